Context: an optimization exercise on an open-source flow, tuned for small area and a short achievable clock period. The choices shown serve that exercise and are no tape-out recipe.
At most, simulation tests tie the RTL to the original design; equivalence was not proved.
Order is by start time. A run may have started before the one above it ended, and the first run may already hold edits.
Some runs may be left out. An edit can pass the tests and still lose a function that they never use.
No functional check of the RTL was part of runs 2 to 6, 13, 14 and 16.
Power is estimated from default activity; no workload was simulated.

[design.v]
module ava_core (
    input  wire        clk,
    input  wire        rst,           
    input  wire [15:0] prog_len,      
    output wire [15:0] prog_addr,     
    input  wire [7:0]  prog_data,     
    output reg  [31:0] stk_w_data,
    output reg         stk_w_valid,
    input  wire        stk_w_ready,
    input  wire [31:0] stk_r_data,
    input  wire        stk_r_valid,
    output reg         stk_r_ready,
    output reg  [7:0]  out_data,
    output reg         out_valid,
    input  wire        out_ready,
    output wire        halt,
    output wire        fault,
    output wire [2:0]  cause,
    output wire        push_lost,
    output wire        out_lost
);
    localparam [3:0] S_INIT     = 4'd0;
    localparam [3:0] S_DECODE   = 4'd1;
    localparam [3:0] S_PUSHIMM1 = 4'd2;
    localparam [3:0] S_PUSHIMM2 = 4'd3;
    localparam [3:0] S_PUSHVAR1 = 4'd4;
    localparam [3:0] S_PUSHVAR2 = 4'd5;
    localparam [3:0] S_PUSHVAR3 = 4'd6;
    localparam [3:0] S_LET      = 4'd7;
    localparam [3:0] S_PRINT    = 4'd8;
    localparam [3:0] S_ALU1     = 4'd9;
    localparam [3:0] S_ALU2     = 4'd10;
    localparam [3:0] S_ALU3     = 4'd11;
    localparam [3:0] S_ALU4     = 4'd12;
    localparam [3:0] S_DONE     = 4'd13;
    localparam [7:0] OPC_PUSH_IMM  = 8'h01;
    localparam [7:0] OPC_PUSH_VAR  = 8'h0a;
    localparam [7:0] OPC_LET       = 8'h20;
    localparam [7:0] OPC_PRINT     = 8'h80;
    localparam [7:0] OPC_PRINT_LF  = 8'h82;
    localparam [7:0] OPC_ADD       = 8'ha0;
    localparam [7:0] OPC_MUL       = 8'ha5;
    localparam [2:0] OP_ADD  = 3'd0;
    localparam [2:0] OP_MUL  = 3'd1;
    localparam [2:0] TYP_INTEGER = 3'd0;
    localparam [2:0] C_NONE      = 3'd0;
    localparam [2:0] C_END       = 3'd1;
    localparam [2:0] C_UNKNOWN   = 3'd2;
    localparam [2:0] C_TYPE      = 3'd3;
    localparam [2:0] C_UNIMPL    = 3'd4;
    localparam [2:0] C_TRUNC     = 3'd6;
    localparam [2:0] C_BADSLOT   = 3'd7;
    reg  [3:0]  st;
    reg  [15:0] pc;
    reg  [7:0]  immlo;
    reg  [2:0]  op;
    reg  [2:0]  typ;
    reg  [31:0] opa;
    reg  [31:0] opb;
    reg         dst_valid;
    reg  [1:0]  dst;
    reg  [1:0]  sra;
    reg  [31:0] srd;
    reg  [2:0]  cause_r;
    reg         push_lost_r;
    reg         out_lost_r;
    reg  [31:0] slot [0:3];
    wire [7:0] fb = prog_data;    
    assign prog_addr = pc;
    assign halt      = (st == S_DONE);
    assign fault     = (st == S_DONE) && (cause_r >= C_TYPE);
    assign cause     = cause_r;
    assign push_lost = push_lost_r;
    assign out_lost  = out_lost_r;
    wire       first_let = (st == S_LET) && !dst_valid;
    wire       fb_big    = (fb > 8'd3);
    wire       bad_slot  = fb_big && ((st == S_PUSHVAR1) || first_let);
    wire [1:0] let_idx   = dst_valid ? dst : fb[1:0];
    wire       slot_w_en = (st == S_LET) && !bad_slot && stk_r_valid;
    wire signed [15:0] lhs = opa[15:0];
    wire signed [15:0] rhs = opb[15:0];
    wire signed [16:0] sum17  = lhs + rhs;
    wire signed [31:0] prod32 = lhs * rhs;
    reg  [31:0] alu_result;
    reg         alu_fatal;
    reg  [2:0]  alu_cause;
    always @(*) begin
        alu_result = 32'd0;
        alu_fatal  = 1'b0;
        alu_cause  = C_NONE;
        if (typ != TYP_INTEGER) begin
            alu_fatal = 1'b1;
            alu_cause = C_TYPE;
        end else begin
            case (op)
                OP_ADD:  alu_result = {{16{sum17[16]}}, sum17[15:0]};
                OP_MUL:  alu_result = prod32;
                default: begin
                    alu_fatal = 1'b1;
                    alu_cause = C_UNIMPL;
                end
            endcase
        end
    end
    always @(*) begin
        stk_w_valid = 1'b0;
        stk_w_data  = 32'd0;
        stk_r_ready = 1'b0;
        out_valid   = 1'b0;
        out_data    = 8'd0;
        case (st)
            S_DECODE: begin
                if (fb == OPC_PRINT_LF) begin
                    out_valid = 1'b1;
                    out_data  = 8'h0a;
                end
            end
            S_PUSHIMM2: begin
                stk_w_valid = 1'b1;
                stk_w_data  = {16'd0, fb, immlo};
            end
            S_PUSHVAR3: begin
                stk_w_valid = 1'b1;
                stk_w_data  = srd;
            end
            S_LET: begin
                stk_r_ready = stk_r_valid && !bad_slot;
            end
            S_PRINT: begin
                stk_r_ready = stk_r_valid;
                out_valid   = stk_r_valid;
                out_data    = 8'h30 + stk_r_data[7:0];
            end
            S_ALU1, S_ALU3: begin
                stk_r_ready = stk_r_valid;
            end
            S_ALU4: begin
                stk_w_valid = !alu_fatal;
                stk_w_data  = alu_result;
            end
            default: ;
        endcase
    end
    wire at_end = (pc == prog_len);
    always @(posedge clk) begin
        if (rst) begin
            st          <= S_INIT;
            pc          <= 16'd0;
            dst_valid   <= 1'b0;
            cause_r     <= C_NONE;
            push_lost_r <= 1'b0;
            out_lost_r  <= 1'b0;
        end else begin
            if (stk_w_valid && !stk_w_ready)
                push_lost_r <= 1'b1;
            if (out_valid && !out_ready)
                out_lost_r <= 1'b1;
            case (st)
                S_INIT: begin
                    pc <= pc + 16'd1;
                    if (pc + 16'd1 == prog_len) begin
                        st      <= S_DONE;
                        cause_r <= C_END;
                    end else begin
                        st <= S_DECODE;
                    end
                end
                S_DECODE: begin
                    case (fb)
                        OPC_PUSH_IMM, OPC_PUSH_VAR, OPC_LET: begin
                            if (at_end) begin
                                st      <= S_DONE;
                                cause_r <= C_TRUNC;
                            end else begin
                                pc <= pc + 16'd1;
                                if (fb == OPC_PUSH_IMM)
                                    st <= S_PUSHIMM1;
                                else if (fb == OPC_PUSH_VAR)
                                    st <= S_PUSHVAR1;
                                else
                                    st <= S_LET;
                            end
                        end
                        OPC_PRINT: begin
                            st <= S_PRINT;
                        end
                        OPC_PRINT_LF: begin
                            if (at_end) begin
                                st      <= S_DONE;
                                cause_r <= C_END;
                            end else begin
                                pc <= pc + 16'd1;
                                st <= S_DECODE;
                            end
                        end
                        OPC_ADD: begin
                            op  <= OP_ADD;
                            typ <= TYP_INTEGER;
                            st  <= S_ALU1;
                        end
                        OPC_MUL: begin
                            op  <= OP_MUL;
                            typ <= TYP_INTEGER;
                            st  <= S_ALU1;
                        end
                        default: begin
                            st      <= S_DONE;
                            cause_r <= C_UNKNOWN;
                        end
                    endcase
                end
                S_PUSHIMM1: begin
                    immlo <= fb;
                    if (at_end) begin
                        st      <= S_DONE;
                        cause_r <= C_TRUNC;
                    end else begin
                        pc <= pc + 16'd1;
                        st <= S_PUSHIMM2;
                    end
                end
                S_PUSHIMM2, S_PUSHVAR3: begin
                    if (at_end) begin
                        st      <= S_DONE;
                        cause_r <= C_END;
                    end else begin
                        pc <= pc + 16'd1;
                        st <= S_DECODE;
                    end
                end
                S_PUSHVAR1: begin
                    if (bad_slot) begin
                        st      <= S_DONE;
                        cause_r <= C_BADSLOT;
                    end else begin
                        sra <= fb[1:0];
                        st  <= S_PUSHVAR2;
                    end
                end
                S_PUSHVAR2: begin
                    srd <= slot[sra];
                    st  <= S_PUSHVAR3;
                end
                S_LET: begin
                    if (bad_slot) begin
                        st      <= S_DONE;
                        cause_r <= C_BADSLOT;
                    end else if (stk_r_valid) begin
                        dst_valid <= 1'b0;
                        if (at_end) begin
                            st      <= S_DONE;
                            cause_r <= C_END;
                        end else begin
                            pc <= pc + 16'd1;
                            st <= S_DECODE;
                        end
                    end else begin
                        dst       <= let_idx;
                        dst_valid <= 1'b1;
                    end
                end
                S_PRINT: begin
                    if (stk_r_valid) begin
                        if (at_end) begin
                            st      <= S_DONE;
                            cause_r <= C_END;
                        end else begin
                            pc <= pc + 16'd1;
                            st <= S_DECODE;
                        end
                    end
                end
                S_ALU1: begin
                    if (stk_r_valid) begin
                        opb <= stk_r_data;
                        st  <= S_ALU2;
                    end
                end
                S_ALU2: begin
                    st <= S_ALU3;
                end
                S_ALU3: begin
                    if (stk_r_valid) begin
                        opa <= stk_r_data;
                        st  <= S_ALU4;
                    end
                end
                S_ALU4: begin
                    if (alu_fatal) begin
                        st      <= S_DONE;
                        cause_r <= alu_cause;
                    end else if (at_end) begin
                        st      <= S_DONE;
                        cause_r <= C_END;
                    end else begin
                        pc <= pc + 16'd1;
                        st <= S_DECODE;
                    end
                end
                S_DONE: ;
                default: st <= S_DONE;
            endcase
        end
    end
    always @(posedge clk) begin
        if (!rst && slot_w_en)
            slot[let_idx] <= stk_r_data;
    end
endmodule
[run.sh]
#!/bin/bash
# synth_recipe.tcl (not shown) runs the flow's synth.tcl, then flattens the netlist and writes it again
# the make line also repeats each setting of config.mk as NAME=value (left out here)
make -C /OpenROAD-flow-scripts/flow DESIGN_CONFIG=/design/flow/config.mk WORK_HOME=/design/flow/orfs CLKGATE_MAP_FILE= SYNTH_SCRIPT=/design/flow/synth_recipe.tcl finish
[config.mk]
export PLATFORM = sky130hd
export DESIGN_NAME = ava_core
export DESIGN_NICKNAME = ava_core
export VERILOG_FILES = /design/flow/design.v
export SDC_FILE = /design/flow/constraint.sdc
export NUM_CORES = 4
export LEC_CHECK = 0
export CAP_MARGIN = 20
export CORE_MARGIN = 2
export CORE_UTILIZATION = 40
export SLEW_MARGIN = 20
[constraint.sdc]
create_clock -name core_clock -period 10.0 [get_ports {clk}]
set_input_delay 2.0000 -clock core_clock [delete_from_list [all_inputs] [get_ports {clk}]]
set_output_delay 2.0000 -clock core_clock [all_outputs]
set_load 0.01 [all_outputs]
==> results.sh, run 1 <==
export IMPL_leakage_power_figure_nw=9.88
export IMPL_r2r_cells=6
export IMPL_drc=0
export IMPL_final_max_slew_violation_count=0
export IMPL_hold_path_class="reg2reg"
export IMPL_r2r_start="st[2]"
export IMPL_nFillCells=4735
export IMPL_layout_area_seq_mm2=0.00668
export IMPL_io_buffer_count=126
export IMPL_drive_above_1_share_pct=8.66
export IMPL_initialDrtViolationCount=1122
export IMPL_grt_use_met3_pct=1.65
export IMPL_groute_layer_met2_usage_pct=35.5
export IMPL_synth_distinct_cells=82
export IMPL_design_portCount=127
export IMPL_fmax_mhz=103
export IMPL_gp_congestion=0.933
export IMPL_nNetsFinal=2477
export IMPL_drt_pass1_iter_count=6
export IMPL_cts_buffers=24
export IMPL_crit_required_ns=8.00
export IMPL_max_cap_violations=0
export IMPL_cts_tree="done"
export IMPL_grt_start_max_net_pins=47
export IMPL_timing_rr_end="slot[2][20]"
export IMPL_clock_latency_at_the_later_pin_of_the_worst_skew_pair_ns=0.55
export IMPL_worstHoldEndpoint="push_lost_r"
export IMPL_dpl_hpwl_mm=42.5
export IMPL_standard_cell_rows=83
export IMPL_fp_dieArea_mm2=0.0537
export IMPL_report_final_setup_viol=0
export IMPL_floorplan_core_area_mm2=0.0513
export IMPL_first_global_vias=15300
export IMPL_areaGrowthSynthToFinish_pct=15.6
export IMPL_clkSlewWorstSetupHoldPaths_ns=0.06
export IMPL_final_hold_viol_count=0
export IMPL_timing_worst_slew_pin_value_ns=1.05
export IMPL_antenna_cells_inserted=0
export IMPL_vdd_ir_drop_worst_uv=202
export IMPL_critPathCaptureType="primary output"
export IMPL_async_flop_share_pct=0
export IMPL_grtUsageTotal_pct=20.7
export IMPL_mappedNetlistNets=2334
export IMPL_cts_hold_buffers=0
export IMPL_finish_utilization_pct=46.7
export IMPL_initial_core_util_pct=40.4
export IMPL_grt_overflow=0
export IMPL_die_w_um=232
export IMPL_mappedNetlistArea_mm2=0.0207
export IMPL_path_max_fanout=12
export IMPL_power_density_mw_per_mm2=187
export IMPL_routed_wl_mm=54.3
export IMPL_clock_sinks=231
export IMPL_timing_hold_worst_start="push_lost_r"
export IMPL_routed_wire_length_per_instance_um=19.8
export IMPL_synth_top_flop_cell="edfxtp_1"
export IMPL_worst_ep_arrival_time_ns=7.73
export IMPL_synth_ff_latch_count=231
export IMPL_cts_buffer_depth=3
export IMPL_dr_total_vias=14400
export IMPL_avgViaCountPerCell=5.26
export IMPL_top_usage_layer="met2"
export IMPL_number_of_cells_produced_by_synthesis=1909
export IMPL_worstSetupStartpoint="opa[15]"
export IMPL_rsz0062_at_grt="no"
export IMPL_post_synth_cell_area_avg_um2=10.9
export IMPL_final_antenna_net_count=0
export IMPL_synth_edf_count=205
export IMPL_multi_input_comb_area_mm2=0.0126
export IMPL_status="finished clean"
export IMPL_fin_skew_ns=0.0321
export IMPL_clock_root_buffer="clkbuf_16"
export IMPL_start_to_end_type_of_the_worst_setup_path="reg2out"
export IMPL_crit_path_start_kind="flop"
export IMPL_die_y_um=232
export IMPL_synth_warnings=1
export IMPL_min_path_cells=2
export IMPL_ctsHtreeMaxLevel=1
export IMPL_grt_use_met1_pct=28.7
export IMPL_grt_antenna_before_repair=0
export IMPL_timing_setup_tns_ns=0
export IMPL_timing_slew_headroom_pct=29.8
export IMPL_grt_first_pass_wirelength_mm=86.2
export IMPL_final_period_utilization_pct=97.3
export IMPL_r2r_setup_slack_ns=6.69
export IMPL_period_needed_ns=9.73
export IMPL_synth_seq_area_share_pct=32.2
## worst max path at each step
stage | to | cells past startpoint | slack (ns)
floorplan | stk_w_data[31] | 22 | 1.49
global placement | stk_w_data[31] | 20 | 0.50
detailed placement | stk_w_data[31] | 20 | 0.35
CTS | stk_w_data[31] | 19 | 0.03
global route | stk_w_data[31] | 23 | 0.002
finish | stk_w_data[31] | 22 | 0.27
## timing repair
action / 4_1_cts / 5_1_grt
pin swaps: 0 / 1
resized for setup: 1 / 2
setup buffers: 7 / 30
endpoints found under the setup margin: 1 / 1
## registers in the layout, indices dropped and copies added, names as in the netlist
| register | cells |
|---|---|
| op | 1 |
| st | 4 |
| out_lost_r | 1 |
| cause_r | 3 |
| push_lost_r | 1 |
| opa | 16 |
| immlo | 8 |
| sra | 2 |
| dst | 2 |
| dst_valid | 1 |
| pc | 16 |
| srd | 32 |
| opb | 16 |
| slot | 128 |
## critical path, stage by stage, from the launching register on
cell	delay, ns
edfxtp_1	0.52
buf_4	0.21
buf_4	0.19
nand2_1	0.15
fa_1	0.51
inv_1	0.05
fa_1	0.48
fa_1	0.58
fa_1	0.43
fa_1	0.49
inv_1	0.05
fa_1	0.47
inv_1	0.04
ha_1	0.37
a211oi_1	0.40
nor2_1	0.10
nor2_1	0.12
nand4_1	0.18
a2111o_1	0.47
and4_1	0.22
o31ai_2	0.29
a22o_1	0.29
clkdlybuf4s50_1	0.57
## layout by cell type, fill, tap and decap left out, drive strengths merged, types with 11 or more instances in the layout
cell           count
a211oi            13
a21o              15
a21oi             55
a22oi             15
and2             119
buf               73
clkbuf            29
clkdlybuf4s50    126
dfxtp             26
edfxtp           205
fa               263
ha               101
inv              312
mux4              32
nand2            179
nand2b            17
nand3             22
nand4             15
nor2             103
nor3              27
o211ai            11
o21a              13
o21ai             57
xnor2             51
xor2              32
## per-layer routing
metal	vias to the layer above	wire length, um
met2	433	26500
met1	7331	24000
met4	0	1240
met5	-	0
li1	6615	-
met3	67	2680
## Yosys cell counts, types with 3 or more instances
master,number,share of area [%]
o21bai_1,7,0.25
a211o_1,4,0.17
o311a_1,3,0.14
buf_2,7,0.17
nor2b_1,10,0.30
xnor2_1,50,2.1
nand2_1,179,3.2
and2_1,119,3.6
ha_1,101,6.1
a21o_1,15,0.54
nand3_1,21,0.51
a22oi_1,15,0.54
buf_1,6,0.11
o21ai_0,57,1.4
a21boi_0,8,0.29
edfxtp_1,205,30
xor2_1,32,1.4
o211ai_1,11,0.40
nand3b_1,3,0.11
mux4_2,32,3.5
nor3b_1,3,0.11
a31o_2,4,0.17
and3_1,8,0.24
dfxtp_1,26,2.5
or3_1,4,0.12
or2_2,5,0.15
a31oi_1,7,0.21
fa_1,263,25
o31ai_1,4,0.14
nand2b_1,17,0.51
nor4_1,7,0.21
a211oi_1,12,0.43
mux2i_1,10,0.48
or4_1,3,0.11
a21oi_1,54,1.3
nor3_1,27,0.65
clkbuf_1,62,1.1
nand4_1,14,0.42
buf_4,6,0.22
o21a_1,13,0.47
nor2_1,102,1.8
inv_1,310,5.6
a22o_1,9,0.38
a221o_1,4,0.19
## where the power goes
part	switching, mW	leakage (nW)	internal [mW]
combinational	1.47	7.46	1.03
clock	0.382	0.359	0.474
sequential	0.0571	2.06	1.08
## cell families after synthesis
logic type	Yosys count	share of synthesized area [%]
flops	231	32.2
fa+ha+maj	364	31.5
mux	43	4.01
xor+xnor	83	3.60
simple gates	540	13.0
buf+inv	392	7.28
compound gates	256	8.43
## per-stage QoR
| step | std cells | setup WS [ns] | power, mW | instance area [um^2] | hold slack, ns |
|---|---|---|---|---|---|
| after floorplan | 1909 | 1.49 | 2.89 | 20700 | 0.505 |
| after global placement | 2666 | 0.504 | 3.60 | 22800 | 0.452 |
| after detailed placement | 2666 | 0.353 | 3.62 | 22800 | 0.467 |
| after CTS | 2715 | 0.0310 | 4.50 | 23600 | 0.488 |
| after global routing | 2748 | 0.00201 | 4.84 | 24000 | 0.499 |
| final | 2748 | 0.274 | 4.49 | 24000 | 0.488 |
## cell type report
cell class / count / share of cell area, %
clock buffer: 29 / 2.58
clock inverter: 13 / 0.532
inverter: 310 / 4.87
multi-input combinational: 1286 / 52.6
sequential: 231 / 27.8
tap: 680 / 3.55
timing repair buffer: 199 / 7.99
==> run 2, diff against run 1 <==
==> design.v (replaced) <==
module ava_core (
    input  wire        clk,
    input  wire        rst,           
    input  wire [15:0] prog_len,      
    output wire [15:0] prog_addr,     
    input  wire [7:0]  prog_data,     
    output reg  [31:0] stk_w_data,
    output reg         stk_w_valid,
    input  wire        stk_w_ready,
    input  wire [31:0] stk_r_data,
    input  wire        stk_r_valid,
    output reg         stk_r_ready,
    output reg  [7:0]  out_data,
    output reg         out_valid,
    input  wire        out_ready,
    output wire        halt,
    output wire        fault,
    output wire [2:0]  cause,
    output wire        push_lost,
    output wire        out_lost
);
    localparam [3:0] S_INIT     = 4'd0;
    localparam [3:0] S_DECODE   = 4'd1;
    localparam [3:0] S_PUSHIMM1 = 4'd2;
    localparam [3:0] S_PUSHIMM2 = 4'd3;
    localparam [3:0] S_PUSHVAR1 = 4'd4;
    localparam [3:0] S_PUSHVAR2 = 4'd5;
    localparam [3:0] S_PUSHVAR3 = 4'd6;
    localparam [3:0] S_LET1     = 4'd7;    
    localparam [3:0] S_LETW     = 4'd8;    
    localparam [3:0] S_PRINT    = 4'd9;
    localparam [3:0] S_ALU1     = 4'd10;
    localparam [3:0] S_ALU2     = 4'd11;
    localparam [3:0] S_ALU3     = 4'd12;
    localparam [3:0] S_ALU4     = 4'd13;
    localparam [3:0] S_DONE     = 4'd14;
    localparam [7:0] OPC_PUSH_IMM  = 8'h01;
    localparam [7:0] OPC_PUSH_VAR  = 8'h0a;
    localparam [7:0] OPC_LET       = 8'h20;
    localparam [7:0] OPC_PRINT     = 8'h80;
    localparam [7:0] OPC_PRINT_LF  = 8'h82;
    localparam [7:0] OPC_ADD       = 8'ha0;
    localparam [7:0] OPC_MUL       = 8'ha5;
    localparam [2:0] C_NONE      = 3'd0;
    localparam [2:0] C_END       = 3'd1;
    localparam [2:0] C_UNKNOWN   = 3'd2;
    localparam [2:0] C_TRUNC     = 3'd6;
    localparam [2:0] C_BADSLOT   = 3'd7;
    reg  [3:0]  st;
    reg  [15:0] pc;
    reg  [7:0]  fb1;       
    reg         op_mul;
    reg  [15:0] opa;       
    reg  [15:0] opb;
    reg  [2:0]  cause_r;
    reg         push_lost_r;
    reg         out_lost_r;
    reg  [31:0] slot0, slot1, slot2, slot3;
    wire [7:0] fb = prog_data;
    assign prog_addr = pc;
    assign halt      = (cause_r != C_NONE);
    assign fault     = cause_r[2];
    assign cause     = cause_r;
    assign push_lost = push_lost_r;
    assign out_lost  = out_lost_r;
    wire s_init  = (st == S_INIT);
    wire s_dec   = (st == S_DECODE);
    wire s_pi1   = (st == S_PUSHIMM1);
    wire s_pi2   = (st == S_PUSHIMM2);
    wire s_pv1   = (st == S_PUSHVAR1);
    wire s_pv2   = (st == S_PUSHVAR2);
    wire s_pv3   = (st == S_PUSHVAR3);
    wire s_let1  = (st == S_LET1);
    wire s_letw  = (st == S_LETW);
    wire s_print = (st == S_PRINT);
    wire s_alu1  = (st == S_ALU1);
    wire s_alu2  = (st == S_ALU2);
    wire s_alu3  = (st == S_ALU3);
    wire s_alu4  = (st == S_ALU4);
    wire fb_big   = (fb[7:2] != 6'd0);
    wire let_ok   = s_letw || (s_let1 && !fb_big);
    wire [1:0] let_idx = s_letw ? fb1[1:0] : fb[1:0];
    wire slot_w_en = let_ok && stk_r_valid;
    wire signed [15:0] lhs = opa;
    wire signed [15:0] rhs = opb;
    wire signed [16:0] sum17  = lhs + rhs;
    wire signed [31:0] prod32 = lhs * rhs;
    wire [31:0] alu_result = op_mul ? prod32 : {{16{sum17[16]}}, sum17[15:0]};
    reg [31:0] slot_rd;
    always @(*) begin
        case (fb1[1:0])
            2'd0: slot_rd = slot0;
            2'd1: slot_rd = slot1;
            2'd2: slot_rd = slot2;
            default: slot_rd = slot3;
        endcase
    end
    always @(*) begin
        stk_w_valid = s_pi2 || s_pv3 || s_alu4;
        stk_r_ready = stk_r_valid && (let_ok || s_print || s_alu1 || s_alu3);
        out_valid   = (s_dec && fb == OPC_PRINT_LF) || (s_print && stk_r_valid);
        out_data    = s_print ? {stk_r_data[7:4] + 4'd3, stk_r_data[3:0]} : 8'h0a;
        if (s_pi2)
            stk_w_data = {16'd0, fb, fb1};
        else if (s_pv3)
            stk_w_data = slot_rd;
        else
            stk_w_data = alu_result;
    end
    wire at_end = ({pc[15:1], pc[0] | s_init} == prog_len);
    always @(posedge clk) begin
        opa <= stk_r_data[15:0];
        fb1[7:2] <= fb[7:2];
        if (!(s_letw || s_pv2))
            fb1[1:0] <= fb[1:0];
        if (s_alu1)
            opb <= stk_r_data[15:0];
        if (s_dec)
            op_mul <= fb[0];
    end
    always @(posedge clk) begin
        if (rst) begin
            st          <= S_INIT;
            pc          <= 16'd0;
            cause_r     <= C_NONE;
            push_lost_r <= 1'b0;
            out_lost_r  <= 1'b0;
        end else begin
            if (stk_w_valid && !stk_w_ready)
                push_lost_r <= 1'b1;
            if (out_valid && !out_ready)
                out_lost_r <= 1'b1;
            case (st)
                S_INIT: begin
                    pc <= pc + 16'd1;
                    if (at_end) begin
                        st      <= S_DONE;
                        cause_r <= C_END;
                    end else begin
                        st <= S_DECODE;
                    end
                end
                S_DECODE: begin
                    case (fb)
                        OPC_PUSH_IMM, OPC_PUSH_VAR, OPC_LET: begin
                            if (at_end) begin
                                st      <= S_DONE;
                                cause_r <= C_TRUNC;
                            end else begin
                                pc <= pc + 16'd1;
                                if (fb == OPC_PUSH_IMM)
                                    st <= S_PUSHIMM1;
                                else if (fb == OPC_PUSH_VAR)
                                    st <= S_PUSHVAR1;
                                else
                                    st <= S_LET1;
                            end
                        end
                        OPC_PRINT:    st <= S_PRINT;
                        OPC_PRINT_LF: begin
                            if (at_end) begin
                                st      <= S_DONE;
                                cause_r <= C_END;
                            end else begin
                                pc <= pc + 16'd1;
                                st <= S_DECODE;
                            end
                        end
                        OPC_ADD, OPC_MUL: st <= S_ALU1;
                        default: begin
                            st      <= S_DONE;
                            cause_r <= C_UNKNOWN;
                        end
                    endcase
                end
                S_PUSHIMM1: begin
                    if (at_end) begin
                        st      <= S_DONE;
                        cause_r <= C_TRUNC;
                    end else begin
                        pc <= pc + 16'd1;
                        st <= S_PUSHIMM2;
                    end
                end
                S_PUSHVAR1: begin
                    if (fb_big) begin
                        st      <= S_DONE;
                        cause_r <= C_BADSLOT;
                    end else begin
                        st <= S_PUSHVAR2;
                    end
                end
                S_PUSHVAR2: st <= S_PUSHVAR3;
                S_LET1: begin
                    if (fb_big) begin
                        st      <= S_DONE;
                        cause_r <= C_BADSLOT;
                    end else if (!stk_r_valid) begin
                        st <= S_LETW;
                    end else if (at_end) begin
                        st      <= S_DONE;
                        cause_r <= C_END;
                    end else begin
                        pc <= pc + 16'd1;
                        st <= S_DECODE;
                    end
                end
                S_LETW, S_PRINT: begin
                    if (stk_r_valid) begin
                        if (at_end) begin
                            st      <= S_DONE;
                            cause_r <= C_END;
                        end else begin
                            pc <= pc + 16'd1;
                            st <= S_DECODE;
                        end
                    end
                end
                S_ALU1: if (stk_r_valid) st <= S_ALU2;
                S_ALU2: st <= S_ALU3;
                S_ALU3: if (stk_r_valid) st <= S_ALU4;
                S_PUSHIMM2, S_PUSHVAR3, S_ALU4: begin
                    if (at_end) begin
                        st      <= S_DONE;
                        cause_r <= C_END;
                    end else begin
                        pc <= pc + 16'd1;
                        st <= S_DECODE;
                    end
                end
                default: ;
            endcase
        end
    end
    always @(posedge clk) begin
        if (!rst && slot_w_en) begin
            case (let_idx)
                2'd0: slot0 <= stk_r_data;
                2'd1: slot1 <= stk_r_data;
                2'd2: slot2 <= stk_r_data;
                default: slot3 <= stk_r_data;
            endcase
        end
    end
endmodule
==> results.sh, run 2 <==
export IMPL_post_synth_cell_area_avg_um2=10.3
export IMPL_io_buffer_count=126
export IMPL_critPathCaptureType="primary output"
export IMPL_grt_overflow=0
export IMPL_max_cap_violations=0
export IMPL_grt_antenna_before_repair=4
export IMPL_avgViaCountPerCell=5.39
export IMPL_cts_buffer_depth=2
export IMPL_synthMostInstantiatedCell="inv_1"
export IMPL_routed_wire_length_per_instance_um=19.7
export IMPL_fp_dieArea_mm2=0.0502
export IMPL_synth_ff_latch_count=194
export IMPL_rsz0062_at_grt="no"
export IMPL_synth_mux_area_fraction_pct=4.20
export IMPL_layout_cells_most_common_list="inv_1 (315), fa_1 (261), nand2_1 (173)"
export IMPL_floorplan_core_area_mm2=0.0477
export IMPL_timing_worst_slew_pin_value_ns=0.825
export IMPL_drive_above_1_share_pct=7.73
export IMPL_grt_first_pass_wirelength_mm=83.2
export IMPL_layout_area_seq_mm2=0.00537
export IMPL_fmax_mhz=104
export IMPL_first_global_vias=15000
export IMPL_synth_distinct_cells=86
export IMPL_synth_comb_area_leader="adder cells"
export IMPL_finish_utilization_pct=46.5
export IMPL_nFillCells=4395
export IMPL_start_to_end_type_of_the_worst_setup_path="reg2out"
export IMPL_standard_cell_rows=80
export IMPL_synth_compound_area_share_pct=9.47
export IMPL_status="finished clean"
export IMPL_clock_root_buffer="clkbuf_16"
export IMPL_async_flop_share_pct=0
export IMPL_cts_tree="done"
export IMPL_final_antenna_net_count=0
export IMPL_hold_path_class="reg2reg"
export IMPL_design_portCount=127
export IMPL_synth_top_flop_cell="edfxtp_1"
export IMPL_synth_area_leaders="fa_1 (27%), edfxtp_1 (23%), ha_1 (6.5%), inv_1 (6.1%), dfxtp_1 (4.9%)"
export IMPL_ctsHtreeMaxLevel=4
export IMPL_report_final_setup_viol=0
export IMPL_timing_setup_tns_ns=0
export IMPL_clkSlewWorstSetupHoldPaths_ns=0.07
export IMPL_synth_warnings=1
export IMPL_initialDrtViolationCount=944
export IMPL_crit_required_ns=8.00
export IMPL_nNetsFinal=2416
export IMPL_cts_hold_buffers=0
export IMPL_clock_sinks=194
export IMPL_most_area_hungry_cell_type_in_the_yosys_netlist="fa_1"
export IMPL_dpl_hpwl_mm=40.1
export IMPL_routed_wl_mm=51.5
export IMPL_synth_seq_area_share_pct=27.6
export IMPL_synth_top_area_share_pct=27.2
export IMPL_final_period_utilization_pct=96.6
export IMPL_die_y_um=224
export IMPL_grtUsageTotal_pct=21.5
export IMPL_number_of_cells_produced_by_synthesis=1876
export IMPL_path_max_fanout=8
export IMPL_fin_skew_ns=0.0117
export IMPL_die_w_um=224
export IMPL_multi_input_comb_area_mm2=0.0125
export IMPL_clock_latency_at_the_later_pin_of_the_worst_skew_pair_ns=0.46
export IMPL_areaGrowthSynthToFinish_pct=14.5
export IMPL_gp_congestion=0.896
export IMPL_drc=0
export IMPL_crit_path_start_kind="flop"
export IMPL_mappedNetlistArea_mm2=0.0194
export IMPL_worst_ep_arrival_time_ns=7.66
export IMPL_antenna_cells_inserted=0
export IMPL_timing_slew_headroom_pct=44.9
export IMPL_final_max_slew_violation_count=0
export IMPL_synth_fa_ha_area_share_pct=33.7
export IMPL_netlist_top_cells_count="inv_1 (315), fa_1 (263), nand2_1 (173), edfxtp_1 (147), and2_1 (126)"
export IMPL_grt_start_max_net_pins=47
export IMPL_cts_buffers=17
export IMPL_final_hold_viol_count=0
export IMPL_period_needed_ns=9.66
export IMPL_synth_edf_count=147
export IMPL_post_synth_xor_area_fraction_pct=2.94
export IMPL_mappedNetlistNets=2301
export IMPL_dr_total_vias=14100
export IMPL_synthSimpleGateAreaFrac_pct=13.9
export IMPL_initial_core_util_pct=40.6
export IMPL_layout_commonest_cell="inv_1"
export IMPL_drt_pass1_iter_count=5
-- run 2: changes by cell type in the layout (fill, tap and decap cells not counted), moves of 9 or more --
| cell | delta |
|---|---|
| dfxtp_1 | +14 |
| a22oi_1 | -11 |
| buf_4 | -16 |
| xnor2_1 | -24 |
| edfxtp_1 | -58 |
| nor2_1 | -10 |
| o22ai_1 | +9 |
| a21oi_1 | +11 |
-- run 2: path summary, 6_finish.rpt --
check             slack, ns        start  cells after the start              to
setup / recovery       0.34       opb[8]                     23  stk_w_data[29]
setup reg to reg       6.35        st[2]                      7       slot3[22]
hold reg to reg        0.47  push_lost_r                      2     push_lost_r
hold / removal         0.47  push_lost_r                      2     push_lost_r
-- run 2: stage by stage --
stage               hold WS (ns)  worst slack [ns]  area, um^2  cells
finish                     0.475             0.341       22200   2619
global route               0.517           0.00219       22200   2619
CTS                        0.485            0.0400       22000   2597
detailed placement         0.463             0.480       21300   2562
global placement           0.460             0.533       21200   2560
floorplan                  0.498              1.55       19400   1876
-- run 2: layer usage --
metal  vias up  GRT usage (%)  part of all wire, %
li1       6436              -                    -
met4         8           6.17                  2.4
met5         -              0                0.089
met2       406           36.4                   49
met3        69           3.40                  5.4
met1      7190           28.7                   43
-- run 2: timing repair --
item,4_1_cts,5_1_grt
resized for setup,1,10
setup buffers,3,22
setup endpoints to repair,1,6
gates cloned,0,0
-- run 2: critical path, cell delays in order, from the launching register on --
cell             delay (ns)
edfxtp_1               0.55
buf_4                  0.25
nand2_1                0.09
fa_1                   0.56
inv_1                  0.06
fa_1                   0.50
inv_1                  0.06
fa_1                   0.54
inv_1                  0.05
fa_1                   0.45
fa_1                   0.50
inv_1                  0.06
fa_1                   0.51
inv_1                  0.05
ha_1                   0.38
a211o_1                0.34
a311oi_2               0.24
buf_4                  0.18
nor3_2                 0.08
a2111oi_4              0.42
o21bai_1               0.17
or4b_1                 0.47
and3_1                 0.19
clkdlybuf4s50_1        0.50
-- run 2: cells by family after synthesis --
| group | Yosys count |
|---|---|
| xor+xnor | 65 |
| simple gates | 534 |
| fa+ha+maj | 365 |
| flops | 194 |
| buf+inv | 401 |
| compound gates | 276 |
| mux | 41 |
-- run 2: area by class of cell --
| cell class | instances | area share [%] |
|---|---|---|
| Sequential cell | 194 | 24.2 |
| Tap cell | 615 | 3.47 |
| Clock buffer | 17 | 1.92 |
| Inverter | 318 | 5.38 |
| Timing Repair Buffer | 179 | 7.77 |
| Multi-Input combinational cell | 1281 | 56.3 |
| Clock inverter | 15 | 0.982 |
Power of run 2 is not shown: default switching activity piles up to over one toggle a cycle in this logic, so the estimate is an artifact.
==> run 3, diff against run 2 <==
--- a/config.mk
+++ b/config.mk
@@ -6,6 +6,8 @@
 export NUM_CORES = 4
 export LEC_CHECK = 0
+export ABC_CLOCK_PERIOD_IN_PS = 5000
 export CAP_MARGIN = 20
 export CORE_MARGIN = 2
-export CORE_UTILIZATION = 40
+export CORE_UTILIZATION = 55
+export SETUP_SLACK_MARGIN = 4.5
 export SLEW_MARGIN = 20
==> results.sh, run 3 <==
export IMPL_status="finished clean"
export IMPL_report_final_setup_viol=0
export IMPL_initialDrtViolationCount=1187
export IMPL_fin_skew_ns=0.0146
export IMPL_layout_commonest_cell="inv_1"
export IMPL_timing_setup_tns_ns=0
export IMPL_path_max_fanout=6
export IMPL_grtUsageTotal_pct=30.2
export IMPL_worstSetupStartpoint="opb[6]"
export IMPL_final_antenna_net_count=0
export IMPL_timing_rr_end="st[2]"
export IMPL_synth_top_area_share_pct=27.2
export IMPL_gp_congestion=0.898
export IMPL_ctsHtreeMaxLevel=4
export IMPL_synth_edf_count=147
export IMPL_synth_warnings=1
export IMPL_clock_sinks=194
export IMPL_nNetsFinal=2469
export IMPL_cts_buffer_depth=2
export IMPL_grt_overflow=0
export IMPL_grt_antenna_before_repair=1
export IMPL_routed_wl_mm=52.0
export IMPL_clkSlewWorstSetupHoldPaths_ns=0.08
export IMPL_fin_worst_hold_slack_ns=0.476
export IMPL_synth_compound_area_share_pct=9.47
export IMPL_cts_tree="done"
export IMPL_synth_fa_ha_area_share_pct=33.7
export IMPL_synth_area_leaders="fa_1 (27%), edfxtp_1 (23%), ha_1 (6.5%), inv_1 (6.1%), dfxtp_1 (4.9%)"
export IMPL_timing_worst_slew_pin_value_ns=0.943
export IMPL_drc=0
export IMPL_synth_seq_area_share_pct=27.6
export IMPL_synth_top_flop_cell="edfxtp_1"
export IMPL_netlist_top_cells_count="inv_1 (315), fa_1 (263), nand2_1 (173), edfxtp_1 (147), and2_1 (126)"
export IMPL_grt_first_pass_wirelength_mm=84.3
export IMPL_final_max_slew_violation_count=0
export IMPL_dpl_hpwl_mm=38.8
export IMPL_fp_dieArea_mm2=0.0368
export IMPL_synth_ff_latch_count=194
export IMPL_final_period_utilization_pct=86.9
export IMPL_crit_required_ns=8.00
export IMPL_first_global_vias=15400
export IMPL_die_y_um=192
export IMPL_synthMostInstantiatedCell="inv_1"
export IMPL_cts_buffers=17
export IMPL_mappedNetlistNets=2301
export IMPL_crit_path_start_kind="flop"
export IMPL_r2r_start="st[3]"
export IMPL_clock_latency_at_the_later_pin_of_the_worst_skew_pair_ns=0.44
export IMPL_mappedNetlistArea_mm2=0.0194
export IMPL_synth_distinct_cells=86
export IMPL_post_synth_cell_area_avg_um2=10.3
export IMPL_number_of_cells_produced_by_synthesis=1876
export IMPL_initial_core_util_pct=56.0
export IMPL_design_portCount=127
export IMPL_dr_total_vias=14600
export IMPL_r2r_cells=8
export IMPL_max_cap_violations=0
export IMPL_synthSimpleGateAreaFrac_pct=13.9
export IMPL_drt_pass1_iter_count=5
export IMPL_critPathCaptureType="primary output"
export IMPL_post_synth_xor_area_fraction_pct=2.94
export IMPL_nFillCells=2695
export IMPL_areaGrowthSynthToFinish_pct=20.4
export IMPL_crit_path_end="stk_w_data[29]"
export IMPL_layout_cells_most_common_list="inv_1 (302), fa_1 (252), nand2_1 (168)"
export IMPL_worst_ep_arrival_time_ns=6.69
export IMPL_drive_above_1_share_pct=19.6
export IMPL_fmax_mhz=115
export IMPL_min_path_cells=2
export IMPL_r2r_setup_slack_ns=6.71
export IMPL_clock_root_buffer="clkbuf_16"
export IMPL_grt_start_max_net_pins=47
export IMPL_final_hold_viol_count=0
export IMPL_synth_comb_area_leader="adder cells"
export IMPL_hold_path_class="reg2reg"
export IMPL_rsz0062_at_grt="yes"
export IMPL_floorplan_core_area_mm2=0.0346
export IMPL_standard_cell_rows=68
export IMPL_routed_wire_length_per_instance_um=20.7
export IMPL_die_w_um=192
export IMPL_async_flop_share_pct=0
export IMPL_avgViaCountPerCell=5.80
export IMPL_start_to_end_type_of_the_worst_setup_path="reg2out"
export IMPL_io_buffer_count=126
export IMPL_most_area_hungry_cell_type_in_the_yosys_netlist="fa_1"
export IMPL_cts_hold_buffers=0
export IMPL_period_needed_ns=8.69
export IMPL_timing_slew_headroom_pct=36.5
export IMPL_synth_mux_area_fraction_pct=4.20
[run 3: cell counts after synthesis]
Identical to the previous run, type by type.
[run 3: critical path: stages (launching register included)]
cell and delay (ns):
edfxtp_1 0.51, buf_12 0.19, and2_1 0.16, fa_1 0.50, inv_2 0.04, fa_2 0.42
fa_1 0.51, inv_2 0.05, fa_1 0.51, fa_1 0.53, inv_1 0.05, fa_1 0.50
inv_2 0.05, ha_4 0.21, a211o_1 0.32, a311oi_4 0.30, buf_4 0.18, nor3_4 0.05
a2111oi_4 0.28, o21bai_2 0.14, or4b_1 0.47, and3_4 0.16, buf_2 0.14
[run 3: worst min path at each step]
| stage | to | slack [ns] | start |
|---|---|---|---|
| floorplan | cause_r[1] | 0.50 | cause_r[1] |
| global placement | push_lost_r | 0.45 | push_lost_r |
| detailed placement | push_lost_r | 0.46 | push_lost_r |
| CTS | push_lost_r | 0.48 | push_lost_r |
| global route | out_lost_r | 0.51 | out_lost_r |
| finish | push_lost_r | 0.48 | push_lost_r |
[run 3: layout make-up]
class	count	area [um^2]	share of cell area, %
well taps	455	569	2.44
clock inverters	15	156	0.670
diodes	1	2.50	0.0107
flip-flops and latches	194	5400	23.1
multi-input cells	1281	13500	57.7
repair buffers	232	2110	9.04
inverters	318	1200	5.15
clock buffers	17	425	1.82
[run 3: stage by stage]
step | area [um^2] | std cells | utilization, % | worst slack (ns)
2_1_floorplan | 20000 | 1876 | - | 2.26
3_3_place_gp | 21400 | 2390 | 61.9 | 1.05
5_1_grt | 23300 | 2512 | 67.4 | 1.04
4_1_cts | 23100 | 2497 | 66.6 | 1.34
3_5_place_dp | 21400 | 2390 | 61.9 | 0.954
6_report | 23300 | 2513 | 67.4 | 1.31
[run 3: kinds of logic (layout without fill, tap and decap cells)]
kind of cell	Yosys count	after routing
AO/OA/AOI/OAI	276	276
XOR/XNOR	65	65
adder cells (fa/ha/maj)	365	365
buffers and inverters	401	582
flip-flops	194	194
multiplexers	41	41
other	0	1
AND/OR/NAND/NOR	534	534
[run 3: metal layers]
| layer | routed length, um | global-route usage, % |
|---|---|---|
| met4 | 1180 | 8.05 |
| met3 | 3110 | 3.29 |
| met5 | 0 | 0 |
| met2 | 25100 | 49.8 |
| met1 | 22700 | 43.0 |
[run 3: timing repair]
action                                 4_1_cts  5_1_grt
setup buffers                               75       13
gates resized for setup                    245       41
setup endpoints to repair                   37       34
endpoints found under the hold margin        0        0
pin swaps                                   81       33
Power of run 3 is left out for the same reason.
==> run 4, diff against run 3 <==
--- a/design.v
+++ b/design.v
@@ -51,6 +51,6 @@
     reg  [7:0]  fb1;       
     reg         op_mul;
-    reg  [15:0] opa;       
     reg  [15:0] opb;
+    reg  [31:0] csx, csy;  
     reg  [2:0]  cause_r;
     reg         push_lost_r;
@@ -82,9 +82,324 @@
     wire [1:0] let_idx = s_letw ? fb1[1:0] : fb[1:0];
     wire slot_w_en = let_ok && stk_r_valid;
-    wire signed [15:0] lhs = opa;
-    wire signed [15:0] rhs = opb;
-    wire signed [16:0] sum17  = lhs + rhs;
-    wire signed [31:0] prod32 = lhs * rhs;
-    wire [31:0] alu_result = op_mul ? prod32 : {{16{sum17[16]}}, sum17[15:0]};
+    wire        addm = !op_mul;
+    wire        mulm = op_mul;
+    wire [15:0] a    = stk_r_data[15:0];
+    wire [16:0] b    = {opb, 1'b0};
+    reg  [7:0]  one, two, neg;
+    integer i;
+    always @(*) begin
+        for (i = 0; i < 8; i = i + 1) begin
+            one[i] = mulm & (b[2*i+1] ^ b[2*i]);
+            two[i] = mulm & ((b[2*i+2] & ~b[2*i+1] & ~b[2*i]) | (~b[2*i+2] & b[2*i+1] & b[2*i]));
+            neg[i] = mulm & b[2*i+2] & ~(b[2*i+1] & b[2*i]);
+        end
+        one[0] = addm | one[0];
+    end
+    wire [16:0] as = {a[15], a};
+    wire [16:0] a2 = {a, 1'b0};
+    wire [16:0] addb = addm ? {3'b000, ~opb[15], opb[14:2]} : 17'd0;
+    wire [16:0] pp0 = (({17{one[0]}} & as) | ({17{two[0]}} & a2)) ^ {17{neg[0]}};
+    wire [16:0] pp1 = ((({17{one[1]}} & as) | ({17{two[1]}} & a2)) ^ {17{neg[1]}}) | addb;
+    wire [16:0] pp2 = (({17{one[2]}} & as) | ({17{two[2]}} & a2)) ^ {17{neg[2]}};
+    wire [16:0] pp3 = (({17{one[3]}} & as) | ({17{two[3]}} & a2)) ^ {17{neg[3]}};
+    wire [16:0] pp4 = (({17{one[4]}} & as) | ({17{two[4]}} & a2)) ^ {17{neg[4]}};
+    wire [16:0] pp5 = (({17{one[5]}} & as) | ({17{two[5]}} & a2)) ^ {17{neg[5]}};
+    wire [16:0] pp6 = (({17{one[6]}} & as) | ({17{two[6]}} & a2)) ^ {17{neg[6]}};
+    wire [16:0] pp7 = (({17{one[7]}} & as) | ({17{two[7]}} & a2)) ^ {17{neg[7]}};
+    wire        ng0 = addm ? opb[0] : neg[0];
+    wire        ng1 = neg[1], ng2 = neg[2], ng3 = neg[3], ng4 = neg[4],
+                ng5 = neg[5], ng6 = neg[6], ng7 = neg[7];
+    wire        ab1 = addm & opb[1];
+    wire [31:0] cs_x, cs_y;
+    wire h10_0, g10_0, h11_1, g11_1, s12_0, k12_0, h12_2, g12_2, s13_1, k13_1, h13_3, g13_3, s14_2, k14_2, s14_3, k14_3, h14_4, g14_4, s15_4, k15_4, s15_5, k15_5, s15_6, k15_6, s16_7, k16_7, s16_8, k16_8, s16_9, k16_9, s17_10, k17_10, s17_11, k17_11, h17_5, g17_5, s18_12, k18_12, s18_13, k18_13, s19_14, k19_14, h19_6, g19_6, s20_15, k20_15, h21_7, g21_7, h6_8, g6_8, h7_9, g7_9, s8_16, k8_16, h8_10, g8_10, s9_17, k9_17, h9_11, g9_11, s10_18, k10_18, s10_19, k10_19, s11_20, k11_20, s11_21, k11_21, s12_22, k12_22, s12_23, k12_23, s13_24, k13_24, s13_25, k13_25, s14_26, k14_26, s14_27, k14_27, s15_28, k15_28, s15_29, k15_29, s16_30, k16_30, s16_31, k16_31, s17_32, k17_32, s17_33, k17_33, s18_34, k18_34, s18_35, k18_35, s19_36, k19_36, s19_37, k19_37, s20_38, k20_38, s20_39, k20_39, s21_40, k21_40, s21_41, k21_41, s22_42, k22_42, s22_43, k22_43, s23_44, k23_44, h23_12, g23_12, s24_45, k24_45, h25_13, g25_13, h4_14, g4_14, h5_15, g5_15, s6_46, k6_46, s7_47, k7_47, s8_48, k8_48, s9_49, k9_49, s10_50, k10_50, s11_51, k11_51, s12_52, k12_52, s13_53, k13_53, s14_54, k14_54, s15_55, k15_55, s16_56, k16_56, s17_57, k17_57, s18_58, k18_58, s19_59, k19_59, s20_60, k20_60, s21_61, k21_61, s22_62, k22_62, s23_63, k23_63, s24_64, k24_64, s25_65, k25_65, s26_66, k26_66, h27_16, g27_16, h2_17, g2_17, h3_18, g3_18, s4_67, k4_67, s5_68, k5_68, s6_69, k6_69, s7_70, k7_70, s8_71, k8_71, s9_72, k9_72, s10_73, k10_73, s11_74, k11_74, s12_75, k12_75, s13_76, k13_76, s14_77, k14_77, s15_78, k15_78, s16_79, k16_79, s17_80, k17_80, s18_81, k18_81, s19_82, k19_82, s20_83, k20_83, s21_84, k21_84, s22_85, k22_85, s23_86, k23_86, s24_87, k24_87, s25_88, k25_88, s26_89, k26_89, s27_90, k27_90, s28_91, k28_91, h29_19, g29_19;
+    assign h10_0 = pp0[10] ^ pp1[8];
+    assign g10_0 = pp0[10] & pp1[8];
+    assign h11_1 = pp0[11] ^ pp1[9];
+    assign g11_1 = pp0[11] & pp1[9];
+    assign s12_0 = pp0[12] ^ pp1[10] ^ pp2[8];
+    assign k12_0 = (pp0[12] & pp1[10]) | (pp0[12] & pp2[8]) | (pp1[10] & pp2[8]);
+    assign h12_2 = pp3[6] ^ pp4[4];
+    assign g12_2 = pp3[6] & pp4[4];
+    assign s13_1 = pp0[13] ^ pp1[11] ^ pp2[9];
+    assign k13_1 = (pp0[13] & pp1[11]) | (pp0[13] & pp2[9]) | (pp1[11] & pp2[9]);
+    assign h13_3 = pp3[7] ^ pp4[5];
+    assign g13_3 = pp3[7] & pp4[5];
+    assign s14_2 = pp0[14] ^ pp1[12] ^ pp2[10];
+    assign k14_2 = (pp0[14] & pp1[12]) | (pp0[14] & pp2[10]) | (pp1[12] & pp2[10]);
+    assign s14_3 = pp3[8] ^ pp4[6] ^ pp5[4];
+    assign k14_3 = (pp3[8] & pp4[6]) | (pp3[8] & pp5[4]) | (pp4[6] & pp5[4]);
+    assign h14_4 = pp6[2] ^ pp7[0];
+    assign g14_4 = pp6[2] & pp7[0];
+    assign s15_4 = pp0[15] ^ pp1[13] ^ pp2[11];
+    assign k15_4 = (pp0[15] & pp1[13]) | (pp0[15] & pp2[11]) | (pp1[13] & pp2[11]);
+    assign s15_5 = pp3[9] ^ pp4[7] ^ pp5[5];
+    assign k15_5 = (pp3[9] & pp4[7]) | (pp3[9] & pp5[5]) | (pp4[7] & pp5[5]);
+    assign s15_6 = pp6[3] ^ pp7[1] ^ addm;
+    assign k15_6 = (pp6[3] & pp7[1]) | (pp6[3] & addm) | (pp7[1] & addm);
+    assign s16_7 = ~pp0[16] ^ pp1[14] ^ pp2[12];
+    assign k16_7 = (~pp0[16] & pp1[14]) | (~pp0[16] & pp2[12]) | (pp1[14] & pp2[12]);
+    assign s16_8 = pp3[10] ^ pp4[8] ^ pp5[6];
+    assign k16_8 = (pp3[10] & pp4[8]) | (pp3[10] & pp5[6]) | (pp4[8] & pp5[6]);
+    assign s16_9 = pp6[4] ^ pp7[2] ^ mulm;
+    assign k16_9 = (pp6[4] & pp7[2]) | (pp6[4] & mulm) | (pp7[2] & mulm);
+    assign s17_10 = pp1[15] ^ pp2[13] ^ pp3[11];
+    assign k17_10 = (pp1[15] & pp2[13]) | (pp1[15] & pp3[11]) | (pp2[13] & pp3[11]);
+    assign s17_11 = pp4[9] ^ pp5[7] ^ pp6[5];
+    assign k17_11 = (pp4[9] & pp5[7]) | (pp4[9] & pp6[5]) | (pp5[7] & pp6[5]);
+    assign h17_5 = pp7[3] ^ 1'b1;
+    assign g17_5 = pp7[3] & 1'b1;
+    assign s18_12 = ~pp1[16] ^ pp2[14] ^ pp3[12];
+    assign k18_12 = (~pp1[16] & pp2[14]) | (~pp1[16] & pp3[12]) | (pp2[14] & pp3[12]);
+    assign s18_13 = pp4[10] ^ pp5[8] ^ pp6[6];
+    assign k18_13 = (pp4[10] & pp5[8]) | (pp4[10] & pp6[6]) | (pp5[8] & pp6[6]);
+    assign s19_14 = pp2[15] ^ pp3[13] ^ pp4[11];
+    assign k19_14 = (pp2[15] & pp3[13]) | (pp2[15] & pp4[11]) | (pp3[13] & pp4[11]);
+    assign h19_6 = pp5[9] ^ pp6[7];
+    assign g19_6 = pp5[9] & pp6[7];
+    assign s20_15 = ~pp2[16] ^ pp3[14] ^ pp4[12];
+    assign k20_15 = (~pp2[16] & pp3[14]) | (~pp2[16] & pp4[12]) | (pp3[14] & pp4[12]);
+    assign h21_7 = pp3[15] ^ pp4[13];
+    assign g21_7 = pp3[15] & pp4[13];
+    assign h6_8 = pp0[6] ^ pp1[4];
+    assign g6_8 = pp0[6] & pp1[4];
+    assign h7_9 = pp0[7] ^ pp1[5];
+    assign g7_9 = pp0[7] & pp1[5];
+    assign s8_16 = pp0[8] ^ pp1[6] ^ pp2[4];
+    assign k8_16 = (pp0[8] & pp1[6]) | (pp0[8] & pp2[4]) | (pp1[6] & pp2[4]);
+    assign h8_10 = pp3[2] ^ pp4[0];
+    assign g8_10 = pp3[2] & pp4[0];
+    assign s9_17 = pp0[9] ^ pp1[7] ^ pp2[5];
+    assign k9_17 = (pp0[9] & pp1[7]) | (pp0[9] & pp2[5]) | (pp1[7] & pp2[5]);
+    assign h9_11 = pp3[3] ^ pp4[1];
+    assign g9_11 = pp3[3] & pp4[1];
+    assign s10_18 = h10_0 ^ pp2[6] ^ pp3[4];
+    assign k10_18 = (h10_0 & pp2[6]) | (h10_0 & pp3[4]) | (pp2[6] & pp3[4]);
+    assign s10_19 = pp4[2] ^ pp5[0] ^ ng5;
+    assign k10_19 = (pp4[2] & pp5[0]) | (pp4[2] & ng5) | (pp5[0] & ng5);
+    assign s11_20 = h11_1 ^ pp2[7] ^ pp3[5];
+    assign k11_20 = (h11_1 & pp2[7]) | (h11_1 & pp3[5]) | (pp2[7] & pp3[5]);
+    assign s11_21 = pp4[3] ^ pp5[1] ^ g10_0;
+    assign k11_21 = (pp4[3] & pp5[1]) | (pp4[3] & g10_0) | (pp5[1] & g10_0);
+    assign s12_22 = s12_0 ^ h12_2 ^ pp5[2];
+    assign k12_22 = (s12_0 & h12_2) | (s12_0 & pp5[2]) | (h12_2 & pp5[2]);
+    assign s12_23 = pp6[0] ^ ng6 ^ g11_1;
+    assign k12_23 = (pp6[0] & ng6) | (pp6[0] & g11_1) | (ng6 & g11_1);
+    assign s13_24 = s13_1 ^ h13_3 ^ pp5[3];
+    assign k13_24 = (s13_1 & h13_3) | (s13_1 & pp5[3]) | (h13_3 & pp5[3]);
+    assign s13_25 = pp6[1] ^ k12_0 ^ g12_2;
+    assign k13_25 = (pp6[1] & k12_0) | (pp6[1] & g12_2) | (k12_0 & g12_2);
+    assign s14_26 = s14_2 ^ s14_3 ^ h14_4;
+    assign k14_26 = (s14_2 & s14_3) | (s14_2 & h14_4) | (s14_3 & h14_4);
+    assign s14_27 = ng7 ^ k13_1 ^ g13_3;
+    assign k14_27 = (ng7 & k13_1) | (ng7 & g13_3) | (k13_1 & g13_3);
+    assign s15_28 = s15_4 ^ s15_5 ^ s15_6;
+    assign k15_28 = (s15_4 & s15_5) | (s15_4 & s15_6) | (s15_5 & s15_6);
+    assign s15_29 = k14_2 ^ k14_3 ^ g14_4;
+    assign k15_29 = (k14_2 & k14_3) | (k14_2 & g14_4) | (k14_3 & g14_4);
+    assign s16_30 = s16_7 ^ s16_8 ^ s16_9;
+    assign k16_30 = (s16_7 & s16_8) | (s16_7 & s16_9) | (s16_8 & s16_9);
+    assign s16_31 = k15_4 ^ k15_5 ^ k15_6;
+    assign k16_31 = (k15_4 & k15_5) | (k15_4 & k15_6) | (k15_5 & k15_6);
+    assign s17_32 = s17_10 ^ s17_11 ^ h17_5;
+    assign k17_32 = (s17_10 & s17_11) | (s17_10 & h17_5) | (s17_11 & h17_5);
+    assign s17_33 = k16_7 ^ k16_8 ^ k16_9;
+    assign k17_33 = (k16_7 & k16_8) | (k16_7 & k16_9) | (k16_8 & k16_9);
+    assign s18_34 = s18_12 ^ s18_13 ^ pp7[4];
+    assign k18_34 = (s18_12 & s18_13) | (s18_12 & pp7[4]) | (s18_13 & pp7[4]);
+    assign s18_35 = k17_10 ^ k17_11 ^ g17_5;
+    assign k18_35 = (k17_10 & k17_11) | (k17_10 & g17_5) | (k17_11 & g17_5);
+    assign s19_36 = s19_14 ^ h19_6 ^ pp7[5];
+    assign k19_36 = (s19_14 & h19_6) | (s19_14 & pp7[5]) | (h19_6 & pp7[5]);
+    assign s19_37 = k18_12 ^ k18_13 ^ 1'b1;
+    assign k19_37 = (k18_12 & k18_13) | (k18_12 & 1'b1) | (k18_13 & 1'b1);
+    assign s20_38 = s20_15 ^ pp5[10] ^ pp6[8];
+    assign k20_38 = (s20_15 & pp5[10]) | (s20_15 & pp6[8]) | (pp5[10] & pp6[8]);
+    assign s20_39 = pp7[6] ^ k19_14 ^ g19_6;
+    assign k20_39 = (pp7[6] & k19_14) | (pp7[6] & g19_6) | (k19_14 & g19_6);
+    assign s21_40 = h21_7 ^ pp5[11] ^ pp6[9];
+    assign k21_40 = (h21_7 & pp5[11]) | (h21_7 & pp6[9]) | (pp5[11] & pp6[9]);
+    assign s21_41 = pp7[7] ^ k20_15 ^ 1'b1;
+    assign k21_41 = (pp7[7] & k20_15) | (pp7[7] & 1'b1) | (k20_15 & 1'b1);
+    assign s22_42 = ~pp3[16] ^ pp4[14] ^ pp5[12];
+    assign k22_42 = (~pp3[16] & pp4[14]) | (~pp3[16] & pp5[12]) | (pp4[14] & pp5[12]);
+    assign s22_43 = pp6[10] ^ pp7[8] ^ g21_7;
+    assign k22_43 = (pp6[10] & pp7[8]) | (pp6[10] & g21_7) | (pp7[8] & g21_7);
+    assign s23_44 = pp4[15] ^ pp5[13] ^ pp6[11];
+    assign k23_44 = (pp4[15] & pp5[13]) | (pp4[15] & pp6[11]) | (pp5[13] & pp6[11]);
+    assign h23_12 = pp7[9] ^ 1'b1;
+    assign g23_12 = pp7[9] & 1'b1;
+    assign s24_45 = ~pp4[16] ^ pp5[14] ^ pp6[12];
+    assign k24_45 = (~pp4[16] & pp5[14]) | (~pp4[16] & pp6[12]) | (pp5[14] & pp6[12]);
+    assign h25_13 = pp5[15] ^ pp6[13];
+    assign g25_13 = pp5[15] & pp6[13];
+    assign h4_14 = pp0[4] ^ pp1[2];
+    assign g4_14 = pp0[4] & pp1[2];
+    assign h5_15 = pp0[5] ^ pp1[3];
+    assign g5_15 = pp0[5] & pp1[3];
+    assign s6_46 = h6_8 ^ pp2[2] ^ pp3[0];
+    assign k6_46 = (h6_8 & pp2[2]) | (h6_8 & pp3[0]) | (pp2[2] & pp3[0]);
+    assign s7_47 = h7_9 ^ pp2[3] ^ pp3[1];
+    assign k7_47 = (h7_9 & pp2[3]) | (h7_9 & pp3[1]) | (pp2[3] & pp3[1]);
+    assign s8_48 = s8_16 ^ h8_10 ^ ng4;
+    assign k8_48 = (s8_16 & h8_10) | (s8_16 & ng4) | (h8_10 & ng4);
+    assign s9_49 = s9_17 ^ h9_11 ^ k8_16;
+    assign k9_49 = (s9_17 & h9_11) | (s9_17 & k8_16) | (h9_11 & k8_16);
+    assign s10_50 = s10_18 ^ s10_19 ^ k9_17;
+    assign k10_50 = (s10_18 & s10_19) | (s10_18 & k9_17) | (s10_19 & k9_17);
+    assign s11_51 = s11_20 ^ s11_21 ^ k10_18;
+    assign k11_51 = (s11_20 & s11_21) | (s11_20 & k10_18) | (s11_21 & k10_18);
+    assign s12_52 = s12_22 ^ s12_23 ^ k11_20;
+    assign k12_52 = (s12_22 & s12_23) | (s12_22 & k11_20) | (s12_23 & k11_20);
+    assign s13_53 = s13_24 ^ s13_25 ^ k12_22;
+    assign k13_53 = (s13_24 & s13_25) | (s13_24 & k12_22) | (s13_25 & k12_22);
+    assign s14_54 = s14_26 ^ s14_27 ^ k13_24;
+    assign k14_54 = (s14_26 & s14_27) | (s14_26 & k13_24) | (s14_27 & k13_24);
+    assign s15_55 = s15_28 ^ s15_29 ^ k14_26;
+    assign k15_55 = (s15_28 & s15_29) | (s15_28 & k14_26) | (s15_29 & k14_26);
+    assign s16_56 = s16_30 ^ s16_31 ^ k15_28;
+    assign k16_56 = (s16_30 & s16_31) | (s16_30 & k15_28) | (s16_31 & k15_28);
+    assign s17_57 = s17_32 ^ s17_33 ^ k16_30;
+    assign k17_57 = (s17_32 & s17_33) | (s17_32 & k16_30) | (s17_33 & k16_30);
+    assign s18_58 = s18_34 ^ s18_35 ^ k17_32;
+    assign k18_58 = (s18_34 & s18_35) | (s18_34 & k17_32) | (s18_35 & k17_32);
+    assign s19_59 = s19_36 ^ s19_37 ^ k18_34;
+    assign k19_59 = (s19_36 & s19_37) | (s19_36 & k18_34) | (s19_37 & k18_34);
+    assign s20_60 = s20_38 ^ s20_39 ^ k19_36;
+    assign k20_60 = (s20_38 & s20_39) | (s20_38 & k19_36) | (s20_39 & k19_36);
+    assign s21_61 = s21_40 ^ s21_41 ^ k20_38;
+    assign k21_61 = (s21_40 & s21_41) | (s21_40 & k20_38) | (s21_41 & k20_38);
+    assign s22_62 = s22_42 ^ s22_43 ^ k21_40;
+    assign k22_62 = (s22_42 & s22_43) | (s22_42 & k21_40) | (s22_43 & k21_40);
+    assign s23_63 = s23_44 ^ h23_12 ^ k22_42;
+    assign k23_63 = (s23_44 & h23_12) | (s23_44 & k22_42) | (h23_12 & k22_42);
+    assign s24_64 = s24_45 ^ pp7[10] ^ k23_44;
+    assign k24_64 = (s24_45 & pp7[10]) | (s24_45 & k23_44) | (pp7[10] & k23_44);
+    assign s25_65 = h25_13 ^ pp7[11] ^ k24_45;
+    assign k25_65 = (h25_13 & pp7[11]) | (h25_13 & k24_45) | (pp7[11] & k24_45);
+    assign s26_66 = ~pp5[16] ^ pp6[14] ^ pp7[12];
+    assign k26_66 = (~pp5[16] & pp6[14]) | (~pp5[16] & pp7[12]) | (pp6[14] & pp7[12]);
+    assign h27_16 = pp6[15] ^ pp7[13];
+    assign g27_16 = pp6[15] & pp7[13];
+    assign h2_17 = pp0[2] ^ pp1[0];
+    assign g2_17 = pp0[2] & pp1[0];
+    assign h3_18 = pp0[3] ^ pp1[1];
+    assign g3_18 = pp0[3] & pp1[1];
+    assign s4_67 = h4_14 ^ pp2[0] ^ ng2;
+    assign k4_67 = (h4_14 & pp2[0]) | (h4_14 & ng2) | (pp2[0] & ng2);
+    assign s5_68 = h5_15 ^ pp2[1] ^ g4_14;
+    assign k5_68 = (h5_15 & pp2[1]) | (h5_15 & g4_14) | (pp2[1] & g4_14);
+    assign s6_69 = s6_46 ^ ng3 ^ g5_15;
+    assign k6_69 = (s6_46 & ng3) | (s6_46 & g5_15) | (ng3 & g5_15);
+    assign s7_70 = s7_47 ^ g6_8 ^ k6_46;
+    assign k7_70 = (s7_47 & g6_8) | (s7_47 & k6_46) | (g6_8 & k6_46);
+    assign s8_71 = s8_48 ^ g7_9 ^ k7_47;
+    assign k8_71 = (s8_48 & g7_9) | (s8_48 & k7_47) | (g7_9 & k7_47);
+    assign s9_72 = s9_49 ^ g8_10 ^ k8_48;
+    assign k9_72 = (s9_49 & g8_10) | (s9_49 & k8_48) | (g8_10 & k8_48);
+    assign s10_73 = s10_50 ^ g9_11 ^ k9_49;
+    assign k10_73 = (s10_50 & g9_11) | (s10_50 & k9_49) | (g9_11 & k9_49);
+    assign s11_74 = s11_51 ^ k10_19 ^ k10_50;
+    assign k11_74 = (s11_51 & k10_19) | (s11_51 & k10_50) | (k10_19 & k10_50);
+    assign s12_75 = s12_52 ^ k11_21 ^ k11_51;
+    assign k12_75 = (s12_52 & k11_21) | (s12_52 & k11_51) | (k11_21 & k11_51);
+    assign s13_76 = s13_53 ^ k12_23 ^ k12_52;
+    assign k13_76 = (s13_53 & k12_23) | (s13_53 & k12_52) | (k12_23 & k12_52);
+    assign s14_77 = s14_54 ^ k13_25 ^ k13_53;
+    assign k14_77 = (s14_54 & k13_25) | (s14_54 & k13_53) | (k13_25 & k13_53);
+    assign s15_78 = s15_55 ^ k14_27 ^ k14_54;
+    assign k15_78 = (s15_55 & k14_27) | (s15_55 & k14_54) | (k14_27 & k14_54);
+    assign s16_79 = s16_56 ^ k15_29 ^ k15_55;
+    assign k16_79 = (s16_56 & k15_29) | (s16_56 & k15_55) | (k15_29 & k15_55);
+    assign s17_80 = s17_57 ^ k16_31 ^ k16_56;
+    assign k17_80 = (s17_57 & k16_31) | (s17_57 & k16_56) | (k16_31 & k16_56);
+    assign s18_81 = s18_58 ^ k17_33 ^ k17_57;
+    assign k18_81 = (s18_58 & k17_33) | (s18_58 & k17_57) | (k17_33 & k17_57);
+    assign s19_82 = s19_59 ^ k18_35 ^ k18_58;
+    assign k19_82 = (s19_59 & k18_35) | (s19_59 & k18_58) | (k18_35 & k18_58);
+    assign s20_83 = s20_60 ^ k19_37 ^ k19_59;
+    assign k20_83 = (s20_60 & k19_37) | (s20_60 & k19_59) | (k19_37 & k19_59);
+    assign s21_84 = s21_61 ^ k20_39 ^ k20_60;
+    assign k21_84 = (s21_61 & k20_39) | (s21_61 & k20_60) | (k20_39 & k20_60);
+    assign s22_85 = s22_62 ^ k21_41 ^ k21_61;
+    assign k22_85 = (s22_62 & k21_41) | (s22_62 & k21_61) | (k21_41 & k21_61);
+    assign s23_86 = s23_63 ^ k22_43 ^ k22_62;
+    assign k23_86 = (s23_63 & k22_43) | (s23_63 & k22_62) | (k22_43 & k22_62);
+    assign s24_87 = s24_64 ^ g23_12 ^ k23_63;
+    assign k24_87 = (s24_64 & g23_12) | (s24_64 & k23_63) | (g23_12 & k23_63);
+    assign s25_88 = s25_65 ^ k24_64 ^ 1'b1;
+    assign k25_88 = (s25_65 & k24_64) | (s25_65 & 1'b1) | (k24_64 & 1'b1);
+    assign s26_89 = s26_66 ^ g25_13 ^ k25_65;
+    assign k26_89 = (s26_66 & g25_13) | (s26_66 & k25_65) | (g25_13 & k25_65);
+    assign s27_90 = h27_16 ^ k26_66 ^ 1'b1;
+    assign k27_90 = (h27_16 & k26_66) | (h27_16 & 1'b1) | (k26_66 & 1'b1);
+    assign s28_91 = ~pp6[16] ^ pp7[14] ^ g27_16;
+    assign k28_91 = (~pp6[16] & pp7[14]) | (~pp6[16] & g27_16) | (pp7[14] & g27_16);
+    assign h29_19 = pp7[15] ^ 1'b1;
+    assign g29_19 = pp7[15] & 1'b1;
+    assign cs_x[0] = pp0[0];
+    assign cs_y[0] = ng0;
+    assign cs_x[1] = pp0[1];
+    assign cs_y[1] = ab1;
+    assign cs_x[2] = h2_17;
+    assign cs_y[2] = ng1;
+    assign cs_x[3] = h3_18;
+    assign cs_y[3] = g2_17;
+    assign cs_x[4] = s4_67;
+    assign cs_y[4] = g3_18;
+    assign cs_x[5] = s5_68;
+    assign cs_y[5] = k4_67;
+    assign cs_x[6] = s6_69;
+    assign cs_y[6] = k5_68;
+    assign cs_x[7] = s7_70;
+    assign cs_y[7] = k6_69;
+    assign cs_x[8] = s8_71;
+    assign cs_y[8] = k7_70;
+    assign cs_x[9] = s9_72;
+    assign cs_y[9] = k8_71;
+    assign cs_x[10] = s10_73;
+    assign cs_y[10] = k9_72;
+    assign cs_x[11] = s11_74;
+    assign cs_y[11] = k10_73;
+    assign cs_x[12] = s12_75;
+    assign cs_y[12] = k11_74;
+    assign cs_x[13] = s13_76;
+    assign cs_y[13] = k12_75;
+    assign cs_x[14] = s14_77;
+    assign cs_y[14] = k13_76;
+    assign cs_x[15] = s15_78;
+    assign cs_y[15] = k14_77;
+    assign cs_x[16] = s16_79;
+    assign cs_y[16] = k15_78;
+    assign cs_x[17] = s17_80;
+    assign cs_y[17] = k16_79;
+    assign cs_x[18] = s18_81;
+    assign cs_y[18] = k17_80;
+    assign cs_x[19] = s19_82;
+    assign cs_y[19] = k18_81;
+    assign cs_x[20] = s20_83;
+    assign cs_y[20] = k19_82;
+    assign cs_x[21] = s21_84;
+    assign cs_y[21] = k20_83;
+    assign cs_x[22] = s22_85;
+    assign cs_y[22] = k21_84;
+    assign cs_x[23] = s23_86;
+    assign cs_y[23] = k22_85;
+    assign cs_x[24] = s24_87;
+    assign cs_y[24] = k23_86;
+    assign cs_x[25] = s25_88;
+    assign cs_y[25] = k24_87;
+    assign cs_x[26] = s26_89;
+    assign cs_y[26] = k25_88;
+    assign cs_x[27] = s27_90;
+    assign cs_y[27] = k26_89;
+    assign cs_x[28] = s28_91;
+    assign cs_y[28] = k27_90;
+    assign cs_x[29] = h29_19;
+    assign cs_y[29] = k28_91;
+    assign cs_x[30] = ~pp7[16];
+    assign cs_y[30] = g29_19;
+    assign cs_x[31] = 1'b1;
+    assign cs_y[31] = 1'b0;
+    wire [31:0] alu_result = csx + csy;
     reg [31:0] slot_rd;
     always @(*) begin
@@ -110,5 +425,6 @@
     wire at_end = ({pc[15:1], pc[0] | s_init} == prog_len);
     always @(posedge clk) begin
-        opa <= stk_r_data[15:0];
+        csx <= cs_x;
+        csy <= cs_y;
         fb1[7:2] <= fb[7:2];
         if (!(s_letw || s_pv2))
--- a/config.mk
+++ b/config.mk
@@ -6,8 +6,6 @@
 export NUM_CORES = 4
 export LEC_CHECK = 0
-export ABC_CLOCK_PERIOD_IN_PS = 5000
 export CAP_MARGIN = 20
 export CORE_MARGIN = 2
 export CORE_UTILIZATION = 55
-export SETUP_SLACK_MARGIN = 4.5
 export SLEW_MARGIN = 20
==> results.sh, run 4 <==
export IMPL_status="finished clean"
export IMPL_synth_distinct_cells=81
export IMPL_clkSlewWorstSetupHoldPaths_ns=0.06
export IMPL_timing_worst_slew_pin_value_ns=1.18
export IMPL_clock_latency_at_the_later_pin_of_the_worst_skew_pair_ns=0.55
export IMPL_floorplan_core_area_mm2=0.0289
export IMPL_grt_antenna_before_repair=2
export IMPL_timing_setup_tns_ns=0
export IMPL_cp_common_cell="clkdlybuf4s50_1"
export IMPL_share_comb_of_total_power_pct=62.5
export IMPL_synth_area_leaders="edfxtp_1 (27%), dfxtp_1 (11%), fa_1 (11%), a22oi_1 (5.0%), xnor2_1 (4.8%)"
export IMPL_standard_cell_rows=62
export IMPL_cts_buffer_depth=3
export IMPL_nFillCells=2386
export IMPL_start_to_end_type_of_the_worst_setup_path="in2out"
export IMPL_grt_start_max_net_pins=36
export IMPL_multi_input_comb_area_mm2=0.00898
export IMPL_grtUsageTotal_pct=30.1
export IMPL_areaGrowthSynthToFinish_pct=15.4
export IMPL_period_needed_ns=6.55
export IMPL_layout_cells_most_common_list="edfxtp_1 (147), clkdlybuf4s50_1 (125), inv_1 (113)"
export IMPL_final_period_utilization_pct=65.5
export IMPL_cts_setup_buffers=0
export IMPL_nNetsFinal=1825
export IMPL_synth_top_area_share_pct=27.3
export IMPL_rsz0062_at_grt="no"
export IMPL_layout_commonest_cell="edfxtp_1"
export IMPL_fp_dieArea_mm2=0.0308
export IMPL_cts_hold_buffers=0
export IMPL_avgViaCountPerCell=6.20
export IMPL_initialDrtViolationCount=1418
export IMPL_crit_path_start_kind="input port"
export IMPL_max_cap_violations=0
export IMPL_slowest_delay_ns=0.65
export IMPL_cts_buffers=27
export IMPL_synth_warnings=1
export IMPL_mappedNetlistArea_mm2=0.0162
export IMPL_final_max_slew_violation_count=0
export IMPL_most_area_hungry_cell_type_in_the_yosys_netlist="edfxtp_1"
export IMPL_sw_frac_of_total_pct=42.8
export IMPL_mappedNetlistNets=1752
export IMPL_first_global_vias=12400
export IMPL_layout_area_seq_mm2=0.00628
export IMPL_number_of_cells_produced_by_synthesis=1544
export IMPL_worst_path_max_delay_cell="clkdlybuf4s50_1"
export IMPL_synthMostInstantiatedCell="edfxtp_1"
export IMPL_drive_above_1_share_pct=8.97
export IMPL_drc=0
export IMPL_routed_wl_mm=46.0
export IMPL_die_w_um=176
export IMPL_internal_power_mw=3.58
export IMPL_p_clk_share_pct=16.2
export IMPL_drt_pass1_iter_count=5
export IMPL_fin_skew_ns=0.0150
export IMPL_vdd_ir_drop_worst_uv=218
export IMPL_io_buffer_count=126
export IMPL_critPathCaptureType="primary output"
export IMPL_post_synth_cell_area_avg_um2=10.5
export IMPL_initial_core_util_pct=56.1
export IMPL_report_final_setup_viol=0
export IMPL_power_density_mw_per_mm2=335
export IMPL_timing_slew_headroom_pct=21.0
export IMPL_grt_first_pass_wirelength_mm=71.5
export IMPL_synth_top_flop_cell="edfxtp_1"
export IMPL_design_portCount=127
export IMPL_grt_overflow=0
export IMPL_crit_required_ns=8.00
export IMPL_finish_utilization_pct=64.7
export IMPL_async_flop_share_pct=0
export IMPL_clock_sinks=240
export IMPL_post_cts_resized=0
export IMPL_synth_seq_area_share_pct=38.8
export IMPL_cts_tree="done"
export IMPL_final_hold_viol_count=0
export IMPL_fmax_mhz=153
export IMPL_dr_total_vias=12500
export IMPL_netlist_top_cells_count="edfxtp_1 (147), inv_1 (113), a22oi_1 (108), a21oi_1 (100), clkbuf_1 (98)"
export IMPL_synth_ff_latch_count=240
export IMPL_hold_path_class="reg2reg"
export IMPL_routed_wire_length_per_instance_um=22.7
export IMPL_synth_edf_count=147
export IMPL_setup_slack_ns=3.45
export IMPL_worstSetupStartpoint="prog_data[5]"
export IMPL_worst_ep_arrival_time_ns=4.55
export IMPL_sw_power_mw=2.67
export IMPL_sequentialPowerShare_pct=21.3
export IMPL_gp_congestion=0.903
export IMPL_leakage_power_figure_nw=7.08
export IMPL_die_y_um=176
export IMPL_final_antenna_net_count=0
export IMPL_timing_hold_worst_start="push_lost_r"
export IMPL_ctsHtreeMaxLevel=1
export IMPL_cell_by_cell_listing_of_the_critical_path="clkdlybuf4s50_1 -> nor3_1 -> nand3_1 -> o41ai_1 -> clkdlybuf4s50_1"
export IMPL_preCtsSetupSlack_ns=3.44
export IMPL_clock_root_buffer="clkbuf_16"
export IMPL_r2r_start="opb[1]"
export IMPL_dpl_hpwl_mm=31.8
export IMPL_totalPowerFinal_mw=6.25
export IMPL_path_max_fanout=12
run 4: changes by cell type after synthesis, moves of 35 or more:
cell	delta
inv_1	-202
fa_1	-177
and2_1	-112
a22oi_1	+104
nand2_1	-81
xnor2_1	+62
dfxtp_1	+46
ha_1	-40
a21oi_1	+35
clkbuf_1	+35
run 4: area by class of cell:
type                       instances  share of cell area (%)
tap                              384                    2.57
sequential                       240                    33.6
clock buffer                      34                    3.93
clock inverter                    16                   0.971
timing repair buffer             165                    8.51
inverter                         116                    2.33
multi-input combinational       1067                    48.1
antenna                            2                  0.0268
run 4: kinds of logic (layout without fill, tap and decap cells):
group                    Yosys count  in the layout  share of synthesized area (%)
XOR/XNOR                         159            159                           8.60
AND/OR/NAND/NOR                  311            311                           9.52
multiplexers                      46             46                           5.32
AO/OA/AOI/OAI                    404            404                           16.5
other                              0              2                              0
adder cells (fa/ha/maj)          147            147                           15.3
buffers and inverters            237            331                           5.94
flip-flops                       240            240                           38.8
run 4: critical path, delay by kind of cell:
kind,cells,cell delay [ns]
buf+inv,2,1.27
simple gates,2,0.76
compound gates,1,0.53
run 4: power groups by stage:
stage | clock network (mW) | registers [mW] | logic, mW
after detailed placement | 0 | 1.35 | 3.91
after global routing | 1.08 | 1.35 | 4.38
final | 1.01 | 1.33 | 3.91
after floorplan | 0 | 1.33 | 2.50
after global placement | 0 | 1.35 | 3.81
after CTS | 1.03 | 1.34 | 3.94
run 4: stage by stage:
step,hold WS (ns),cells,instance area (um^2)
finish,0.478,2024,18700
global route,0.522,2024,18700
CTS,0.483,2020,18600
detailed placement,0.468,1970,17700
global placement,0.454,1968,17700
floorplan,0.502,1544,16200
run 4: routing by layer:
metal / part of all wire, % / track usage (%)
met2: 47 / 48.5
met4: 2.9 / 9.64
met1: 41 / 42.1
met3: 8.7 / 4.83
met5: 0 / 0
run 4: path summary, 6_finish.rpt:
path | endpoint | slack [ns] | depth (start not counted)
worst max-delay path | out_valid | 3.45 | 5
worst min-delay path | push_lost_r | 0.48 | 2
worst max register to register | csx[12] | 5.24 | 10
worst min register to register | push_lost_r | 0.48 | 2
==> run 5, diff against run 4 <==
--- a/config.mk
+++ b/config.mk
@@ -6,6 +6,8 @@
 export NUM_CORES = 4
 export LEC_CHECK = 0
+export ABC_CLOCK_PERIOD_IN_PS = 4500
 export CAP_MARGIN = 20
 export CORE_MARGIN = 2
 export CORE_UTILIZATION = 55
+export SETUP_SLACK_MARGIN = 5
 export SLEW_MARGIN = 20
==> results.sh, run 5 <==
export IMPL_grt_first_pass_wirelength_mm=75.9
export IMPL_timing_setup_tns_ns=0
export IMPL_status="finished clean"
export IMPL_path_max_fanout=3
export IMPL_period_needed_ns=5.47
export IMPL_grt_overflow=0
export IMPL_die_w_um=176
export IMPL_synth_top_area_share_pct=27.3
export IMPL_most_area_hungry_cell_type_in_the_yosys_netlist="edfxtp_1"
export IMPL_crit_required_ns=8.00
export IMPL_final_hold_viol_count=0
export IMPL_standard_cell_rows=62
export IMPL_synth_distinct_cells=81
export IMPL_critPathCaptureType="primary output"
export IMPL_die_y_um=176
export IMPL_grtUsageTotal_pct=32.2
export IMPL_final_max_slew_violation_count=0
export IMPL_layout_commonest_cell="edfxtp_1"
export IMPL_slowest_delay_ns=0.36
export IMPL_timing_hold_worst_start="push_lost_r"
export IMPL_finish_utilization_pct=68.8
export IMPL_worst_ep_arrival_time_ns=3.47
export IMPL_number_of_cells_produced_by_synthesis=1544
export IMPL_routed_wl_mm=49.6
export IMPL_clock_latency_at_the_later_pin_of_the_worst_skew_pair_ns=0.57
export IMPL_drive_above_1_share_pct=19.8
export IMPL_timing_worst_slew_pin_value_ns=1.13
export IMPL_async_flop_share_pct=0
export IMPL_cts_buffer_depth=3
export IMPL_power_density_mw_per_mm2=329
export IMPL_routed_wire_length_per_instance_um=24.0
export IMPL_setup_slack_ns=4.53
export IMPL_clkSlewWorstSetupHoldPaths_ns=0.06
export IMPL_io_buffer_count=126
export IMPL_mappedNetlistArea_mm2=0.0162
export IMPL_synth_top_flop_cell="edfxtp_1"
export IMPL_floorplan_core_area_mm2=0.0289
export IMPL_sw_power_mw=2.90
export IMPL_synth_seq_area_share_pct=38.8
export IMPL_fmax_mhz=183
export IMPL_sw_frac_of_total_pct=44.3
export IMPL_worst_path_max_delay_cell="fa_2"
export IMPL_timing_rr_end="csx[14]"
export IMPL_initialDrtViolationCount=1410
export IMPL_synth_warnings=1
export IMPL_design_portCount=127
export IMPL_report_final_setup_viol=0
export IMPL_areaGrowthSynthToFinish_pct=22.7
export IMPL_dp_cells=1973
export IMPL_clock_sinks=240
export IMPL_nFillCells=2259
export IMPL_cts_tree="done"
export IMPL_drt_pass1_iter_count=6
export IMPL_clock_root_buffer="clkbuf_16"
export IMPL_rsz0062_at_grt="yes"
export IMPL_start_to_end_type_of_the_worst_setup_path="reg2out"
export IMPL_finalNonFillerCells=2066
export IMPL_synthMostInstantiatedCell="edfxtp_1"
export IMPL_hold_path_class="reg2reg"
export IMPL_final_antenna_net_count=0
export IMPL_avgViaCountPerCell=6.22
export IMPL_max_cap_violations=0
export IMPL_r2r_cells=10
export IMPL_p_clk_share_pct=15.6
export IMPL_synth_ff_latch_count=240
export IMPL_cts_buffers=27
export IMPL_fin_skew_ns=0.0338
export IMPL_mappedNetlistNets=1752
export IMPL_initial_core_util_pct=56.1
export IMPL_preCtsSetupSlack_ns=3.73
export IMPL_layout_area_seq_mm2=0.00628
export IMPL_final_period_utilization_pct=54.7
export IMPL_dr_total_vias=12900
export IMPL_dpl_hpwl_mm=32.7
export IMPL_grt_start_max_net_pins=36
export IMPL_synth_edf_count=147
export IMPL_r2r_start="opb[1]"
export IMPL_internal_power_mw=3.64
export IMPL_r2r_setup_slack_ns=5.34
export IMPL_synth_area_leaders="edfxtp_1 (27%), dfxtp_1 (11%), fa_1 (11%), a22oi_1 (5.0%), xnor2_1 (4.8%)"
export IMPL_netlist_top_cells_count="edfxtp_1 (147), inv_1 (113), a22oi_1 (108), a21oi_1 (100), clkbuf_1 (98)"
export IMPL_crit_path_end="stk_w_data[30]"
export IMPL_grt_antenna_before_repair=2
export IMPL_post_synth_cell_area_avg_um2=10.5
export IMPL_multi_input_comb_area_mm2=0.00961
export IMPL_layout_cells_most_common_list="edfxtp_1 (147), inv_1 (112), a22oi_1 (108)"
export IMPL_ctsHtreeMaxLevel=1
export IMPL_timing_slew_headroom_pct=24.2
export IMPL_gp_congestion=0.883
export IMPL_first_global_vias=12700
export IMPL_fp_dieArea_mm2=0.0308
export IMPL_worstSetupStartpoint="csx[0]"
export IMPL_fin_worst_hold_slack_ns=0.472
export IMPL_share_comb_of_total_power_pct=64.0
export IMPL_leakage_power_figure_nw=7.68
export IMPL_sequentialPowerShare_pct=20.4
export IMPL_nNetsFinal=1868
export IMPL_drc=0
export IMPL_cell_by_cell_listing_of_the_critical_path="ha_4 -> inv_2 -> fa_2 -> nor2b_4 -> o2111ai_4 -> a311oi_2 -> buf_4 -> nor4b_4 -> o31ai_2 -> a21oi_2 -> o31ai_4 -> xnor2_2 -> o31ai_1 -> buf_2"
export IMPL_vdd_ir_drop_worst_uv=194
export IMPL_crit_path_start_kind="flop"
## run 5: cell counts after synthesis
Identical to the previous run, type by type.
## run 5: repair_timing
action / CTS / global route
cloned: 8 / 0
endpoints found under the setup margin: 66 / 49
resized for setup: 337 / 65
setup buffers: 23 / 11
pin swaps: 57 / 32
hold buffers: 0 / 0
## run 5: layout make-up
class	instances	area share [%]
Antenna cell	1	0.0126
Clock buffer	40	4.12
Clock inverter	10	0.516
Inverter	116	2.20
Multi-Input combinational cell	1067	48.4
Sequential cell	240	31.6
Tap cell	384	2.42
Timing Repair Buffer	208	10.7
## run 5: worst min path at each step
stage                        endpoint  depth (start not counted)  slack [ns]
after floorplan            out_lost_r                          2        0.50
final                     push_lost_r                          2        0.47
after detailed placement  push_lost_r                          2        0.46
after global routing      push_lost_r                          2        0.51
after CTS                 push_lost_r                          2        0.48
after global placement    push_lost_r                          2        0.45
## run 5: logic make-up after synthesis
family | share of synthesized area (%)
AO/OA/AOI/OAI | 16.5
AND/OR/NAND/NOR | 9.52
flip-flops | 38.8
buffers and inverters | 5.94
XOR/XNOR | 8.60
adder cells (fa/ha/maj) | 15.3
multiplexers | 5.32
## run 5: worst max-delay path: cells and delay by family, from the launching register on
family,cells,cell delay [ns]
buf+inv,3,0.37
compound gates,6,1.27
simple gates,2,0.23
fa+ha+maj,2,0.50
flops,1,0.35
xor+xnor,1,0.17
## run 5: layer usage
layer	vias to the layer above	global-route usage, %	wire length (um)
met4	2	8.68	1360
met3	98	5.17	4420
li1	5773	-	-
met2	641	52.8	23500
met1	6339	44.8	20300
met5	-	0	13
## run 5: metrics by stage
stage	total power, mW	cell area, um^2
after floorplan	3.84	16200
after global placement	5.15	17700
after detailed placement	5.24	17800
after CTS	6.45	19700
after global routing	7.06	19900
final	6.53	19900
## run 5: power groups by stage
stage | clock (mW) | combinational (mW) | sequential (mW)
floorplan | 0 | 2.51 | 1.33
global placement | 0 | 3.81 | 1.35
detailed placement | 0 | 3.89 | 1.35
CTS | 1.03 | 4.09 | 1.34
global route | 1.07 | 4.64 | 1.35
finish | 1.02 | 4.18 | 1.34
==> run 6, diff against run 5 <==
--- a/design.v
+++ b/design.v
@@ -401,5 +401,21 @@
     assign cs_x[31] = 1'b1;
     assign cs_y[31] = 1'b0;
-    wire [31:0] alu_result = csx + csy;
+    reg  [31:0] bk_p, bk_g, alu_result;
+    integer bi, bj;
+    always @(*) begin
+        bk_p = csx ^ csy;
+        bk_g = csx & csy;
+        for (bi = 1; bi <= 5; bi = bi + 1)
+            for (bj = (1 << bi) - 1; bj < 32; bj = bj + (1 << bi)) begin
+                bk_g[bj] = bk_g[bj] | (bk_p[bj] & bk_g[bj - (1 << (bi - 1))]);
+                bk_p[bj] = bk_p[bj] & bk_p[bj - (1 << (bi - 1))];
+            end
+        for (bi = 5; bi > 0; bi = bi - 1)
+            for (bj = (1 << bi) + (1 << (bi - 1)) - 1; bj < 32; bj = bj + (1 << bi)) begin
+                bk_g[bj] = bk_g[bj] | (bk_p[bj] & bk_g[bj - (1 << (bi - 1))]);
+                bk_p[bj] = bk_p[bj] & bk_p[bj - (1 << (bi - 1))];
+            end
+        alu_result = (csx ^ csy) ^ {bk_g[30:0], 1'b0};
+    end
     reg [31:0] slot_rd;
     always @(*) begin
==> results.sh, run 6 <==
export IMPL_final_antenna_net_count=0
export IMPL_post_synth_cell_area_avg_um2=10.7
export IMPL_synth_edf_count=147
export IMPL_nNetsFinal=1841
export IMPL_placement_cell_area_mm2=0.0177
export IMPL_finalInstanceArea_mm2=0.0193
export IMPL_clock_root_buffer="clkbuf_16"
export IMPL_first_global_vias=12700
export IMPL_cts_tree="done"
export IMPL_crit_required_ns=8.00
export IMPL_io_buffer_count=126
export IMPL_fin_worst_hold_slack_ns=0.477
export IMPL_number_of_cells_produced_by_synthesis=1499
export IMPL_die_y_um=175
export IMPL_gp_congestion=0.958
export IMPL_start_to_end_type_of_the_worst_setup_path="reg2out"
export IMPL_fmax_mhz=169
export IMPL_design_portCount=127
export IMPL_mappedNetlistNets=1720
export IMPL_status="finished clean"
export IMPL_fp_dieArea_mm2=0.0305
export IMPL_drt_pass1_iter_count=6
export IMPL_fin_skew_ns=0.0126
export IMPL_mappedNetlistArea_mm2=0.0160
export IMPL_rsz0062_at_grt="yes"
export IMPL_dp_cells=1934
export IMPL_ctsHtreeMaxLevel=1
export IMPL_synth_top_area_share_pct=27.6
export IMPL_synth_warnings=1
export IMPL_timing_slew_headroom_pct=29.9
export IMPL_grt_start_max_net_pins=33
export IMPL_cts_buffers=26
export IMPL_max_cap_violations=0
export IMPL_standard_cell_rows=62
export IMPL_cts_buffer_depth=3
export IMPL_netlist_top_cells_count="edfxtp_1 (147), inv_1 (128), a21oi_1 (103), clkbuf_1 (101), fa_1 (101)"
export IMPL_dr_total_vias=12400
export IMPL_clkSlewWorstSetupHoldPaths_ns=0.06
export IMPL_synth_ff_latch_count=240
export IMPL_synthMostInstantiatedCell="edfxtp_1"
export IMPL_final_max_slew_violation_count=0
export IMPL_timing_worst_slew_pin_value_ns=1.05
export IMPL_path_max_fanout=3
export IMPL_grt_overflow=0
export IMPL_synth_top_flop_cell="edfxtp_1"
export IMPL_grt_first_pass_wirelength_mm=73.9
export IMPL_avgViaCountPerCell=6.15
export IMPL_clock_latency_at_the_later_pin_of_the_worst_skew_pair_ns=0.56
export IMPL_timing_setup_tns_ns=0
export IMPL_power_density_mw_per_mm2=314
export IMPL_vdd_ir_drop_worst_uv=261
export IMPL_most_area_hungry_cell_type_in_the_yosys_netlist="edfxtp_1"
export IMPL_layout_cells_most_common_list="edfxtp_1 (147), inv_1 (126), a22oi_1 (97)"
export IMPL_report_final_setup_viol=0
export IMPL_grt_antenna_before_repair=1
export IMPL_areaGrowthSynthToFinish_pct=20.6
export IMPL_layout_commonest_cell="edfxtp_1"
export IMPL_floorplan_core_area_mm2=0.0287
export IMPL_synth_seq_area_share_pct=39.2
export IMPL_drc=0
export IMPL_final_hold_viol_count=0
export IMPL_routed_wl_mm=48.2
export IMPL_leakage_power_figure_nw=7.47
export IMPL_worst_ep_arrival_time_ns=3.92
export IMPL_async_flop_share_pct=0
export IMPL_cell_by_cell_listing_of_the_critical_path="ha_4 -> fa_2 -> a211o_1 -> a211oi_4 -> a211oi_4 -> a21oi_2 -> a21oi_2 -> a41o_1 -> o41a_1 -> fa_1 -> nand2_2 -> a21oi_2 -> buf_2"
export IMPL_initialDrtViolationCount=1139
export IMPL_cts_hold_buffers=0
export IMPL_routed_wire_length_per_instance_um=23.8
export IMPL_final_period_utilization_pct=59.2
export IMPL_critPathCaptureType="primary output"
export IMPL_grtUsageTotal_pct=31.8
export IMPL_period_needed_ns=5.92
export IMPL_clock_sinks=240
export IMPL_slowest_delay_ns=0.51
export IMPL_crit_path_start_kind="flop"
export IMPL_hold_path_class="reg2reg"
export IMPL_cp_common_cell="a21oi_2"
export IMPL_dpl_hpwl_mm=31.1
export IMPL_worst_path_max_delay_cell="fa_1"
export IMPL_finish_utilization_pct=67.3
export IMPL_synth_distinct_cells=73
export IMPL_initial_core_util_pct=55.8
export IMPL_drive_above_1_share_pct=17.2
export IMPL_die_w_um=175
export IMPL_synth_area_leaders="edfxtp_1 (28%), fa_1 (13%), dfxtp_1 (12%), xnor2_1 (4.8%), ha_1 (4.6%)"
export IMPL_finalNonFillerCells=2025
==> run 6: cell count changes in the layout (fill, tap and decap cells not counted), sizes merged, moves of 6 or more <==
| cell | delta |
|---|---|
| o21ai | -25 |
| a221o | +15 |
| fa | +15 |
| xor2 | -15 |
| a21o | -12 |
| a22oi | -11 |
| inv | +11 |
| a221oi | -9 |
| and3 | -7 |
| clkdlybuf4s50 | +7 |
| dlygate4sd2 | -7 |
| a31oi | -6 |
| nor3 | -6 |
==> run 6: kinds of logic after synthesis <==
kind of cell             share of synthesized area, %
adder cells (fa/ha/maj)                          17.3
XOR/XNOR                                         7.88
AO/OA/AOI/OAI                                    15.4
multiplexers                                     5.44
buffers and inverters                            5.90
flip-flops                                       39.2
AND/OR/NAND/NOR                                  8.90
==> run 6: metal layers <==
metal | vias up | part of all wire [%] | GRT usage, %
li1 | 5555 | - | -
met1 | 6155 | 38 | 38.9
met2 | 589 | 51 | 56.0
met3 | 145 | 6.7 | 4.26
met4 | 0 | 5.0 | 15.0
met5 | - | 0 | 0
==> run 6: cell type report <==
| cell class | count | area, um^2 |
|---|---|---|
| diodes | 1 | 2.50 |
| clock buffers | 38 | 737 |
| clock inverters | 10 | 106 |
| fillers | 2228 | 9400 |
| inverters | 133 | 507 |
| multi-input cells | 1011 | 9150 |
| flip-flops and latches | 240 | 6290 |
| well taps | 384 | 480 |
| repair buffers | 208 | 2040 |
==> run 6: per-stage QoR <==
| stage | worst slack (ns) | power, mW |
|---|---|---|
| 2_1_floorplan | 4.88 | 3.59 |
| 3_3_place_gp | 3.54 | 4.89 |
| 3_5_place_dp | 3.48 | 4.96 |
| 4_1_cts | 3.90 | 6.00 |
| 5_1_grt | 3.97 | 6.50 |
| 6_report | 4.08 | 6.06 |
==> run 6: what timing repair did <==
item	4_1_cts	5_1_grt
setup buffers	21	13
setup endpoints to repair	65	37
gates resized for setup	244	68
pin swaps	38	26
gates cloned	8	0
==> run 6: power breakdown <==
part | internal [mW] | switching [mW] | leakage (nW)
combinational | 1.65 | 2.10 | 4.96
clock | 0.542 | 0.405 | 0.413
sequential | 1.25 | 0.116 | 2.10
==> run 6: critical path, delay by kind of cell (launching register included) <==
family | cells | cell delay (ns)
AO/OA/AOI/OAI | 8 | 1.83
adder cells (fa/ha/maj) | 3 | 1.00
buffers and inverters | 1 | 0.13
flip-flops | 1 | 0.33
AND/OR/NAND/NOR | 1 | 0.08
==> run 6: path summary, 6_finish.rpt <==
path / start / to / slack, ns / cells after the start
max: csy[0] / stk_w_data[30] / 4.08 / 13
min: out_lost_r / out_lost_r / 0.48 / 2
max reg2reg: opb[1] / csx[12] / 5.31 / 12
min reg2reg: out_lost_r / out_lost_r / 0.48 / 2
==> run 7, diff against run 6 <==
--- a/design.v
+++ b/design.v
@@ -401,20 +401,14 @@
     assign cs_x[31] = 1'b1;
     assign cs_y[31] = 1'b0;
-    reg  [31:0] bk_p, bk_g, alu_result;
-    integer bi, bj;
+    reg  [31:0] ks_p, ks_g, alu_result;
+    integer ki;
     always @(*) begin
-        bk_p = csx ^ csy;
-        bk_g = csx & csy;
-        for (bi = 1; bi <= 5; bi = bi + 1)
-            for (bj = (1 << bi) - 1; bj < 32; bj = bj + (1 << bi)) begin
-                bk_g[bj] = bk_g[bj] | (bk_p[bj] & bk_g[bj - (1 << (bi - 1))]);
-                bk_p[bj] = bk_p[bj] & bk_p[bj - (1 << (bi - 1))];
-            end
-        for (bi = 5; bi > 0; bi = bi - 1)
-            for (bj = (1 << bi) + (1 << (bi - 1)) - 1; bj < 32; bj = bj + (1 << bi)) begin
-                bk_g[bj] = bk_g[bj] | (bk_p[bj] & bk_g[bj - (1 << (bi - 1))]);
-                bk_p[bj] = bk_p[bj] & bk_p[bj - (1 << (bi - 1))];
-            end
-        alu_result = (csx ^ csy) ^ {bk_g[30:0], 1'b0};
+        ks_p = csx;
+        ks_g = csy;
+        for (ki = 1; ki < 32; ki = ki * 2) begin
+            ks_g = ks_g | (ks_p & (ks_g << ki));
+            ks_p = ks_p & ((ks_p << ki) | ((32'd1 << ki) - 32'd1));
+        end
+        alu_result = csx ^ {ks_g[30:0], 1'b0};
     end
     reg [31:0] slot_rd;
@@ -441,6 +435,6 @@
     wire at_end = ({pc[15:1], pc[0] | s_init} == prog_len);
     always @(posedge clk) begin
-        csx <= cs_x;
-        csy <= cs_y;
+        csx <= cs_x ^ cs_y;
+        csy <= cs_x & cs_y;
         fb1[7:2] <= fb[7:2];
         if (!(s_letw || s_pv2))
==> results.sh, run 7 <==
export IMPL_antenna_cells_inserted=0
export IMPL_gp_congestion=0.906
export IMPL_synth_top_area_share_pct=27.2
export IMPL_fin_skew_ns=0.0206
export IMPL_post_synth_cell_area_avg_um2=10.3
export IMPL_drt_pass1_iter_count=6
export IMPL_cts_hold_buffers=0
export IMPL_grtUsageTotal_pct=32.8
export IMPL_most_area_hungry_cell_type_in_the_yosys_netlist="edfxtp_1"
export IMPL_mappedNetlistNets=1774
export IMPL_final_antenna_net_count=0
export IMPL_synth_edf_count=147
export IMPL_ctsHtreeMaxLevel=1
export IMPL_synth_distinct_cells=66
export IMPL_avgViaCountPerCell=6.33
export IMPL_slowest_delay_ns=0.36
export IMPL_die_y_um=176
export IMPL_areaGrowthSynthToFinish_pct=23.0
export IMPL_cell_by_cell_listing_of_the_critical_path="ha_4 -> o211ai_1 -> a211oi_2 -> nor4b_2 -> buf_4 -> o221ai_2 -> o31a_1 -> buf_4 -> xnor2_1 -> a211oi_2 -> buf_2"
export IMPL_clock_latency_at_the_later_pin_of_the_worst_skew_pair_ns=0.55
export IMPL_synth_warnings=1
export IMPL_timing_worst_slew_pin_value_ns=1.07
export IMPL_report_final_setup_viol=0
export IMPL_fmax_mhz=190
export IMPL_cts_buffers=27
export IMPL_die_w_um=176
export IMPL_initialDrtViolationCount=1215
export IMPL_synth_seq_area_share_pct=38.7
export IMPL_final_hold_viol_count=0
export IMPL_grt_antenna_before_repair=0
export IMPL_async_flop_share_pct=0
export IMPL_layout_cells_most_common_list="edfxtp_1 (147), inv_1 (118), nand2_1 (114)"
export IMPL_grt_overflow=0
export IMPL_crit_path_end="stk_w_data[16]"
export IMPL_synth_ff_latch_count=240
export IMPL_final_period_utilization_pct=52.5
export IMPL_clock_sinks=240
export IMPL_rsz0062_at_grt="yes"
export IMPL_dpl_hpwl_mm=31.7
export IMPL_dr_total_vias=13300
export IMPL_max_cap_violations=0
export IMPL_timing_rr_end="csx[16]"
export IMPL_cts_tree="done"
export IMPL_leakage_power_figure_nw=7.75
export IMPL_netlist_top_cells_count="edfxtp_1 (147), inv_1 (122), nand2_1 (117), a21oi_1 (109), a22oi_1 (97)"
export IMPL_worstSetupStartpoint="csx[1]"
export IMPL_power_density_mw_per_mm2=318
export IMPL_io_buffer_count=126
export IMPL_number_of_cells_produced_by_synthesis=1566
export IMPL_critPathCaptureType="primary output"
export IMPL_crit_path_start_kind="flop"
export IMPL_first_global_vias=13100
export IMPL_mappedNetlistArea_mm2=0.0162
export IMPL_routed_wire_length_per_instance_um=24.6
export IMPL_timing_slew_headroom_pct=28.6
export IMPL_timing_setup_tns_ns=0
export IMPL_floorplan_core_area_mm2=0.0289
export IMPL_layout_commonest_cell="edfxtp_1"
export IMPL_crit_required_ns=8.00
export IMPL_routed_wl_mm=51.7
export IMPL_fp_dieArea_mm2=0.0309
export IMPL_initial_core_util_pct=56.2
export IMPL_drc=0
export IMPL_synth_top_flop_cell="edfxtp_1"
export IMPL_grt_start_max_net_pins=36
export IMPL_start_to_end_type_of_the_worst_setup_path="reg2out"
export IMPL_drive_above_1_share_pct=17.6
export IMPL_final_max_slew_violation_count=0
export IMPL_grt_first_pass_wirelength_mm=76.9
export IMPL_design_portCount=127
export IMPL_standard_cell_rows=62
export IMPL_cts_buffer_depth=3
export IMPL_clock_root_buffer="clkbuf_16"
export IMPL_vdd_ir_drop_worst_uv=202
export IMPL_worst_path_max_delay_cell="dfxtp_4"
export IMPL_nNetsFinal=1904
export IMPL_hold_path_class="reg2reg"
export IMPL_r2r_start="op_mul"
export IMPL_totalPowerFinal_mw=6.35
export IMPL_synth_area_leaders="edfxtp_1 (27%), dfxtp_1 (11%), fa_1 (11%), xnor2_1 (4.8%), ha_1 (4.8%)"
export IMPL_r2r_setup_slack_ns=5.18
export IMPL_synthMostInstantiatedCell="edfxtp_1"
export IMPL_clkSlewWorstSetupHoldPaths_ns=0.06
export IMPL_period_needed_ns=5.25
export IMPL_path_max_fanout=3
export IMPL_r2r_cells=11
export IMPL_status="finished clean"
export IMPL_worst_ep_arrival_time_ns=3.25
run 7: worst min-delay path by stage:
stage,startpoint,endpoint,slack [ns],cells past startpoint
3_3_place_gp,push_lost_r,push_lost_r,0.45,2
6_report,push_lost_r,push_lost_r,0.47,2
2_1_floorplan,out_lost_r,out_lost_r,0.50,2
5_1_grt,push_lost_r,push_lost_r,0.51,2
4_1_cts,push_lost_r,push_lost_r,0.48,2
3_5_place_dp,push_lost_r,push_lost_r,0.46,2
run 7: routing by layer:
metal  vias up  part of all wire (%)  track usage, %
met1      6575                    40            43.6
met3       149                   9.5            6.86
met5         -                     0               0
li1       5857                     -               -
met2       714                    47            53.2
met4         0                   4.1            12.3
run 7: critical path: cells and delay by family (launching register included):
kind	cells	cell delay, ns
flops	1	0.36
xor+xnor	1	0.13
fa+ha+maj	1	0.15
simple gates	1	0.30
buf+inv	3	0.54
compound gates	5	1.21
run 7: area by class of cell:
| class | instances | area [um^2] |
|---|---|---|
| flip-flops and latches | 240 | 6310 |
| repair buffers | 218 | 2370 |
| inverters | 127 | 494 |
| fillers | 2220 | 8920 |
| multi-input cells | 1082 | 9440 |
| clock buffers | 35 | 716 |
| well taps | 384 | 480 |
| clock inverters | 13 | 135 |
run 7: what timing repair did:
action	in CTS	in global routing
gates resized for setup	265	56
pin swaps	36	28
gates cloned	9	5
endpoints found under the hold margin	0	0
setup endpoints to repair	68	39
setup buffers	20	14
run 7: power breakdown:
part | switching, mW | leakage, nW | internal, mW | total [mW]
Combinational | 2.19 | 5.24 | 1.72 | 3.90
Sequential | 0.196 | 2.10 | 1.28 | 1.48
Clock | 0.406 | 0.415 | 0.558 | 0.964
run 7: cell families after synthesis:
| family | count (synthesis) | synth area share (%) |
|---|---|---|
| and+or+nand+nor | 324 | 9.48 |
| AOI/OAI and AO/OA | 396 | 16.2 |
| xor gates and xnor gates | 161 | 8.70 |
| DFF | 240 | 38.7 |
| buffers and inverters | 244 | 5.74 |
| adders and majority gates | 147 | 15.3 |
| muxes | 54 | 5.82 |
run 7: per-stage QoR:
stage	instances	instance area [um^2]	utilization [%]	worst slack (ns)	hold slack, ns
floorplan	1566	16400	-	4.95	0.502
global placement	2003	17900	62.2	3.79	0.450
detailed placement	2003	17900	62.2	3.76	0.464
CTS	2080	19600	67.8	4.81	0.478
global route	2099	19900	69.1	4.64	0.513
finish	2099	19900	69.1	4.75	0.471
==> run 8, diff against run 7 <==
--- a/config.mk
+++ b/config.mk
@@ -10,4 +10,7 @@
 export CORE_MARGIN = 2
 export CORE_UTILIZATION = 55
+export CTS_BUF_LIST = sky130_fd_sc_hd__clkbuf_8
+export CTS_CLUSTER_DIAMETER = 50
+export CTS_CLUSTER_SIZE = 16
 export SETUP_SLACK_MARGIN = 5
 export SLEW_MARGIN = 20
==> results.sh, run 8 <==
export IMPL_antenna_cells_inserted=0
export IMPL_io_buffer_count=126
export IMPL_standard_cell_rows=62
export IMPL_sw_power_mw=2.77
export IMPL_drc=0
export IMPL_clkSlewWorstSetupHoldPaths_ns=0.09
export IMPL_start_to_end_type_of_the_worst_setup_path="reg2out"
export IMPL_routed_wire_length_per_instance_um=24.2
export IMPL_power_density_mw_per_mm2=308
export IMPL_sequentialPowerShare_pct=24.2
export IMPL_report_final_setup_viol=0
export IMPL_crit_required_ns=8.00
export IMPL_routed_wl_mm=51.1
export IMPL_clock_latency_at_the_later_pin_of_the_worst_skew_pair_ns=0.59
export IMPL_synth_area_leaders="edfxtp_1 (27%), dfxtp_1 (11%), fa_1 (11%), xnor2_1 (4.8%), ha_1 (4.8%)"
export IMPL_design_portCount=127
export IMPL_netlist_top_cells_count="edfxtp_1 (147), inv_1 (122), nand2_1 (117), a21oi_1 (109), a22oi_1 (97)"
export IMPL_initial_core_util_pct=56.2
export IMPL_synth_top_flop_cell="edfxtp_1"
export IMPL_grt_first_pass_wirelength_mm=76.0
export IMPL_clock_sinks=240
export IMPL_fp_dieArea_mm2=0.0309
export IMPL_gp_congestion=0.906
export IMPL_synth_top_area_share_pct=27.2
export IMPL_cts_buffer_depth=3
export IMPL_internal_power_mw=3.31
export IMPL_nFillCells=2274
export IMPL_critPathCaptureType="primary output"
export IMPL_first_global_vias=13000
export IMPL_grt_overflow=0
export IMPL_path_max_fanout=3
export IMPL_final_hold_viol_count=0
export IMPL_synthMostInstantiatedCell="edfxtp_1"
export IMPL_layout_cells_most_common_list="edfxtp_1 (147), inv_1 (121), nand2_1 (114)"
export IMPL_fin_skew_ns=0.0233
export IMPL_min_path_cells=2
export IMPL_r2r_cells=11
export IMPL_share_comb_of_total_power_pct=63.9
export IMPL_final_max_slew_violation_count=0
export IMPL_leakage_power_figure_nw=7.66
export IMPL_async_flop_share_pct=0
export IMPL_fmax_mhz=187
export IMPL_timing_worst_slew_pin_value_ns=1.08
export IMPL_final_period_utilization_pct=53.4
export IMPL_max_cap_violations=0
export IMPL_timing_setup_tns_ns=0
export IMPL_timing_slew_headroom_pct=28.2
export IMPL_final_antenna_net_count=0
export IMPL_post_synth_cell_area_avg_um2=10.3
export IMPL_synth_distinct_cells=66
export IMPL_cts_hold_buffers=0
export IMPL_cts_buffers=28
export IMPL_floorplan_core_area_mm2=0.0289
export IMPL_layout_commonest_cell="edfxtp_1"
export IMPL_drive_above_1_share_pct=19.1
export IMPL_hold_path_class="reg2reg"
export IMPL_synth_seq_area_share_pct=38.7
export IMPL_drt_pass1_iter_count=6
export IMPL_dpl_hpwl_mm=31.7
export IMPL_ctsHtreeMaxLevel=1
export IMPL_cts_tree="done"
export IMPL_p_clk_share_pct=11.9
export IMPL_dr_total_vias=13200
export IMPL_mappedNetlistArea_mm2=0.0162
export IMPL_status="finished clean"
export IMPL_period_needed_ns=5.34
export IMPL_crit_path_start_kind="flop"
export IMPL_rsz0062_at_grt="yes"
export IMPL_synth_warnings=1
export IMPL_most_area_hungry_cell_type_in_the_yosys_netlist="edfxtp_1"
export IMPL_mappedNetlistNets=1774
export IMPL_avgViaCountPerCell=6.27
export IMPL_finalNonFillerCells=2108
export IMPL_synth_edf_count=147
export IMPL_number_of_cells_produced_by_synthesis=1566
export IMPL_nNetsFinal=1912
export IMPL_worst_ep_arrival_time_ns=3.34
export IMPL_dp_cells=2003
export IMPL_grt_antenna_before_repair=0
export IMPL_die_w_um=176
export IMPL_vdd_ir_drop_worst_uv=191
export IMPL_initialDrtViolationCount=1182
export IMPL_grt_start_max_net_pins=36
export IMPL_synth_ff_latch_count=240
export IMPL_clock_root_buffer="clkbuf_8"
export IMPL_areaGrowthSynthToFinish_pct=21.6
export IMPL_die_y_um=176
export IMPL_sw_frac_of_total_pct=45.6
export IMPL_grtUsageTotal_pct=32.3
-- run 8: cell counts after synthesis --
Identical to the previous run, type by type.
-- run 8: layout make-up --
class	instances	area (um^2)	area share, %
multi-input cells	1082	9480	48.1
flip-flops and latches	240	6300	31.9
repair buffers	225	2370	12.0
inverters	127	498	2.53
well taps	384	480	2.44
clock buffers	30	413	2.09
clock inverters	20	178	0.901
-- run 8: final timing paths --
path / start / to / slack [ns]
worst max register to register: opb[1] / csx[18] / 5.18
worst max-delay path: csy[0] / stk_w_data[16] / 4.66
worst min register to register: push_lost_r / push_lost_r / 0.48
worst min-delay path: push_lost_r / push_lost_r / 0.48
-- run 8: critical path: stages, from the launching register on --
cell and delay (ns):
dfxtp_4 0.36, ha_4 0.15, o211ai_1 0.27, a211oi_2 0.16
nor4b_2 0.30, buf_4 0.19, o221ai_4 0.10, o31a_1 0.35
buf_4 0.15, xnor2_1 0.13, a211oi_2 0.37, buf_2 0.22
-- run 8: what timing repair did --
item | in CTS | in global routing
setup endpoints to repair | 68 | 46
pin swaps | 39 | 43
resized for setup | 263 | 84
setup buffers | 20 | 22
cloned | 8 | 5
endpoints found under the hold margin | 0 | 0
-- run 8: layer usage --
layer	share of wire [%]	global-route usage (%)	wire length (um)
met5	0	0	0
met4	3.5	11.3	1800
met3	9.0	5.82	4620
met2	47	52.8	24200
met1	40	43.5	20500
-- run 8: cells by family after synthesis --
kind of cell	Yosys count	share of synthesized area [%]
muxes	54	5.82
xor gates and xnor gates	161	8.70
and+or+nand+nor	324	9.48
buffers and inverters	244	5.74
DFF	240	38.7
AOI/OAI and AO/OA	396	16.2
adders and majority gates	147	15.3
-- run 8: metrics by stage --
step	setup slack, ns	hold WS (ns)	power [mW]	cell area (um^2)	util, %
2_1_floorplan	4.95	0.502	3.88	16400	-
3_3_place_gp	3.79	0.450	5.08	17900	62.2
3_5_place_dp	3.76	0.464	5.20	17900	62.2
4_1_cts	4.78	0.482	6.01	19300	66.7
5_1_grt	4.56	0.518	6.62	19700	68.3
6_report	4.66	0.476	6.08	19700	68.3
-- run 8: power groups by stage --
| stage | Sequential, mW | Combinational [mW] | Clock, mW |
|---|---|---|---|
| 2_1_floorplan | 1.40 | 2.48 | 0 |
| 3_3_place_gp | 1.47 | 3.61 | 0 |
| 3_5_place_dp | 1.47 | 3.73 | 0 |
| 4_1_cts | 1.46 | 3.82 | 0.731 |
| 5_1_grt | 1.48 | 4.37 | 0.767 |
| 6_report | 1.47 | 3.89 | 0.722 |
==> run 9, diff against run 8 <==
==> config.mk (replaced) <==
export PLATFORM = sky130hd
export DESIGN_NAME = ava_core
export DESIGN_NICKNAME = ava_core
export VERILOG_FILES = /design/flow/design.v
export SDC_FILE = /design/flow/constraint.sdc
export NUM_CORES = 4
export LEC_CHECK = 0
export ABC_CLOCK_PERIOD_IN_PS = 2000
export CAP_MARGIN = 20
export CORE_MARGIN = 2
export CORE_UTILIZATION = 55
export SETUP_SLACK_MARGIN = 5
export SLEW_MARGIN = 20
==> results.sh, run 9 <==
export IMPL_cell_by_cell_listing_of_the_critical_path="ha_4 -> o211ai_1 -> a211oi_2 -> nor4b_2 -> buf_4 -> o221ai_2 -> o31a_1 -> buf_4 -> xnor2_1 -> a211oi_2 -> buf_2"
export IMPL_leakage_power_figure_nw=7.75
export IMPL_period_needed_ns=5.25
export IMPL_synth_area_leaders="edfxtp_1 (27%), dfxtp_1 (11%), fa_1 (11%), xnor2_1 (4.8%), ha_1 (4.8%)"
export IMPL_vdd_ir_drop_worst_uv=202
export IMPL_finalInstanceArea_mm2=0.0199
export IMPL_p_clk_share_pct=15.2
export IMPL_avgViaCountPerCell=6.33
export IMPL_sequentialPowerShare_pct=23.3
export IMPL_sw_frac_of_total_pct=43.9
export IMPL_slowest_delay_ns=0.36
export IMPL_synthMostInstantiatedCell="edfxtp_1"
export IMPL_crit_required_ns=8.00
export IMPL_design_portCount=127
export IMPL_timing_worst_slew_pin_value_ns=1.07
export IMPL_drt_pass1_iter_count=6
export IMPL_worst_path_max_delay_cell="dfxtp_4"
export IMPL_clock_sinks=240
export IMPL_clock_root_buffer="clkbuf_16"
export IMPL_rsz0062_at_grt="yes"
export IMPL_synth_top_flop_cell="edfxtp_1"
export IMPL_gp_congestion=0.906
export IMPL_areaGrowthSynthToFinish_pct=23.0
export IMPL_worstSetupStartpoint="csx[1]"
export IMPL_path_max_fanout=3
export IMPL_post_synth_xor_area_fraction_pct=8.70
export IMPL_die_w_um=176
export IMPL_worst_ep_arrival_time_ns=3.25
export IMPL_synth_comb_area_leader="compound AO/OA/AOI/OAI gates"
export IMPL_synth_seq_area_share_pct=38.7
export IMPL_grt_start_max_net_pins=36
export IMPL_routed_wl_mm=51.7
export IMPL_sw_power_mw=2.79
export IMPL_mappedNetlistArea_mm2=0.0162
export IMPL_grt_first_pass_wirelength_mm=76.9
export IMPL_synth_edf_count=147
export IMPL_netlist_top_cells_count="edfxtp_1 (147), inv_1 (122), nand2_1 (117), a21oi_1 (109), a22oi_1 (97)"
export IMPL_die_y_um=176
export IMPL_synth_top_area_share_pct=27.2
export IMPL_cts_hold_buffers=0
export IMPL_share_comb_of_total_power_pct=61.5
export IMPL_cts_buffer_depth=3
export IMPL_synth_fa_ha_area_share_pct=15.3
export IMPL_grtUsageTotal_pct=32.8
export IMPL_layout_commonest_cell="edfxtp_1"
export IMPL_final_antenna_net_count=0
export IMPL_final_hold_viol_count=0
export IMPL_timing_slew_headroom_pct=28.6
export IMPL_hold_path_class="reg2reg"
export IMPL_io_buffer_count=126
export IMPL_synth_mux_area_fraction_pct=5.82
export IMPL_antenna_cells_inserted=0
export IMPL_ctsHtreeMaxLevel=1
export IMPL_standard_cell_rows=62
export IMPL_final_period_utilization_pct=52.5
export IMPL_routed_wire_length_per_instance_um=24.6
export IMPL_crit_path_start_kind="flop"
export IMPL_placement_cell_area_mm2=0.0179
export IMPL_dr_total_vias=13300
export IMPL_clock_latency_at_the_later_pin_of_the_worst_skew_pair_ns=0.55
export IMPL_initialDrtViolationCount=1215
export IMPL_fin_skew_ns=0.0206
export IMPL_timing_setup_tns_ns=0
export IMPL_fp_dieArea_mm2=0.0309
export IMPL_grt_antenna_before_repair=0
export IMPL_status="finished clean"
export IMPL_cts_tree="done"
export IMPL_post_synth_cell_area_avg_um2=10.3
export IMPL_start_to_end_type_of_the_worst_setup_path="reg2out"
export IMPL_synth_distinct_cells=66
export IMPL_most_area_hungry_cell_type_in_the_yosys_netlist="edfxtp_1"
export IMPL_synth_compound_area_share_pct=16.2
export IMPL_clkSlewWorstSetupHoldPaths_ns=0.06
export IMPL_dpl_hpwl_mm=31.7
export IMPL_grt_overflow=0
export IMPL_max_cap_violations=0
export IMPL_timing_hold_worst_start="push_lost_r"
export IMPL_fmax_mhz=190
export IMPL_nNetsFinal=1904
export IMPL_first_global_vias=13100
export IMPL_synth_ff_latch_count=240
export IMPL_initial_core_util_pct=56.2
export IMPL_number_of_cells_produced_by_synthesis=1566
export IMPL_async_flop_share_pct=0
export IMPL_layout_cells_most_common_list="edfxtp_1 (147), inv_1 (118), nand2_1 (114)"
export IMPL_drive_above_1_share_pct=17.6
export IMPL_power_density_mw_per_mm2=318
export IMPL_mappedNetlistNets=1774
export IMPL_synthSimpleGateAreaFrac_pct=9.48
export IMPL_final_max_slew_violation_count=0
export IMPL_internal_power_mw=3.56
export IMPL_floorplan_core_area_mm2=0.0289
export IMPL_critPathCaptureType="primary output"
export IMPL_drc=0
export IMPL_cts_buffers=27
export IMPL_synth_warnings=1
export IMPL_report_final_setup_viol=0
export IMPL_r2r_start="op_mul"
-- run 9: cell counts after synthesis --
Identical to the previous run, type by type.
-- run 9: per-stage QoR --
stage          instances  utilization [%]  power, mW  setup WS [ns]  hold slack, ns
6_report            2099             69.1       6.35           4.75           0.471
5_1_grt             2099             69.1       6.89           4.64           0.513
3_3_place_gp        2003             62.2       5.08           3.79           0.450
4_1_cts             2080             67.8       6.25           4.81           0.478
3_5_place_dp        2003             62.2       5.20           3.76           0.464
2_1_floorplan       1566                -       3.88           4.95           0.502
-- run 9: power groups by stage --
stage	Clock (mW)	Combinational, mW	Sequential (mW)
after floorplan	0	2.48	1.40
after global placement	0	3.61	1.47
after detailed placement	0	3.73	1.47
after CTS	0.971	3.82	1.46
after global routing	1.01	4.39	1.49
final	0.964	3.90	1.48
-- run 9: final cells by class --
class | instances | area (um^2)
timing repair buffer | 218 | 2370
fill | 2220 | 8920
multi-input combinational | 1082 | 9440
sequential | 240 | 6310
inverter | 127 | 494
tap | 384 | 480
clock inverter | 13 | 135
clock buffer | 35 | 716
-- run 9: kinds of logic after synthesis --
group / Yosys count
flip-flops: 240
adder cells (fa/ha/maj): 147
AO/OA/AOI/OAI: 396
buffers and inverters: 244
AND/OR/NAND/NOR: 324
multiplexers: 54
XOR/XNOR: 161
-- run 9: path summary, 6_finish.rpt --
check	depth (start not counted)	to	slack, ns
worst max register to register	11	csx[16]	5.18
worst max-delay path	11	stk_w_data[16]	4.75
worst min register to register	2	push_lost_r	0.47
worst min-delay path	2	push_lost_r	0.47
-- run 9: worst max-delay path: cells and delay by family, from the launching register on --
kind / cells / cell delay [ns]
compound gates: 5 / 1.21
xor+xnor: 1 / 0.13
fa+ha+maj: 1 / 0.15
buf+inv: 3 / 0.54
flops: 1 / 0.36
simple gates: 1 / 0.30
-- run 9: what timing repair did --
action | in CTS | in global routing
resized for setup | 265 | 56
gates cloned | 9 | 5
pin swaps | 36 | 28
setup buffers | 20 | 14
setup endpoints to repair | 68 | 39
-- run 9: metal layers --
layer | global-route usage [%] | vias to the layer above | wire, um
met5 | 0 | - | 0
met4 | 12.3 | 0 | 2110
met3 | 6.86 | 149 | 4910
met2 | 53.2 | 714 | 24300
met1 | 43.6 | 6575 | 20400
li1 | - | 5857 | -
==> run 10, diff against run 9 <==
==> flow/run.sh (new file) <==
#!/bin/bash
# The standard layout, with plain buffers (not delay cells) on the ports.
set -euo pipefail
export BUFFER_PORTS_ARGS="-buffer_cell sky130_fd_sc_hd__buf_2"
bash standard.sh finish > standard_flow.log 2>&1
==> standard.sh (new file) <==
#!/bin/bash
# synth_recipe.tcl (not shown) runs the flow's synth.tcl, then flattens the netlist and writes it again
# the make line also repeats each setting of config.mk as NAME=value (left out here)
make -C /OpenROAD-flow-scripts/flow DESIGN_CONFIG=/design/flow/config.mk WORK_HOME=/design/flow/orfs CLKGATE_MAP_FILE= SYNTH_SCRIPT=/design/flow/synth_recipe.tcl "${@:-finish}"
--- a/config.mk
+++ b/config.mk
@@ -6,5 +6,5 @@
 export NUM_CORES = 4
 export LEC_CHECK = 0
-export ABC_CLOCK_PERIOD_IN_PS = 2000
+export ABC_CLOCK_PERIOD_IN_PS = 4500
 export CAP_MARGIN = 20
 export CORE_MARGIN = 2
removed: run.sh
==> results.sh, run 10 <==
export IMPL_status="finished clean"
export IMPL_leakage_power_figure_nw=7.33
export IMPL_synth_ff_latch_count=240
export IMPL_final_hold_viol_count=0
export IMPL_mappedNetlistNets=1774
export IMPL_synth_top_flop_cell="edfxtp_1"
export IMPL_met2RoutedLength_mm=21.8
export IMPL_areaGrowthSynthToFinish_pct=15.5
export IMPL_dr_wl_met3_mm=3.62
export IMPL_crit_required_ns=8.00
export IMPL_dpl_hpwl_mm=32.4
export IMPL_fin_skew_ns=0.00996
export IMPL_routed_wl_mm=47.0
export IMPL_synthMostInstantiatedCell="edfxtp_1"
export IMPL_cts_tree="done"
export IMPL_slowest_delay_ns=0.36
export IMPL_synth_fa_ha_area_share_pct=15.3
export IMPL_placement_cell_area_mm2=0.0172
export IMPL_clock_sinks=240
export IMPL_netlist_top_cells_count="edfxtp_1 (147), inv_1 (122), nand2_1 (117), a21oi_1 (109), a22oi_1 (97)"
export IMPL_avgViaCountPerCell=6.18
export IMPL_number_of_cells_produced_by_synthesis=1566
export IMPL_synth_distinct_cells=66
export IMPL_cts_hold_buffers=0
export IMPL_finish_utilization_pct=64.8
export IMPL_synth_mux_area_fraction_pct=5.82
export IMPL_clkSlewWorstSetupHoldPaths_ns=0.05
export IMPL_grt_start_max_net_pins=36
export IMPL_clock_root_buffer="clkbuf_16"
export IMPL_grtUsageTotal_pct=30.6
export IMPL_final_period_utilization_pct=52.0
export IMPL_worstSetupStartpoint="prog_data[2]"
export IMPL_r2r_start="op_mul"
export IMPL_initialDrtViolationCount=1275
export IMPL_ctsHtreeMaxLevel=1
export IMPL_design_portCount=127
export IMPL_period_needed_ns=5.20
export IMPL_rsz0062_at_grt="yes"
export IMPL_io_buffer_count=126
export IMPL_drt_pass1_iter_count=7
export IMPL_totalPowerFinal_mw=6.05
export IMPL_routed_wire_length_per_instance_um=22.7
export IMPL_timing_hold_worst_start="push_lost_r"
export IMPL_standard_cell_rows=62
export IMPL_synth_comb_area_leader="compound AO/OA/AOI/OAI gates"
export IMPL_initial_core_util_pct=56.2
export IMPL_cts_buffers=27
export IMPL_synth_compound_area_share_pct=16.2
export IMPL_worst_path_max_delay_cell="or3_4"
export IMPL_grt_antenna_before_repair=0
export IMPL_layout_commonest_cell="edfxtp_1"
export IMPL_dr_total_vias=12800
export IMPL_finalInstanceArea_mm2=0.0187
export IMPL_start_to_end_type_of_the_worst_setup_path="in2out"
export IMPL_async_flop_share_pct=0
export IMPL_hold_path_class="reg2reg"
export IMPL_fp_dieArea_mm2=0.0309
export IMPL_timing_worst_slew_pin_value_ns=1.01
export IMPL_report_final_setup_viol=0
export IMPL_synth_edf_count=147
export IMPL_timing_setup_tns_ns=0
export IMPL_first_global_vias=12300
export IMPL_drc=0
export IMPL_maxUsedRoutingLayer="met4"
export IMPL_layout_cells_most_common_list="edfxtp_1 (147), inv_1 (122), buf_2 (119)"
export IMPL_worst_ep_arrival_time_ns=3.20
export IMPL_synthSimpleGateAreaFrac_pct=9.48
export IMPL_cell_by_cell_listing_of_the_critical_path="buf_4 -> or3_4 -> nor3_4 -> nand3b_1 -> buf_4 -> o22ai_4 -> buf_2"
export IMPL_final_max_slew_violation_count=0
export IMPL_path_max_fanout=9
export IMPL_cts_buffer_depth=3
export IMPL_max_cap_violations=0
export IMPL_cp_common_cell="buf_4"
export IMPL_final_antenna_net_count=0
export IMPL_gp_congestion=0.923
export IMPL_crit_path_start_kind="input port"
export IMPL_synth_top_area_share_pct=27.2
export IMPL_synth_warnings=1
export IMPL_die_w_um=176
export IMPL_die_y_um=176
export IMPL_critPathCaptureType="primary output"
export IMPL_grt_first_pass_wirelength_mm=72.6
export IMPL_mappedNetlistArea_mm2=0.0162
export IMPL_grt_overflow=0
export IMPL_nNetsFinal=1879
export IMPL_floorplan_core_area_mm2=0.0289
export IMPL_post_synth_cell_area_avg_um2=10.3
export IMPL_post_synth_xor_area_fraction_pct=8.70
export IMPL_most_area_hungry_cell_type_in_the_yosys_netlist="edfxtp_1"
export IMPL_clock_latency_at_the_later_pin_of_the_worst_skew_pair_ns=0.55
export IMPL_met1_length_mm=20.4
export IMPL_synth_seq_area_share_pct=38.7
export IMPL_power_density_mw_per_mm2=323
export IMPL_fmax_mhz=192
export IMPL_synth_area_leaders="edfxtp_1 (27%), dfxtp_1 (11%), fa_1 (11%), xnor2_1 (4.8%), ha_1 (4.8%)"
export IMPL_vdd_ir_drop_worst_uv=312
export IMPL_timing_slew_headroom_pct=32.4
export IMPL_drive_above_1_share_pct=20.6
run 10: cell types whose count changed in the layout (fill, tap and decap cells not counted), sizes merged, moves of 2 or more:
cell,change
bufbuf,-9
clkdlybuf4s50,-67
buf,+90
dlymetal6s2s,-8
diode,+2
clkbuf,-6
inv,+3
dlygate4sd2,-17
clkdlybuf4s15,-7
clkinvlp,-3
run 10: worst paths after layout:
kind	endpoint	slack, ns	depth (start not counted)
setup / recovery	out_valid	4.80	7
hold / removal	push_lost_r	0.47	2
setup reg to reg	csx[15]	5.15	11
hold reg to reg	push_lost_r	0.47	2
run 10: cell type report:
type | count | area (um^2)
Tap cell | 384 | 480
Clock buffer | 35 | 726
Multi-Input combinational cell | 1082 | 9350
Clock inverter | 13 | 110
Timing Repair Buffer | 193 | 1250
Sequential cell | 240 | 6310
Antenna cell | 2 | 5.00
Fill cell | 2392 | 10100
Inverter | 127 | 482
run 10: metrics by stage:
step | worst slack, ns | std cells | hold WS [ns]
after floorplan | 4.95 | 1566 | 0.502
after global placement | 4.61 | 1983 | 0.448
after detailed placement | 4.58 | 1983 | 0.474
after CTS | 4.89 | 2062 | 0.487
after global routing | 4.74 | 2074 | 0.516
final | 4.80 | 2076 | 0.472
run 10: cells by family after synthesis:
logic type	Yosys count
AO/OA/AOI/OAI	396
multiplexers	54
AND/OR/NAND/NOR	324
buffers and inverters	244
XOR/XNOR	161
flip-flops	240
adder cells (fa/ha/maj)	147
run 10: worst max-delay path, delay by kind of cell:
kind | cells | cell delay [ns]
compound gates | 1 | 0.11
buf+inv | 3 | 0.48
simple gates | 3 | 0.61
run 10: power by group:
group          switching [mW]  total [mW]  internal, mW
Sequential              0.214        1.50          1.28
Combinational            2.09        3.61          1.52
Clock                   0.403       0.942         0.538
Total                    2.71        6.05          3.35
run 10: what timing repair did:
item,in CTS,in global routing
setup endpoints to repair,41,27
gates cloned,0,0
setup buffers,31,11
pin swaps,21,25
gates resized for setup,46,58
run 10: per-layer routing:
metal | GRT usage [%] | up-vias
met4 | 8.23 | 0
met3 | 4.20 | 80
met1 | 43.8 | 6354
met5 | 0 | -
met2 | 49.3 | 594
li1 | - | 5795
==> run 11, diff against run 10 <==
==> run.sh (new file) <==
#!/bin/bash
# synth_recipe.tcl (not shown) runs the flow's synth.tcl, then flattens the netlist and writes it again
# the make line also repeats each setting of config.mk as NAME=value (left out here)
make -C /OpenROAD-flow-scripts/flow DESIGN_CONFIG=/design/flow/config.mk WORK_HOME=/design/flow/orfs CLKGATE_MAP_FILE= SYNTH_SCRIPT=/design/flow/synth_recipe.tcl finish
--- a/config.mk
+++ b/config.mk
@@ -6,8 +6,7 @@
 export NUM_CORES = 4
 export LEC_CHECK = 0
-export ABC_CLOCK_PERIOD_IN_PS = 4500
 export CAP_MARGIN = 20
 export CORE_MARGIN = 2
 export CORE_UTILIZATION = 55
-export SETUP_SLACK_MARGIN = 5
+export SETUP_SLACK_MARGIN = 4.7
 export SLEW_MARGIN = 20
removed: flow/run.sh
removed: standard.sh
==> results.sh, run 11 <==
export IMPL_clock_root_buffer="clkbuf_16"
export IMPL_critPathBufInv=4
export IMPL_final_period_utilization_pct=52.4
export IMPL_layout_cells_most_common_list="edfxtp_1 (147), inv_1 (121), nand2_1 (112)"
export IMPL_slowest_delay_ns=0.29
export IMPL_critical_path_depth=7
export IMPL_synth_warnings=1
export IMPL_crit_family="buffers and inverters"
export IMPL_synth_ff_latch_count=240
export IMPL_cts_buffers=28
export IMPL_timing_setup_tns_ns=0
export IMPL_path_max_fanout=13
export IMPL_hold_path_class="reg2reg"
export IMPL_fin_skew_ns=0.0456
export IMPL_leakage_power_figure_nw=7.44
export IMPL_mappedNetlistNets=1774
export IMPL_mappedNetlistArea_mm2=0.0162
export IMPL_critPathCaptureType="primary output"
export IMPL_rsz0062_at_grt="yes"
export IMPL_r2r_start="op_mul"
export IMPL_design_portCount=127
export IMPL_layout_commonest_cell="edfxtp_1"
export IMPL_drt_pass1_iter_count=6
export IMPL_most_area_hungry_cell_type_in_the_yosys_netlist="edfxtp_1"
export IMPL_placement_cell_area_mm2=0.0178
export IMPL_grt_first_pass_wirelength_mm=71.9
export IMPL_antenna_cells_inserted=0
export IMPL_die_w_um=176
export IMPL_grt_antenna_before_repair=0
export IMPL_async_flop_share_pct=0
export IMPL_drc=0
export IMPL_routed_wire_length_per_instance_um=22.5
export IMPL_die_y_um=176
export IMPL_min_path_cells=2
export IMPL_status="finished clean"
export IMPL_grtUsageTotal_pct=30.1
export IMPL_ctsHtreeMaxLevel=1
export IMPL_synthMostInstantiatedCell="edfxtp_1"
export IMPL_start_to_end_type_of_the_worst_setup_path="in2out"
export IMPL_final_max_slew_violation_count=0
export IMPL_nNetsFinal=1872
export IMPL_areaGrowthSynthToFinish_pct=19.4
export IMPL_crit_required_ns=8.00
export IMPL_finalInstanceArea_mm2=0.0193
export IMPL_timing_rr_end="csx[16]"
export IMPL_first_global_vias=12600
export IMPL_io_buffer_count=126
export IMPL_number_of_cells_produced_by_synthesis=1566
export IMPL_clock_sinks=240
export IMPL_cts_buffer_depth=3
export IMPL_synth_seq_area_share_pct=38.7
export IMPL_r2r_cells=11
export IMPL_cp_common_cell="dlygate4sd2_1"
export IMPL_max_cap_violations=0
export IMPL_crit_path_start_kind="input port"
export IMPL_clock_latency_at_the_later_pin_of_the_worst_skew_pair_ns=0.58
export IMPL_dpl_hpwl_mm=31.6
export IMPL_cts_tree="done"
export IMPL_worstSetupStartpoint="stk_r_data[4]"
export IMPL_worst_ep_arrival_time_ns=3.24
export IMPL_crit_path_end="out_data[6]"
export IMPL_routed_wl_mm=46.5
export IMPL_cell_by_cell_listing_of_the_critical_path="dlygate4sd2_1 -> buf_12 -> inv_1 -> ha_1 -> xor2_1 -> nor2_1 -> dlygate4sd2_1"
export IMPL_netlist_top_cells_count="edfxtp_1 (147), inv_1 (122), nand2_1 (117), a21oi_1 (109), a22oi_1 (97)"
export IMPL_power_density_mw_per_mm2=326
export IMPL_period_needed_ns=5.24
export IMPL_final_hold_viol_count=0
export IMPL_synth_top_flop_cell="edfxtp_1"
export IMPL_synth_distinct_cells=66
export IMPL_synth_top_area_share_pct=27.2
export IMPL_drive_above_1_share_pct=14.5
export IMPL_timing_worst_slew_pin_value_ns=0.852
export IMPL_gp_congestion=0.917
export IMPL_final_antenna_net_count=0
export IMPL_initial_core_util_pct=56.2
export IMPL_dr_total_vias=12700
export IMPL_grt_overflow=0
export IMPL_post_synth_cell_area_avg_um2=10.3
export IMPL_clkSlewWorstSetupHoldPaths_ns=0.06
export IMPL_vdd_ir_drop_worst_uv=177
export IMPL_report_final_setup_viol=0
export IMPL_r2r_setup_slack_ns=5.17
export IMPL_grt_start_max_net_pins=36
export IMPL_synth_area_leaders="edfxtp_1 (27%), dfxtp_1 (11%), fa_1 (11%), xnor2_1 (4.8%), ha_1 (4.8%)"
export IMPL_floorplan_core_area_mm2=0.0289
export IMPL_standard_cell_rows=62
export IMPL_initialDrtViolationCount=1205
export IMPL_worst_path_max_delay_cell="dlygate4sd2_1"
export IMPL_synth_edf_count=147
export IMPL_timing_slew_headroom_pct=43.2
export IMPL_avgViaCountPerCell=6.13
export IMPL_timing_hold_worst_start="push_lost_r"
export IMPL_fmax_mhz=191
export IMPL_fp_dieArea_mm2=0.0309
## run 11: cell counts after synthesis
No cell type changed its count.
## run 11: stage by stage
step / worst slack [ns] / hold WS [ns] / instances / util, % / total power, mW
global placement: 3.74 / 0.452 / 1997 / 61.7 / 5.08
detailed placement: 3.67 / 0.467 / 1998 / 61.8 / 5.18
CTS: 4.52 / 0.484 / 2059 / 66.4 / 6.28
finish: 4.76 / 0.477 / 2069 / 67.1 / 6.30
floorplan: 3.37 / 0.502 / 1566 / - / 3.87
global route: 4.63 / 0.527 / 2069 / 67.1 / 6.90
## run 11: tightest hold or removal path: cells and delay by family (launching register included)
family           cells  cell delay, ns
AND/OR/NAND/NOR      1            0.07
flip-flops           1            0.33
AO/OA/AOI/OAI        1            0.04
## run 11: area by class of cell
class	count	area (um^2)
inverters	127	480
repair buffers	185	1810
multi-input cells	1082	9420
well taps	384	480
fillers	2324	9510
clock buffers	35	758
clock inverters	16	115
flip-flops and latches	240	6290
## run 11: logic make-up after synthesis
logic type,synth area share (%)
buf+inv,5.74
mux,5.82
fa+ha+maj,15.3
simple gates,9.48
flops,38.7
xor+xnor,8.70
compound gates,16.2
## run 11: how the worst min path moves through the flow
stage                       end  slack [ns]
floorplan            out_lost_r        0.50
global placement    push_lost_r        0.45
detailed placement  push_lost_r        0.47
CTS                 push_lost_r        0.48
global route         cause_r[1]        0.53
finish              push_lost_r        0.48
## run 11: what timing repair did
| item | CTS | global route |
|---|---|---|
| hold buffers | 0 | 0 |
| resized for setup | 169 | 53 |
| setup buffers | 8 | 8 |
| cloned | 2 | 1 |
| pin swaps | 25 | 26 |
| setup endpoints to repair | 66 | 43 |
## run 11: routing by layer
metal | GRT usage [%] | wire, um | part of all wire (%) | vias up
li1 | - | - | - | 5784
met1 | 42.1 | 19800 | 42 | 6218
met2 | 48.4 | 21400 | 46 | 609
met3 | 4.87 | 3940 | 8.5 | 81
met4 | 9.26 | 1400 | 3.0 | 0
met5 | 0 | 0 | 0 | -
## run 11: report_power, final
group / switching [mW] / leakage (nW) / internal [mW]
logic: 2.16 / 4.90 / 1.72
registers: 0.189 / 2.10 / 1.28
clock network: 0.412 / 0.438 / 0.541
==> run 12, diff against run 11 <==
==> flow/run.sh (new file) <==
#!/bin/bash
# The standard layout, with plain buffers (not delay cells) on the ports.
set -euo pipefail
export BUFFER_PORTS_ARGS="-buffer_cell sky130_fd_sc_hd__buf_1"
bash standard.sh finish > standard_flow.log 2>&1
==> standard.sh (new file) <==
#!/bin/bash
# synth_recipe.tcl (not shown) runs the flow's synth.tcl, then flattens the netlist and writes it again
# the make line also repeats each setting of config.mk as NAME=value (left out here)
make -C /OpenROAD-flow-scripts/flow DESIGN_CONFIG=/design/flow/config.mk WORK_HOME=/design/flow/orfs CLKGATE_MAP_FILE= SYNTH_SCRIPT=/design/flow/synth_recipe.tcl "${@:-finish}"
--- a/config.mk
+++ b/config.mk
@@ -6,7 +6,8 @@
 export NUM_CORES = 4
 export LEC_CHECK = 0
+export ABC_CLOCK_PERIOD_IN_PS = 4500
 export CAP_MARGIN = 20
 export CORE_MARGIN = 2
 export CORE_UTILIZATION = 55
-export SETUP_SLACK_MARGIN = 4.7
+export SETUP_SLACK_MARGIN = 5
 export SLEW_MARGIN = 20
removed: run.sh
==> results.sh, run 12 <==
export IMPL_worst_ep_arrival_time_ns=3.17
export IMPL_grt_start_max_net_pins=36
export IMPL_mappedNetlistNets=1774
export IMPL_totalPowerFinal_mw=6.14
export IMPL_layout_cells_most_common_list="edfxtp_1 (147), inv_1 (120), nand2_1 (115)"
export IMPL_areaGrowthSynthToFinish_pct=16.1
export IMPL_synth_warnings=1
export IMPL_path_max_fanout=3
export IMPL_routed_wire_length_per_instance_um=23.4
export IMPL_dpl_hpwl_mm=32.3
export IMPL_synth_edf_count=147
export IMPL_internal_power_mw=3.42
export IMPL_timing_setup_tns_ns=0
export IMPL_synth_distinct_cells=66
export IMPL_cts_tree="done"
export IMPL_rsz0062_at_grt="yes"
export IMPL_sequentialPowerShare_pct=24.3
export IMPL_synth_area_leaders="edfxtp_1 (27%), dfxtp_1 (11%), fa_1 (11%), xnor2_1 (4.8%), ha_1 (4.8%)"
export IMPL_final_period_utilization_pct=51.7
export IMPL_period_needed_ns=5.17
export IMPL_grt_first_pass_wirelength_mm=74.8
export IMPL_nFillCells=2395
export IMPL_layout_commonest_cell="edfxtp_1"
export IMPL_hold_path_class="reg2reg"
export IMPL_timing_hold_worst_start="push_lost_r"
export IMPL_design_portCount=127
export IMPL_drive_above_1_share_pct=15.8
export IMPL_synth_top_area_share_pct=27.2
export IMPL_clkSlewWorstSetupHoldPaths_ns=0.06
export IMPL_synthMostInstantiatedCell="edfxtp_1"
export IMPL_crit_path_start_kind="flop"
export IMPL_standard_cell_rows=62
export IMPL_power_density_mw_per_mm2=326
export IMPL_sw_power_mw=2.72
export IMPL_post_synth_cell_area_avg_um2=10.3
export IMPL_r2r_setup_slack_ns=5.20
export IMPL_nNetsFinal=1882
export IMPL_avgViaCountPerCell=6.24
export IMPL_grtUsageTotal_pct=31.7
export IMPL_antenna_cells_inserted=0
export IMPL_mappedNetlistArea_mm2=0.0162
export IMPL_cts_buffer_depth=3
export IMPL_netlist_top_cells_count="edfxtp_1 (147), inv_1 (122), nand2_1 (117), a21oi_1 (109), a22oi_1 (97)"
export IMPL_fin_skew_ns=0.0127
export IMPL_synth_seq_area_share_pct=38.7
export IMPL_critPathCaptureType="primary output"
export IMPL_async_flop_share_pct=0
export IMPL_start_to_end_type_of_the_worst_setup_path="reg2out"
export IMPL_die_w_um=176
export IMPL_fmax_mhz=193
export IMPL_gp_congestion=0.932
export IMPL_report_final_setup_viol=0
export IMPL_synth_top_flop_cell="edfxtp_1"
export IMPL_initial_core_util_pct=56.2
export IMPL_clock_root_buffer="clkbuf_16"
export IMPL_drt_pass1_iter_count=7
export IMPL_dr_total_vias=13000
export IMPL_ctsHtreeMaxLevel=1
export IMPL_timing_worst_slew_pin_value_ns=1.14
export IMPL_layout_area_seq_mm2=0.00629
export IMPL_final_antenna_net_count=0
export IMPL_timing_rr_end="csx[15]"
export IMPL_worstSetupStartpoint="csy[0]"
export IMPL_r2r_start="op_mul"
export IMPL_finalInstanceArea_mm2=0.0188
export IMPL_final_hold_viol_count=0
export IMPL_share_comb_of_total_power_pct=59.0
export IMPL_drc=0
export IMPL_number_of_cells_produced_by_synthesis=1566
export IMPL_leakage_power_figure_nw=7.11
export IMPL_synth_ff_latch_count=240
export IMPL_finish_utilization_pct=65.2
export IMPL_timing_slew_headroom_pct=23.7
export IMPL_routed_wl_mm=48.6
export IMPL_clock_latency_at_the_later_pin_of_the_worst_skew_pair_ns=0.56
export IMPL_most_area_hungry_cell_type_in_the_yosys_netlist="edfxtp_1"
export IMPL_status="finished clean"
export IMPL_grt_antenna_before_repair=1
export IMPL_max_cap_violations=0
export IMPL_die_y_um=176
export IMPL_multi_input_comb_area_mm2=0.00943
export IMPL_fp_dieArea_mm2=0.0309
export IMPL_placement_cell_area_mm2=0.0171
export IMPL_clock_sinks=240
export IMPL_cts_hold_buffers=0
export IMPL_cts_buffers=27
export IMPL_sw_frac_of_total_pct=44.3
export IMPL_initialDrtViolationCount=1348
export IMPL_crit_required_ns=8.00
export IMPL_final_max_slew_violation_count=0
export IMPL_floorplan_core_area_mm2=0.0289
export IMPL_first_global_vias=12800
export IMPL_grt_overflow=0
export IMPL_r2r_cells=12
export IMPL_p_clk_share_pct=16.7
export IMPL_io_buffer_count=126
export IMPL_crit_path_end="stk_w_data[22]"
export IMPL_vdd_ir_drop_worst_uv=246
==> run 12: cell counts after synthesis <==
Identical to the previous run, type by type.
==> run 12: cells by family (layout without fill, tap and decap cells) <==
group	after synthesis	count (layout)	share of synthesized area, %
simple gates	324	324	9.48
compound gates	396	396	16.2
xor+xnor	161	161	8.70
mux	54	54	5.82
flops	240	240	38.7
buf+inv	244	373	5.74
fa+ha+maj	147	147	15.3
==> run 12: per-stage QoR <==
stage / hold WS (ns) / cells / worst slack [ns]
5_1_grt: 0.500 / 2079 / 4.65
3_3_place_gp: 0.450 / 2000 / 4.30
6_report: 0.460 / 2079 / 4.83
2_1_floorplan: 0.502 / 1566 / 4.95
4_1_cts: 0.466 / 2067 / 4.79
3_5_place_dp: 0.451 / 2000 / 4.26
==> run 12: cell type report <==
class / instances / area share (%)
Inverter: 127 / 2.63
Clock inverter: 9 / 0.612
Sequential cell: 240 / 33.5
Multi-Input combinational cell: 1082 / 50.1
Tap cell: 384 / 2.55
Clock buffer: 41 / 4.27
Timing Repair Buffer: 196 / 6.34
==> run 12: timing repair <==
action | CTS | global route
gates resized for setup | 87 | 57
cloned | 2 | 0
setup buffers | 15 | 11
setup endpoints to repair | 55 | 40
pin swaps | 33 | 23
==> run 12: power by group through the flow <==
stage | registers [mW] | clock network (mW) | logic (mW)
final | 1.49 | 1.03 | 3.63
after global routing | 1.51 | 1.08 | 4.21
after CTS | 1.47 | 1.04 | 3.54
after detailed placement | 1.49 | 0 | 3.41
after global placement | 1.49 | 0 | 3.28
after floorplan | 1.40 | 0 | 2.48
==> run 12: how the worst min path moves through the flow <==
stage / cells past startpoint / slack [ns] / to
4_1_cts: 2 / 0.47 / push_lost_r
2_1_floorplan: 2 / 0.50 / out_lost_r
5_1_grt: 2 / 0.50 / out_lost_r
6_report: 2 / 0.46 / push_lost_r
3_5_place_dp: 2 / 0.45 / push_lost_r
3_3_place_gp: 2 / 0.45 / push_lost_r
==> run 12: critical path, cell delays in order (launching register included) <==
cell      delay (ns)
dfxtp_2         0.34
ha_4            0.16
o211ai_1        0.25
a211oi_2        0.14
nor4b_2         0.26
buf_4           0.18
o221ai_4        0.10
o31a_1          0.35
buf_4           0.15
nand2_1         0.08
nand3_1         0.08
a21o_1          0.24
a21oi_2         0.15
buf_6           0.13
==> run 12: routing by layer <==
metal  share of wire [%]  wire, um  track usage (%)
met1                  41     19900             43.2
met2                  47     22800             51.5
met3                 9.3      4510             6.00
met4                 2.9      1410             10.4
met5                   0         0                0
==> run 13, diff against run 12 <==
--- a/design.v
+++ b/design.v
@@ -401,15 +401,162 @@
     assign cs_x[31] = 1'b1;
     assign cs_y[31] = 1'b0;
-    reg  [31:0] ks_p, ks_g, alu_result;
-    integer ki;
-    always @(*) begin
-        ks_p = csx;
-        ks_g = csy;
-        for (ki = 1; ki < 32; ki = ki * 2) begin
-            ks_g = ks_g | (ks_p & (ks_g << ki));
-            ks_p = ks_p & ((ks_p << ki) | ((32'd1 << ki) - 32'd1));
-        end
-        alu_result = csx ^ {ks_g[30:0], 1'b0};
-    end
+    wire [30:0] ks_c;
+    wire ksg1_1, ksg1_2, ksp1_2, ksg1_3, ksp1_3, ksg1_4, ksp1_4, ksg1_5, ksp1_5, ksg1_6, ksp1_6, ksg1_7, ksp1_7, ksg1_8, ksp1_8, ksg1_9, ksp1_9, ksg1_10, ksp1_10, ksg1_11, ksp1_11, ksg1_12, ksp1_12, ksg1_13, ksp1_13, ksg1_14, ksp1_14, ksg1_15, ksp1_15, ksg1_16, ksp1_16, ksg1_17, ksp1_17, ksg1_18, ksp1_18, ksg1_19, ksp1_19, ksg1_20, ksp1_20, ksg1_21, ksp1_21, ksg1_22, ksp1_22, ksg1_23, ksp1_23, ksg1_24, ksp1_24, ksg1_25, ksp1_25, ksg1_26, ksp1_26, ksg1_27, ksp1_27, ksg1_28, ksp1_28, ksg1_29, ksp1_29, ksg1_30, ksp1_30, ksg2_2, ksg2_3, ksg2_4, ksp2_4, ksg2_5, ksp2_5, ksg2_6, ksp2_6, ksg2_7, ksp2_7, ksg2_8, ksp2_8, ksg2_9, ksp2_9, ksg2_10, ksp2_10, ksg2_11, ksp2_11, ksg2_12, ksp2_12, ksg2_13, ksp2_13, ksg2_14, ksp2_14, ksg2_15, ksp2_15, ksg2_16, ksp2_16, ksg2_17, ksp2_17, ksg2_18, ksp2_18, ksg2_19, ksp2_19, ksg2_20, ksp2_20, ksg2_21, ksp2_21, ksg2_22, ksp2_22, ksg2_23, ksp2_23, ksg2_24, ksp2_24, ksg2_25, ksp2_25, ksg2_26, ksp2_26, ksg2_27, ksp2_27, ksg2_28, ksp2_28, ksg2_29, ksp2_29, ksg2_30, ksp2_30, ksg3_4, ksg3_5, ksg3_6, ksg3_7, ksg3_8, ksp3_8, ksg3_9, ksp3_9, ksg3_10, ksp3_10, ksg3_11, ksp3_11, ksg3_12, ksp3_12, ksg3_13, ksp3_13, ksg3_14, ksp3_14, ksg3_15, ksp3_15, ksg3_16, ksp3_16, ksg3_17, ksp3_17, ksg3_18, ksp3_18, ksg3_19, ksp3_19, ksg3_20, ksp3_20, ksg3_21, ksp3_21, ksg3_22, ksp3_22, ksg3_23, ksp3_23, ksg3_24, ksp3_24, ksg3_25, ksp3_25, ksg3_26, ksp3_26, ksg3_27, ksp3_27, ksg3_28, ksp3_28, ksg3_29, ksp3_29, ksg3_30, ksp3_30, ksg4_8, ksg4_9, ksg4_10, ksg4_11, ksg4_12, ksg4_13, ksg4_14, ksg4_15, ksg4_16, ksp4_16, ksg4_17, ksp4_17, ksg4_18, ksp4_18, ksg4_19, ksp4_19, ksg4_20, ksp4_20, ksg4_21, ksp4_21, ksg4_22, ksp4_22, ksg4_23, ksp4_23, ksg4_24, ksp4_24, ksg4_25, ksp4_25, ksg4_26, ksp4_26, ksg4_27, ksp4_27, ksg4_28, ksp4_28, ksg4_29, ksp4_29, ksg4_30, ksp4_30, ksg5_16, ksg5_17, ksg5_18, ksg5_19, ksg5_20, ksg5_21, ksg5_22, ksg5_23, ksg5_24, ksg5_25, ksg5_26, ksg5_27, ksg5_28, ksg5_29, ksg5_30;
+    ava_gc ksc1_1 (.g1(csy[1]), .p1(csx[1]), .g0(csy[0]), .g(ksg1_1));
+    ava_pg ksc1_2 (.g1(csy[2]), .p1(csx[2]), .g0(csy[1]), .p0(csx[1]), .g(ksg1_2), .p(ksp1_2));
+    ava_pg ksc1_3 (.g1(csy[3]), .p1(csx[3]), .g0(csy[2]), .p0(csx[2]), .g(ksg1_3), .p(ksp1_3));
+    ava_pg ksc1_4 (.g1(csy[4]), .p1(csx[4]), .g0(csy[3]), .p0(csx[3]), .g(ksg1_4), .p(ksp1_4));
+    ava_pg ksc1_5 (.g1(csy[5]), .p1(csx[5]), .g0(csy[4]), .p0(csx[4]), .g(ksg1_5), .p(ksp1_5));
+    ava_pg ksc1_6 (.g1(csy[6]), .p1(csx[6]), .g0(csy[5]), .p0(csx[5]), .g(ksg1_6), .p(ksp1_6));
+    ava_pg ksc1_7 (.g1(csy[7]), .p1(csx[7]), .g0(csy[6]), .p0(csx[6]), .g(ksg1_7), .p(ksp1_7));
+    ava_pg ksc1_8 (.g1(csy[8]), .p1(csx[8]), .g0(csy[7]), .p0(csx[7]), .g(ksg1_8), .p(ksp1_8));
+    ava_pg ksc1_9 (.g1(csy[9]), .p1(csx[9]), .g0(csy[8]), .p0(csx[8]), .g(ksg1_9), .p(ksp1_9));
+    ava_pg ksc1_10 (.g1(csy[10]), .p1(csx[10]), .g0(csy[9]), .p0(csx[9]), .g(ksg1_10), .p(ksp1_10));
+    ava_pg ksc1_11 (.g1(csy[11]), .p1(csx[11]), .g0(csy[10]), .p0(csx[10]), .g(ksg1_11), .p(ksp1_11));
+    ava_pg ksc1_12 (.g1(csy[12]), .p1(csx[12]), .g0(csy[11]), .p0(csx[11]), .g(ksg1_12), .p(ksp1_12));
+    ava_pg ksc1_13 (.g1(csy[13]), .p1(csx[13]), .g0(csy[12]), .p0(csx[12]), .g(ksg1_13), .p(ksp1_13));
+    ava_pg ksc1_14 (.g1(csy[14]), .p1(csx[14]), .g0(csy[13]), .p0(csx[13]), .g(ksg1_14), .p(ksp1_14));
+    ava_pg ksc1_15 (.g1(csy[15]), .p1(csx[15]), .g0(csy[14]), .p0(csx[14]), .g(ksg1_15), .p(ksp1_15));
+    ava_pg ksc1_16 (.g1(csy[16]), .p1(csx[16]), .g0(csy[15]), .p0(csx[15]), .g(ksg1_16), .p(ksp1_16));
+    ava_pg ksc1_17 (.g1(csy[17]), .p1(csx[17]), .g0(csy[16]), .p0(csx[16]), .g(ksg1_17), .p(ksp1_17));
+    ava_pg ksc1_18 (.g1(csy[18]), .p1(csx[18]), .g0(csy[17]), .p0(csx[17]), .g(ksg1_18), .p(ksp1_18));
+    ava_pg ksc1_19 (.g1(csy[19]), .p1(csx[19]), .g0(csy[18]), .p0(csx[18]), .g(ksg1_19), .p(ksp1_19));
+    ava_pg ksc1_20 (.g1(csy[20]), .p1(csx[20]), .g0(csy[19]), .p0(csx[19]), .g(ksg1_20), .p(ksp1_20));
+    ava_pg ksc1_21 (.g1(csy[21]), .p1(csx[21]), .g0(csy[20]), .p0(csx[20]), .g(ksg1_21), .p(ksp1_21));
+    ava_pg ksc1_22 (.g1(csy[22]), .p1(csx[22]), .g0(csy[21]), .p0(csx[21]), .g(ksg1_22), .p(ksp1_22));
+    ava_pg ksc1_23 (.g1(csy[23]), .p1(csx[23]), .g0(csy[22]), .p0(csx[22]), .g(ksg1_23), .p(ksp1_23));
+    ava_pg ksc1_24 (.g1(csy[24]), .p1(csx[24]), .g0(csy[23]), .p0(csx[23]), .g(ksg1_24), .p(ksp1_24));
+    ava_pg ksc1_25 (.g1(csy[25]), .p1(csx[25]), .g0(csy[24]), .p0(csx[24]), .g(ksg1_25), .p(ksp1_25));
+    ava_pg ksc1_26 (.g1(csy[26]), .p1(csx[26]), .g0(csy[25]), .p0(csx[25]), .g(ksg1_26), .p(ksp1_26));
+    ava_pg ksc1_27 (.g1(csy[27]), .p1(csx[27]), .g0(csy[26]), .p0(csx[26]), .g(ksg1_27), .p(ksp1_27));
+    ava_pg ksc1_28 (.g1(csy[28]), .p1(csx[28]), .g0(csy[27]), .p0(csx[27]), .g(ksg1_28), .p(ksp1_28));
+    ava_pg ksc1_29 (.g1(csy[29]), .p1(csx[29]), .g0(csy[28]), .p0(csx[28]), .g(ksg1_29), .p(ksp1_29));
+    ava_pg ksc1_30 (.g1(csy[30]), .p1(csx[30]), .g0(csy[29]), .p0(csx[29]), .g(ksg1_30), .p(ksp1_30));
+    ava_gc ksc2_2 (.g1(ksg1_2), .p1(ksp1_2), .g0(csy[0]), .g(ksg2_2));
+    ava_gc ksc2_3 (.g1(ksg1_3), .p1(ksp1_3), .g0(ksg1_1), .g(ksg2_3));
+    ava_pg ksc2_4 (.g1(ksg1_4), .p1(ksp1_4), .g0(ksg1_2), .p0(ksp1_2), .g(ksg2_4), .p(ksp2_4));
+    ava_pg ksc2_5 (.g1(ksg1_5), .p1(ksp1_5), .g0(ksg1_3), .p0(ksp1_3), .g(ksg2_5), .p(ksp2_5));
+    ava_pg ksc2_6 (.g1(ksg1_6), .p1(ksp1_6), .g0(ksg1_4), .p0(ksp1_4), .g(ksg2_6), .p(ksp2_6));
+    ava_pg ksc2_7 (.g1(ksg1_7), .p1(ksp1_7), .g0(ksg1_5), .p0(ksp1_5), .g(ksg2_7), .p(ksp2_7));
+    ava_pg ksc2_8 (.g1(ksg1_8), .p1(ksp1_8), .g0(ksg1_6), .p0(ksp1_6), .g(ksg2_8), .p(ksp2_8));
+    ava_pg ksc2_9 (.g1(ksg1_9), .p1(ksp1_9), .g0(ksg1_7), .p0(ksp1_7), .g(ksg2_9), .p(ksp2_9));
+    ava_pg ksc2_10 (.g1(ksg1_10), .p1(ksp1_10), .g0(ksg1_8), .p0(ksp1_8), .g(ksg2_10), .p(ksp2_10));
+    ava_pg ksc2_11 (.g1(ksg1_11), .p1(ksp1_11), .g0(ksg1_9), .p0(ksp1_9), .g(ksg2_11), .p(ksp2_11));
+    ava_pg ksc2_12 (.g1(ksg1_12), .p1(ksp1_12), .g0(ksg1_10), .p0(ksp1_10), .g(ksg2_12), .p(ksp2_12));
+    ava_pg ksc2_13 (.g1(ksg1_13), .p1(ksp1_13), .g0(ksg1_11), .p0(ksp1_11), .g(ksg2_13), .p(ksp2_13));
+    ava_pg ksc2_14 (.g1(ksg1_14), .p1(ksp1_14), .g0(ksg1_12), .p0(ksp1_12), .g(ksg2_14), .p(ksp2_14));
+    ava_pg ksc2_15 (.g1(ksg1_15), .p1(ksp1_15), .g0(ksg1_13), .p0(ksp1_13), .g(ksg2_15), .p(ksp2_15));
+    ava_pg ksc2_16 (.g1(ksg1_16), .p1(ksp1_16), .g0(ksg1_14), .p0(ksp1_14), .g(ksg2_16), .p(ksp2_16));
+    ava_pg ksc2_17 (.g1(ksg1_17), .p1(ksp1_17), .g0(ksg1_15), .p0(ksp1_15), .g(ksg2_17), .p(ksp2_17));
+    ava_pg ksc2_18 (.g1(ksg1_18), .p1(ksp1_18), .g0(ksg1_16), .p0(ksp1_16), .g(ksg2_18), .p(ksp2_18));
+    ava_pg ksc2_19 (.g1(ksg1_19), .p1(ksp1_19), .g0(ksg1_17), .p0(ksp1_17), .g(ksg2_19), .p(ksp2_19));
+    ava_pg ksc2_20 (.g1(ksg1_20), .p1(ksp1_20), .g0(ksg1_18), .p0(ksp1_18), .g(ksg2_20), .p(ksp2_20));
+    ava_pg ksc2_21 (.g1(ksg1_21), .p1(ksp1_21), .g0(ksg1_19), .p0(ksp1_19), .g(ksg2_21), .p(ksp2_21));
+    ava_pg ksc2_22 (.g1(ksg1_22), .p1(ksp1_22), .g0(ksg1_20), .p0(ksp1_20), .g(ksg2_22), .p(ksp2_22));
+    ava_pg ksc2_23 (.g1(ksg1_23), .p1(ksp1_23), .g0(ksg1_21), .p0(ksp1_21), .g(ksg2_23), .p(ksp2_23));
+    ava_pg ksc2_24 (.g1(ksg1_24), .p1(ksp1_24), .g0(ksg1_22), .p0(ksp1_22), .g(ksg2_24), .p(ksp2_24));
+    ava_pg ksc2_25 (.g1(ksg1_25), .p1(ksp1_25), .g0(ksg1_23), .p0(ksp1_23), .g(ksg2_25), .p(ksp2_25));
+    ava_pg ksc2_26 (.g1(ksg1_26), .p1(ksp1_26), .g0(ksg1_24), .p0(ksp1_24), .g(ksg2_26), .p(ksp2_26));
+    ava_pg ksc2_27 (.g1(ksg1_27), .p1(ksp1_27), .g0(ksg1_25), .p0(ksp1_25), .g(ksg2_27), .p(ksp2_27));
+    ava_pg ksc2_28 (.g1(ksg1_28), .p1(ksp1_28), .g0(ksg1_26), .p0(ksp1_26), .g(ksg2_28), .p(ksp2_28));
+    ava_pg ksc2_29 (.g1(ksg1_29), .p1(ksp1_29), .g0(ksg1_27), .p0(ksp1_27), .g(ksg2_29), .p(ksp2_29));
+    ava_pg ksc2_30 (.g1(ksg1_30), .p1(ksp1_30), .g0(ksg1_28), .p0(ksp1_28), .g(ksg2_30), .p(ksp2_30));
+    ava_gc ksc3_4 (.g1(ksg2_4), .p1(ksp2_4), .g0(csy[0]), .g(ksg3_4));
+    ava_gc ksc3_5 (.g1(ksg2_5), .p1(ksp2_5), .g0(ksg1_1), .g(ksg3_5));
+    ava_gc ksc3_6 (.g1(ksg2_6), .p1(ksp2_6), .g0(ksg2_2), .g(ksg3_6));
+    ava_gc ksc3_7 (.g1(ksg2_7), .p1(ksp2_7), .g0(ksg2_3), .g(ksg3_7));
+    ava_pg ksc3_8 (.g1(ksg2_8), .p1(ksp2_8), .g0(ksg2_4), .p0(ksp2_4), .g(ksg3_8), .p(ksp3_8));
+    ava_pg ksc3_9 (.g1(ksg2_9), .p1(ksp2_9), .g0(ksg2_5), .p0(ksp2_5), .g(ksg3_9), .p(ksp3_9));
+    ava_pg ksc3_10 (.g1(ksg2_10), .p1(ksp2_10), .g0(ksg2_6), .p0(ksp2_6), .g(ksg3_10), .p(ksp3_10));
+    ava_pg ksc3_11 (.g1(ksg2_11), .p1(ksp2_11), .g0(ksg2_7), .p0(ksp2_7), .g(ksg3_11), .p(ksp3_11));
+    ava_pg ksc3_12 (.g1(ksg2_12), .p1(ksp2_12), .g0(ksg2_8), .p0(ksp2_8), .g(ksg3_12), .p(ksp3_12));
+    ava_pg ksc3_13 (.g1(ksg2_13), .p1(ksp2_13), .g0(ksg2_9), .p0(ksp2_9), .g(ksg3_13), .p(ksp3_13));
+    ava_pg ksc3_14 (.g1(ksg2_14), .p1(ksp2_14), .g0(ksg2_10), .p0(ksp2_10), .g(ksg3_14), .p(ksp3_14));
+    ava_pg ksc3_15 (.g1(ksg2_15), .p1(ksp2_15), .g0(ksg2_11), .p0(ksp2_11), .g(ksg3_15), .p(ksp3_15));
+    ava_pg ksc3_16 (.g1(ksg2_16), .p1(ksp2_16), .g0(ksg2_12), .p0(ksp2_12), .g(ksg3_16), .p(ksp3_16));
+    ava_pg ksc3_17 (.g1(ksg2_17), .p1(ksp2_17), .g0(ksg2_13), .p0(ksp2_13), .g(ksg3_17), .p(ksp3_17));
+    ava_pg ksc3_18 (.g1(ksg2_18), .p1(ksp2_18), .g0(ksg2_14), .p0(ksp2_14), .g(ksg3_18), .p(ksp3_18));
+    ava_pg ksc3_19 (.g1(ksg2_19), .p1(ksp2_19), .g0(ksg2_15), .p0(ksp2_15), .g(ksg3_19), .p(ksp3_19));
+    ava_pg ksc3_20 (.g1(ksg2_20), .p1(ksp2_20), .g0(ksg2_16), .p0(ksp2_16), .g(ksg3_20), .p(ksp3_20));
+    ava_pg ksc3_21 (.g1(ksg2_21), .p1(ksp2_21), .g0(ksg2_17), .p0(ksp2_17), .g(ksg3_21), .p(ksp3_21));
+    ava_pg ksc3_22 (.g1(ksg2_22), .p1(ksp2_22), .g0(ksg2_18), .p0(ksp2_18), .g(ksg3_22), .p(ksp3_22));
+    ava_pg ksc3_23 (.g1(ksg2_23), .p1(ksp2_23), .g0(ksg2_19), .p0(ksp2_19), .g(ksg3_23), .p(ksp3_23));
+    ava_pg ksc3_24 (.g1(ksg2_24), .p1(ksp2_24), .g0(ksg2_20), .p0(ksp2_20), .g(ksg3_24), .p(ksp3_24));
+    ava_pg ksc3_25 (.g1(ksg2_25), .p1(ksp2_25), .g0(ksg2_21), .p0(ksp2_21), .g(ksg3_25), .p(ksp3_25));
+    ava_pg ksc3_26 (.g1(ksg2_26), .p1(ksp2_26), .g0(ksg2_22), .p0(ksp2_22), .g(ksg3_26), .p(ksp3_26));
+    ava_pg ksc3_27 (.g1(ksg2_27), .p1(ksp2_27), .g0(ksg2_23), .p0(ksp2_23), .g(ksg3_27), .p(ksp3_27));
+    ava_pg ksc3_28 (.g1(ksg2_28), .p1(ksp2_28), .g0(ksg2_24), .p0(ksp2_24), .g(ksg3_28), .p(ksp3_28));
+    ava_pg ksc3_29 (.g1(ksg2_29), .p1(ksp2_29), .g0(ksg2_25), .p0(ksp2_25), .g(ksg3_29), .p(ksp3_29));
+    ava_pg ksc3_30 (.g1(ksg2_30), .p1(ksp2_30), .g0(ksg2_26), .p0(ksp2_26), .g(ksg3_30), .p(ksp3_30));
+    ava_gc ksc4_8 (.g1(ksg3_8), .p1(ksp3_8), .g0(csy[0]), .g(ksg4_8));
+    ava_gc ksc4_9 (.g1(ksg3_9), .p1(ksp3_9), .g0(ksg1_1), .g(ksg4_9));
+    ava_gc ksc4_10 (.g1(ksg3_10), .p1(ksp3_10), .g0(ksg2_2), .g(ksg4_10));
+    ava_gc ksc4_11 (.g1(ksg3_11), .p1(ksp3_11), .g0(ksg2_3), .g(ksg4_11));
+    ava_gc ksc4_12 (.g1(ksg3_12), .p1(ksp3_12), .g0(ksg3_4), .g(ksg4_12));
+    ava_gc ksc4_13 (.g1(ksg3_13), .p1(ksp3_13), .g0(ksg3_5), .g(ksg4_13));
+    ava_gc ksc4_14 (.g1(ksg3_14), .p1(ksp3_14), .g0(ksg3_6), .g(ksg4_14));
+    ava_gc ksc4_15 (.g1(ksg3_15), .p1(ksp3_15), .g0(ksg3_7), .g(ksg4_15));
+    ava_pg ksc4_16 (.g1(ksg3_16), .p1(ksp3_16), .g0(ksg3_8), .p0(ksp3_8), .g(ksg4_16), .p(ksp4_16));
+    ava_pg ksc4_17 (.g1(ksg3_17), .p1(ksp3_17), .g0(ksg3_9), .p0(ksp3_9), .g(ksg4_17), .p(ksp4_17));
+    ava_pg ksc4_18 (.g1(ksg3_18), .p1(ksp3_18), .g0(ksg3_10), .p0(ksp3_10), .g(ksg4_18), .p(ksp4_18));
+    ava_pg ksc4_19 (.g1(ksg3_19), .p1(ksp3_19), .g0(ksg3_11), .p0(ksp3_11), .g(ksg4_19), .p(ksp4_19));
+    ava_pg ksc4_20 (.g1(ksg3_20), .p1(ksp3_20), .g0(ksg3_12), .p0(ksp3_12), .g(ksg4_20), .p(ksp4_20));
+    ava_pg ksc4_21 (.g1(ksg3_21), .p1(ksp3_21), .g0(ksg3_13), .p0(ksp3_13), .g(ksg4_21), .p(ksp4_21));
+    ava_pg ksc4_22 (.g1(ksg3_22), .p1(ksp3_22), .g0(ksg3_14), .p0(ksp3_14), .g(ksg4_22), .p(ksp4_22));
+    ava_pg ksc4_23 (.g1(ksg3_23), .p1(ksp3_23), .g0(ksg3_15), .p0(ksp3_15), .g(ksg4_23), .p(ksp4_23));
+    ava_pg ksc4_24 (.g1(ksg3_24), .p1(ksp3_24), .g0(ksg3_16), .p0(ksp3_16), .g(ksg4_24), .p(ksp4_24));
+    ava_pg ksc4_25 (.g1(ksg3_25), .p1(ksp3_25), .g0(ksg3_17), .p0(ksp3_17), .g(ksg4_25), .p(ksp4_25));
+    ava_pg ksc4_26 (.g1(ksg3_26), .p1(ksp3_26), .g0(ksg3_18), .p0(ksp3_18), .g(ksg4_26), .p(ksp4_26));
+    ava_pg ksc4_27 (.g1(ksg3_27), .p1(ksp3_27), .g0(ksg3_19), .p0(ksp3_19), .g(ksg4_27), .p(ksp4_27));
+    ava_pg ksc4_28 (.g1(ksg3_28), .p1(ksp3_28), .g0(ksg3_20), .p0(ksp3_20), .g(ksg4_28), .p(ksp4_28));
+    ava_pg ksc4_29 (.g1(ksg3_29), .p1(ksp3_29), .g0(ksg3_21), .p0(ksp3_21), .g(ksg4_29), .p(ksp4_29));
+    ava_pg ksc4_30 (.g1(ksg3_30), .p1(ksp3_30), .g0(ksg3_22), .p0(ksp3_22), .g(ksg4_30), .p(ksp4_30));
+    ava_gc ksc5_16 (.g1(ksg4_16), .p1(ksp4_16), .g0(csy[0]), .g(ksg5_16));
+    ava_gc ksc5_17 (.g1(ksg4_17), .p1(ksp4_17), .g0(ksg1_1), .g(ksg5_17));
+    ava_gc ksc5_18 (.g1(ksg4_18), .p1(ksp4_18), .g0(ksg2_2), .g(ksg5_18));
+    ava_gc ksc5_19 (.g1(ksg4_19), .p1(ksp4_19), .g0(ksg2_3), .g(ksg5_19));
+    ava_gc ksc5_20 (.g1(ksg4_20), .p1(ksp4_20), .g0(ksg3_4), .g(ksg5_20));
+    ava_gc ksc5_21 (.g1(ksg4_21), .p1(ksp4_21), .g0(ksg3_5), .g(ksg5_21));
+    ava_gc ksc5_22 (.g1(ksg4_22), .p1(ksp4_22), .g0(ksg3_6), .g(ksg5_22));
+    ava_gc ksc5_23 (.g1(ksg4_23), .p1(ksp4_23), .g0(ksg3_7), .g(ksg5_23));
+    ava_gc ksc5_24 (.g1(ksg4_24), .p1(ksp4_24), .g0(ksg4_8), .g(ksg5_24));
+    ava_gc ksc5_25 (.g1(ksg4_25), .p1(ksp4_25), .g0(ksg4_9), .g(ksg5_25));
+    ava_gc ksc5_26 (.g1(ksg4_26), .p1(ksp4_26), .g0(ksg4_10), .g(ksg5_26));
+    ava_gc ksc5_27 (.g1(ksg4_27), .p1(ksp4_27), .g0(ksg4_11), .g(ksg5_27));
+    ava_gc ksc5_28 (.g1(ksg4_28), .p1(ksp4_28), .g0(ksg4_12), .g(ksg5_28));
+    ava_gc ksc5_29 (.g1(ksg4_29), .p1(ksp4_29), .g0(ksg4_13), .g(ksg5_29));
+    ava_gc ksc5_30 (.g1(ksg4_30), .p1(ksp4_30), .g0(ksg4_14), .g(ksg5_30));
+    assign ks_c[0] = csy[0];
+    assign ks_c[1] = ksg1_1;
+    assign ks_c[2] = ksg2_2;
+    assign ks_c[3] = ksg2_3;
+    assign ks_c[4] = ksg3_4;
+    assign ks_c[5] = ksg3_5;
+    assign ks_c[6] = ksg3_6;
+    assign ks_c[7] = ksg3_7;
+    assign ks_c[8] = ksg4_8;
+    assign ks_c[9] = ksg4_9;
+    assign ks_c[10] = ksg4_10;
+    assign ks_c[11] = ksg4_11;
+    assign ks_c[12] = ksg4_12;
+    assign ks_c[13] = ksg4_13;
+    assign ks_c[14] = ksg4_14;
+    assign ks_c[15] = ksg4_15;
+    assign ks_c[16] = ksg5_16;
+    assign ks_c[17] = ksg5_17;
+    assign ks_c[18] = ksg5_18;
+    assign ks_c[19] = ksg5_19;
+    assign ks_c[20] = ksg5_20;
+    assign ks_c[21] = ksg5_21;
+    assign ks_c[22] = ksg5_22;
+    assign ks_c[23] = ksg5_23;
+    assign ks_c[24] = ksg5_24;
+    assign ks_c[25] = ksg5_25;
+    assign ks_c[26] = ksg5_26;
+    assign ks_c[27] = ksg5_27;
+    assign ks_c[28] = ksg5_28;
+    assign ks_c[29] = ksg5_29;
+    assign ks_c[30] = ksg5_30;
+    wire [31:0] alu_result = csx ^ {ks_c, 1'b0};
     reg [31:0] slot_rd;
     always @(*) begin
@@ -570,2 +717,15 @@
     end
 endmodule
+module ava_pg (
+    input  wire g1, p1, g0, p0,
+    output wire g, p
+);
+    assign g = g1 | (p1 & g0);
+    assign p = p1 & p0;
+endmodule
+module ava_gc (
+    input  wire g1, p1, g0,
+    output wire g
+);
+    assign g = g1 | (p1 & g0);
+endmodule
==> flow/run.sh (replaced) <==
#!/bin/bash
# The standard layout, with plain buffers (not delay cells) on the ports.
set -euo pipefail
export BUFFER_PORTS_ARGS="-buffer_cell sky130_fd_sc_hd__buf_2"
bash standard.sh finish > standard_flow.log 2>&1
--- a/config.mk
+++ b/config.mk
@@ -6,8 +6,8 @@
 export NUM_CORES = 4
 export LEC_CHECK = 0
-export ABC_CLOCK_PERIOD_IN_PS = 4500
 export CAP_MARGIN = 20
 export CORE_MARGIN = 2
 export CORE_UTILIZATION = 55
-export SETUP_SLACK_MARGIN = 5
+export SETUP_SLACK_MARGIN = 4.7
 export SLEW_MARGIN = 20
+export SYNTH_HIERARCHICAL = 1
==> results.sh, run 13 <==
export IMPL_status="finished clean"
export IMPL_synth_area_leaders="edfxtp_1 (26%), dfxtp_1 (11%), fa_1 (10%), a21o_1 (5.6%), xnor2_1 (4.9%)"
export IMPL_finalInstanceArea_mm2=0.0190
export IMPL_timing_hold_worst_start="out_lost_r"
export IMPL_layout_commonest_cell="edfxtp_1"
export IMPL_initialDrtViolationCount=1032
export IMPL_final_period_utilization_pct=52.3
export IMPL_dpl_hpwl_mm=33.8
export IMPL_placement_cell_area_mm2=0.0179
export IMPL_gp_congestion=0.928
export IMPL_sw_power_mw=2.64
export IMPL_crit_path_start_kind="input port"
export IMPL_clkSlewWorstSetupHoldPaths_ns=0.07
export IMPL_cts_tree="done"
export IMPL_cts_buffers=28
export IMPL_vdd_ir_drop_worst_uv=188
export IMPL_worst_ep_arrival_time_ns=3.23
export IMPL_cell_by_cell_listing_of_the_critical_path="buf_6 -> or4_4 -> nor3_4 -> nand4_1 -> a21oi_2 -> buf_2"
export IMPL_first_global_vias=13200
export IMPL_io_buffer_count=126
export IMPL_initial_core_util_pct=55.6
export IMPL_timing_rr_end="csx[16]"
export IMPL_final_max_slew_violation_count=0
export IMPL_fmax_mhz=191
export IMPL_timing_slew_headroom_pct=26.0
export IMPL_timing_worst_slew_pin_value_ns=1.11
export IMPL_synth_warnings=7
export IMPL_final_antenna_net_count=0
export IMPL_slowest_delay_ns=0.57
export IMPL_p_clk_share_pct=17.3
export IMPL_critPathCaptureType="primary output"
export IMPL_power_density_mw_per_mm2=319
export IMPL_die_y_um=180
export IMPL_worstHoldEndpoint="out_lost_r"
export IMPL_drive_above_1_share_pct=15.5
export IMPL_final_hold_viol_count=0
export IMPL_layout_cells_most_common_list="edfxtp_1 (147), a21o_1 (127), buf_2 (121)"
export IMPL_drc=0
export IMPL_grtUsageTotal_pct=30.1
export IMPL_clock_sinks=240
export IMPL_min_path_cells=2
export IMPL_synth_seq_area_share_pct=37.0
export IMPL_start_to_end_type_of_the_worst_setup_path="in2out"
export IMPL_sequentialPowerShare_pct=23.3
export IMPL_grt_antenna_before_repair=1
export IMPL_r2r_start="opb[7]"
export IMPL_critPathBufInv=2
export IMPL_post_synth_cell_area_avg_um2=10.5
export IMPL_crit_required_ns=8.00
export IMPL_antenna_cells_inserted=0
export IMPL_ctsHtreeMaxLevel=1
export IMPL_hold_path_class="reg2reg"
export IMPL_setup_slack_ns=4.77
export IMPL_areaGrowthSynthToFinish_pct=12.1
export IMPL_synth_top_area_share_pct=26.0
export IMPL_fp_dieArea_mm2=0.0323
export IMPL_share_comb_of_total_power_pct=59.4
export IMPL_grt_overflow=0
export IMPL_period_needed_ns=5.23
export IMPL_mappedNetlistNets=1830
export IMPL_drt_pass1_iter_count=6
export IMPL_synth_edf_count=147
export IMPL_worst_path_max_delay_cell="or4_4"
export IMPL_timing_setup_tns_ns=0
export IMPL_report_final_setup_viol=0
export IMPL_grt_start_max_net_pins=43
export IMPL_clock_latency_at_the_later_pin_of_the_worst_skew_pair_ns=0.55
export IMPL_netlist_top_cells_count="edfxtp_1 (147), a21o_1 (127), inv_1 (108), and2_1 (105), a22oi_1 (96)"
export IMPL_floorplan_core_area_mm2=0.0305
export IMPL_design_portCount=127
export IMPL_finish_utilization_pct=62.3
export IMPL_dr_total_vias=13200
export IMPL_r2r_cells=11
export IMPL_sw_frac_of_total_pct=43.5
export IMPL_routed_wire_length_per_instance_um=23.1
export IMPL_path_max_fanout=5
export IMPL_number_of_cells_produced_by_synthesis=1623
export IMPL_fin_skew_ns=0.0165
export IMPL_most_area_hungry_cell_type_in_the_yosys_netlist="edfxtp_1"
export IMPL_async_flop_share_pct=0
export IMPL_internal_power_mw=3.43
export IMPL_avgViaCountPerCell=6.24
export IMPL_synth_ff_latch_count=240
export IMPL_cts_hold_buffers=0
export IMPL_cts_buffer_depth=3
export IMPL_crit_family="simple AND/OR/NAND/NOR gates"
export IMPL_mappedNetlistArea_mm2=0.0170
export IMPL_die_w_um=180
export IMPL_worstSetupStartpoint="prog_data[4]"
export IMPL_synth_distinct_cells=72
export IMPL_nNetsFinal=1903
export IMPL_max_cap_violations=0
export IMPL_leakage_power_figure_nw=8.17
export IMPL_r2r_setup_slack_ns=5.11
export IMPL_synth_top_flop_cell="edfxtp_1"
export IMPL_rsz0062_at_grt="yes"
export IMPL_grt_first_pass_wirelength_mm=76.2
export IMPL_synthMostInstantiatedCell="edfxtp_1"
export IMPL_standard_cell_rows=64
export IMPL_clock_root_buffer="clkbuf_16"
export IMPL_routed_wl_mm=48.8
export IMPL_preCtsSetupSlack_ns=4.30
run 13: area by class of cell:
cell class              count  area (um^2)
clock inverters            15          148
clock buffers              37          820
flip-flops and latches    240         6280
repair buffers            156          888
well taps                 396          495
multi-input cells        1158         9970
inverters                 112          420
fillers                  2561        11500
run 13: logic make-up (layout without fill, tap and decap cells):
family	Yosys count	after routing	share of synthesized area (%)
compound gates	424	424	17.8
simple gates	366	366	11.4
flops	240	240	37.0
buf+inv	225	320	5.03
xor+xnor	169	169	8.73
fa+ha+maj	146	146	14.5
mux	53	53	5.49
run 13: routing by layer:
metal | GRT usage [%] | share of wire [%] | wire (um) | vias up
li1 | - | - | - | 5950
met1 | 40.4 | 41 | 20000 | 6544
met2 | 50.5 | 49 | 23900 | 609
met3 | 4.27 | 6.9 | 3360 | 88
met4 | 9.98 | 3.2 | 1560 | 0
met5 | 0 | 0 | 0 | -
run 13: how the worst max path moves through the flow:
stage / to / slack, ns / cells after the start
after detailed placement: stk_r_ready / 4.30 / 6
after CTS: stk_r_ready / 4.65 / 6
final: stk_r_ready / 4.77 / 6
after floorplan: slot2[0] / 4.57 / 8
after global routing: stk_r_ready / 4.67 / 6
after global placement: out_valid / 4.32 / 6
run 13: modules after synthesis (local to each module, per instance):
module    area (um^2)  cells  times used  flops+latches
ava_pg           13.8      2          94              0
ava_gc           7.51      1          30              0
ava_core        15400   1405           1            240
run 13: worst min-delay path: cells and delay by family (launching register included):
kind             cells  cell delay, ns
flip-flops           1            0.32
AND/OR/NAND/NOR      1            0.06
AO/OA/AOI/OAI        1            0.04
run 13: timing repair:
item	4_1_cts	5_1_grt
gates resized for setup	5	13
pin swaps	1	4
setup buffers	2	2
setup endpoints to repair	2	7
cloned	0	0
run 13: power groups by stage:
stage | sequential [mW] | clock [mW] | combinational (mW)
6_report | 1.42 | 1.05 | 3.60
5_1_grt | 1.44 | 1.11 | 4.12
4_1_cts | 1.42 | 1.07 | 3.63
3_5_place_dp | 1.43 | 0 | 3.61
3_3_place_gp | 1.44 | 0 | 3.52
2_1_floorplan | 1.38 | 0 | 2.51
run 13: metrics by stage:
step	hold WS, ns	power [mW]	instances
2_1_floorplan	0.502	3.89	1623
3_3_place_gp	0.447	4.96	2057
3_5_place_dp	0.452	5.04	2057
4_1_cts	0.469	6.12	2111
5_1_grt	0.481	6.67	2114
6_report	0.461	6.07	2114
==> run 14, diff against run 13 <==
--- a/design.v
+++ b/design.v
@@ -568,8 +568,21 @@
         endcase
     end
+    wire pop_any = s_letw || s_print || s_alu1 || s_alu3;
+    wire dec_lf_n, rq_n1, rq_n2, rq_n3, rq_n4, rq_dec, rq_prt, rq_let, rq_pop, rq_ready, rq_out;
+    ava_nor3  rq_g1 (.a(fb[6]), .b(fb[5]), .c(fb[4]), .y(rq_n1));
+    ava_nor3  rq_g2 (.a(fb[3]), .b(fb[2]), .c(fb[0]), .y(rq_n2));
+    ava_nor3  rq_g3 (.a(fb[7]), .b(fb[6]), .c(fb[5]), .y(rq_n3));
+    ava_nor3  rq_g4 (.a(fb[4]), .b(fb[3]), .c(fb[2]), .y(rq_n4));
+    ava_and3  rq_g5 (.a(fb[7]), .b(fb[1]), .c(s_dec), .y(dec_lf_n));
+    ava_nand3 rq_g6 (.a(rq_n1), .b(rq_n2), .c(dec_lf_n), .y(rq_dec));
+    ava_nand2 rq_g7 (.a(s_print), .b(stk_r_valid), .y(rq_prt));
+    ava_nand2 rq_g8 (.a(rq_dec), .b(rq_prt), .y(rq_out));
+    ava_nand4 rq_g9 (.a(stk_r_valid), .b(s_let1), .c(rq_n3), .d(rq_n4), .y(rq_let));
+    ava_nand2 rq_g10 (.a(stk_r_valid), .b(pop_any), .y(rq_pop));
+    ava_nand2 rq_g11 (.a(rq_let), .b(rq_pop), .y(rq_ready));
     always @(*) begin
         stk_w_valid = s_pi2 || s_pv3 || s_alu4;
-        stk_r_ready = stk_r_valid && (let_ok || s_print || s_alu1 || s_alu3);
-        out_valid   = (s_dec && fb == OPC_PRINT_LF) || (s_print && stk_r_valid);
+        stk_r_ready = rq_ready;
+        out_valid   = rq_out;
         out_data    = s_print ? {stk_r_data[7:4] + 4'd3, stk_r_data[3:0]} : 8'h0a;
         if (s_pi2)
@@ -730,2 +743,17 @@
     assign g = g1 | (p1 & g0);
 endmodule
+module ava_nor3 (input wire a, b, c, output wire y);
+    assign y = ~(a | b | c);
+endmodule
+module ava_and3 (input wire a, b, c, output wire y);
+    assign y = a & b & c;
+endmodule
+module ava_nand2 (input wire a, b, output wire y);
+    assign y = ~(a & b);
+endmodule
+module ava_nand3 (input wire a, b, c, output wire y);
+    assign y = ~(a & b & c);
+endmodule
+module ava_nand4 (input wire a, b, c, d, output wire y);
+    assign y = ~(a & b & c & d);
+endmodule
==> results.sh, run 14 <==
export IMPL_status="finished clean"
export IMPL_r2r_start="opb[1]"
export IMPL_mappedNetlistNets=1834
export IMPL_avgViaCountPerCell=6.12
export IMPL_clock_latency_at_the_later_pin_of_the_worst_skew_pair_ns=0.56
export IMPL_leakage_power_figure_nw=8.08
export IMPL_r2r_setup_slack_ns=5.01
export IMPL_grt_start_max_net_pins=36
export IMPL_io_buffer_count=126
export IMPL_synth_edf_count=147
export IMPL_synth_area_leaders="edfxtp_1 (26%), dfxtp_1 (11%), fa_1 (10%), a21o_1 (5.7%), xnor2_1 (5.1%)"
export IMPL_first_global_vias=12700
export IMPL_grt_overflow=0
export IMPL_timing_rr_end="csx[14]"
export IMPL_clock_root_buffer="clkbuf_16"
export IMPL_die_w_um=180
export IMPL_async_flop_share_pct=0
export IMPL_grt_first_pass_wirelength_mm=75.3
export IMPL_drive_above_1_share_pct=14.7
export IMPL_areaGrowthSynthToFinish_pct=10.7
export IMPL_initial_core_util_pct=55.6
export IMPL_final_hold_viol_count=0
export IMPL_totalPowerFinal_mw=5.72
export IMPL_crit_path_start_kind="input port"
export IMPL_worstHoldEndpoint="out_lost_r"
export IMPL_worst_ep_arrival_time_ns=3.29
export IMPL_sequentialPowerShare_pct=24.6
export IMPL_hold_path_class="reg2reg"
export IMPL_layout_cells_most_common_list="edfxtp_1 (147), a21o_1 (129), buf_2 (125)"
export IMPL_drt_pass1_iter_count=6
export IMPL_synthMostInstantiatedCell="edfxtp_1"
export IMPL_vdd_ir_drop_worst_uv=219
export IMPL_internal_power_mw=3.22
export IMPL_routed_wl_mm=48.4
export IMPL_sw_power_mw=2.50
export IMPL_timing_slew_headroom_pct=29.4
export IMPL_dpl_hpwl_mm=35.0
export IMPL_synth_warnings=7
export IMPL_clkSlewWorstSetupHoldPaths_ns=0.06
export IMPL_most_area_hungry_cell_type_in_the_yosys_netlist="edfxtp_1"
export IMPL_crit_required_ns=8.00
export IMPL_cts_hold_buffers=0
export IMPL_rsz0062_at_grt="yes"
export IMPL_grtUsageTotal_pct=30.1
export IMPL_timing_hold_worst_start="out_lost_r"
export IMPL_nNetsFinal=1898
export IMPL_dr_total_vias=12900
export IMPL_number_of_cells_produced_by_synthesis=1627
export IMPL_p_clk_share_pct=17.5
export IMPL_cts_buffers=26
export IMPL_final_max_slew_violation_count=0
export IMPL_standard_cell_rows=64
export IMPL_grt_antenna_before_repair=2
export IMPL_antenna_cells_inserted=0
export IMPL_share_comb_of_total_power_pct=57.8
export IMPL_mappedNetlistArea_mm2=0.0170
export IMPL_netlist_top_cells_count="edfxtp_1 (147), a21o_1 (129), inv_1 (105), and2_1 (103), xnor2_1 (99)"
export IMPL_r2r_cells=13
export IMPL_period_needed_ns=5.29
export IMPL_final_period_utilization_pct=52.9
export IMPL_fin_skew_ns=0.00888
export IMPL_final_antenna_net_count=0
export IMPL_design_portCount=127
export IMPL_floorplan_core_area_mm2=0.0305
export IMPL_routed_wire_length_per_instance_um=23.0
export IMPL_cts_setup_buffers=0
export IMPL_power_density_mw_per_mm2=304
export IMPL_synth_seq_area_share_pct=37.0
export IMPL_synth_distinct_cells=70
export IMPL_synth_ff_latch_count=240
export IMPL_cts_buffer_depth=3
export IMPL_gp_congestion=0.880
export IMPL_nFillCells=2557
export IMPL_clock_sinks=240
export IMPL_initialDrtViolationCount=1339
export IMPL_timing_worst_slew_pin_value_ns=1.06
export IMPL_max_cap_violations=0
export IMPL_die_y_um=180
export IMPL_cts_tree="done"
export IMPL_post_synth_cell_area_avg_um2=10.4
export IMPL_ctsHtreeMaxLevel=1
export IMPL_layout_commonest_cell="edfxtp_1"
export IMPL_drc=0
export IMPL_fmax_mhz=189
export IMPL_sw_frac_of_total_pct=43.8
export IMPL_path_max_fanout=25
export IMPL_synth_top_area_share_pct=26.0
export IMPL_min_path_cells=2
export IMPL_critPathCaptureType="primary output"
export IMPL_fp_dieArea_mm2=0.0323
export IMPL_timing_setup_tns_ns=0
export IMPL_synth_top_flop_cell="edfxtp_1"
export IMPL_start_to_end_type_of_the_worst_setup_path="in2out"
export IMPL_report_final_setup_viol=0
[run 14: repair_timing]
item,CTS,global route
endpoints found under the setup margin,10,11
resized for setup,1,3
pin swaps,0,0
[run 14: cell type report]
type / instances / area, um^2 / area share (%)
multi-input combinational: 1164 / 9890 / 52.6
tap: 396 / 495 / 2.64
inverter: 108 / 409 / 2.18
timing repair buffer: 151 / 821 / 4.37
clock buffer: 34 / 732 / 3.89
clock inverter: 13 / 168 / 0.892
sequential: 240 / 6280 / 33.4
[run 14: through the flow]
step	instance area [um^2]	util, %	hold slack (ns)	setup WS, ns	std cells
floorplan	17000	-	0.502	4.73	1627
global placement	17900	58.6	0.449	4.64	2059
finish	18800	61.6	0.462	4.71	2106
detailed placement	17900	58.6	0.455	4.57	2059
CTS	18800	61.6	0.469	4.71	2106
global route	18800	61.6	0.494	4.68	2106
[run 14: metal layers]
layer	up-vias	share of wire (%)	global-route usage, %
li1	5914	-	-
met1	6333	44	43.9
met2	549	44	46.3
met3	97	7.9	5.13
met4	4	3.4	9.14
met5	-	0.050	0
[run 14: logic make-up (layout without fill, tap and decap cells)]
kind of cell	after synthesis	in the layout	share of synthesized area, %
buf+inv	223	306	5.00
compound gates	415	415	17.5
mux	52	52	5.43
xor+xnor	168	168	8.67
simple gates	383	383	11.9
flops	240	240	37.0
fa+ha+maj	146	146	14.5
[run 14: critical path, stage by stage]
cell	delay, ns
buf_2	0.44
inv_1	0.09
ha_1	0.21
xor2_1	0.14
nor2_1	0.21
buf_2	0.18
[run 14: how the worst max path moves through the flow]
stage	slack (ns)	endpoint	from	cells past startpoint
final	4.71	out_data[6]	stk_r_data[5]	6
after global routing	4.68	out_data[6]	stk_r_data[5]	6
after CTS	4.71	out_data[6]	stk_r_data[4]	6
after detailed placement	4.57	csx[15]	stk_r_data[0]	11
after global placement	4.64	csx[15]	stk_r_data[0]	11
after floorplan	4.73	csx[15]	stk_r_data[1]	12
[run 14: modules after synthesis, one instance, submodules excluded]
module     flops+latches  cells
ava_pg                 0      2
ava_gc                 0      1
ava_nand3              0      1
ava_nand4              0      1
ava_nand2              0      1
ava_core             240   1398
ava_nor3               0      1
ava_and3               0      1
[run 14: power by group through the flow]
stage / logic, mW / clock network, mW / registers, mW
floorplan: 2.28 / 0 / 1.36
global placement: 3.23 / 0 / 1.43
detailed placement: 3.30 / 0 / 1.43
CTS: 3.32 / 1.02 / 1.41
global route: 3.76 / 1.06 / 1.43
finish: 3.31 / 1.00 / 1.41
==> run 15, diff against run 14 <==
==> design.v: back to that of run 7 <==
--- a/config.mk
+++ b/config.mk
@@ -11,3 +11,2 @@
 export SETUP_SLACK_MARGIN = 4.7
 export SLEW_MARGIN = 20
-export SYNTH_HIERARCHICAL = 1
==> results.sh, run 15 <==
export IMPL_status="finished clean"
export IMPL_worstHoldEndpoint="push_lost_r"
export IMPL_final_period_utilization_pct=52.5
export IMPL_worst_ep_arrival_time_ns=3.25
export IMPL_setup_slack_ns=4.75
export IMPL_grt_start_max_net_pins=36
export IMPL_max_cap_violations=0
export IMPL_nNetsFinal=1839
export IMPL_slowest_delay_ns=0.44
export IMPL_placement_cell_area_mm2=0.0171
export IMPL_dr_total_vias=12500
export IMPL_worst_path_max_delay_cell="or3_1"
export IMPL_power_density_mw_per_mm2=335
export IMPL_synthMostInstantiatedCell="edfxtp_1"
export IMPL_async_flop_share_pct=0
export IMPL_timing_worst_slew_pin_value_ns=0.968
export IMPL_clock_sinks=240
export IMPL_mappedNetlistNets=1774
export IMPL_first_global_vias=12200
export IMPL_areaGrowthSynthToFinish_pct=11.9
export IMPL_initialDrtViolationCount=1346
export IMPL_critPathBufInv=2
export IMPL_layout_cells_most_common_list="edfxtp_1 (147), buf_2 (126), inv_1 (122)"
export IMPL_routed_wire_length_per_instance_um=22.1
export IMPL_crit_family="simple AND/OR/NAND/NOR gates"
export IMPL_cell_by_cell_listing_of_the_critical_path="buf_2 -> or3_1 -> nor3_2 -> nand3b_1 -> o22ai_2 -> buf_2"
export IMPL_final_antenna_net_count=0
export IMPL_die_w_um=176
export IMPL_grt_antenna_before_repair=0
export IMPL_r2r_start="opb[1]"
export IMPL_antenna_cells_inserted=0
export IMPL_critPathCaptureType="primary output"
export IMPL_layout_area_seq_mm2=0.00628
export IMPL_avgViaCountPerCell=6.12
export IMPL_netlist_top_cells_count="edfxtp_1 (147), inv_1 (122), nand2_1 (117), a21oi_1 (109), a22oi_1 (97)"
export IMPL_start_to_end_type_of_the_worst_setup_path="in2out"
export IMPL_initial_core_util_pct=56.2
export IMPL_cts_hold_buffers=0
export IMPL_mappedNetlistArea_mm2=0.0162
export IMPL_final_max_slew_violation_count=0
export IMPL_vdd_ir_drop_worst_uv=181
export IMPL_synth_top_area_share_pct=27.2
export IMPL_crit_path_start_kind="input port"
export IMPL_drive_above_1_share_pct=16.6
export IMPL_nFillCells=2432
export IMPL_grt_overflow=0
export IMPL_synth_seq_area_share_pct=38.7
export IMPL_most_area_hungry_cell_type_in_the_yosys_netlist="edfxtp_1"
export IMPL_io_buffer_count=126
export IMPL_preCtsSetupSlack_ns=4.58
export IMPL_clkSlewWorstSetupHoldPaths_ns=0.06
export IMPL_report_final_setup_viol=0
export IMPL_dpl_hpwl_mm=31.4
export IMPL_fmax_mhz=190
export IMPL_synth_warnings=1
export IMPL_timing_hold_worst_start="push_lost_r"
export IMPL_standard_cell_rows=62
export IMPL_synth_area_leaders="edfxtp_1 (27%), dfxtp_1 (11%), fa_1 (11%), xnor2_1 (4.8%), ha_1 (4.8%)"
export IMPL_hold_path_class="reg2reg"
export IMPL_timing_rr_end="csx[13]"
export IMPL_timing_slew_headroom_pct=35.5
export IMPL_gp_congestion=0.934
export IMPL_grt_first_pass_wirelength_mm=70.3
export IMPL_totalPowerFinal_mw=6.08
export IMPL_floorplan_core_area_mm2=0.0289
export IMPL_r2r_cells=13
export IMPL_crit_required_ns=8.00
export IMPL_layout_commonest_cell="edfxtp_1"
export IMPL_synth_ff_latch_count=240
export IMPL_r2r_setup_slack_ns=5.13
export IMPL_synth_edf_count=147
export IMPL_cts_buffers=27
export IMPL_die_y_um=176
export IMPL_min_path_cells=2
export IMPL_cts_buffer_depth=3
export IMPL_clock_root_buffer="clkbuf_16"
export IMPL_fin_skew_ns=0.0289
export IMPL_cts_tree="done"
export IMPL_clock_latency_at_the_later_pin_of_the_worst_skew_pair_ns=0.56
export IMPL_routed_wl_mm=45.0
export IMPL_synth_distinct_cells=66
export IMPL_number_of_cells_produced_by_synthesis=1566
export IMPL_grtUsageTotal_pct=29.4
export IMPL_drc=0
export IMPL_period_needed_ns=5.25
export IMPL_timing_setup_tns_ns=0
export IMPL_fp_dieArea_mm2=0.0309
export IMPL_synth_top_flop_cell="edfxtp_1"
export IMPL_leakage_power_figure_nw=7.12
export IMPL_multi_input_comb_area_mm2=0.00916
export IMPL_cp_common_cell="buf_2"
export IMPL_rsz0062_at_grt="yes"
export IMPL_design_portCount=127
export IMPL_ctsHtreeMaxLevel=1
export IMPL_post_synth_cell_area_avg_um2=10.3
export IMPL_final_hold_viol_count=0
export IMPL_finalInstanceArea_mm2=0.0181
export IMPL_path_max_fanout=5
export IMPL_finish_utilization_pct=62.8
export IMPL_drt_pass1_iter_count=5
-- run 15: worst register-to-register path, stage by stage, from the launching register on --
cell and delay (ns):
edfxtp_1 0.51, ha_1 0.27, nor2b_1 0.23, nand2_1 0.43
inv_1 0.65, a21oi_1 0.09, a221o_1 0.31, fa_1 0.49
fa_1 0.49, inv_1 0.05, fa_1 0.47, inv_1 0.05
fa_1 0.44, ha_1 0.28
-- run 15: per-layer routing --
metal / wire, um / global-route usage (%) / up-vias
met5: 0 / 0 / -
met4: 1350 / 7.82 / 0
met3: 3660 / 4.85 / 88
met2: 20600 / 47.3 / 589
met1: 19400 / 41.6 / 6071
li1: - / - / 5717
-- run 15: worst max-delay path by stage --
stage                            start        endpoint  cells past startpoint
after floorplan           prog_data[7]        slot2[0]                      6
after global placement    prog_data[7]     stk_r_ready                      6
after detailed placement  prog_data[7]     stk_r_ready                      6
after CTS                       csx[1]  stk_w_data[28]                     12
after global routing            csx[1]  stk_w_data[28]                     12
final                     prog_data[6]       out_valid                      6
-- run 15: kinds of logic (layout without fill, tap and decap cells) --
kind of cell | Yosys count | after routing | share of synthesized area (%)
AOI/OAI and AO/OA | 396 | 396 | 16.2
adders and majority gates | 147 | 147 | 15.3
muxes | 54 | 54 | 5.82
xor gates and xnor gates | 161 | 161 | 8.70
buffers and inverters | 244 | 330 | 5.74
and+or+nand+nor | 324 | 324 | 9.48
DFF | 240 | 240 | 38.7
-- run 15: cell type report --
type	instances	share of cell area, %
Tap cell	384	2.65
Clock buffer	35	3.97
Sequential cell	240	34.6
Clock inverter	15	0.966
Multi-Input combinational cell	1082	50.5
Inverter	127	2.63
Timing Repair Buffer	153	4.60
-- run 15: power breakdown --
group,internal (mW),leakage [nW],switching [mW]
registers,1.27,2.10,0.187
logic,1.51,4.59,2.12
clock network,0.588,0.431,0.396
-- run 15: timing repair --
| action | CTS | global route |
|---|---|---|
| resized for setup | 15 | 12 |
| setup endpoints to repair | 30 | 19 |
| pin swaps | 1 | 6 |
| endpoints found under the hold margin | 0 | 0 |
| setup buffers | 1 | 2 |
-- run 15: through the flow --
step,hold WS [ns],std cells
2_1_floorplan,0.502,1566
3_3_place_gp,0.447,1983
3_5_place_dp,0.462,1983
4_1_cts,0.477,2034
5_1_grt,0.504,2036
6_report,0.469,2036
==> run 16, diff against run 15 <==
--- a/design.v
+++ b/design.v
@@ -52,5 +52,7 @@
     reg         op_mul;
     reg  [15:0] opb;
-    reg  [31:0] csx, csy;  
+    reg  [31:8] csx, csy;  
+    reg  [7:0]  lo_sum;    
+    reg         lo_cy;     
     reg  [2:0]  cause_r;
     reg         push_lost_r;
@@ -401,14 +403,25 @@
     assign cs_x[31] = 1'b1;
     assign cs_y[31] = 1'b0;
-    reg  [31:0] ks_p, ks_g, alu_result;
+    wire [31:0] cs_p = cs_x ^ cs_y;
+    wire [31:0] cs_g = cs_x & cs_y;
+    reg  [8:0]  lo_c;
+    integer li;
+    always @(*) begin
+        lo_c[0] = 1'b0;
+        for (li = 0; li < 8; li = li + 1)
+            lo_c[li + 1] = cs_g[li] | (cs_p[li] & lo_c[li]);
+    end
+    reg  [23:0] ks_p, ks_g;
+    reg  [31:0] alu_result;
     integer ki;
     always @(*) begin
         ks_p = csx;
         ks_g = csy;
-        for (ki = 1; ki < 32; ki = ki * 2) begin
+        ks_g[0] = csy[8] | (csx[8] & lo_cy);
+        for (ki = 1; ki < 24; ki = ki * 2) begin
             ks_g = ks_g | (ks_p & (ks_g << ki));
-            ks_p = ks_p & ((ks_p << ki) | ((32'd1 << ki) - 32'd1));
+            ks_p = ks_p & ((ks_p << ki) | ((24'd1 << ki) - 24'd1));
         end
-        alu_result = csx ^ {ks_g[30:0], 1'b0};
+        alu_result = {csx ^ {ks_g[22:0], lo_cy}, lo_sum};
     end
     reg [31:0] slot_rd;
@@ -435,6 +448,8 @@
     wire at_end = ({pc[15:1], pc[0] | s_init} == prog_len);
     always @(posedge clk) begin
-        csx <= cs_x ^ cs_y;
-        csy <= cs_x & cs_y;
+        csx <= cs_p[31:8];
+        csy <= cs_g[31:8];
+        lo_sum <= cs_p[7:0] ^ lo_c[7:0];
+        lo_cy <= lo_c[8];
         fb1[7:2] <= fb[7:2];
         if (!(s_letw || s_pv2))
==> results.sh, run 16 <==
export IMPL_status="finished clean"
export IMPL_nNetsFinal=1782
export IMPL_dpl_hpwl_mm=30.7
export IMPL_clock_sinks=233
export IMPL_timing_setup_tns_ns=0
export IMPL_worstSetupStartpoint="prog_data[4]"
export IMPL_synthMostInstantiatedCell="edfxtp_1"
export IMPL_post_synth_cell_area_avg_um2=10.5
export IMPL_die_w_um=174
export IMPL_io_buffer_count=126
export IMPL_synth_edf_count=147
export IMPL_hold_path_class="reg2reg"
export IMPL_mappedNetlistNets=1719
export IMPL_ctsHtreeMaxLevel=1
export IMPL_timing_hold_worst_start="out_lost_r"
export IMPL_preCtsSetupSlack_ns=4.06
export IMPL_grt_antenna_before_repair=0
export IMPL_critPathCaptureType="primary output"
export IMPL_synth_top_flop_cell="edfxtp_1"
export IMPL_layout_commonest_cell="edfxtp_1"
export IMPL_clock_root_buffer="clkbuf_16"
export IMPL_start_to_end_type_of_the_worst_setup_path="in2out"
export IMPL_synth_top_area_share_pct=27.9
export IMPL_final_period_utilization_pct=56.6
export IMPL_max_cap_violations=0
export IMPL_groute_layer_met2_usage_pct=47.9
export IMPL_initial_core_util_pct=55.4
export IMPL_standard_cell_rows=62
export IMPL_initialDrtViolationCount=974
export IMPL_clock_latency_at_the_later_pin_of_the_worst_skew_pair_ns=0.55
export IMPL_routed_wl_mm=44.3
export IMPL_worst_ep_arrival_time_ns=3.66
export IMPL_routed_wire_length_per_instance_um=22.4
export IMPL_fp_dieArea_mm2=0.0301
export IMPL_r2r_start="op_mul"
export IMPL_avgViaCountPerCell=6.08
export IMPL_timing_worst_slew_pin_value_ns=1.00
export IMPL_grt_use_met3_pct=5.72
export IMPL_synth_seq_area_share_pct=38.8
export IMPL_synth_warnings=1
export IMPL_rsz0062_at_grt="yes"
export IMPL_final_max_slew_violation_count=0
export IMPL_dr_total_vias=12000
export IMPL_areaGrowthSynthToFinish_pct=12.8
export IMPL_cts_hold_buffers=0
export IMPL_slowest_delay_ns=0.55
export IMPL_synth_area_leaders="edfxtp_1 (28%), fa_1 (12%), dfxtp_1 (11%), a22oi_1 (5.7%), xnor2_1 (4.7%)"
export IMPL_grt_first_pass_wirelength_mm=68.7
export IMPL_most_area_hungry_cell_type_in_the_yosys_netlist="edfxtp_1"
export IMPL_first_global_vias=12000
export IMPL_floorplan_core_area_mm2=0.0285
export IMPL_cts_tree="done"
export IMPL_cp_common_cell="or3_4"
export IMPL_timing_slew_headroom_pct=33.0
export IMPL_final_hold_viol_count=0
export IMPL_leakage_power_figure_nw=7.01
export IMPL_path_max_fanout=2
export IMPL_cts_buffers=26
export IMPL_synth_distinct_cells=72
export IMPL_crit_path_start_kind="input port"
export IMPL_number_of_cells_produced_by_synthesis=1510
export IMPL_grt_overflow=0
export IMPL_grt_start_max_net_pins=34
export IMPL_setup_slack_ns=4.34
export IMPL_grtUsageTotal_pct=29.3
export IMPL_crit_required_ns=8.00
export IMPL_grt_use_met1_pct=39.2
export IMPL_netlist_top_cells_count="edfxtp_1 (147), inv_1 (129), a22oi_1 (120), nand2_1 (106), clkbuf_1 (104)"
export IMPL_drive_above_1_share_pct=17.6
export IMPL_cell_by_cell_listing_of_the_critical_path="buf_8 -> or4_4 -> or3_4 -> or3_4 -> a21oi_4 -> buf_2"
export IMPL_drc=0
export IMPL_mappedNetlistArea_mm2=0.0158
export IMPL_period_needed_ns=5.66
export IMPL_cts_buffer_depth=3
export IMPL_antenna_cells_inserted=0
export IMPL_worst_path_max_delay_cell="or4_4"
export IMPL_fmax_mhz=177
export IMPL_layout_cells_most_common_list="edfxtp_1 (147), inv_1 (128), buf_2 (121)"
export IMPL_clkSlewWorstSetupHoldPaths_ns=0.05
export IMPL_vdd_ir_drop_worst_uv=197
export IMPL_nFillCells=2469
export IMPL_die_y_um=174
export IMPL_async_flop_share_pct=0
export IMPL_drt_pass1_iter_count=7
export IMPL_gp_congestion=0.891
export IMPL_crit_family="simple AND/OR/NAND/NOR gates"
export IMPL_report_final_setup_viol=0
export IMPL_synth_ff_latch_count=233
export IMPL_design_portCount=127
export IMPL_critPathBufInv=2
export IMPL_top_usage_layer="met2"
export IMPL_power_density_mw_per_mm2=299
export IMPL_fin_skew_ns=0.0168
export IMPL_final_antenna_net_count=0
## run 16: cell count changes after synthesis, moves of 8 or more
cell,change
xor2_1,-9
nand3_1,-10
clkbuf_1,+9
and3_1,+8
a21oi_1,-26
a221o_1,-11
a22oi_1,+23
nand2_1,-11
nor2_1,-11
## run 16: cell type report
class	count	area [um^2]	share of cell area, %
clock inverters	9	125	0.701
inverters	134	508	2.85
multi-input cells	1022	8910	49.9
well taps	384	480	2.69
flip-flops and latches	233	6140	34.4
repair buffers	156	938	5.26
clock buffers	39	744	4.17
## run 16: stage by stage
stage               area [um^2]  std cells  total power, mW  hold slack, ns  utilization, %
global placement          16700       1916             4.27           0.449            58.4
global route              17800       1977             5.84           0.523            62.5
floorplan                 15900       1510             3.42           0.502               -
CTS                       17700       1972             5.37           0.480            62.1
finish                    17800       1977             5.33           0.471            62.5
detailed placement        16700       1919             4.37           0.467            58.6
## run 16: power breakdown
| group | total, mW | switching [mW] | internal, mW |
|---|---|---|---|
| clock network | 0.960 | 0.389 | 0.570 |
| registers | 1.36 | 0.137 | 1.22 |
| logic | 3.01 | 1.76 | 1.26 |
| total | 5.33 | 2.28 | 3.05 |
## run 16: kinds of logic after synthesis
kind of cell    share of synthesized area (%)
xor+xnor                                 8.14
fa+ha+maj                                16.1
simple gates                             9.43
compound gates                           15.9
mux                                      5.57
flops                                    38.8
buf+inv                                  6.14
## run 16: path summary, 6_finish.rpt
path	to	slack, ns	depth (start not counted)
setup / recovery	stk_r_ready	4.34	6
hold / removal	out_lost_r	0.47	2
setup reg to reg	csx[20]	5.04	12
hold reg to reg	out_lost_r	0.47	2
## run 16: tightest hold or removal path: cells and delay by family, from the launching register on
family | cells | cell delay (ns)
simple gates | 1 | 0.07
compound gates | 1 | 0.04
flops | 1 | 0.32
## run 16: metal layers
metal	routed length (um)	vias up
li1	-	5511
met2	20700	551
met3	3440	102
met5	0	-
met1	18600	5863
met4	1630	0
## run 16: what timing repair did
item / 4_1_cts / 5_1_grt
resized for setup: 24 / 13
setup endpoints to repair: 15 / 20
setup buffers: 5 / 3
pin swaps: 11 / 4
==> run 17, diff against run 16 <==
--- a/design.v
+++ b/design.v
@@ -405,11 +405,13 @@
     wire [31:0] cs_p = cs_x ^ cs_y;
     wire [31:0] cs_g = cs_x & cs_y;
-    reg  [8:0]  lo_c;
-    integer li;
-    always @(*) begin
-        lo_c[0] = 1'b0;
-        for (li = 0; li < 8; li = li + 1)
-            lo_c[li + 1] = cs_g[li] | (cs_p[li] & lo_c[li]);
-    end
+    wire [8:0]  lo_c;
+    assign lo_c[0] = 1'b0;
+    assign lo_c[1] = cs_g[0];
+    genvar lg;
+    generate
+        for (lg = 1; lg < 8; lg = lg + 1) begin : lo_ripple
+            ava_gc lo_cell (.g1(cs_g[lg]), .p1(cs_p[lg]), .g0(lo_c[lg]), .g(lo_c[lg + 1]));
+        end
+    endgenerate
     reg  [23:0] ks_p, ks_g;
     reg  [31:0] alu_result;
@@ -434,8 +436,21 @@
         endcase
     end
+    wire pop_any = s_letw || s_print || s_alu1 || s_alu3;
+    wire dec_lf_n, rq_n1, rq_n2, rq_n3, rq_n4, rq_dec, rq_prt, rq_let, rq_pop, rq_ready, rq_out;
+    ava_nor3  rq_g1 (.a(fb[6]), .b(fb[5]), .c(fb[4]), .y(rq_n1));
+    ava_nor3  rq_g2 (.a(fb[3]), .b(fb[2]), .c(fb[0]), .y(rq_n2));
+    ava_nor3  rq_g3 (.a(fb[7]), .b(fb[6]), .c(fb[5]), .y(rq_n3));
+    ava_nor3  rq_g4 (.a(fb[4]), .b(fb[3]), .c(fb[2]), .y(rq_n4));
+    ava_and3  rq_g5 (.a(fb[7]), .b(fb[1]), .c(s_dec), .y(dec_lf_n));
+    ava_nand3 rq_g6 (.a(rq_n1), .b(rq_n2), .c(dec_lf_n), .y(rq_dec));
+    ava_nand2 rq_g7 (.a(s_print), .b(stk_r_valid), .y(rq_prt));
+    ava_nand2 rq_g8 (.a(rq_dec), .b(rq_prt), .y(rq_out));
+    ava_nand4 rq_g9 (.a(stk_r_valid), .b(s_let1), .c(rq_n3), .d(rq_n4), .y(rq_let));
+    ava_nand2 rq_g10 (.a(stk_r_valid), .b(pop_any), .y(rq_pop));
+    ava_nand2 rq_g11 (.a(rq_let), .b(rq_pop), .y(rq_ready));
     always @(*) begin
         stk_w_valid = s_pi2 || s_pv3 || s_alu4;
-        stk_r_ready = stk_r_valid && (let_ok || s_print || s_alu1 || s_alu3);
-        out_valid   = (s_dec && fb == OPC_PRINT_LF) || (s_print && stk_r_valid);
+        stk_r_ready = rq_ready;
+        out_valid   = rq_out;
         out_data    = s_print ? {stk_r_data[7:4] + 4'd3, stk_r_data[3:0]} : 8'h0a;
         if (s_pi2)
@@ -585,2 +600,20 @@
     end
 endmodule
+module ava_gc (input wire g1, p1, g0, output wire g);
+    assign g = g1 | (p1 & g0);
+endmodule
+module ava_nor3 (input wire a, b, c, output wire y);
+    assign y = ~(a | b | c);
+endmodule
+module ava_and3 (input wire a, b, c, output wire y);
+    assign y = a & b & c;
+endmodule
+module ava_nand2 (input wire a, b, output wire y);
+    assign y = ~(a & b);
+endmodule
+module ava_nand3 (input wire a, b, c, output wire y);
+    assign y = ~(a & b & c);
+endmodule
+module ava_nand4 (input wire a, b, c, d, output wire y);
+    assign y = ~(a & b & c & d);
+endmodule
--- a/config.mk
+++ b/config.mk
@@ -11,2 +11,3 @@
 export SETUP_SLACK_MARGIN = 4.7
 export SLEW_MARGIN = 20
+export SYNTH_HIERARCHICAL = 1
==> results.sh, run 17 <==
export IMPL_status="finished clean"
export IMPL_timing_hold_worst_start="push_lost_r"
export IMPL_floorplan_core_area_mm2=0.0285
export IMPL_number_of_cells_produced_by_synthesis=1511
export IMPL_r2r_cells=11
export IMPL_first_global_vias=12100
export IMPL_drt_pass1_iter_count=6
export IMPL_preCtsSetupSlack_ns=4.55
export IMPL_async_flop_share_pct=0
export IMPL_mappedNetlistArea_mm2=0.0159
export IMPL_final_period_utilization_pct=52.5
export IMPL_timing_worst_slew_pin_value_ns=0.807
export IMPL_die_y_um=174
export IMPL_gp_congestion=0.942
export IMPL_crit_required_ns=8.00
export IMPL_routed_wl_mm=44.1
export IMPL_report_final_setup_viol=0
export IMPL_finalNonFillerCells=1983
export IMPL_finish_utilization_pct=62.6
export IMPL_io_buffer_count=126
export IMPL_initial_core_util_pct=55.7
export IMPL_drive_above_1_share_pct=17.2
export IMPL_timing_rr_end="csx[15]"
export IMPL_grtUsageTotal_pct=29.2
export IMPL_placement_cell_area_mm2=0.0168
export IMPL_layout_commonest_cell="edfxtp_1"
export IMPL_standard_cell_rows=62
export IMPL_finalInstanceArea_mm2=0.0179
export IMPL_most_area_hungry_cell_type_in_the_yosys_netlist="edfxtp_1"
export IMPL_start_to_end_type_of_the_worst_setup_path="reg2out"
export IMPL_totalPowerFinal_mw=5.41
export IMPL_die_w_um=174
export IMPL_fp_dieArea_mm2=0.0303
export IMPL_fin_skew_ns=0.0199
export IMPL_cts_hold_buffers=0
export IMPL_ctsHtreeMaxLevel=1
export IMPL_drc=0
export IMPL_period_needed_ns=5.25
export IMPL_synth_top_flop_cell="edfxtp_1"
export IMPL_leakage_power_figure_nw=7.07
export IMPL_clock_latency_at_the_later_pin_of_the_worst_skew_pair_ns=0.53
export IMPL_vdd_ir_drop_worst_uv=175
export IMPL_grt_first_pass_wirelength_mm=69.4
export IMPL_timing_slew_headroom_pct=46.2
export IMPL_synth_warnings=7
export IMPL_cts_tree="done"
export IMPL_routed_wire_length_per_instance_um=22.2
export IMPL_rsz0062_at_grt="yes"
export IMPL_grt_start_max_net_pins=35
export IMPL_r2r_setup_slack_ns=5.17
export IMPL_hold_path_class="reg2reg"
export IMPL_cts_buffer_depth=3
export IMPL_initialDrtViolationCount=1207
export IMPL_path_max_fanout=3
export IMPL_dr_total_vias=12100
export IMPL_min_path_cells=2
export IMPL_clkSlewWorstSetupHoldPaths_ns=0.06
export IMPL_antenna_cells_inserted=0
export IMPL_synthMostInstantiatedCell="edfxtp_1"
export IMPL_fin_worst_hold_slack_ns=0.470
export IMPL_layout_cells_most_common_list="edfxtp_1 (147), buf_2 (125), inv_1 (119), a22oi_1 (119), nand2_1 (104)"
export IMPL_max_cap_violations=0
export IMPL_design_portCount=127
export IMPL_timing_setup_tns_ns=0
export IMPL_synth_area_leaders="edfxtp_1 (28%), dfxtp_1 (11%), fa_1 (11%), a22oi_1 (5.6%), ha_1 (5.0%)"
export IMPL_synth_seq_area_share_pct=38.6
export IMPL_critPathCaptureType="primary output"
export IMPL_clock_root_buffer="clkbuf_16"
export IMPL_dpl_hpwl_mm=31.0
export IMPL_netlist_top_cells_count="edfxtp_1 (147), a22oi_1 (119), inv_1 (119), nand2_1 (105), clkbuf_1 (97)"
export IMPL_post_synth_cell_area_avg_um2=10.5
export IMPL_power_density_mw_per_mm2=302
export IMPL_grt_overflow=0
export IMPL_worst_ep_arrival_time_ns=3.25
export IMPL_final_antenna_net_count=0
export IMPL_clock_sinks=233
export IMPL_cts_buffers=25
export IMPL_areaGrowthSynthToFinish_pct=12.5
export IMPL_crit_path_start_kind="flop"
export IMPL_final_hold_viol_count=0
export IMPL_avgViaCountPerCell=6.09
export IMPL_synth_distinct_cells=73
export IMPL_worstHoldEndpoint="push_lost_r"
export IMPL_fmax_mhz=191
export IMPL_nNetsFinal=1790
export IMPL_synth_top_area_share_pct=27.8
export IMPL_grt_antenna_before_repair=0
export IMPL_synth_ff_latch_count=233
export IMPL_final_max_slew_violation_count=0
export IMPL_dp_cells=1928
export IMPL_synth_edf_count=147
export IMPL_setup_slack_ns=4.75
export IMPL_r2r_start="op_mul"
export IMPL_mappedNetlistNets=1720
[run 17: cell count changes after synthesis, moves of 7 or more]
cell | before | now
nor2_1 | 76 | 56
a31oi_1 | 5 | 16
nand3_1 | 11 | 22
inv_1 | 129 | 119
or3_1 | 8 | 17
xor2_1 | 63 | 72
a21o_1 | 8 | 15
and3_1 | 15 | 8
clkbuf_1 | 104 | 97
fa_1 | 92 | 85
ha_1 | 56 | 63
o21ai_0 | 70 | 63
[run 17: repair_timing]
item,in CTS,in global routing
setup endpoints to repair,9,16
endpoints found under the hold margin,0,0
pin swaps,12,5
resized for setup,21,8
setup buffers,5,1
[run 17: logic make-up (layout without fill, tap and decap cells)]
logic type	after synthesis	in the layout	share of synthesized area, %
buffers and inverters	239	327	5.74
AO/OA/AOI/OAI	395	395	16.7
adder cells (fa/ha/maj)	148	148	15.7
XOR/XNOR	153	153	8.43
flip-flops	233	233	38.6
multiplexers	48	48	5.55
AND/OR/NAND/NOR	295	295	9.32
[run 17: cell type report]
cell class | count | area, um^2
repair buffers | 160 | 940
flip-flops and latches | 233 | 6140
clock inverters | 10 | 133
multi-input cells | 1039 | 9050
fillers | 2434 | 10700
inverters | 122 | 458
clock buffers | 35 | 683
well taps | 384 | 480
[run 17: power by group]
group	internal [mW]	total, mW	switching [mW]
Combinational	1.32	3.13	1.81
Sequential	1.22	1.35	0.135
Clock	0.554	0.923	0.368
Total	3.09	5.41	2.32
[run 17: Yosys stat by module, one instance, submodules excluded]
module	copies in the design	cell area, um^2	cells inside
ava_nor3	4	10.0	1
ava_nand4	1	6.26	1
ava_gc	7	7.51	1
ava_nand3	1	5.00	1
ava_and3	1	6.26	1
ava_nand2	4	3.75	1
ava_core	1	15800	1493
[run 17: layer usage]
layer | vias up | wire [um] | track usage (%)
met2 | 563 | 21000 | 48.8
met4 | 0 | 1280 | 8.72
met1 | 5870 | 18500 | 39.5
met3 | 76 | 3390 | 4.55
met5 | - | 0 | 0
li1 | 5567 | - | -
[run 17: worst max path at each step]
stage	startpoint	slack, ns	endpoint	depth (start not counted)
detailed placement	csx[8]	4.55	stk_w_data[28]	12
global placement	csx[8]	4.56	stk_w_data[28]	12
finish	csx[8]	4.75	stk_w_data[28]	12
global route	csx[8]	4.60	stk_w_data[28]	12
CTS	csx[8]	4.65	stk_w_data[28]	12
floorplan	stk_r_data[5]	4.73	csx[18]	12
[run 17: worst max-delay path, cell delays in order (launching register included)]
cell and delay [ns]:
dfxtp_2 0.33, ha_4 0.15, or2_4 0.23, ha_4 0.16, o211a_1 0.23, o211a_1 0.26, o311ai_4 0.30, a211oi_4 0.12
or3_1 0.33, a21oi_2 0.15, nor2_1 0.06, a211oi_2 0.21, buf_2 0.19
==> run 18, diff against run 17 <==
==> flow/run.sh (replaced) <==
#!/bin/bash
# The standard layout, with plain buffers (not delay cells) on the ports and
# a clock tree of smaller leaf buffers.
set -euo pipefail
export BUFFER_PORTS_ARGS="-buffer_cell sky130_fd_sc_hd__buf_2"
export CTS_ARGS="-sink_clustering_enable -repair_clock_nets -root_buf sky130_fd_sc_hd__clkbuf_16 -buf_list {sky130_fd_sc_hd__clkbuf_8} -sink_clustering_size 10 -sink_clustering_max_diameter 50 -sink_clustering_buffer sky130_fd_sc_hd__clkbuf_4 -dont_use_dummy_load"
bash standard.sh finish > standard_flow.log 2>&1
==> results.sh, run 18 <==
export IMPL_max_cap_violations=0
export IMPL_grt_overflow=0
export IMPL_slowest_delay_ns=0.34
export IMPL_initial_core_util_pct=55.7
export IMPL_synth_edf_count=147
export IMPL_async_flop_share_pct=0
export IMPL_rsz0062_at_grt="yes"
export IMPL_path_max_fanout=3
export IMPL_synth_top_area_share_pct=27.8
export IMPL_drt_pass1_iter_count=6
export IMPL_final_period_utilization_pct=52.4
export IMPL_avgViaCountPerCell=6.14
export IMPL_critical_path_depth=12
export IMPL_r2r_start="op_mul"
export IMPL_cts_buffer_depth=3
export IMPL_routed_wl_mm=44.2
export IMPL_io_buffer_count=126
export IMPL_cell_by_cell_listing_of_the_critical_path="ha_4 -> or2_4 -> ha_4 -> o211a_1 -> o211a_1 -> o311ai_4 -> a211oi_4 -> or3_1 -> a21oi_2 -> nor2_1 -> a211oi_2 -> buf_2"
export IMPL_ctsHtreeMaxLevel=2
export IMPL_critPathCaptureType="primary output"
export IMPL_hold_path_class="reg2reg"
export IMPL_multi_input_comb_area_mm2=0.00905
export IMPL_dpl_hpwl_mm=31.0
export IMPL_grt_antenna_before_repair=1
export IMPL_cts_hold_buffers=0
export IMPL_routed_wire_length_per_instance_um=22.4
export IMPL_clock_sinks=233
export IMPL_final_antenna_net_count=0
export IMPL_r2r_cells=11
export IMPL_areaGrowthSynthToFinish_pct=9.50
export IMPL_gp_congestion=0.942
export IMPL_power_density_mw_per_mm2=289
export IMPL_fmax_mhz=191
export IMPL_worst_ep_arrival_time_ns=3.24
export IMPL_fin_skew_ns=0.0609
export IMPL_critPathBufInv=1
export IMPL_most_area_hungry_cell_type_in_the_yosys_netlist="edfxtp_1"
export IMPL_vdd_ir_drop_worst_uv=157
export IMPL_antenna_cells_inserted=0
export IMPL_worst_path_max_delay_cell="dfxtp_2"
export IMPL_leakage_power_figure_nw=6.87
export IMPL_final_hold_viol_count=0
export IMPL_post_synth_cell_area_avg_um2=10.5
export IMPL_crit_family="compound AO/OA/AOI/OAI gates"
export IMPL_clock_root_buffer="clkbuf_16"
export IMPL_standard_cell_rows=62
export IMPL_layout_area_seq_mm2=0.00614
export IMPL_mappedNetlistNets=1720
export IMPL_die_w_um=174
export IMPL_timing_setup_tns_ns=0
export IMPL_clkSlewWorstSetupHoldPaths_ns=0.09
export IMPL_cts_tree="done"
export IMPL_worstSetupStartpoint="lo_cy"
export IMPL_drive_above_1_share_pct=17.4
export IMPL_nNetsFinal=1800
export IMPL_synth_top_flop_cell="edfxtp_1"
export IMPL_design_portCount=127
export IMPL_layout_cells_most_common_list="edfxtp_1 (147), buf_2 (125), inv_1 (119), a22oi_1 (119), nand2_1 (104)"
export IMPL_synthMostInstantiatedCell="edfxtp_1"
export IMPL_synth_seq_area_share_pct=38.6
export IMPL_final_max_slew_violation_count=0
export IMPL_r2r_setup_slack_ns=5.18
export IMPL_status="finished clean"
export IMPL_clock_latency_at_the_later_pin_of_the_worst_skew_pair_ns=0.49
export IMPL_timing_rr_end="csx[15]"
export IMPL_dr_total_vias=12100
export IMPL_crit_required_ns=8.00
export IMPL_timing_worst_slew_pin_value_ns=0.821
export IMPL_grt_first_pass_wirelength_mm=69.7
export IMPL_grt_start_max_net_pins=35
export IMPL_period_needed_ns=5.24
export IMPL_synth_ff_latch_count=233
export IMPL_mappedNetlistArea_mm2=0.0159
export IMPL_finalNonFillerCells=1973
export IMPL_synth_area_leaders="edfxtp_1 (28%), dfxtp_1 (11%), fa_1 (11%), a22oi_1 (5.6%), ha_1 (5.0%)"
export IMPL_first_global_vias=12300
export IMPL_netlist_top_cells_count="edfxtp_1 (147), a22oi_1 (119), inv_1 (119), nand2_1 (105), clkbuf_1 (97)"
export IMPL_synth_warnings=7
export IMPL_report_final_setup_viol=0
export IMPL_floorplan_core_area_mm2=0.0285
export IMPL_nFillCells=2498
export IMPL_grtUsageTotal_pct=29.4
export IMPL_timing_slew_headroom_pct=45.3
export IMPL_cts_buffers=35
export IMPL_crit_path_start_kind="flop"
export IMPL_start_to_end_type_of_the_worst_setup_path="reg2out"
export IMPL_layout_commonest_cell="edfxtp_1"
export IMPL_synth_distinct_cells=73
export IMPL_initialDrtViolationCount=1225
export IMPL_drc=0
export IMPL_number_of_cells_produced_by_synthesis=1511
export IMPL_dp_cells=1928
export IMPL_fp_dieArea_mm2=0.0303
export IMPL_die_y_um=174
export IMPL_crit_path_end="stk_w_data[28]"
==> run 18: cell counts after synthesis <==
No cell type changed its count.
==> run 18: report_power, final <==
group	internal (mW)	switching (mW)	total, mW	leakage [nW]
Clock	0.228	0.315	0.543	0.200
Combinational	1.32	1.81	3.13	4.64
Sequential	1.22	0.135	1.35	2.04
==> run 18: layout make-up <==
class,count,area share [%]
sequential,233,35.3
inverter,122,2.63
clock buffer,35,2.01
tap,384,2.76
multi-input combinational,1039,52.0
timing repair buffer,160,5.35
==> run 18: per-stage QoR <==
step / util [%] / total power [mW] / setup WS (ns) / hold slack, ns / instance area, um^2
global placement: 58.7 / 4.31 / 4.56 / 0.446 / 16800
floorplan: - / 3.45 / 4.73 / 0.502 / 15900
global route: 61.0 / 5.56 / 4.60 / 0.499 / 17400
CTS: 60.5 / 5.04 / 4.68 / 0.468 / 17300
finish: 61.0 / 5.03 / 4.76 / 0.466 / 17400
detailed placement: 58.8 / 4.43 / 4.55 / 0.458 / 16800
==> run 18: how the worst min path moves through the flow <==
stage                        endpoint   startpoint  cells past startpoint
after floorplan            out_lost_r   out_lost_r                      2
after global placement     out_lost_r   out_lost_r                      2
after detailed placement   out_lost_r   out_lost_r                      2
after CTS                  out_lost_r   out_lost_r                      2
after global routing      push_lost_r  push_lost_r                      2
final                      out_lost_r   out_lost_r                      2
==> run 18: layer usage <==
layer / vias up / share of wire [%] / global-route usage (%) / wire (um)
met1: 5909 / 42 / 39.3 / 18400
met5: - / 0.029 / 0 / 13
met4: 2 / 3.1 / 9.38 / 1360
met2: 532 / 48 / 49.1 / 21000
li1: 5565 / - / - / -
met3: 98 / 7.7 / 5.05 / 3400
==> run 18: modules after synthesis, one instance, submodules excluded <==
module / times used / area (um^2) / cells inside / flip-flops and latches
ava_and3: 1 / 6.26 / 1 / 0
ava_core: 1 / 15800 / 1493 / 233
ava_gc: 7 / 7.51 / 1 / 0
ava_nand2: 4 / 3.75 / 1 / 0
ava_nand3: 1 / 5.00 / 1 / 0
ava_nand4: 1 / 6.26 / 1 / 0
ava_nor3: 4 / 10.0 / 1 / 0
==> run 18: worst register-to-register path, cell delays in order, from the launching register on <==
cell,delay [ns]
edfxtp_1,0.41
buf_4,0.26
nand3b_1,0.52
clkinv_1,0.75
xnor2_1,0.48
fa_1,0.50
fa_1,0.51
inv_1,0.05
fa_1,0.47
inv_1,0.05
fa_1,0.43
ha_1,0.31
==> run 18: cell families (layout without fill, tap and decap cells) <==
kind of cell	count (synthesis)	count (layout)	share of synthesized area, %
multiplexers	48	48	5.55
XOR/XNOR	153	153	8.43
buffers and inverters	239	317	5.74
adder cells (fa/ha/maj)	148	148	15.7
AO/OA/AOI/OAI	395	395	16.7
flip-flops	233	233	38.6
AND/OR/NAND/NOR	295	295	9.32
==> run 18: timing repair <==
item,in CTS,in global routing
endpoints found under the setup margin,8,12
setup buffers,5,1
gates resized for setup,18,12
pin swaps,12,6
==> run 19, diff against run 18 <==
==> flow/run.sh (replaced) <==
#!/bin/bash
# The standard layout, with plain buffers (not delay cells) on the ports and
# a clock tree of smaller leaf buffers.
set -euo pipefail
export BUFFER_PORTS_ARGS="-buffer_cell sky130_fd_sc_hd__buf_2"
export CTS_ARGS="-sink_clustering_enable -repair_clock_nets -root_buf sky130_fd_sc_hd__clkbuf_16 -buf_list {sky130_fd_sc_hd__clkbuf_8 sky130_fd_sc_hd__clkbuf_16} -sink_clustering_buffer sky130_fd_sc_hd__clkbuf_4 -dont_use_dummy_load"
bash standard.sh finish > standard_flow.log 2>&1
--- a/config.mk
+++ b/config.mk
@@ -8,5 +8,6 @@
 export CAP_MARGIN = 20
 export CORE_MARGIN = 2
-export CORE_UTILIZATION = 55
+export CORE_UTILIZATION = 65
+export PLACE_DENSITY = 0.72
 export SETUP_SLACK_MARGIN = 4.7
 export SLEW_MARGIN = 20
==> results.sh, run 19 <==
export IMPL_clkSlewWorstSetupHoldPaths_ns=0.06
export IMPL_critical_path_depth=6
export IMPL_drive_above_1_share_pct=17.8
export IMPL_grtUsageTotal_pct=33.2
export IMPL_crit_required_ns=8.00
export IMPL_grt_first_pass_wirelength_mm=67.0
export IMPL_avgViaCountPerCell=6.49
export IMPL_report_final_setup_viol=0
export IMPL_dr_total_vias=12500
export IMPL_most_area_hungry_cell_type_in_the_yosys_netlist="edfxtp_1"
export IMPL_areaGrowthSynthToFinish_pct=9.42
export IMPL_die_y_um=160
export IMPL_fmax_mhz=192
export IMPL_synth_top_flop_cell="edfxtp_1"
export IMPL_fp_dieArea_mm2=0.0257
export IMPL_clock_latency_at_the_later_pin_of_the_worst_skew_pair_ns=0.49
export IMPL_post_synth_xor_area_fraction_pct=8.43
export IMPL_synth_distinct_cells=73
export IMPL_initial_core_util_pct=65.8
export IMPL_status="finished clean"
export IMPL_period_needed_ns=5.21
export IMPL_post_synth_cell_area_avg_um2=10.5
export IMPL_totalPowerFinal_mw=5.13
export IMPL_timing_setup_tns_ns=0
export IMPL_synth_compound_area_share_pct=16.7
export IMPL_initialDrtViolationCount=1336
export IMPL_worst_ep_arrival_time_ns=3.21
export IMPL_routed_wl_mm=42.5
export IMPL_die_w_um=160
export IMPL_drc=0
export IMPL_cts_buffer_depth=3
export IMPL_grt_start_max_net_pins=35
export IMPL_layout_cells_most_common_list="edfxtp_1 (147), buf_2 (125), inv_1 (119), a22oi_1 (119), nand2_1 (105)"
export IMPL_worstSetupStartpoint="stk_r_data[5]"
export IMPL_number_of_cells_produced_by_synthesis=1511
export IMPL_synth_ff_latch_count=233
export IMPL_slowest_delay_ns=0.42
export IMPL_leakage_power_figure_nw=6.94
export IMPL_critPathCaptureType="primary output"
export IMPL_synth_area_leaders="edfxtp_1 (28%), dfxtp_1 (11%), fa_1 (11%), a22oi_1 (5.6%), ha_1 (5.0%)"
export IMPL_grt_antenna_before_repair=1
export IMPL_floorplan_core_area_mm2=0.0242
export IMPL_timing_rr_end="csx[15]"
export IMPL_crit_path_end="out_data[6]"
export IMPL_vdd_ir_drop_worst_uv=167
export IMPL_synth_warnings=7
export IMPL_final_max_slew_violation_count=0
export IMPL_clock_sinks=233
export IMPL_max_cap_violations=0
export IMPL_mappedNetlistArea_mm2=0.0159
export IMPL_first_global_vias=12100
export IMPL_r2r_cells=11
export IMPL_ctsHtreeMaxLevel=2
export IMPL_timing_slew_headroom_pct=30.4
export IMPL_mappedNetlistNets=1720
export IMPL_standard_cell_rows=57
export IMPL_drt_pass1_iter_count=6
export IMPL_power_density_mw_per_mm2=295
export IMPL_design_portCount=127
export IMPL_start_to_end_type_of_the_worst_setup_path="in2out"
export IMPL_nFillCells=1775
export IMPL_fin_skew_ns=0.0332
export IMPL_cts_buffers=59
export IMPL_clock_root_buffer="clkbuf_16"
export IMPL_cts_tree="done"
export IMPL_synthSimpleGateAreaFrac_pct=9.32
export IMPL_grt_overflow=0
export IMPL_dpl_hpwl_mm=29.5
export IMPL_synthMostInstantiatedCell="edfxtp_1"
export IMPL_synth_comb_area_leader="compound AO/OA/AOI/OAI gates"
export IMPL_cp_common_cell="buf_2"
export IMPL_crit_family="buffers and inverters"
export IMPL_io_buffer_count=126
export IMPL_final_antenna_net_count=0
export IMPL_synth_edf_count=147
export IMPL_r2r_start="op_mul"
export IMPL_routed_wire_length_per_instance_um=22.0
export IMPL_synth_seq_area_share_pct=38.6
export IMPL_final_period_utilization_pct=52.1
export IMPL_worst_path_max_delay_cell="buf_2"
export IMPL_final_hold_viol_count=0
export IMPL_r2r_setup_slack_ns=5.19
export IMPL_critPathBufInv=3
export IMPL_synth_mux_area_fraction_pct=5.55
export IMPL_path_max_fanout=24
export IMPL_cell_by_cell_listing_of_the_critical_path="buf_2 -> inv_1 -> ha_1 -> xor2_1 -> nor2_1 -> buf_2"
export IMPL_timing_worst_slew_pin_value_ns=1.04
export IMPL_crit_path_start_kind="input port"
export IMPL_gp_congestion=0.946
export IMPL_synth_fa_ha_area_share_pct=15.7
export IMPL_hold_path_class="reg2reg"
export IMPL_rsz0062_at_grt="yes"
export IMPL_netlist_top_cells_count="edfxtp_1 (147), a22oi_1 (119), inv_1 (119), nand2_1 (105), clkbuf_1 (97)"
export IMPL_synth_top_area_share_pct=27.8
export IMPL_layout_commonest_cell="edfxtp_1"
export IMPL_async_flop_share_pct=0
export IMPL_nNetsFinal=1819
run 19: cell counts after synthesis:
No cell type changed its count.
run 19: worst min path at each step:
stage	endpoint	slack (ns)	cells after the start	startpoint
6_report	out_lost_r	0.47	2	out_lost_r
2_1_floorplan	out_lost_r	0.50	2	out_lost_r
3_3_place_gp	push_lost_r	0.44	2	push_lost_r
5_1_grt	push_lost_r	0.55	2	push_lost_r
4_1_cts	out_lost_r	0.48	2	out_lost_r
3_5_place_dp	out_lost_r	0.46	2	out_lost_r
run 19: logic make-up after synthesis:
family                     Yosys count
buffers and inverters              239
xor gates and xnor gates           153
adders and majority gates          148
AOI/OAI and AO/OA                  395
muxes                               48
and+or+nand+nor                    295
DFF                                233
run 19: worst register-to-register path: stages, from the launching register on:
cell      delay [ns]
edfxtp_1        0.36
buf_4           0.25
nand3b_1        0.50
clkinv_1        0.77
xnor2_1         0.48
fa_1            0.49
fa_1            0.52
inv_1           0.06
fa_1            0.48
inv_1           0.05
fa_1            0.44
ha_1            0.28
run 19: Yosys stat by module (local to each module, per instance):
module,copies in the design,cells inside
ava_nand4,1,1
ava_nand2,4,1
ava_nor3,4,1
ava_and3,1,1
ava_core,1,1493
ava_nand3,1,1
ava_gc,7,1
run 19: layout make-up:
type | instances | area [um^2] | area share (%)
Antenna cell | 1 | 2.50 | 0.0144
Sequential cell | 233 | 6140 | 35.3
Clock buffer | 59 | 531 | 3.05
Inverter | 122 | 458 | 2.63
Multi-Input combinational cell | 1039 | 9000 | 51.7
Tap cell | 324 | 405 | 2.33
Timing Repair Buffer | 155 | 866 | 4.98
run 19: where the power goes:
group | switching [mW] | internal (mW)
Sequential | 0.130 | 1.22
Combinational | 1.80 | 1.30
Clock | 0.337 | 0.336
run 19: what timing repair did:
action | CTS | global route
resized for setup | 14 | 7
pin swaps | 9 | 5
setup buffers | 3 | 0
hold buffers | 0 | 0
setup endpoints to repair | 7 | 7
run 19: through the flow:
stage	setup slack [ns]	hold WS, ns	util, %	instances	area (um^2)
after floorplan	4.73	0.502	-	1511	15900
after global placement	4.48	0.444	69.1	1867	16700
after detailed placement	4.47	0.462	69.1	1867	16700
after global routing	4.64	0.550	72.0	1932	17400
after CTS	4.68	0.476	71.6	1929	17300
final	4.79	0.471	72.0	1933	17400
run 19: layer usage:
layer / track usage (%) / routed length [um] / vias up
met5: 0 / 0 / -
met4: 11.8 / 1450 / 0
met3: 6.61 / 4070 / 102
met2: 53.7 / 19900 / 746
met1: 44.9 / 17000 / 6052
li1: - / - / 5636
==> run 20, diff against run 19 <==
--- a/config.mk
+++ b/config.mk
@@ -8,6 +8,5 @@
 export CAP_MARGIN = 20
 export CORE_MARGIN = 2
-export CORE_UTILIZATION = 65
-export PLACE_DENSITY = 0.72
+export CORE_UTILIZATION = 55
 export SETUP_SLACK_MARGIN = 4.7
 export SLEW_MARGIN = 20
==> results.sh, run 20 <==
export IMPL_fmax_mhz=190
export IMPL_critPathCaptureType="primary output"
export IMPL_gp_congestion=0.942
export IMPL_dpl_hpwl_mm=31.0
export IMPL_leakage_power_figure_nw=6.99
export IMPL_final_max_slew_violation_count=0
export IMPL_most_area_hungry_cell_type_in_the_yosys_netlist="edfxtp_1"
export IMPL_sw_power_mw=2.27
export IMPL_die_w_um=174
export IMPL_grt_first_pass_wirelength_mm=69.9
export IMPL_top_usage_layer="met2"
export IMPL_standard_cell_rows=62
export IMPL_die_y_um=174
export IMPL_period_needed_ns=5.28
export IMPL_nNetsFinal=1827
export IMPL_r2r_cells=11
export IMPL_clock_sinks=233
export IMPL_drt_pass1_iter_count=5
export IMPL_grtUsageTotal_pct=29.5
export IMPL_sequentialPowerShare_pct=26.3
export IMPL_start_to_end_type_of_the_worst_setup_path="reg2out"
export IMPL_first_global_vias=12400
export IMPL_dr_total_vias=12200
export IMPL_design_portCount=127
export IMPL_groute_layer_met2_usage_pct=49.7
export IMPL_routed_wl_mm=44.1
export IMPL_worst_ep_arrival_time_ns=3.28
export IMPL_synth_ff_latch_count=233
export IMPL_netlist_top_cells_count="edfxtp_1 (147), a22oi_1 (119), inv_1 (119), nand2_1 (105), clkbuf_1 (97)"
export IMPL_report_final_setup_viol=0
export IMPL_layout_commonest_cell="edfxtp_1"
export IMPL_synth_area_leaders="edfxtp_1 (28%), dfxtp_1 (11%), fa_1 (11%), a22oi_1 (5.6%), ha_1 (5.0%)"
export IMPL_clock_root_buffer="clkbuf_16"
export IMPL_share_comb_of_total_power_pct=60.6
export IMPL_grt_use_met1_pct=38.8
export IMPL_synth_warnings=7
export IMPL_drc=0
export IMPL_synth_seq_area_share_pct=38.6
export IMPL_clock_latency_at_the_later_pin_of_the_worst_skew_pair_ns=0.48
export IMPL_synth_top_flop_cell="edfxtp_1"
export IMPL_sw_frac_of_total_pct=44.1
export IMPL_grt_use_met3_pct=5.47
export IMPL_internal_power_mw=2.87
export IMPL_synth_top_area_share_pct=27.8
export IMPL_final_hold_viol_count=0
export IMPL_post_synth_cell_area_avg_um2=10.5
export IMPL_grt_overflow=0
export IMPL_number_of_cells_produced_by_synthesis=1511
export IMPL_avgViaCountPerCell=6.10
export IMPL_placement_cell_area_mm2=0.0168
export IMPL_routed_wire_length_per_instance_um=22.1
export IMPL_final_period_utilization_pct=52.8
export IMPL_layout_cells_most_common_list="edfxtp_1 (147), buf_2 (125), inv_1 (119), a22oi_1 (119), nand2_1 (104)"
export IMPL_hold_path_class="reg2reg"
export IMPL_mappedNetlistNets=1720
export IMPL_timing_slew_headroom_pct=45.5
export IMPL_areaGrowthSynthToFinish_pct=10.6
export IMPL_crit_required_ns=8.00
export IMPL_timing_worst_slew_pin_value_ns=0.817
export IMPL_mappedNetlistArea_mm2=0.0159
export IMPL_io_buffer_count=126
export IMPL_rsz0062_at_grt="yes"
export IMPL_vdd_ir_drop_worst_uv=147
export IMPL_grt_antenna_before_repair=0
export IMPL_ctsHtreeMaxLevel=2
export IMPL_clkSlewWorstSetupHoldPaths_ns=0.05
export IMPL_antenna_cells_inserted=0
export IMPL_final_antenna_net_count=0
export IMPL_max_cap_violations=0
export IMPL_finalInstanceArea_mm2=0.0176
export IMPL_p_clk_share_pct=13.1
export IMPL_status="finished clean"
export IMPL_async_flop_share_pct=0
export IMPL_floorplan_core_area_mm2=0.0285
export IMPL_synth_distinct_cells=73
export IMPL_synth_edf_count=147
export IMPL_cts_buffer_depth=3
export IMPL_synthMostInstantiatedCell="edfxtp_1"
export IMPL_timing_setup_tns_ns=0
export IMPL_fp_dieArea_mm2=0.0303
export IMPL_drive_above_1_share_pct=18.6
export IMPL_cts_tree="done"
export IMPL_power_density_mw_per_mm2=292
export IMPL_cts_buffers=61
export IMPL_crit_path_start_kind="flop"
export IMPL_initialDrtViolationCount=1212
export IMPL_fin_skew_ns=0.0519
export IMPL_path_max_fanout=3
export IMPL_initial_core_util_pct=55.7
export IMPL_grt_start_max_net_pins=35
export IMPL_nFillCells=2494
export IMPL_min_path_cells=2
==> run 20: critical path: stages, from the launching register on <==
cell and delay (ns):
dfxtp_2 0.32, ha_4 0.15, or2_4 0.23, ha_4 0.16, o211a_1 0.23, o211a_1 0.26
o311ai_4 0.27, a211oi_2 0.14, or3_1 0.38, a21oi_2 0.16, nor2_1 0.07, a211oi_2 0.25
buf_2 0.19
==> run 20: routing by layer <==
layer	wire (um)	share of wire (%)	up-vias
li1	-	-	5634
met3	3400	7.7	81
met2	21200	48	558
met5	0	0	-
met4	1220	2.8	0
met1	18300	41	5921
==> run 20: modules after synthesis (local to each module, per instance) <==
module	cells	area (um^2)
ava_core	1493	15800
ava_nor3	1	10.0
ava_gc	1	7.51
ava_and3	1	6.26
ava_nand4	1	6.26
ava_nand3	1	5.00
ava_nand2	1	3.75
==> run 20: repair_timing <==
action	in CTS	in global routing
hold buffers	0	0
endpoints found under the setup margin	7	13
gates resized for setup	18	7
setup buffers	4	3
pin swaps	10	5
==> run 20: cell families after synthesis <==
family / Yosys count / synth area share, %
AOI/OAI and AO/OA: 395 / 16.7
xor gates and xnor gates: 153 / 8.43
adders and majority gates: 148 / 15.7
buffers and inverters: 239 / 5.74
DFF: 233 / 38.6
muxes: 48 / 5.55
and+or+nand+nor: 295 / 9.32
==> run 20: worst paths after layout <==
kind | start | to | slack (ns)
worst max-delay path | csx[8] | stk_w_data[28] | 4.72
worst min-delay path | out_lost_r | out_lost_r | 0.46
worst max register to register | op_mul | csx[19] | 5.12
worst min register to register | out_lost_r | out_lost_r | 0.46
==> run 20: area by class of cell <==
type	instances	area, um^2	share of cell area, %
Timing Repair Buffer	161	940	5.34
Multi-Input combinational cell	1039	9020	51.3
Tap cell	384	480	2.73
Clock buffer	61	546	3.10
Inverter	122	458	2.60
Sequential cell	233	6140	34.9
==> run 20: per-stage QoR <==
stage                     total power [mW]  setup WS (ns)  instances  hold slack [ns]  util (%)
after floorplan                       3.45           4.73       1511            0.502         -
after global placement                4.31           4.56       1927            0.446      58.7
after detailed placement              4.43           4.55       1928            0.458      58.8
after CTS                             5.17           4.68       1993            0.466      61.1
after global routing                  5.70           4.55       2000            0.496      61.6
final                                 5.14           4.72       2000            0.462      61.6
==> run 20: power groups by stage <==
stage / combinational (mW) / sequential (mW) / clock [mW]
floorplan: 2.12 / 1.33 / 0
global placement: 2.95 / 1.36 / 0
detailed placement: 3.07 / 1.36 / 0
CTS: 3.12 / 1.35 / 0.701
global route: 3.59 / 1.37 / 0.742
finish: 3.11 / 1.35 / 0.674
==> run 21, diff against run 20 <==
==> flow/run.sh (replaced) <==
#!/bin/bash
# The standard layout, with plain buffers (not delay cells) on the ports and
# a clock tree of smaller leaf buffers.
set -euo pipefail
export BUFFER_PORTS_ARGS="-buffer_cell sky130_fd_sc_hd__buf_2"
export CTS_ARGS="-sink_clustering_enable -repair_clock_nets -root_buf sky130_fd_sc_hd__clkbuf_16 -buf_list {sky130_fd_sc_hd__clkbuf_8} -sink_clustering_size 10 -sink_clustering_max_diameter 50 -sink_clustering_buffer sky130_fd_sc_hd__clkbuf_4 -dont_use_dummy_load"
bash standard.sh finish > standard_flow.log 2>&1
--- a/config.mk
+++ b/config.mk
@@ -8,5 +8,6 @@
 export CAP_MARGIN = 20
 export CORE_MARGIN = 2
-export CORE_UTILIZATION = 55
+export CORE_UTILIZATION = 65
+export PLACE_DENSITY = 0.72
 export SETUP_SLACK_MARGIN = 4.7
 export SLEW_MARGIN = 20
==> results.sh, run 21 <==
export IMPL_status="finished clean"
export IMPL_finish_utilization_pct=71.0
export IMPL_avgViaCountPerCell=6.47
export IMPL_die_w_um=160
export IMPL_timing_rr_end="csx[14]"
export IMPL_standard_cell_rows=57
export IMPL_die_y_um=160
export IMPL_clock_root_buffer="clkbuf_16"
export IMPL_synth_distinct_cells=73
export IMPL_dpl_hpwl_mm=29.5
export IMPL_nFillCells=1823
export IMPL_number_of_cells_produced_by_synthesis=1511
export IMPL_min_path_cells=2
export IMPL_period_needed_ns=5.28
export IMPL_antenna_cells_inserted=0
export IMPL_ctsHtreeMaxLevel=1
export IMPL_drt_pass1_iter_count=6
export IMPL_max_cap_violations=0
export IMPL_final_hold_viol_count=0
export IMPL_drc=0
export IMPL_mappedNetlistArea_mm2=0.0159
export IMPL_fin_worst_hold_slack_ns=0.468
export IMPL_routed_wl_mm=42.3
export IMPL_initialDrtViolationCount=1206
export IMPL_grt_overflow=0
export IMPL_final_max_slew_violation_count=0
export IMPL_layout_cells_most_common_list="edfxtp_1 (147), buf_2 (125), inv_1 (119), a22oi_1 (119), nand2_1 (105)"
export IMPL_timing_slew_headroom_pct=30.2
export IMPL_leakage_power_figure_nw=6.80
export IMPL_most_area_hungry_cell_type_in_the_yosys_netlist="edfxtp_1"
export IMPL_io_buffer_count=126
export IMPL_clock_latency_at_the_later_pin_of_the_worst_skew_pair_ns=0.50
export IMPL_mappedNetlistNets=1720
export IMPL_r2r_cells=11
export IMPL_cts_hold_buffers=0
export IMPL_drive_above_1_share_pct=16.6
export IMPL_gp_congestion=0.946
export IMPL_finalNonFillerCells=1904
export IMPL_first_global_vias=11900
export IMPL_grt_start_max_net_pins=35
export IMPL_routed_wire_length_per_instance_um=22.2
export IMPL_synth_ff_latch_count=233
export IMPL_fmax_mhz=190
export IMPL_dp_cells=1867
export IMPL_vdd_ir_drop_worst_uv=166
export IMPL_nNetsFinal=1791
export IMPL_power_density_mw_per_mm2=289
export IMPL_synth_top_flop_cell="edfxtp_1"
export IMPL_rsz0062_at_grt="yes"
export IMPL_netlist_top_cells_count="edfxtp_1 (147), a22oi_1 (119), inv_1 (119), nand2_1 (105), clkbuf_1 (97)"
export IMPL_hold_path_class="reg2reg"
export IMPL_layout_commonest_cell="edfxtp_1"
export IMPL_crit_path_start_kind="flop"
export IMPL_async_flop_share_pct=0
export IMPL_synthMostInstantiatedCell="edfxtp_1"
export IMPL_timing_hold_worst_start="push_lost_r"
export IMPL_synth_warnings=7
export IMPL_r2r_setup_slack_ns=5.18
export IMPL_worstHoldEndpoint="push_lost_r"
export IMPL_report_final_setup_viol=0
export IMPL_cts_buffer_depth=3
export IMPL_areaGrowthSynthToFinish_pct=7.97
export IMPL_dr_total_vias=12300
export IMPL_r2r_start="op_mul"
export IMPL_clock_sinks=233
export IMPL_cts_tree="done"
export IMPL_start_to_end_type_of_the_worst_setup_path="reg2out"
export IMPL_final_antenna_net_count=0
export IMPL_final_period_utilization_pct=52.8
export IMPL_post_synth_cell_area_avg_um2=10.5
export IMPL_grtUsageTotal_pct=32.8
export IMPL_synth_edf_count=147
export IMPL_floorplan_core_area_mm2=0.0242
export IMPL_worst_ep_arrival_time_ns=3.28
export IMPL_grt_antenna_before_repair=0
export IMPL_design_portCount=127
export IMPL_timing_setup_tns_ns=0
export IMPL_fp_dieArea_mm2=0.0257
export IMPL_synth_area_leaders="edfxtp_1 (28%), dfxtp_1 (11%), fa_1 (11%), a22oi_1 (5.6%), ha_1 (5.0%)"
export IMPL_crit_required_ns=8.00
export IMPL_timing_worst_slew_pin_value_ns=1.04
export IMPL_synth_seq_area_share_pct=38.6
export IMPL_path_max_fanout=3
export IMPL_initial_core_util_pct=65.8
export IMPL_cts_buffers=31
export IMPL_grt_first_pass_wirelength_mm=66.3
export IMPL_fin_skew_ns=0.0659
export IMPL_clkSlewWorstSetupHoldPaths_ns=0.10
export IMPL_synth_top_area_share_pct=27.8
export IMPL_critPathCaptureType="primary output"
run 21: cell counts after synthesis:
No cell type changed its count.
run 21: critical path: stages, from the launching register on:
cell and delay [ns]:
dfxtp_2 0.34, ha_4 0.15, or2_4 0.23, ha_4 0.16, o211a_1 0.25, o211a_1 0.26, o311ai_4 0.27, a211oi_2 0.14
or3_1 0.34, a21oi_2 0.15, nor2_1 0.06, a211oi_2 0.22, buf_2 0.19
run 21: what timing repair did:
action | CTS | global route
setup buffers | 3 | 0
resized for setup | 16 | 9
endpoints found under the setup margin | 8 | 8
pin swaps | 9 | 7
run 21: modules after synthesis, one instance, submodules excluded:
module / cells inside / copies in the design
ava_nor3: 1 / 4
ava_nand3: 1 / 1
ava_gc: 1 / 7
ava_and3: 1 / 1
ava_core: 1493 / 1
ava_nand4: 1 / 1
ava_nand2: 1 / 4
run 21: power breakdown:
part,leakage (nW),switching (mW),internal (mW),total [mW]
Combinational,4.60,1.81,1.31,3.12
Sequential,2.04,0.130,1.22,1.35
Clock,0.166,0.297,0.184,0.481
Total,6.80,2.24,2.71,4.95
run 21: cell type report:
class	instances	area [um^2]	area share (%)
multi-input cells	1039	9020	52.5
repair buffers	155	866	5.04
inverters	122	458	2.67
well taps	324	405	2.36
clock buffers	31	285	1.66
flip-flops and latches	233	6140	35.8
run 21: how the worst max path moves through the flow:
stage                           to     startpoint
floorplan                  csx[18]  stk_r_data[5]
global placement    stk_w_data[28]         csx[8]
detailed placement  stk_w_data[28]         csx[8]
CTS                 stk_w_data[28]         csx[8]
global route        stk_w_data[28]          lo_cy
finish              stk_w_data[28]          lo_cy
run 21: stage by stage:
stage                     setup WS [ns]  area, um^2  total power [mW]
after floorplan                    4.73       15900              3.45
after global placement             4.48       16700              4.26
after detailed placement           4.47       16700              4.40
after CTS                          4.62       17100              4.94
after global routing               4.59       17200              5.44
final                              4.72       17200              4.95
run 21: kinds of logic after synthesis:
family / Yosys count / synth area share [%]
xor gates and xnor gates: 153 / 8.43
muxes: 48 / 5.55
DFF: 233 / 38.6
and+or+nand+nor: 295 / 9.32
adders and majority gates: 148 / 15.7
buffers and inverters: 239 / 5.74
AOI/OAI and AO/OA: 395 / 16.7
run 21: layer usage:
metal  global-route usage [%]  part of all wire [%]
met1                     45.0                    40
met2                     53.4                    47
met3                     5.68                   9.6
met4                     11.0                   3.4
met5                        0                     0
==> run 22, diff against run 21 <==
--- a/design.v
+++ b/design.v
@@ -414,17 +414,89 @@
         end
     endgenerate
-    reg  [23:0] ks_p, ks_g;
-    reg  [31:0] alu_result;
-    integer ki;
-    always @(*) begin
-        ks_p = csx;
-        ks_g = csy;
-        ks_g[0] = csy[8] | (csx[8] & lo_cy);
-        for (ki = 1; ki < 24; ki = ki * 2) begin
-            ks_g = ks_g | (ks_p & (ks_g << ki));
-            ks_p = ks_p & ((ks_p << ki) | ((24'd1 << ki) - 24'd1));
-        end
-        alu_result = {csx ^ {ks_g[22:0], lo_cy}, lo_sum};
-    end
+    wire [23:0] ks_p0 = csx;
+    wire [23:0] ks_g0 = {csy[31:9], csy[8] | (csx[8] & lo_cy)};
+    wire [23:0] ks_c;
+    wire hcg1, hcg2, hcp2, hcg3, hcp3, hcg4, hcp4, hcg5, hcp5, hcg6, hcp6, hcg7, hcp7, hcg8, hcp8, hcg9, hcp9, hcg10, hcp10, hcg11, hcp11, hcg12, hcp12, hcg13, hcp13, hcg14, hcp14, hcg15, hcp15, hcg16, hcp16, hcg17, hcp17, hcg18, hcp18, hcg19, hcp19, hcg20, hcp20, hcg21, hcp21, hcg22, hcp22, hcg23, hcg24, hcp24, hcg25, hcp25, hcg26, hcp26, hcg27, hcp27, hcg28, hcp28, hcg29, hcp29, hcg30, hcp30, hcg31, hcp31, hcg32, hcg33, hcg34, hcp34, hcg35, hcp35, hcg36, hcp36, hcg37, hcp37, hcg38, hcg39, hcg40, hcg41, hcg42, hcg43, hcg44, hcg45, hcg46, hcg47, hcg48, hcg49, hcg50, hcg51, hcg52, hcg53, hcg54, hcg55, hcg56;
+    ava_gc hcg1_c (.g1(ks_g0[1]), .p1(ks_p0[1]), .g0(ks_g0[0]), .g(hcg1));
+    ava_pg hcg2_c (.g1(ks_g0[3]), .p1(ks_p0[3]), .g0(ks_g0[2]), .p0(ks_p0[2]), .g(hcg2), .p(hcp2));
+    ava_pg hcg3_c (.g1(ks_g0[5]), .p1(ks_p0[5]), .g0(ks_g0[4]), .p0(ks_p0[4]), .g(hcg3), .p(hcp3));
+    ava_pg hcg4_c (.g1(ks_g0[7]), .p1(ks_p0[7]), .g0(ks_g0[6]), .p0(ks_p0[6]), .g(hcg4), .p(hcp4));
+    ava_pg hcg5_c (.g1(ks_g0[9]), .p1(ks_p0[9]), .g0(ks_g0[8]), .p0(ks_p0[8]), .g(hcg5), .p(hcp5));
+    ava_pg hcg6_c (.g1(ks_g0[11]), .p1(ks_p0[11]), .g0(ks_g0[10]), .p0(ks_p0[10]), .g(hcg6), .p(hcp6));
+    ava_pg hcg7_c (.g1(ks_g0[13]), .p1(ks_p0[13]), .g0(ks_g0[12]), .p0(ks_p0[12]), .g(hcg7), .p(hcp7));
+    ava_pg hcg8_c (.g1(ks_g0[15]), .p1(ks_p0[15]), .g0(ks_g0[14]), .p0(ks_p0[14]), .g(hcg8), .p(hcp8));
+    ava_pg hcg9_c (.g1(ks_g0[17]), .p1(ks_p0[17]), .g0(ks_g0[16]), .p0(ks_p0[16]), .g(hcg9), .p(hcp9));
+    ava_pg hcg10_c (.g1(ks_g0[19]), .p1(ks_p0[19]), .g0(ks_g0[18]), .p0(ks_p0[18]), .g(hcg10), .p(hcp10));
+    ava_pg hcg11_c (.g1(ks_g0[21]), .p1(ks_p0[21]), .g0(ks_g0[20]), .p0(ks_p0[20]), .g(hcg11), .p(hcp11));
+    ava_pg hcg12_c (.g1(ks_g0[23]), .p1(ks_p0[23]), .g0(ks_g0[22]), .p0(ks_p0[22]), .g(hcg12), .p(hcp12));
+    ava_pg hcg13_c (.g1(hcg12), .p1(hcp12), .g0(hcg11), .p0(hcp11), .g(hcg13), .p(hcp13));
+    ava_pg hcg14_c (.g1(hcg11), .p1(hcp11), .g0(hcg10), .p0(hcp10), .g(hcg14), .p(hcp14));
+    ava_pg hcg15_c (.g1(hcg10), .p1(hcp10), .g0(hcg9), .p0(hcp9), .g(hcg15), .p(hcp15));
+    ava_pg hcg16_c (.g1(hcg9), .p1(hcp9), .g0(hcg8), .p0(hcp8), .g(hcg16), .p(hcp16));
+    ava_pg hcg17_c (.g1(hcg8), .p1(hcp8), .g0(hcg7), .p0(hcp7), .g(hcg17), .p(hcp17));
+    ava_pg hcg18_c (.g1(hcg7), .p1(hcp7), .g0(hcg6), .p0(hcp6), .g(hcg18), .p(hcp18));
+    ava_pg hcg19_c (.g1(hcg6), .p1(hcp6), .g0(hcg5), .p0(hcp5), .g(hcg19), .p(hcp19));
+    ava_pg hcg20_c (.g1(hcg5), .p1(hcp5), .g0(hcg4), .p0(hcp4), .g(hcg20), .p(hcp20));
+    ava_pg hcg21_c (.g1(hcg4), .p1(hcp4), .g0(hcg3), .p0(hcp3), .g(hcg21), .p(hcp21));
+    ava_pg hcg22_c (.g1(hcg3), .p1(hcp3), .g0(hcg2), .p0(hcp2), .g(hcg22), .p(hcp22));
+    ava_gc hcg23_c (.g1(hcg2), .p1(hcp2), .g0(hcg1), .g(hcg23));
+    ava_pg hcg24_c (.g1(hcg13), .p1(hcp13), .g0(hcg15), .p0(hcp15), .g(hcg24), .p(hcp24));
+    ava_pg hcg25_c (.g1(hcg14), .p1(hcp14), .g0(hcg16), .p0(hcp16), .g(hcg25), .p(hcp25));
+    ava_pg hcg26_c (.g1(hcg15), .p1(hcp15), .g0(hcg17), .p0(hcp17), .g(hcg26), .p(hcp26));
+    ava_pg hcg27_c (.g1(hcg16), .p1(hcp16), .g0(hcg18), .p0(hcp18), .g(hcg27), .p(hcp27));
+    ava_pg hcg28_c (.g1(hcg17), .p1(hcp17), .g0(hcg19), .p0(hcp19), .g(hcg28), .p(hcp28));
+    ava_pg hcg29_c (.g1(hcg18), .p1(hcp18), .g0(hcg20), .p0(hcp20), .g(hcg29), .p(hcp29));
+    ava_pg hcg30_c (.g1(hcg19), .p1(hcp19), .g0(hcg21), .p0(hcp21), .g(hcg30), .p(hcp30));
+    ava_pg hcg31_c (.g1(hcg20), .p1(hcp20), .g0(hcg22), .p0(hcp22), .g(hcg31), .p(hcp31));
+    ava_gc hcg32_c (.g1(hcg21), .p1(hcp21), .g0(hcg23), .g(hcg32));
+    ava_gc hcg33_c (.g1(hcg22), .p1(hcp22), .g0(hcg1), .g(hcg33));
+    ava_pg hcg34_c (.g1(hcg24), .p1(hcp24), .g0(hcg28), .p0(hcp28), .g(hcg34), .p(hcp34));
+    ava_pg hcg35_c (.g1(hcg25), .p1(hcp25), .g0(hcg29), .p0(hcp29), .g(hcg35), .p(hcp35));
+    ava_pg hcg36_c (.g1(hcg26), .p1(hcp26), .g0(hcg30), .p0(hcp30), .g(hcg36), .p(hcp36));
+    ava_pg hcg37_c (.g1(hcg27), .p1(hcp27), .g0(hcg31), .p0(hcp31), .g(hcg37), .p(hcp37));
+    ava_gc hcg38_c (.g1(hcg28), .p1(hcp28), .g0(hcg32), .g(hcg38));
+    ava_gc hcg39_c (.g1(hcg29), .p1(hcp29), .g0(hcg33), .g(hcg39));
+    ava_gc hcg40_c (.g1(hcg30), .p1(hcp30), .g0(hcg23), .g(hcg40));
+    ava_gc hcg41_c (.g1(hcg31), .p1(hcp31), .g0(hcg1), .g(hcg41));
+    ava_gc hcg42_c (.g1(hcg34), .p1(hcp34), .g0(hcg32), .g(hcg42));
+    ava_gc hcg43_c (.g1(hcg35), .p1(hcp35), .g0(hcg33), .g(hcg43));
+    ava_gc hcg44_c (.g1(hcg36), .p1(hcp36), .g0(hcg23), .g(hcg44));
+    ava_gc hcg45_c (.g1(hcg37), .p1(hcp37), .g0(hcg1), .g(hcg45));
+    ava_gc hcg46_c (.g1(ks_g0[2]), .p1(ks_p0[2]), .g0(hcg1), .g(hcg46));
+    ava_gc hcg47_c (.g1(ks_g0[4]), .p1(ks_p0[4]), .g0(hcg23), .g(hcg47));
+    ava_gc hcg48_c (.g1(ks_g0[6]), .p1(ks_p0[6]), .g0(hcg33), .g(hcg48));
+    ava_gc hcg49_c (.g1(ks_g0[8]), .p1(ks_p0[8]), .g0(hcg32), .g(hcg49));
+    ava_gc hcg50_c (.g1(ks_g0[10]), .p1(ks_p0[10]), .g0(hcg41), .g(hcg50));
+    ava_gc hcg51_c (.g1(ks_g0[12]), .p1(ks_p0[12]), .g0(hcg40), .g(hcg51));
+    ava_gc hcg52_c (.g1(ks_g0[14]), .p1(ks_p0[14]), .g0(hcg39), .g(hcg52));
+    ava_gc hcg53_c (.g1(ks_g0[16]), .p1(ks_p0[16]), .g0(hcg38), .g(hcg53));
+    ava_gc hcg54_c (.g1(ks_g0[18]), .p1(ks_p0[18]), .g0(hcg45), .g(hcg54));
+    ava_gc hcg55_c (.g1(ks_g0[20]), .p1(ks_p0[20]), .g0(hcg44), .g(hcg55));
+    ava_gc hcg56_c (.g1(ks_g0[22]), .p1(ks_p0[22]), .g0(hcg43), .g(hcg56));
+    assign ks_c[0] = ks_g0[0];
+    assign ks_c[1] = hcg1;
+    assign ks_c[2] = hcg46;
+    assign ks_c[3] = hcg23;
+    assign ks_c[4] = hcg47;
+    assign ks_c[5] = hcg33;
+    assign ks_c[6] = hcg48;
+    assign ks_c[7] = hcg32;
+    assign ks_c[8] = hcg49;
+    assign ks_c[9] = hcg41;
+    assign ks_c[10] = hcg50;
+    assign ks_c[11] = hcg40;
+    assign ks_c[12] = hcg51;
+    assign ks_c[13] = hcg39;
+    assign ks_c[14] = hcg52;
+    assign ks_c[15] = hcg38;
+    assign ks_c[16] = hcg53;
+    assign ks_c[17] = hcg45;
+    assign ks_c[18] = hcg54;
+    assign ks_c[19] = hcg44;
+    assign ks_c[20] = hcg55;
+    assign ks_c[21] = hcg43;
+    assign ks_c[22] = hcg56;
+    assign ks_c[23] = hcg42;
+    wire [31:0] alu_result = {csx ^ {ks_c[22:0], lo_cy}, lo_sum};
     reg [31:0] slot_rd;
     always @(*) begin
@@ -600,4 +672,8 @@
     end
 endmodule
+module ava_pg (input wire g1, p1, g0, p0, output wire g, p);
+    assign g = g1 | (p1 & g0);
+    assign p = p1 & p0;
+endmodule
 module ava_gc (input wire g1, p1, g0, output wire g);
     assign g = g1 | (p1 & g0);
--- a/config.mk
+++ b/config.mk
@@ -10,5 +10,5 @@
 export CORE_UTILIZATION = 65
 export PLACE_DENSITY = 0.72
-export SETUP_SLACK_MARGIN = 4.7
+export SETUP_SLACK_MARGIN = 4.85
 export SLEW_MARGIN = 20
 export SYNTH_HIERARCHICAL = 1
==> results.sh, run 22 <==
export IMPL_synth_edf_count=147
export IMPL_die_w_um=161
export IMPL_layout_commonest_cell="edfxtp_1"
export IMPL_first_global_vias=11500
export IMPL_worst_ep_arrival_time_ns=3.10
export IMPL_r2r_cells=10
export IMPL_design_portCount=127
export IMPL_synth_mux_area_fraction_pct=5.52
export IMPL_status="finished clean"
export IMPL_synth_ff_latch_count=233
export IMPL_fp_dieArea_mm2=0.0259
export IMPL_dpl_hpwl_mm=29.0
export IMPL_path_max_fanout=27
export IMPL_ctsHtreeMaxLevel=1
export IMPL_dp_cells=1829
export IMPL_areaGrowthSynthToFinish_pct=7.09
export IMPL_min_path_cells=2
export IMPL_clock_latency_at_the_later_pin_of_the_worst_skew_pair_ns=0.51
export IMPL_report_final_setup_viol=0
export IMPL_synth_warnings=7
export IMPL_hold_path_class="reg2reg"
export IMPL_timing_hold_worst_start="out_lost_r"
export IMPL_clock_root_buffer="clkbuf_16"
export IMPL_synth_top_flop_cell="edfxtp_1"
export IMPL_gp_congestion=0.898
export IMPL_routed_wire_length_per_instance_um=22.2
export IMPL_synth_seq_area_share_pct=38.3
export IMPL_final_antenna_net_count=0
export IMPL_synth_fa_ha_area_share_pct=15.5
export IMPL_start_to_end_type_of_the_worst_setup_path="in2out"
export IMPL_netlist_top_cells_count="edfxtp_1 (147), a22oi_1 (117), inv_1 (113), clkbuf_1 (94), xnor2_1 (93)"
export IMPL_slowest_delay_ns=0.29
export IMPL_grt_overflow=0
export IMPL_leakage_power_figure_nw=7.07
export IMPL_final_period_utilization_pct=51.0
export IMPL_avgViaCountPerCell=6.33
export IMPL_rsz0062_at_grt="yes"
export IMPL_synth_distinct_cells=75
export IMPL_fmax_mhz=196
export IMPL_dr_total_vias=11800
export IMPL_standard_cell_rows=57
export IMPL_critPathCaptureType="primary output"
export IMPL_grt_first_pass_wirelength_mm=64.7
export IMPL_mappedNetlistArea_mm2=0.0160
export IMPL_synth_top_area_share_pct=27.6
export IMPL_timing_worst_slew_pin_value_ns=1.19
export IMPL_synthSimpleGateAreaFrac_pct=9.81
export IMPL_critPathBufInv=3
export IMPL_grt_start_max_net_pins=35
export IMPL_cts_buffer_depth=3
export IMPL_cts_tree="done"
export IMPL_cell_by_cell_listing_of_the_critical_path="buf_4 -> inv_1 -> ha_1 -> xor2_1 -> nor2_1 -> buf_2"
export IMPL_crit_family="buffers and inverters"
export IMPL_layout_cells_most_common_list="edfxtp_1 (147), buf_2 (123), a22oi_1 (117)"
export IMPL_timing_setup_tns_ns=0
export IMPL_crit_required_ns=8.00
export IMPL_routed_wl_mm=41.5
export IMPL_most_area_hungry_cell_type_in_the_yosys_netlist="edfxtp_1"
export IMPL_fin_skew_ns=0.0560
export IMPL_grtUsageTotal_pct=32.2
export IMPL_max_cap_violations=0
export IMPL_timing_slew_headroom_pct=20.7
export IMPL_final_max_slew_violation_count=0
export IMPL_period_needed_ns=5.10
export IMPL_crit_path_start_kind="input port"
export IMPL_clock_sinks=233
export IMPL_r2r_start="opb[1]"
export IMPL_r2r_setup_slack_ns=5.18
export IMPL_finalNonFillerCells=1866
export IMPL_drc=0
export IMPL_post_synth_xor_area_fraction_pct=9.29
export IMPL_drive_above_1_share_pct=17.1
export IMPL_synth_comb_area_leader="compound AO/OA/AOI/OAI gates"
export IMPL_clkSlewWorstSetupHoldPaths_ns=0.07
export IMPL_number_of_cells_produced_by_synthesis=1478
export IMPL_grt_antenna_before_repair=1
export IMPL_vdd_ir_drop_worst_uv=229
export IMPL_synth_area_leaders="edfxtp_1 (28%), dfxtp_1 (11%), fa_1 (11%), a22oi_1 (5.5%), xnor2_1 (5.1%)"
export IMPL_cts_buffers=31
export IMPL_drt_pass1_iter_count=6
export IMPL_initial_core_util_pct=66.0
export IMPL_mappedNetlistNets=1686
export IMPL_initialDrtViolationCount=1065
export IMPL_floorplan_core_area_mm2=0.0242
export IMPL_synthMostInstantiatedCell="edfxtp_1"
export IMPL_worstHoldEndpoint="out_lost_r"
export IMPL_power_density_mw_per_mm2=284
export IMPL_die_y_um=161
export IMPL_worst_path_max_delay_cell="buf_4"
export IMPL_final_hold_viol_count=0
export IMPL_timing_rr_end="csx[17]"
export IMPL_io_buffer_count=126
export IMPL_nNetsFinal=1751
export IMPL_synth_compound_area_share_pct=15.9
export IMPL_async_flop_share_pct=0
export IMPL_post_synth_cell_area_avg_um2=10.8
-- run 22: routing by layer --
metal / up-vias / GRT usage (%) / part of all wire [%] / wire, um
li1: 5388 / - / - / -
met1: 5734 / 44.7 / 41 / 16900
met2: 592 / 52.5 / 47 / 19500
met3: 104 / 5.37 / 9.2 / 3800
met4: 0 / 9.86 / 3.2 / 1310
met5: - / 0 / 0 / 0
-- run 22: worst max path at each step --
stage | startpoint | end | slack [ns] | depth (start not counted)
floorplan | prog_data[2] | slot2[0] | 4.88 | 7
global placement | stk_r_data[14] | csx[18] | 4.61 | 9
detailed placement | stk_r_data[6] | csx[17] | 4.62 | 10
CTS | csx[8] | stk_w_data[25] | 4.86 | 10
global route | csx[8] | stk_w_data[25] | 4.81 | 10
finish | stk_r_data[4] | out_data[6] | 4.90 | 6
-- run 22: per-module statistics from Yosys (local to each module, per instance) --
module,area [um^2],flops+latches
ava_and3,6.26,0
ava_core,15300,233
ava_gc,7.51,0
ava_nand2,3.75,0
ava_nand3,5.00,0
ava_nand4,6.26,0
ava_nor3,10.0,0
ava_pg,13.8,0
-- run 22: kinds of logic after synthesis --
logic type	count (synthesis)
AO/OA/AOI/OAI	361
XOR/XNOR	169
adder cells (fa/ha/maj)	147
buffers and inverters	233
flip-flops	233
multiplexers	48
AND/OR/NAND/NOR	287
-- run 22: repair_timing --
item                                    4_1_cts  5_1_grt
hold buffers                                  0        0
pin swaps                                     0        0
endpoints found under the setup margin       22        3
resized for setup                             6        2
setup buffers                                 1        2
-- run 22: layout make-up --
type,count,area (um^2)
multi-input combinational,1012,9040
fill,1855,7100
sequential,233,6140
timing repair buffer,150,850
inverter,115,432
tap,324,405
clock buffer,31,285
antenna,1,2.50
-- run 22: through the flow --
stage / power [mW] / cell area (um^2) / utilization, % / hold WS, ns / worst slack [ns]
6_report: 4.87 / 17100 / 70.7 / 0.467 / 4.90
5_1_grt: 5.33 / 17100 / 70.7 / 0.495 / 4.81
4_1_cts: 4.87 / 17100 / 70.4 / 0.475 / 4.86
3_5_place_dp: 4.36 / 16800 / 69.1 / 0.459 / 4.62
3_3_place_gp: 4.27 / 16800 / 69.1 / 0.445 / 4.61
2_1_floorplan: 3.41 / 16000 / - / 0.502 / 4.88
-- run 22: worst reg2reg max path, delay by kind of cell (launching register included) --
kind / cells / cell delay, ns
AOI/OAI and AO/OA: 1 / 0.18
and+or+nand+nor: 1 / 0.62
adders and majority gates: 6 / 2.91
xor gates and xnor gates: 1 / 0.35
DFF: 1 / 0.61
buffers and inverters: 1 / 0.05
-- run 22: power by group --
group	internal, mW	leakage (nW)	switching, mW	total, mW
registers	1.21	2.04	0.0996	1.31
clock network	0.184	0.166	0.305	0.489
logic	1.28	4.87	1.79	3.07
total	2.68	7.07	2.19	4.87
==> run 23, diff against run 22 <==
--- a/config.mk
+++ b/config.mk
@@ -10,5 +10,5 @@
 export CORE_UTILIZATION = 65
 export PLACE_DENSITY = 0.72
-export SETUP_SLACK_MARGIN = 4.85
+export SETUP_SLACK_MARGIN = 4.7
 export SLEW_MARGIN = 20
 export SYNTH_HIERARCHICAL = 1
==> results.sh, run 23 <==
export IMPL_areaGrowthSynthToFinish_pct=6.97
export IMPL_timing_slew_headroom_pct=27.3
export IMPL_r2r_cells=11
export IMPL_synthSimpleGateAreaFrac_pct=9.81
export IMPL_gp_congestion=0.902
export IMPL_routed_wire_length_per_instance_um=22.6
export IMPL_sequentialPowerShare_pct=26.8
export IMPL_synth_fa_ha_area_share_pct=15.5
export IMPL_hold_path_class="reg2reg"
export IMPL_dp_cells=1832
export IMPL_synth_seq_area_share_pct=38.3
export IMPL_worst_ep_arrival_time_ns=3.27
export IMPL_number_of_cells_produced_by_synthesis=1478
export IMPL_timing_rr_end="csx[15]"
export IMPL_crit_required_ns=8.00
export IMPL_drt_pass1_iter_count=6
export IMPL_synth_top_flop_cell="edfxtp_1"
export IMPL_internal_power_mw=2.69
export IMPL_finalNonFillerCells=1867
export IMPL_leakage_power_figure_nw=7.06
export IMPL_grtUsageTotal_pct=32.6
export IMPL_max_cap_violations=0
export IMPL_dr_total_vias=11900
export IMPL_grt_start_max_net_pins=35
export IMPL_timing_worst_slew_pin_value_ns=1.09
export IMPL_ctsHtreeMaxLevel=1
export IMPL_post_synth_cell_area_avg_um2=10.8
export IMPL_vdd_ir_drop_worst_uv=195
export IMPL_rsz0062_at_grt="yes"
export IMPL_synth_comb_area_leader="compound AO/OA/AOI/OAI gates"
export IMPL_final_hold_viol_count=0
export IMPL_timing_setup_tns_ns=0
export IMPL_r2r_start="op_mul"
export IMPL_cts_tree="done"
export IMPL_grt_overflow=0
export IMPL_die_w_um=161
export IMPL_routed_wl_mm=42.2
export IMPL_nNetsFinal=1751
export IMPL_r2r_setup_slack_ns=5.01
export IMPL_nFillCells=1847
export IMPL_layout_cells_most_common_list="edfxtp_1 (147), buf_2 (125), a22oi_1 (117)"
export IMPL_synth_compound_area_share_pct=15.9
export IMPL_fmax_mhz=190
export IMPL_layout_commonest_cell="edfxtp_1"
export IMPL_start_to_end_type_of_the_worst_setup_path="in2out"
export IMPL_async_flop_share_pct=0
export IMPL_crit_path_end="out_data[6]"
export IMPL_final_period_utilization_pct=52.7
export IMPL_worstSetupStartpoint="stk_r_data[5]"
export IMPL_first_global_vias=11500
export IMPL_share_comb_of_total_power_pct=63.4
export IMPL_mappedNetlistNets=1686
export IMPL_fp_dieArea_mm2=0.0259
export IMPL_most_area_hungry_cell_type_in_the_yosys_netlist="edfxtp_1"
export IMPL_drive_above_1_share_pct=16.9
export IMPL_clock_root_buffer="clkbuf_16"
export IMPL_clkSlewWorstSetupHoldPaths_ns=0.06
export IMPL_final_max_slew_violation_count=0
export IMPL_synthMostInstantiatedCell="edfxtp_1"
export IMPL_synth_mux_area_fraction_pct=5.52
export IMPL_synth_warnings=7
export IMPL_drc=0
export IMPL_cts_buffers=30
export IMPL_sw_power_mw=2.21
export IMPL_initialDrtViolationCount=1492
export IMPL_post_synth_xor_area_fraction_pct=9.29
export IMPL_period_needed_ns=5.27
export IMPL_mappedNetlistArea_mm2=0.0160
export IMPL_grt_antenna_before_repair=3
export IMPL_path_max_fanout=24
export IMPL_initial_core_util_pct=66.0
export IMPL_grt_first_pass_wirelength_mm=65.6
export IMPL_synth_area_leaders="edfxtp_1 (28%), dfxtp_1 (11%), fa_1 (11%), a22oi_1 (5.5%), xnor2_1 (5.1%)"
export IMPL_final_antenna_net_count=0
export IMPL_synth_top_area_share_pct=27.6
export IMPL_synth_ff_latch_count=233
export IMPL_io_buffer_count=126
export IMPL_avgViaCountPerCell=6.38
export IMPL_design_portCount=127
export IMPL_synth_edf_count=147
export IMPL_report_final_setup_viol=0
export IMPL_synth_distinct_cells=75
export IMPL_crit_path_start_kind="input port"
export IMPL_status="finished clean"
export IMPL_clock_latency_at_the_later_pin_of_the_worst_skew_pair_ns=0.52
export IMPL_netlist_top_cells_count="edfxtp_1 (147), a22oi_1 (117), inv_1 (113), clkbuf_1 (94), xnor2_1 (93)"
export IMPL_standard_cell_rows=57
export IMPL_min_path_cells=2
export IMPL_power_density_mw_per_mm2=286
export IMPL_cts_buffer_depth=3
export IMPL_fin_skew_ns=0.0580
export IMPL_die_y_um=161
export IMPL_clock_sinks=233
export IMPL_dpl_hpwl_mm=29.2
export IMPL_critPathCaptureType="primary output"
export IMPL_floorplan_core_area_mm2=0.0242
export IMPL_sw_frac_of_total_pct=45.1
export IMPL_p_clk_share_pct=9.8
-- run 23: worst min-delay path by stage --
stage / start / to / slack, ns
final: push_lost_r / push_lost_r / 0.46
after global placement: out_lost_r / out_lost_r / 0.45
after global routing: push_lost_r / push_lost_r / 0.50
after floorplan: out_lost_r / out_lost_r / 0.50
after detailed placement: push_lost_r / push_lost_r / 0.45
after CTS: push_lost_r / push_lost_r / 0.46
-- run 23: area by class of cell --
class                   count  area, um^2  share of cell area, %
multi-input cells        1012        9020                   52.7
flip-flops and latches    233        6140                   35.8
repair buffers            151         848                   4.95
inverters                 115         432                   2.52
well taps                 324         405                   2.37
clock buffers              30         278                   1.62
diodes                      2        5.00                 0.0292
-- run 23: what timing repair did --
| action | CTS | global route |
|---|---|---|
| endpoints found under the setup margin | 6 | 2 |
| resized for setup | 2 | 2 |
| hold buffers | 0 | 0 |
| setup buffers | 0 | 0 |
-- run 23: worst max-delay path: stages --
cell	delay [ns]
buf_2	0.46
inv_1	0.15
ha_1	0.22
xor2_1	0.16
nor2_1	0.12
buf_2	0.15
-- run 23: per-layer routing --
layer	global-route usage, %	wire length (um)	part of all wire (%)
met5	0	8	0.019
met4	11.9	1730	4.1
met3	6.87	4320	10
met2	51.4	19400	46
met1	45.1	16800	40
-- run 23: kinds of logic (layout without fill, tap and decap cells) --
kind of cell	after synthesis	after routing
fa+ha+maj	147	147
simple gates	287	287
flops	233	233
xor+xnor	169	169
other cells	0	2
mux	48	48
compound gates	361	361
buf+inv	233	296
-- run 23: modules after synthesis, one instance, submodules excluded, a selection --
module / flip-flops and latches / cells inside / cell area [um^2] / copies in the design
ava_nand3: 0 / 1 / 5.00 / 1
ava_core: 233 / 1380 / 15300 / 1
ava_gc: 0 / 1 / 7.51 / 29
ava_pg: 0 / 2 / 13.8 / 29
ava_nand4: 0 / 1 / 6.26 / 1
ava_nand2: 0 / 1 / 3.75 / 4
ava_nor3: 0 / 1 / 10.0 / 4
-- run 23: stage by stage --
stage	utilization [%]	worst slack (ns)	hold slack [ns]	power [mW]	area, um^2
after floorplan	-	4.73	0.502	3.41	16000
after global placement	69.2	4.67	0.446	4.26	16800
after detailed placement	69.2	4.59	0.449	4.40	16800
after CTS	70.3	4.72	0.464	4.89	17100
after global routing	70.6	4.68	0.500	5.37	17100
final	70.6	4.73	0.458	4.89	17100
-- run 23: power by group through the flow --
stage,Combinational (mW),Clock [mW],Sequential [mW]
finish,3.10,0.478,1.31
global placement,2.93,0,1.33
floorplan,2.11,0,1.30
global route,3.51,0.530,1.33
detailed placement,3.06,0,1.33
CTS,3.08,0.494,1.31
==> run 24, diff against run 23 <==
--- a/config.mk
+++ b/config.mk
@@ -10,5 +10,5 @@
 export CORE_UTILIZATION = 65
 export PLACE_DENSITY = 0.72
-export SETUP_SLACK_MARGIN = 4.7
+export SETUP_SLACK_MARGIN = 5.0
 export SLEW_MARGIN = 20
 export SYNTH_HIERARCHICAL = 1
==> results.sh, run 24 <==
export IMPL_cts_buffers=31
export IMPL_grt_start_max_net_pins=35
export IMPL_finish_utilization_pct=71.2
export IMPL_crit_path_start_kind="input port"
export IMPL_cts_hold_buffers=0
export IMPL_number_of_cells_produced_by_synthesis=1478
export IMPL_clkSlewWorstSetupHoldPaths_ns=0.09
export IMPL_status="finished clean"
export IMPL_max_cap_violations=0
export IMPL_worstHoldEndpoint="push_lost_r"
export IMPL_dp_cells=1833
export IMPL_dpl_hpwl_mm=29.0
export IMPL_totalPowerFinal_mw=4.94
export IMPL_netlist_top_cells_count="edfxtp_1 (147), a22oi_1 (117), inv_1 (113), clkbuf_1 (94), xnor2_1 (93)"
export IMPL_report_final_setup_viol=0
export IMPL_final_antenna_net_count=0
export IMPL_synth_warnings=7
export IMPL_fin_skew_ns=0.0531
export IMPL_async_flop_share_pct=0
export IMPL_drc=0
export IMPL_synth_top_area_share_pct=27.6
export IMPL_nFillCells=1819
export IMPL_floorplan_core_area_mm2=0.0242
export IMPL_synth_seq_area_share_pct=38.3
export IMPL_initial_core_util_pct=66.0
export IMPL_r2r_start="op_mul"
export IMPL_crit_required_ns=8.00
export IMPL_hold_path_class="reg2reg"
export IMPL_synthMostInstantiatedCell="edfxtp_1"
export IMPL_mappedNetlistArea_mm2=0.0160
export IMPL_critPathCaptureType="primary output"
export IMPL_grt_antenna_before_repair=3
export IMPL_synth_edf_count=147
export IMPL_grt_first_pass_wirelength_mm=64.8
export IMPL_met1_length_mm=16.9
export IMPL_synth_distinct_cells=75
export IMPL_io_buffer_count=126
export IMPL_min_path_cells=2
export IMPL_internal_power_mw=2.72
export IMPL_fmax_mhz=204
export IMPL_fp_dieArea_mm2=0.0259
export IMPL_leakage_power_figure_nw=7.11
export IMPL_maxUsedRoutingLayer="met5"
export IMPL_r2r_cells=11
export IMPL_most_area_hungry_cell_type_in_the_yosys_netlist="edfxtp_1"
export IMPL_routed_wl_mm=41.4
export IMPL_drt_pass1_iter_count=7
export IMPL_layout_commonest_cell="edfxtp_1"
export IMPL_timing_slew_headroom_pct=24.1
export IMPL_dr_total_vias=11900
export IMPL_die_y_um=161
export IMPL_r2r_setup_slack_ns=5.19
export IMPL_final_hold_viol_count=0
export IMPL_first_global_vias=11600
export IMPL_synth_top_flop_cell="edfxtp_1"
export IMPL_clock_latency_at_the_later_pin_of_the_worst_skew_pair_ns=0.52
export IMPL_preCtsSetupSlack_ns=4.60
export IMPL_clock_sinks=233
export IMPL_sw_frac_of_total_pct=44.9
export IMPL_drive_above_1_share_pct=17.8
export IMPL_nNetsFinal=1756
export IMPL_worst_ep_arrival_time_ns=2.91
export IMPL_gp_congestion=0.918
export IMPL_mappedNetlistNets=1686
export IMPL_period_needed_ns=4.91
export IMPL_layout_cells_most_common_list="edfxtp_1 (147), buf_2 (120), inv_1 (113)"
export IMPL_dr_wl_met3_mm=3.91
export IMPL_sw_power_mw=2.22
export IMPL_share_comb_of_total_power_pct=63.5
export IMPL_start_to_end_type_of_the_worst_setup_path="in2out"
export IMPL_setup_slack_ns=5.09
export IMPL_rsz0062_at_grt="no"
export IMPL_ctsHtreeMaxLevel=1
export IMPL_avgViaCountPerCell=6.34
export IMPL_cts_buffer_depth=3
export IMPL_cts_tree="done"
export IMPL_post_synth_cell_area_avg_um2=10.8
export IMPL_synth_area_leaders="edfxtp_1 (28%), dfxtp_1 (11%), fa_1 (11%), a22oi_1 (5.5%), xnor2_1 (5.1%)"
export IMPL_grt_overflow=0
export IMPL_p_clk_share_pct=9.8
export IMPL_die_w_um=161
export IMPL_final_max_slew_violation_count=0
export IMPL_power_density_mw_per_mm2=286
export IMPL_standard_cell_rows=57
export IMPL_design_portCount=127
export IMPL_timing_worst_slew_pin_value_ns=1.13
export IMPL_timing_hold_worst_start="push_lost_r"
export IMPL_finalNonFillerCells=1872
export IMPL_timing_setup_tns_ns=0
export IMPL_clock_root_buffer="clkbuf_16"
export IMPL_grtUsageTotal_pct=32.1
export IMPL_final_period_utilization_pct=49.1
export IMPL_initialDrtViolationCount=1199
export IMPL_vdd_ir_drop_worst_uv=209
export IMPL_areaGrowthSynthToFinish_pct=7.82
export IMPL_timing_rr_end="csx[14]"
export IMPL_met2RoutedLength_mm=19.2
export IMPL_sequentialPowerShare_pct=26.6
export IMPL_routed_wire_length_per_instance_um=22.1
export IMPL_path_max_fanout=27
export IMPL_synth_ff_latch_count=233
==> run 24: metrics by stage <==
step | hold slack [ns] | area, um^2
3_5_place_dp | 0.463 | 16800
4_1_cts | 0.484 | 17200
2_1_floorplan | 0.502 | 16200
6_report | 0.478 | 17300
5_1_grt | 0.534 | 17300
3_3_place_gp | 0.447 | 16800
==> run 24: what timing repair did <==
action                                  in CTS  in global routing
gates cloned                                 0                  0
setup buffers                                4                  1
endpoints found under the setup margin      22                  8
resized for setup                           13                  8
pin swaps                                    6                  3
==> run 24: cell type report <==
cell class              instances  area [um^2]  area share, %
inverters                     115          432           2.50
clock buffers                  31          285           1.65
flip-flops and latches        233         6140           35.5
diodes                          2         5.00         0.0290
well taps                     324          405           2.35
repair buffers                155          902           5.23
multi-input cells            1012         9100           52.7
==> run 24: power groups by stage <==
stage / combinational [mW] / clock (mW) / sequential, mW
2_1_floorplan: 2.12 / 0 / 1.30
3_3_place_gp: 2.95 / 0 / 1.33
3_5_place_dp: 3.06 / 0 / 1.33
4_1_cts: 3.12 / 0.491 / 1.31
5_1_grt: 3.55 / 0.527 / 1.33
6_report: 3.14 / 0.486 / 1.31
==> run 24: cell families after synthesis <==
logic type / share of synthesized area [%]
AO/OA/AOI/OAI: 15.9
AND/OR/NAND/NOR: 9.81
buffers and inverters: 5.66
flip-flops: 38.3
XOR/XNOR: 9.29
adder cells (fa/ha/maj): 15.5
multiplexers: 5.52
==> run 24: worst max-delay path by stage <==
stage	depth (start not counted)	to	startpoint
CTS	10	stk_w_data[25]	csx[8]
global route	14	csx[18]	op_mul
finish	6	out_data[6]	stk_r_data[4]
floorplan	7	slot2[0]	prog_data[2]
detailed placement	10	csx[15]	stk_r_data[6]
global placement	11	csx[20]	stk_r_data[15]
==> run 24: critical path: stages <==
cell    delay [ns]
buf_8         0.18
inv_1         0.10
ha_1          0.22
xor2_1        0.16
nor2_1        0.08
buf_2         0.15
==> run 24: metal layers <==
layer / vias to the layer above / track usage (%)
li1: 5391 / -
met1: 5753 / 44.2
met2: 630 / 51.6
met3: 86 / 6.25
met4: 2 / 11.2
met5: - / 0
==> run 24: modules after synthesis (local to each module, per instance) <==
module	flip-flops and latches	times used
ava_nor3	0	4
ava_and3	0	1
ava_nand2	0	4
ava_pg	0	29
ava_gc	0	29
ava_nand3	0	1
ava_nand4	0	1
ava_core	233	1
==> run 25, diff against run 24 <==
--- a/flow/run.sh
+++ b/flow/run.sh
@@ -5,3 +5,4 @@
 export BUFFER_PORTS_ARGS="-buffer_cell sky130_fd_sc_hd__buf_2"
 export CTS_ARGS="-sink_clustering_enable -repair_clock_nets -root_buf sky130_fd_sc_hd__clkbuf_16 -buf_list {sky130_fd_sc_hd__clkbuf_8} -sink_clustering_size 10 -sink_clustering_max_diameter 50 -sink_clustering_buffer sky130_fd_sc_hd__clkbuf_4 -dont_use_dummy_load"
+export SETUP_SLACK_MARGIN=5.4
 bash standard.sh finish > standard_flow.log 2>&1
--- a/config.mk
+++ b/config.mk
@@ -10,5 +10,4 @@
 export CORE_UTILIZATION = 65
 export PLACE_DENSITY = 0.72
-export SETUP_SLACK_MARGIN = 5.0
 export SLEW_MARGIN = 20
 export SYNTH_HIERARCHICAL = 1
==> results.sh, run 25 <==
export IMPL_status="finished clean"
export IMPL_placement_cell_area_mm2=0.0170
export IMPL_nNetsFinal=1788
export IMPL_synth_area_leaders="edfxtp_1 (28%), dfxtp_1 (11%), fa_1 (11%), a22oi_1 (5.5%), xnor2_1 (5.1%)"
export IMPL_floorplan_core_area_mm2=0.0242
export IMPL_crit_path_start_kind="flop"
export IMPL_grt_first_pass_wirelength_mm=69.6
export IMPL_nFillCells=1650
export IMPL_synthMostInstantiatedCell="edfxtp_1"
export IMPL_most_area_hungry_cell_type_in_the_yosys_netlist="edfxtp_1"
export IMPL_clock_root_buffer="clkbuf_16"
export IMPL_clock_sinks=233
export IMPL_grtUsageTotal_pct=35.1
export IMPL_die_y_um=161
export IMPL_drc=0
export IMPL_start_to_end_type_of_the_worst_setup_path="reg2out"
export IMPL_routed_wl_mm=45.9
export IMPL_hold_path_class="reg2reg"
export IMPL_async_flop_share_pct=0
export IMPL_number_of_cells_produced_by_synthesis=1478
export IMPL_vdd_ir_drop_worst_uv=217
export IMPL_synth_distinct_cells=75
export IMPL_layout_cells_most_common_list="edfxtp_1 (147), inv_1 (108), buf_2 (99)"
export IMPL_io_buffer_count=126
export IMPL_path_max_fanout=4
export IMPL_fmax_mhz=207
export IMPL_synth_edf_count=147
export IMPL_initial_core_util_pct=66.0
export IMPL_power_density_mw_per_mm2=284
export IMPL_dp_cells=1834
export IMPL_synth_top_area_share_pct=27.6
export IMPL_fp_dieArea_mm2=0.0259
export IMPL_max_cap_violations=0
export IMPL_standard_cell_rows=57
export IMPL_clock_latency_at_the_later_pin_of_the_worst_skew_pair_ns=0.49
export IMPL_final_hold_viol_count=0
export IMPL_finalInstanceArea_mm2=0.0184
export IMPL_cell_by_cell_listing_of_the_critical_path="ha_2 -> or2_4 -> a21o_4 -> a21o_4 -> a21o_1 -> buf_4 -> buf_6 -> a21o_1 -> xnor2_2 -> a211oi_2 -> buf_2"
export IMPL_report_final_setup_viol=0
export IMPL_final_period_utilization_pct=48.3
export IMPL_final_max_slew_violation_count=0
export IMPL_cts_buffers=34
export IMPL_gp_congestion=0.943
export IMPL_crit_required_ns=8.00
export IMPL_synth_top_flop_cell="edfxtp_1"
export IMPL_worst_path_max_delay_cell="dfxtp_1"
export IMPL_drive_above_1_share_pct=24.6
export IMPL_areaGrowthSynthToFinish_pct=15.1
export IMPL_netlist_top_cells_count="edfxtp_1 (147), a22oi_1 (117), inv_1 (113), clkbuf_1 (94), xnor2_1 (93)"
export IMPL_first_global_vias=12000
export IMPL_grt_overflow=0
export IMPL_final_antenna_net_count=0
export IMPL_cts_buffer_depth=3
export IMPL_mappedNetlistArea_mm2=0.0160
export IMPL_routed_wire_length_per_instance_um=24.1
export IMPL_synth_ff_latch_count=233
export IMPL_design_portCount=127
export IMPL_die_w_um=161
export IMPL_post_synth_cell_area_avg_um2=10.8
export IMPL_critPathBufInv=3
export IMPL_drt_pass1_iter_count=5
export IMPL_finalNonFillerCells=1902
export IMPL_slowest_delay_ns=0.32
export IMPL_crit_family="compound AO/OA/AOI/OAI gates"
export IMPL_synth_seq_area_share_pct=38.3
export IMPL_grt_start_max_net_pins=35
export IMPL_clkSlewWorstSetupHoldPaths_ns=0.11
export IMPL_mappedNetlistNets=1686
export IMPL_cts_hold_buffers=0
export IMPL_avgViaCountPerCell=6.51
export IMPL_grt_antenna_before_repair=3
export IMPL_fin_skew_ns=0.0757
export IMPL_synth_warnings=7
export IMPL_leakage_power_figure_nw=7.51
export IMPL_timing_slew_headroom_pct=34.3
export IMPL_dr_total_vias=12400
export IMPL_rsz0062_at_grt="yes"
export IMPL_antenna_cells_inserted=0
export IMPL_critPathCaptureType="primary output"
export IMPL_ctsHtreeMaxLevel=2
export IMPL_timing_worst_slew_pin_value_ns=0.985
export IMPL_worst_ep_arrival_time_ns=2.83
export IMPL_initialDrtViolationCount=1425
export IMPL_period_needed_ns=4.83
export IMPL_dpl_hpwl_mm=30.0
export IMPL_layout_commonest_cell="edfxtp_1"
export IMPL_timing_setup_tns_ns=0
export IMPL_cts_tree="done"
[run 25: what timing repair did]
action	CTS	global route
cloned	4	3
gates resized for setup	119	61
setup buffers	24	2
pin swaps	43	41
endpoints found under the setup margin	79	117
[run 25: kinds of logic (layout without fill, tap and decap cells)]
kind of cell / after synthesis / after routing / synth area share, %
flip-flops: 233 / 233 / 38.3
multiplexers: 48 / 48 / 5.52
buffers and inverters: 233 / 331 / 5.66
AND/OR/NAND/NOR: 287 / 289 / 9.81
XOR/XNOR: 169 / 169 / 9.29
adder cells (fa/ha/maj): 147 / 147 / 15.5
AO/OA/AOI/OAI: 361 / 361 / 15.9
[run 25: path summary, 6_finish.rpt]
kind | slack (ns) | from | cells after the start | end
max | 5.17 | csx[8] | 11 | stk_w_data[17]
min | 0.49 | push_lost_r | 2 | push_lost_r
max reg2reg | 5.47 | opb[3] | 11 | csx[14]
min reg2reg | 0.49 | push_lost_r | 2 | push_lost_r
[run 25: power breakdown]
| part | leakage (nW) | total [mW] | internal [mW] | switching [mW] |
|---|---|---|---|---|
| Combinational | 5.28 | 3.37 | 1.47 | 1.90 |
| Sequential | 2.04 | 1.33 | 1.22 | 0.110 |
| Clock | 0.195 | 0.542 | 0.224 | 0.318 |
| Total | 7.51 | 5.24 | 2.91 | 2.33 |
[run 25: final cells by class]
class | count | area (um^2) | share of cell area, %
Clock buffer | 34 | 343 | 1.86
Inverter | 115 | 457 | 2.48
Multi-Input combinational cell | 1014 | 9560 | 51.9
Sequential cell | 233 | 6140 | 33.3
Tap cell | 324 | 405 | 2.20
Timing Repair Buffer | 181 | 1520 | 8.23
Timing Repair inverter | 1 | 5.00 | 0.0272
[run 25: worst reg2reg max path: stages (launching register included)]
cell and delay [ns]:
edfxtp_1 0.50, ha_1 0.32, and2_1 0.77, a22oi_1 0.23
xor2_1 0.21, fa_1 0.54, fa_1 0.49, inv_1 0.05
fa_1 0.47, inv_1 0.05, fa_1 0.48, ha_2 0.26
[run 25: metal layers]
layer | wire length [um] | vias to the layer above | global-route usage, % | share of wire [%]
met5 | 27 | - | 0 | 0.059
met4 | 1190 | 4 | 10.9 | 2.6
met3 | 4620 | 90 | 7.57 | 10
met2 | 21500 | 734 | 54.5 | 47
met1 | 18600 | 6080 | 50.0 | 41
li1 | - | 5474 | - | -
[run 25: modules after synthesis, one instance, submodules excluded]
module     cells inside  times used  flip-flops and latches
ava_core           1380           1                     233
ava_pg                2          29                       0
ava_nor3              1           4                       0
ava_gc                1          29                       0
ava_and3              1           1                       0
ava_nand4             1           1                       0
ava_nand3             1           1                       0
ava_nand2             1           4                       0
[run 25: stage by stage]
stage                     util [%]  worst slack (ns)  power (mW)  hold slack [ns]
after floorplan                  -              5.04        3.46            0.502
after global placement        69.9              4.66        4.29            0.448
after detailed placement      70.0              4.61        4.43            0.462
after CTS                     74.5              5.16        5.14            0.489
after global routing          76.0              5.11        5.70            0.529
final                         76.0              5.17        5.24            0.488
==> run 26, diff against run 25 <==
--- a/flow/run.sh
+++ b/flow/run.sh
@@ -5,4 +5,3 @@
 export BUFFER_PORTS_ARGS="-buffer_cell sky130_fd_sc_hd__buf_2"
 export CTS_ARGS="-sink_clustering_enable -repair_clock_nets -root_buf sky130_fd_sc_hd__clkbuf_16 -buf_list {sky130_fd_sc_hd__clkbuf_8} -sink_clustering_size 10 -sink_clustering_max_diameter 50 -sink_clustering_buffer sky130_fd_sc_hd__clkbuf_4 -dont_use_dummy_load"
-export SETUP_SLACK_MARGIN=5.4
 bash standard.sh finish > standard_flow.log 2>&1
--- a/config.mk
+++ b/config.mk
@@ -8,6 +8,7 @@
 export CAP_MARGIN = 20
 export CORE_MARGIN = 2
-export CORE_UTILIZATION = 65
-export PLACE_DENSITY = 0.72
+export CORE_UTILIZATION = 75
+export PLACE_DENSITY = 0.82
+export SETUP_SLACK_MARGIN = 5.0
 export SLEW_MARGIN = 20
 export SYNTH_HIERARCHICAL = 1
==> results.sh, run 26 <==
export IMPL_multi_input_comb_area_mm2=0.00912
export IMPL_sw_power_mw=2.29
export IMPL_synth_compound_area_share_pct=15.9
export IMPL_r2r_setup_slack_ns=4.99
export IMPL_most_area_hungry_cell_type_in_the_yosys_netlist="edfxtp_1"
export IMPL_power_density_mw_per_mm2=292
export IMPL_p_clk_share_pct=9.6
export IMPL_critPathCaptureType="flop"
export IMPL_sw_frac_of_total_pct=45.5
export IMPL_drt_pass1_iter_count=7
export IMPL_post_synth_xor_area_fraction_pct=9.29
export IMPL_final_antenna_net_count=0
export IMPL_cts_buffer_depth=3
export IMPL_synth_warnings=7
export IMPL_sequentialPowerShare_pct=26.2
export IMPL_synth_seq_area_share_pct=38.3
export IMPL_initial_core_util_pct=76.2
export IMPL_r2r_start="op_mul"
export IMPL_grtUsageTotal_pct=38.7
export IMPL_timing_worst_slew_pin_value_ns=1.19
export IMPL_synth_distinct_cells=75
export IMPL_fin_worst_hold_slack_ns=0.475
export IMPL_nFillCells=1310
export IMPL_synth_fa_ha_area_share_pct=15.5
export IMPL_fp_dieArea_mm2=0.0225
export IMPL_die_y_um=150
export IMPL_floorplan_core_area_mm2=0.0210
export IMPL_synth_edf_count=147
export IMPL_mappedNetlistNets=1686
export IMPL_crit_path_start_kind="flop"
export IMPL_dpl_hpwl_mm=29.9
export IMPL_cts_buffers=30
export IMPL_share_comb_of_total_power_pct=64.3
export IMPL_rsz0062_at_grt="yes"
export IMPL_timing_hold_worst_start="push_lost_r"
export IMPL_crit_required_ns=10.32
export IMPL_layout_commonest_cell="edfxtp_1"
export IMPL_ctsHtreeMaxLevel=1
export IMPL_synthSimpleGateAreaFrac_pct=9.81
export IMPL_first_global_vias=12300
export IMPL_internal_power_mw=2.75
export IMPL_synth_comb_area_leader="compound AO/OA/AOI/OAI gates"
export IMPL_die_w_um=150
export IMPL_clkSlewWorstSetupHoldPaths_ns=0.11
export IMPL_fin_skew_ns=0.0841
export IMPL_worst_ep_arrival_time_ns=5.33
export IMPL_timing_rr_end="csx[14]"
export IMPL_synthMostInstantiatedCell="edfxtp_1"
export IMPL_status="finished clean"
export IMPL_grt_first_pass_wirelength_mm=66.9
export IMPL_io_buffer_count=126
export IMPL_gp_congestion=0.959
export IMPL_fmax_mhz=200
export IMPL_nNetsFinal=1757
export IMPL_vdd_ir_drop_worst_uv=172
export IMPL_cts_hold_buffers=0
export IMPL_cts_tree="done"
export IMPL_timing_slew_headroom_pct=20.5
export IMPL_routed_wl_mm=43.3
export IMPL_synth_area_leaders="edfxtp_1 (28%), dfxtp_1 (11%), fa_1 (11%), a22oi_1 (5.5%), xnor2_1 (5.1%)"
export IMPL_report_final_setup_viol=0
export IMPL_synth_top_flop_cell="edfxtp_1"
export IMPL_synth_top_area_share_pct=27.6
export IMPL_leakage_power_figure_nw=7.10
export IMPL_drive_above_1_share_pct=18.0
export IMPL_start_to_end_type_of_the_worst_setup_path="reg2reg"
export IMPL_period_needed_ns=5.01
export IMPL_worstSetupStartpoint="op_mul"
export IMPL_max_cap_violations=0
export IMPL_avgViaCountPerCell=6.76
export IMPL_timing_setup_tns_ns=0
export IMPL_routed_wire_length_per_instance_um=23.7
export IMPL_synth_mux_area_fraction_pct=5.52
export IMPL_clock_root_buffer="clkbuf_16"
export IMPL_clock_latency_at_the_later_pin_of_the_worst_skew_pair_ns=0.52
export IMPL_final_hold_viol_count=0
export IMPL_standard_cell_rows=53
export IMPL_preCtsSetupSlack_ns=4.58
export IMPL_areaGrowthSynthToFinish_pct=7.60
export IMPL_grt_start_max_net_pins=35
export IMPL_post_synth_cell_area_avg_um2=10.8
export IMPL_hold_path_class="reg2reg"
export IMPL_crit_path_end="csx[14]"
export IMPL_drc=0
export IMPL_synth_ff_latch_count=233
export IMPL_r2r_cells=11
export IMPL_path_max_fanout=32
export IMPL_grt_antenna_before_repair=2
export IMPL_setup_slack_ns=4.99
export IMPL_mappedNetlistArea_mm2=0.0160
export IMPL_number_of_cells_produced_by_synthesis=1478
export IMPL_final_max_slew_violation_count=0
export IMPL_design_portCount=127
export IMPL_final_period_utilization_pct=50.1
export IMPL_async_flop_share_pct=0
export IMPL_layout_area_seq_mm2=0.00614
export IMPL_netlist_top_cells_count="edfxtp_1 (147), a22oi_1 (117), inv_1 (113), clkbuf_1 (94), xnor2_1 (93)"
export IMPL_layout_cells_most_common_list="edfxtp_1 (147), buf_2 (123), inv_1 (112)"
export IMPL_grt_overflow=0
export IMPL_totalPowerFinal_mw=5.04
export IMPL_finish_utilization_pct=82.0
export IMPL_dr_total_vias=12300
export IMPL_initialDrtViolationCount=1275
export IMPL_clock_sinks=233
## run 26: cell types whose count changed in the layout (fill, tap and decap cells not counted), sizes merged
cell,previous run,this run
a21oi,52,53
diode,0,2
nor2,82,80
clkbuf,35,30
bufbuf,3,0
buf,177,155
## run 26: worst max-delay path, stage by stage, from the launching register on
cell and delay [ns]:
edfxtp_1 0.45, buf_4 0.28, nand3b_1 0.45, clkinv_1 0.75, xnor2_1 0.52, fa_1 0.50, fa_1 0.52, inv_1 0.06
fa_1 0.49, inv_1 0.05, fa_1 0.43, ha_1 0.28
## run 26: worst min-delay path by stage
stage	end	slack [ns]	depth (start not counted)
after detailed placement	push_lost_r	0.46	2
final	push_lost_r	0.47	2
after CTS	push_lost_r	0.48	2
after global placement	push_lost_r	0.45	2
after floorplan	out_lost_r	0.50	2
after global routing	push_lost_r	0.52	2
## run 26: power by group through the flow
stage / logic [mW] / clock network [mW] / registers (mW)
3_3_place_gp: 2.93 / 0 / 1.33
5_1_grt: 3.59 / 0.516 / 1.33
3_5_place_dp: 3.13 / 0 / 1.33
2_1_floorplan: 2.12 / 0 / 1.30
4_1_cts: 3.18 / 0.487 / 1.32
6_report: 3.24 / 0.481 / 1.32
## run 26: layer usage
metal | GRT usage [%] | wire length [um] | up-vias
li1 | - | - | 5407
met1 | 50.7 | 15500 | 5835
met2 | 63.1 | 20600 | 908
met3 | 8.73 | 4870 | 186
met4 | 16.1 | 2320 | 0
met5 | 0 | 0 | -
## run 26: per-module statistics from Yosys (local to each module, per instance), excerpt
module	cells	flip-flops and latches
ava_and3	1	0
ava_gc	1	0
ava_nand2	1	0
ava_nand3	1	0
ava_nand4	1	0
ava_nor3	1	0
ava_pg	2	0
## run 26: logic make-up after synthesis
group | Yosys count
and+or+nand+nor | 287
DFF | 233
xor gates and xnor gates | 169
muxes | 48
AOI/OAI and AO/OA | 361
buffers and inverters | 233
adders and majority gates | 147
## run 26: area by class of cell
type                    count  area share, %
multi-input cells        1013           52.9
clock buffers              30           1.61
well taps                 275           2.00
inverters                 115           2.53
repair inverters            1         0.0290
flip-flops and latches    233           35.6
diodes                      2         0.0290
repair buffers            155           5.26
## run 26: repair_timing
item / in CTS / in global routing
pin swaps: 7 / 6
gates cloned: 0 / 2
setup buffers: 5 / 1
resized for setup: 15 / 5
endpoints found under the setup margin: 27 / 18
## run 26: metrics by stage
step / cells / instance area, um^2
global placement: 1780 / 16700
CTS: 1816 / 17100
finish: 1824 / 17200
floorplan: 1478 / 16200
global route: 1824 / 17200
detailed placement: 1781 / 16700
==> run 27, diff against run 26 <==
==> flow/run.sh (replaced) <==
#!/bin/bash
# The standard layout, with plain buffers (not delay cells) on the ports and
# a clock tree of smaller leaf buffers.
set -euo pipefail
export BUFFER_PORTS_ARGS="-buffer_cell sky130_fd_sc_hd__buf_1"
export CTS_ARGS="-sink_clustering_enable -repair_clock_nets -root_buf sky130_fd_sc_hd__clkbuf_16 -buf_list {sky130_fd_sc_hd__clkbuf_8} -sink_clustering_size 10 -sink_clustering_max_diameter 50 -sink_clustering_buffer sky130_fd_sc_hd__clkbuf_4 -dont_use_dummy_load"
bash standard.sh finish > standard_flow.log 2>&1
--- a/config.mk
+++ b/config.mk
@@ -8,6 +8,6 @@
 export CAP_MARGIN = 20
 export CORE_MARGIN = 2
-export CORE_UTILIZATION = 75
-export PLACE_DENSITY = 0.82
+export CORE_UTILIZATION = 65
+export PLACE_DENSITY = 0.72
 export SETUP_SLACK_MARGIN = 5.0
 export SLEW_MARGIN = 20
==> results.sh, run 27 <==
export IMPL_status="finished clean"
export IMPL_gp_congestion=0.903
export IMPL_power_density_mw_per_mm2=278
export IMPL_worst_ep_arrival_time_ns=2.94
export IMPL_clock_sinks=233
export IMPL_cp_common_cell="a21o_1"
export IMPL_clkSlewWorstSetupHoldPaths_ns=0.10
export IMPL_routed_wire_length_per_instance_um=22.1
export IMPL_initial_core_util_pct=66.0
export IMPL_leakage_power_figure_nw=6.82
export IMPL_top_usage_layer="met2"
export IMPL_cts_buffers=30
export IMPL_grt_use_met3_pct=6.53
export IMPL_mappedNetlistNets=1686
export IMPL_cts_buffer_depth=3
export IMPL_cts_hold_buffers=0
export IMPL_nNetsFinal=1771
export IMPL_die_y_um=161
export IMPL_synth_seq_area_share_pct=38.3
export IMPL_cell_by_cell_listing_of_the_critical_path="ha_1 -> or2_4 -> a21o_4 -> a21o_4 -> a21o_1 -> a21o_1 -> a21o_1 -> xnor2_2 -> a211oi_2 -> buf_2"
export IMPL_vdd_ir_drop_worst_uv=188
export IMPL_grt_use_met1_pct=43.8
export IMPL_r2r_setup_slack_ns=5.28
export IMPL_synth_top_flop_cell="edfxtp_1"
export IMPL_dpl_hpwl_mm=29.2
export IMPL_fp_dieArea_mm2=0.0259
export IMPL_synth_warnings=7
export IMPL_drive_above_1_share_pct=11.6
export IMPL_start_to_end_type_of_the_worst_setup_path="reg2out"
export IMPL_die_w_um=161
export IMPL_areaGrowthSynthToFinish_pct=8.02
export IMPL_most_area_hungry_cell_type_in_the_yosys_netlist="edfxtp_1"
export IMPL_grt_first_pass_wirelength_mm=64.9
export IMPL_crit_path_start_kind="flop"
export IMPL_critPathCaptureType="primary output"
export IMPL_groute_layer_met2_usage_pct=50.1
export IMPL_synth_area_leaders="edfxtp_1 (28%), dfxtp_1 (11%), fa_1 (11%), a22oi_1 (5.5%), xnor2_1 (5.1%)"
export IMPL_synth_edf_count=147
export IMPL_drt_pass1_iter_count=6
export IMPL_synth_distinct_cells=75
export IMPL_drc=0
export IMPL_dr_total_vias=11900
export IMPL_path_max_fanout=5
export IMPL_rsz0062_at_grt="yes"
export IMPL_final_period_utilization_pct=49.4
export IMPL_io_buffer_count=126
export IMPL_timing_setup_tns_ns=0
export IMPL_async_flop_share_pct=0
export IMPL_cts_tree="done"
export IMPL_initialDrtViolationCount=1216
export IMPL_design_portCount=127
export IMPL_worst_path_max_delay_cell="dfxtp_1"
export IMPL_report_final_setup_viol=0
export IMPL_slowest_delay_ns=0.32
export IMPL_grt_start_max_net_pins=35
export IMPL_mappedNetlistArea_mm2=0.0160
export IMPL_hold_path_class="reg2reg"
export IMPL_first_global_vias=11800
export IMPL_layout_commonest_cell="edfxtp_1"
export IMPL_clock_root_buffer="clkbuf_16"
export IMPL_grt_antenna_before_repair=1
export IMPL_antenna_cells_inserted=0
export IMPL_finalNonFillerCells=1885
export IMPL_dp_cells=1847
export IMPL_synthMostInstantiatedCell="edfxtp_1"
export IMPL_crit_required_ns=8.00
export IMPL_nFillCells=1804
export IMPL_grtUsageTotal_pct=32.1
export IMPL_routed_wl_mm=41.7
export IMPL_floorplan_core_area_mm2=0.0242
export IMPL_grt_overflow=0
export IMPL_final_max_slew_violation_count=0
export IMPL_final_antenna_net_count=0
export IMPL_critPathBufInv=1
export IMPL_timing_worst_slew_pin_value_ns=1.01
export IMPL_fin_skew_ns=0.0815
export IMPL_max_cap_violations=0
export IMPL_avgViaCountPerCell=6.34
export IMPL_timing_slew_headroom_pct=32.5
export IMPL_number_of_cells_produced_by_synthesis=1478
export IMPL_clock_latency_at_the_later_pin_of_the_worst_skew_pair_ns=0.52
export IMPL_layout_cells_most_common_list="edfxtp_1 (147), buf_1 (114), inv_1 (112)"
export IMPL_crit_family="compound AO/OA/AOI/OAI gates"
export IMPL_standard_cell_rows=57
export IMPL_synth_top_area_share_pct=27.6
export IMPL_netlist_top_cells_count="edfxtp_1 (147), a22oi_1 (117), inv_1 (113), clkbuf_1 (94), xnor2_1 (93)"
export IMPL_period_needed_ns=4.94
export IMPL_synth_ff_latch_count=233
export IMPL_post_synth_cell_area_avg_um2=10.8
export IMPL_ctsHtreeMaxLevel=1
export IMPL_fmax_mhz=202
export IMPL_final_hold_viol_count=0
## run 27: cell types whose count changed in the layout (fill, tap and decap cells not counted), sizes merged
| cell | change |
|---|---|
| a21oi | -1 |
| buf | +9 |
| diode | -2 |
| clkbuf | +6 |
## run 27: timing repair
item / 4_1_cts / 5_1_grt
resized for setup: 23 / 15
endpoints found under the setup margin: 28 / 28
cloned: 0 / 2
endpoints found under the hold margin: 0 / 0
setup buffers: 0 / 3
pin swaps: 1 / 4
## run 27: final timing paths
check / startpoint / end / cells past startpoint
max: csx[8] / stk_w_data[25] / 10
min: push_lost_r / push_lost_r / 2
min reg2reg: push_lost_r / push_lost_r / 2
max reg2reg: op_mul / csx[15] / 11
## run 27: where the power goes
part / internal, mW / switching, mW / leakage (nW) / total (mW)
registers: 1.21 / 0.101 / 2.04 / 1.32
logic: 1.24 / 1.77 / 4.62 / 3.02
clock network: 0.179 / 0.293 / 0.161 / 0.473
## run 27: layout make-up
class / count / area, um^2 / share of cell area, %
Clock buffer: 30 / 278 / 1.61
Inverter: 115 / 435 / 2.52
Multi-Input combinational cell: 1012 / 9120 / 52.7
Sequential cell: 233 / 6140 / 35.5
Tap cell: 324 / 405 / 2.34
Timing Repair Buffer: 170 / 913 / 5.28
Timing Repair inverter: 1 / 5.00 / 0.0289
## run 27: worst reg2reg max path, delay by kind of cell, from the launching register on
family / cells / cell delay (ns)
adders and majority gates: 5 / 2.19
buffers and inverters: 4 / 1.09
and+or+nand+nor: 1 / 0.49
xor gates and xnor gates: 1 / 0.47
DFF: 1 / 0.37
## run 27: Yosys stat by module (local to each module, per instance)
module,cell area [um^2],flops+latches
ava_pg,13.8,0
ava_nand4,6.26,0
ava_core,15300,233
ava_nor3,10.0,0
ava_nand3,5.00,0
ava_nand2,3.75,0
ava_gc,7.51,0
ava_and3,6.26,0
## run 27: cells by family (layout without fill, tap and decap cells)
family,after synthesis,count (layout),share of synthesized area [%]
compound gates,361,361,15.9
fa+ha+maj,147,147,15.5
buf+inv,233,316,5.66
xor+xnor,169,169,9.29
mux,48,48,5.52
flops,233,233,38.3
simple gates,287,287,9.81
## run 27: per-stage QoR
step                      worst slack (ns)  util, %  hold slack (ns)  total power, mW  cell area [um^2]
after floorplan                       4.88        -            0.502             3.42             16200
after global placement                4.50     69.1            0.449             4.17             16800
final                                 5.06     71.3            0.476             4.81             17300
after CTS                             5.01     70.7            0.483             4.79             17100
after detailed placement              4.45     69.2            0.462             4.30             16800
after global routing                  4.98     71.3            0.544             5.26             17300
## run 27: routing by layer
layer	part of all wire [%]	up-vias	wire length, um
li1	-	5429	-
met5	0.077	-	32
met4	4.3	4	1810
met1	41	5773	17000
met3	8.7	113	3640
met2	46	627	19300
==> run 28, diff against run 27 <==
==> flow/run.sh (replaced) <==
#!/bin/bash
# The standard layout, with plain buffers (not delay cells) on the ports and
# a clock tree of smaller leaf buffers.
set -euo pipefail
export BUFFER_PORTS_ARGS="-buffer_cell sky130_fd_sc_hd__buf_2"
export CTS_ARGS="-sink_clustering_enable -repair_clock_nets -root_buf sky130_fd_sc_hd__clkbuf_16 -buf_list {sky130_fd_sc_hd__clkbuf_8} -sink_clustering_size 10 -sink_clustering_max_diameter 50 -sink_clustering_buffer sky130_fd_sc_hd__clkbuf_4 -dont_use_dummy_load"
bash standard.sh finish > standard_flow.log 2>&1
--- a/config.mk
+++ b/config.mk
@@ -13,2 +13,3 @@
 export SLEW_MARGIN = 20
 export SYNTH_HIERARCHICAL = 1
+export TNS_END_PERCENT = 30
==> results.sh, run 28 <==
export IMPL_status="finished clean"
export IMPL_synth_compound_area_share_pct=15.9
export IMPL_timing_setup_tns_ns=0
export IMPL_crit_path_start_kind="flop"
export IMPL_path_max_fanout=5
export IMPL_synth_warnings=7
export IMPL_report_final_setup_viol=0
export IMPL_clock_sinks=233
export IMPL_synth_edf_count=147
export IMPL_cts_tree="done"
export IMPL_grtUsageTotal_pct=32.0
export IMPL_fmax_mhz=201
export IMPL_vdd_ir_drop_worst_uv=158
export IMPL_standard_cell_rows=57
export IMPL_critPathCaptureType="primary output"
export IMPL_final_hold_viol_count=0
export IMPL_grt_antenna_before_repair=0
export IMPL_synthMostInstantiatedCell="edfxtp_1"
export IMPL_design_portCount=127
export IMPL_io_buffer_count=126
export IMPL_synth_top_area_share_pct=27.6
export IMPL_cell_by_cell_listing_of_the_critical_path="ha_1 -> or2_4 -> a21o_4 -> a21o_4 -> a21o_1 -> a21o_1 -> xnor2_1 -> a211oi_1 -> buf_2"
export IMPL_floorplan_core_area_mm2=0.0242
export IMPL_initial_core_util_pct=66.0
export IMPL_sequentialPowerShare_pct=26.8
export IMPL_antenna_cells_inserted=0
export IMPL_grt_first_pass_wirelength_mm=64.5
export IMPL_nFillCells=1858
export IMPL_synth_comb_area_leader="compound AO/OA/AOI/OAI gates"
export IMPL_rsz0062_at_grt="yes"
export IMPL_power_density_mw_per_mm2=283
export IMPL_synth_top_flop_cell="edfxtp_1"
export IMPL_die_y_um=161
export IMPL_dr_total_vias=11900
export IMPL_die_w_um=161
export IMPL_areaGrowthSynthToFinish_pct=7.75
export IMPL_internal_power_mw=2.70
export IMPL_hold_path_class="reg2reg"
export IMPL_number_of_cells_produced_by_synthesis=1478
export IMPL_async_flop_share_pct=0
export IMPL_mappedNetlistNets=1686
export IMPL_fin_worst_hold_slack_ns=0.469
export IMPL_clkSlewWorstSetupHoldPaths_ns=0.10
export IMPL_timing_slew_headroom_pct=28.2
export IMPL_nNetsFinal=1753
export IMPL_crit_required_ns=8.00
export IMPL_max_cap_violations=0
export IMPL_routed_wire_length_per_instance_um=22.4
export IMPL_sw_frac_of_total_pct=44.8
export IMPL_grt_start_max_net_pins=35
export IMPL_finalInstanceArea_mm2=0.0173
export IMPL_synth_mux_area_fraction_pct=5.52
export IMPL_synthSimpleGateAreaFrac_pct=9.81
export IMPL_top_usage_layer="met2"
export IMPL_period_needed_ns=4.97
export IMPL_gp_congestion=0.908
export IMPL_synth_seq_area_share_pct=38.3
export IMPL_clock_latency_at_the_later_pin_of_the_worst_skew_pair_ns=0.51
export IMPL_grt_use_met3_pct=5.06
export IMPL_start_to_end_type_of_the_worst_setup_path="reg2out"
export IMPL_avgViaCountPerCell=6.36
export IMPL_worst_path_max_delay_cell="xnor2_1"
export IMPL_netlist_top_cells_count="edfxtp_1 (147), a22oi_1 (117), inv_1 (113), clkbuf_1 (94), xnor2_1 (93)"
export IMPL_p_clk_share_pct=9.7
export IMPL_groute_layer_met2_usage_pct=52.1
export IMPL_post_synth_xor_area_fraction_pct=9.29
export IMPL_slowest_delay_ns=0.50
export IMPL_placement_cell_area_mm2=0.0168
export IMPL_initialDrtViolationCount=1223
export IMPL_layout_cells_most_common_list="edfxtp_1 (147), buf_2 (122), inv_1 (113), a22oi_1 (113), xnor2_1 (92)"
export IMPL_grt_use_met1_pct=45.3
export IMPL_share_comb_of_total_power_pct=63.5
export IMPL_synth_ff_latch_count=233
export IMPL_layout_commonest_cell="edfxtp_1"
export IMPL_drc=0
export IMPL_final_period_utilization_pct=49.7
export IMPL_most_area_hungry_cell_type_in_the_yosys_netlist="edfxtp_1"
export IMPL_worst_ep_arrival_time_ns=2.97
export IMPL_post_synth_cell_area_avg_um2=10.8
export IMPL_ctsHtreeMaxLevel=1
export IMPL_sw_power_mw=2.19
export IMPL_timing_worst_slew_pin_value_ns=1.08
export IMPL_grt_overflow=0
export IMPL_leakage_power_figure_nw=7.09
export IMPL_dpl_hpwl_mm=29.1
export IMPL_synth_area_leaders="edfxtp_1 (28%), dfxtp_1 (11%), fa_1 (11%), a22oi_1 (5.5%), xnor2_1 (5.1%)"
export IMPL_synth_fa_ha_area_share_pct=15.5
export IMPL_mappedNetlistArea_mm2=0.0160
export IMPL_drt_pass1_iter_count=6
export IMPL_r2r_cells=11
export IMPL_synth_distinct_cells=75
export IMPL_fp_dieArea_mm2=0.0259
export IMPL_drive_above_1_share_pct=17.5
export IMPL_final_antenna_net_count=0
export IMPL_fin_skew_ns=0.0498
export IMPL_totalPowerFinal_mw=4.89
export IMPL_cts_buffers=30
export IMPL_clock_root_buffer="clkbuf_16"
export IMPL_routed_wl_mm=41.7
export IMPL_cts_buffer_depth=3
export IMPL_first_global_vias=11400
export IMPL_min_path_cells=2
export IMPL_final_max_slew_violation_count=0
run 28: cell counts after synthesis:
Identical to the previous run, type by type.
run 28: stage by stage:
stage	utilization, %	std cells	setup WS [ns]
floorplan	-	1478	4.88
global placement	69.2	1829	4.67
detailed placement	69.3	1830	4.63
CTS	70.7	1863	4.97
global route	71.2	1867	4.94
finish	71.2	1867	5.03
run 28: repair_timing:
action                     4_1_cts  5_1_grt
gates cloned                     0        0
hold buffers                     0        0
gates resized for setup         13        4
setup buffers                    3        0
pin swaps                        6        0
setup endpoints to repair       24        7
run 28: layout make-up:
cell class              count  area [um^2]  share of cell area, %
multi-input cells        1012         9100                   52.7
flip-flops and latches    233         6140                   35.6
repair buffers            153          902                   5.23
inverters                 115          432                   2.50
well taps                 324          405                   2.35
clock buffers              30          278                   1.61
run 28: per-layer routing:
layer  up-vias  share of wire, %
met1      5753                41
met2       640                47
li1       5394                 -
met5         -                 0
met3        94               8.8
met4         0               3.0
run 28: power groups by stage:
stage	combinational [mW]	clock, mW	sequential (mW)
2_1_floorplan	2.12	0	1.30
3_3_place_gp	2.96	0	1.33
3_5_place_dp	3.05	0	1.33
4_1_cts	3.11	0.490	1.31
5_1_grt	3.48	0.526	1.33
6_report	3.10	0.476	1.31
run 28: path summary, 6_finish.rpt:
path	startpoint	slack [ns]	endpoint
setup / recovery	csx[8]	5.03	stk_w_data[24]
hold / removal	out_lost_r	0.47	out_lost_r
setup reg to reg	opb[1]	5.23	csx[14]
hold reg to reg	out_lost_r	0.47	out_lost_r
run 28: per-module statistics from Yosys (local to each module, per instance), excerpt:
module     copies in the design  cells  flops+latches  cell area [um^2]
ava_core                      1   1380            233             15300
ava_pg                       29      2              0              13.8
ava_nor3                      4      1              0              10.0
ava_gc                       29      1              0              7.51
ava_and3                      1      1              0              6.26
ava_nand4                     1      1              0              6.26
ava_nand3                     1      1              0              5.00
run 28: kinds of logic after synthesis:
group / Yosys count
AOI/OAI and AO/OA: 361
and+or+nand+nor: 287
buffers and inverters: 233
DFF: 233
xor gates and xnor gates: 169
adders and majority gates: 147
muxes: 48
run 28: worst max-delay path, delay by kind of cell (launching register included):
family / cells / cell delay, ns
flip-flops: 1 / 0.32
AO/OA/AOI/OAI: 5 / 1.04
buffers and inverters: 1 / 0.17
AND/OR/NAND/NOR: 1 / 0.26
adder cells (fa/ha/maj): 1 / 0.18
XOR/XNOR: 1 / 0.50
==> run 29, diff against run 28 <==
--- a/config.mk
+++ b/config.mk
@@ -8,8 +8,7 @@
 export CAP_MARGIN = 20
 export CORE_MARGIN = 2
-export CORE_UTILIZATION = 65
-export PLACE_DENSITY = 0.72
+export CORE_UTILIZATION = 60
+export PLACE_DENSITY = 0.68
 export SETUP_SLACK_MARGIN = 5.0
 export SLEW_MARGIN = 20
 export SYNTH_HIERARCHICAL = 1
-export TNS_END_PERCENT = 30
==> results.sh, run 29 <==
export IMPL_cts_buffers=35
export IMPL_crit_required_ns=8.00
export IMPL_fin_worst_hold_slack_ns=0.466
export IMPL_power_density_mw_per_mm2=282
export IMPL_nNetsFinal=1757
export IMPL_cts_tree="done"
export IMPL_clock_root_buffer="clkbuf_16"
export IMPL_max_cap_violations=0
export IMPL_mappedNetlistArea_mm2=0.0160
export IMPL_synth_distinct_cells=75
export IMPL_clkSlewWorstSetupHoldPaths_ns=0.10
export IMPL_hold_path_class="reg2reg"
export IMPL_final_hold_viol_count=0
export IMPL_async_flop_share_pct=0
export IMPL_synthMostInstantiatedCell="edfxtp_1"
export IMPL_grt_overflow=0
export IMPL_standard_cell_rows=59
export IMPL_final_max_slew_violation_count=0
export IMPL_dpl_hpwl_mm=28.9
export IMPL_die_w_um=167
export IMPL_first_global_vias=11500
export IMPL_path_max_fanout=6
export IMPL_drc=0
export IMPL_timing_slew_headroom_pct=23.6
export IMPL_timing_setup_tns_ns=0
export IMPL_drive_above_1_share_pct=17.8
export IMPL_synth_comb_area_leader="compound AO/OA/AOI/OAI gates"
export IMPL_synth_ff_latch_count=233
export IMPL_die_y_um=167
export IMPL_synth_compound_area_share_pct=15.9
export IMPL_r2r_cells=11
export IMPL_antenna_cells_inserted=0
export IMPL_report_final_setup_viol=0
export IMPL_synth_top_flop_cell="edfxtp_1"
export IMPL_grt_first_pass_wirelength_mm=64.6
export IMPL_worst_ep_arrival_time_ns=3.01
export IMPL_grtUsageTotal_pct=29.7
export IMPL_drt_pass1_iter_count=18
export IMPL_rsz0062_at_grt="yes"
export IMPL_timing_hold_worst_start="push_lost_r"
export IMPL_dr_total_vias=11700
export IMPL_synthSimpleGateAreaFrac_pct=9.81
export IMPL_status="finished clean"
export IMPL_start_to_end_type_of_the_worst_setup_path="reg2out"
export IMPL_design_portCount=127
export IMPL_setup_slack_ns=4.99
export IMPL_final_period_utilization_pct=50.1
export IMPL_crit_path_start_kind="flop"
export IMPL_grt_antenna_before_repair=2
export IMPL_cts_buffer_depth=3
export IMPL_synth_mux_area_fraction_pct=5.52
export IMPL_number_of_cells_produced_by_synthesis=1478
export IMPL_synth_edf_count=147
export IMPL_clock_sinks=233
export IMPL_layout_cells_most_common_list="edfxtp_1 (147), buf_2 (121), inv_1 (113)"
export IMPL_worstHoldEndpoint="push_lost_r"
export IMPL_synth_area_leaders="edfxtp_1 (28%), dfxtp_1 (11%), fa_1 (11%), a22oi_1 (5.5%), xnor2_1 (5.1%)"
export IMPL_synth_fa_ha_area_share_pct=15.5
export IMPL_vdd_ir_drop_worst_uv=147
export IMPL_ctsHtreeMaxLevel=2
export IMPL_cell_by_cell_listing_of_the_critical_path="ha_1 -> or2_2 -> a21o_4 -> a21o_1 -> a21o_1 -> a21o_1 -> xnor2_1 -> a211oi_1 -> buf_2"
export IMPL_slowest_delay_ns=0.47
export IMPL_gp_congestion=0.869
export IMPL_fin_skew_ns=0.0498
export IMPL_post_synth_cell_area_avg_um2=10.8
export IMPL_r2r_setup_slack_ns=5.20
export IMPL_avgViaCountPerCell=6.23
export IMPL_cp_common_cell="a21o_1"
export IMPL_grt_start_max_net_pins=35
export IMPL_netlist_top_cells_count="edfxtp_1 (147), a22oi_1 (117), inv_1 (113), clkbuf_1 (94), xnor2_1 (93)"
export IMPL_min_path_cells=2
export IMPL_clock_latency_at_the_later_pin_of_the_worst_skew_pair_ns=0.49
export IMPL_fp_dieArea_mm2=0.0280
export IMPL_cts_hold_buffers=0
export IMPL_floorplan_core_area_mm2=0.0261
export IMPL_critPathCaptureType="primary output"
export IMPL_synth_warnings=7
export IMPL_leakage_power_figure_nw=7.13
export IMPL_most_area_hungry_cell_type_in_the_yosys_netlist="edfxtp_1"
export IMPL_period_needed_ns=5.01
export IMPL_final_antenna_net_count=0
export IMPL_io_buffer_count=126
export IMPL_mappedNetlistNets=1686
export IMPL_r2r_start="op_mul"
export IMPL_worst_path_max_delay_cell="xnor2_1"
export IMPL_initialDrtViolationCount=1222
export IMPL_timing_rr_end="csx[19]"
export IMPL_fmax_mhz=199
export IMPL_synth_seq_area_share_pct=38.3
export IMPL_layout_commonest_cell="edfxtp_1"
export IMPL_routed_wire_length_per_instance_um=21.8
export IMPL_finish_utilization_pct=66.3
export IMPL_synth_top_area_share_pct=27.6
export IMPL_post_synth_xor_area_fraction_pct=9.29
export IMPL_routed_wl_mm=41.0
export IMPL_timing_worst_slew_pin_value_ns=1.15
export IMPL_initial_core_util_pct=61.3
export IMPL_preCtsSetupSlack_ns=4.61
export IMPL_areaGrowthSynthToFinish_pct=8.13
-- run 29: worst max path at each step --
stage | start | slack [ns] | endpoint
after global routing | csx[8] | 4.92 | stk_w_data[25]
after detailed placement | stk_r_data[6] | 4.61 | csx[15]
after floorplan | prog_data[2] | 4.88 | slot2[0]
after global placement | stk_r_data[8] | 4.69 | csx[18]
after CTS | csx[8] | 5.01 | stk_w_data[25]
final | csx[8] | 4.99 | stk_w_data[24]
-- run 29: cell type report --
type | instances | area (um^2)
multi-input combinational | 1012 | 9070
sequential | 233 | 6140
fill | 2062 | 8820
timing repair buffer | 152 | 902
clock buffer | 35 | 350
inverter | 115 | 432
tap | 335 | 419
-- run 29: power breakdown --
| part | switching, mW | total, mW | internal, mW |
|---|---|---|---|
| Clock | 0.313 | 0.542 | 0.229 |
| Sequential | 0.0995 | 1.31 | 1.21 |
| Combinational | 1.75 | 3.03 | 1.27 |
-- run 29: Yosys stat by module (local to each module, per instance) --
module | area, um^2 | cells inside | flops+latches | times used
ava_core | 15300 | 1380 | 233 | 1
ava_pg | 13.8 | 2 | 0 | 29
ava_nor3 | 10.0 | 1 | 0 | 4
ava_gc | 7.51 | 1 | 0 | 29
ava_and3 | 6.26 | 1 | 0 | 1
ava_nand4 | 6.26 | 1 | 0 | 1
ava_nand3 | 5.00 | 1 | 0 | 1
ava_nand2 | 3.75 | 1 | 0 | 4
-- run 29: timing repair --
item                       CTS  global route
pin swaps                    2             1
setup endpoints to repair   15            12
resized for setup            9             9
setup buffers                1             0
-- run 29: logic make-up (layout without fill, tap and decap cells) --
group	Yosys count	count (layout)
mux	48	48
fa+ha+maj	147	147
buf+inv	233	302
xor+xnor	169	169
compound gates	361	361
simple gates	287	287
flops	233	233
-- run 29: stage by stage --
step | total power, mW | cells | instance area, um^2
after floorplan | 3.42 | 1478 | 16200
after global placement | 4.25 | 1842 | 16800
after detailed placement | 4.34 | 1843 | 16800
after CTS | 4.91 | 1879 | 17200
after global routing | 5.35 | 1882 | 17300
final | 4.89 | 1882 | 17300
-- run 29: worst max-delay path, delay by kind of cell, from the launching register on --
family	cells	cell delay, ns
adder cells (fa/ha/maj)	1	0.18
XOR/XNOR	1	0.47
AND/OR/NAND/NOR	1	0.33
flip-flops	1	0.32
buffers and inverters	1	0.16
AO/OA/AOI/OAI	5	1.06
-- run 29: routing by layer --
metal | GRT usage (%) | share of wire, % | vias to the layer above
li1 | - | - | 5399
met1 | 40.5 | 42 | 5691
met2 | 47.2 | 46 | 552
met3 | 4.89 | 8.1 | 90
met4 | 13.1 | 3.9 | 0
met5 | 0 | 0 | -

[re-timing with driven ports]
The results above use ideal ports. As a check the final layouts listed here were re-extracted and re-timed, cells and wires unchanged.
Step 1, drivers: a clkbuf_16 drives clk and a buf_2 each remaining input, both assumed.
Step 2, shift: input delay + t, output delay - t, t = (earliest + latest rising clock arrival at the registers) / 2. This alone moves slack from input paths to output paths.
Slacks: ideal / step 1 / step 2; pairs: ideal / step 1.
run | t, ns | setup slack, ns | hold WS [ns] | worst setup path at the end
run 1 | 0.587 | 0.274 / 0.224 / 0.811 | 0.488 / 0.488 / 0.488 | register to output
run 2 | 0.500 | 0.341 / 0.294 / 0.794 | 0.475 / 0.475 / 0.475 | register to output
run 3 | 0.489 | 1.306 / 1.252 / 1.741 | 0.476 / 0.476 / 0.476 | register to output
run 4 | 0.601 | 3.447 / 3.427 / 3.427 | 0.478 / 0.478 / 0.478 | input to output
run 5 | 0.611 | 4.531 / 4.474 / 4.528 | 0.472 / 0.472 / 0.472 | input to register
run 6 | 0.603 | 4.083 / 4.029 / 4.513 | 0.477 / 0.477 / 0.477 | input to register
run 7 | 0.599 | 4.745 / 4.690 / 4.556 | 0.471 / 0.471 / 0.471 | input to register
run 8 | 0.631 | 4.663 / 4.613 / 4.468 | 0.476 / 0.476 / 0.476 | input to register
run 9 | 0.599 | 4.745 / 4.690 / 4.556 | 0.471 / 0.471 / 0.471 | input to register
run 10 | 0.601 | 4.801 / 4.764 / 4.430 | 0.472 / 0.472 / 0.472 | input to register
run 11 | 0.609 | 4.756 / 4.717 / 4.392 | 0.477 / 0.477 / 0.477 | input to register
run 12 | 0.605 | 4.826 / 4.773 / 4.531 | 0.460 / 0.460 / 0.460 | input to register
run 13 | 0.600 | 4.770 / 4.731 / 4.511 | 0.461 / 0.461 / 0.461 | input to register
run 14 | 0.611 | 4.711 / 4.690 / 4.546 | 0.462 / 0.462 / 0.462 | input to register
run 15 | 0.595 | 4.748 / 4.725 / 4.599 | 0.469 / 0.469 / 0.469 | input to register
run 16 | 0.591 | 4.339 / 4.296 / 4.296 | 0.471 / 0.471 / 0.471 | input to output
run 17 | 0.565 | 4.753 / 4.702 / 4.506 | 0.470 / 0.470 / 0.470 | input to register
run 18 | 0.520 | 4.761 / 4.707 / 4.515 | 0.466 / 0.466 / 0.466 | input to register
run 19 | 0.520 | 4.792 / 4.747 / 4.538 | 0.471 / 0.471 / 0.471 | input to register
run 20 | 0.512 | 4.724 / 4.671 / 4.526 | 0.462 / 0.462 / 0.462 | input to register
run 21 | 0.528 | 4.724 / 4.673 / 4.547 | 0.468 / 0.468 / 0.468 | input to register
run 22 | 0.540 | 4.900 / 4.864 / 4.569 | 0.467 / 0.467 / 0.467 | input to register
run 23 | 0.540 | 4.732 / 4.711 / 4.567 | 0.458 / 0.458 / 0.458 | input to register
run 24 | 0.535 | 5.094 / 5.045 / 4.603 | 0.478 / 0.478 / 0.478 | input to register
run 25 | 0.510 | 5.173 / 5.122 / 4.795 | 0.488 / 0.488 / 0.488 | input to register
run 26 | 0.529 | 4.992 / 4.992 / 4.513 | 0.475 / 0.475 / 0.475 | input to register
run 27 | 0.526 | 5.058 / 5.008 / 4.652 | 0.476 / 0.476 / 0.476 | input to register
run 28 | 0.529 | 5.028 / 4.977 / 4.561 | 0.469 / 0.469 / 0.469 | input to register
run 29 | 0.517 | 4.986 / 4.938 / 4.583 | 0.466 / 0.466 / 0.466 | input to register
After both steps setup and hold are still met in every run listed. For run 24, which loses most, drivers alone change the setup slack by -0.049 ns; drivers and shift together by -0.491 ns.
